This is an optimization exercise on Yosys and OpenROAD, whose aim is small area, a short achievable clock period and few clock cycles per item, not a production implementation.
At most, simulation tests tie the RTL to the original design; equivalence was not proved.
Order is by start time. A run may have started before the one above it ended, and the first run may already hold edits.
Some runs may be left out. An edit can pass the tests and still lose a function that they never use.
For runs 3, 4, 7, 8, 10, 11, 18, 22, 24, 28 and 33, only the layout was checked, not whether the RTL still works.
Power and IR drop assume default switching activity.

File: flow/config.mk
export PLATFORM = sky130hd
export DESIGN_NAME = apt_frame_parser
export DESIGN_NICKNAME = apt_frame_parser
export VERILOG_FILES = /design/flow/design.v
export SDC_FILE = /design/flow/constraint.sdc
export NUM_CORES = 4
export LEC_CHECK = 0
export CAP_MARGIN = 20
export CORE_MARGIN = 2
export CORE_UTILIZATION = 40
export PLACE_DENSITY = 0.6
export SLEW_MARGIN = 20
File: flow/design.v
module apt_frame_parser (
    input  wire        clk,
    input  wire        rst,
    input  wire        in_valid,
    input  wire [7:0]  in_data,
    output wire        in_ready,
    output wire        out_valid,
    input  wire        out_ready,
    output reg  [1:0]  out_kind,
    output reg  [1:0]  out_err,
    output reg  [15:0] out_msgid,
    output reg  [6:0]  out_dest,
    output reg  [7:0]  out_source,
    output reg         out_long,
    output reg  [7:0]  out_param1,
    output reg  [7:0]  out_param2,
    output reg  [63:0] out_f0,
    output reg  [31:0] out_f1,
    output reg  [31:0] out_f2,
    output reg  [31:0] out_f3,
    output reg  [12:0] out_status
);
    localparam BUF_BYTES = 20;
    localparam [1:0] KIND_KNOWN     = 2'd0;
    localparam [1:0] KIND_UNKNOWN   = 2'd1;
    localparam [1:0] KIND_MALFORMED = 2'd2;
    localparam [1:0] ERR_NONE      = 2'd0;
    localparam [1:0] ERR_TOO_SHORT = 2'd1;
    localparam [1:0] ERR_BAD_ENUM  = 2'd2;
    reg  [7:0]  fbuf [0:BUF_BYTES-1];
    reg  [16:0] idx;         
    reg         pend;        
    reg         oval;        
    wire        out_free = !oval || out_ready;
    wire        move     = pend && out_free;
    assign in_ready  = !pend || move;
    assign out_valid = oval;
    wire        take     = in_valid && in_ready;
    wire        hdr_long = fbuf[4][7];
    wire [15:0] hdr_len  = {fbuf[3], fbuf[2]};
    wire        last_byte = (idx == 17'd5) ? (!hdr_long || hdr_len == 16'd0)
                          : (idx > 17'd5) && (idx == {1'b0, hdr_len} + 17'd5);
    integer i;
    always @(posedge clk) begin
        if (rst) begin
            idx  <= 17'd0;
            pend <= 1'b0;
        end else begin
            if (move)
                pend <= 1'b0;
            if (take) begin
                if (idx < BUF_BYTES)
                    fbuf[idx[4:0]] <= in_data;
                if (last_byte) begin
                    idx  <= 17'd0;
                    pend <= 1'b1;
                end else begin
                    idx  <= idx + 17'd1;
                end
            end
        end
    end
    function [15:0] le16(input integer o);
        le16 = {fbuf[o+1], fbuf[o]};
    endfunction
    function [31:0] le32(input integer o);
        le32 = {fbuf[o+3], fbuf[o+2], fbuf[o+1], fbuf[o]};
    endfunction
    function [12:0] status_flags(input [31:0] w);
        status_flags = {w[31], w[24], w[14], w[13], w[12], w[10], w[9],
                        w[7], w[6], w[5], w[4], w[1], w[0]};
    endfunction
    function [31:0] adc_scale(input [15:0] raw);
        adc_scale = {16'd0, raw} * 32'd5;
    endfunction
    wire [15:0] d_msgid  = le16(0);
    wire [15:0] d_len    = le16(2);
    wire        d_long   = fbuf[4][7];
    wire [16:0] d_size   = d_long ? {1'b0, d_len} + 17'd6 : 17'd6;
    reg         d_known;
    reg  [4:0]  d_min;
    reg         d_bad_enum;
    reg  [63:0] d_f0;
    reg  [31:0] d_f1, d_f2, d_f3;
    reg  [12:0] d_status;
    always @(*) begin
        d_known    = 1'b1;
        d_min      = 5'd6;
        d_bad_enum = 1'b0;
        d_f0       = 64'd0;
        d_f1       = 32'd0;
        d_f2       = 32'd0;
        d_f3       = 32'd0;
        d_status   = 13'd0;
        case (d_msgid)
            16'h1001: begin  
                d_min      = 5'd6;
                d_f0       = {56'd0, fbuf[2]};
                d_f1       = {31'd0, fbuf[3] == 8'd1};
                d_bad_enum = (fbuf[3] != 8'd1) && (fbuf[3] != 8'd2);
            end
            16'h1002: begin  
                d_min = 5'd12;
                d_f0  = {48'd0, le16(6)};
                d_f1  = le32(8);
            end
            16'h1003: begin  
                d_min    = 5'd20;
                d_f0     = {48'd0, le16(6)};
                d_f1     = le32(8);
                d_f2     = le32(12);
                d_status = status_flags(le32(16));
            end
            16'h1004: begin  
                d_min = 5'd10;
                d_f0  = {32'd0, adc_scale(le16(6))};
                d_f1  = adc_scale(le16(8));
            end
            16'h1005: begin  
                d_min = 5'd6;
                d_f0  = {60'd0, fbuf[2][3:0]};
            end
            16'h1006: begin  
                d_min = 5'd20;
                d_f0  = {fbuf[13], fbuf[12], fbuf[11], fbuf[10],
                         fbuf[9],  fbuf[8],  fbuf[7],  fbuf[6]};
                d_f1  = {{16{fbuf[15][7]}}, le16(14)};
                d_f2  = le32(16);
            end
            16'h1007: begin  
                d_min    = 5'd20;
                d_f0     = {48'd0, le16(6)};
                d_f1     = le32(8);
                d_f2     = {16'd0, le16(12)};
                d_status = status_flags(le32(16));
            end
            16'h1008: begin  
                d_min = 5'd14;
                d_f0  = {48'd0, le16(6)};
                d_f1  = {16'd0, le16(8)};
                d_f2  = {16'd0, le16(10)};
                d_f3  = {16'd0, le16(12)};
            end
            default: d_known = 1'b0;
        endcase
    end
    wire d_too_short = d_size < {12'd0, d_min};
    always @(posedge clk) begin
        if (rst) begin
            oval <= 1'b0;
        end else begin
            if (out_ready)
                oval <= 1'b0;
            if (move) begin
                oval       <= 1'b1;
                out_msgid  <= d_msgid;
                out_dest   <= fbuf[4][6:0];
                out_source <= fbuf[5];
                out_long   <= d_long;
                out_param1 <= fbuf[2];
                out_param2 <= fbuf[3];
                out_f0     <= d_f0;
                out_f1     <= d_f1;
                out_f2     <= d_f2;
                out_f3     <= d_f3;
                out_status <= d_status;
                if (!d_known) begin
                    out_kind <= KIND_UNKNOWN;
                    out_err  <= ERR_NONE;
                end else if (d_too_short) begin
                    out_kind <= KIND_MALFORMED;
                    out_err  <= ERR_TOO_SHORT;
                end else if (d_bad_enum) begin
                    out_kind <= KIND_MALFORMED;
                    out_err  <= ERR_BAD_ENUM;
                end else begin
                    out_kind <= KIND_KNOWN;
                    out_err  <= ERR_NONE;
                end
            end
        end
    end
endmodule
File: flow/run.sh
#!/bin/bash
# synth_recipe.tcl (not shown) runs the flow's synth.tcl, then flattens the netlist and writes it again
# the make line also repeats each setting of config.mk as NAME=value (left out here)
make -C /OpenROAD-flow-scripts/flow DESIGN_CONFIG=/design/flow/config.mk WORK_HOME=/design/flow/orfs CLKGATE_MAP_FILE= SYNTH_SCRIPT=/design/flow/synth_recipe.tcl finish
File: flow/constraint.sdc
create_clock -name core_clock -period 4.5 [get_ports {clk}]
set_input_delay 0.9000 -clock core_clock [delete_from_list [all_inputs] [get_ports {clk}]]
set_output_delay 0.9000 -clock core_clock [all_outputs]
set_load 0.01 [all_outputs]
==> results of run 1 <==
-- cells by family (layout without fill, tap and decap cells) --
logic type                 after synthesis  after routing
DFF                                    388            388
adders and majority gates               69             69
buffers and inverters                  110            356
other                                    1             17
and+or+nand+nor                        341            341
xor gates and xnor gates                60             60
muxes                                    3              3
AOI/OAI and AO/OA                      182            182
-- power groups by stage --
| stage | Combinational (mW) | Clock [mW] | Sequential [mW] |
|---|---|---|---|
| final | 0.0918 | 3.09 | 3.94 |
| after global routing | 0.101 | 3.31 | 3.94 |
| after CTS | 0.0931 | 3.16 | 3.94 |
| after detailed placement | 0.0919 | 0 | 4.02 |
| after global placement | 0.0925 | 0 | 4.02 |
| after floorplan | 0.0484 | 0 | 4.01 |
-- layer usage --
layer  part of all wire, %  track usage, %  vias to the layer above
met1                    43            25.8                     4988
met3                   6.7            3.63                       49
met2                    48            30.5                      362
met4                   2.0            5.34                        0
met5                     0               0                        -
li1                      -               -                     4769
-- flip-flops by register name, summed over array words and instances (netlist names) --
register    cells
idx            17
out_long        1
out_param2      8
oval            1
out_f1         32
out_param1      8
out_f3         16
out_status     13
out_f0         64
out_kind        2
out_err         2
out_source      8
out_f2         32
pend            1
out_msgid      16
out_dest        7
fbuf          160
-- worst max-delay path by stage --
stage | startpoint | to | slack, ns
floorplan | out_ready | out_dest[0] | -2.16
global placement | fbuf[1][0] | out_kind[1] | 0.78
detailed placement | fbuf[1][3] | out_kind[1] | 0.70
CTS | fbuf[1][3] | out_kind[1] | 0.68
global route | fbuf[1][3] | out_kind[1] | 0.37
finish | fbuf[1][3] | out_kind[1] | 0.75
-- per-stage QoR --
step                      setup TNS [ns]  util (%)  cell area (um^2)
after floorplan                  -452.47         -             16500
after global placement                 0      47.3             19300
after detailed placement               0      47.3             19300
after CTS                              0      50.3             20500
after global routing                   0      50.3             20500
final                                  0      50.3             20500
-- placed cells by master, fill, tap and decap left out, types with 4 or more instances in the layout --
master and n:
a211oi_1 6, xnor2_1 34, buf_4 13, conb_1 16, xor2_1 26, nand2b_1 9
clkinv_2 6, dfxtp_1 19, clkbuf_1 5, and3_1 7, a22o_1 22, nand3_1 20
inv_1 46, nor2_1 71, a221o_1 4, and2_1 81, a21oi_1 27, nor2b_1 15
nand2_1 78, clkdlybuf4s50_1 220, a31oi_1 6, ha_1 67, clkinv_1 9, edfxtp_1 369
o21ai_0 39, clkbuf_16 41, a21o_1 7, clkinvlp_4 6, a222oi_1 26, nand4_1 10
nor3_1 11, nor4_1 12, or3_1 5, o21a_1 8, a22oi_1 7
-- area by class of cell --
| type | instances | share of cell area [%] |
|---|---|---|
| clock inverter | 26 | 0.921 |
| clock buffer | 46 | 5.10 |
| inverter | 46 | 0.842 |
| tap | 532 | 3.25 |
| sequential | 388 | 55.9 |
| timing repair buffer | 238 | 11.6 |
| antenna | 1 | 0.0122 |
| multi-input combinational | 671 | 22.4 |
==> flow_metrics.env, run 1 <==
export IMPL_place_congestion=0.879
export IMPL_yosys_top_cells_area="edfxtp_1 67%, ha_1 5.1%, and2_1 3.1%, dfxtp_1 2.3%, xnor2_1 1.8%"
export IMPL_die_h_um=207
export IMPL_multi_input_area_um2=4600
export IMPL_hold_end="out_dest[3]"
export IMPL_antenna_found_initial=0
export IMPL_firstDrtPassIters=8
export IMPL_dp_cells=1875
export IMPL_crit_top_cell="buf_4"
export IMPL_path_max_fanout=21
export IMPL_die_w_um=207
export IMPL_yosysTopAreaCellShare_pct=67.3
export IMPL_cts_root_buf="clkbuf_16"
export IMPL_finClkSkew_ns=0.0129
export IMPL_ios=239
export IMPL_synth_fa_ha_area_share_pct=5.33
export IMPL_drtAntennaViolNets=0
export IMPL_synth_xor_area_share_pct=3.19
export IMPL_grt_total_usage_pct=18.8
export IMPL_grt_pass1_vias=9863
export IMPL_crit_arrival_ns=4.15
export IMPL_fill_cells=3504
export IMPL_yosysMostFrequentCell="edfxtp_1"
export IMPL_clk_latency_ns=0.54
export IMPL_ir_drop_uv=233
export IMPL_intPower_mw=5.69
export IMPL_drv_slew=0
export IMPL_worst_path_stages=15
export IMPL_reg2reg_depth=15
export IMPL_finalPower_mw=7.12
export IMPL_yosys_top_cells_count="369 x edfxtp_1, 81 x and2_1, 78 x nand2_1"
export IMPL_ys_ff_latch=388
export IMPL_synth_comb_area_leader="simple AND/OR/NAND/NOR gates"
export IMPL_run_status="timing/DRC/antenna clean"
export IMPL_hold_slack_ns=0.422
export IMPL_synth_area_um2=16500
export IMPL_synthMuxAreaShare_pct=0.190
export IMPL_synthCells=1154
export IMPL_hpwl_mm=28.0
export IMPL_routed_via_density=5.22
export IMPL_required_ns=4.90
export IMPL_num_nets_final=1467
export IMPL_end_kind="flop"
export IMPL_syn_to_final_growth_pct=24.5
export IMPL_worst_pin_slew_ns=1.12
export IMPL_fmax_mhz=267
export IMPL_crit_chain="nor4_1 -> nand3_1 -> nor2_1 -> nand2_1 -> buf_4 -> inv_1 -> buf_4 -> ha_1 -> o21a_1 -> o21ai_0 -> o22ai_1 -> or4_1 -> o21ai_1 -> and2b_1 -> nand2b_1"
export IMPL_synth_top_cell_by_area="edfxtp_1"
export IMPL_rsz0062_at_grt="no"
export IMPL_cp_slowest_stage_delay_ns=0.50
export IMPL_finalCriticalPeriod_ns=3.75
export IMPL_period_share_pct=83.4
export IMPL_syn_mean_instance_area_um2=14.3
export IMPL_critPathBufInv=3
export IMPL_finalHoldViolCount=0
export IMPL_drc=0
export IMPL_coreArea_um2=40700
export IMPL_finalSetupViolCount=0
export IMPL_synth_compound_area_share_pct=8.04
export IMPL_ys_warn_count=1
export IMPL_row_count=74
export IMPL_leakage_nw=7.02
export IMPL_grt_pass1_wl_mm=60.1
export IMPL_switchingPower_mw=1.43
export IMPL_fp_dieArea_um2=42800
export IMPL_io_buffers=222
export IMPL_wl_per_cell_um=20.8
export IMPL_grt_max_degree=98
export IMPL_hold_depth=0
export IMPL_seqCellArea_um2=11500
export IMPL_via_count=10200
export IMPL_timing_slew_headroom_pct=25.4
export IMPL_cts_tree="done"
export IMPL_min_path_type="flop to flop"
export IMPL_drive_gt1_share_pct=6.36
export IMPL_wl_mm=40.5
export IMPL_rr_endpoint="out_kind[1]"
export IMPL_place_ws_ns=0.704
export IMPL_htree_levels=2
export IMPL_ys_types=68
export IMPL_cts_resized=0
export IMPL_synthArstFlopShare_pct=0
export IMPL_drt_iter0_drc=744
export IMPL_r2r_setup_slack_ns=0.75
export IMPL_combPwrFrac_pct=1.3
export IMPL_path_clk_slew_ns=0.06
export IMPL_sw_frac_of_total_pct=20.1
export IMPL_seq_area_frac_synth_pct=69.6
export IMPL_maxCapViolCount=0
export IMPL_crit_slowest_cell="or4_1"
export IMPL_grt_overflow=0
export IMPL_fin_ws_ns=0.749
export IMPL_cts_buffers=41
export IMPL_holdBufCountCts=0
export IMPL_power_frac_clock_pct=43.3
export IMPL_fin_cells=1948
export IMPL_worstReg2RegStart="fbuf[1][3]"
export IMPL_synth_simple_area_share_pct=10.7
export IMPL_cts_sink_count=388
export IMPL_synth_edf_count=369
export IMPL_cts_setup_buffers=0
export IMPL_critical_path_class="flop to flop"
export IMPL_pwr_share_seq_pct=55.4
export IMPL_start_util_pct=40.4
export IMPL_power_density_nw_per_um2=347
export IMPL_critPathLaunchType="flop"
export IMPL_crit_family="simple AND/OR/NAND/NOR gates"
export IMPL_ys_flop_type="edfxtp_1"
export IMPL_hp_start="fbuf[4][3]"
export IMPL_clockBufferDepth=3
Testbench counts, summed over its fixed seeds: cycles 48,903, items 3,200.
==> run 2, diff against run 1 <==
==> flow/design.v (replaced) <==
module apt_frame_parser (
    input  wire        clk,
    input  wire        rst,
    input  wire        in_valid,
    input  wire [7:0]  in_data,
    output wire        in_ready,
    output wire        out_valid,
    input  wire        out_ready,
    output reg  [1:0]  out_kind,
    output wire [1:0]  out_err,
    output reg  [15:0] out_msgid,
    output reg  [6:0]  out_dest,
    output reg  [7:0]  out_source,
    output reg         out_long,
    output reg  [7:0]  out_param1,
    output reg  [7:0]  out_param2,
    output reg  [63:0] out_f0,
    output reg  [31:0] out_f1,
    output reg  [31:0] out_f2,
    output wire [31:0] out_f3,
    output wire [12:0] out_status
);
    reg         oval;        
    reg         inpay;       
    reg  [15:0] q;           
    reg         err_enum;    
    reg  [12:0] st;          
    reg  [2:0]  f3h;         
    assign in_ready   = !oval || out_ready;
    assign out_valid  = oval;
    assign out_err    = {err_enum, !err_enum};
    assign out_status = st;
    assign out_f3     = {16'd0, f3h, st};
    wire        take = in_valid && in_ready;
    wire [7:0]  d    = in_data;
    wire [15:0] len  = {out_param2, out_param1};
    wire        hdr5 = !inpay && q[2:0] == 3'd5;
    wire        last = hdr5 ? (!out_long || len == 16'd0) : (inpay && q == len);
    wire        pz = q[15:4] == 12'd0;
    function h(input integer k);
        h = take && !inpay && q[2:0] == k;
    endfunction
    function p(input integer k);
        p = take && inpay && pz && q[3:0] == k - 5;
    endfunction
    wire        mhi = out_msgid[15:4] == 12'h100;
    wire        c1  = mhi && out_msgid[3:0] == 4'h1;
    wire        c2  = mhi && out_msgid[3:0] == 4'h2;
    wire        c3  = mhi && out_msgid[3:0] == 4'h3;
    wire        c4  = mhi && out_msgid[3:0] == 4'h4;
    wire        c5  = mhi && out_msgid[3:0] == 4'h5;
    wire        c6  = mhi && out_msgid[3:0] == 4'h6;
    wire        c7  = mhi && out_msgid[3:0] == 4'h7;
    wire        c8  = mhi && out_msgid[3:0] == 4'h8;
    wire        known = c1 | c2 | c3 | c4 | c5 | c6 | c7 | c8;
    wire        l4   = len[15:2] == 14'd0;
    wire        l6   = len[15:3] == 13'd0 && len[2:1] != 2'b11;
    wire        l8   = len[15:3] == 13'd0;
    wire        l14  = len[15:4] == 12'd0 && len[3:1] != 3'b111;
    wire        lshort = c2 ? l6 : c4 ? l4 : c8 ? l8 : l14;
    wire        too_short = (c2 | c3 | c4 | c6 | c7 | c8) && (!out_long || lshort);
    wire        bad_enum  = c1 && out_param2 != 8'd1 && out_param2 != 8'd2;
    wire [18:0] adc1 = {3'd0, out_f0[15:0]} + {1'b0, out_f0[15:0], 2'b00};
    wire [18:0] adc2 = {3'd0, d, out_f1[7:0]} + {1'b0, d, out_f1[7:0], 2'b00};
    always @(posedge clk) begin
        if (rst) begin
            oval  <= 1'b0;
            inpay <= 1'b0;
            q     <= 16'd0;
        end else begin
            if (out_ready)
                oval <= 1'b0;
            if (take) begin
                if (last) begin
                    oval  <= 1'b1;
                    inpay <= 1'b0;
                    q     <= 16'd0;
                end else if (hdr5) begin
                    inpay <= 1'b1;
                    q     <= 16'd1;
                end else begin
                    q     <= q + 16'd1;
                end
            end
        end
    end
    always @(posedge clk) begin
        if (h(0)) out_msgid[7:0]  <= d;
        if (h(1)) out_msgid[15:8] <= d;
        if (h(2)) out_param1      <= d;
        if (h(3)) out_param2      <= d;
        if (h(4)) begin
            out_long <= d[7];
            out_dest <= d[6:0];
        end
        if (h(5)) begin
            out_source <= d;
            out_kind   <= !known ? 2'd1 : (too_short || bad_enum) ? 2'd2 : 2'd0;
            err_enum   <= !too_short;
        end
        if (h(2))
            out_f0 <= {56'd0, d[7:4] & {4{!c5}}, d[3:0]};
        if (p(6) && !(c1 || c5))
            out_f0[7:0] <= d;
        if (p(7) && !(c1 || c5))
            out_f0[15:8] <= d;
        if (p(8) && c4)
            out_f0[23:0] <= {5'd0, adc1};
        if (p(8) && c6)  out_f0[23:16] <= d;
        if (p(9) && c6)  out_f0[31:24] <= d;
        if (p(10) && c6) out_f0[39:32] <= d;
        if (p(11) && c6) out_f0[47:40] <= d;
        if (p(12) && c6) out_f0[55:48] <= d;
        if (p(13) && c6) out_f0[63:56] <= d;
        if (h(3))
            out_f1 <= {31'd0, d == 8'd1};
        if (p(8) && !(c1 || c5))
            out_f1[7:0] <= d;
        if (p(9) && c4)
            out_f1[23:0] <= {5'd0, adc2};
        if (p(9) && (c2 || c3 || c7 || c8))
            out_f1[15:8] <= d;
        if (p(10) && (c2 || c3 || c7))
            out_f1[23:16] <= d;
        if (p(11) && (c2 || c3 || c7))
            out_f1[31:24] <= d;
        if (p(14) && c6)
            out_f1[7:0] <= d;
        if (p(15) && c6)
            out_f1[31:8] <= {{16{d[7]}}, d};
        if (h(4))
            out_f2 <= 32'd0;
        if (p(10) && c8)          out_f2[7:0]   <= d;
        if (p(11) && c8)          out_f2[15:8]  <= d;
        if (p(12) && (c3 || c7))  out_f2[7:0]   <= d;
        if (p(13) && (c3 || c7))  out_f2[15:8]  <= d;
        if (p(14) && c3)          out_f2[23:16] <= d;
        if (p(15) && c3)          out_f2[31:24] <= d;
        if (p(16) && c6)          out_f2[7:0]   <= d;
        if (p(17) && c6)          out_f2[15:8]  <= d;
        if (p(18) && c6)          out_f2[23:16] <= d;
        if (p(19) && c6)          out_f2[31:24] <= d;
        if (p(12) && c8)
            st[7:0] <= d;
        if (p(13) && c8)
            {f3h, st[12:8]} <= d;
        if (p(16) && (c3 || c7))
            st[5:0] <= {d[7:4], d[1:0]};
        if (p(17) && (c3 || c7))
            st[10:6] <= {d[6:4], d[2:1]};
        if (p(19) && (c3 || c7))
            st[12:11] <= {d[7], d[0]};
    end
endmodule
==> run 2 against run 1 <==
  * Still clean
  * Worst setup slack better by 0.41 ns
  * Register-to-register slack better by 0.43 ns
  * Die area down 36%
  * Synthesized cell count down 25%
  * Final cell count down 27%
  * Sequential power down 44%
  * Utilization up 2.9 points
  * Global-route usage up 2.6 points
  * Cell area down 33%
  * Non-clock buffer count up 4
  * Sequential share of layout area down 11 points
  * Critical endpoint is now out_f0[7]
  * Largest cell class unchanged
==> flow_metrics.env, run 2 <==
export IMPL_yosysTopAreaCellShare_pct=56.2
export IMPL_synthArstFlopShare_pct=0
export IMPL_rsz0062_at_grt="no"
export IMPL_final_cell_mix="222 x clkdlybuf4s50_1, 195 x edfxtp_1, 75 x and2_1, 62 x nor2_1, 46 x nand2_1"
export IMPL_finalSetupViolCount=0
export IMPL_required_ns=4.69
export IMPL_fp_dieArea_um2=27300
export IMPL_coreArea_um2=25800
export IMPL_antenna_found_initial=1
export IMPL_run_status="timing/DRC/antenna clean"
export IMPL_fin_cells=1430
export IMPL_critPathLaunchType="primary input"
export IMPL_seq_area_frac_synth_pct=59.7
export IMPL_row_count=59
export IMPL_cts_tree="done"
export IMPL_grt_overflow=0
export IMPL_num_nets_final=1124
export IMPL_finClkSkew_ns=0.0115
export IMPL_largest_reg_flops=64
export IMPL_via_count=7637
export IMPL_synth_compound_area_share_pct=9.58
export IMPL_drtAntennaViolNets=0
export IMPL_routed_via_density=5.34
export IMPL_grt_pass1_wl_mm=43.7
export IMPL_leakage_nw=5.08
export IMPL_yosys_top_cells_count="195 x edfxtp_1, 75 x and2_1, 62 x nor2_1"
export IMPL_io_buffers=222
export IMPL_finalCriticalPeriod_ns=3.34
export IMPL_period_share_pct=74.3
export IMPL_ys_flop_type="edfxtp_1"
export IMPL_timing_slew_headroom_pct=25.5
export IMPL_cts_buffers=24
export IMPL_maxCapViolCount=0
export IMPL_syn_mean_instance_area_um2=12.1
export IMPL_fin_ws_ns=1.16
export IMPL_htree_levels=1
export IMPL_grt_pass1_vias=7250
export IMPL_synth_top_cell_by_area="edfxtp_1"
export IMPL_ir_drop_uv=213
export IMPL_fmax_mhz=299
export IMPL_final_common_cell="clkdlybuf4s50_1"
export IMPL_critical_path_class="primary input to flop"
export IMPL_synthMuxAreaShare_pct=1.19
export IMPL_drive_gt1_share_pct=7.76
export IMPL_cts_root_buf="clkbuf_16"
export IMPL_synth_xor_area_share_pct=4.54
export IMPL_dp_cells=1386
export IMPL_cts_resized=0
export IMPL_drc=0
export IMPL_yosysMostFrequentCell="edfxtp_1"
export IMPL_hpwl_mm=20.9
export IMPL_synth_fa_ha_area_share_pct=4.35
export IMPL_synth_simple_area_share_pct=16.5
export IMPL_path_clk_slew_ns=0.06
export IMPL_syn_to_final_growth_pct=32.1
export IMPL_wl_per_cell_um=20.7
export IMPL_finalHoldViolCount=0
export IMPL_power_density_nw_per_um2=324
export IMPL_clk_latency_ns=0.51
export IMPL_wl_mm=29.7
export IMPL_path_max_fanout=17
export IMPL_cts_sink_count=213
export IMPL_die_w_um=165
export IMPL_place_ws_ns=0.709
export IMPL_end_kind="flop"
export IMPL_synthCells=860
export IMPL_ys_warn_count=1
export IMPL_grt_max_degree=33
export IMPL_worst_pin_slew_ns=1.11
export IMPL_cts_setup_buffers=0
export IMPL_synth_comb_area_leader="simple AND/OR/NAND/NOR gates"
export IMPL_place_congestion=0.868
export IMPL_yosys_top_cells_area="edfxtp_1 56%, and2_1 4.5%, ha_1 4.0%, dfxtp_1 3.5%, xnor2_1 2.8%"
export IMPL_grt_total_usage_pct=21.4
export IMPL_drt_iter0_drc=559
export IMPL_ios=239
export IMPL_holdBufCountCts=0
export IMPL_synth_edf_count=195
export IMPL_finalPower_mw=4.46
export IMPL_crit_arrival_ns=3.53
export IMPL_clockBufferDepth=3
export IMPL_final_area_um2=13800
export IMPL_num_antenna_cells=0
export IMPL_min_path_type="flop to flop"
export IMPL_synth_area_um2=10400
export IMPL_drv_slew=0
export IMPL_firstDrtPassIters=5
export IMPL_ys_types=61
export IMPL_ys_ff_latch=213
export IMPL_fin_setup_tns_ns=0
export IMPL_start_util_pct=40.3
export IMPL_dpl_instance_area_um2=12900
export IMPL_die_h_um=165
==> run 2: worst paths after layout <==
check,end,cells after the start,start,slack [ns]
worst min register to register,q[15],2,q[15],0.59
worst max register to register,out_f0[7],5,inpay,1.18
worst min-delay path,q[15],2,q[15],0.59
worst max-delay path,out_f0[7],7,out_ready,1.16
==> run 2: logic make-up (layout without fill, tap and decap cells) <==
group           count (synthesis)  in the layout
simple gates                  316            316
flops                         213            213
compound gates                146            146
buf+inv                        84            304
xor+xnor                       54             54
fa+ha+maj                      35             35
mux                            11             11
other cells                     1             16
==> run 2: per-stage QoR <==
stage	hold slack (ns)	util [%]
final	0.586	53.2
after global routing	0.631	53.2
after CTS	0.581	53.2
after detailed placement	0.572	50.0
after global placement	0.556	50.0
after floorplan	0.503	-
==> run 2: final cells by class <==
class / count / area, um^2
fill: 2258 / 12100
sequential: 213 / 6220
multi-input combinational: 578 / 3850
timing repair buffer: 242 / 2370
clock buffer: 27 / 633
tap: 335 / 419
clock inverter: 17 / 199
inverter: 18 / 67.6
==> run 2: worst max-delay path, stage by stage <==
cell and delay, ns:
clkdlybuf4s50_1 0.47, nor2b_1 0.08, inv_1 0.11, and3_1 0.31, nand4_1 0.48, or4_1 0.86, nand2_1 0.32
==> run 2: where the power goes <==
part,switching (mW),internal (mW)
registers,0.0207,2.17
logic,0.149,0.0913
clock network,0.787,1.25
==> run 2: per-layer routing <==
| layer | up-vias | routed length (um) | GRT usage, % |
|---|---|---|---|
| li1 | 3579 | - | - |
| met3 | 37 | 2260 | 4.30 |
| met5 | - | 0 | 0 |
| met1 | 3699 | 13100 | 30.1 |
| met2 | 322 | 13700 | 34.5 |
| met4 | 0 | 560 | 4.94 |
Testbench counts for the RTL of run 2, summed over its fixed seeds: cycles 48,895, items 3,200.
==> run 3, diff against run 2 <==
==> flow/design.v (replaced) <==
module apt_frame_parser (
    input  wire        clk,
    input  wire        rst,
    input  wire        in_valid,
    input  wire [7:0]  in_data,
    output wire        in_ready,
    output wire        out_valid,
    input  wire        out_ready,
    output reg  [1:0]  out_kind,
    output wire [1:0]  out_err,
    output reg  [15:0] out_msgid,
    output reg  [6:0]  out_dest,
    output reg  [7:0]  out_source,
    output reg         out_long,
    output reg  [7:0]  out_param1,
    output reg  [7:0]  out_param2,
    output reg  [63:0] out_f0,
    output reg  [31:0] out_f1,
    output reg  [31:0] out_f2,
    output wire [31:0] out_f3,
    output wire [12:0] out_status
);
    reg         oval;        
    reg         inpay;       
    reg         far;         
    reg         kn;          
    reg  [15:0] q;           
    reg         err_enum;    
    reg  [12:0] st;          
    reg  [2:0]  f3h;         
    reg  [7:0]  nx0;
    assign in_ready   = !oval || (!inpay && q[2:0] == 3'd0);
    assign out_valid  = oval;
    assign out_err    = {err_enum, !err_enum};
    assign out_status = st;
    assign out_f3     = {16'd0, f3h, st};
    wire        take = in_valid && in_ready;
    wire [7:0]  d    = in_data;
    wire [15:0] len  = {out_param2, out_param1};
    wire        hdr5 = !inpay && q[2:0] == 3'd5;
    wire        last = hdr5 ? (!out_long || len == 16'd0) : (inpay && q == len);
    function h(input integer k);
        h = take && !inpay && q[2:0] == k;
    endfunction
    function p(input integer k);
        p = take && inpay && !far && q[3:0] == k - 5;
    endfunction
    wire        c1  = kn && out_msgid[3:0] == 4'h1;
    wire        c2  = kn && out_msgid[3:0] == 4'h2;
    wire        c3  = kn && out_msgid[3:0] == 4'h3;
    wire        c4  = kn && out_msgid[3:0] == 4'h4;
    wire        c5  = kn && out_msgid[3:0] == 4'h5;
    wire        c6  = kn && out_msgid[3:0] == 4'h6;
    wire        c7  = kn && out_msgid[3:0] == 4'h7;
    wire        c8  = kn && out_msgid[3:0] == 4'h8;
    wire        known = kn;
    wire        kn_d = d == 8'h10 && nx0[7:4] == 4'h0 &&
                       nx0[3:0] != 4'h0 && nx0[3:0] <= 4'h8;
    wire        l4   = len[15:2] == 14'd0;
    wire        l6   = len[15:3] == 13'd0 && len[2:1] != 2'b11;
    wire        l8   = len[15:3] == 13'd0;
    wire        l14  = len[15:4] == 12'd0 && len[3:1] != 3'b111;
    wire        lshort = c2 ? l6 : c4 ? l4 : c8 ? l8 : l14;
    wire        too_short = (c2 | c3 | c4 | c6 | c7 | c8) && (!out_long || lshort);
    wire        bad_enum  = c1 && out_param2 != 8'd1 && out_param2 != 8'd2;
    wire [18:0] adc = {3'd0, d, out_f1[7:0]} + {1'b0, d, out_f1[7:0], 2'b00};
    wire [7:0]  dz = d & {8{inpay}};
    always @(posedge clk) begin
        if (rst) begin
            oval  <= 1'b0;
            inpay <= 1'b0;
            far   <= 1'b0;
            q     <= 16'd0;
        end else begin
            if (out_ready)
                oval <= 1'b0;
            if (take) begin
                if (last) begin
                    oval  <= 1'b1;
                    inpay <= 1'b0;
                    far   <= 1'b0;
                    q     <= 16'd0;
                end else if (hdr5) begin
                    inpay <= 1'b1;
                    q     <= 16'd1;
                end else begin
                    q     <= q + 16'd1;
                    if (inpay && q[3:0] == 4'd14)
                        far <= 1'b1;
                end
            end
        end
    end
    wire c2378 = c2 | c3 | c7 | c8;
    wire c237  = c2 | c3 | c7;
    wire c37   = c3 | c7;
    wire n15   = !(c1 | c5);
    always @(posedge clk) begin
        if (h(0)) nx0 <= d;
        if (h(1)) begin
            out_msgid       <= {d, nx0};
            kn              <= kn_d;
        end
        if (h(2)) out_param1      <= d;
        if (h(3)) out_param2      <= d;
        if (h(4)) begin
            out_long <= d[7];
            out_dest <= d[6:0];
        end
        if (h(5)) begin
            out_source <= d;
            out_kind   <= !known ? 2'd1 : (too_short || bad_enum) ? 2'd2 : 2'd0;
            err_enum   <= !too_short;
        end
        if (h(2))
            out_f0[7:0] <= {d[7:4] & {4{!c5}}, d[3:0]};
        else if (p(6) && n15)
            out_f0[7:0] <= d;
        else if (p(7) && c4)
            out_f0[7:0] <= adc[7:0];
        if (p(7) && c4)
            out_f0[15:8] <= adc[15:8];
        else if (h(2) || (p(7) && n15))
            out_f0[15:8] <= dz;
        if (p(7) && c4)
            out_f0[23:16] <= {5'd0, adc[18:16]};
        else if (h(2) || (p(8) && c6))
            out_f0[23:16] <= dz;
        if (h(2) || (p(9) && c6))  out_f0[31:24] <= dz;
        if (h(2) || (p(10) && c6)) out_f0[39:32] <= dz;
        if (h(2) || (p(11) && c6)) out_f0[47:40] <= dz;
        if (h(2) || (p(12) && c6)) out_f0[55:48] <= dz;
        if (h(2) || (p(13) && c6)) out_f0[63:56] <= dz;
        if (h(3))
            out_f1[7:0] <= {7'd0, d == 8'd1};
        else if (p(9) && c4)
            out_f1[7:0] <= adc[7:0];
        else if ((p(6) && c4) || (p(8) && n15) || (p(14) && c6))
            out_f1[7:0] <= d;
        if (p(9) && c4)
            out_f1[15:8] <= adc[15:8];
        else if (h(3) || (p(9) && c2378) || (p(15) && c6))
            out_f1[15:8] <= dz;
        if (p(9) && c4)
            out_f1[23:16] <= {5'd0, adc[18:16]};
        else if (p(15) && c6)
            out_f1[23:16] <= {8{d[7]}};
        else if (h(3) || (p(10) && c237))
            out_f1[23:16] <= dz;
        if (p(15) && c6)
            out_f1[31:24] <= {8{d[7]}};
        else if (h(3) || (p(11) && c237))
            out_f1[31:24] <= dz;
        if ((p(10) && c8) || (p(12) && c37) || (p(16) && c6))
            out_f2[7:0] <= d;
        if ((p(11) && c8) || (p(13) && c37) || (p(17) && c6))
            out_f2[15:8] <= d;
        if (h(4) || (p(14) && c3) || (p(18) && c6))
            out_f2[23:16] <= dz;
        if (h(4) || (p(15) && c3) || (p(19) && c6))
            out_f2[31:24] <= dz;
        if (p(12) && c8)
            st[7:0] <= d;
        if (p(13) && c8)
            {f3h, st[12:8]} <= d;
        if (p(16) && c37)
            st[5:0] <= {d[7:4], d[1:0]};
        if (p(17) && c37)
            st[10:6] <= {d[6:4], d[2:1]};
        if (p(19) && c37)
            st[12:11] <= {d[7], d[0]};
    end
endmodule
==> flow/flow/run.sh (new file) <==
#!/bin/bash
# The standard layout (standard.sh, unchanged synthesis), with the
# port buffers made of sky130_fd_sc_hd__buf_2 instead of the buffer that
# buffer_ports picks by itself (a slow clock-delay buffer).
set -uo pipefail
bash standard.sh "BUFFER_PORTS_ARGS=-buffer_cell sky130_fd_sc_hd__buf_2" finish > standard.log 2>&1
==> flow/standard.sh (new file) <==
#!/bin/bash
# synth_recipe.tcl (not shown) runs the flow's synth.tcl, then flattens the netlist and writes it again
# the make line also repeats each setting of config.mk as NAME=value (left out here)
make -C /OpenROAD-flow-scripts/flow DESIGN_CONFIG=/design/flow/config.mk WORK_HOME=/design/flow/orfs CLKGATE_MAP_FILE= SYNTH_SCRIPT=/design/flow/synth_recipe.tcl "${@:-finish}"
--- a/flow/config.mk
+++ b/flow/config.mk
@@ -6,7 +6,9 @@
 export NUM_CORES = 4
 export LEC_CHECK = 0
+export ABC_CLOCK_PERIOD_IN_PS = 2500
 export CAP_MARGIN = 20
 export CORE_MARGIN = 2
 export CORE_UTILIZATION = 40
 export PLACE_DENSITY = 0.6
+export SETUP_SLACK_MARGIN = 2.0
 export SLEW_MARGIN = 20
removed: flow/run.sh
==> run 3 against run 2 <==
  * Clock skew down 0.00071 ns
  * Combinational power up 18%
  * Clock-buffer cell count increased by 4
  * Hold slack worse by 0.14 ns
  * Worst setup slack improved by 0.70 ns
  * Die area down 5.8%
  * Clock power is 7% lower
  * Critical path type is now flop to flop
==> flow_metrics.env, run 3 <==
export IMPL_run_status="timing/DRC/antenna clean"
export IMPL_path_clk_slew_ns=0.06
export IMPL_yosys_top_cells_area="edfxtp_1 57%, dfxtp_1 7.4%, ha_1 2.4%, xor2_1 2.4%, buf_4 2.3%"
export IMPL_fin_cells=1349
export IMPL_ys_flop_type="edfxtp_1"
export IMPL_syn_to_final_growth_pct=27.6
export IMPL_final_util_pct=51.7
export IMPL_finalCriticalPeriod_ns=2.64
export IMPL_yosysTopAreaCellShare_pct=57.3
export IMPL_crit_arrival_ns=2.90
export IMPL_leakage_nw=4.98
export IMPL_antenna_found_initial=0
export IMPL_synthCells=754
export IMPL_critPathBufInv=3
export IMPL_cts_sink_count=223
export IMPL_die_w_um=161
export IMPL_seq_area_frac_synth_pct=64.7
export IMPL_grt_pass1_vias=6583
export IMPL_drv_slew=0
export IMPL_dp_cells=1265
export IMPL_cts_buffers=24
export IMPL_io_buffers=222
export IMPL_crit_top_cell="buf_4"
export IMPL_required_ns=4.76
export IMPL_synth_top_cell_by_area="edfxtp_1"
export IMPL_grt_pass1_wl_mm=39.4
export IMPL_ys_warn_count=1
export IMPL_worst_pin_slew_ns=0.956
export IMPL_seqCellArea_um2=6350
export IMPL_syn_mean_instance_area_um2=13.0
export IMPL_via_count=7059
export IMPL_period_share_pct=58.7
export IMPL_yosys_top_cells_count="187 x edfxtp_1, 60 x nand2_1, 47 x nor2_1"
export IMPL_num_antenna_cells=0
export IMPL_wl_per_cell_um=19.6
export IMPL_synthArstFlopShare_pct=0
export IMPL_maxCapViolCount=0
export IMPL_critical_path_class="flop to flop"
export IMPL_hpwl_mm=17.9
export IMPL_fin_setup_tns_ns=0
export IMPL_min_path_type="flop to flop"
export IMPL_synth_edf_count=187
export IMPL_ios=239
export IMPL_crit_chain="ha_2 -> fa_2 -> a211o_1 -> a211oi_2 -> buf_4 -> o31ai_4 -> a21oi_2 -> buf_4 -> buf_6 -> o22ai_2"
export IMPL_fmax_mhz=379
export IMPL_drc=0
export IMPL_synth_area_um2=9800
export IMPL_power_density_nw_per_um2=357
export IMPL_final_cell_mix="214 x buf_2, 187 x edfxtp_1, 58 x nand2_1, 48 x buf_4, 45 x nor2_1"
export IMPL_finalHoldViolCount=0
export IMPL_timing_slew_headroom_pct=36.3
export IMPL_path_max_fanout=3
export IMPL_drt_iter0_drc=495
export IMPL_crit_family="compound AO/OA/AOI/OAI gates"
export IMPL_fp_dieArea_um2=25800
export IMPL_multi_input_area_um2=3360
export IMPL_ys_types=72
export IMPL_largest_reg_flops=64
export IMPL_cts_tree="done"
export IMPL_start_util_pct=40.5
export IMPL_yosysMostFrequentCell="edfxtp_1"
export IMPL_routed_via_density=5.23
export IMPL_fill_cells=2106
export IMPL_htree_levels=1
export IMPL_ir_drop_uv=252
export IMPL_wl_mm=26.5
export IMPL_drtAntennaViolNets=0
export IMPL_cts_root_buf="clkbuf_16"
export IMPL_rsz0062_at_grt="yes"
export IMPL_row_count=57
export IMPL_crit_slowest_cell="edfxtp_1"
export IMPL_end_kind="flop"
export IMPL_clk_latency_ns=0.52
export IMPL_drive_gt1_share_pct=38.1
export IMPL_finClkSkew_ns=0.0108
export IMPL_grt_overflow=0
export IMPL_clockBufferDepth=3
export IMPL_finalSetupViolCount=0
export IMPL_die_h_um=161
export IMPL_coreArea_um2=24200
export IMPL_num_nets_final=1039
export IMPL_firstDrtPassIters=5
export IMPL_critPathLaunchType="flop"
export IMPL_place_congestion=0.841
export IMPL_ys_ff_latch=223
export IMPL_grt_total_usage_pct=19.7
export IMPL_cp_slowest_stage_delay_ns=0.47
export IMPL_final_common_cell="buf_2"
export IMPL_grt_max_degree=27
export IMPL_holdBufCountCts=0
## run 3: cell count changes after synthesis, sizes merged, moves of 10 or more
cell / before / now
nand2: 46 / 62
a22o: 19 / 2
clkbuf: 33 / 13
buf: 33 / 47
nor2: 62 / 47
a21o: 19 / 5
o21ai: 29 / 39
and2: 75 / 6
ha: 33 / 19
mux2i: 0 / 16
dfxtp: 18 / 36
nand4: 16 / 6
xnor2: 33 / 14
## run 3: area by class of cell
type | count | share of cell area, %
Clock buffer | 31 | 5.18
Clock inverter | 13 | 0.870
Inverter | 24 | 0.820
Multi-Input combinational cell | 463 | 26.9
Sequential cell | 223 | 50.8
Tap cell | 324 | 3.24
Timing Repair Buffer | 271 | 12.2
## run 3: path summary, 6_finish.rpt
check            start      endpoint  slack, ns  cells past startpoint
max          out_f1[0]    out_f0[18]       1.86                     10
min reg2reg     nx0[6]  out_msgid[6]       0.44                      0
max reg2reg  out_f1[0]    out_f0[18]       1.86                     10
min             nx0[6]  out_msgid[6]       0.44                      0
## run 3: per-layer routing
metal	wire length (um)	global-route usage [%]	vias up
met5	0	0	-
met3	1800	3.36	40
met2	12200	31.3	286
li1	-	-	3268
met4	615	5.20	0
met1	11900	28.3	3465
## run 3: cell families (layout without fill, tap and decap cells)
group                    Yosys count  after routing  synth area share, %
AO/OA/AOI/OAI                    124            124                 8.68
XOR/XNOR                          41             41                 3.66
flip-flops                       223            223                 64.7
adder cells (fa/ha/maj)           20             20                 2.63
multiplexers                      33             33                 3.59
other                              1             16               0.0383
buffers and inverters             84            339                 4.56
AND/OR/NAND/NOR                  228            229                 12.2
## run 3: what timing repair did
item                       4_1_cts  5_1_grt
setup endpoints to repair      229      105
pin swaps                       10       10
setup buffers                   15       24
resized for setup               31       30
cloned                           0        1
## run 3: power breakdown
| group | switching [mW] | internal [mW] | total (mW) |
|---|---|---|---|
| clock | 0.803 | 1.08 | 1.89 |
| combinational | 0.176 | 0.108 | 0.284 |
| sequential | 0.0235 | 2.27 | 2.29 |
## run 3: stage by stage
stage / total power [mW] / setup WS, ns / hold slack, ns / area (um^2)
floorplan: 2.49 / 1.90 / 0.427 / 9930
global placement: 2.57 / 1.38 / 0.433 / 11200
detailed placement: 2.58 / 1.37 / 0.435 / 11200
CTS: 4.48 / 1.86 / 0.444 / 12200
global route: 4.60 / 1.74 / 0.454 / 12500
finish: 4.46 / 1.86 / 0.441 / 12500
==> run 4, diff against run 3 <==
--- a/flow/config.mk
+++ b/flow/config.mk
@@ -6,9 +6,7 @@
 export NUM_CORES = 4
 export LEC_CHECK = 0
-export ABC_CLOCK_PERIOD_IN_PS = 2500
 export CAP_MARGIN = 20
 export CORE_MARGIN = 2
 export CORE_UTILIZATION = 40
 export PLACE_DENSITY = 0.6
-export SETUP_SLACK_MARGIN = 2.0
 export SLEW_MARGIN = 20
==> run 4 against run 3 <==
  * Maximum frequency is 13% lower
  * Area after synthesis stayed put
  * Worst setup slack worse by 0.38 ns
  * Via count is 3.8% lower
  * Register-to-register slack worse by 0.38 ns
  * Clock skew hardly changed
  * Cell area is 4.7% lower
  * Synthesized cell count stayed put
  * Clock power hardly changed
  * Utilization is 2.4 points lower
  * Final cell count is 2.5% lower
  * Critical path type unchanged
  * Largest cell class unchanged
  * Highest routed layer unchanged
==> flow_metrics.env, run 4 <==
export IMPL_run_status="timing/DRC/antenna clean"
export IMPL_worst_pin_slew_ns=0.921
export IMPL_yosysTopAreaCellShare_pct=57.3
export IMPL_end_kind="flop"
export IMPL_finalSetupViolCount=0
export IMPL_htree_levels=1
export IMPL_finalHoldViolCount=0
export IMPL_syn_mean_instance_area_um2=13.0
export IMPL_ys_flop_type="edfxtp_1"
export IMPL_multi_input_area_um2=3090
export IMPL_cts_buffers=24
export IMPL_grt_pass1_wl_mm=39.6
export IMPL_grt_pass1_vias=6465
export IMPL_synthMuxAreaShare_pct=3.59
export IMPL_cp_slowest_stage_delay_ns=0.45
export IMPL_crit_slowest_cell="edfxtp_1"
export IMPL_synth_xor_area_share_pct=3.66
export IMPL_yosysMostFrequentCell="edfxtp_1"
export IMPL_fill_cells=2187
export IMPL_coreArea_um2=24200
export IMPL_fin_setup_tns_ns=0
export IMPL_rsz0062_at_grt="no"
export IMPL_synth_edf_count=187
export IMPL_path_clk_slew_ns=0.06
export IMPL_start_util_pct=40.5
export IMPL_die_w_um=161
export IMPL_synth_fa_ha_area_share_pct=2.63
export IMPL_crit_arrival_ns=3.28
export IMPL_wl_mm=26.0
export IMPL_cts_sink_count=223
export IMPL_synth_area_um2=9800
export IMPL_timing_slew_headroom_pct=38.6
export IMPL_seqCellArea_um2=6340
export IMPL_ys_warn_count=1
export IMPL_cts_resized=0
export IMPL_cts_tree="done"
export IMPL_fin_ws_ns=1.48
export IMPL_synth_comb_area_leader="simple AND/OR/NAND/NOR gates"
export IMPL_wl_per_cell_um=19.7
export IMPL_drt_iter0_drc=562
export IMPL_synthArstFlopShare_pct=0
export IMPL_yosys_top_cells_count="187 x edfxtp_1, 60 x nand2_1, 47 x nor2_1"
export IMPL_synth_compound_area_share_pct=8.68
export IMPL_cts_root_buf="clkbuf_16"
export IMPL_grt_total_usage_pct=19.9
export IMPL_clockBufferDepth=3
export IMPL_drv_slew=0
export IMPL_drc=0
export IMPL_path_max_fanout=3
export IMPL_yosys_top_cells_area="edfxtp_1 57%, dfxtp_1 7.4%, ha_1 2.4%, xor2_1 2.4%, buf_4 2.3%"
export IMPL_ir_drop_uv=212
export IMPL_critical_path_class="flop to flop"
export IMPL_grt_overflow=0
export IMPL_required_ns=4.76
export IMPL_power_density_nw_per_um2=374
export IMPL_crit_chain="ha_1 -> fa_1 -> a211o_1 -> a211oi_1 -> o31ai_1 -> a21oi_1 -> xor2_1 -> a21oi_1"
export IMPL_fmax_mhz=331
export IMPL_hpwl_mm=18.1
export IMPL_clk_latency_ns=0.52
export IMPL_largest_reg_flops=64
export IMPL_leakage_nw=4.77
export IMPL_antenna_found_initial=0
export IMPL_synth_top_cell_by_area="edfxtp_1"
export IMPL_ys_ff_latch=223
export IMPL_place_congestion=0.835
export IMPL_final_common_cell="buf_2"
export IMPL_routed_via_density=5.16
export IMPL_seq_area_frac_synth_pct=64.7
export IMPL_drive_gt1_share_pct=32.1
export IMPL_holdBufCountCts=0
export IMPL_io_buffers=222
export IMPL_cts_setup_buffers=0
export IMPL_critPathLaunchType="flop"
export IMPL_syn_to_final_growth_pct=21.6
export IMPL_ys_types=72
export IMPL_period_share_pct=67.2
export IMPL_row_count=57
export IMPL_critPathBufInv=0
export IMPL_drtAntennaViolNets=0
export IMPL_firstDrtPassIters=5
export IMPL_num_antenna_cells=0
export IMPL_crit_family="compound AO/OA/AOI/OAI gates"
export IMPL_min_path_type="flop to flop"
export IMPL_final_cell_mix="222 x buf_2, 187 x edfxtp_1, 60 x nand2_1, 45 x nor2_1, 38 x o21ai_0"
export IMPL_die_h_um=161
export IMPL_finalCriticalPeriod_ns=3.02
export IMPL_ios=239
export IMPL_maxCapViolCount=0
export IMPL_num_nets_final=1005
export IMPL_finClkSkew_ns=0.0105
export IMPL_place_ws_ns=1.15
export IMPL_crit_top_cell="a21oi_1"
export IMPL_synth_simple_area_share_pct=12.2
export IMPL_finalPower_mw=4.46
export IMPL_fp_dieArea_um2=25800
export IMPL_grt_max_degree=27
export IMPL_via_count=6788
export IMPL_synthCells=754
## run 4: final cells by class
type / instances / share of cell area [%]
flip-flops and latches: 223 / 53.2
well taps: 324 / 3.40
clock inverters: 17 / 1.17
clock buffers: 27 / 5.31
inverters: 24 / 0.756
repair buffers: 238 / 10.3
multi-input cells: 462 / 25.9
## run 4: final timing paths
kind	start	end	slack, ns	cells past startpoint
hold / removal	nx0[4]	out_msgid[4]	0.46	0
hold reg to reg	nx0[4]	out_msgid[4]	0.46	0
setup reg to reg	out_f1[0]	out_f1[16]	1.48	8
setup / recovery	out_f1[0]	out_f1[16]	1.48	8
## run 4: power by group
group	leakage (nW)	internal (mW)	switching, mW
Clock	0.376	1.13	0.796
Combinational	2.36	0.0797	0.161
Sequential	2.04	2.27	0.0236
Total	4.77	3.48	0.980
## run 4: cell families after synthesis
group,after synthesis
compound gates,124
simple gates,228
fa+ha+maj,20
flops,223
buf+inv,84
mux,33
xor+xnor,41
other cells,1
## run 4: worst reg2reg max path: cells and delay by family (launching register included)
| kind | cells | cell delay, ns |
|---|---|---|
| AO/OA/AOI/OAI | 5 | 1.38 |
| XOR/XNOR | 1 | 0.22 |
| adder cells (fa/ha/maj) | 2 | 0.71 |
| flip-flops | 1 | 0.45 |
## run 4: routing by layer
layer  vias up  GRT usage, %  routed length, um
met5         -             0                  0
li1       3200             -                  -
met3        28          3.20               1660
met1      3305          28.4              11800
met2       255          32.0              12100
met4         0          4.55                465
## run 4: stage by stage
stage / instance area [um^2] / util, % / instances / hold slack [ns]
final: 11900 / 49.3 / 1315 / 0.456
after global routing: 11900 / 49.3 / 1315 / 0.473
after CTS: 11900 / 49.3 / 1315 / 0.455
after detailed placement: 11100 / 46.1 / 1271 / 0.437
after global placement: 11100 / 46.1 / 1271 / 0.433
after floorplan: 9860 / - / 769 / 0.427
==> run 5, diff against run 4 <==
--- a/flow/design.v
+++ b/flow/design.v
@@ -30,5 +30,6 @@
     reg  [2:0]  f3h;         
     reg  [7:0]  nx0;
-    assign in_ready   = !oval || (!inpay && q[2:0] == 3'd0);
+    reg         rdy;
+    assign in_ready   = rdy;
     assign out_valid  = oval;
     assign out_err    = {err_enum, !err_enum};
@@ -66,4 +67,11 @@
     wire [18:0] adc = {3'd0, d, out_f1[7:0]} + {1'b0, d, out_f1[7:0], 2'b00};
     wire [7:0]  dz = d & {8{inpay}};
+    wire        at0 = !inpay && q[2:0] == 3'd0;
+    always @(posedge clk) begin
+        if (rst)
+            rdy <= 1'b1;
+        else
+            rdy <= (take && last) || !oval || out_ready || (at0 && !take);
+    end
     always @(posedge clk) begin
         if (rst) begin
--- a/flow/config.mk
+++ b/flow/config.mk
@@ -6,7 +6,9 @@
 export NUM_CORES = 4
 export LEC_CHECK = 0
+export ABC_CLOCK_PERIOD_IN_PS = 2000
 export CAP_MARGIN = 20
 export CORE_MARGIN = 2
 export CORE_UTILIZATION = 40
 export PLACE_DENSITY = 0.6
+export SETUP_SLACK_MARGIN = 2.5
 export SLEW_MARGIN = 20
==> run 5 against run 4 <==
  * Clock-buffer cell count up 1
  * Cell area up 15%
  * Final cell count grew 6.4%
  * Hold slack got worse by 0.016 ns
  * Power up 4.4%
  * Synthesized cell count unchanged
  * Die area fell by 2.3%
==> flow_metrics.env, run 5 <==
export IMPL_run_status="timing/DRC/antenna clean"
export IMPL_drt_iter0_drc=549
export IMPL_finalHoldViolCount=0
export IMPL_antenna_found_initial=0
export IMPL_leakage_nw=5.24
export IMPL_path_max_fanout=3
export IMPL_ios=239
export IMPL_grt_total_usage_pct=21.4
export IMPL_switchingPower_mw=1.00
export IMPL_syn_mean_instance_area_um2=12.7
export IMPL_finalSetupViolCount=0
export IMPL_drtAntennaViolNets=0
export IMPL_synthArstFlopShare_pct=0
export IMPL_final_common_cell="buf_2"
export IMPL_rsz0062_at_grt="yes"
export IMPL_cts_tree="done"
export IMPL_htree_levels=1
export IMPL_via_count=7432
export IMPL_synth_top_cell_by_area="edfxtp_1"
export IMPL_crit_family="compound AO/OA/AOI/OAI gates"
export IMPL_crit_slowest_cell="edfxtp_1"
export IMPL_cts_buffers=24
export IMPL_fmax_mhz=404
export IMPL_wl_per_cell_um=20.4
export IMPL_die_w_um=159
export IMPL_period_share_pct=55.0
export IMPL_ys_types=61
export IMPL_dpl_instance_area_um2=11100
export IMPL_critPathLaunchType="flop"
export IMPL_largest_reg_flops=64
export IMPL_multi_input_area_um2=3860
export IMPL_path_clk_slew_ns=0.06
export IMPL_start_util_pct=40.8
export IMPL_finalCriticalPeriod_ns=2.47
export IMPL_cts_root_buf="clkbuf_16"
export IMPL_ys_flop_type="edfxtp_1"
export IMPL_finClkSkew_ns=0.00821
export IMPL_routed_via_density=5.31
export IMPL_end_kind="flop"
export IMPL_required_ns=4.76
export IMPL_hold_end="out_msgid[2]"
export IMPL_final_cell_mix="201 x buf_2, 187 x edfxtp_1, 76 x buf_4, 69 x nand2_1, 39 x buf_6"
export IMPL_combPwrFrac_pct=6.5
export IMPL_intPower_mw=3.65
export IMPL_rr_endpoint="out_f1[16]"
export IMPL_fp_dieArea_um2=25200
export IMPL_ys_ff_latch=224
export IMPL_critical_path_class="flop to flop"
export IMPL_hp_start="nx0[2]"
export IMPL_num_antenna_cells=0
export IMPL_seq_area_frac_synth_pct=66.4
export IMPL_fin_setup_tns_ns=0
export IMPL_yosys_top_cells_area="edfxtp_1 59%, dfxtp_1 7.7%, o21ai_0 3.5%, nand2_1 3.3%, ha_1 2.5%"
export IMPL_synthCells=754
export IMPL_place_congestion=0.904
export IMPL_holdBufCountCts=0
export IMPL_die_h_um=159
export IMPL_synth_simple_area_share_pct=11.6
export IMPL_grt_pass1_wl_mm=40.3
export IMPL_ir_drop_uv=248
export IMPL_ys_warn_count=1
export IMPL_dp_cells=1258
export IMPL_fill_cells=1864
export IMPL_synth_area_um2=9570
export IMPL_seqCellArea_um2=6390
export IMPL_synth_compound_area_share_pct=9.04
export IMPL_grt_pass1_vias=7000
export IMPL_drc=0
export IMPL_io_buffers=222
export IMPL_r2r_setup_slack_ns=2.03
export IMPL_grt_max_degree=21
export IMPL_hpwl_mm=18.3
export IMPL_critPathBufInv=0
export IMPL_pwr_share_seq_pct=49.3
export IMPL_final_util_pct=58.2
export IMPL_num_nets_final=1094
export IMPL_crit_arrival_ns=2.74
export IMPL_hold_depth=0
export IMPL_drv_slew=0
export IMPL_synth_edf_count=187
export IMPL_finalPower_mw=4.65
export IMPL_sw_frac_of_total_pct=21.5
export IMPL_power_frac_clock_pct=44.2
export IMPL_worst_pin_slew_ns=1.08
export IMPL_worstReg2RegStart="out_f1[0]"
export IMPL_clockBufferDepth=3
export IMPL_synth_comb_area_leader="simple AND/OR/NAND/NOR gates"
export IMPL_syn_to_final_growth_pct=42.8
export IMPL_maxCapViolCount=0
export IMPL_grt_overflow=0
export IMPL_yosysMostFrequentCell="edfxtp_1"
export IMPL_yosysTopAreaCellShare_pct=58.7
export IMPL_crit_top_cell="a41oi_2"
export IMPL_reg2reg_depth=9
export IMPL_clk_latency_ns=0.51
export IMPL_synthMuxAreaShare_pct=2.55
export IMPL_coreArea_um2=23500
export IMPL_synth_fa_ha_area_share_pct=2.69
export IMPL_final_area_um2=13700
export IMPL_drive_gt1_share_pct=49.6
export IMPL_firstDrtPassIters=4
export IMPL_timing_slew_headroom_pct=27.6
export IMPL_crit_chain="ha_4 -> fa_2 -> a211oi_2 -> nor2_2 -> a41oi_2 -> o21ai_2 -> a41oi_2 -> xor2_1 -> a21oi_1"
export IMPL_fin_cells=1399
export IMPL_yosys_top_cells_count="187 x edfxtp_1, 84 x nand2_1, 67 x o21ai_0"
export IMPL_wl_mm=28.5
export IMPL_row_count=56
export IMPL_cp_slowest_stage_delay_ns=0.47
export IMPL_synth_xor_area_share_pct=3.30
export IMPL_power_density_nw_per_um2=341
export IMPL_min_path_type="flop to flop"
export IMPL_cts_sink_count=224
==> run 5: cell types whose count changed in the layout (fill, tap and decap cells not counted), moves of 10 or more <==
| cell | previous run | this run |
|---|---|---|
| buf_2 | 222 | 201 |
| buf_4 | 16 | 76 |
| buf_6 | 0 | 39 |
| dfxtp_1 | 36 | 24 |
| nand3_1 | 27 | 17 |
| nor2_1 | 45 | 32 |
| nor3_1 | 21 | 7 |
| o21ai_0 | 38 | 8 |
| o21ai_1 | 1 | 32 |
| o21ai_2 | 0 | 18 |
| o21ai_4 | 0 | 10 |
==> run 5: power by group through the flow <==
stage               Clock (mW)  Combinational, mW  Sequential, mW
finish                    2.06              0.305            2.29
global route              2.17              0.327            2.29
CTS                       2.07              0.266            2.29
detailed placement           0              0.230            2.34
global placement             0              0.228            2.34
floorplan                    0              0.135            2.35
==> run 5: what timing repair did <==
action | 4_1_cts | 5_1_grt
gates resized for setup | 114 | 123
gates cloned | 1 | 2
pin swaps | 40 | 47
setup buffers | 50 | 44
endpoints found under the hold margin | 0 | 0
setup endpoints to repair | 274 | 257
==> run 5: stage by stage <==
step           hold WS (ns)  setup slack, ns
2_1_floorplan         0.427             2.05
3_3_place_gp          0.430             1.55
3_5_place_dp          0.435             1.48
4_1_cts               0.442             2.06
5_1_grt               0.457             1.96
6_report              0.440             2.03
==> run 5: layout make-up <==
cell class	instances	share of cell area, %
clock inverter	16	1.35
multi-input combinational	470	28.3
tap	319	2.92
clock buffer	28	4.74
timing repair buffer	319	15.2
inverter	23	0.742
sequential	224	46.8
==> run 5: cells by family (layout without fill, tap and decap cells) <==
kind of cell,after synthesis,in the layout
AOI/OAI and AO/OA,143,143
xor gates and xnor gates,36,36
adders and majority gates,20,20
buffers and inverters,78,386
DFF,224,224
muxes,23,23
other,1,16
and+or+nand+nor,229,232
==> run 5: worst register-to-register path: stages, from the launching register on <==
cell,delay [ns]
edfxtp_1,0.47
ha_4,0.21
fa_2,0.36
a211oi_2,0.22
nor2_2,0.07
a41oi_2,0.22
o21ai_2,0.11
a41oi_2,0.21
xor2_1,0.25
a21oi_1,0.10
==> run 5: worst max-delay path by stage <==
stage	start	endpoint	slack, ns	cells after the start
floorplan	in_valid	st[11]	2.05	5
global placement	in_data[1]	out_f0[16]	1.55	9
detailed placement	in_valid	st[12]	1.48	5
CTS	out_f1[0]	out_f1[16]	2.06	9
global route	out_f1[0]	out_f1[16]	1.96	9
finish	out_f1[0]	out_f1[16]	2.03	9
==> run 5: metal layers <==
metal | GRT usage (%) | up-vias | routed length (um)
li1 | - | 3348 | -
met1 | 28.6 | 3636 | 12000
met2 | 34.5 | 378 | 13200
met3 | 4.16 | 70 | 2230
met4 | 8.28 | 0 | 1010
met5 | 0 | - | 0
Testbench counts for the RTL of run 5, summed over its fixed seeds: cycles 48,895, items 3,200.
==> run 6, diff against run 5 <==
==> flow/flow/run.sh (replaced) <==
#!/bin/bash
# The standard layout (standard.sh) with two changes: port buffers of
# sky130_fd_sc_hd__buf_2, and no full/half-adder cell extraction in synthesis
# (ADDER_MAP_FILE empty), so abc maps the adders for speed.
set -uo pipefail
bash standard.sh "BUFFER_PORTS_ARGS=-buffer_cell sky130_fd_sc_hd__buf_2" "ADDER_MAP_FILE=" finish > standard.log 2>&1
==> run 6 against run 5 <==
  * Power up 0.87%
  * Sequential share of layout area shrank 2.8 points
  * First-iteration DRC count rose by 56%
  * Register-to-register slack better by 0.27 ns
  * Critical path depth shrank 1
  * Non-clock buffer count up 29
  * Clock power is essentially flat
  * Critical path type is now primary input to flop
  * Critical endpoint is now out_f0[16]
  * Largest power group unchanged
==> flow_metrics.env, run 6 <==
export IMPL_synth_compound_area_share_pct=12.3
export IMPL_synth_edf_count=187
export IMPL_cts_buffers=25
export IMPL_synthMuxAreaShare_pct=2.68
export IMPL_cts_root_buf="clkbuf_16"
export IMPL_grt_busiest_layer="met2"
export IMPL_syn_to_final_growth_pct=43.5
export IMPL_start_util_pct=40.5
export IMPL_synth_area_um2=10100
export IMPL_grt_overflow=0
export IMPL_synthArstFlopShare_pct=0
export IMPL_grt_pass1_wl_mm=45.9
export IMPL_combPwrFrac_pct=6.9
export IMPL_worstReg2RegStart="out_f1[0]"
export IMPL_largest_reg_flops=64
export IMPL_finalSetupViolCount=0
export IMPL_required_ns=4.76
export IMPL_yosys_top_cells_count="187 x edfxtp_1, 74 x o21ai_0, 73 x nor2_1"
export IMPL_num_nets_final=1175
export IMPL_routed_via_density=5.45
export IMPL_synth_xor_area_share_pct=3.45
export IMPL_worst_pin_slew_ns=1.01
export IMPL_final_common_cell="buf_2"
export IMPL_seq_area_frac_synth_pct=62.7
export IMPL_drtAntennaViolNets=0
export IMPL_io_buffers=222
export IMPL_crit_arrival_ns=2.49
export IMPL_grtUsageMet1_pct=30.4
export IMPL_hp_start="nx0[6]"
export IMPL_run_status="timing/DRC/antenna clean"
export IMPL_reg2reg_depth=7
export IMPL_grt_max_degree=38
export IMPL_ys_warn_count=1
export IMPL_power_frac_clock_pct=44.5
export IMPL_sw_frac_of_total_pct=21.9
export IMPL_cts_tree="done"
export IMPL_fin_setup_tns_ns=0
export IMPL_critical_path_class="primary input to flop"
export IMPL_ys_ff_latch=224
export IMPL_finalHoldViolCount=0
export IMPL_hold_end="out_msgid[6]"
export IMPL_finalCriticalPeriod_ns=2.22
export IMPL_yosysTopAreaCellShare_pct=55.4
export IMPL_maxCapViolCount=0
export IMPL_drv_slew=0
export IMPL_ios=239
export IMPL_syn_mean_instance_area_um2=11.9
export IMPL_place_congestion=0.873
export IMPL_firstDrtPassIters=5
export IMPL_pwr_share_seq_pct=48.7
export IMPL_switchingPower_mw=1.03
export IMPL_synth_comb_area_leader="simple AND/OR/NAND/NOR gates"
export IMPL_path_max_fanout=28
export IMPL_num_antenna_cells=0
export IMPL_clk_latency_ns=0.52
export IMPL_end_kind="flop"
export IMPL_die_h_um=163
export IMPL_drt_iter0_drc=857
export IMPL_fin_cells=1511
export IMPL_drive_gt1_share_pct=48.8
export IMPL_fmax_mhz=449
export IMPL_clockBufferDepth=3
export IMPL_min_path_type="flop to flop"
export IMPL_leakage_nw=5.84
export IMPL_synthCells=856
export IMPL_grt_pass1_vias=7592
export IMPL_die_w_um=163
export IMPL_row_count=58
export IMPL_grt_use_met3_pct=4.75
export IMPL_via_count=8231
export IMPL_hold_depth=0
export IMPL_final_cell_mix="206 x buf_2, 187 x edfxtp_1, 76 x buf_4, 58 x nor2_1, 52 x nand2_1"
export IMPL_cts_sink_count=224
export IMPL_ir_drop_uv=312
export IMPL_fp_dieArea_um2=26700
export IMPL_rsz0062_at_grt="yes"
export IMPL_drc=0
export IMPL_critPathLaunchType="primary input"
export IMPL_grt_use_met2_pct=36.8
export IMPL_power_density_nw_per_um2=322
export IMPL_yosysMostFrequentCell="edfxtp_1"
export IMPL_hpwl_mm=20.2
export IMPL_ys_types=86
export IMPL_synth_top_cell_by_area="edfxtp_1"
export IMPL_antenna_found_initial=0
export IMPL_finalPower_mw=4.69
export IMPL_finClkSkew_ns=0.00938
export IMPL_synth_simple_area_share_pct=13.0
export IMPL_htree_levels=1
export IMPL_hold_slack_ns=0.443
export IMPL_wl_per_cell_um=20.9
export IMPL_final_util_pct=58.2
export IMPL_timing_slew_headroom_pct=32.6
export IMPL_intPower_mw=3.66
export IMPL_r2r_setup_slack_ns=2.30
export IMPL_wl_mm=31.6
export IMPL_yosys_top_cells_area="edfxtp_1 55%, dfxtp_1 7.3%, o21ai_0 3.7%, buf_4 2.7%, nor2_1 2.7%"
export IMPL_synth_fa_ha_area_share_pct=0.111
export IMPL_period_share_pct=49.4
export IMPL_dp_cells=1345
export IMPL_ys_flop_type="edfxtp_1"
export IMPL_grt_total_usage_pct=22.5
export IMPL_rr_endpoint="out_f1[17]"
export IMPL_coreArea_um2=25000
export IMPL_holdBufCountCts=0
export IMPL_path_clk_slew_ns=0.06
## run 6: worst max-delay path by stage
stage	startpoint	endpoint	slack [ns]	cells past startpoint
3_5_place_dp	in_data[4]	out_f1[16]	1.32	8
5_1_grt	out_f1[0]	out_f1[15]	2.22	8
2_1_floorplan	in_data[0]	out_f0[12]	2.09	9
3_3_place_gp	in_data[2]	out_f0[12]	1.39	8
4_1_cts	out_f1[0]	out_f1[0]	2.29	2
6_report	in_data[1]	out_f0[16]	2.28	8
## run 6: power by group through the flow
stage | logic, mW | clock network (mW) | registers, mW
2_1_floorplan | 0.188 | 0 | 2.33
3_3_place_gp | 0.231 | 0 | 2.33
3_5_place_dp | 0.234 | 0 | 2.33
4_1_cts | 0.286 | 2.12 | 2.28
5_1_grt | 0.342 | 2.21 | 2.29
6_report | 0.321 | 2.09 | 2.28
## run 6: worst max-delay path: stages
cell,delay (ns)
buf_8,0.20
o21ai_1,0.13
a221o_1,0.39
a2bb2o_4,0.22
a21oi_2,0.12
a41o_1,0.24
o21bai_4,0.18
o21ai_1,0.07
## run 6: layout make-up
cell class	instances	area, um^2
Inverter	24	106
Fill cell	2013	10500
Clock inverter	14	188
Timing Repair Buffer	348	2520
Sequential cell	224	6400
Multi-Input combinational cell	540	4270
Clock buffer	31	658
Tap cell	330	413
## run 6: what timing repair did
item                                    in CTS  in global routing
resized for setup                          132                124
gates cloned                                 1                  3
endpoints found under the setup margin     311                249
setup buffers                               89                 28
pin swaps                                   40                 41
## run 6: cell families after synthesis
logic type | after synthesis
AND/OR/NAND/NOR | 264
flip-flops | 224
AO/OA/AOI/OAI | 192
buffers and inverters | 108
XOR/XNOR | 40
multiplexers | 26
adder cells (fa/ha/maj) | 1
other | 1
## run 6: metal layers
metal,vias up,wire length [um],part of all wire (%)
li1,3737,-,-
met1,4037,13200,42
met2,397,14900,47
met3,60,2480,7.8
met4,0,1050,3.3
met5,-,0,0
## run 6: stage by stage
step	cell area (um^2)	worst slack [ns]
floorplan	10700	2.09
global placement	11700	1.39
detailed placement	11700	1.32
CTS	13800	2.29
global route	14600	2.22
finish	14600	2.28
==> run 7, diff against run 6 <==
--- a/flow/design.v
+++ b/flow/design.v
@@ -22,13 +22,15 @@
 );
     reg         oval;        
+    reg         rdy;         
     reg         inpay;       
     reg         far;         
+    reg  [15:0] q;           
+    reg         fix;         
+    reg         fixlast;     
+    reg  [7:0]  nx0;         
     reg         kn;          
-    reg  [15:0] q;           
     reg         err_enum;    
     reg  [12:0] st;          
     reg  [2:0]  f3h;         
-    reg  [7:0]  nx0;
-    reg         rdy;
     assign in_ready   = rdy;
     assign out_valid  = oval;
@@ -36,9 +38,10 @@
     assign out_status = st;
     assign out_f3     = {16'd0, f3h, st};
-    wire        take = in_valid && in_ready;
+    wire        take = in_valid && rdy;
     wire [7:0]  d    = in_data;
     wire [15:0] len  = {out_param2, out_param1};
     wire        hdr5 = !inpay && q[2:0] == 3'd5;
     wire        last = hdr5 ? (!out_long || len == 16'd0) : (inpay && q == len);
+    wire        at0  = !inpay && q[2:0] == 3'd0;
     function h(input integer k);
         h = take && !inpay && q[2:0] == k;
@@ -55,5 +58,8 @@
     wire        c7  = kn && out_msgid[3:0] == 4'h7;
     wire        c8  = kn && out_msgid[3:0] == 4'h8;
-    wire        known = kn;
+    wire        c2378 = c2 | c3 | c7 | c8;
+    wire        c237  = c2 | c3 | c7;
+    wire        c37   = c3 | c7;
+    wire        n15   = !(c1 | c5);
     wire        kn_d = d == 8'h10 && nx0[7:4] == 4'h0 &&
                        nx0[3:0] != 4'h0 && nx0[3:0] <= 4'h8;
@@ -65,25 +71,28 @@
     wire        too_short = (c2 | c3 | c4 | c6 | c7 | c8) && (!out_long || lshort);
     wire        bad_enum  = c1 && out_param2 != 8'd1 && out_param2 != 8'd2;
-    wire [18:0] adc = {3'd0, d, out_f1[7:0]} + {1'b0, d, out_f1[7:0], 2'b00};
+    wire [10:0] lo5 = {3'd0, out_f1[7:0]} + {1'b0, out_f1[7:0], 2'b00};
+    wire [10:0] hi5 = {3'd0, out_f1[15:8]} + {1'b0, out_f1[15:8], 2'b00}
+                    + {8'd0, out_f1[18:16]};
     wire [7:0]  dz = d & {8{inpay}};
-    wire        at0 = !inpay && q[2:0] == 3'd0;
-    always @(posedge clk) begin
-        if (rst)
-            rdy <= 1'b1;
-        else
-            rdy <= (take && last) || !oval || out_ready || (at0 && !take);
-    end
+    wire        p9c4 = p(9) && c4;
+    wire        oval_nx = (oval && !out_ready) || (take && last && !p9c4) ||
+                          (fix && fixlast);
+    wire        at0_nx  = take ? last : at0;
     always @(posedge clk) begin
         if (rst) begin
-            oval  <= 1'b0;
-            inpay <= 1'b0;
-            far   <= 1'b0;
-            q     <= 16'd0;
+            oval    <= 1'b0;
+            rdy     <= 1'b1;
+            inpay   <= 1'b0;
+            far     <= 1'b0;
+            q       <= 16'd0;
+            fix     <= 1'b0;
+            fixlast <= 1'b0;
         end else begin
-            if (out_ready)
-                oval <= 1'b0;
+            oval    <= oval_nx;
+            rdy     <= !oval_nx || at0_nx;
+            fix     <= p9c4;
+            fixlast <= p9c4 && last;
             if (take) begin
                 if (last) begin
-                    oval  <= 1'b1;
                     inpay <= 1'b0;
                     far   <= 1'b0;
@@ -100,16 +109,12 @@
         end
     end
-    wire c2378 = c2 | c3 | c7 | c8;
-    wire c237  = c2 | c3 | c7;
-    wire c37   = c3 | c7;
-    wire n15   = !(c1 | c5);
     always @(posedge clk) begin
         if (h(0)) nx0 <= d;
         if (h(1)) begin
-            out_msgid       <= {d, nx0};
-            kn              <= kn_d;
+            out_msgid <= {d, nx0};
+            kn        <= kn_d;
         end
-        if (h(2)) out_param1      <= d;
-        if (h(3)) out_param2      <= d;
+        if (h(2)) out_param1 <= d;
+        if (h(3)) out_param2 <= d;
         if (h(4)) begin
             out_long <= d[7];
@@ -118,5 +123,5 @@
         if (h(5)) begin
             out_source <= d;
-            out_kind   <= !known ? 2'd1 : (too_short || bad_enum) ? 2'd2 : 2'd0;
+            out_kind   <= !kn ? 2'd1 : (too_short || bad_enum) ? 2'd2 : 2'd0;
             err_enum   <= !too_short;
         end
@@ -126,11 +131,11 @@
             out_f0[7:0] <= d;
         else if (p(7) && c4)
-            out_f0[7:0] <= adc[7:0];
-        if (p(7) && c4)
-            out_f0[15:8] <= adc[15:8];
+            out_f0[7:0] <= lo5[7:0];
+        if (p(8) && c4)
+            out_f0[15:8] <= hi5[7:0];
         else if (h(2) || (p(7) && n15))
             out_f0[15:8] <= dz;
-        if (p(7) && c4)
-            out_f0[23:16] <= {5'd0, adc[18:16]};
+        if (p(8) && c4)
+            out_f0[23:16] <= {5'd0, hi5[10:8]};
         else if (h(2) || (p(8) && c6))
             out_f0[23:16] <= dz;
@@ -142,14 +147,16 @@
         if (h(3))
             out_f1[7:0] <= {7'd0, d == 8'd1};
-        else if (p(9) && c4)
-            out_f1[7:0] <= adc[7:0];
+        else if ((p(7) || p(9)) && c4)
+            out_f1[7:0] <= lo5[7:0];
         else if ((p(6) && c4) || (p(8) && n15) || (p(14) && c6))
             out_f1[7:0] <= d;
-        if (p(9) && c4)
-            out_f1[15:8] <= adc[15:8];
-        else if (h(3) || (p(9) && c2378) || (p(15) && c6))
+        if (fix)
+            out_f1[15:8] <= hi5[7:0];
+        else if (h(3) || (p(7) && c4) || (p(9) && (c2378 || c4)) || (p(15) && c6))
             out_f1[15:8] <= dz;
-        if (p(9) && c4)
-            out_f1[23:16] <= {5'd0, adc[18:16]};
+        if (fix)
+            out_f1[23:16] <= {5'd0, hi5[10:8]};
+        else if ((p(7) || p(9)) && c4)
+            out_f1[23:16] <= {5'd0, lo5[10:8]};
         else if (p(15) && c6)
             out_f1[23:16] <= {8{d[7]}};
==> run 7 against run 6 <==
  * Highest routed layer unchanged
  * Still clean on timing, DRC and antenna
  * Area after synthesis is 1.2% higher
  * Global-route usage is 0.28 points lower
  * Final cell count is 3.8% higher
==> flow_metrics.env, run 7 <==
export IMPL_min_path_type="flop to flop"
export IMPL_grt_total_usage_pct=22.3
export IMPL_seqCellArea_um2=6450
export IMPL_final_util_pct=59.5
export IMPL_die_w_um=164
export IMPL_ios=239
export IMPL_num_antenna_cells=0
export IMPL_wl_per_cell_um=20.7
export IMPL_end_kind="flop"
export IMPL_synthArstFlopShare_pct=0
export IMPL_clk_latency_ns=0.52
export IMPL_cts_buffers=24
export IMPL_fin_setup_tns_ns=0
export IMPL_crit_chain="buf_6 -> maj3_2 -> and3_4 -> buf_4 -> nor2_4 -> nor3_2 -> a221oi_2 -> xor2_2 -> mux2i_1"
export IMPL_reg2reg_depth=9
export IMPL_power_density_nw_per_um2=304
export IMPL_drive_gt1_share_pct=51.1
export IMPL_highest_layer="met4"
export IMPL_period_share_pct=51.3
export IMPL_synth_top_cell_by_area="edfxtp_1"
export IMPL_grt_max_degree=25
export IMPL_wl_met1_mm=13.8
export IMPL_firstDrtPassIters=5
export IMPL_row_count=58
export IMPL_path_max_fanout=4
export IMPL_finalPower_mw=4.55
export IMPL_finalHoldViolCount=0
export IMPL_hpwl_mm=19.6
export IMPL_dpl_instance_area_um2=11700
export IMPL_coreArea_um2=25200
export IMPL_synth_xor_area_share_pct=4.00
export IMPL_antenna_found_initial=0
export IMPL_run_status="timing/DRC/antenna clean"
export IMPL_wl_mm=32.6
export IMPL_finalCriticalPeriod_ns=2.31
export IMPL_finalSetupViolCount=0
export IMPL_yosysMostFrequentCell="edfxtp_1"
export IMPL_place_congestion=0.834
export IMPL_synth_compound_area_share_pct=11.4
export IMPL_synthCells=849
export IMPL_final_common_cell="buf_2"
export IMPL_via_count=8351
export IMPL_drv_slew=0
export IMPL_cp_slowest_stage_delay_ns=0.44
export IMPL_cts_root_buf="clkbuf_16"
export IMPL_synth_comb_area_leader="simple AND/OR/NAND/NOR gates"
export IMPL_drt_iter0_drc=923
export IMPL_leakage_nw=6.08
export IMPL_yosysTopAreaCellShare_pct=54.7
export IMPL_critPathLaunchType="flop"
export IMPL_final_area_um2=15000
export IMPL_synth_edf_count=187
export IMPL_routed_via_density=5.32
export IMPL_synthMuxAreaShare_pct=2.78
export IMPL_crit_slowest_cell="edfxtp_1"
export IMPL_final_cell_mix="206 x buf_2, 187 x edfxtp_1, 131 x buf_4, 53 x buf_6, 50 x nand2_1"
export IMPL_holdBufCountCts=0
export IMPL_ir_drop_uv=288
export IMPL_grt_pass1_vias=7557
export IMPL_syn_mean_instance_area_um2=12.1
export IMPL_hold_depth=0
export IMPL_synth_area_um2=10300
export IMPL_grt_pass1_wl_mm=45.1
export IMPL_cts_tree="done"
export IMPL_cts_sink_count=226
export IMPL_yosys_top_cells_count="187 x edfxtp_1, 66 x nand2_1, 58 x nor2_1"
export IMPL_seq_area_frac_synth_pct=62.3
export IMPL_largest_reg_flops=64
export IMPL_worst_pin_slew_ns=0.898
export IMPL_grt_overflow=0
export IMPL_yosys_top_cells_area="edfxtp_1 55%, dfxtp_1 7.6%, buf_4 2.5%, nand2_1 2.4%, a21oi_1 2.4%"
export IMPL_fp_dieArea_um2=27000
export IMPL_start_util_pct=40.8
export IMPL_synth_fa_ha_area_share_pct=0.500
export IMPL_met2WireLength_mm=15.5
export IMPL_io_buffers=222
export IMPL_rsz0062_at_grt="yes"
export IMPL_required_ns=4.74
export IMPL_die_h_um=164
export IMPL_synth_simple_area_share_pct=13.7
export IMPL_htree_levels=1
export IMPL_ys_ff_latch=226
export IMPL_multi_input_area_um2=4280
export IMPL_fill_cells=1962
export IMPL_ys_warn_count=1
export IMPL_finClkSkew_ns=0.00856
export IMPL_path_clk_slew_ns=0.06
export IMPL_ys_flop_type="edfxtp_1"
export IMPL_maxCapViolCount=0
export IMPL_fmax_mhz=433
export IMPL_syn_to_final_growth_pct=45.8
export IMPL_routed_wl_met3_mm=2.55
export IMPL_clockBufferDepth=3
export IMPL_num_nets_final=1233
export IMPL_ys_types=85
export IMPL_timing_slew_headroom_pct=40.1
export IMPL_drtAntennaViolNets=0
export IMPL_critical_path_class="flop to flop"
export IMPL_crit_arrival_ns=2.54
export IMPL_drc=0
-- run 7: cell count changes in the layout (fill, tap and decap cells not counted), moves of 5 or more --
cell | previous run | this run
buf_12 | 15 | 10
nor2b_1 | 2 | 7
a21oi_1 | 20 | 33
nor2_1 | 58 | 42
o21ai_1 | 40 | 19
nand4b_1 | 2 | 7
o21ai_4 | 11 | 2
nand3b_1 | 3 | 8
nor2_4 | 6 | 13
and2_1 | 2 | 9
buf_6 | 45 | 53
buf_4 | 76 | 131
xnor2_1 | 7 | 14
o31ai_1 | 11 | 1
-- run 7: critical path, delay by kind of cell, from the launching register on --
family | cells | cell delay (ns)
AOI/OAI and AO/OA | 1 | 0.25
xor gates and xnor gates | 1 | 0.25
adders and majority gates | 1 | 0.30
buffers and inverters | 2 | 0.30
DFF | 1 | 0.44
muxes | 1 | 0.10
and+or+nand+nor | 3 | 0.40
-- run 7: layout make-up --
cell class                      instances  share of cell area, %
Clock buffer                           36                   4.66
Clock inverter                          8                  0.836
Inverter                               22                  0.552
Multi-Input combinational cell        541                   28.6
Sequential cell                       226                   43.1
Tap cell                              330                   2.76
Timing Repair Buffer                  406                   19.5
-- run 7: cells by family (layout without fill, tap and decap cells) --
group                      Yosys count  in the layout
adders and majority gates            5              5
AOI/OAI and AO/OA                  179            179
muxes                               27             27
xor gates and xnor gates            46             46
buffers and inverters               99            472
other                                1             16
and+or+nand+nor                    266            268
DFF                                226            226
-- run 7: routing by layer --
metal | track usage [%] | vias to the layer above
li1 | - | 3837
met1 | 30.9 | 4083
met2 | 35.6 | 379
met3 | 3.91 | 52
met4 | 6.90 | 0
met5 | 0 | -
-- run 7: timing repair --
item | in CTS | in global routing
pin swaps | 39 | 86
endpoints found under the setup margin | 309 | 250
gates cloned | 3 | 2
gates resized for setup | 116 | 141
setup buffers | 113 | 61
-- run 7: power breakdown --
| part | internal (mW) | total (mW) | leakage [nW] | switching [mW] |
|---|---|---|---|---|
| Clock | 1.25 | 2.05 | 0.399 | 0.801 |
| Sequential | 2.27 | 2.30 | 2.12 | 0.0221 |
| Combinational | 0.0801 | 0.209 | 3.56 | 0.129 |
-- run 7: metrics by stage --
stage          hold slack [ns]  instances  setup WS, ns
3_5_place_dp             0.437       1346          1.25
4_1_cts                  0.451       1506          2.26
5_1_grt                  0.458       1569          2.11
6_report                 0.450       1569          2.19
3_3_place_gp             0.434       1346          1.40
2_1_floorplan            0.427        864          2.05
-- run 7: worst paths after layout --
path,startpoint,to,slack [ns]
worst max register to register,out_f1[9],out_f1[12],2.19
worst min-delay path,nx0[0],out_msgid[0],0.45
worst min register to register,nx0[0],out_msgid[0],0.45
worst max-delay path,out_f1[9],out_f1[12],2.19
==> run 8, diff against run 7 <==
==> flow/flow/run.sh (replaced) <==
#!/bin/bash
# The standard layout (standard.sh, unchanged synthesis), with the
# port buffers made of sky130_fd_sc_hd__buf_2 instead of the buffer that
# buffer_ports picks by itself (a slow clock-delay buffer).
set -uo pipefail
bash standard.sh "BUFFER_PORTS_ARGS=-buffer_cell sky130_fd_sc_hd__buf_2" finish > standard.log 2>&1
==> run 8 against run 7 <==
  * Critical path depth grew 1
  * Clock-buffer cell count fell by 8
  * Global-route usage down 1.4 points
  * Clock skew rose by 0.010 ns
  * Flip-flop and latch count stayed put
  * Die area fell by 3.7%
  * Via count decreased by 11%
  * Sequential power about the same
  * Non-clock buffer count down 66
  * Hold slack improved by 0.00074 ns
  * Sequential share of layout area is 2.7 points higher
  * Area after synthesis fell by 3.8%
  * Largest cell class unchanged
==> flow_metrics.env, run 8 <==
export IMPL_hp_start="nx0[4]"
export IMPL_yosysTopAreaCellShare_pct=56.8
export IMPL_fmax_mhz=390
export IMPL_min_path_type="flop to flop"
export IMPL_rr_endpoint="out_f1[16]"
export IMPL_start_util_pct=40.6
export IMPL_fin_setup_tns_ns=0
export IMPL_grt_max_degree=20
export IMPL_yosys_top_cells_count="187 x edfxtp_1, 81 x nand2_1, 45 x nor2_1"
export IMPL_seqCellArea_um2=6430
export IMPL_routed_via_density=5.19
export IMPL_fill_cells=2013
export IMPL_place_ws_ns=1.18
export IMPL_hpwl_mm=19.0
export IMPL_hold_depth=0
export IMPL_worstReg2RegStart="out_f1[8]"
export IMPL_end_kind="flop"
export IMPL_drt_iter0_drc=504
export IMPL_io_buffers=222
export IMPL_via_count=7395
export IMPL_grt_pass1_vias=6925
export IMPL_fin_cells=1426
export IMPL_num_nets_final=1125
export IMPL_cts_buffers=24
export IMPL_finClkSkew_ns=0.0189
export IMPL_die_w_um=161
export IMPL_maxCapViolCount=0
export IMPL_required_ns=4.75
export IMPL_row_count=57
export IMPL_yosys_top_cells_area="edfxtp_1 57%, dfxtp_1 7.9%, ha_1 3.3%, nand2_1 3.1%, buf_4 2.4%"
export IMPL_fin_ws_ns=1.94
export IMPL_antenna_found_initial=0
export IMPL_critical_path_class="flop to flop"
export IMPL_dp_cells=1266
export IMPL_coreArea_um2=24300
export IMPL_seq_area_frac_synth_pct=64.7
export IMPL_final_cell_mix="211 x buf_2, 187 x edfxtp_1, 83 x buf_4, 63 x nand2_1, 39 x nor2_1"
export IMPL_finalHoldViolCount=0
export IMPL_rsz0062_at_grt="yes"
export IMPL_multi_input_area_um2=3970
export IMPL_clockBufferDepth=3
export IMPL_yosysMostFrequentCell="edfxtp_1"
export IMPL_fp_dieArea_um2=26000
export IMPL_wl_mm=28.8
export IMPL_final_common_cell="buf_2"
export IMPL_r2r_setup_slack_ns=1.94
export IMPL_synthCells=756
export IMPL_run_status="timing/DRC/antenna clean"
export IMPL_wl_per_cell_um=20.2
export IMPL_met2WireLength_mm=13.7
export IMPL_ios=239
export IMPL_ys_flop_type="edfxtp_1"
export IMPL_hold_end="out_msgid[4]"
export IMPL_synthArstFlopShare_pct=0
export IMPL_drv_slew=0
export IMPL_reg2reg_depth=10
export IMPL_syn_to_final_growth_pct=42.1
export IMPL_grt_pass1_wl_mm=41.2
export IMPL_firstDrtPassIters=4
export IMPL_crit_start="out_f1[8]"
export IMPL_synth_area_um2=9880
export IMPL_worst_pin_slew_ns=0.770
export IMPL_grt_total_usage_pct=20.9
export IMPL_routed_wl_met3_mm=2.11
export IMPL_drive_gt1_share_pct=49.0
export IMPL_num_antenna_cells=0
export IMPL_drtAntennaViolNets=0
export IMPL_synth_edf_count=187
export IMPL_cts_sink_count=226
export IMPL_crit_arrival_ns=2.82
export IMPL_critPathLaunchType="flop"
export IMPL_leakage_nw=5.55
export IMPL_period_share_pct=57.0
export IMPL_holdBufCountCts=0
export IMPL_path_clk_slew_ns=0.06
export IMPL_die_h_um=161
export IMPL_path_max_fanout=2
export IMPL_ys_ff_latch=226
export IMPL_ys_warn_count=1
export IMPL_htree_levels=1
export IMPL_grt_overflow=0
export IMPL_syn_mean_instance_area_um2=13.1
export IMPL_clk_latency_ns=0.52
export IMPL_finalCriticalPeriod_ns=2.56
export IMPL_ir_drop_uv=263
export IMPL_largest_reg_flops=64
export IMPL_timing_slew_headroom_pct=48.5
export IMPL_drc=0
export IMPL_wl_met1_mm=12.3
export IMPL_place_congestion=0.879
export IMPL_synth_top_cell_by_area="edfxtp_1"
export IMPL_highest_layer="met4"
export IMPL_cts_tree="done"
export IMPL_finalSetupViolCount=0
export IMPL_cts_root_buf="clkbuf_16"
export IMPL_power_density_nw_per_um2=324
export IMPL_ys_types=75
## run 8: cell types whose count changed in the layout (fill, tap and decap cells not counted), sizes merged, moves of 9 or more
cell	delta
buf	-64
ha	+26
nand2	+16
nor2	-14
or2	-9
clkinv	+11
o21ai	-12
o22ai	-9
a21oi	-23
## run 8: kinds of logic after synthesis
family                   after synthesis  share of synthesized area, %
flip-flops                           226                          64.7
AND/OR/NAND/NOR                      223                          11.7
AO/OA/AOI/OAI                        115                          7.42
buffers and inverters                 84                          4.66
XOR/XNOR                              44                          3.90
multiplexers                          34                          3.62
adder cells (fa/ha/maj)               29                          3.90
other                                  1                        0.0379
## run 8: worst max-delay path, stage by stage (launching register included)
cell and delay (ns):
edfxtp_1 0.37, inv_2 0.05, fa_1 0.59, inv_2 0.06, ha_4 0.21, a211oi_2 0.19, o21bai_1 0.11, a31o_2 0.24
a21oi_2 0.16, xor2_2 0.24, mux2i_1 0.10
## run 8: worst max path at each step
stage,to,slack [ns],depth (start not counted)
finish,out_f1[16],1.94,10
global route,out_f1[16],1.82,10
CTS,out_f1[16],1.92,10
detailed placement,out_f0[12],1.18,5
global placement,out_f0[8],1.22,5
floorplan,out_f0[10],2.05,5
## run 8: metal layers
metal	up-vias	GRT usage, %
li1	3396	-
met1	3642	28.5
met2	312	34.2
met3	45	4.19
met4	0	5.97
met5	-	0
## run 8: metrics by stage
stage | util [%] | total power, mW | instance area [um^2] | hold WS, ns
floorplan | - | 2.47 | 10300 | 0.427
global placement | 46.9 | 2.54 | 11400 | 0.432
detailed placement | 46.9 | 2.54 | 11400 | 0.439
CTS | 54.4 | 4.55 | 13200 | 0.449
global route | 57.7 | 4.67 | 14000 | 0.458
finish | 57.7 | 4.55 | 14000 | 0.450
## run 8: area by class of cell
type	instances	area share [%]
flip-flops and latches	226	45.8
multi-input cells	461	28.3
repair buffers	340	16.5
clock buffers	28	4.54
well taps	324	2.89
clock inverters	16	1.14
inverters	31	0.891
## run 8: where the power goes
group / internal (mW) / switching [mW]
Combinational: 0.0948 / 0.154
Sequential: 2.29 / 0.0204
Clock: 1.19 / 0.808
Total: 3.57 / 0.981
## run 8: timing repair
| action | 4_1_cts | 5_1_grt |
|---|---|---|
| pin swaps | 32 | 35 |
| setup buffers | 78 | 37 |
| endpoints found under the setup margin | 298 | 224 |
| gates cloned | 0 | 1 |
| gates resized for setup | 89 | 95 |
==> run 9, diff against run 8 <==
==> flow/design.v: back to that of run 5 <==
==> flow/flow/run.sh (replaced) <==
#!/bin/bash
# The standard layout (standard.sh) with two changes: port buffers of
# sky130_fd_sc_hd__buf_2, and no full/half-adder cell extraction in synthesis
# (ADDER_MAP_FILE empty), so abc maps the adders for speed.
set -uo pipefail
bash standard.sh "BUFFER_PORTS_ARGS=-buffer_cell sky130_fd_sc_hd__buf_2" "ADDER_MAP_FILE=" finish > standard.log 2>&1
--- a/flow/config.mk
+++ b/flow/config.mk
@@ -10,4 +10,6 @@
 export CORE_MARGIN = 2
 export CORE_UTILIZATION = 40
+export CTS_BUF_LIST = sky130_fd_sc_hd__clkbuf_8
+export CTS_CLUSTER_SIZE = 16
 export PLACE_DENSITY = 0.6
 export SETUP_SLACK_MARGIN = 2.5
==> run 9 against run 8 <==
  * Still clean
  * Final cell count up 7.7%
  * Combinational power up 37%
  * Sequential share of layout area shrank 2.1 points
  * Largest cell class unchanged
  * Largest power group unchanged
  * Highest routed layer unchanged
==> flow_metrics.env, run 9 <==
export IMPL_yosysMostFrequentCell="edfxtp_1"
export IMPL_clockBufferDepth=3
export IMPL_reg2reg_depth=8
export IMPL_wl_per_cell_um=20.8
export IMPL_ir_drop_uv=211
export IMPL_grt_total_usage_pct=22.6
export IMPL_synth_area_um2=10100
export IMPL_synth_compound_area_share_pct=12.3
export IMPL_synth_top_cell_by_area="edfxtp_1"
export IMPL_drt_iter0_drc=944
export IMPL_htree_levels=2
export IMPL_worst_pin_slew_ns=1.20
export IMPL_r2r_setup_slack_ns=2.28
export IMPL_start_util_pct=40.5
export IMPL_ys_warn_count=1
export IMPL_io_buffers=222
export IMPL_cts_sink_count=224
export IMPL_num_nets_final=1190
export IMPL_hpwl_mm=20.2
export IMPL_syn_mean_instance_area_um2=11.9
export IMPL_firstDrtPassIters=5
export IMPL_synthArstFlopShare_pct=0
export IMPL_via_count=8243
export IMPL_hp_start="nx0[0]"
export IMPL_min_path_type="flop to flop"
export IMPL_grt_pass1_wl_mm=45.8
export IMPL_critPathLaunchType="flop"
export IMPL_cts_root_buf="clkbuf_8"
export IMPL_finalCriticalPeriod_ns=2.27
export IMPL_grt_max_degree=38
export IMPL_sw_frac_of_total_pct=24.5
export IMPL_yosys_top_cells_count="187 x edfxtp_1, 74 x o21ai_0, 73 x nor2_1"
export IMPL_seq_area_frac_synth_pct=62.7
export IMPL_yosys_top_cells_area="edfxtp_1 55%, dfxtp_1 7.3%, o21ai_0 3.7%, buf_4 2.7%, nor2_1 2.7%"
export IMPL_finalPower_mw=4.37
export IMPL_end_kind="output port"
export IMPL_num_antenna_cells=0
export IMPL_path_clk_slew_ns=0.06
export IMPL_drtAntennaViolNets=0
export IMPL_synth_comb_area_leader="simple AND/OR/NAND/NOR gates"
export IMPL_final_common_cell="buf_2"
export IMPL_cts_tree="done"
export IMPL_fin_setup_tns_ns=0
export IMPL_rsz0062_at_grt="yes"
export IMPL_fmax_mhz=441
export IMPL_wl_mm=32.0
export IMPL_pwr_share_seq_pct=52.2
export IMPL_holdBufCountCts=0
export IMPL_die_h_um=163
export IMPL_power_frac_clock_pct=40.0
export IMPL_worstReg2RegStart="out_f1[0]"
export IMPL_timing_slew_headroom_pct=19.9
export IMPL_required_ns=3.60
export IMPL_critical_path_class="flop to output port"
export IMPL_grt_overflow=0
export IMPL_combPwrFrac_pct=7.8
export IMPL_intPower_mw=3.30
export IMPL_maxCapViolCount=0
export IMPL_switchingPower_mw=1.07
export IMPL_grt_pass1_vias=7599
export IMPL_synth_fa_ha_area_share_pct=0.111
export IMPL_crit_arrival_ns=1.37
export IMPL_cts_buffers=39
export IMPL_routed_via_density=5.37
export IMPL_final_area_um2=14600
export IMPL_drive_gt1_share_pct=49.8
export IMPL_finalSetupViolCount=0
export IMPL_ys_ff_latch=224
export IMPL_ys_types=86
export IMPL_yosysTopAreaCellShare_pct=55.4
export IMPL_synthMuxAreaShare_pct=2.68
export IMPL_finalHoldViolCount=0
export IMPL_place_ws_ns=1.32
export IMPL_clk_latency_ns=0.54
export IMPL_hold_depth=0
export IMPL_run_status="timing/DRC/antenna clean"
export IMPL_multi_input_area_um2=4450
export IMPL_drv_slew=0
export IMPL_fin_ws_ns=2.23
export IMPL_place_congestion=0.873
export IMPL_period_share_pct=50.4
export IMPL_finClkSkew_ns=0.0294
export IMPL_coreArea_um2=25000
export IMPL_hold_end="out_msgid[0]"
export IMPL_seqCellArea_um2=6400
export IMPL_power_density_nw_per_um2=298
export IMPL_antenna_found_initial=0
export IMPL_synth_xor_area_share_pct=3.45
export IMPL_synth_edf_count=187
export IMPL_fp_dieArea_um2=26700
export IMPL_ios=239
export IMPL_dpl_instance_area_um2=11700
export IMPL_die_w_um=163
export IMPL_largest_reg_flops=64
export IMPL_path_max_fanout=4
export IMPL_fill_cells=2018
export IMPL_drc=0
export IMPL_synth_simple_area_share_pct=13.0
export IMPL_syn_to_final_growth_pct=44.4
export IMPL_row_count=58
export IMPL_final_util_pct=58.5
export IMPL_rr_endpoint="out_f1[12]"
export IMPL_ys_flop_type="edfxtp_1"
export IMPL_final_cell_mix="199 x buf_2, 187 x edfxtp_1, 75 x buf_4, 54 x nand2_1, 54 x buf_6"
export IMPL_leakage_nw=5.94
export IMPL_synthCells=856
[run 9: changes by cell type in the layout (fill, tap and decap cells not counted), sizes merged, moves of 7 or more]
| cell | change |
|---|---|
| o21ai | +37 |
| nor2 | +27 |
| ha | -26 |
| nand2 | -16 |
| a21oi | +14 |
| clkbuf | +13 |
| o31ai | +10 |
| xnor2 | -10 |
| buf | +8 |
| a221oi | +7 |
| nor3 | +7 |
[run 9: stage by stage]
step	cells	hold slack [ns]
4_1_cts	1494	0.450
6_report	1536	0.452
3_5_place_dp	1345	0.423
5_1_grt	1536	0.468
2_1_floorplan	871	0.417
3_3_place_gp	1345	0.425
[run 9: metal layers]
metal	GRT usage (%)	vias up	share of wire (%)
met5	0	-	0
met4	6.40	0	2.1
met3	4.65	49	7.6
met2	37.1	383	48
met1	30.3	4037	42
li1	-	3774	-
[run 9: worst max path at each step]
stage	from	endpoint	slack [ns]
after floorplan	in_data[0]	out_f0[12]	2.09
after global placement	in_data[2]	out_f0[12]	1.39
after detailed placement	in_data[4]	out_f1[16]	1.32
after CTS	out_f1[0]	out_f1[0]	2.24
after global routing	out_msgid[3]	out_f0[44]	2.19
final	out_f1[0]	out_f1[0]	2.23
[run 9: timing repair]
item | 4_1_cts | 5_1_grt
gates cloned | 1 | 2
setup buffers | 79 | 40
pin swaps | 30 | 75
resized for setup | 121 | 181
setup endpoints to repair | 334 | 302
[run 9: kinds of logic (layout without fill, tap and decap cells)]
group                    count (synthesis)  in the layout
buffers and inverters                  108            442
AO/OA/AOI/OAI                          192            193
other                                    1             16
AND/OR/NAND/NOR                        264            264
flip-flops                             224            224
multiplexers                            26             26
adder cells (fa/ha/maj)                  1              1
XOR/XNOR                                40             40
[run 9: worst max-delay path, stage by stage (launching register included)]
cell	delay (ns)
edfxtp_1	0.52
buf_6	0.19
buf_6	0.11
[run 9: final cells by class]
| class | instances | share of cell area [%] |
|---|---|---|
| Tap cell | 330 | 2.82 |
| Sequential cell | 224 | 43.7 |
| Clock inverter | 29 | 1.16 |
| Multi-Input combinational cell | 540 | 30.4 |
| Inverter | 24 | 0.701 |
| Timing Repair Buffer | 349 | 17.5 |
| Clock buffer | 40 | 3.76 |
[run 9: power groups by stage]
stage	sequential, mW	clock, mW	combinational, mW
floorplan	2.33	0	0.188
global placement	2.33	0	0.231
detailed placement	2.33	0	0.234
CTS	2.28	1.78	0.279
global route	2.28	1.88	0.362
finish	2.28	1.74	0.341
Testbench counts for the RTL of run 9, summed over its fixed seeds: cycles 48,895, items 3,200.
==> run 10, diff against run 9 <==
--- a/flow/design.v
+++ b/flow/design.v
@@ -42,8 +42,8 @@
     wire        last = hdr5 ? (!out_long || len == 16'd0) : (inpay && q == len);
     function h(input integer k);
-        h = take && !inpay && q[2:0] == k;
+        h = !inpay && q[2:0] == k;
     endfunction
     function p(input integer k);
-        p = take && inpay && !far && q[3:0] == k - 5;
+        p = inpay && !far && q[3:0] == k - 5;
     endfunction
     wire        c1  = kn && out_msgid[3:0] == 4'h1;
@@ -104,5 +104,5 @@
     wire c37   = c3 | c7;
     wire n15   = !(c1 | c5);
-    always @(posedge clk) begin
+    always @(posedge clk) if (take) begin
         if (h(0)) nx0 <= d;
         if (h(1)) begin
--- a/flow/config.mk
+++ b/flow/config.mk
@@ -10,6 +10,6 @@
 export CORE_MARGIN = 2
 export CORE_UTILIZATION = 40
-export CTS_BUF_LIST = sky130_fd_sc_hd__clkbuf_8
-export CTS_CLUSTER_SIZE = 16
+export CTS_CLUSTER_DIAMETER = 80
+export CTS_CLUSTER_SIZE = 24
 export PLACE_DENSITY = 0.6
 export SETUP_SLACK_MARGIN = 2.5
==> run 10 against run 9 <==
  * Still clean on timing, DRC and antenna
  * Non-clock buffer count is 62 higher
  * Clock-buffer cell count fell by 20
  * Utilization up 0.72 points
  * Clock power is 23% lower
  * Die area is 3.0% higher
  * Maximum frequency fell by 3.3%
  * Global-route usage up 0.80 points
  * Wire length rose by 7.3%
  * Worst setup slack worse by 0.076 ns
  * Critical endpoint is now out_f1[15]
==> flow_metrics.env, run 10 <==
export IMPL_run_status="timing/DRC/antenna clean"
export IMPL_power_density_nw_per_um2=269
export IMPL_via_count=8958
export IMPL_syn_mean_instance_area_um2=11.6
export IMPL_coreArea_um2=25800
export IMPL_finalCriticalPeriod_ns=2.34
export IMPL_dp_cells=1393
export IMPL_drv_slew=0
export IMPL_seq_area_frac_synth_pct=62.4
export IMPL_final_cell_mix="204 x edfxtp_1, 202 x buf_2, 115 x buf_4, 87 x nand2_1, 64 x buf_6"
export IMPL_clk_latency_ns=0.49
export IMPL_finalSetupViolCount=0
export IMPL_required_ns=4.74
export IMPL_row_count=59
export IMPL_drc=0
export IMPL_num_nets_final=1268
export IMPL_drtAntennaViolNets=0
export IMPL_synth_edf_count=204
export IMPL_fmax_mhz=427
export IMPL_firstDrtPassIters=5
export IMPL_ys_warn_count=1
export IMPL_yosys_top_cells_area="edfxtp_1 59%, dfxtp_1 3.8%, nand2_1 3.8%, o21ai_0 2.7%, xnor2_1 2.6%"
export IMPL_grt_overflow=0
export IMPL_critPathLaunchType="flop"
export IMPL_grt_pass1_wl_mm=50.2
export IMPL_ir_drop_uv=337
export IMPL_fin_cells=1599
export IMPL_r2r_setup_slack_ns=2.16
export IMPL_crit_start="out_f1[6]"
export IMPL_yosys_top_cells_count="204 x edfxtp_1, 105 x nand2_1, 57 x o21ai_0"
export IMPL_cts_tree="done"
export IMPL_path_max_fanout=2
export IMPL_clockBufferDepth=3
export IMPL_timing_slew_headroom_pct=53.1
export IMPL_fp_dieArea_um2=27400
export IMPL_largest_reg_flops=64
export IMPL_yosysMostFrequentCell="edfxtp_1"
export IMPL_ios=239
export IMPL_worstReg2RegStart="out_f1[6]"
export IMPL_cts_sink_count=224
export IMPL_place_ws_ns=1.01
export IMPL_path_clk_slew_ns=0.09
export IMPL_cts_root_buf="clkbuf_16"
export IMPL_synth_area_um2=10500
export IMPL_routed_via_density=5.60
export IMPL_period_share_pct=52.1
export IMPL_synthArstFlopShare_pct=0
export IMPL_synth_top_cell_by_area="edfxtp_1"
export IMPL_min_path_type="flop to flop"
export IMPL_wl_per_cell_um=21.5
export IMPL_die_w_um=166
export IMPL_finClkSkew_ns=0.0166
export IMPL_cts_buffers=14
export IMPL_htree_levels=1
export IMPL_end_kind="flop"
export IMPL_ys_types=87
export IMPL_place_congestion=0.874
export IMPL_finalHoldViolCount=0
export IMPL_yosysTopAreaCellShare_pct=58.6
export IMPL_finalPower_mw=4.11
export IMPL_grt_max_degree=37
export IMPL_fin_setup_tns_ns=0
export IMPL_worst_pin_slew_ns=0.701
export IMPL_crit_arrival_ns=2.58
export IMPL_endpoint="out_f1[15]"
export IMPL_maxCapViolCount=0
export IMPL_reg2reg_depth=8
export IMPL_synthCells=904
export IMPL_fin_ws_ns=2.16
export IMPL_ys_ff_latch=224
export IMPL_critical_path_class="flop to flop"
export IMPL_rsz0062_at_grt="yes"
export IMPL_leakage_nw=5.64
export IMPL_grt_total_usage_pct=23.4
export IMPL_hpwl_mm=21.7
export IMPL_wl_mm=34.3
export IMPL_hp_start="nx0[2]"
export IMPL_grt_pass1_vias=8233
export IMPL_ys_flop_type="edfxtp_1"
export IMPL_start_util_pct=40.5
export IMPL_drt_iter0_drc=1027
export IMPL_antenna_found_initial=0
export IMPL_final_common_cell="edfxtp_1"
export IMPL_rr_endpoint="out_f1[15]"
export IMPL_syn_to_final_growth_pct=46.4
export IMPL_die_h_um=166
export IMPL_io_buffers=222
export IMPL_num_antenna_cells=0
export IMPL_drive_gt1_share_pct=49.0
## run 10: cell types whose count changed after synthesis, sizes merged, moves of 14 or more
cell / previous run / this run
a31oi: 4 / 18
xnor2: 13 / 31
nor2: 74 / 50
nand2: 66 / 106
mux2i: 17 / 2
xor2: 27 / 9
o21ai: 84 / 63
edfxtp: 187 / 204
dfxtp: 37 / 20
## run 10: critical path: stages (launching register included)
cell and delay, ns:
edfxtp_1 0.42, buf_6 0.14, buf_6 0.11, or3b_4 0.37
a22oi_2 0.21, a31oi_2 0.13, o31a_1 0.28, o21ai_1 0.11
or3b_1 0.34
## run 10: cells by family after synthesis
logic type,synth area share [%]
XOR/XNOR,3.35
adder cells (fa/ha/maj),0.0958
AO/OA/AOI/OAI,12.7
buffers and inverters,5.78
AND/OR/NAND/NOR,15.3
multiplexers,0.299
other,0.0359
flip-flops,62.4
## run 10: area by class of cell
class                   instances  area [um^2]
fillers                      2010        10500
flip-flops and latches        224         6540
multi-input cells             578         4610
repair buffers                411         3160
well taps                     335          419
clock buffers                  20          394
inverters                      27          123
clock inverters                 4         46.3
## run 10: what timing repair did
action	in CTS	in global routing
pin swaps	56	62
gates resized for setup	193	116
hold buffers	0	0
endpoints found under the hold margin	0	0
gates cloned	0	3
setup buffers	143	36
endpoints found under the setup margin	334	295
## run 10: layer usage
layer	global-route usage (%)	vias up	share of wire (%)	wire length (um)
li1	-	4005	-	-
met1	33.1	4400	42	14400
met2	36.4	496	46	15800
met3	5.07	57	9.3	3190
met4	6.77	0	2.9	989
met5	0	-	0	0
## run 10: power by group
part | switching (mW) | internal, mW
Sequential | 0.0236 | 2.30
Combinational | 0.268 | 0.183
Clock | 0.707 | 0.636
Total | 0.999 | 3.12
## run 10: how the worst min path moves through the flow
stage	endpoint	slack, ns	depth (start not counted)
after floorplan	out_msgid[5]	0.43	0
after global placement	out_msgid[0]	0.43	0
after detailed placement	out_msgid[1]	0.44	0
after CTS	out_msgid[1]	0.46	0
after global routing	out_msgid[2]	0.47	0
final	out_msgid[2]	0.46	0
## run 10: per-stage QoR
stage	hold slack [ns]	utilization, %	instance area [um^2]
floorplan	0.427	-	11000
global placement	0.430	46.3	12000
detailed placement	0.435	46.3	12000
CTS	0.459	56.2	14500
global route	0.473	59.2	15300
finish	0.458	59.2	15300
==> run 11, diff against run 10 <==
--- a/flow/design.v
+++ b/flow/design.v
@@ -22,13 +22,15 @@
 );
     reg         oval;        
+    reg         rdy;         
     reg         inpay;       
     reg         far;         
+    reg  [15:0] q;           
+    reg         fix;         
+    reg         fixlast;     
+    reg  [7:0]  nx0;         
     reg         kn;          
-    reg  [15:0] q;           
     reg         err_enum;    
     reg  [12:0] st;          
     reg  [2:0]  f3h;         
-    reg  [7:0]  nx0;
-    reg         rdy;
     assign in_ready   = rdy;
     assign out_valid  = oval;
@@ -36,9 +38,10 @@
     assign out_status = st;
     assign out_f3     = {16'd0, f3h, st};
-    wire        take = in_valid && in_ready;
+    wire        take = in_valid && rdy;
     wire [7:0]  d    = in_data;
     wire [15:0] len  = {out_param2, out_param1};
     wire        hdr5 = !inpay && q[2:0] == 3'd5;
     wire        last = hdr5 ? (!out_long || len == 16'd0) : (inpay && q == len);
+    wire        at0  = !inpay && q[2:0] == 3'd0;
     function h(input integer k);
         h = !inpay && q[2:0] == k;
@@ -55,5 +58,8 @@
     wire        c7  = kn && out_msgid[3:0] == 4'h7;
     wire        c8  = kn && out_msgid[3:0] == 4'h8;
-    wire        known = kn;
+    wire        c2378 = c2 | c3 | c7 | c8;
+    wire        c237  = c2 | c3 | c7;
+    wire        c37   = c3 | c7;
+    wire        n15   = !(c1 | c5);
     wire        kn_d = d == 8'h10 && nx0[7:4] == 4'h0 &&
                        nx0[3:0] != 4'h0 && nx0[3:0] <= 4'h8;
@@ -65,25 +71,28 @@
     wire        too_short = (c2 | c3 | c4 | c6 | c7 | c8) && (!out_long || lshort);
     wire        bad_enum  = c1 && out_param2 != 8'd1 && out_param2 != 8'd2;
-    wire [18:0] adc = {3'd0, d, out_f1[7:0]} + {1'b0, d, out_f1[7:0], 2'b00};
+    wire [10:0] lo5 = {3'd0, out_f1[7:0]} + {1'b0, out_f1[7:0], 2'b00};
+    wire [10:0] hi5 = {3'd0, out_f1[15:8]} + {1'b0, out_f1[15:8], 2'b00}
+                    + {8'd0, out_f1[18:16]};
     wire [7:0]  dz = d & {8{inpay}};
-    wire        at0 = !inpay && q[2:0] == 3'd0;
-    always @(posedge clk) begin
-        if (rst)
-            rdy <= 1'b1;
-        else
-            rdy <= (take && last) || !oval || out_ready || (at0 && !take);
-    end
+    wire        p9c4 = take && p(9) && c4;
+    wire        oval_nx = (oval && !out_ready) || (take && last && !p9c4) ||
+                          (fix && fixlast);
+    wire        at0_nx  = take ? last : at0;
     always @(posedge clk) begin
         if (rst) begin
-            oval  <= 1'b0;
-            inpay <= 1'b0;
-            far   <= 1'b0;
-            q     <= 16'd0;
+            oval    <= 1'b0;
+            rdy     <= 1'b1;
+            inpay   <= 1'b0;
+            far     <= 1'b0;
+            q       <= 16'd0;
+            fix     <= 1'b0;
+            fixlast <= 1'b0;
         end else begin
-            if (out_ready)
-                oval <= 1'b0;
+            oval    <= oval_nx;
+            rdy     <= !oval_nx || at0_nx;
+            fix     <= p9c4;
+            fixlast <= p9c4 && last;
             if (take) begin
                 if (last) begin
-                    oval  <= 1'b1;
                     inpay <= 1'b0;
                     far   <= 1'b0;
@@ -100,16 +109,13 @@
         end
     end
-    wire c2378 = c2 | c3 | c7 | c8;
-    wire c237  = c2 | c3 | c7;
-    wire c37   = c3 | c7;
-    wire n15   = !(c1 | c5);
-    always @(posedge clk) if (take) begin
+    always @(posedge clk) begin
+      if (take) begin
         if (h(0)) nx0 <= d;
         if (h(1)) begin
-            out_msgid       <= {d, nx0};
-            kn              <= kn_d;
+            out_msgid <= {d, nx0};
+            kn        <= kn_d;
         end
-        if (h(2)) out_param1      <= d;
-        if (h(3)) out_param2      <= d;
+        if (h(2)) out_param1 <= d;
+        if (h(3)) out_param2 <= d;
         if (h(4)) begin
             out_long <= d[7];
@@ -118,5 +124,5 @@
         if (h(5)) begin
             out_source <= d;
-            out_kind   <= !known ? 2'd1 : (too_short || bad_enum) ? 2'd2 : 2'd0;
+            out_kind   <= !kn ? 2'd1 : (too_short || bad_enum) ? 2'd2 : 2'd0;
             err_enum   <= !too_short;
         end
@@ -126,11 +132,11 @@
             out_f0[7:0] <= d;
         else if (p(7) && c4)
-            out_f0[7:0] <= adc[7:0];
-        if (p(7) && c4)
-            out_f0[15:8] <= adc[15:8];
+            out_f0[7:0] <= lo5[7:0];
+        if (p(8) && c4)
+            out_f0[15:8] <= hi5[7:0];
         else if (h(2) || (p(7) && n15))
             out_f0[15:8] <= dz;
-        if (p(7) && c4)
-            out_f0[23:16] <= {5'd0, adc[18:16]};
+        if (p(8) && c4)
+            out_f0[23:16] <= {5'd0, hi5[10:8]};
         else if (h(2) || (p(8) && c6))
             out_f0[23:16] <= dz;
@@ -142,14 +148,12 @@
         if (h(3))
             out_f1[7:0] <= {7'd0, d == 8'd1};
-        else if (p(9) && c4)
-            out_f1[7:0] <= adc[7:0];
+        else if ((p(7) || p(9)) && c4)
+            out_f1[7:0] <= lo5[7:0];
         else if ((p(6) && c4) || (p(8) && n15) || (p(14) && c6))
             out_f1[7:0] <= d;
-        if (p(9) && c4)
-            out_f1[15:8] <= adc[15:8];
-        else if (h(3) || (p(9) && c2378) || (p(15) && c6))
+        if (h(3) || (p(7) && c4) || (p(9) && (c2378 || c4)) || (p(15) && c6))
             out_f1[15:8] <= dz;
-        if (p(9) && c4)
-            out_f1[23:16] <= {5'd0, adc[18:16]};
+        if ((p(7) || p(9)) && c4)
+            out_f1[23:16] <= {5'd0, lo5[10:8]};
         else if (p(15) && c6)
             out_f1[23:16] <= {8{d[7]}};
@@ -179,3 +183,6 @@
             st[12:11] <= {d[7], d[0]};
     end
+        if (fix)
+            out_f1[23:8] <= {5'd0, hi5};
+    end
 endmodule
==> run 11 against run 10 <==
  * Still clean
  * Critical path depth decreased by 1
  * First-iteration DRC count is 7.7% higher
  * Synthesized cell count is 3.7% lower
==> flow_metrics.env, run 11 <==
export IMPL_syn_mean_instance_area_um2=11.8
export IMPL_place_congestion=0.888
export IMPL_final_common_cell="buf_2"
export IMPL_wl_mm=34.4
export IMPL_ys_flop_type="edfxtp_1"
export IMPL_ys_ff_latch=226
export IMPL_grt_pass1_wl_mm=47.3
export IMPL_maxCapViolCount=0
export IMPL_grt_max_degree=27
export IMPL_min_path_type="flop to flop"
export IMPL_leakage_nw=5.99
export IMPL_drc=0
export IMPL_antenna_found_initial=0
export IMPL_largest_reg_flops=64
export IMPL_firstDrtPassIters=5
export IMPL_critPathLaunchType="flop"
export IMPL_htree_levels=1
export IMPL_cts_buffers=15
export IMPL_ys_warn_count=1
export IMPL_fin_setup_tns_ns=0
export IMPL_die_w_um=164
export IMPL_fin_cells=1578
export IMPL_io_buffers=222
export IMPL_synth_top_cell_by_area="edfxtp_1"
export IMPL_finalHoldViolCount=0
export IMPL_timing_slew_headroom_pct=31.0
export IMPL_drt_iter0_drc=1106
export IMPL_power_density_nw_per_um2=263
export IMPL_period_share_pct=56.1
export IMPL_yosys_top_cells_count="199 x edfxtp_1, 72 x nand2_1, 70 x nor2_1"
export IMPL_finClkSkew_ns=0.0323
export IMPL_seq_area_frac_synth_pct=63.3
export IMPL_cts_root_buf="clkbuf_16"
export IMPL_grt_total_usage_pct=23.0
export IMPL_syn_to_final_growth_pct=46.7
export IMPL_clk_latency_ns=0.51
export IMPL_finalCriticalPeriod_ns=2.52
export IMPL_critical_path_class="flop to flop"
export IMPL_synth_area_um2=10300
export IMPL_worst_pin_slew_ns=1.03
export IMPL_via_count=8873
export IMPL_hpwl_mm=19.9
export IMPL_synthCells=871
export IMPL_synthArstFlopShare_pct=0
export IMPL_path_clk_slew_ns=0.10
export IMPL_clockBufferDepth=3
export IMPL_coreArea_um2=25300
export IMPL_grt_pass1_vias=8151
export IMPL_run_status="timing/DRC/antenna clean"
export IMPL_num_antenna_cells=0
export IMPL_routed_via_density=5.62
export IMPL_yosys_top_cells_area="edfxtp_1 58%, dfxtp_1 5.3%, a21oi_1 2.9%, o21ai_0 2.9%, nand2_1 2.6%"
export IMPL_end_kind="flop"
export IMPL_required_ns=4.77
export IMPL_num_nets_final=1251
export IMPL_ios=239
export IMPL_rsz0062_at_grt="yes"
export IMPL_ir_drop_uv=259
export IMPL_crit_arrival_ns=2.79
export IMPL_final_cell_mix="200 x buf_2, 199 x edfxtp_1, 120 x buf_4, 76 x buf_6, 61 x nand2_1"
export IMPL_drtAntennaViolNets=0
export IMPL_wl_per_cell_um=21.8
export IMPL_fp_dieArea_um2=27000
export IMPL_drive_gt1_share_pct=50.8
export IMPL_yosysMostFrequentCell="edfxtp_1"
export IMPL_grt_overflow=0
export IMPL_cts_tree="done"
export IMPL_drv_slew=0
export IMPL_ys_types=75
export IMPL_finalSetupViolCount=0
export IMPL_fmax_mhz=396
export IMPL_start_util_pct=40.8
export IMPL_dp_cells=1362
export IMPL_row_count=58
export IMPL_yosysTopAreaCellShare_pct=58.0
export IMPL_die_h_um=164
export IMPL_path_max_fanout=5
export IMPL_synth_edf_count=199
export IMPL_cts_sink_count=226
## run 11: changes by cell type after synthesis, sizes merged, moves of 6 or more
| cell | before | now |
|---|---|---|
| a31oi | 18 | 2 |
| nor2 | 50 | 70 |
| and2 | 15 | 8 |
| nand2 | 106 | 72 |
| nor3 | 30 | 18 |
| mux2 | 1 | 12 |
| a21oi | 43 | 60 |
| and3 | 3 | 9 |
| dfxtp | 20 | 27 |
| buf | 59 | 44 |
| xnor2 | 31 | 24 |
| xor2 | 9 | 22 |
| nand3 | 31 | 25 |
## run 11: what timing repair did
action                     4_1_cts  5_1_grt
gates cloned                     3        2
setup buffers                  141       44
setup endpoints to repair      311      288
hold buffers                     0        0
pin swaps                       49       81
gates resized for setup        150      148
## run 11: worst max-delay path, stage by stage (launching register included)
cell	delay [ns]
edfxtp_1	0.53
or4b_4	0.55
a21boi_4	0.20
o22a_1	0.18
nor2_1	0.07
o311a_4	0.34
a21o_1	0.19
a31o_2	0.23
## run 11: layer usage
metal | up-vias | track usage [%] | share of wire [%]
li1 | 3911 | - | -
met1 | 4301 | 31.2 | 41
met5 | - | 0 | 0
met3 | 111 | 4.39 | 8.9
met4 | 0 | 6.21 | 3.4
met2 | 550 | 37.9 | 47
## run 11: cells by family after synthesis
| logic type | count (synthesis) | share of synthesized area, % |
|---|---|---|
| fa+ha+maj | 3 | 0.292 |
| simple gates | 277 | 13.6 |
| buf+inv | 107 | 5.19 |
| xor+xnor | 46 | 3.91 |
| other cells | 1 | 0.0364 |
| flops | 226 | 63.3 |
| compound gates | 192 | 11.7 |
| mux | 19 | 1.99 |
## run 11: worst paths after layout
| path | startpoint | end | slack (ns) | cells after the start |
|---|---|---|---|---|
| max | out_f1[9] | out_f1[15] | 1.98 | 7 |
| min | nx0[1] | out_msgid[1] | 0.47 | 0 |
| max reg2reg | out_f1[9] | out_f1[15] | 1.98 | 7 |
| min reg2reg | nx0[1] | out_msgid[1] | 0.47 | 0 |
## run 11: cell type report
class,count,area (um^2)
inverters,27,110
repair buffers,413,3080
multi-input cells,556,4470
flip-flops and latches,226,6540
fillers,1931,10200
clock inverters,5,87.6
well taps,330,413
clock buffers,21,398
## run 11: through the flow
step / area [um^2] / hold WS (ns) / total power [mW] / utilization, % / setup WS (ns)
6_report: 15100 / 0.468 / 3.97 / 59.8 / 1.98
5_1_grt: 15100 / 0.478 / 4.08 / 59.8 / 1.92
4_1_cts: 14100 / 0.468 / 3.96 / 55.8 / 2.07
3_3_place_gp: 11800 / 0.428 / 2.51 / 46.7 / 1.72
3_5_place_dp: 11800 / 0.440 / 2.51 / 46.7 / 1.70
2_1_floorplan: 10800 / 0.427 / 2.46 / - / 2.07
## run 11: where the power goes
| group | total, mW | internal [mW] | switching (mW) |
|---|---|---|---|
| logic | 0.239 | 0.0867 | 0.152 |
| registers | 2.30 | 2.29 | 0.0135 |
| clock network | 1.43 | 0.665 | 0.766 |
==> run 12, diff against run 11 <==
==> flow/design.v: back to that of run 5 <==
==> run 12 against run 11 <==
  * Still clean on timing, DRC and antenna
  * Via count is 9.3% lower
  * Power hardly changed
  * Area after synthesis is 1.5% lower
  * Die area is 1.4% lower
  * Critical path type unchanged
==> flow_metrics.env, run 12 <==
export IMPL_ir_drop_uv=302
export IMPL_via_count=8050
export IMPL_rr_endpoint="out_f1[4]"
export IMPL_leakage_nw=5.67
export IMPL_finalHoldViolCount=0
export IMPL_finalCriticalPeriod_ns=2.22
export IMPL_holdBufCountCts=0
export IMPL_drtAntennaViolNets=0
export IMPL_critPathLaunchType="flop"
export IMPL_fp_dieArea_um2=26700
export IMPL_start_util_pct=40.5
export IMPL_synthCells=856
export IMPL_coreArea_um2=25000
export IMPL_period_share_pct=49.4
export IMPL_die_h_um=163
export IMPL_io_buffers=222
export IMPL_hpwl_mm=20.2
export IMPL_drive_gt1_share_pct=48.2
export IMPL_ys_warn_count=1
export IMPL_hold_slack_ns=0.448
export IMPL_drv_slew=0
export IMPL_reg2reg_depth=8
export IMPL_grt_pass1_vias=7460
export IMPL_die_w_um=163
export IMPL_routed_via_density=5.41
export IMPL_synthArstFlopShare_pct=0
export IMPL_path_clk_slew_ns=0.10
export IMPL_fill_cells=2048
export IMPL_largest_reg_flops=64
export IMPL_antenna_found_initial=0
export IMPL_grt_max_degree=37
export IMPL_cts_root_buf="clkbuf_16"
export IMPL_final_common_cell="buf_2"
export IMPL_cts_sink_count=224
export IMPL_worstReg2RegStart="out_msgid[3]"
export IMPL_yosys_top_cells_area="edfxtp_1 55%, dfxtp_1 7.3%, o21ai_0 3.7%, buf_4 2.7%, nor2_1 2.7%"
export IMPL_num_antenna_cells=0
export IMPL_synth_edf_count=187
export IMPL_dp_cells=1345
export IMPL_yosysTopAreaCellShare_pct=55.4
export IMPL_grt_total_usage_pct=22.4
export IMPL_seq_area_frac_synth_pct=62.7
export IMPL_cts_tree="done"
export IMPL_finalPower_mw=3.97
export IMPL_final_util_pct=56.7
export IMPL_syn_to_final_growth_pct=40.0
export IMPL_grt_pass1_wl_mm=45.3
export IMPL_hold_depth=0
export IMPL_wl_per_cell_um=21.1
export IMPL_row_count=58
export IMPL_ys_ff_latch=224
export IMPL_maxCapViolCount=0
export IMPL_ys_flop_type="edfxtp_1"
export IMPL_final_cell_mix="204 x buf_2, 187 x edfxtp_1, 77 x buf_4, 55 x nor2_1, 52 x nand2_1"
export IMPL_synth_top_cell_by_area="edfxtp_1"
export IMPL_synth_area_um2=10100
export IMPL_fmax_mhz=450
export IMPL_fin_setup_tns_ns=0
export IMPL_yosysMostFrequentCell="edfxtp_1"
export IMPL_drt_iter0_drc=921
export IMPL_crit_arrival_ns=2.62
export IMPL_min_path_type="flop to flop"
export IMPL_cts_buffers=14
export IMPL_htree_levels=1
export IMPL_hold_end="out_msgid[6]"
export IMPL_rsz0062_at_grt="yes"
export IMPL_fin_cells=1487
export IMPL_path_max_fanout=6
export IMPL_wl_mm=31.3
export IMPL_clk_latency_ns=0.49
export IMPL_ys_types=86
export IMPL_finalSetupViolCount=0
export IMPL_run_status="timing/DRC/antenna clean"
export IMPL_finClkSkew_ns=0.0250
export IMPL_syn_mean_instance_area_um2=11.9
export IMPL_clockBufferDepth=3
export IMPL_critical_path_class="flop to flop"
export IMPL_hp_start="nx0[6]"
export IMPL_drc=0
export IMPL_ios=239
export IMPL_required_ns=4.90
export IMPL_num_nets_final=1161
export IMPL_timing_slew_headroom_pct=43.7
export IMPL_yosys_top_cells_count="187 x edfxtp_1, 74 x o21ai_0, 73 x nor2_1"
export IMPL_grt_overflow=0
export IMPL_power_density_nw_per_um2=279
export IMPL_end_kind="flop"
export IMPL_worst_pin_slew_ns=0.844
export IMPL_firstDrtPassIters=5
export IMPL_place_congestion=0.873
export IMPL_r2r_setup_slack_ns=2.28
-- run 12: cell type report --
type                            count  area [um^2]  area share [%]
Clock inverter                      3         45.0           0.317
Sequential cell                   224         6400            45.1
Inverter                           24          106           0.749
Timing Repair Buffer              345         2550            17.9
Clock buffer                       21          398            2.80
Tap cell                          330          413            2.91
Multi-Input combinational cell    540         4290            30.2
-- run 12: worst max-delay path, stage by stage (launching register included) --
cell and delay (ns):
edfxtp_1 0.46, nand3b_1 0.32, nor3b_4 0.36, mux2i_2 0.15
o32ai_4 0.31, buf_12 0.17, nor2_4 0.06, a221oi_2 0.23
nor2_1 0.07
-- run 12: worst max path at each step --
| stage | cells after the start | startpoint | end |
|---|---|---|---|
| floorplan | 9 | in_data[0] | out_f0[12] |
| CTS | 2 | out_f1[0] | out_f1[0] |
| finish | 8 | out_msgid[3] | out_f1[4] |
| detailed placement | 8 | in_data[4] | out_f1[16] |
| global route | 8 | out_msgid[3] | out_f1[7] |
| global placement | 8 | in_data[2] | out_f0[12] |
-- run 12: power breakdown --
part / internal, mW / switching (mW) / total, mW
Sequential: 2.26 / 0.0204 / 2.28
Combinational: 0.139 / 0.198 / 0.337
Clock: 0.643 / 0.712 / 1.35
-- run 12: cell families (layout without fill, tap and decap cells) --
group           after synthesis  in the layout  share of synthesized area [%]
compound gates              192            193                           12.3
xor+xnor                     40             40                           3.45
fa+ha+maj                     1              1                          0.111
buf+inv                     108            393                           5.75
flops                       224            224                           62.7
mux                          26             26                           2.68
other cells                   1             16                         0.0370
simple gates                264            264                           13.0
-- run 12: repair_timing --
action / CTS / global route
gates cloned: 2 / 1
setup endpoints to repair: 309 / 257
pin swaps: 41 / 49
resized for setup: 132 / 128
setup buffers: 80 / 35
-- run 12: metal layers --
metal	vias to the layer above	part of all wire [%]	GRT usage, %
li1	3698	-	-
met1	3948	42	29.9
met2	358	48	37.1
met3	46	7.6	4.70
met4	0	2.6	6.28
met5	-	0	0
-- run 12: stage by stage --
| stage | setup slack [ns] | area [um^2] |
|---|---|---|
| after floorplan | 2.09 | 10700 |
| after global placement | 1.39 | 11700 |
| after detailed placement | 1.32 | 11700 |
| after CTS | 2.29 | 13400 |
| after global routing | 2.18 | 14200 |
| final | 2.28 | 14200 |
Testbench counts for the RTL of run 12, summed over its fixed seeds: cycles 48,895, items 3,200.
==> run 13, diff against run 12 <==
==> flow/flow/run.sh (replaced) <==
#!/bin/bash
# The standard layout (standard.sh) with two changes: port buffers of
# sky130_fd_sc_hd__buf_1, and no full/half-adder cell extraction in synthesis
# (ADDER_MAP_FILE empty), so abc maps the adders for speed.
set -uo pipefail
bash standard.sh "BUFFER_PORTS_ARGS=-buffer_cell sky130_fd_sc_hd__buf_1" "ADDER_MAP_FILE=" finish > standard.log 2>&1
==> run 13 against run 12 <==
  * Power decreased by 3.7%
  * Wire length increased by 0.28%
  * Final cell count increased by 1.5%
  * Sequential power about the same
  * Register-to-register slack got worse by 0.03 ns
  * Clock skew about the same
  * Worst setup slack got worse by 0.063 ns
  * Largest cell class unchanged
  * Largest power group unchanged
  * Highest routed layer unchanged
==> flow_metrics.env, run 13 <==
export IMPL_wl_mm=31.4
export IMPL_run_status="timing/DRC/antenna clean"
export IMPL_fill_cells=2031
export IMPL_htree_levels=1
export IMPL_intPower_mw=2.93
export IMPL_synthMuxAreaShare_pct=2.68
export IMPL_synth_compound_area_share_pct=12.3
export IMPL_drtAntennaViolNets=0
export IMPL_antenna_found_initial=0
export IMPL_clockBufferDepth=3
export IMPL_ys_ff_latch=224
export IMPL_drive_gt1_share_pct=34.4
export IMPL_critPathBufInv=3
export IMPL_combPwrFrac_pct=8.7
export IMPL_cts_sink_count=224
export IMPL_routed_via_density=5.43
export IMPL_grt_pass1_vias=7309
export IMPL_syn_mean_instance_area_um2=11.9
export IMPL_period_share_pct=50.8
export IMPL_grt_total_usage_pct=21.7
export IMPL_crit_family="flip-flops"
export IMPL_cts_buffers=13
export IMPL_syn_to_final_growth_pct=38.5
export IMPL_seq_area_frac_synth_pct=62.7
export IMPL_drt_iter0_drc=731
export IMPL_worstReg2RegStart="out_msgid[3]"
export IMPL_final_area_um2=14000
export IMPL_final_cell_mix="187 x edfxtp_1, 178 x buf_1, 109 x buf_4, 53 x nor2_1, 52 x nand2_1"
export IMPL_path_clk_slew_ns=0.09
export IMPL_min_path_type="flop to flop"
export IMPL_ir_drop_uv=285
export IMPL_grt_pass1_wl_mm=44.1
export IMPL_die_w_um=163
export IMPL_rr_endpoint="out_f1[5]"
export IMPL_start_util_pct=40.5
export IMPL_cp_slowest_stage_delay_ns=0.50
export IMPL_crit_slowest_cell="edfxtp_1"
export IMPL_reg2reg_depth=9
export IMPL_fmax_mhz=438
export IMPL_hold_depth=0
export IMPL_drv_slew=0
export IMPL_io_buffers=222
export IMPL_power_density_nw_per_um2=272
export IMPL_hold_slack_ns=0.451
export IMPL_hold_end="out_msgid[5]"
export IMPL_place_ws_ns=1.12
export IMPL_synth_top_cell_by_area="edfxtp_1"
export IMPL_dpl_instance_area_um2=11400
export IMPL_clk_latency_ns=0.49
export IMPL_crit_chain="buf_4 -> buf_6 -> buf_6"
export IMPL_num_antenna_cells=0
export IMPL_finalSetupViolCount=0
export IMPL_yosysMostFrequentCell="edfxtp_1"
export IMPL_synthArstFlopShare_pct=0
export IMPL_hpwl_mm=20.6
export IMPL_yosys_top_cells_area="edfxtp_1 55%, dfxtp_1 7.3%, o21ai_0 3.7%, buf_4 2.7%, nor2_1 2.7%"
export IMPL_worst_pin_slew_ns=0.756
export IMPL_ys_flop_type="edfxtp_1"
export IMPL_timing_slew_headroom_pct=49.6
export IMPL_ys_warn_count=1
export IMPL_cts_tree="done"
export IMPL_rsz0062_at_grt="yes"
export IMPL_firstDrtPassIters=5
export IMPL_finClkSkew_ns=0.0252
export IMPL_synth_edf_count=187
export IMPL_fp_dieArea_um2=26700
export IMPL_largest_reg_flops=64
export IMPL_drc=0
export IMPL_die_h_um=163
export IMPL_path_max_fanout=4
export IMPL_yosysTopAreaCellShare_pct=55.4
export IMPL_sw_frac_of_total_pct=23.2
export IMPL_coreArea_um2=25000
export IMPL_r2r_setup_slack_ns=2.25
export IMPL_switchingPower_mw=0.888
export IMPL_hp_start="nx0[5]"
export IMPL_yosys_top_cells_count="187 x edfxtp_1, 74 x o21ai_0, 73 x nor2_1"
export IMPL_synth_fa_ha_area_share_pct=0.111
export IMPL_fin_setup_tns_ns=0
export IMPL_synth_simple_area_share_pct=13.0
export IMPL_finalCriticalPeriod_ns=2.29
export IMPL_synth_area_um2=10100
export IMPL_leakage_nw=5.19
export IMPL_maxCapViolCount=0
export IMPL_power_frac_clock_pct=31.6
export IMPL_num_nets_final=1187
export IMPL_row_count=58
export IMPL_fin_ws_ns=2.21
export IMPL_pwr_share_seq_pct=59.7
export IMPL_via_count=8196
export IMPL_cts_root_buf="clkbuf_16"
export IMPL_grt_overflow=0
export IMPL_synth_comb_area_leader="simple AND/OR/NAND/NOR gates"
export IMPL_finalHoldViolCount=0
export IMPL_final_common_cell="edfxtp_1"
export IMPL_place_congestion=0.856
export IMPL_required_ns=3.60
export IMPL_critPathLaunchType="flop"
export IMPL_ys_types=86
export IMPL_ios=239
export IMPL_wl_per_cell_um=20.8
export IMPL_critical_path_class="flop to output port"
export IMPL_synthCells=856
export IMPL_synth_xor_area_share_pct=3.45
export IMPL_grt_max_degree=27
export IMPL_crit_arrival_ns=1.39
export IMPL_crit_top_cell="buf_6"
export IMPL_end_kind="output port"
==> run 13: cell type report <==
class | instances | area, um^2 | share of cell area (%)
inverter | 24 | 103 | 0.730
timing repair buffer | 371 | 2430 | 17.3
sequential | 224 | 6400 | 45.6
multi-input combinational | 541 | 4330 | 30.8
clock inverter | 4 | 30.0 | 0.214
clock buffer | 16 | 337 | 2.40
tap | 330 | 413 | 2.94
==> run 13: worst register-to-register path: cells and delay by family, from the launching register on <==
kind / cells / cell delay, ns
muxes: 1 / 0.13
buffers and inverters: 2 / 0.35
and+or+nand+nor: 4 / 0.68
DFF: 1 / 0.49
AOI/OAI and AO/OA: 2 / 0.51
==> run 13: worst max-delay path by stage <==
stage / start / endpoint / slack (ns) / depth (start not counted)
floorplan: in_data[0] / out_f0[12] / 2.09 / 9
global placement: in_data[1] / out_f0[12] / 1.15 / 8
detailed placement: in_data[1] / out_f0[12] / 1.12 / 8
CTS: out_f1[0] / out_f1[0] / 2.32 / 2
global route: out_msgid[3] / out_f1[4] / 2.17 / 9
finish: out_f1[0] / out_f1[0] / 2.21 / 3
==> run 13: metrics by stage <==
step                cells  util, %  power [mW]
finish               1510     56.1        3.82
detailed placement   1353     45.7        2.57
global placement     1353     45.7        2.57
global route         1510     56.1        3.95
CTS                  1453     51.8        3.79
floorplan             871        -        2.51
==> run 13: routing by layer <==
| metal | part of all wire [%] | track usage [%] | wire length, um | up-vias |
|---|---|---|---|---|
| met4 | 3.1 | 6.32 | 978 | 0 |
| met5 | 0 | 0 | 0 | - |
| met2 | 48 | 35.8 | 15100 | 376 |
| li1 | - | - | - | 3741 |
| met3 | 7.4 | 3.40 | 2330 | 57 |
| met1 | 41 | 29.7 | 13000 | 4022 |
==> run 13: cells by family after synthesis <==
kind of cell	Yosys count
AOI/OAI and AO/OA	192
buffers and inverters	108
and+or+nand+nor	264
DFF	224
other	1
adders and majority gates	1
muxes	26
xor gates and xnor gates	40
==> run 13: timing repair <==
action	4_1_cts	5_1_grt
setup buffers	79	56
resized for setup	127	184
setup endpoints to repair	293	238
cloned	1	1
hold buffers	0	0
pin swaps	35	56
==> run 13: power groups by stage <==
| stage | clock network [mW] | logic (mW) | registers, mW |
|---|---|---|---|
| after floorplan | 0 | 0.188 | 2.33 |
| after global placement | 0 | 0.236 | 2.33 |
| after detailed placement | 0 | 0.238 | 2.33 |
| after CTS | 1.23 | 0.281 | 2.28 |
| after global routing | 1.31 | 0.354 | 2.29 |
| final | 1.21 | 0.331 | 2.28 |
==> run 14, diff against run 13 <==
==> flow/flow/run.sh (replaced) <==
#!/bin/bash
# The standard layout (standard.sh) with two changes: port buffers of
# sky130_fd_sc_hd__buf_2, and no full/half-adder cell extraction in synthesis
# (ADDER_MAP_FILE empty), so abc maps the adders for speed.
set -uo pipefail
bash standard.sh "BUFFER_PORTS_ARGS=-buffer_cell sky130_fd_sc_hd__buf_2" "ADDER_MAP_FILE=" finish > standard.log 2>&1
--- a/flow/config.mk
+++ b/flow/config.mk
@@ -9,8 +9,8 @@
 export CAP_MARGIN = 20
 export CORE_MARGIN = 2
-export CORE_UTILIZATION = 40
+export CORE_UTILIZATION = 60
 export CTS_CLUSTER_DIAMETER = 80
 export CTS_CLUSTER_SIZE = 24
-export PLACE_DENSITY = 0.6
+export PLACE_DENSITY = 0.75
 export SETUP_SLACK_MARGIN = 2.5
 export SLEW_MARGIN = 20
==> run 14 against run 13 <==
  * Wire length grew 14%
  * Clock skew grew 0.0099 ns
  * Critical path type is now flop to flop
  * Combinational power grew 14%
  * Global-route usage grew 9.0 points
  * Power grew 2.6%
  * Still clean
  * Area after synthesis is the same
  * Utilization grew 30 points
  * Flip-flop and latch count is the same
  * Clock-buffer cell count grew 3
  * Synthesized cell count is the same
==> flow_metrics.env, run 14 <==
export IMPL_grt_pass1_wl_mm=42.3
export IMPL_rr_endpoint="out_f0[14]"
export IMPL_hpwl_mm=18.1
export IMPL_min_path_type="flop to flop"
export IMPL_end_kind="flop"
export IMPL_via_count=9296
export IMPL_yosys_top_cells_area="edfxtp_1 55%, dfxtp_1 7.3%, o21ai_0 3.7%, buf_4 2.7%, nor2_1 2.7%"
export IMPL_worst_pin_slew_ns=0.824
export IMPL_finClkSkew_ns=0.0351
export IMPL_drtAntennaViolNets=0
export IMPL_cts_tree="done"
export IMPL_highest_layer="met4"
export IMPL_grt_overflow=0
export IMPL_num_antenna_cells=0
export IMPL_synthMuxAreaShare_pct=2.68
export IMPL_start_util_pct=61.2
export IMPL_die_w_um=134
export IMPL_critPathLaunchType="flop"
export IMPL_fp_dieArea_um2=18000
export IMPL_seqCellArea_um2=6400
export IMPL_cts_sink_count=224
export IMPL_required_ns=4.73
export IMPL_finalCriticalPeriod_ns=2.44
export IMPL_firstDrtPassIters=8
export IMPL_syn_to_final_growth_pct=41.5
export IMPL_power_density_nw_per_um2=273
export IMPL_routed_wl_met3_mm=4.78
export IMPL_ys_warn_count=1
export IMPL_synth_comb_area_leader="simple AND/OR/NAND/NOR gates"
export IMPL_hp_start="nx0[0]"
export IMPL_yosys_top_cells_count="187 x edfxtp_1, 74 x o21ai_0, 73 x nor2_1"
export IMPL_maxCapViolCount=0
export IMPL_drive_gt1_share_pct=50.7
export IMPL_antenna_found_initial=0
export IMPL_synthArstFlopShare_pct=0
export IMPL_drv_slew=0
export IMPL_synthCells=856
export IMPL_routed_via_density=6.68
export IMPL_grt_pass1_vias=7402
export IMPL_cts_buffers=13
export IMPL_ys_flop_type="edfxtp_1"
export IMPL_fin_setup_tns_ns=0
export IMPL_largest_reg_flops=64
export IMPL_ys_types=86
export IMPL_path_clk_slew_ns=0.10
export IMPL_period_share_pct=54.1
export IMPL_drc=0
export IMPL_ir_drop_uv=328
export IMPL_reg2reg_depth=7
export IMPL_timing_slew_headroom_pct=45.0
export IMPL_worstReg2RegStart="out_f1[0]"
export IMPL_synth_top_cell_by_area="edfxtp_1"
export IMPL_seq_area_frac_synth_pct=62.7
export IMPL_yosysMostFrequentCell="edfxtp_1"
export IMPL_yosysTopAreaCellShare_pct=55.4
export IMPL_synth_edf_count=187
export IMPL_critical_path_class="flop to flop"
export IMPL_wl_per_cell_um=25.7
export IMPL_grt_total_usage_pct=30.8
export IMPL_wl_met1_mm=12.5
export IMPL_final_common_cell="buf_2"
export IMPL_htree_levels=1
export IMPL_cts_root_buf="clkbuf_16"
export IMPL_rsz0062_at_grt="yes"
export IMPL_hold_depth=0
export IMPL_grt_max_degree=37
export IMPL_ios=239
export IMPL_multi_input_area_um2=4470
export IMPL_die_h_um=134
export IMPL_crit_start="out_f1[0]"
export IMPL_hold_end="out_msgid[0]"
export IMPL_synth_simple_area_share_pct=13.0
export IMPL_run_status="timing/DRC/antenna clean"
export IMPL_leakage_nw=5.80
export IMPL_fmax_mhz=411
export IMPL_num_nets_final=1177
export IMPL_path_max_fanout=8
export IMPL_final_cell_mix="207 x buf_2, 187 x edfxtp_1, 94 x buf_4, 53 x nand2_1, 50 x nor2_1"
export IMPL_clockBufferDepth=3
export IMPL_clk_latency_ns=0.50
export IMPL_place_congestion=0.889
export IMPL_fill_cells=727
export IMPL_r2r_setup_slack_ns=2.06
export IMPL_syn_mean_instance_area_um2=11.9
export IMPL_final_util_pct=86.5
export IMPL_met2WireLength_mm=15.9
export IMPL_finalHoldViolCount=0
export IMPL_io_buffers=222
export IMPL_crit_arrival_ns=2.66
export IMPL_drt_iter0_drc=1383
export IMPL_synth_area_um2=10100
export IMPL_wl_mm=35.7
export IMPL_ys_ff_latch=224
export IMPL_row_count=47
export IMPL_synth_compound_area_share_pct=12.3
export IMPL_synth_xor_area_share_pct=3.45
export IMPL_finalSetupViolCount=0
export IMPL_coreArea_um2=16600
export IMPL_synth_fa_ha_area_share_pct=0.111
run 14: changes by cell type in the layout (fill, tap and decap cells not counted), sizes merged:
cell    previous run  this run
inv               23        21
buf              346       352
bufbuf             0         1
clkbuf            41        27
run 14: power by group:
group	leakage, nW	total (mW)	switching [mW]	internal [mW]
combinational	3.50	0.378	0.228	0.151
sequential	2.11	2.28	0.0250	2.26
clock	0.193	1.26	0.664	0.596
total	5.80	3.92	0.917	3.00
run 14: how the worst max path moves through the flow:
stage / to / depth (start not counted)
after CTS: out_f1[0] / 2
after global placement: out_f0[12] / 8
after floorplan: out_f0[12] / 9
after detailed placement: out_f0[12] / 8
final: out_f0[14] / 7
after global routing: out_f0[14] / 7
run 14: area by class of cell:
| type | instances | share of cell area [%] |
|---|---|---|
| Clock buffer | 19 | 2.64 |
| Clock inverter | 2 | 0.0959 |
| Tap cell | 220 | 1.92 |
| Sequential cell | 224 | 44.6 |
| Inverter | 24 | 0.741 |
| Timing Repair Buffer | 361 | 18.9 |
| Multi-Input combinational cell | 541 | 31.1 |
run 14: cell families after synthesis:
logic type | count (synthesis)
AOI/OAI and AO/OA | 192
xor gates and xnor gates | 40
adders and majority gates | 1
buffers and inverters | 108
DFF | 224
muxes | 26
other | 1
and+or+nand+nor | 264
run 14: metal layers:
metal  global-route usage [%]  vias to the layer above
met3                     6.50                      270
met4                     10.9                        0
met5                        0                        -
met1                     42.6                     4327
li1                         -                     3730
met2                     48.8                      969
run 14: critical path, stage by stage, from the launching register on:
cell,delay (ns)
edfxtp_1,0.49
o21ai_2,0.10
a22oi_2,0.46
nand3_2,0.25
and4_4,0.28
o21a_1,0.24
nor3_2,0.24
mux2i_1,0.11
run 14: per-stage QoR:
step / setup WS, ns / power (mW) / cell area, um^2 / hold slack (ns) / std cells
after CTS: 2.33 / 3.81 / 13100 / 0.443 / 1327
final: 2.06 / 3.92 / 14400 / 0.429 / 1391
after global routing: 2.03 / 3.99 / 14400 / 0.447 / 1391
after global placement: 1.40 / 2.56 / 11500 / 0.419 / 1233
after detailed placement: 1.32 / 2.56 / 11500 / 0.436 / 1233
after floorplan: 2.09 / 2.51 / 10700 / 0.417 / 871
run 14: timing repair:
action | 4_1_cts | 5_1_grt
resized for setup | 128 | 163
setup buffers | 71 | 57
gates cloned | 2 | 7
pin swaps | 38 | 65
setup endpoints to repair | 267 | 207
hold buffers | 0 | 0
==> run 15, diff against run 14 <==
--- a/flow/config.mk
+++ b/flow/config.mk
@@ -9,8 +9,8 @@
 export CAP_MARGIN = 20
 export CORE_MARGIN = 2
-export CORE_UTILIZATION = 60
+export CORE_UTILIZATION = 40
 export CTS_CLUSTER_DIAMETER = 80
 export CTS_CLUSTER_SIZE = 24
-export PLACE_DENSITY = 0.75
-export SETUP_SLACK_MARGIN = 2.5
+export PLACE_DENSITY = 0.6
+export SETUP_SLACK_MARGIN = 2.2
 export SLEW_MARGIN = 20
==> run 15 against run 14 <==
  * Clock-buffer cell count shrank 1
  * Synthesized cell count is the same
  * Global-route usage shrank 10 points
  * Sequential power is essentially flat
  * Utilization shrank 37 points
  * Area after synthesis is the same
  * Still clean
  * Critical path type is now flop to output port
==> flow_metrics.env, run 15 <==
export IMPL_sw_frac_of_total_pct=22.9
export IMPL_grt_pass1_wl_mm=41.3
export IMPL_drc=0
export IMPL_clockBufferDepth=3
export IMPL_coreArea_um2=25000
export IMPL_worstReg2RegStart="out_f1[0]"
export IMPL_min_path_type="flop to flop"
export IMPL_fmax_mhz=424
export IMPL_rsz0062_at_grt="yes"
export IMPL_combPwrFrac_pct=6.3
export IMPL_yosysTopAreaCellShare_pct=55.4
export IMPL_drtAntennaViolNets=0
export IMPL_critPathBufInv=3
export IMPL_num_nets_final=1067
export IMPL_finalHoldViolCount=0
export IMPL_seq_area_frac_synth_pct=62.7
export IMPL_path_max_fanout=5
export IMPL_period_share_pct=52.5
export IMPL_io_buffers=222
export IMPL_num_antenna_cells=0
export IMPL_ios=239
export IMPL_via_count=7469
export IMPL_cts_sink_count=224
export IMPL_end_kind="output port"
export IMPL_yosys_top_cells_area="edfxtp_1 55%, dfxtp_1 7.3%, o21ai_0 3.7%, buf_4 2.7%, nor2_1 2.7%"
export IMPL_grt_use_met3_pct=3.96
export IMPL_grt_use_met2_pct=32.8
export IMPL_cts_root_buf="clkbuf_16"
export IMPL_hp_start="nx0[5]"
export IMPL_timing_slew_headroom_pct=33.6
export IMPL_final_common_cell="buf_2"
export IMPL_largest_reg_flops=64
export IMPL_grt_overflow=0
export IMPL_hold_end="out_msgid[5]"
export IMPL_synth_top_cell_by_area="edfxtp_1"
export IMPL_power_density_nw_per_um2=312
export IMPL_hold_slack_ns=0.453
export IMPL_required_ns=3.60
export IMPL_routed_via_density=5.37
export IMPL_hpwl_mm=19.7
export IMPL_cts_tree="done"
export IMPL_fin_setup_tns_ns=0
export IMPL_ys_types=86
export IMPL_finalSetupViolCount=0
export IMPL_grt_total_usage_pct=20.5
export IMPL_syn_mean_instance_area_um2=11.9
export IMPL_intPower_mw=2.97
export IMPL_synthArstFlopShare_pct=0
export IMPL_die_h_um=163
export IMPL_wl_per_cell_um=20.1
export IMPL_fill_cells=2241
export IMPL_grtUsageMet1_pct=28.2
export IMPL_crit_arrival_ns=1.46
export IMPL_place_congestion=0.883
export IMPL_crit_slowest_cell="edfxtp_1"
export IMPL_firstDrtPassIters=7
export IMPL_syn_to_final_growth_pct=21.8
export IMPL_r2r_setup_slack_ns=2.18
export IMPL_antenna_found_initial=0
export IMPL_yosys_top_cells_count="187 x edfxtp_1, 74 x o21ai_0, 73 x nor2_1"
export IMPL_cts_buffers=14
export IMPL_leakage_nw=4.80
export IMPL_ys_flop_type="edfxtp_1"
export IMPL_synthCells=856
export IMPL_die_w_um=163
export IMPL_hold_depth=0
export IMPL_run_status="timing/DRC/antenna clean"
export IMPL_cp_slowest_stage_delay_ns=0.52
export IMPL_finClkSkew_ns=0.0176
export IMPL_crit_chain="buf_4 -> buf_4 -> buf_2"
export IMPL_crit_top_cell="buf_4"
export IMPL_htree_levels=1
export IMPL_switchingPower_mw=0.883
export IMPL_wl_mm=28.0
export IMPL_crit_family="flip-flops"
export IMPL_grt_pass1_vias=6752
export IMPL_critical_path_class="flop to output port"
export IMPL_path_clk_slew_ns=0.09
export IMPL_final_util_pct=49.4
export IMPL_power_frac_clock_pct=34.5
export IMPL_final_cell_mix="215 x buf_2, 187 x edfxtp_1, 71 x nor2_1, 63 x nand2_1, 54 x o21ai_0"
export IMPL_drv_slew=0
export IMPL_drt_iter0_drc=765
export IMPL_ys_warn_count=1
export IMPL_critPathLaunchType="flop"
export IMPL_holdBufCountCts=0
export IMPL_start_util_pct=40.5
export IMPL_synth_area_um2=10100
export IMPL_finalCriticalPeriod_ns=2.36
export IMPL_clk_latency_ns=0.49
export IMPL_row_count=58
export IMPL_maxCapViolCount=0
export IMPL_worst_pin_slew_ns=0.992
export IMPL_synth_edf_count=187
export IMPL_ir_drop_uv=276
export IMPL_fp_dieArea_um2=26700
export IMPL_grt_max_degree=38
export IMPL_rr_endpoint="out_f1[17]"
export IMPL_pwr_share_seq_pct=59.2
export IMPL_ys_ff_latch=224
export IMPL_drive_gt1_share_pct=35.0
export IMPL_reg2reg_depth=8
export IMPL_grt_busiest_layer="met2"
export IMPL_yosysMostFrequentCell="edfxtp_1"
## run 15: cell counts after synthesis
Identical to the previous run, type by type.
## run 15: logic make-up after synthesis
kind of cell / share of synthesized area [%]
AND/OR/NAND/NOR: 13.0
flip-flops: 62.7
AO/OA/AOI/OAI: 12.3
buffers and inverters: 5.75
XOR/XNOR: 3.45
multiplexers: 2.68
adder cells (fa/ha/maj): 0.111
other: 0.0370
## run 15: layer usage
metal  vias up  wire length [um]
met5         -                 0
met4         0               798
met3        37              2330
met2       326             13000
met1      3605             11900
li1       3501                 -
## run 15: area by class of cell
class / instances / area (um^2) / area share, %
Sequential cell: 224 / 6390 / 51.7
Multi-Input combinational cell: 540 / 3650 / 29.5
Timing Repair Buffer: 251 / 1380 / 11.1
Tap cell: 330 / 413 / 3.34
Clock buffer: 18 / 387 / 3.13
Inverter: 24 / 98.8 / 0.800
Clock inverter: 5 / 48.8 / 0.395
## run 15: what timing repair did
| item | CTS | global route |
|---|---|---|
| setup buffers | 12 | 13 |
| setup endpoints to repair | 172 | 145 |
| gates resized for setup | 50 | 35 |
| cloned | 1 | 0 |
| pin swaps | 4 | 9 |
## run 15: how the worst max path moves through the flow
| stage | start | to | slack [ns] | depth (start not counted) |
|---|---|---|---|---|
| 2_1_floorplan | in_valid | out_f0[32] | 2.07 | 3 |
| 3_3_place_gp | in_data[3] | out_f0[12] | 1.35 | 8 |
| 3_5_place_dp | in_data[4] | out_f0[16] | 1.31 | 8 |
| 4_1_cts | inpay | out_f1[7] | 2.17 | 7 |
| 5_1_grt | out_msgid[3] | out_f1[5] | 2.11 | 7 |
| 6_report | out_f1[0] | out_f1[0] | 2.14 | 3 |
## run 15: stage by stage
step | instance area [um^2] | setup slack (ns) | std cells | power [mW]
floorplan | 10400 | 2.07 | 871 | 2.50
global placement | 11400 | 1.35 | 1343 | 2.56
detailed placement | 11400 | 1.31 | 1343 | 2.56
CTS | 12100 | 2.17 | 1379 | 3.89
global route | 12400 | 2.11 | 1392 | 3.99
finish | 12400 | 2.14 | 1392 | 3.85
## run 15: power groups by stage
stage	Combinational (mW)	Sequential (mW)	Clock [mW]
2_1_floorplan	0.176	2.33	0
3_3_place_gp	0.222	2.33	0
3_5_place_dp	0.223	2.33	0
4_1_cts	0.234	2.28	1.37
5_1_grt	0.264	2.29	1.44
6_report	0.244	2.28	1.33
==> run 16, diff against run 15 <==
--- a/flow/config.mk
+++ b/flow/config.mk
@@ -13,4 +13,4 @@
 export CTS_CLUSTER_SIZE = 24
 export PLACE_DENSITY = 0.6
-export SETUP_SLACK_MARGIN = 2.2
+export SETUP_SLACK_MARGIN = 2.0
 export SLEW_MARGIN = 20
==> run 16 against run 15 <==
  * Still clean on timing, DRC and antenna
  * Cell area fell by 3.1%
  * Wire length decreased by 1.6%
  * Maximum frequency down 2.1%
  * Critical path depth up 2
  * Die area unchanged
  * Non-clock buffer count decreased by 8
  * Power down 0.58%
  * Clock-buffer cell count is 1 higher
  * Global-route usage fell by 0.27 points
  * Area after synthesis is the same
  * Hold slack gained 0.0062 ns
  * Highest routed layer unchanged
==> flow_metrics.env, run 16 <==
export IMPL_drtAntennaViolNets=0
export IMPL_crit_slowest_cell="edfxtp_1"
export IMPL_via_count=7389
export IMPL_grt_overflow=0
export IMPL_final_cell_mix="216 x buf_2, 187 x edfxtp_1, 72 x nor2_1, 72 x o21ai_0, 65 x nand2_1"
export IMPL_num_nets_final=1059
export IMPL_final_util_pct=47.8
export IMPL_synth_area_um2=10100
export IMPL_worst_pin_slew_ns=1.01
export IMPL_power_density_nw_per_um2=320
export IMPL_ios=239
export IMPL_ys_types=86
export IMPL_yosys_top_cells_area="edfxtp_1 55%, dfxtp_1 7.3%, o21ai_0 3.7%, buf_4 2.7%, nor2_1 2.7%"
export IMPL_path_clk_slew_ns=0.10
export IMPL_row_count=58
export IMPL_num_antenna_cells=0
export IMPL_fp_dieArea_um2=26700
export IMPL_rsz0062_at_grt="yes"
export IMPL_fin_setup_tns_ns=0
export IMPL_holdBufCountCts=0
export IMPL_final_common_cell="buf_2"
export IMPL_grt_total_usage_pct=20.2
export IMPL_firstDrtPassIters=5
export IMPL_wl_per_cell_um=19.9
export IMPL_drt_iter0_drc=777
export IMPL_dpl_instance_area_um2=11400
export IMPL_finalCriticalPeriod_ns=2.41
export IMPL_place_congestion=0.856
export IMPL_ys_warn_count=1
export IMPL_place_ws_ns=1.26
export IMPL_die_w_um=163
export IMPL_maxCapViolCount=0
export IMPL_dp_cells=1354
export IMPL_fmax_mhz=415
export IMPL_min_path_type="flop to flop"
export IMPL_yosysTopAreaCellShare_pct=55.4
export IMPL_hold_slack_ns=0.459
export IMPL_finalHoldViolCount=0
export IMPL_finalSetupViolCount=0
export IMPL_path_max_fanout=21
export IMPL_cts_sink_count=224
export IMPL_wl_met1_mm=12.1
export IMPL_syn_mean_instance_area_um2=11.9
export IMPL_largest_reg_flops=64
export IMPL_period_share_pct=53.6
export IMPL_final_area_um2=12000
export IMPL_ys_ff_latch=224
export IMPL_ir_drop_uv=260
export IMPL_met2WireLength_mm=12.6
export IMPL_cts_buffers=14
export IMPL_seq_area_frac_synth_pct=62.7
export IMPL_hpwl_mm=19.5
export IMPL_run_status="timing/DRC/antenna clean"
export IMPL_grt_pass1_vias=6661
export IMPL_required_ns=4.73
export IMPL_timing_slew_headroom_pct=32.7
export IMPL_highest_layer="met4"
export IMPL_finalPower_mw=3.83
export IMPL_synthCells=856
export IMPL_cts_tree="done"
export IMPL_drive_gt1_share_pct=30.0
export IMPL_cp_slowest_stage_delay_ns=0.58
export IMPL_crit_arrival_ns=2.64
export IMPL_synth_top_cell_by_area="edfxtp_1"
export IMPL_synthArstFlopShare_pct=0
export IMPL_yosys_top_cells_count="187 x edfxtp_1, 74 x o21ai_0, 73 x nor2_1"
export IMPL_end_kind="flop"
export IMPL_crit_chain="nand3b_1 -> nor3_4 -> nand3_2 -> nor3_1 -> mux2i_1"
export IMPL_coreArea_um2=25000
export IMPL_htree_levels=1
export IMPL_critical_path_class="flop to flop"
export IMPL_fin_cells=1384
export IMPL_leakage_nw=4.71
export IMPL_cts_root_buf="clkbuf_16"
export IMPL_fin_ws_ns=2.09
export IMPL_synth_edf_count=187
export IMPL_drc=0
export IMPL_grt_max_degree=38
export IMPL_start_util_pct=40.5
export IMPL_ys_flop_type="edfxtp_1"
export IMPL_wl_mm=27.6
export IMPL_die_h_um=163
export IMPL_io_buffers=222
export IMPL_yosysMostFrequentCell="edfxtp_1"
export IMPL_routed_via_density=5.34
export IMPL_critPathLaunchType="flop"
export IMPL_drv_slew=0
export IMPL_grt_pass1_wl_mm=41.0
export IMPL_antenna_found_initial=0
export IMPL_clk_latency_ns=0.49
export IMPL_finClkSkew_ns=0.0257
export IMPL_routed_wl_met3_mm=2.17
export IMPL_fill_cells=2322
export IMPL_syn_to_final_growth_pct=18.1
export IMPL_clockBufferDepth=3
run 16: critical path: cells and delay by family (launching register included):
| family | cells | cell delay [ns] |
|---|---|---|
| and+or+nand+nor | 4 | 1.46 |
| muxes | 1 | 0.11 |
| DFF | 1 | 0.58 |
run 16: final timing paths:
kind / startpoint / end / slack [ns] / cells past startpoint
worst min register to register: nx0[0] / out_msgid[0] / 0.46 / 0
worst max-delay path: out_msgid[2] / out_f0[14] / 2.09 / 5
worst max register to register: out_msgid[2] / out_f0[14] / 2.09 / 5
worst min-delay path: nx0[0] / out_msgid[0] / 0.46 / 0
run 16: cells by family (layout without fill, tap and decap cells):
kind of cell	after synthesis	count (layout)	share of synthesized area (%)
muxes	26	26	2.68
DFF	224	224	62.7
xor gates and xnor gates	40	40	3.45
AOI/OAI and AO/OA	192	193	12.3
and+or+nand+nor	264	264	13.0
buffers and inverters	108	290	5.75
adders and majority gates	1	1	0.111
other	1	16	0.0370
run 16: cell type report:
class                   count  area, um^2  share of cell area, %
inverters                  24        93.8                  0.784
multi-input cells         540        3350                   28.0
well taps                 330         413                   3.45
repair buffers            243        1300                   10.9
flip-flops and latches    224        6380                   53.2
clock buffers              19         390                   3.26
clock inverters             4        48.8                  0.407
run 16: timing repair:
action                                  CTS  global route
gates resized for setup                  18            21
cloned                                    1             0
pin swaps                                 2             0
endpoints found under the setup margin   71            76
setup buffers                             2             4
run 16: report_power, final:
group          switching [mW]  leakage [nW]  internal [mW]
Combinational           0.147          2.39         0.0724
Clock                   0.691         0.212          0.635
Sequential             0.0272          2.10           2.26
Total                   0.865          4.71           2.97
run 16: metal layers:
metal  vias up  global-route usage (%)
met4         0                    5.31
met3        42                    4.06
li1       3478                       -
met5         -                       0
met1      3540                    28.5
met2       329                    32.0
==> run 17, diff against run 16 <==
--- a/flow/config.mk
+++ b/flow/config.mk
@@ -6,5 +6,5 @@
 export NUM_CORES = 4
 export LEC_CHECK = 0
-export ABC_CLOCK_PERIOD_IN_PS = 2000
+export ABC_CLOCK_PERIOD_IN_PS = 3000
 export CAP_MARGIN = 20
 export CORE_MARGIN = 2
@@ -13,4 +13,4 @@
 export CTS_CLUSTER_SIZE = 24
 export PLACE_DENSITY = 0.6
-export SETUP_SLACK_MARGIN = 2.0
+export SETUP_SLACK_MARGIN = 2.2
 export SLEW_MARGIN = 20
==> run 17 against run 16 <==
  * Worst setup slack better by 0.051 ns
  * Cell area is 3.2% higher
  * Final cell count is 0.58% higher
  * Die area stayed put
  * Power is 0.59% higher
  * Utilization is 1.5 points higher
  * Sequential share of layout area is 1.5 points lower
  * Global-route usage is 0.27 points higher
  * Combinational power is 11% higher
  * Clock skew is 0.0081 ns lower
==> flow_metrics.env, run 17 <==
export IMPL_grt_max_degree=38
export IMPL_syn_mean_instance_area_um2=11.9
export IMPL_cts_root_buf="clkbuf_16"
export IMPL_worstReg2RegStart="out_f1[0]"
export IMPL_num_antenna_cells=0
export IMPL_io_buffers=222
export IMPL_row_count=58
export IMPL_crit_arrival_ns=1.46
export IMPL_run_status="timing/DRC/antenna clean"
export IMPL_finalSetupViolCount=0
export IMPL_grt_total_usage_pct=20.5
export IMPL_die_h_um=163
export IMPL_yosysMostFrequentCell="edfxtp_1"
export IMPL_clk_latency_ns=0.49
export IMPL_finClkSkew_ns=0.0176
export IMPL_dp_cells=1343
export IMPL_fin_cells=1392
export IMPL_place_congestion=0.883
export IMPL_finalCriticalPeriod_ns=2.36
export IMPL_wl_mm=28.0
export IMPL_worst_pin_slew_ns=0.992
export IMPL_ys_warn_count=1
export IMPL_critPathBufInv=3
export IMPL_htree_levels=1
export IMPL_path_max_fanout=5
export IMPL_min_path_type="flop to flop"
export IMPL_hpwl_mm=19.7
export IMPL_end_kind="output port"
export IMPL_crit_top_cell="buf_4"
export IMPL_synthCells=856
export IMPL_finalHoldViolCount=0
export IMPL_path_clk_slew_ns=0.09
export IMPL_crit_slowest_cell="edfxtp_1"
export IMPL_largest_reg_flops=64
export IMPL_clockBufferDepth=3
export IMPL_grt_pass1_vias=6752
export IMPL_maxCapViolCount=0
export IMPL_coreArea_um2=25000
export IMPL_fmax_mhz=424
export IMPL_drv_slew=0
export IMPL_hold_slack_ns=0.453
export IMPL_yosysTopAreaCellShare_pct=55.4
export IMPL_required_ns=3.60
export IMPL_ys_flop_type="edfxtp_1"
export IMPL_cts_sink_count=224
export IMPL_ios=239
export IMPL_drtAntennaViolNets=0
export IMPL_period_share_pct=52.5
export IMPL_fin_setup_tns_ns=0
export IMPL_drc=0
export IMPL_leakage_nw=4.80
export IMPL_syn_to_final_growth_pct=21.8
export IMPL_power_density_nw_per_um2=312
export IMPL_critPathLaunchType="flop"
export IMPL_crit_start="out_f1[0]"
export IMPL_die_w_um=163
export IMPL_via_count=7469
export IMPL_synthArstFlopShare_pct=0
export IMPL_start_util_pct=40.5
export IMPL_crit_chain="buf_4 -> buf_4 -> buf_2"
export IMPL_ys_ff_latch=224
export IMPL_synth_top_cell_by_area="edfxtp_1"
export IMPL_seq_area_frac_synth_pct=62.7
export IMPL_critical_path_class="flop to output port"
export IMPL_crit_family="flip-flops"
export IMPL_rsz0062_at_grt="yes"
export IMPL_hp_start="nx0[5]"
export IMPL_yosys_top_cells_area="edfxtp_1 55%, dfxtp_1 7.3%, o21ai_0 3.7%, buf_4 2.7%, nor2_1 2.7%"
export IMPL_cts_buffers=14
export IMPL_antenna_found_initial=0
export IMPL_drive_gt1_share_pct=35.0
export IMPL_timing_slew_headroom_pct=33.6
export IMPL_cp_slowest_stage_delay_ns=0.52
export IMPL_ys_types=86
export IMPL_fill_cells=2241
export IMPL_fp_dieArea_um2=26700
export IMPL_routed_via_density=5.37
export IMPL_firstDrtPassIters=7
export IMPL_cts_tree="done"
export IMPL_final_common_cell="buf_2"
export IMPL_wl_per_cell_um=20.1
export IMPL_final_cell_mix="215 x buf_2, 187 x edfxtp_1, 71 x nor2_1, 63 x nand2_1, 54 x o21ai_0"
export IMPL_synth_edf_count=187
export IMPL_grt_pass1_wl_mm=41.3
export IMPL_seqCellArea_um2=6390
export IMPL_drt_iter0_drc=765
export IMPL_synth_area_um2=10100
export IMPL_num_nets_final=1067
export IMPL_ir_drop_uv=276
export IMPL_grt_overflow=0
export IMPL_multi_input_area_um2=3650
export IMPL_yosys_top_cells_count="187 x edfxtp_1, 74 x o21ai_0, 73 x nor2_1"
-- run 17: cells by family after synthesis --
group	synth area share, %
adder cells (fa/ha/maj)	0.111
AO/OA/AOI/OAI	12.3
XOR/XNOR	3.45
buffers and inverters	5.75
flip-flops	62.7
other	0.0370
multiplexers	2.68
AND/OR/NAND/NOR	13.0
-- run 17: routing by layer --
layer  GRT usage, %  vias to the layer above  routed length (um)
li1               -                     3501                   -
met2           32.8                      326               13000
met5              0                        -                   0
met4           6.32                        0                 798
met3           3.96                       37                2330
met1           28.2                     3605               11900
-- run 17: area by class of cell --
type	count	share of cell area, %
flip-flops and latches	224	51.7
multi-input cells	540	29.5
repair buffers	251	11.1
well taps	330	3.34
clock buffers	18	3.13
inverters	24	0.800
clock inverters	5	0.395
-- run 17: through the flow --
stage	instance area [um^2]	util (%)	worst slack [ns]	total power, mW
floorplan	10400	-	2.07	2.50
global placement	11400	45.6	1.35	2.56
detailed placement	11400	45.6	1.31	2.56
CTS	12100	48.4	2.17	3.89
global route	12400	49.4	2.11	3.99
finish	12400	49.4	2.14	3.85
-- run 17: worst paths after layout --
check	end	cells past startpoint	slack, ns
max	out_f1[0]	3	2.14
min	out_msgid[5]	0	0.45
max reg2reg	out_f1[17]	8	2.18
min reg2reg	out_msgid[5]	0	0.45
-- run 17: where the power goes --
group          internal [mW]  leakage [nW]  total (mW)  switching (mW)
Sequential              2.26          2.10        2.28          0.0250
Combinational         0.0820          2.48       0.244           0.162
Clock                  0.632         0.212        1.33           0.696
Total                   2.97          4.80        3.85           0.883
-- run 17: repair_timing --
action                     4_1_cts  5_1_grt
hold buffers                     0        0
setup buffers                   12       13
resized for setup               50       35
gates cloned                     1        0
pin swaps                        4        9
setup endpoints to repair      172      145
==> run 18, diff against run 17 <==
==> flow/design.v: back to that of run 7 <==
--- a/flow/config.mk
+++ b/flow/config.mk
@@ -6,5 +6,5 @@
 export NUM_CORES = 4
 export LEC_CHECK = 0
-export ABC_CLOCK_PERIOD_IN_PS = 3000
+export ABC_CLOCK_PERIOD_IN_PS = 2000
 export CAP_MARGIN = 20
 export CORE_MARGIN = 2
==> run 18 against run 17 <==
  * Still clean on timing, DRC and antenna
  * Flip-flop and latch count is 2 higher
  * Hold slack got worse by 0.0054 ns
  * Register-to-register slack better by 0.03 ns
  * Final cell count grew 1.8%
  * Clock skew grew 0.0014 ns
  * Wire length up 1.6%
  * Sequential power barely moved
  * Area after synthesis up 1.2%
  * First-iteration DRC count is 27% lower
  * Clock-buffer cell count up 2
  * Critical path type is now primary input to flop
  * Highest routed layer unchanged
==> flow_metrics.env, run 18 <==
export IMPL_synthArstFlopShare_pct=0
export IMPL_start_util_pct=40.8
export IMPL_clk_latency_ns=0.47
export IMPL_clockBufferDepth=3
export IMPL_power_frac_clock_pct=33.4
export IMPL_maxCapViolCount=0
export IMPL_drc=0
export IMPL_path_clk_slew_ns=0.09
export IMPL_synth_area_um2=10300
export IMPL_timing_slew_headroom_pct=36.1
export IMPL_final_cell_mix="221 x buf_2, 187 x edfxtp_1, 63 x nand2_1, 53 x nor2_1, 52 x buf_4"
export IMPL_row_count=58
export IMPL_num_nets_final=1093
export IMPL_finalSetupViolCount=0
export IMPL_grt_pass1_vias=7067
export IMPL_fin_ws_ns=2.18
export IMPL_yosysMostFrequentCell="edfxtp_1"
export IMPL_cts_sink_count=226
export IMPL_switchingPower_mw=0.769
export IMPL_combPwrFrac_pct=4.0
export IMPL_fin_cells=1417
export IMPL_die_w_um=164
export IMPL_fin_setup_tns_ns=0
export IMPL_fill_cells=2288
export IMPL_final_area_um2=12500
export IMPL_largest_reg_flops=64
export IMPL_syn_to_final_growth_pct=21.7
export IMPL_grt_overflow=0
export IMPL_critical_path_class="primary input to flop"
export IMPL_htree_levels=1
export IMPL_finalHoldViolCount=0
export IMPL_required_ns=4.70
export IMPL_firstDrtPassIters=5
export IMPL_yosys_top_cells_area="edfxtp_1 55%, dfxtp_1 7.6%, buf_4 2.5%, nand2_1 2.4%, a21oi_1 2.4%"
export IMPL_place_ws_ns=1.26
export IMPL_dp_cells=1344
export IMPL_num_antenna_cells=0
export IMPL_antenna_found_initial=0
export IMPL_yosysTopAreaCellShare_pct=54.7
export IMPL_coreArea_um2=25200
export IMPL_syn_mean_instance_area_um2=12.1
export IMPL_ys_warn_count=1
export IMPL_drtAntennaViolNets=0
export IMPL_worst_pin_slew_ns=0.957
export IMPL_seq_area_frac_synth_pct=62.3
export IMPL_synth_top_cell_by_area="edfxtp_1"
export IMPL_ios=239
export IMPL_ys_flop_type="edfxtp_1"
export IMPL_min_path_type="flop to flop"
export IMPL_drt_iter0_drc=558
export IMPL_ir_drop_uv=311
export IMPL_cp_slowest_stage_delay_ns=0.44
export IMPL_grt_total_usage_pct=20.3
export IMPL_finClkSkew_ns=0.0190
export IMPL_synth_edf_count=187
export IMPL_period_share_pct=51.5
export IMPL_crit_chain="buf_8 -> nand4b_1 -> or3_4 -> mux2i_2 -> nand3b_1 -> buf_6 -> nand2b_1 -> nand2b_4"
export IMPL_final_common_cell="buf_2"
export IMPL_crit_arrival_ns=2.51
export IMPL_dpl_instance_area_um2=11500
export IMPL_drv_slew=0
export IMPL_yosys_top_cells_count="187 x edfxtp_1, 66 x nand2_1, 58 x nor2_1"
export IMPL_sw_frac_of_total_pct=21.0
export IMPL_pwr_share_seq_pct=62.6
export IMPL_via_count=7521
export IMPL_end_kind="flop"
export IMPL_io_buffers=222
export IMPL_fp_dieArea_um2=27000
export IMPL_run_status="timing/DRC/antenna clean"
export IMPL_critPathLaunchType="primary input"
export IMPL_synthCells=849
export IMPL_hpwl_mm=19.6
export IMPL_rsz0062_at_grt="yes"
export IMPL_wl_per_cell_um=20.1
export IMPL_cts_buffers=13
export IMPL_leakage_nw=4.95
export IMPL_path_max_fanout=6
export IMPL_ys_types=85
export IMPL_die_h_um=164
export IMPL_cts_root_buf="clkbuf_16"
export IMPL_routed_via_density=5.31
export IMPL_grt_pass1_wl_mm=41.7
export IMPL_power_density_nw_per_um2=294
export IMPL_place_congestion=0.841
export IMPL_ys_ff_latch=226
export IMPL_drive_gt1_share_pct=34.6
export IMPL_cts_tree="done"
export IMPL_crit_slowest_cell="or3_4"
export IMPL_wl_mm=28.4
export IMPL_grt_max_degree=26
export IMPL_fmax_mhz=432
export IMPL_intPower_mw=2.90
export IMPL_finalCriticalPeriod_ns=2.32
## run 18: changes by cell type after synthesis, moves of 5 or more
cell,delta
o21ai_0,-34
a22oi_1,+5
xnor2_1,+6
nor3_1,-5
nor2_1,-15
buf_2,+5
a21oi_1,+12
o31ai_1,-11
nand3b_1,+5
o22ai_1,+6
clkbuf_1,-7
o21ai_1,+10
nand4b_1,+5
## run 18: worst max-delay path, delay by kind of cell
| family | cells | cell delay (ns) |
|---|---|---|
| buffers and inverters | 2 | 0.26 |
| multiplexers | 1 | 0.18 |
| AND/OR/NAND/NOR | 5 | 1.16 |
## run 18: cells by family (layout without fill, tap and decap cells)
| kind of cell | after synthesis | after routing | synth area share (%) |
|---|---|---|---|
| compound gates | 179 | 179 | 11.4 |
| xor+xnor | 46 | 46 | 4.00 |
| fa+ha+maj | 5 | 5 | 0.500 |
| buf+inv | 99 | 322 | 5.23 |
| flops | 226 | 226 | 62.3 |
| mux | 27 | 27 | 2.78 |
| other cells | 1 | 16 | 0.0365 |
| simple gates | 266 | 266 | 13.7 |
## run 18: path summary, 6_finish.rpt
kind	cells past startpoint	endpoint	start	slack, ns
worst max-delay path	8	out_f1[17]	in_valid	2.18
worst min-delay path	0	out_msgid[0]	nx0[0]	0.45
worst max register to register	7	out_f1[17]	out_f1[18]	2.21
worst min register to register	0	out_msgid[0]	nx0[0]	0.45
## run 18: power by group through the flow
stage / Combinational, mW / Sequential, mW / Clock, mW
floorplan: 0.0941 / 2.34 / 0
global route: 0.163 / 2.30 / 1.32
global placement: 0.139 / 2.35 / 0
detailed placement: 0.141 / 2.35 / 0
CTS: 0.147 / 2.30 / 1.25
finish: 0.149 / 2.30 / 1.22
## run 18: routing by layer
layer | track usage (%) | vias to the layer above | part of all wire, %
met1 | 27.7 | 3677 | 44
li1 | - | 3532 | -
met5 | 0 | - | 0
met3 | 4.27 | 32 | 7.4
met4 | 4.82 | 0 | 2.0
met2 | 33.1 | 280 | 47
## run 18: final cells by class
cell class              instances  area (um^2)  area share (%)
well taps                     330          413            3.30
clock buffers                  20          372            2.97
multi-input cells             539         3630            29.1
repair buffers                279         1580            12.6
clock inverters                 1         11.3          0.0901
inverters                      22         82.6           0.661
flip-flops and latches        226         6410            51.3
## run 18: timing repair
| action | CTS | global route |
|---|---|---|
| endpoints found under the setup margin | 177 | 113 |
| hold buffers | 0 | 0 |
| setup buffers | 40 | 12 |
| gates resized for setup | 20 | 30 |
| pin swaps | 2 | 13 |
## run 18: per-stage QoR
stage	hold WS (ns)	total power, mW	utilization [%]
after floorplan	0.427	2.43	-
after global placement	0.434	2.49	45.8
after detailed placement	0.437	2.49	45.8
after CTS	0.450	3.70	48.8
after global routing	0.456	3.79	49.6
final	0.447	3.67	49.6
==> run 19, diff against run 18 <==
==> flow/design.v: back to that of run 5 <==
==> flow/flow/run.sh (replaced) <==
#!/bin/bash
# The standard layout (standard.sh), with port buffers of
# sky130_fd_sc_hd__buf_1 instead of the buffer buffer_ports picks by itself.
set -uo pipefail
bash standard.sh "BUFFER_PORTS_ARGS=-buffer_cell sky130_fd_sc_hd__buf_1" finish > standard.log 2>&1
==> run 19 against run 18 <==
  * Still clean on timing, DRC and antenna
  * Worst setup slack got worse by 0.18 ns
  * First-iteration DRC count is 14% lower
  * Non-clock buffer count fell by 16
  * Synthesized cell count is 11% lower
  * Flip-flop and latch count is 2 lower
  * Wire length decreased by 7.7%
  * Cell area down 6.3%
  * Clock skew grew 0.0088 ns
  * Sequential share of layout area increased by 3.1 points
  * Critical endpoint is now out_f0[16]
  * Largest power group unchanged
  * Highest routed layer unchanged
==> flow_metrics.env, run 19 <==
export IMPL_htree_levels=1
export IMPL_grt_max_degree=26
export IMPL_coreArea_um2=23500
export IMPL_holdBufCountCts=0
export IMPL_cts_buffers=14
export IMPL_crit_family="compound AO/OA/AOI/OAI gates"
export IMPL_grt_pass1_vias=6327
export IMPL_final_area_um2=11700
export IMPL_fin_setup_tns_ns=0
export IMPL_finalHoldViolCount=0
export IMPL_die_w_um=159
export IMPL_ys_ff_latch=224
export IMPL_timing_slew_headroom_pct=33.9
export IMPL_end_kind="flop"
export IMPL_routed_via_density=5.23
export IMPL_fmax_mhz=401
export IMPL_clockBufferDepth=3
export IMPL_path_clk_slew_ns=0.10
export IMPL_cts_sink_count=224
export IMPL_path_max_fanout=3
export IMPL_switchingPower_mw=0.881
export IMPL_final_util_pct=49.9
export IMPL_drtAntennaViolNets=0
export IMPL_seq_area_frac_synth_pct=66.4
export IMPL_rsz0062_at_grt="yes"
export IMPL_synth_edf_count=187
export IMPL_ios=239
export IMPL_place_congestion=0.929
export IMPL_finalSetupViolCount=0
export IMPL_required_ns=4.73
export IMPL_combPwrFrac_pct=6.1
export IMPL_syn_mean_instance_area_um2=12.7
export IMPL_pwr_share_seq_pct=58.8
export IMPL_synth_area_um2=9570
export IMPL_cts_root_buf="clkbuf_16"
export IMPL_leakage_nw=3.98
export IMPL_crit_arrival_ns=2.73
export IMPL_wl_per_cell_um=19.9
export IMPL_row_count=56
export IMPL_dpl_instance_area_um2=10700
export IMPL_drive_gt1_share_pct=14.4
export IMPL_synthArstFlopShare_pct=0
export IMPL_power_density_nw_per_um2=333
export IMPL_antenna_found_initial=0
export IMPL_grt_total_usage_pct=20.4
export IMPL_firstDrtPassIters=5
export IMPL_intPower_mw=3.02
export IMPL_cts_tree="done"
export IMPL_drc=0
export IMPL_wl_mm=26.3
export IMPL_via_count=6898
export IMPL_ys_types=61
export IMPL_crit_chain="ha_4 -> fa_2 -> a211oi_2 -> nor2_2 -> a41oi_2 -> o21ai_2 -> a41oi_2 -> xor2_1 -> o21ai_0"
export IMPL_fp_dieArea_um2=25200
export IMPL_finClkSkew_ns=0.0278
export IMPL_worst_pin_slew_ns=0.987
export IMPL_io_buffers=222
export IMPL_die_h_um=159
export IMPL_reg2reg_depth=9
export IMPL_yosys_top_cells_area="edfxtp_1 59%, dfxtp_1 7.7%, o21ai_0 3.5%, nand2_1 3.3%, ha_1 2.5%"
export IMPL_syn_to_final_growth_pct=22.4
export IMPL_yosysMostFrequentCell="edfxtp_1"
export IMPL_num_nets_final=1025
export IMPL_power_frac_clock_pct=35.1
export IMPL_crit_top_cell="a41oi_2"
export IMPL_critPathLaunchType="flop"
export IMPL_final_common_cell="buf_1"
export IMPL_hpwl_mm=18.3
export IMPL_ir_drop_uv=214
export IMPL_synthCells=754
export IMPL_period_share_pct=55.4
export IMPL_final_cell_mix="220 x buf_1, 187 x edfxtp_1, 79 x nand2_1, 53 x o21ai_0, 39 x nor2_1"
export IMPL_drt_iter0_drc=481
export IMPL_clk_latency_ns=0.49
export IMPL_finalCriticalPeriod_ns=2.49
export IMPL_crit_slowest_cell="edfxtp_1"
export IMPL_worst_path_stages=9
export IMPL_synth_top_cell_by_area="edfxtp_1"
export IMPL_run_status="timing/DRC/antenna clean"
export IMPL_yosysTopAreaCellShare_pct=58.7
export IMPL_grt_overflow=0
export IMPL_ys_warn_count=1
export IMPL_yosys_top_cells_count="187 x edfxtp_1, 84 x nand2_1, 67 x o21ai_0"
export IMPL_grt_pass1_wl_mm=38.5
export IMPL_sw_frac_of_total_pct=22.6
export IMPL_hold_slack_ns=0.447
export IMPL_drv_slew=0
export IMPL_ys_flop_type="edfxtp_1"
export IMPL_hold_depth=0
export IMPL_maxCapViolCount=0
export IMPL_critical_path_class="flop to flop"
export IMPL_critPathBufInv=0
export IMPL_start_util_pct=40.8
export IMPL_min_path_type="flop to flop"
export IMPL_cp_slowest_stage_delay_ns=0.47
export IMPL_num_antenna_cells=0
export IMPL_largest_reg_flops=64
## run 19: cell families after synthesis
kind of cell | Yosys count | synth area share (%)
xor+xnor | 36 | 3.30
other cells | 1 | 0.0392
flops | 224 | 66.4
fa+ha+maj | 20 | 2.69
simple gates | 229 | 11.6
mux | 23 | 2.55
compound gates | 143 | 9.04
buf+inv | 78 | 4.36
## run 19: worst reg2reg max path, stage by stage (launching register included)
cell and delay [ns]:
edfxtp_1 0.47, ha_4 0.21, fa_2 0.36, a211oi_2 0.21, nor2_2 0.08, a41oi_2 0.24, o21ai_2 0.11, a41oi_2 0.22
xor2_1 0.24, o21ai_0 0.10
## run 19: power by group through the flow
stage | registers [mW] | logic (mW) | clock network (mW)
final | 2.29 | 0.238 | 1.37
after global routing | 2.30 | 0.260 | 1.47
after floorplan | 2.35 | 0.124 | 0
after CTS | 2.29 | 0.222 | 1.40
after global placement | 2.34 | 0.212 | 0
after detailed placement | 2.34 | 0.214 | 0
## run 19: path summary, 6_finish.rpt
kind                   from      endpoint  slack, ns
hold / removal       nx0[7]  out_msgid[7]       0.45
hold reg to reg      nx0[7]  out_msgid[7]       0.45
setup reg to reg  out_f1[0]    out_f0[16]       2.01
setup / recovery  out_f1[0]    out_f0[16]       2.01
## run 19: through the flow
stage                     std cells  power (mW)  setup WS (ns)
after CTS                      1301        3.92           2.01
after detailed placement       1267        2.56           1.30
after global routing           1320        4.03           1.90
after floorplan                 769        2.47           2.00
final                          1320        3.90           2.01
after global placement         1267        2.55           1.40
## run 19: area by class of cell
class / count / area [um^2]
Fill cell: 2102 / 11800
Sequential cell: 224 / 6360
Multi-Input combinational cell: 467 / 3190
Timing Repair Buffer: 263 / 1200
Clock buffer: 21 / 418
Tap cell: 319 / 399
Inverter: 23 / 91.3
Clock inverter: 3 / 47.5
## run 19: what timing repair did
action / in CTS / in global routing
resized for setup: 30 / 39
setup buffers: 10 / 19
endpoints found under the hold margin: 0 / 0
pin swaps: 10 / 16
setup endpoints to repair: 137 / 156
## run 19: layer usage
metal  GRT usage [%]  vias to the layer above  routed length, um
li1                -                     3190                  -
met1            28.4                     3344              11400
met2            32.9                      328              12100
met3            3.92                       36               2150
met4            5.19                        0                574
met5               0                        -                  0
Testbench counts for the RTL of run 19, summed over its fixed seeds: cycles 48,895, items 3,200.
==> run 20, diff against run 19 <==
==> flow/flow/run.sh (replaced) <==
#!/bin/bash
# The standard layout (standard.sh) with two changes: port buffers of
# sky130_fd_sc_hd__buf_1, and no full/half-adder cell extraction in synthesis
# (ADDER_MAP_FILE empty), so abc maps the adders for speed.
set -uo pipefail
bash standard.sh "BUFFER_PORTS_ARGS=-buffer_cell sky130_fd_sc_hd__buf_1" "ADDER_MAP_FILE=" finish > standard.log 2>&1
==> run 20 against run 19 <==
  * Via count is 9.1% higher
  * Highest routed layer unchanged
  * Largest cell class unchanged
  * Clock skew is 0.0043 ns lower
  * Combinational power is 5% higher
==> flow_metrics.env, run 20 <==
export IMPL_run_status="timing/DRC/antenna clean"
export IMPL_finClkSkew_ns=0.0234
export IMPL_hold_end="out_msgid[6]"
export IMPL_finalCriticalPeriod_ns=2.30
export IMPL_ir_drop_uv=397
export IMPL_antenna_found_initial=0
export IMPL_grt_total_usage_pct=20.5
export IMPL_ys_types=86
export IMPL_finalHoldViolCount=0
export IMPL_wl_per_cell_um=20.5
export IMPL_path_max_fanout=20
export IMPL_hold_slack_ns=0.437
export IMPL_final_util_pct=48.8
export IMPL_holdBufCountCts=0
export IMPL_io_buffers=222
export IMPL_yosys_top_cells_area="edfxtp_1 55%, dfxtp_1 7.3%, o21ai_0 3.7%, buf_4 2.7%, nor2_1 2.7%"
export IMPL_final_cell_mix="214 x buf_1, 187 x edfxtp_1, 71 x nor2_1, 62 x nand2_1, 55 x o21ai_0"
export IMPL_rr_endpoint="out_f1[15]"
export IMPL_grt_pass1_wl_mm=41.5
export IMPL_finalSetupViolCount=0
export IMPL_clockBufferDepth=3
export IMPL_drt_iter0_drc=780
export IMPL_yosys_top_cells_count="187 x edfxtp_1, 74 x o21ai_0, 73 x nor2_1"
export IMPL_synthCells=856
export IMPL_ys_ff_latch=224
export IMPL_crit_arrival_ns=2.65
export IMPL_cts_tree="done"
export IMPL_drc=0
export IMPL_htree_levels=1
export IMPL_grt_max_degree=38
export IMPL_place_congestion=0.886
export IMPL_finalPower_mw=3.86
export IMPL_num_antenna_cells=0
export IMPL_seq_area_frac_synth_pct=62.7
export IMPL_fp_dieArea_um2=26700
export IMPL_fin_setup_tns_ns=0
export IMPL_min_path_type="flop to flop"
export IMPL_r2r_setup_slack_ns=2.20
export IMPL_hpwl_mm=20.0
export IMPL_hp_start="nx0[6]"
export IMPL_largest_reg_flops=64
export IMPL_firstDrtPassIters=6
export IMPL_synth_xor_area_share_pct=3.45
export IMPL_fmax_mhz=435
export IMPL_hold_depth=0
export IMPL_power_density_nw_per_um2=316
export IMPL_via_count=7524
export IMPL_yosysMostFrequentCell="edfxtp_1"
export IMPL_critPathLaunchType="flop"
export IMPL_die_w_um=163
export IMPL_drv_slew=0
export IMPL_reg2reg_depth=8
export IMPL_ys_flop_type="edfxtp_1"
export IMPL_clk_latency_ns=0.48
export IMPL_timing_slew_headroom_pct=31.8
export IMPL_path_clk_slew_ns=0.09
export IMPL_row_count=58
export IMPL_start_util_pct=40.5
export IMPL_cts_buffers=14
export IMPL_synth_fa_ha_area_share_pct=0.111
export IMPL_synth_comb_area_leader="simple AND/OR/NAND/NOR gates"
export IMPL_die_h_um=163
export IMPL_yosysTopAreaCellShare_pct=55.4
export IMPL_synth_simple_area_share_pct=13.0
export IMPL_end_kind="flop"
export IMPL_synth_area_um2=10100
export IMPL_synthArstFlopShare_pct=0
export IMPL_synth_edf_count=187
export IMPL_grt_overflow=0
export IMPL_ys_warn_count=1
export IMPL_synthMuxAreaShare_pct=2.68
export IMPL_drtAntennaViolNets=0
export IMPL_routed_via_density=5.38
export IMPL_required_ns=4.85
export IMPL_critical_path_class="flop to flop"
export IMPL_cts_root_buf="clkbuf_16"
export IMPL_cts_sink_count=224
export IMPL_period_share_pct=51.1
export IMPL_grt_pass1_vias=6776
export IMPL_final_common_cell="buf_1"
export IMPL_ios=239
export IMPL_coreArea_um2=25000
export IMPL_rsz0062_at_grt="yes"
export IMPL_leakage_nw=4.23
export IMPL_wl_mm=28.7
export IMPL_synth_top_cell_by_area="edfxtp_1"
export IMPL_drive_gt1_share_pct=15.3
export IMPL_synth_compound_area_share_pct=12.3
export IMPL_num_nets_final=1075
export IMPL_syn_mean_instance_area_um2=11.9
export IMPL_syn_to_final_growth_pct=20.4
export IMPL_maxCapViolCount=0
export IMPL_worstReg2RegStart="out_msgid[3]"
export IMPL_worst_pin_slew_ns=1.02
-- run 20: layout make-up --
type                       count  area [um^2]
multi-input combinational    540         3650
clock inverter                 4         50.0
tap                          330          413
inverter                      24         98.8
timing repair buffer         259         1220
fill                        2300        12800
sequential                   224         6390
clock buffer                  18          387
-- run 20: through the flow --
step	setup slack [ns]	std cells	area, um^2
after floorplan	2.07	871	10400
final	2.20	1399	12200
after detailed placement	1.09	1350	11200
after global placement	1.16	1350	11200
after CTS	2.07	1380	11900
after global routing	2.14	1399	12200
-- run 20: metal layers --
layer  up-vias  routed length [um]  global-route usage [%]
met1      3670               12500                    28.6
met5         -                   0                       0
met3        37                2010                    3.33
li1       3502                   -                       -
met4         0                 704                    5.55
met2       315               13500                    33.1
-- run 20: what timing repair did --
action | 4_1_cts | 5_1_grt
hold endpoints to repair | 0 | 0
setup buffers | 7 | 18
setup endpoints to repair | 182 | 144
gates resized for setup | 49 | 46
gates cloned | 1 | 1
pin swaps | 2 | 10
-- run 20: how the worst max path moves through the flow --
stage / start / endpoint / slack (ns) / cells after the start
detailed placement: in_data[1] / out_f0[12] / 1.09 / 8
global placement: in_data[1] / out_f0[12] / 1.16 / 8
floorplan: in_valid / out_f0[32] / 2.07 / 3
finish: out_msgid[3] / out_f1[15] / 2.20 / 8
CTS: inpay / out_f1[15] / 2.07 / 8
global route: out_msgid[3] / out_f1[15] / 2.14 / 8
-- run 20: critical path, cell delays in order (launching register included) --
cell and delay (ns):
edfxtp_1 0.49, nand3b_1 0.30, nor3_4 0.35, and3_2 0.35
buf_4 0.28, nand3_1 0.10, o31ai_1 0.09, a21oi_1 0.08
nand2_1 0.13
-- run 20: cell families (layout without fill, tap and decap cells) --
| kind of cell | Yosys count | after routing |
|---|---|---|
| xor gates and xnor gates | 40 | 40 |
| muxes | 26 | 26 |
| adders and majority gates | 1 | 1 |
| AOI/OAI and AO/OA | 192 | 193 |
| other | 1 | 16 |
| buffers and inverters | 108 | 305 |
| DFF | 224 | 224 |
| and+or+nand+nor | 264 | 264 |
-- run 20: where the power goes --
| group | internal, mW | switching [mW] | leakage [nW] |
|---|---|---|---|
| clock network | 0.633 | 0.694 | 0.214 |
| registers | 2.26 | 0.0277 | 2.10 |
| logic | 0.0859 | 0.164 | 1.91 |
==> run 21, diff against run 20 <==
--- a/flow/config.mk
+++ b/flow/config.mk
@@ -13,4 +13,4 @@
 export CTS_CLUSTER_SIZE = 24
 export PLACE_DENSITY = 0.6
-export SETUP_SLACK_MARGIN = 2.2
+export SETUP_SLACK_MARGIN = 2.35
 export SLEW_MARGIN = 20
==> run 21 against run 20 <==
  * Utilization grew 3.2 points
  * Critical path depth shrank 5
  * Non-clock buffer count grew 46
  * Sequential power is essentially flat
  * Flip-flop and latch count is the same
  * Register-to-register slack gained 0.06 ns
  * Clock skew shrank 0.0041 ns
  * Via count grew 3.9%
  * Clock power grew 5%
  * Clock-buffer cell count shrank 2
  * Combinational power grew 21%
==> flow_metrics.env, run 21 <==
export IMPL_final_common_cell="buf_1"
export IMPL_finalHoldViolCount=0
export IMPL_drive_gt1_share_pct=23.1
export IMPL_finClkSkew_ns=0.0193
export IMPL_grt_max_degree=38
export IMPL_yosys_top_cells_count="187 x edfxtp_1, 74 x o21ai_0, 73 x nor2_1"
export IMPL_fill_cells=2205
export IMPL_yosysMostFrequentCell="edfxtp_1"
export IMPL_firstDrtPassIters=5
export IMPL_hpwl_mm=20.5
export IMPL_rsz0062_at_grt="yes"
export IMPL_row_count=58
export IMPL_synthArstFlopShare_pct=0
export IMPL_crit_top_cell="buf_6"
export IMPL_num_nets_final=1122
export IMPL_min_path_type="flop to flop"
export IMPL_crit_family="flip-flops"
export IMPL_critPathBufInv=3
export IMPL_hold_slack_ns=0.455
export IMPL_ir_drop_uv=264
export IMPL_finalSetupViolCount=0
export IMPL_grt_overflow=0
export IMPL_drc=0
export IMPL_cts_sink_count=224
export IMPL_crit_arrival_ns=1.37
export IMPL_power_density_nw_per_um2=305
export IMPL_clockBufferDepth=3
export IMPL_crit_chain="buf_6 -> buf_6 -> buf_6"
export IMPL_worst_pin_slew_ns=0.857
export IMPL_fmax_mhz=440
export IMPL_ys_types=86
export IMPL_io_buffers=222
export IMPL_ys_flop_type="edfxtp_1"
export IMPL_finalCriticalPeriod_ns=2.27
export IMPL_yosysTopAreaCellShare_pct=55.4
export IMPL_num_antenna_cells=0
export IMPL_maxCapViolCount=0
export IMPL_seq_area_frac_synth_pct=62.7
export IMPL_drt_iter0_drc=631
export IMPL_place_congestion=0.853
export IMPL_cts_tree="done"
export IMPL_ys_warn_count=1
export IMPL_synth_top_cell_by_area="edfxtp_1"
export IMPL_fp_dieArea_um2=26700
export IMPL_die_w_um=163
export IMPL_hp_start="nx0[2]"
export IMPL_period_share_pct=50.5
export IMPL_critical_path_class="flop to output port"
export IMPL_via_count=7820
export IMPL_die_h_um=163
export IMPL_routed_via_density=5.40
export IMPL_intPower_mw=3.02
export IMPL_cts_buffers=15
export IMPL_ys_ff_latch=224
export IMPL_syn_to_final_growth_pct=28.3
export IMPL_ios=239
export IMPL_drv_slew=0
export IMPL_coreArea_um2=25000
export IMPL_largest_reg_flops=64
export IMPL_pwr_share_seq_pct=57.4
export IMPL_grt_total_usage_pct=21.5
export IMPL_final_cell_mix="212 x buf_1, 187 x edfxtp_1, 64 x buf_4, 63 x nor2_1, 57 x nand2_1"
export IMPL_sw_frac_of_total_pct=23.9
export IMPL_path_max_fanout=3
export IMPL_worstReg2RegStart="out_f1[0]"
export IMPL_combPwrFrac_pct=7.6
export IMPL_run_status="timing/DRC/antenna clean"
export IMPL_drtAntennaViolNets=0
export IMPL_cp_slowest_stage_delay_ns=0.48
export IMPL_yosys_top_cells_area="edfxtp_1 55%, dfxtp_1 7.3%, o21ai_0 3.7%, buf_4 2.7%, nor2_1 2.7%"
export IMPL_required_ns=3.60
export IMPL_synthCells=856
export IMPL_switchingPower_mw=0.950
export IMPL_power_frac_clock_pct=35.0
export IMPL_leakage_nw=4.62
export IMPL_htree_levels=1
export IMPL_synth_edf_count=187
export IMPL_clk_latency_ns=0.49
export IMPL_wl_per_cell_um=21.0
export IMPL_syn_mean_instance_area_um2=11.9
export IMPL_cts_root_buf="clkbuf_16"
export IMPL_crit_slowest_cell="edfxtp_1"
export IMPL_synth_area_um2=10100
export IMPL_critPathLaunchType="flop"
export IMPL_fin_setup_tns_ns=0
export IMPL_crit_start="out_f1[0]"
export IMPL_grt_pass1_wl_mm=43.4
export IMPL_antenna_found_initial=0
export IMPL_holdBufCountCts=0
export IMPL_end_kind="output port"
export IMPL_path_clk_slew_ns=0.09
export IMPL_wl_mm=30.4
export IMPL_start_util_pct=40.5
export IMPL_timing_slew_headroom_pct=42.9
export IMPL_grt_pass1_vias=7167
## run 21: cell count changes in the layout (fill, tap and decap cells not counted), moves of 5 or more
cell / change
nand2_1: -5
nor2_1: -8
nor2_2: +5
buf_6: +10
buf_4: +32
o21ai_0: -7
o21ai_2: +5
a21oi_1: -5
## run 21: final timing paths
kind	end	slack [ns]	cells after the start
hold / removal	out_msgid[2]	0.45	0
setup / recovery	out_f1[0]	2.23	3
hold reg to reg	out_msgid[2]	0.45	0
setup reg to reg	out_f1[17]	2.26	8
## run 21: per-layer routing
| metal | share of wire (%) | wire (um) | track usage, % |
|---|---|---|---|
| met1 | 42 | 12700 | 29.3 |
| met2 | 47 | 14200 | 34.9 |
| met3 | 8.7 | 2640 | 4.34 |
| met4 | 2.6 | 784 | 6.40 |
| met5 | 0 | 0 | 0 |
## run 21: what timing repair did
action,4_1_cts,5_1_grt
gates cloned,1,1
pin swaps,27,37
setup buffers,38,33
gates resized for setup,95,57
endpoints found under the setup margin,248,170
## run 21: metrics by stage
| stage | power (mW) | setup WS (ns) | area [um^2] | util [%] | std cells |
|---|---|---|---|---|---|
| after floorplan | 2.51 | 2.09 | 10600 | - | 871 |
| after global placement | 2.56 | 1.08 | 11300 | 45.2 | 1350 |
| after detailed placement | 2.56 | 1.01 | 11300 | 45.2 | 1350 |
| after CTS | 3.97 | 2.26 | 12500 | 49.9 | 1414 |
| after global routing | 4.11 | 2.18 | 13000 | 52.0 | 1448 |
| final | 3.97 | 2.23 | 13000 | 52.0 | 1448 |
## run 21: final cells by class
cell class	instances	area [um^2]	area share (%)
clock buffers	16	379	2.91
clock inverters	9	88.8	0.682
inverters	24	98.8	0.759
multi-input cells	540	3960	30.4
flip-flops and latches	224	6400	49.1
well taps	330	413	3.17
repair buffers	305	1680	12.9
## run 21: cells by family (layout without fill, tap and decap cells)
| logic type | after synthesis | count (layout) | share of synthesized area [%] |
|---|---|---|---|
| flops | 224 | 224 | 62.7 |
| fa+ha+maj | 1 | 1 | 0.111 |
| compound gates | 192 | 193 | 12.3 |
| buf+inv | 108 | 354 | 5.75 |
| xor+xnor | 40 | 40 | 3.45 |
| mux | 26 | 26 | 2.68 |
| other cells | 1 | 16 | 0.0370 |
| simple gates | 264 | 264 | 13.0 |
## run 21: power by group through the flow
| stage | sequential (mW) | combinational, mW | clock (mW) |
|---|---|---|---|
| 6_report | 2.28 | 0.303 | 1.39 |
| 5_1_grt | 2.28 | 0.325 | 1.50 |
| 4_1_cts | 2.28 | 0.266 | 1.42 |
| 3_5_place_dp | 2.33 | 0.230 | 0 |
| 3_3_place_gp | 2.33 | 0.227 | 0 |
| 2_1_floorplan | 2.33 | 0.182 | 0 |
==> run 22, diff against run 21 <==
--- a/flow/design.v
+++ b/flow/design.v
@@ -29,7 +29,5 @@
     reg  [12:0] st;          
     reg  [2:0]  f3h;         
-    reg  [7:0]  nx0;
-    reg         rdy;
-    assign in_ready   = rdy;
+    assign in_ready   = !oval || out_ready;
     assign out_valid  = oval;
     assign out_err    = {err_enum, !err_enum};
@@ -56,6 +54,6 @@
     wire        c8  = kn && out_msgid[3:0] == 4'h8;
     wire        known = kn;
-    wire        kn_d = d == 8'h10 && nx0[7:4] == 4'h0 &&
-                       nx0[3:0] != 4'h0 && nx0[3:0] <= 4'h8;
+    wire        kn_d = d == 8'h10 && out_msgid[7:4] == 4'h0 &&
+                       out_msgid[3:0] != 4'h0 && out_msgid[3:0] <= 4'h8;
     wire        l4   = len[15:2] == 14'd0;
     wire        l6   = len[15:3] == 13'd0 && len[2:1] != 2'b11;
@@ -67,11 +65,4 @@
     wire [18:0] adc = {3'd0, d, out_f1[7:0]} + {1'b0, d, out_f1[7:0], 2'b00};
     wire [7:0]  dz = d & {8{inpay}};
-    wire        at0 = !inpay && q[2:0] == 3'd0;
-    always @(posedge clk) begin
-        if (rst)
-            rdy <= 1'b1;
-        else
-            rdy <= (take && last) || !oval || out_ready || (at0 && !take);
-    end
     always @(posedge clk) begin
         if (rst) begin
@@ -105,7 +96,7 @@
     wire n15   = !(c1 | c5);
     always @(posedge clk) begin
-        if (h(0)) nx0 <= d;
+        if (h(0)) out_msgid[7:0]  <= d;
         if (h(1)) begin
-            out_msgid       <= {d, nx0};
+            out_msgid[15:8] <= d;
             kn              <= kn_d;
         end
--- a/flow/config.mk
+++ b/flow/config.mk
@@ -13,4 +13,4 @@
 export CTS_CLUSTER_SIZE = 24
 export PLACE_DENSITY = 0.6
-export SETUP_SLACK_MARGIN = 2.35
+export SETUP_SLACK_MARGIN = 2.2
 export SLEW_MARGIN = 20
==> run 22 against run 21 <==
  * Still clean on timing, DRC and antenna
  * Die area shrank 1.9%
  * Register-to-register slack lost 0.05 ns
  * Worst setup slack lost 0.021 ns
  * Sequential power shrank 4%
  * First-iteration DRC count grew 8.4%
  * Combinational power shrank 5%
  * Synthesized cell count shrank 3.0%
  * Clock-buffer cell count grew 4
  * Global-route usage shrank 0.78 points
  * Cell area shrank 3.7%
  * Clock skew grew 0.0072 ns
  * Area after synthesis shrank 1.9%
  * Largest cell class unchanged
==> flow_metrics.env, run 22 <==
export IMPL_drt_iter0_drc=684
export IMPL_r2r_setup_slack_ns=2.21
export IMPL_cp_slowest_stage_delay_ns=0.57
export IMPL_firstDrtPassIters=5
export IMPL_synth_top_cell_by_area="edfxtp_1"
export IMPL_cts_buffers=14
export IMPL_fin_cells=1411
export IMPL_start_util_pct=40.8
export IMPL_ir_drop_uv=363
export IMPL_clk_latency_ns=0.49
export IMPL_finalHoldViolCount=0
export IMPL_yosysMostFrequentCell="edfxtp_1"
export IMPL_reg2reg_depth=4
export IMPL_worst_pin_slew_ns=0.619
export IMPL_fp_dieArea_um2=26200
export IMPL_drc=0
export IMPL_die_w_um=162
export IMPL_path_max_fanout=8
export IMPL_intPower_mw=2.95
export IMPL_pwr_share_seq_pct=57.0
export IMPL_synth_edf_count=179
export IMPL_num_nets_final=1091
export IMPL_multi_input_area_um2=3830
export IMPL_finalCriticalPeriod_ns=2.29
export IMPL_path_clk_slew_ns=0.10
export IMPL_drtAntennaViolNets=0
export IMPL_place_congestion=0.883
export IMPL_critical_path_class="flop to flop"
export IMPL_finClkSkew_ns=0.0266
export IMPL_dp_cells=1322
export IMPL_largest_reg_flops=64
export IMPL_grt_pass1_wl_mm=41.5
export IMPL_syn_to_final_growth_pct=26.0
export IMPL_final_cell_mix="214 x buf_1, 179 x edfxtp_1, 61 x buf_4, 57 x nor2_1"
export IMPL_required_ns=4.70
export IMPL_hpwl_mm=19.7
export IMPL_ys_ff_latch=215
export IMPL_rsz0062_at_grt="yes"
export IMPL_leakage_nw=4.39
export IMPL_routed_via_density=5.34
export IMPL_antenna_found_initial=0
export IMPL_worstReg2RegStart="out_msgid[0]"
export IMPL_yosys_top_cells_count="179 x edfxtp_1, 66 x o21ai_0, 63 x nor2_1"
export IMPL_ys_flop_type="edfxtp_1"
export IMPL_crit_arrival_ns=2.49
export IMPL_row_count=57
export IMPL_combPwrFrac_pct=7.5
export IMPL_grt_pass1_vias=6823
export IMPL_wl_mm=28.7
export IMPL_ys_types=84
export IMPL_period_share_pct=50.9
export IMPL_finalPower_mw=3.84
export IMPL_cts_sink_count=215
export IMPL_yosys_top_cells_area="edfxtp_1 54%, dfxtp_1 7.2%, o21ai_0 3.3%, buf_4 2.8%, xnor2_1 2.7%"
export IMPL_endpoint="out_f0[3]"
export IMPL_crit_slowest_cell="or4_4"
export IMPL_synth_area_um2=9950
export IMPL_crit_chain="buf_6 -> or3_4 -> or4_4 -> or2b_4"
export IMPL_final_common_cell="buf_1"
export IMPL_grt_overflow=0
export IMPL_drv_slew=0
export IMPL_ios=239
export IMPL_grt_max_degree=36
export IMPL_seqCellArea_um2=6130
export IMPL_power_density_nw_per_um2=306
export IMPL_fill_cells=2169
export IMPL_min_path_type="flop to flop"
export IMPL_synthArstFlopShare_pct=0
export IMPL_io_buffers=222
export IMPL_run_status="timing/DRC/antenna clean"
export IMPL_crit_start="out_msgid[0]"
export IMPL_grt_total_usage_pct=20.7
export IMPL_yosysTopAreaCellShare_pct=54.0
export IMPL_rr_endpoint="out_f0[3]"
export IMPL_final_util_pct=51.4
export IMPL_htree_levels=1
export IMPL_coreArea_um2=24400
export IMPL_fmax_mhz=436
export IMPL_clockBufferDepth=3
export IMPL_switchingPower_mw=0.891
export IMPL_die_h_um=162
export IMPL_wl_per_cell_um=20.4
export IMPL_maxCapViolCount=0
export IMPL_power_frac_clock_pct=35.5
export IMPL_synthCells=830
export IMPL_drive_gt1_share_pct=20.3
export IMPL_syn_mean_instance_area_um2=12.0
export IMPL_finalSetupViolCount=0
export IMPL_num_antenna_cells=0
export IMPL_sw_frac_of_total_pct=23.2
export IMPL_ys_warn_count=1
export IMPL_via_count=7539
export IMPL_seq_area_frac_synth_pct=61.3
export IMPL_end_kind="flop"
export IMPL_hold_slack_ns=0.505
export IMPL_fin_setup_tns_ns=0
export IMPL_timing_slew_headroom_pct=58.6
export IMPL_cts_tree="done"
export IMPL_cts_root_buf="clkbuf_16"
export IMPL_critPathLaunchType="flop"
==> run 22: cell types whose count changed after synthesis, moves of 5 or more <==
cell,previous run,this run
nor2_1,73,63
a31oi_1,4,9
buf_2,19,28
nand4_1,4,10
xor2_1,27,17
edfxtp_1,187,179
nor2b_1,7,2
nand3_1,29,17
xnor2_1,13,31
a21oi_1,37,25
clkbuf_1,24,12
o21ai_0,74,66
or3_1,3,9
==> run 22: repair_timing <==
action / CTS / global route
setup buffers: 23 / 37
resized for setup: 38 / 69
hold buffers: 0 / 0
pin swaps: 6 / 26
setup endpoints to repair: 189 / 142
gates cloned: 1 / 4
==> run 22: logic make-up after synthesis <==
kind of cell	count (synthesis)	synth area share, %
simple gates	262	14.5
buf+inv	107	6.01
flops	215	61.3
fa+ha+maj	1	0.113
xor+xnor	50	4.55
compound gates	174	11.4
other cells	1	0.0377
mux	20	2.10
==> run 22: worst min-delay path by stage <==
stage                          start         end  slack (ns)  cells past startpoint
after floorplan                q[14]       q[14]        0.48                      2
after global placement    out_f0[23]  out_f0[23]        0.48                      2
after detailed placement  out_f1[20]  out_f1[20]        0.49                      2
after CTS                 out_f1[20]  out_f1[20]        0.51                      2
after global routing      out_f1[20]  out_f1[20]        0.54                      2
final                     out_f0[19]  out_f0[19]        0.51                      2
==> run 22: cell type report <==
cell class	count	area share, %
flip-flops and latches	215	48.9
repair buffers	299	12.8
clock buffers	20	3.31
clock inverters	4	0.449
inverters	24	0.718
multi-input cells	525	30.6
well taps	324	3.23
==> run 22: layer usage <==
layer	vias to the layer above	GRT usage, %	part of all wire (%)
met5	-	0	0
met4	0	5.51	2.3
met3	41	4.78	8.4
met2	352	32.5	46
met1	3643	29.3	44
li1	3503	-	-
==> run 22: power by group through the flow <==
stage          clock [mW]  sequential [mW]  combinational [mW]
2_1_floorplan           0             2.23               0.167
3_3_place_gp            0             2.24               0.221
3_5_place_dp            0             2.24               0.223
4_1_cts              1.39             2.19               0.245
5_1_grt              1.46             2.19               0.312
6_report             1.36             2.19               0.289
==> run 22: per-stage QoR <==
| step | area [um^2] | setup slack (ns) |
|---|---|---|
| after floorplan | 10300 | 1.93 |
| after global placement | 11100 | 1.26 |
| after detailed placement | 11100 | 1.22 |
| after CTS | 11900 | 2.16 |
| after global routing | 12500 | 2.09 |
| final | 12500 | 2.21 |
==> run 22: critical path: cells and delay by family (launching register included) <==
kind / cells / cell delay [ns]
simple gates: 3 / 1.29
buf+inv: 1 / 0.18
flops: 1 / 0.51
==> run 23, diff against run 22 <==
--- a/flow/design.v
+++ b/flow/design.v
@@ -29,5 +29,7 @@
     reg  [12:0] st;          
     reg  [2:0]  f3h;         
-    assign in_ready   = !oval || out_ready;
+    reg  [7:0]  nx0;
+    reg         rdy;
+    assign in_ready   = rdy;
     assign out_valid  = oval;
     assign out_err    = {err_enum, !err_enum};
@@ -54,6 +56,6 @@
     wire        c8  = kn && out_msgid[3:0] == 4'h8;
     wire        known = kn;
-    wire        kn_d = d == 8'h10 && out_msgid[7:4] == 4'h0 &&
-                       out_msgid[3:0] != 4'h0 && out_msgid[3:0] <= 4'h8;
+    wire        kn_d = d == 8'h10 && nx0[7:4] == 4'h0 &&
+                       nx0[3:0] != 4'h0 && nx0[3:0] <= 4'h8;
     wire        l4   = len[15:2] == 14'd0;
     wire        l6   = len[15:3] == 13'd0 && len[2:1] != 2'b11;
@@ -65,4 +67,11 @@
     wire [18:0] adc = {3'd0, d, out_f1[7:0]} + {1'b0, d, out_f1[7:0], 2'b00};
     wire [7:0]  dz = d & {8{inpay}};
+    wire        at0 = !inpay && q[2:0] == 3'd0;
+    always @(posedge clk) begin
+        if (rst)
+            rdy <= 1'b1;
+        else
+            rdy <= (take && last) || !oval || out_ready || (at0 && !take);
+    end
     always @(posedge clk) begin
         if (rst) begin
@@ -96,7 +105,7 @@
     wire n15   = !(c1 | c5);
     always @(posedge clk) begin
-        if (h(0)) out_msgid[7:0]  <= d;
+        if (h(0)) nx0 <= d;
         if (h(1)) begin
-            out_msgid[15:8] <= d;
+            out_msgid       <= {d, nx0};
             kn              <= kn_d;
         end
--- a/flow/config.mk
+++ b/flow/config.mk
@@ -13,4 +13,4 @@
 export CTS_CLUSTER_SIZE = 24
 export PLACE_DENSITY = 0.6
-export SETUP_SLACK_MARGIN = 2.2
+export SETUP_SLACK_MARGIN = 2.1
 export SLEW_MARGIN = 20
==> run 23 against run 22 <==
  * Still clean
  * Sequential share of layout area up 3.9 points
  * Die area rose by 1.9%
  * Sequential power rose by 4%
  * Synthesized cell count rose by 3.1%
  * Clock-buffer cell count rose by 1
  * Final cell count stayed put
  * Cell area is 3.7% lower
  * Combinational power decreased by 17%
  * Highest routed layer unchanged
==> flow_metrics.env, run 23 <==
export IMPL_num_nets_final=1083
export IMPL_hold_end="out_msgid[5]"
export IMPL_period_share_pct=54.6
export IMPL_path_max_fanout=11
export IMPL_critPathLaunchType="flop"
export IMPL_yosys_top_cells_count="187 x edfxtp_1, 74 x o21ai_0, 73 x nor2_1"
export IMPL_die_h_um=163
export IMPL_ys_flop_type="edfxtp_1"
export IMPL_run_status="timing/DRC/antenna clean"
export IMPL_finClkSkew_ns=0.0222
export IMPL_ir_drop_uv=261
export IMPL_hold_slack_ns=0.452
export IMPL_finalCriticalPeriod_ns=2.46
export IMPL_num_antenna_cells=0
export IMPL_wl_mm=28.8
export IMPL_switchingPower_mw=0.974
export IMPL_crit_arrival_ns=2.70
export IMPL_drc=0
export IMPL_pwr_share_seq_pct=56.3
export IMPL_grt_overflow=0
export IMPL_clk_latency_ns=0.50
export IMPL_start_util_pct=40.5
export IMPL_synthArstFlopShare_pct=0
export IMPL_sw_frac_of_total_pct=24.0
export IMPL_crit_chain="nand3_1 -> nor4_1 -> mux2_2"
export IMPL_cp_slowest_stage_delay_ns=0.80
export IMPL_routed_via_density=5.33
export IMPL_min_path_type="flop to flop"
export IMPL_rr_endpoint="st[11]"
export IMPL_die_w_um=163
export IMPL_hp_start="nx0[5]"
export IMPL_critPathBufInv=0
export IMPL_path_clk_slew_ns=0.09
export IMPL_crit_family="simple AND/OR/NAND/NOR gates"
export IMPL_hpwl_mm=20.4
export IMPL_cts_sink_count=224
export IMPL_required_ns=4.75
export IMPL_largest_reg_flops=64
export IMPL_ys_ff_latch=224
export IMPL_ys_warn_count=1
export IMPL_hold_depth=0
export IMPL_drt_iter0_drc=828
export IMPL_finalPower_mw=4.06
export IMPL_ys_types=86
export IMPL_worstReg2RegStart="out_msgid[0]"
export IMPL_syn_mean_instance_area_um2=11.9
export IMPL_holdBufCountCts=0
export IMPL_row_count=58
export IMPL_yosysTopAreaCellShare_pct=55.4
export IMPL_finalSetupViolCount=0
export IMPL_rsz0062_at_grt="yes"
export IMPL_coreArea_um2=25000
export IMPL_firstDrtPassIters=5
export IMPL_htree_levels=1
export IMPL_grt_pass1_vias=6820
export IMPL_worst_pin_slew_ns=1.04
export IMPL_place_congestion=0.897
export IMPL_drv_slew=0
export IMPL_final_cell_mix="215 x buf_1, 187 x edfxtp_1, 71 x nor2_1, 66 x o21ai_0, 64 x nand2_1"
export IMPL_intPower_mw=3.08
export IMPL_fp_dieArea_um2=26700
export IMPL_fmax_mhz=407
export IMPL_cts_tree="done"
export IMPL_power_density_nw_per_um2=336
export IMPL_antenna_found_initial=0
export IMPL_yosys_top_cells_area="edfxtp_1 55%, dfxtp_1 7.3%, o21ai_0 3.7%, buf_4 2.7%, nor2_1 2.7%"
export IMPL_reg2reg_depth=3
export IMPL_grt_max_degree=26
export IMPL_final_common_cell="buf_1"
export IMPL_cts_root_buf="clkbuf_16"
export IMPL_clockBufferDepth=3
export IMPL_fill_cells=2327
export IMPL_syn_to_final_growth_pct=19.1
export IMPL_ios=239
export IMPL_grt_total_usage_pct=20.8
export IMPL_critical_path_class="flop to flop"
export IMPL_combPwrFrac_pct=5.9
export IMPL_wl_per_cell_um=20.4
export IMPL_synth_area_um2=10100
export IMPL_via_count=7517
export IMPL_timing_slew_headroom_pct=30.6
export IMPL_seq_area_frac_synth_pct=62.7
export IMPL_synth_edf_count=187
export IMPL_cts_buffers=16
export IMPL_synthCells=856
export IMPL_grt_pass1_wl_mm=42.1
export IMPL_fin_setup_tns_ns=0
export IMPL_leakage_nw=4.21
export IMPL_crit_slowest_cell="nor4_1"
export IMPL_drive_gt1_share_pct=13.0
export IMPL_maxCapViolCount=0
export IMPL_drtAntennaViolNets=0
export IMPL_synth_top_cell_by_area="edfxtp_1"
export IMPL_finalHoldViolCount=0
export IMPL_end_kind="flop"
export IMPL_power_frac_clock_pct=37.8
export IMPL_r2r_setup_slack_ns=2.04
export IMPL_yosysMostFrequentCell="edfxtp_1"
export IMPL_io_buffers=222
run 23: power groups by stage:
stage	Sequential (mW)	Clock, mW	Combinational [mW]
after floorplan	2.33	0	0.167
final	2.28	1.53	0.239
after detailed placement	2.33	0	0.222
after global placement	2.33	0	0.219
after CTS	2.28	1.57	0.226
after global routing	2.29	1.65	0.258
run 23: what timing repair did:
item                                    CTS  global route
pin swaps                                 2             4
setup buffers                             3            18
gates resized for setup                  31            26
cloned                                    1             0
endpoints found under the setup margin   97            96
run 23: layout make-up:
type | instances | area, um^2 | area share, %
sequential | 224 | 6380 | 52.8
timing repair buffer | 265 | 1220 | 10.1
multi-input combinational | 540 | 3430 | 28.4
clock buffer | 21 | 440 | 3.65
tap | 330 | 413 | 3.42
clock inverter | 7 | 110 | 0.911
inverter | 24 | 96.3 | 0.798
run 23: per-layer routing:
| layer | up-vias | track usage, % | wire [um] |
|---|---|---|---|
| li1 | 3530 | - | - |
| met2 | 318 | 34.5 | 13600 |
| met3 | 32 | 3.68 | 2160 |
| met5 | - | 0 | 0 |
| met4 | 0 | 4.63 | 501 |
| met1 | 3637 | 28.6 | 12500 |
run 23: worst max path at each step:
stage / depth (start not counted) / endpoint / start / slack (ns)
final: 3 / st[11] / out_msgid[0] / 2.04
after CTS: 6 / out_f0[16] / in_valid / 2.09
after global placement: 8 / out_f1[12] / in_data[1] / 1.13
after floorplan: 3 / out_f0[32] / in_valid / 2.06
after global routing: 4 / st[8] / inpay / 1.98
after detailed placement: 8 / out_f1[12] / in_data[1] / 1.06
run 23: through the flow:
stage          instance area [um^2]  utilization (%)  cells  setup WS [ns]
2_1_floorplan                 10300                -    871           2.06
3_3_place_gp                  11200             44.6   1361           1.13
3_5_place_dp                  11200             44.6   1361           1.06
4_1_cts                       11800             47.2   1393           2.09
5_1_grt                       12100             48.3   1411           1.98
6_report                      12100             48.3   1411           2.04
run 23: cell families after synthesis:
group,share of synthesized area [%]
AO/OA/AOI/OAI,12.3
XOR/XNOR,3.45
adder cells (fa/ha/maj),0.111
buffers and inverters,5.75
flip-flops,62.7
multiplexers,2.68
other,0.0370
AND/OR/NAND/NOR,13.0
Testbench counts for the RTL of run 23, summed over its fixed seeds: cycles 48,895, items 3,200.
==> run 24, diff against run 23 <==
--- a/flow/design.v
+++ b/flow/design.v
@@ -65,5 +65,7 @@
     wire        too_short = (c2 | c3 | c4 | c6 | c7 | c8) && (!out_long || lshort);
     wire        bad_enum  = c1 && out_param2 != 8'd1 && out_param2 != 8'd2;
-    wire [18:0] adc = {3'd0, d, out_f1[7:0]} + {1'b0, d, out_f1[7:0], 2'b00};
+    wire [10:0] adc_lo = {3'd0, out_f1[7:0]} + {1'b0, out_f1[7:0], 2'b00};
+    wire [10:0] adc_hi = {3'd0, d} + {1'b0, d, 2'b00} + {8'd0, adc_lo[10:8]};
+    wire [18:0] adc = {adc_hi, adc_lo[7:0]};
     wire [7:0]  dz = d & {8{inpay}};
     wire        at0 = !inpay && q[2:0] == 3'd0;
--- a/flow/config.mk
+++ b/flow/config.mk
@@ -13,4 +13,4 @@
 export CTS_CLUSTER_SIZE = 24
 export PLACE_DENSITY = 0.6
-export SETUP_SLACK_MARGIN = 2.1
+export SETUP_SLACK_MARGIN = 2.2
 export SLEW_MARGIN = 20
==> run 24 against run 23 <==
  * Still clean on timing, DRC and antenna
  * Utilization grew 3.7 points
  * Area after synthesis shrank 1.8%
  * Non-clock buffer count grew 34
  * Final cell count grew 1.2%
  * Clock skew grew 0.0030 ns
  * Sequential share of layout area shrank 2.4 points
  * Hold slack lost 0.029 ns
  * Synthesized cell count shrank 2.2%
  * Largest cell class unchanged
  * Critical endpoint is now out_f0[15]
  * Register-to-register slack lost 0.34 ns
==> flow_metrics.env, run 24 <==
export IMPL_htree_levels=1
export IMPL_ys_warn_count=1
export IMPL_die_h_um=162
export IMPL_num_antenna_cells=0
export IMPL_drc=0
export IMPL_fin_ws_ns=1.71
export IMPL_power_density_nw_per_um2=308
export IMPL_finalHoldViolCount=0
export IMPL_crit_slowest_cell="edfxtp_1"
export IMPL_grt_overflow=0
export IMPL_syn_mean_instance_area_um2=11.9
export IMPL_synth_area_um2=9970
export IMPL_io_buffers=222
export IMPL_cts_sink_count=224
export IMPL_ios=239
export IMPL_pwr_share_seq_pct=57.9
export IMPL_yosys_top_cells_count="187 x edfxtp_1, 75 x nand2_1, 72 x o21ai_0"
export IMPL_grt_total_usage_pct=21.2
export IMPL_cp_slowest_stage_delay_ns=0.53
export IMPL_drt_iter0_drc=645
export IMPL_drtAntennaViolNets=0
export IMPL_timing_slew_headroom_pct=38.9
export IMPL_syn_to_final_growth_pct=27.0
export IMPL_critPathLaunchType="flop"
export IMPL_intPower_mw=2.99
export IMPL_hold_slack_ns=0.423
export IMPL_critical_path_class="flop to flop"
export IMPL_cts_buffers=15
export IMPL_seqCellArea_um2=6390
export IMPL_drv_slew=0
export IMPL_ys_ff_latch=224
export IMPL_multi_input_area_um2=3790
export IMPL_antenna_found_initial=0
export IMPL_firstDrtPassIters=5
export IMPL_worst_pin_slew_ns=0.915
export IMPL_clockBufferDepth=3
export IMPL_row_count=57
export IMPL_period_share_pct=62.1
export IMPL_maxCapViolCount=0
export IMPL_fin_cells=1428
export IMPL_rsz0062_at_grt="yes"
export IMPL_seq_area_frac_synth_pct=63.8
export IMPL_required_ns=4.83
export IMPL_synthCells=837
export IMPL_path_max_fanout=6
export IMPL_reg2reg_depth=11
export IMPL_routed_via_density=5.32
export IMPL_final_common_cell="buf_1"
export IMPL_via_count=7600
export IMPL_yosys_top_cells_area="edfxtp_1 56%, dfxtp_1 7.4%, o21ai_0 3.6%, nand2_1 2.8%, nor2_1 2.6%"
export IMPL_coreArea_um2=24400
export IMPL_end_kind="flop"
export IMPL_place_congestion=0.866
export IMPL_sw_frac_of_total_pct=23.3
export IMPL_start_util_pct=40.9
export IMPL_cts_tree="done"
export IMPL_switchingPower_mw=0.911
export IMPL_synth_edf_count=187
export IMPL_ys_flop_type="edfxtp_1"
export IMPL_crit_chain="o211ai_2 -> a21oi_4 -> buf_6 -> maj3_2 -> xnor2_4 -> o211a_1 -> o21a_1 -> buf_4 -> o21a_1 -> or2_1 -> o221ai_1"
export IMPL_final_util_pct=51.9
export IMPL_power_frac_clock_pct=36.5
export IMPL_fp_dieArea_um2=26200
export IMPL_fin_setup_tns_ns=0
export IMPL_ir_drop_uv=313
export IMPL_ys_types=76
export IMPL_min_path_type="flop to flop"
export IMPL_finClkSkew_ns=0.0253
export IMPL_clk_latency_ns=0.50
export IMPL_synthArstFlopShare_pct=0
export IMPL_dp_cells=1340
export IMPL_grt_pass1_vias=6837
export IMPL_path_clk_slew_ns=0.10
export IMPL_crit_top_cell="o21a_1"
export IMPL_largest_reg_flops=64
export IMPL_yosysTopAreaCellShare_pct=56.3
export IMPL_crit_arrival_ns=3.13
export IMPL_finalCriticalPeriod_ns=2.79
export IMPL_grt_max_degree=26
export IMPL_num_nets_final=1108
export IMPL_drive_gt1_share_pct=19.4
export IMPL_die_w_um=162
export IMPL_finalSetupViolCount=0
export IMPL_wl_mm=29.0
export IMPL_wl_per_cell_um=20.3
export IMPL_fill_cells=2195
export IMPL_grt_pass1_wl_mm=42.4
export IMPL_synth_top_cell_by_area="edfxtp_1"
export IMPL_fmax_mhz=358
export IMPL_yosysMostFrequentCell="edfxtp_1"
export IMPL_run_status="timing/DRC/antenna clean"
export IMPL_hpwl_mm=19.7
export IMPL_combPwrFrac_pct=5.6
export IMPL_final_cell_mix="219 x buf_1, 187 x edfxtp_1, 69 x nand2_1, 66 x buf_4, 63 x nor2_1"
export IMPL_hold_depth=0
export IMPL_cts_root_buf="clkbuf_16"
export IMPL_leakage_nw=4.38
export IMPL_place_ws_ns=1.11
[run 24: cell type report]
cell class              instances  area share (%)
clock buffers                  20            3.19
clock inverters                 5           0.593
inverters                      21           0.623
multi-input cells             535            30.0
flip-flops and latches        224            50.4
well taps                     324            3.20
repair buffers                299            12.0
[run 24: worst paths after layout]
check	slack (ns)	end	startpoint
min	0.42	out_msgid[6]	nx0[6]
min reg2reg	0.42	out_msgid[6]	nx0[6]
max reg2reg	1.71	out_f0[15]	out_f1[0]
max	1.71	out_f0[15]	out_f1[0]
[run 24: timing repair]
action                     CTS  global route
pin swaps                   25            28
setup endpoints to repair  127           127
gates cloned                 1             1
hold buffers                 0             0
gates resized for setup     41            37
setup buffers               32            29
[run 24: cell families after synthesis]
| logic type | synth area share, % |
|---|---|
| flops | 63.8 |
| other cells | 0.0376 |
| mux | 2.31 |
| simple gates | 13.2 |
| fa+ha+maj | 0.314 |
| xor+xnor | 3.43 |
| buf+inv | 4.96 |
| compound gates | 12.0 |
[run 24: stage by stage]
| stage | power, mW | area [um^2] |
|---|---|---|
| floorplan | 2.45 | 10500 |
| global placement | 2.50 | 11300 |
| detailed placement | 2.51 | 11300 |
| CTS | 3.92 | 12300 |
| global route | 4.04 | 12700 |
| finish | 3.91 | 12700 |
[run 24: routing by layer]
metal  global-route usage, %  share of wire (%)  wire, um  vias up
met3                    3.70                7.4      2140       43
met1                    30.0                 44     12800     3666
met2                    34.1                 46     13400      343
li1                        -                  -         -     3548
met4                    5.47                2.7       771        0
met5                       0                  0         0        -
[run 24: worst max-delay path: cells and delay by family, from the launching register on]
family / cells / cell delay (ns)
xor gates and xnor gates: 1 / 0.16
and+or+nand+nor: 1 / 0.22
buffers and inverters: 2 / 0.29
AOI/OAI and AO/OA: 6 / 1.09
adders and majority gates: 1 / 0.34
DFF: 1 / 0.53
[run 24: power groups by stage]
stage / clock network [mW] / registers [mW] / logic [mW]
global placement: 0 / 2.31 / 0.189
floorplan: 0 / 2.31 / 0.131
CTS: 1.46 / 2.26 / 0.199
finish: 1.43 / 2.26 / 0.217
global route: 1.54 / 2.26 / 0.234
detailed placement: 0 / 2.31 / 0.190
==> run 25, diff against run 24 <==
--- a/flow/design.v
+++ b/flow/design.v
@@ -65,7 +65,5 @@
     wire        too_short = (c2 | c3 | c4 | c6 | c7 | c8) && (!out_long || lshort);
     wire        bad_enum  = c1 && out_param2 != 8'd1 && out_param2 != 8'd2;
-    wire [10:0] adc_lo = {3'd0, out_f1[7:0]} + {1'b0, out_f1[7:0], 2'b00};
-    wire [10:0] adc_hi = {3'd0, d} + {1'b0, d, 2'b00} + {8'd0, adc_lo[10:8]};
-    wire [18:0] adc = {adc_hi, adc_lo[7:0]};
+    wire [18:0] adc = {3'd0, d, out_f1[7:0]} + {1'b0, d, out_f1[7:0], 2'b00};
     wire [7:0]  dz = d & {8{inpay}};
     wire        at0 = !inpay && q[2:0] == 3'd0;
--- a/flow/config.mk
+++ b/flow/config.mk
@@ -12,5 +12,5 @@
 export CTS_CLUSTER_DIAMETER = 80
 export CTS_CLUSTER_SIZE = 24
-export PLACE_DENSITY = 0.6
+export PLACE_DENSITY = 0.85
 export SETUP_SLACK_MARGIN = 2.2
 export SLEW_MARGIN = 20
==> run 25 against run 24 <==
  * Still clean on timing, DRC and antenna
  * Combinational power is 22% higher
  * Synthesized cell count is 2.3% higher
  * Die area is 1.7% higher
  * Hold slack better by 0.014 ns
  * Power is 0.29% lower
  * Sequential power hardly changed
  * Area after synthesis is 1.8% higher
  * Largest cell class unchanged
==> flow_metrics.env, run 25 <==
export IMPL_run_status="timing/DRC/antenna clean"
export IMPL_seq_area_frac_synth_pct=62.7
export IMPL_yosysMostFrequentCell="edfxtp_1"
export IMPL_fin_ws_ns=2.19
export IMPL_min_path_type="flop to flop"
export IMPL_grt_max_degree=38
export IMPL_holdBufCountCts=0
export IMPL_ys_types=86
export IMPL_period_share_pct=51.4
export IMPL_fin_cells=1405
export IMPL_htree_levels=1
export IMPL_grt_pass1_vias=7339
export IMPL_clockBufferDepth=3
export IMPL_io_buffers=222
export IMPL_place_ws_ns=1.16
export IMPL_num_antenna_cells=0
export IMPL_wl_mm=29.7
export IMPL_dpl_instance_area_um2=11200
export IMPL_routed_via_density=5.67
export IMPL_synthArstFlopShare_pct=0
export IMPL_critPathLaunchType="flop"
export IMPL_drv_slew=0
export IMPL_grt_pass1_wl_mm=43.0
export IMPL_worst_pin_slew_ns=0.910
export IMPL_leakage_nw=4.28
export IMPL_fin_setup_tns_ns=0
export IMPL_ys_ff_latch=224
export IMPL_timing_slew_headroom_pct=39.3
export IMPL_coreArea_um2=25000
export IMPL_final_area_um2=12400
export IMPL_finalHoldViolCount=0
export IMPL_ys_warn_count=1
export IMPL_drtAntennaViolNets=0
export IMPL_num_nets_final=1080
export IMPL_row_count=58
export IMPL_required_ns=3.60
export IMPL_yosys_top_cells_area="edfxtp_1 55%, dfxtp_1 7.3%, o21ai_0 3.7%, buf_4 2.7%, nor2_1 2.7%"
export IMPL_critical_path_class="flop to output port"
export IMPL_hpwl_mm=20.6
export IMPL_drt_iter0_drc=912
export IMPL_antenna_found_initial=0
export IMPL_grt_overflow=0
export IMPL_finClkSkew_ns=0.0192
export IMPL_die_w_um=163
export IMPL_finalCriticalPeriod_ns=2.31
export IMPL_synth_top_cell_by_area="edfxtp_1"
export IMPL_fp_dieArea_um2=26700
export IMPL_largest_reg_flops=64
export IMPL_via_count=7966
export IMPL_drc=0
export IMPL_start_util_pct=40.5
export IMPL_yosysTopAreaCellShare_pct=55.4
export IMPL_dp_cells=1352
export IMPL_ios=239
export IMPL_cts_root_buf="clkbuf_16"
export IMPL_syn_mean_instance_area_um2=11.9
export IMPL_wl_per_cell_um=21.1
export IMPL_synth_edf_count=187
export IMPL_crit_arrival_ns=1.41
export IMPL_ir_drop_uv=304
export IMPL_place_congestion=0.966
export IMPL_finalPower_mw=3.89
export IMPL_power_density_nw_per_um2=315
export IMPL_grt_total_usage_pct=21.1
export IMPL_maxCapViolCount=0
export IMPL_cts_buffers=14
export IMPL_synthCells=856
export IMPL_die_h_um=163
export IMPL_fmax_mhz=433
export IMPL_synth_area_um2=10100
export IMPL_final_util_pct=49.4
export IMPL_path_clk_slew_ns=0.10
export IMPL_ys_flop_type="edfxtp_1"
export IMPL_finalSetupViolCount=0
export IMPL_cts_tree="done"
export IMPL_rsz0062_at_grt="yes"
export IMPL_yosys_top_cells_count="187 x edfxtp_1, 74 x o21ai_0, 73 x nor2_1"
export IMPL_syn_to_final_growth_pct=21.9
export IMPL_cts_sink_count=224
export IMPL_final_cell_mix="216 x buf_1, 187 x edfxtp_1, 69 x nor2_1, 62 x nand2_1, 52 x o21ai_0"
export IMPL_clk_latency_ns=0.48
export IMPL_drive_gt1_share_pct=16.6
export IMPL_final_common_cell="buf_1"
export IMPL_path_max_fanout=3
export IMPL_hold_slack_ns=0.437
export IMPL_end_kind="output port"
export IMPL_firstDrtPassIters=6
==> run 25: cell types whose count changed in the layout (fill, tap and decap cells not counted), sizes merged, moves of 5 or more <==
cell   change
nand3     +11
xnor2      -5
buf       -38
nor3      +10
or3        -7
xor2       +6
o31ai      +6
o21ai      +5
nor2b      -6
nand2      -9
==> run 25: final timing paths <==
check	cells after the start	startpoint	end	slack, ns
setup / recovery	3	out_f1[0]	out_f1[0]	2.19
hold / removal	0	nx0[5]	out_msgid[5]	0.44
setup reg to reg	7	out_msgid[3]	out_f1[4]	2.21
hold reg to reg	0	nx0[5]	out_msgid[5]	0.44
==> run 25: layout make-up <==
cell class / instances / area, um^2
Tap cell: 330 / 413
Clock inverter: 4 / 48.8
Inverter: 24 / 96.3
Sequential cell: 224 / 6390
Timing Repair Buffer: 264 / 1280
Multi-Input combinational cell: 540 / 3750
Fill cell: 2190 / 12700
Clock buffer: 19 / 390
==> run 25: logic make-up (layout without fill, tap and decap cells) <==
kind of cell,count (synthesis),after routing,share of synthesized area [%]
xor+xnor,40,40,3.45
flops,224,224,62.7
mux,26,26,2.68
fa+ha+maj,1,1,0.111
compound gates,192,193,12.3
simple gates,264,264,13.0
buf+inv,108,311,5.75
other cells,1,16,0.0370
==> run 25: report_power, final <==
group          switching [mW]  internal, mW  total (mW)
logic                   0.174        0.0907       0.265
clock network           0.707         0.638        1.34
registers              0.0273          2.26        2.28
total                   0.908          2.99        3.89
==> run 25: what timing repair did <==
action / 4_1_cts / 5_1_grt
pin swaps: 1 / 15
setup buffers: 6 / 23
gates resized for setup: 58 / 55
cloned: 1 / 0
endpoints found under the setup margin: 171 / 155
==> run 25: metal layers <==
layer	up-vias	wire [um]	track usage (%)	part of all wire, %
li1	3522	-	-	-
met1	3840	11400	26.4	38
met2	523	14300	35.9	48
met3	81	2900	4.55	9.8
met4	0	1160	8.17	3.9
met5	-	0	0	0
==> run 25: critical path, stage by stage (launching register included) <==
cell,delay (ns)
edfxtp_1,0.49
buf_6,0.17
buf_4,0.14
buf_1,0.12
Testbench counts for the RTL of run 25, summed over its fixed seeds: cycles 48,895, items 3,200.
==> run 26, diff against run 25 <==
--- a/flow/config.mk
+++ b/flow/config.mk
@@ -12,5 +12,5 @@
 export CTS_CLUSTER_DIAMETER = 80
 export CTS_CLUSTER_SIZE = 24
-export PLACE_DENSITY = 0.85
-export SETUP_SLACK_MARGIN = 2.2
+export PLACE_DENSITY = 0.72
+export SETUP_SLACK_MARGIN = 2.3
 export SLEW_MARGIN = 20
==> run 26 against run 25 <==
  * Critical endpoint is now out_f1[15]
  * Final cell count is 1.8% higher
  * Clock-buffer cell count rose by 2
  * Sequential power hardly changed
  * Critical path depth rose by 7
  * Via count fell by 1.2%
  * Cell area increased by 3.9%
  * Register-to-register slack improved by 0.06 ns
  * Power grew 0.80%
  * Still clean on timing, DRC and antenna
==> flow_metrics.env, run 26 <==
export IMPL_seq_area_frac_synth_pct=62.7
export IMPL_ys_warn_count=1
export IMPL_grt_pass1_vias=7166
export IMPL_drc=0
export IMPL_required_ns=4.85
export IMPL_timing_slew_headroom_pct=36.2
export IMPL_fp_dieArea_um2=26700
export IMPL_synthArstFlopShare_pct=0
export IMPL_ios=239
export IMPL_hp_start="nx0[6]"
export IMPL_synth_edf_count=187
export IMPL_cts_tree="done"
export IMPL_reg2reg_depth=10
export IMPL_synth_area_um2=10100
export IMPL_final_cell_mix="213 x buf_1, 187 x edfxtp_1, 67 x nor2_1, 61 x nand2_1, 50 x buf_4"
export IMPL_cts_sink_count=224
export IMPL_clk_latency_ns=0.49
export IMPL_intPower_mw=3.03
export IMPL_crit_arrival_ns=2.58
export IMPL_combPwrFrac_pct=7.0
export IMPL_critPathLaunchType="flop"
export IMPL_ys_flop_type="edfxtp_1"
export IMPL_num_nets_final=1104
export IMPL_rr_endpoint="out_f1[15]"
export IMPL_die_w_um=163
export IMPL_die_h_um=163
export IMPL_fmax_mhz=448
export IMPL_power_density_nw_per_um2=306
export IMPL_power_frac_clock_pct=34.9
export IMPL_run_status="timing/DRC/antenna clean"
export IMPL_clockBufferDepth=3
export IMPL_syn_to_final_growth_pct=26.6
export IMPL_synthCells=856
export IMPL_period_share_pct=49.6
export IMPL_firstDrtPassIters=5
export IMPL_drv_slew=0
export IMPL_htree_levels=1
export IMPL_io_buffers=222
export IMPL_worstReg2RegStart="out_msgid[0]"
export IMPL_cts_root_buf="clkbuf_16"
export IMPL_switchingPower_mw=0.895
export IMPL_grt_max_degree=38
export IMPL_drtAntennaViolNets=0
export IMPL_maxCapViolCount=0
export IMPL_syn_mean_instance_area_um2=11.9
export IMPL_grt_total_usage_pct=20.5
export IMPL_place_congestion=0.908
export IMPL_num_antenna_cells=0
export IMPL_grt_pass1_wl_mm=41.6
export IMPL_grt_overflow=0
export IMPL_min_path_type="flop to flop"
export IMPL_wl_per_cell_um=20.5
export IMPL_r2r_setup_slack_ns=2.27
export IMPL_hpwl_mm=19.8
export IMPL_end_kind="flop"
export IMPL_yosysTopAreaCellShare_pct=55.4
export IMPL_largest_reg_flops=64
export IMPL_routed_via_density=5.50
export IMPL_yosys_top_cells_count="187 x edfxtp_1, 74 x o21ai_0, 73 x nor2_1"
export IMPL_ir_drop_uv=300
export IMPL_pwr_share_seq_pct=58.1
export IMPL_crit_start="out_msgid[0]"
export IMPL_worst_pin_slew_ns=0.953
export IMPL_start_util_pct=40.5
export IMPL_critical_path_class="flop to flop"
export IMPL_ys_ff_latch=224
export IMPL_fin_setup_tns_ns=0
export IMPL_path_clk_slew_ns=0.10
export IMPL_finalHoldViolCount=0
export IMPL_holdBufCountCts=0
export IMPL_finalPower_mw=3.93
export IMPL_drt_iter0_drc=840
export IMPL_leakage_nw=4.52
export IMPL_final_common_cell="buf_1"
export IMPL_finalCriticalPeriod_ns=2.23
export IMPL_sw_frac_of_total_pct=22.8
export IMPL_drive_gt1_share_pct=20.5
export IMPL_ys_types=86
export IMPL_fill_cells=2162
export IMPL_coreArea_um2=25000
export IMPL_yosysMostFrequentCell="edfxtp_1"
export IMPL_row_count=58
export IMPL_wl_mm=29.3
export IMPL_hold_end="out_msgid[6]"
export IMPL_via_count=7867
export IMPL_cts_buffers=14
export IMPL_hold_depth=0
export IMPL_yosys_top_cells_area="edfxtp_1 55%, dfxtp_1 7.3%, o21ai_0 3.7%, buf_4 2.7%, nor2_1 2.7%"
export IMPL_rsz0062_at_grt="yes"
export IMPL_finalSetupViolCount=0
export IMPL_path_max_fanout=7
export IMPL_antenna_found_initial=0
export IMPL_synth_top_cell_by_area="edfxtp_1"
export IMPL_finClkSkew_ns=0.0268
run 26: cell count changes in the layout (fill, tap and decap cells not counted), moves of 3 or more:
cell	change
buf_1	-3
buf_12	+7
dfxtp_4	+4
o21ai_0	-4
dfxtp_2	-4
buf_4	+18
nor2_2	+3
run 26: power groups by stage:
stage | Combinational (mW) | Clock, mW | Sequential [mW]
detailed placement | 0.224 | 0 | 2.33
floorplan | 0.178 | 0 | 2.33
global placement | 0.222 | 0 | 2.33
finish | 0.276 | 1.37 | 2.28
global route | 0.296 | 1.46 | 2.28
CTS | 0.244 | 1.39 | 2.28
run 26: cell type report:
cell class                 instances  area (um^2)  share of cell area (%)
sequential                       224         6400                    49.8
tap                              330          413                    3.21
clock inverter                     3         43.8                   0.341
inverter                          24          103                   0.799
clock buffer                      21          419                    3.26
timing repair buffer             288         1570                    12.2
multi-input combinational        540         3900                    30.3
run 26: cell families (layout without fill, tap and decap cells):
| logic type | after synthesis | after routing | synth area share [%] |
|---|---|---|---|
| compound gates | 192 | 193 | 12.3 |
| simple gates | 264 | 264 | 13.0 |
| buf+inv | 108 | 336 | 5.75 |
| mux | 26 | 26 | 2.68 |
| xor+xnor | 40 | 40 | 3.45 |
| fa+ha+maj | 1 | 1 | 0.111 |
| flops | 224 | 224 | 62.7 |
| other cells | 1 | 16 | 0.0370 |
run 26: per-layer routing:
| layer | up-vias | track usage (%) | routed length, um |
|---|---|---|---|
| met2 | 484 | 34.8 | 14000 |
| met1 | 3765 | 26.5 | 11600 |
| met3 | 45 | 4.06 | 2900 |
| met4 | 0 | 6.56 | 758 |
| met5 | - | 0 | 0 |
| li1 | 3573 | - | - |
run 26: worst max-delay path by stage:
stage                 endpoint  slack [ns]
floorplan           out_f0[12]        2.09
global placement    out_f1[12]        1.04
detailed placement  out_f1[12]        0.99
CTS                  out_f1[7]        2.22
global route        out_f1[15]        2.19
finish              out_f1[15]        2.27
run 26: critical path, stage by stage, from the launching register on:
cell	delay [ns]
edfxtp_1	0.47
buf_4	0.18
buf_4	0.15
nor3_4	0.27
buf_4	0.17
buf_4	0.11
nand3_4	0.15
buf_4	0.21
nor3_1	0.19
mux2i_1	0.10
nand2_1	0.07
run 26: per-stage QoR:
| stage | setup slack, ns | instances | util (%) | hold WS (ns) | area, um^2 |
|---|---|---|---|---|---|
| after floorplan | 2.09 | 871 | - | 0.417 | 10500 |
| after global placement | 1.04 | 1347 | 44.9 | 0.423 | 11200 |
| after CTS | 2.22 | 1395 | 48.7 | 0.426 | 12200 |
| after global routing | 2.19 | 1430 | 51.3 | 0.426 | 12800 |
| final | 2.27 | 1430 | 51.3 | 0.424 | 12800 |
| after detailed placement | 0.989 | 1347 | 44.9 | 0.429 | 11200 |
run 26: repair_timing:
| action | CTS | global route |
|---|---|---|
| pin swaps | 9 | 25 |
| resized for setup | 69 | 66 |
| cloned | 1 | 1 |
| setup endpoints to repair | 210 | 184 |
| setup buffers | 23 | 34 |
==> run 27, diff against run 26 <==
--- a/flow/config.mk
+++ b/flow/config.mk
@@ -13,4 +13,4 @@
 export CTS_CLUSTER_SIZE = 24
 export PLACE_DENSITY = 0.72
-export SETUP_SLACK_MARGIN = 2.3
+export SETUP_SLACK_MARGIN = 2.2
 export SLEW_MARGIN = 20
==> run 27 against run 26 <==
  * Clock power decreased by 14%
  * Global-route usage decreased by 0.26 points
  * Hold slack better by 0.022 ns
  * Highest routed layer unchanged
  * Cell area down 5.8%
  * Synthesized cell count is the same
  * Clock-buffer cell count decreased by 2
==> flow_metrics.env, run 27 <==
export IMPL_grt_pass1_vias=6878
export IMPL_synth_edf_count=187
export IMPL_wl_mm=28.5
export IMPL_rr_endpoint="out_f0[11]"
export IMPL_finalHoldViolCount=0
export IMPL_firstDrtPassIters=5
export IMPL_num_antenna_cells=0
export IMPL_routed_via_density=5.51
export IMPL_min_path_type="flop to flop"
export IMPL_row_count=58
export IMPL_switchingPower_mw=0.830
export IMPL_worstReg2RegStart="out_f1[0]"
export IMPL_yosys_top_cells_area="edfxtp_1 55%, dfxtp_1 7.3%, o21ai_0 3.7%, buf_4 2.7%, nor2_1 2.7%"
export IMPL_intPower_mw=2.89
export IMPL_drc=0
export IMPL_coreArea_um2=25000
export IMPL_htree_levels=1
export IMPL_run_status="timing/DRC/antenna clean"
export IMPL_yosys_top_cells_count="187 x edfxtp_1, 74 x o21ai_0, 73 x nor2_1"
export IMPL_cts_buffers=13
export IMPL_clk_latency_ns=0.47
export IMPL_die_w_um=163
export IMPL_endpoint="out_f0[12]"
export IMPL_fin_setup_tns_ns=0
export IMPL_finalCriticalPeriod_ns=2.25
export IMPL_synthArstFlopShare_pct=0
export IMPL_finClkSkew_ns=0.0153
export IMPL_finalPower_mw=3.72
export IMPL_reg2reg_depth=8
export IMPL_wl_per_cell_um=20.4
export IMPL_yosysMostFrequentCell="edfxtp_1"
export IMPL_ys_warn_count=1
export IMPL_largest_reg_flops=64
export IMPL_seqCellArea_um2=6390
export IMPL_synthCells=856
export IMPL_pwr_share_seq_pct=61.4
export IMPL_rsz0062_at_grt="yes"
export IMPL_final_cell_mix="215 x buf_1, 187 x edfxtp_1, 71 x nor2_1, 62 x nand2_1, 57 x o21ai_0"
export IMPL_holdBufCountCts=0
export IMPL_worst_pin_slew_ns=0.935
export IMPL_clockBufferDepth=3
export IMPL_antenna_found_initial=0
export IMPL_ys_types=86
export IMPL_place_congestion=0.924
export IMPL_timing_slew_headroom_pct=37.5
export IMPL_drive_gt1_share_pct=14.7
export IMPL_syn_to_final_growth_pct=19.2
export IMPL_ys_ff_latch=224
export IMPL_cts_tree="done"
export IMPL_path_max_fanout=17
export IMPL_grt_max_degree=38
export IMPL_finalSetupViolCount=0
export IMPL_die_h_um=163
export IMPL_drt_iter0_drc=756
export IMPL_drtAntennaViolNets=0
export IMPL_sw_frac_of_total_pct=22.3
export IMPL_io_buffers=222
export IMPL_r2r_setup_slack_ns=2.28
export IMPL_leakage_nw=4.15
export IMPL_combPwrFrac_pct=6.8
export IMPL_critPathLaunchType="primary input"
export IMPL_power_density_nw_per_um2=308
export IMPL_fin_cells=1400
export IMPL_crit_start="in_data[1]"
export IMPL_fp_dieArea_um2=26700
export IMPL_num_nets_final=1076
export IMPL_required_ns=4.73
export IMPL_ys_flop_type="edfxtp_1"
export IMPL_seq_area_frac_synth_pct=62.7
export IMPL_fmax_mhz=444
export IMPL_via_count=7711
export IMPL_critical_path_class="primary input to flop"
export IMPL_fin_ws_ns=2.25
export IMPL_ir_drop_uv=313
export IMPL_end_kind="flop"
export IMPL_synth_area_um2=10100
export IMPL_start_util_pct=40.5
export IMPL_drv_slew=0
export IMPL_grt_total_usage_pct=20.3
export IMPL_period_share_pct=50.1
export IMPL_place_ws_ns=1.25
export IMPL_dp_cells=1352
export IMPL_yosysTopAreaCellShare_pct=55.4
export IMPL_power_frac_clock_pct=31.8
export IMPL_synth_top_cell_by_area="edfxtp_1"
export IMPL_crit_arrival_ns=2.48
export IMPL_ios=239
export IMPL_hpwl_mm=20.2
export IMPL_cts_sink_count=224
export IMPL_multi_input_area_um2=3610
export IMPL_path_clk_slew_ns=0.10
export IMPL_fill_cells=2225
export IMPL_grt_overflow=0
export IMPL_cts_root_buf="clkbuf_16"
export IMPL_final_common_cell="buf_1"
export IMPL_maxCapViolCount=0
export IMPL_syn_mean_instance_area_um2=11.9
export IMPL_grt_pass1_wl_mm=41.2
-- run 27: worst max-delay path, stage by stage --
cell and delay (ns):
buf_4 0.16, buf_8 0.19, o21ai_1 0.10, a221o_1 0.42
nand3_1 0.10, o21ai_1 0.09, a311oi_2 0.28, nor2_1 0.11
mux2i_1 0.13
-- run 27: repair_timing --
item | CTS | global route
pin swaps | 1 | 10
gates resized for setup | 47 | 38
setup buffers | 3 | 23
cloned | 1 | 0
endpoints found under the setup margin | 149 | 154
-- run 27: metrics by stage --
stage               util (%)  hold slack [ns]  instance area [um^2]
finish                  48.3            0.446                 12100
floorplan                  -            0.417                 10400
CTS                     46.9            0.447                 11800
detailed placement      44.7            0.425                 11200
global placement        44.7            0.424                 11200
global route            48.3            0.453                 12100
-- run 27: worst min path at each step --
stage | cells past startpoint | slack, ns | from | to
global route | 0 | 0.45 | nx0[6] | out_msgid[6]
floorplan | 0 | 0.42 | nx0[6] | out_msgid[6]
finish | 0 | 0.45 | nx0[6] | out_msgid[6]
CTS | 0 | 0.45 | nx0[6] | out_msgid[6]
global placement | 0 | 0.42 | nx0[6] | out_msgid[6]
detailed placement | 0 | 0.42 | nx0[6] | out_msgid[6]
-- run 27: final cells by class --
type / count / area share [%]
Sequential cell: 224 / 52.9
Multi-Input combinational cell: 540 / 29.8
Timing Repair Buffer: 261 / 10.1
Tap cell: 330 / 3.41
Clock buffer: 19 / 2.88
Inverter: 24 / 0.766
Clock inverter: 2 / 0.155
-- run 27: cell families (layout without fill, tap and decap cells) --
logic type | after synthesis | count (layout) | share of synthesized area, %
compound gates | 192 | 193 | 12.3
xor+xnor | 40 | 40 | 3.45
fa+ha+maj | 1 | 1 | 0.111
buf+inv | 108 | 306 | 5.75
flops | 224 | 224 | 62.7
mux | 26 | 26 | 2.68
other cells | 1 | 16 | 0.0370
simple gates | 264 | 264 | 13.0
-- run 27: layer usage --
layer  vias up  part of all wire (%)  GRT usage (%)  wire [um]
met4         0                   2.4           5.67        685
met3        38                   9.1           3.96       2610
met5         -                     0              0          0
li1       3518                     -              -          -
met2       419                    47           33.9      13600
met1      3736                    41           27.0      11700
-- run 27: power by group through the flow --
stage / registers, mW / logic, mW / clock network, mW
floorplan: 2.33 / 0.176 / 0
global placement: 2.33 / 0.224 / 0
detailed placement: 2.34 / 0.225 / 0
CTS: 2.29 / 0.234 / 1.21
global route: 2.29 / 0.271 / 1.28
finish: 2.28 / 0.253 / 1.18
==> run 28, diff against run 27 <==
--- a/flow/design.v
+++ b/flow/design.v
@@ -15,5 +15,5 @@
     output reg  [7:0]  out_param1,
     output reg  [7:0]  out_param2,
-    output reg  [63:0] out_f0,
+    output wire [63:0] out_f0,
     output reg  [31:0] out_f1,
     output reg  [31:0] out_f2,
@@ -25,4 +25,6 @@
     reg         far;         
     reg         kn;          
+    reg         is6;         
+    reg  [47:0] f0r;         
     reg  [15:0] q;           
     reg         err_enum;    
@@ -36,4 +38,5 @@
     assign out_status = st;
     assign out_f3     = {16'd0, f3h, st};
+    assign out_f0     = {{f3h, st} & {16{is6}}, f0r};
     wire        take = in_valid && in_ready;
     wire [7:0]  d    = in_data;
@@ -109,4 +112,5 @@
             out_msgid       <= {d, nx0};
             kn              <= kn_d;
+            is6             <= kn_d && nx0[3:0] == 4'h6;
         end
         if (h(2)) out_param1      <= d;
@@ -122,22 +126,20 @@
         end
         if (h(2))
-            out_f0[7:0] <= {d[7:4] & {4{!c5}}, d[3:0]};
+            f0r[7:0] <= {d[7:4] & {4{!c5}}, d[3:0]};
         else if (p(6) && n15)
-            out_f0[7:0] <= d;
+            f0r[7:0] <= d;
         else if (p(7) && c4)
-            out_f0[7:0] <= adc[7:0];
+            f0r[7:0] <= adc[7:0];
         if (p(7) && c4)
-            out_f0[15:8] <= adc[15:8];
+            f0r[15:8] <= adc[15:8];
         else if (h(2) || (p(7) && n15))
-            out_f0[15:8] <= dz;
+            f0r[15:8] <= dz;
         if (p(7) && c4)
-            out_f0[23:16] <= {5'd0, adc[18:16]};
+            f0r[23:16] <= {5'd0, adc[18:16]};
         else if (h(2) || (p(8) && c6))
-            out_f0[23:16] <= dz;
-        if (h(2) || (p(9) && c6))  out_f0[31:24] <= dz;
-        if (h(2) || (p(10) && c6)) out_f0[39:32] <= dz;
-        if (h(2) || (p(11) && c6)) out_f0[47:40] <= dz;
-        if (h(2) || (p(12) && c6)) out_f0[55:48] <= dz;
-        if (h(2) || (p(13) && c6)) out_f0[63:56] <= dz;
+            f0r[23:16] <= dz;
+        if (h(2) || (p(9) && c6))  f0r[31:24] <= dz;
+        if (h(2) || (p(10) && c6)) f0r[39:32] <= dz;
+        if (h(2) || (p(11) && c6)) f0r[47:40] <= dz;
         if (h(3))
             out_f1[7:0] <= {7'd0, d == 8'd1};
@@ -168,7 +170,7 @@
         if (h(4) || (p(15) && c3) || (p(19) && c6))
             out_f2[31:24] <= dz;
-        if (p(12) && c8)
+        if (p(12) && (c6 || c8))
             st[7:0] <= d;
-        if (p(13) && c8)
+        if (p(13) && (c6 || c8))
             {f3h, st[12:8]} <= d;
         if (p(16) && c37)
==> run 28 against run 27 <==
  * Clock-buffer cell count is 3 lower
  * Synthesized cell count up 3.0%
  * Die area is 2.0% lower
  * Largest cell class unchanged
  * Sequential power is 7% lower
  * Worst setup slack got worse by 0.18 ns
  * Hold slack improved by 0.013 ns
  * Area after synthesis down 2.1%
  * Final cell count rose by 3.6%
  * Cell area up 3.6%
==> flow_metrics.env, run 28 <==
export IMPL_run_status="timing/DRC/antenna clean"
export IMPL_hold_end="out_msgid[6]"
export IMPL_syn_to_final_growth_pct=26.1
export IMPL_synth_area_um2=9930
export IMPL_largest_reg_flops=48
export IMPL_r2r_setup_slack_ns=2.10
export IMPL_intPower_mw=2.78
export IMPL_min_path_type="flop to flop"
export IMPL_crit_chain="buf_2 -> buf_6 -> or3b_4 -> a22oi_2 -> nand3b_1 -> nand2_2 -> mux2_4 -> o21ai_2 -> mux2_4"
export IMPL_ir_drop_uv=248
export IMPL_syn_mean_instance_area_um2=11.3
export IMPL_critPathLaunchType="primary input"
export IMPL_sw_frac_of_total_pct=22.8
export IMPL_start_util_pct=40.8
export IMPL_rsz0062_at_grt="yes"
export IMPL_firstDrtPassIters=5
export IMPL_die_w_um=162
export IMPL_io_buffers=222
export IMPL_finalCriticalPeriod_ns=2.43
export IMPL_drt_iter0_drc=702
export IMPL_coreArea_um2=24300
export IMPL_synth_simple_area_share_pct=15.4
export IMPL_yosys_top_cells_count="172 x edfxtp_1, 71 x o21ai_0, 69 x nand2_1"
export IMPL_pwr_share_seq_pct=58.9
export IMPL_synthMuxAreaShare_pct=3.48
export IMPL_finClkSkew_ns=0.0302
export IMPL_synth_comb_area_leader="simple AND/OR/NAND/NOR gates"
export IMPL_synthArstFlopShare_pct=0
export IMPL_ys_ff_latch=209
export IMPL_crit_arrival_ns=2.68
export IMPL_period_share_pct=54.1
export IMPL_row_count=57
export IMPL_crit_slowest_cell="or3b_4"
export IMPL_combPwrFrac_pct=7.9
export IMPL_ys_warn_count=1
export IMPL_hpwl_mm=20.2
export IMPL_dpl_instance_area_um2=11100
export IMPL_routed_via_density=5.46
export IMPL_place_congestion=0.904
export IMPL_grt_pass1_wl_mm=42.3
export IMPL_reg2reg_depth=7
export IMPL_grt_total_usage_pct=21.0
export IMPL_path_max_fanout=3
export IMPL_cts_tree="done"
export IMPL_fmax_mhz=411
export IMPL_timing_slew_headroom_pct=35.5
export IMPL_ys_types=76
export IMPL_final_area_um2=12500
export IMPL_critical_path_class="primary input to flop"
export IMPL_fin_setup_tns_ns=0
export IMPL_crit_top_cell="mux2_4"
export IMPL_synthCells=882
export IMPL_synth_xor_area_share_pct=3.26
export IMPL_finalHoldViolCount=0
export IMPL_ios=239
export IMPL_drtAntennaViolNets=0
export IMPL_htree_levels=1
export IMPL_leakage_nw=4.39
export IMPL_hold_depth=0
export IMPL_path_clk_slew_ns=0.09
export IMPL_antenna_found_initial=0
export IMPL_hp_start="nx0[6]"
export IMPL_die_h_um=162
export IMPL_required_ns=4.75
export IMPL_via_count=7921
export IMPL_drv_slew=0
export IMPL_grt_pass1_vias=7138
export IMPL_fp_dieArea_um2=26100
export IMPL_wl_per_cell_um=19.9
export IMPL_maxCapViolCount=0
export IMPL_cts_root_buf="clkbuf_16"
export IMPL_synth_fa_ha_area_share_pct=0.113
export IMPL_dp_cells=1371
export IMPL_synth_compound_area_share_pct=12.2
export IMPL_cp_slowest_stage_delay_ns=0.37
export IMPL_worst_pin_slew_ns=0.964
export IMPL_cts_buffers=13
export IMPL_clk_latency_ns=0.49
export IMPL_final_util_pct=51.5
export IMPL_synth_edf_count=172
export IMPL_yosys_top_cells_area="edfxtp_1 52%, dfxtp_1 7.5%, o21ai_0 3.6%, a21oi_1 2.9%, nand2_1 2.6%"
export IMPL_yosysTopAreaCellShare_pct=52.0
export IMPL_worstReg2RegStart="out_f1[7]"
export IMPL_power_density_nw_per_um2=288
export IMPL_switchingPower_mw=0.823
export IMPL_end_kind="flop"
export IMPL_finalSetupViolCount=0
export IMPL_rr_endpoint="out_f1[15]"
export IMPL_ys_flop_type="edfxtp_1"
export IMPL_fill_cells=2115
export IMPL_num_antenna_cells=0
export IMPL_power_frac_clock_pct=33.3
export IMPL_grt_max_degree=26
export IMPL_drive_gt1_share_pct=21.5
export IMPL_num_nets_final=1133
export IMPL_final_common_cell="buf_1"
export IMPL_seq_area_frac_synth_pct=59.5
export IMPL_yosysMostFrequentCell="edfxtp_1"
export IMPL_drc=0
export IMPL_wl_mm=28.9
export IMPL_fin_cells=1450
export IMPL_synth_top_cell_by_area="edfxtp_1"
export IMPL_final_cell_mix="198 x buf_1, 172 x edfxtp_1, 61 x nand2_1, 61 x buf_4, 55 x o21ai_0"
export IMPL_grt_overflow=0
export IMPL_clockBufferDepth=3
export IMPL_cts_sink_count=209
==> run 28: timing repair <==
item	4_1_cts	5_1_grt
endpoints found under the setup margin	232	121
pin swaps	8	18
gates cloned	1	2
setup buffers	35	21
hold buffers	0	0
gates resized for setup	61	112
hold endpoints to repair	0	0
==> run 28: worst max-delay path by stage <==
stage	slack (ns)	depth (start not counted)	end	start
after floorplan	1.70	8	out_f1[15]	in_data[1]
after global placement	1.25	7	out_f1[15]	in_valid
after detailed placement	1.20	9	out_f1[15]	in_data[1]
after CTS	1.94	9	out_f1[15]	in_data[2]
after global routing	2.02	7	out_f1[15]	out_f1[7]
final	2.07	9	out_f1[15]	in_data[6]
==> run 28: final cells by class <==
type	instances	area [um^2]	share of cell area (%)
Multi-Input combinational cell	574	4000	31.9
Inverter	25	105	0.839
Timing Repair Buffer	298	1700	13.5
Tap cell	324	405	3.24
Sequential cell	209	5940	47.4
Clock inverter	4	45.0	0.359
Clock buffer	16	347	2.77
==> run 28: worst max-delay path: cells and delay by family <==
kind	cells	cell delay, ns
buf+inv	2	0.25
mux	2	0.63
simple gates	3	0.60
compound gates	2	0.30
==> run 28: cells by family (layout without fill, tap and decap cells) <==
group,Yosys count,after routing
simple gates,286,287
flops,209,209
compound gates,200,200
buf+inv,115,343
xor+xnor,37,37
mux,33,33
fa+ha+maj,1,1
other cells,1,16
==> run 28: power by group through the flow <==
stage / sequential, mW / clock, mW / combinational [mW]
finish: 2.12 / 1.20 / 0.283
global route: 2.12 / 1.29 / 0.303
CTS: 2.12 / 1.23 / 0.241
detailed placement: 2.17 / 0 / 0.219
global placement: 2.17 / 0 / 0.218
floorplan: 2.17 / 0 / 0.151
==> run 28: per-layer routing <==
metal  vias to the layer above  global-route usage [%]  share of wire (%)
met1                      3813                    29.5                 43
met5                         -                       0                  0
li1                       3651                       -                  -
met4                         0                    5.19                2.6
met3                        52                    3.24                7.9
met2                       405                    34.3                 46
==> run 28: per-stage QoR <==
| stage | hold WS [ns] | worst slack, ns | power (mW) |
|---|---|---|---|
| 6_report | 0.459 | 2.07 | 3.60 |
| 5_1_grt | 0.471 | 2.02 | 3.72 |
| 4_1_cts | 0.454 | 1.94 | 3.59 |
| 3_5_place_dp | 0.444 | 1.20 | 2.39 |
| 3_3_place_gp | 0.433 | 1.25 | 2.39 |
| 2_1_floorplan | 0.427 | 1.70 | 2.32 |
==> run 29, diff against run 28 <==
==> flow/design.v: back to that of run 5 <==
--- a/flow/config.mk
+++ b/flow/config.mk
@@ -12,5 +12,5 @@
 export CTS_CLUSTER_DIAMETER = 80
 export CTS_CLUSTER_SIZE = 24
-export PLACE_DENSITY = 0.72
+export PLACE_DENSITY = 0.68
 export SETUP_SLACK_MARGIN = 2.2
 export SLEW_MARGIN = 20
==> run 29 against run 28 <==
  * Still clean
  * Worst setup slack better by 0.16 ns
  * Area after synthesis up 2.1%
  * Global-route usage down 0.45 points
  * Clock-buffer cell count up 2
  * Clock skew down 0.011 ns
  * Critical endpoint is now out_f1[16]
  * Largest power group unchanged
==> flow_metrics.env, run 29 <==
export IMPL_final_common_cell="buf_1"
export IMPL_maxCapViolCount=0
export IMPL_cts_sink_count=224
export IMPL_critPathLaunchType="primary input"
export IMPL_synth_edf_count=187
export IMPL_crit_family="compound AO/OA/AOI/OAI gates"
export IMPL_grt_max_degree=38
export IMPL_critical_path_class="primary input to flop"
export IMPL_antenna_found_initial=0
export IMPL_drt_iter0_drc=677
export IMPL_clockBufferDepth=3
export IMPL_cts_root_buf="clkbuf_16"
export IMPL_yosys_top_cells_area="edfxtp_1 55%, dfxtp_1 7.3%, o21ai_0 3.7%, buf_4 2.7%, nor2_1 2.7%"
export IMPL_die_w_um=163
export IMPL_yosys_top_cells_count="187 x edfxtp_1, 74 x o21ai_0, 73 x nor2_1"
export IMPL_cts_tree="done"
export IMPL_worst_pin_slew_ns=0.979
export IMPL_final_cell_mix="216 x buf_1, 187 x edfxtp_1, 71 x nor2_1, 63 x nand2_1, 56 x o21ai_0"
export IMPL_coreArea_um2=25000
export IMPL_grt_pass1_vias=6927
export IMPL_clk_latency_ns=0.49
export IMPL_highest_layer="met4"
export IMPL_fp_dieArea_um2=26700
export IMPL_die_h_um=163
export IMPL_routed_wl_met3_mm=2.44
export IMPL_row_count=58
export IMPL_hpwl_mm=20.2
export IMPL_cts_buffers=13
export IMPL_num_nets_final=1075
export IMPL_wl_per_cell_um=20.3
export IMPL_start_util_pct=40.5
export IMPL_place_congestion=0.917
export IMPL_drtAntennaViolNets=0
export IMPL_grt_total_usage_pct=20.5
export IMPL_path_clk_slew_ns=0.09
export IMPL_synth_top_cell_by_area="edfxtp_1"
export IMPL_seqCellArea_um2=6390
export IMPL_cp_slowest_stage_delay_ns=0.36
export IMPL_synthCells=856
export IMPL_ys_warn_count=1
export IMPL_critPathBufInv=3
export IMPL_sw_frac_of_total_pct=22.3
export IMPL_grt_pass1_wl_mm=41.6
export IMPL_finalPower_mw=3.81
export IMPL_fmax_mhz=440
export IMPL_end_kind="flop"
export IMPL_yosysMostFrequentCell="edfxtp_1"
export IMPL_path_max_fanout=6
export IMPL_met2WireLength_mm=13.3
export IMPL_dpl_instance_area_um2=11200
export IMPL_crit_arrival_ns=2.50
export IMPL_drc=0
export IMPL_firstDrtPassIters=6
export IMPL_leakage_nw=4.18
export IMPL_seq_area_frac_synth_pct=62.7
export IMPL_wl_met1_mm=11.8
export IMPL_routed_via_density=5.48
export IMPL_final_area_um2=12100
export IMPL_yosysTopAreaCellShare_pct=55.4
export IMPL_switchingPower_mw=0.850
export IMPL_ios=239
export IMPL_syn_mean_instance_area_um2=11.9
export IMPL_grt_overflow=0
export IMPL_synth_area_um2=10100
export IMPL_finalCriticalPeriod_ns=2.27
export IMPL_ys_types=86
export IMPL_min_path_type="flop to flop"
export IMPL_synthArstFlopShare_pct=0
export IMPL_finalSetupViolCount=0
export IMPL_drv_slew=0
export IMPL_largest_reg_flops=64
export IMPL_fin_setup_tns_ns=0
export IMPL_combPwrFrac_pct=6.6
export IMPL_num_antenna_cells=0
export IMPL_rsz0062_at_grt="yes"
export IMPL_wl_mm=28.4
export IMPL_htree_levels=1
export IMPL_ys_flop_type="edfxtp_1"
export IMPL_crit_slowest_cell="a221o_1"
export IMPL_power_frac_clock_pct=33.5
export IMPL_finalHoldViolCount=0
export IMPL_io_buffers=222
export IMPL_power_density_nw_per_um2=315
export IMPL_ys_ff_latch=224
export IMPL_finClkSkew_ns=0.0191
export IMPL_via_count=7677
export IMPL_run_status="timing/DRC/antenna clean"
export IMPL_syn_to_final_growth_pct=19.4
export IMPL_drive_gt1_share_pct=14.7
export IMPL_period_share_pct=50.5
export IMPL_required_ns=4.73
export IMPL_pwr_share_seq_pct=59.9
export IMPL_timing_slew_headroom_pct=34.5
export IMPL_multi_input_area_um2=3600
export IMPL_crit_chain="buf_1 -> buf_6 -> clkinvlp_4 -> a221o_1 -> a2bb2o_4 -> a21oi_2 -> a41o_1 -> o21bai_1 -> a21oi_1"
export IMPL_intPower_mw=2.96
export IMPL_ir_drop_uv=272
export IMPL_fill_cells=2274
## run 29: changes by cell type in the layout (fill, tap and decap cells not counted), moves of 6 or more
cell / previous run / this run
nand3_1: 20 / 26
nor2_1: 53 / 71
buf_4: 61 / 31
edfxtp_1: 172 / 187
xor2_1: 18 / 26
and2_4: 17 / 1
o31ai_1: 0 / 12
nand3b_1: 11 / 3
mux2_4: 8 / 0
buf_6: 28 / 5
o22ai_1: 8 / 2
a21oi_1: 54 / 35
nand4b_1: 9 / 2
buf_1: 198 / 216
## run 29: cell type report
cell class                 count  share of cell area [%]
tap                          330                    3.41
timing repair buffer         260                    9.96
inverter                      24                   0.816
clock buffer                  18                    2.92
sequential                   224                    52.7
clock inverter                 4                   0.434
multi-input combinational    540                    29.7
## run 29: cells by family (layout without fill, tap and decap cells)
kind of cell	count (synthesis)	after routing	share of synthesized area, %
flops	224	224	62.7
mux	26	26	2.68
other cells	1	16	0.0370
buf+inv	108	306	5.75
xor+xnor	40	40	3.45
compound gates	192	193	12.3
fa+ha+maj	1	1	0.111
simple gates	264	264	13.0
## run 29: power by group through the flow
stage          Sequential, mW  Combinational, mW  Clock, mW
3_5_place_dp             2.34              0.226          0
4_1_cts                  2.29              0.235       1.31
6_report                 2.29              0.250       1.28
3_3_place_gp             2.33              0.223          0
5_1_grt                  2.29              0.270       1.39
2_1_floorplan            2.33              0.176          0
## run 29: layer usage
layer	up-vias	global-route usage, %
li1	3517	-
met1	3711	27.8
met2	392	32.9
met3	57	3.99
met4	0	7.44
met5	-	0
## run 29: worst paths after layout
| path | from | end | slack (ns) | depth (start not counted) |
|---|---|---|---|---|
| worst max-delay path | in_data[4] | out_f1[16] | 2.23 | 9 |
| worst min-delay path | nx0[4] | out_msgid[4] | 0.45 | 0 |
| worst max register to register | out_msgid[3] | out_f1[7] | 2.26 | 6 |
| worst min register to register | nx0[4] | out_msgid[4] | 0.45 | 0 |
## run 29: repair_timing
action | in CTS | in global routing
setup buffers | 3 | 22
setup endpoints to repair | 154 | 190
cloned | 1 | 0
pin swaps | 2 | 10
hold buffers | 0 | 0
gates resized for setup | 42 | 35
## run 29: through the flow
stage / setup WS (ns) / util (%) / instances / hold WS (ns)
after detailed placement: 1.20 / 44.7 / 1352 / 0.433
after global routing: 2.15 / 48.4 / 1400 / 0.459
after CTS: 1.97 / 47.1 / 1378 / 0.452
after global placement: 1.29 / 44.7 / 1351 / 0.425
final: 2.23 / 48.4 / 1400 / 0.455
after floorplan: 2.07 / - / 871 / 0.417
Testbench counts for the RTL of run 29, summed over its fixed seeds: cycles 48,895, items 3,200.
==> run 30, diff against run 29 <==
--- a/flow/config.mk
+++ b/flow/config.mk
@@ -10,7 +10,7 @@
 export CORE_MARGIN = 2
 export CORE_UTILIZATION = 40
-export CTS_CLUSTER_DIAMETER = 80
-export CTS_CLUSTER_SIZE = 24
-export PLACE_DENSITY = 0.68
+export CTS_CLUSTER_DIAMETER = 70
+export CTS_CLUSTER_SIZE = 20
+export PLACE_DENSITY = 0.72
 export SETUP_SLACK_MARGIN = 2.2
 export SLEW_MARGIN = 20
==> run 30 against run 29 <==
  * Sequential share of layout area shrank 0.77 points
  * Flip-flop and latch count stayed put
  * Combinational power is 3% higher
  * Register-to-register slack got worse by 0.03 ns
  * Clock-buffer cell count increased by 6
  * Worst setup slack is essentially flat
  * Critical path depth fell by 1
  * Utilization up 0.73 points
  * Area after synthesis unchanged
  * Sequential power hardly changed
  * Critical path type is now flop to flop
  * Highest routed layer unchanged
==> flow_metrics.env, run 30 <==
export IMPL_fin_setup_tns_ns=0
export IMPL_die_w_um=163
export IMPL_ios=239
export IMPL_start_util_pct=40.5
export IMPL_fill_cells=2211
export IMPL_end_kind="flop"
export IMPL_drc=0
export IMPL_cts_root_buf="clkbuf_16"
export IMPL_hold_depth=0
export IMPL_path_max_fanout=6
export IMPL_hold_end="out_msgid[6]"
export IMPL_ir_drop_uv=272
export IMPL_antenna_found_initial=0
export IMPL_cts_tree="done"
export IMPL_grt_max_degree=38
export IMPL_hp_start="nx0[6]"
export IMPL_crit_slowest_cell="edfxtp_1"
export IMPL_worst_pin_slew_ns=0.954
export IMPL_holdBufCountCts=0
export IMPL_period_share_pct=50.5
export IMPL_seq_area_frac_synth_pct=62.7
export IMPL_synthArstFlopShare_pct=0
export IMPL_firstDrtPassIters=5
export IMPL_drt_iter0_drc=780
export IMPL_ys_ff_latch=224
export IMPL_worstReg2RegStart="out_msgid[3]"
export IMPL_crit_family="simple AND/OR/NAND/NOR gates"
export IMPL_ys_flop_type="edfxtp_1"
export IMPL_path_clk_slew_ns=0.09
export IMPL_cp_slowest_stage_delay_ns=0.45
export IMPL_ys_types=86
export IMPL_clockBufferDepth=3
export IMPL_synth_top_cell_by_area="edfxtp_1"
export IMPL_syn_mean_instance_area_um2=11.9
export IMPL_yosysTopAreaCellShare_pct=55.4
export IMPL_r2r_setup_slack_ns=2.23
export IMPL_hpwl_mm=20.2
export IMPL_num_nets_final=1080
export IMPL_min_path_type="flop to flop"
export IMPL_htree_levels=1
export IMPL_cts_sink_count=224
export IMPL_wl_mm=28.9
export IMPL_finClkSkew_ns=0.0196
export IMPL_synth_edf_count=187
export IMPL_routed_via_density=5.51
export IMPL_worst_path_stages=8
export IMPL_reg2reg_depth=8
export IMPL_finalHoldViolCount=0
export IMPL_run_status="timing/DRC/antenna clean"
export IMPL_rr_endpoint="out_f0[15]"
export IMPL_leakage_nw=4.25
export IMPL_finalCriticalPeriod_ns=2.27
export IMPL_cts_buffers=16
export IMPL_yosys_top_cells_area="edfxtp_1 55%, dfxtp_1 7.3%, o21ai_0 3.7%, buf_4 2.7%, nor2_1 2.7%"
export IMPL_io_buffers=222
export IMPL_grt_total_usage_pct=20.5
export IMPL_critPathBufInv=1
export IMPL_synth_area_um2=10100
export IMPL_final_area_um2=12300
export IMPL_row_count=58
export IMPL_drtAntennaViolNets=0
export IMPL_drive_gt1_share_pct=16.0
export IMPL_required_ns=4.85
export IMPL_syn_to_final_growth_pct=21.2
export IMPL_die_h_um=163
export IMPL_grt_pass1_wl_mm=41.5
export IMPL_final_common_cell="buf_1"
export IMPL_num_antenna_cells=0
export IMPL_drv_slew=0
export IMPL_critical_path_class="flop to flop"
export IMPL_place_congestion=0.924
export IMPL_final_cell_mix="215 x buf_1, 187 x edfxtp_1, 70 x nor2_1, 62 x nand2_1, 56 x o21ai_0"
export IMPL_via_count=7765
export IMPL_critPathLaunchType="flop"
export IMPL_timing_slew_headroom_pct=36.4
export IMPL_yosysMostFrequentCell="edfxtp_1"
export IMPL_coreArea_um2=25000
export IMPL_crit_arrival_ns=2.62
export IMPL_grt_overflow=0
export IMPL_maxCapViolCount=0
export IMPL_ys_warn_count=1
export IMPL_hold_slack_ns=0.441
export IMPL_largest_reg_flops=64
export IMPL_clk_latency_ns=0.49
export IMPL_synthCells=856
export IMPL_fp_dieArea_um2=26700
export IMPL_dpl_instance_area_um2=11200
export IMPL_grt_pass1_vias=6931
export IMPL_fmax_mhz=440
export IMPL_wl_per_cell_um=20.5
export IMPL_power_density_nw_per_um2=325
export IMPL_finalSetupViolCount=0
export IMPL_crit_chain="nand3b_1 -> nor3_4 -> buf_4 -> and3_1 -> nand3_1 -> o31ai_1 -> a21oi_1 -> nand2_1"
export IMPL_rsz0062_at_grt="yes"
export IMPL_yosys_top_cells_count="187 x edfxtp_1, 74 x o21ai_0, 73 x nor2_1"
run 30: changes by cell type in the layout (fill, tap and decap cells not counted), moves of 3 or more:
cell | before | now
a221oi_2 | 1 | 4
clkbuf_16 | 13 | 18
a221oi_1 | 6 | 3
buf_4 | 31 | 35
run 30: cell families (layout without fill, tap and decap cells):
group,Yosys count,in the layout,share of synthesized area (%)
AO/OA/AOI/OAI,192,193,12.3
XOR/XNOR,40,40,3.45
adder cells (fa/ha/maj),1,1,0.111
buffers and inverters,108,314,5.75
flip-flops,224,224,62.7
multiplexers,26,26,2.68
other,1,16,0.0370
AND/OR/NAND/NOR,264,264,13.0
run 30: worst register-to-register path, stage by stage, from the launching register on:
cell and delay (ns):
edfxtp_1 0.45, nand3b_1 0.31, nor3_4 0.39, buf_4 0.19
and3_1 0.40, nand3_1 0.12, o31ai_1 0.10, a21oi_1 0.06
nand2_1 0.11
run 30: worst max-delay path by stage:
| stage | startpoint | to | slack [ns] |
|---|---|---|---|
| after floorplan | in_valid | out_f0[32] | 2.07 |
| after global placement | in_data[1] | out_f0[12] | 1.25 |
| after detailed placement | in_data[1] | out_f0[12] | 1.25 |
| after CTS | out_msgid[1] | out_f2[15] | 2.11 |
| after global routing | out_msgid[3] | out_f0[15] | 2.10 |
| final | out_msgid[3] | out_f0[15] | 2.23 |
run 30: metrics by stage:
stage / utilization [%] / power (mW) / cells / setup slack [ns]
6_report: 49.1 / 3.99 / 1408 / 2.23
5_1_grt: 49.1 / 4.12 / 1408 / 2.10
4_1_cts: 47.5 / 4.00 / 1384 / 2.11
3_5_place_dp: 44.7 / 2.56 / 1352 / 1.25
3_3_place_gp: 44.7 / 2.56 / 1351 / 1.25
2_1_floorplan: - / 2.50 / 871 / 2.07
run 30: cell type report:
class	count	area [um^2]	share of cell area (%)
inverters	24	95.1	0.773
multi-input cells	540	3650	29.7
repair buffers	262	1230	10.0
clock inverters	4	36.3	0.295
clock buffers	24	473	3.85
well taps	330	413	3.36
flip-flops and latches	224	6390	52.0
run 30: timing repair:
action                     CTS  global route
gates cloned                 1             0
setup endpoints to repair  150           164
setup buffers                3            24
pin swaps                    1            14
resized for setup           46            51
run 30: report_power, final:
group / switching (mW) / internal, mW
combinational: 0.171 / 0.0863
sequential: 0.0271 / 2.26
clock: 0.703 / 0.748
total: 0.901 / 3.09
run 30: metal layers:
metal | GRT usage [%] | share of wire, %
met1 | 27.4 | 41
met2 | 34.2 | 47
met3 | 3.71 | 8.8
met4 | 6.32 | 3.0
met5 | 0 | 0
==> run 31, diff against run 30 <==
--- a/flow/config.mk
+++ b/flow/config.mk
@@ -9,7 +9,7 @@
 export CAP_MARGIN = 20
 export CORE_MARGIN = 2
-export CORE_UTILIZATION = 40
-export CTS_CLUSTER_DIAMETER = 70
-export CTS_CLUSTER_SIZE = 20
+export CORE_UTILIZATION = 46
+export CTS_CLUSTER_DIAMETER = 80
+export CTS_CLUSTER_SIZE = 24
 export PLACE_DENSITY = 0.72
 export SETUP_SLACK_MARGIN = 2.2
==> run 31 against run 30 <==
  * Utilization up 7.4 points
  * Die area down 13%
  * Combinational power about the same
  * Wire length down 1.8%
  * Critical path depth down 2
  * Maximum frequency down 0.70%
  * Critical endpoint is now out_f0[3]
  * Non-clock buffer count up 6
  * Flip-flop and latch count unchanged
  * Largest cell class unchanged
  * Global-route usage up 2.3 points
  * Largest power group unchanged
  * Still clean
  * Hold slack better by 0.014 ns
  * Clock power down 6%
  * Cell area about the same
==> flow_metrics.env, run 31 <==
export IMPL_worst_pin_slew_ns=1.02
export IMPL_final_cell_mix="215 x buf_1, 187 x edfxtp_1, 71 x nor2_1, 62 x nand2_1, 56 x o21ai_0"
export IMPL_run_status="timing/DRC/antenna clean"
export IMPL_wl_per_cell_um=20.9
export IMPL_ys_flop_type="edfxtp_1"
export IMPL_routed_via_density=5.65
export IMPL_ios=239
export IMPL_synth_top_cell_by_area="edfxtp_1"
export IMPL_grt_overflow=0
export IMPL_clockBufferDepth=3
export IMPL_synthArstFlopShare_pct=0
export IMPL_via_count=7680
export IMPL_wl_mm=28.4
export IMPL_seqCellArea_um2=6390
export IMPL_syn_to_final_growth_pct=21.2
export IMPL_start_util_pct=46.6
export IMPL_num_antenna_cells=0
export IMPL_cts_tree="done"
export IMPL_grt_max_degree=38
export IMPL_cts_root_buf="clkbuf_16"
export IMPL_fin_setup_tns_ns=0
export IMPL_firstDrtPassIters=5
export IMPL_antenna_found_initial=0
export IMPL_drt_iter0_drc=630
export IMPL_die_w_um=153
export IMPL_largest_reg_flops=64
export IMPL_place_congestion=0.914
export IMPL_finalCriticalPeriod_ns=2.29
export IMPL_coreArea_um2=21800
export IMPL_hpwl_mm=19.5
export IMPL_critPathLaunchType="primary input"
export IMPL_maxCapViolCount=0
export IMPL_path_clk_slew_ns=0.09
export IMPL_crit_arrival_ns=2.51
export IMPL_synth_edf_count=187
export IMPL_htree_levels=1
export IMPL_num_nets_final=1084
export IMPL_period_share_pct=50.9
export IMPL_switchingPower_mw=0.892
export IMPL_io_buffers=222
export IMPL_ys_types=86
export IMPL_drc=0
export IMPL_synthCells=856
export IMPL_drive_gt1_share_pct=16.3
export IMPL_drv_slew=0
export IMPL_grt_pass1_vias=7104
export IMPL_ir_drop_uv=318
export IMPL_power_frac_clock_pct=35.0
export IMPL_multi_input_area_um2=3690
export IMPL_path_max_fanout=15
export IMPL_r2r_setup_slack_ns=2.25
export IMPL_yosysTopAreaCellShare_pct=55.4
export IMPL_min_path_type="flop to flop"
export IMPL_pwr_share_seq_pct=58.4
export IMPL_yosys_top_cells_area="edfxtp_1 55%, dfxtp_1 7.3%, o21ai_0 3.7%, buf_4 2.7%, nor2_1 2.7%"
export IMPL_finClkSkew_ns=0.0249
export IMPL_grt_total_usage_pct=22.8
export IMPL_leakage_nw=4.29
export IMPL_yosysMostFrequentCell="edfxtp_1"
export IMPL_power_density_nw_per_um2=318
export IMPL_end_kind="flop"
export IMPL_cts_sink_count=224
export IMPL_syn_mean_instance_area_um2=11.9
export IMPL_cts_buffers=14
export IMPL_ys_warn_count=1
export IMPL_synth_area_um2=10100
export IMPL_finalSetupViolCount=0
export IMPL_finalPower_mw=3.91
export IMPL_seq_area_frac_synth_pct=62.7
export IMPL_sw_frac_of_total_pct=22.8
export IMPL_rsz0062_at_grt="yes"
export IMPL_yosys_top_cells_count="187 x edfxtp_1, 74 x o21ai_0, 73 x nor2_1"
export IMPL_finalHoldViolCount=0
export IMPL_row_count=54
export IMPL_grt_pass1_wl_mm=41.8
export IMPL_ys_ff_latch=224
export IMPL_final_common_cell="buf_1"
export IMPL_timing_slew_headroom_pct=31.4
export IMPL_fmax_mhz=437
export IMPL_fill_cells=1864
export IMPL_intPower_mw=3.02
export IMPL_drtAntennaViolNets=0
export IMPL_fp_dieArea_um2=23300
export IMPL_critical_path_class="primary input to flop"
export IMPL_required_ns=4.72
export IMPL_die_h_um=153
export IMPL_combPwrFrac_pct=6.6
export IMPL_clk_latency_ns=0.49
export IMPL_holdBufCountCts=0
## run 31: cell counts after synthesis
Identical to the previous run, type by type.
## run 31: path summary, 6_finish.rpt
path	startpoint	to	cells past startpoint
max	in_valid	out_f0[3]	6
min	nx0[2]	out_msgid[2]	0
max reg2reg	out_f1[0]	out_f1[10]	8
min reg2reg	nx0[2]	out_msgid[2]	0
## run 31: final cells by class
| class | count | share of cell area, % |
|---|---|---|
| well taps | 280 | 2.85 |
| multi-input cells | 540 | 30.0 |
| inverters | 24 | 0.804 |
| clock buffers | 20 | 3.38 |
| repair buffers | 268 | 10.6 |
| clock inverters | 4 | 0.356 |
| flip-flops and latches | 224 | 52.0 |
## run 31: worst max-delay path: stages
cell and delay, ns:
buf_1 0.13, and2_1 0.34, nand3_2 0.32, o21ai_1 0.17
buf_4 0.24, mux2_2 0.39
## run 31: cells by family (layout without fill, tap and decap cells)
family                     count (synthesis)  after routing  share of synthesized area (%)
other                                      1             16                         0.0370
muxes                                     26             26                           2.68
adders and majority gates                  1              1                          0.111
AOI/OAI and AO/OA                        192            193                           12.3
buffers and inverters                    108            316                           5.75
xor gates and xnor gates                  40             40                           3.45
and+or+nand+nor                          264            264                           13.0
DFF                                      224            224                           62.7
## run 31: per-stage QoR
step	hold slack, ns	cell area (um^2)	worst slack [ns]	instances	utilization, %
3_5_place_dp	0.434	11100	1.13	1302	51.2
4_1_cts	0.455	11800	2.15	1331	54.3
5_1_grt	0.466	12300	2.11	1360	56.5
6_report	0.455	12300	2.21	1360	56.5
3_3_place_gp	0.426	11100	1.23	1302	51.2
2_1_floorplan	0.417	10400	2.07	871	-
## run 31: repair_timing
item / in CTS / in global routing
resized for setup: 57 / 49
endpoints found under the setup margin: 166 / 167
gates cloned: 1 / 1
setup buffers: 4 / 28
pin swaps: 1 / 13
## run 31: power by group through the flow
stage               Combinational, mW  Clock (mW)  Sequential, mW
floorplan                       0.176           0            2.33
global placement                0.220           0            2.33
detailed placement              0.223           0            2.33
CTS                             0.232        1.39            2.28
global route                    0.276        1.46            2.29
finish                          0.258        1.37            2.28
## run 31: metal layers
metal / GRT usage (%) / wire [um] / up-vias
met4: 6.17 / 824 / 0
li1: - / - / 3537
met2: 38.4 / 13700 / 372
met3: 3.90 / 2130 / 45
met5: 0 / 0 / -
met1: 30.9 / 11700 / 3726
==> run 32, diff against run 31 <==
--- a/flow/config.mk
+++ b/flow/config.mk
@@ -7,10 +7,10 @@
 export LEC_CHECK = 0
 export ABC_CLOCK_PERIOD_IN_PS = 2000
-export CAP_MARGIN = 20
+export CAP_MARGIN = 5
 export CORE_MARGIN = 2
-export CORE_UTILIZATION = 46
+export CORE_UTILIZATION = 40
 export CTS_CLUSTER_DIAMETER = 80
 export CTS_CLUSTER_SIZE = 24
 export PLACE_DENSITY = 0.72
 export SETUP_SLACK_MARGIN = 2.2
-export SLEW_MARGIN = 20
+export SLEW_MARGIN = 5
==> run 32 against run 31 <==
  * Die area rose by 15%
  * Final cell count up 3.2%
  * Utilization is 7.9 points lower
  * Combinational power down 2%
  * Power fell by 1.1%
  * Clock skew rose by 0.0069 ns
  * Global-route usage shrank 2.6 points
  * Worst setup slack better by 0.0017 ns
  * Sequential share of layout area rose by 0.56 points
  * Critical endpoint is now out_msgid[3]
==> flow_metrics.env, run 32 <==
export IMPL_die_h_um=163
export IMPL_cts_sink_count=224
export IMPL_period_share_pct=50.8
export IMPL_grt_pass1_vias=6815
export IMPL_hpwl_mm=20.1
export IMPL_drt_iter0_drc=828
export IMPL_htree_levels=1
export IMPL_place_congestion=0.924
export IMPL_finalHoldViolCount=0
export IMPL_wl_mm=28.5
export IMPL_holdBufCountCts=0
export IMPL_synthCells=856
export IMPL_worst_pin_slew_ns=1.21
export IMPL_clk_latency_ns=0.50
export IMPL_rsz0062_at_grt="yes"
export IMPL_synth_edf_count=187
export IMPL_path_max_fanout=5
export IMPL_ys_flop_type="edfxtp_1"
export IMPL_grt_overflow=0
export IMPL_ys_ff_latch=224
export IMPL_drv_slew=0
export IMPL_yosysMostFrequentCell="edfxtp_1"
export IMPL_seq_area_frac_synth_pct=62.7
export IMPL_ios=239
export IMPL_synth_area_um2=10100
export IMPL_antenna_found_initial=0
export IMPL_num_nets_final=1077
export IMPL_finClkSkew_ns=0.0318
export IMPL_cts_root_buf="clkbuf_16"
export IMPL_yosys_top_cells_count="187 x edfxtp_1, 74 x o21ai_0, 73 x nor2_1"
export IMPL_power_density_nw_per_um2=318
export IMPL_fp_dieArea_um2=26700
export IMPL_die_w_um=163
export IMPL_via_count=7690
export IMPL_hold_slack_ns=0.452
export IMPL_io_buffers=222
export IMPL_grt_pass1_wl_mm=40.9
export IMPL_required_ns=3.60
export IMPL_dp_cells=1351
export IMPL_grt_max_degree=38
export IMPL_coreArea_um2=25000
export IMPL_finalPower_mw=3.86
export IMPL_grt_total_usage_pct=20.2
export IMPL_final_common_cell="buf_1"
export IMPL_leakage_nw=4.19
export IMPL_syn_mean_instance_area_um2=11.9
export IMPL_yosys_top_cells_area="edfxtp_1 55%, dfxtp_1 7.3%, o21ai_0 3.7%, buf_4 2.7%, nor2_1 2.7%"
export IMPL_routed_via_density=5.48
export IMPL_yosysTopAreaCellShare_pct=55.4
export IMPL_critPathLaunchType="flop"
export IMPL_synth_top_cell_by_area="edfxtp_1"
export IMPL_largest_reg_flops=64
export IMPL_fin_cells=1403
export IMPL_clockBufferDepth=3
export IMPL_fmax_mhz=437
export IMPL_timing_slew_headroom_pct=19.1
export IMPL_crit_arrival_ns=1.39
export IMPL_maxCapViolCount=0
export IMPL_fin_setup_tns_ns=0
export IMPL_critical_path_class="flop to output port"
export IMPL_finalCriticalPeriod_ns=2.29
export IMPL_num_antenna_cells=0
export IMPL_firstDrtPassIters=6
export IMPL_cts_tree="done"
export IMPL_wl_per_cell_um=20.3
export IMPL_path_clk_slew_ns=0.09
export IMPL_row_count=58
export IMPL_min_path_type="flop to flop"
export IMPL_ys_types=86
export IMPL_cts_buffers=14
export IMPL_start_util_pct=40.5
export IMPL_ir_drop_uv=305
export IMPL_ys_warn_count=1
export IMPL_synthArstFlopShare_pct=0
export IMPL_drtAntennaViolNets=0
export IMPL_final_cell_mix="215 x buf_1, 187 x edfxtp_1, 71 x nor2_1, 62 x nand2_1, 56 x o21ai_0"
export IMPL_drc=0
export IMPL_syn_to_final_growth_pct=19.9
export IMPL_finalSetupViolCount=0
export IMPL_run_status="timing/DRC/antenna clean"
export IMPL_end_kind="output port"
export IMPL_drive_gt1_share_pct=14.4
run 32: cell types whose count changed in the layout (fill, tap and decap cells not counted), moves of 2 or more:
cell / before / now
and2_1: 6 / 4
o21ai_4: 9 / 6
clkbuf_16: 17 / 15
o21ai_1: 14 / 18
buf_4: 39 / 32
clkinvlp_4: 2 / 0
and2_2: 1 / 3
buf_6: 1 / 3
clkbuf_2: 2 / 0
run 32: power by group:
group	leakage [nW]	switching [mW]	total [mW]	internal, mW
Clock	0.215	0.693	1.33	0.634
Combinational	1.87	0.169	0.254	0.0849
Sequential	2.10	0.0264	2.28	2.26
Total	4.19	0.888	3.86	2.98
run 32: metrics by stage:
step	cell area, um^2	worst slack, ns	utilization, %
after detailed placement	11200	1.25	44.7
after global routing	12200	2.05	48.6
after CTS	11800	2.17	47.0
after floorplan	10400	2.07	-
after global placement	11200	1.25	44.7
final	12200	2.21	48.6
run 32: cell families after synthesis:
logic type | synth area share, %
adders and majority gates | 0.111
DFF | 62.7
AOI/OAI and AO/OA | 12.3
buffers and inverters | 5.75
other | 0.0370
and+or+nand+nor | 13.0
xor gates and xnor gates | 3.45
muxes | 2.68
run 32: what timing repair did:
action | in CTS | in global routing
pin swaps | 1 | 10
resized for setup | 41 | 44
endpoints found under the setup margin | 166 | 188
gates cloned | 1 | 0
setup buffers | 1 | 26
run 32: path summary, 6_finish.rpt:
check               start      endpoint  slack, ns  cells past startpoint
max          out_msgid[3]  out_msgid[3]       2.21                      3
max reg2reg            kn    out_f1[27]       2.22                      5
min reg2reg        nx0[6]  out_msgid[6]       0.45                      0
min                nx0[6]  out_msgid[6]       0.45                      0
run 32: critical path: stages, from the launching register on:
cell and delay, ns:
edfxtp_1 0.46, buf_4 0.18, buf_4 0.13, buf_1 0.15
run 32: metal layers:
| metal | vias to the layer above | track usage, % | part of all wire [%] |
|---|---|---|---|
| met3 | 50 | 3.78 | 9.1 |
| met4 | 0 | 6.84 | 2.8 |
| met1 | 3687 | 26.8 | 41 |
| li1 | 3527 | - | - |
| met5 | - | 0 | 0 |
| met2 | 426 | 33.4 | 48 |
run 32: final cells by class:
| cell class | count | area, um^2 |
|---|---|---|
| clock buffer | 19 | 390 |
| clock inverter | 5 | 50.0 |
| multi-input combinational | 540 | 3580 |
| timing repair buffer | 261 | 1240 |
| tap | 330 | 413 |
| sequential | 224 | 6390 |
| inverter | 24 | 92.6 |
| fill | 2217 | 12900 |
==> run 33, diff against run 32 <==
==> flow/design.v: back to that of run 28 <==
--- a/flow/config.mk
+++ b/flow/config.mk
@@ -7,10 +7,10 @@
 export LEC_CHECK = 0
 export ABC_CLOCK_PERIOD_IN_PS = 2000
-export CAP_MARGIN = 5
+export CAP_MARGIN = 20
 export CORE_MARGIN = 2
 export CORE_UTILIZATION = 40
 export CTS_CLUSTER_DIAMETER = 80
 export CTS_CLUSTER_SIZE = 24
-export PLACE_DENSITY = 0.72
+export PLACE_DENSITY = 0.68
 export SETUP_SLACK_MARGIN = 2.2
-export SLEW_MARGIN = 5
+export SLEW_MARGIN = 20
==> run 33 against run 32 <==
  * Area after synthesis fell by 2.1%
  * Utilization rose by 2.3 points
  * Cell area is 1.8% higher
  * Register-to-register slack got worse by 0.12 ns
  * Clock power is essentially flat
  * Hold slack improved by 0.0020 ns
  * Clock-buffer cell count is 2 lower
  * Largest power group unchanged
==> flow_metrics.env, run 33 <==
export IMPL_grt_overflow=0
export IMPL_io_buffers=222
export IMPL_synth_compound_area_share_pct=12.2
export IMPL_grt_pass1_vias=7022
export IMPL_fmax_mhz=405
export IMPL_run_status="timing/DRC/antenna clean"
export IMPL_maxCapViolCount=0
export IMPL_fill_cells=2160
export IMPL_seq_area_frac_synth_pct=59.5
export IMPL_cts_sink_count=209
export IMPL_finalSetupViolCount=0
export IMPL_coreArea_um2=24300
export IMPL_fin_setup_tns_ns=0
export IMPL_clockBufferDepth=3
export IMPL_ys_ff_latch=209
export IMPL_end_kind="flop"
export IMPL_cts_buffers=14
export IMPL_worst_pin_slew_ns=0.940
export IMPL_min_path_type="flop to flop"
export IMPL_wl_per_cell_um=19.9
export IMPL_crit_top_cell="mux2_4"
export IMPL_timing_slew_headroom_pct=37.3
export IMPL_syn_to_final_growth_pct=24.6
export IMPL_largest_reg_flops=48
export IMPL_crit_arrival_ns=2.72
export IMPL_drc=0
export IMPL_wl_mm=28.9
export IMPL_start_util_pct=40.8
export IMPL_finClkSkew_ns=0.0356
export IMPL_period_share_pct=54.9
export IMPL_synth_simple_area_share_pct=15.4
export IMPL_synth_area_um2=9930
export IMPL_path_clk_slew_ns=0.09
export IMPL_clk_latency_ns=0.49
export IMPL_synthMuxAreaShare_pct=3.48
export IMPL_finalHoldViolCount=0
export IMPL_yosys_top_cells_count="172 x edfxtp_1, 71 x o21ai_0, 69 x nand2_1"
export IMPL_via_count=7856
export IMPL_final_common_cell="buf_1"
export IMPL_num_antenna_cells=0
export IMPL_grt_total_usage_pct=20.9
export IMPL_cts_tree="done"
export IMPL_synth_comb_area_leader="simple AND/OR/NAND/NOR gates"
export IMPL_final_cell_mix="213 x buf_1, 172 x edfxtp_1, 64 x buf_4, 61 x nand2_1, 54 x nor2_1"
export IMPL_fin_cells=1448
export IMPL_holdBufCountCts=0
export IMPL_yosys_top_cells_area="edfxtp_1 52%, dfxtp_1 7.5%, o21ai_0 3.6%, a21oi_1 2.9%, nand2_1 2.6%"
export IMPL_ys_flop_type="edfxtp_1"
export IMPL_path_max_fanout=6
export IMPL_rsz0062_at_grt="yes"
export IMPL_ios=239
export IMPL_ys_types=76
export IMPL_place_congestion=0.899
export IMPL_required_ns=4.75
export IMPL_synthArstFlopShare_pct=0
export IMPL_drv_slew=0
export IMPL_synth_top_cell_by_area="edfxtp_1"
export IMPL_crit_chain="buf_8 -> buf_12 -> or3b_4 -> a22oi_2 -> nand3b_1 -> nand2_2 -> mux2_4 -> o21ai_2 -> mux2_4"
export IMPL_fp_dieArea_um2=26100
export IMPL_antenna_found_initial=0
export IMPL_firstDrtPassIters=5
export IMPL_ys_warn_count=1
export IMPL_drtAntennaViolNets=0
export IMPL_fin_ws_ns=2.03
export IMPL_yosysTopAreaCellShare_pct=52.0
export IMPL_row_count=57
export IMPL_hpwl_mm=19.8
export IMPL_cp_slowest_stage_delay_ns=0.37
export IMPL_synth_xor_area_share_pct=3.26
export IMPL_num_nets_final=1129
export IMPL_dp_cells=1371
export IMPL_grt_max_degree=32
export IMPL_ir_drop_uv=301
export IMPL_crit_slowest_cell="or3b_4"
export IMPL_die_h_um=162
export IMPL_htree_levels=1
export IMPL_power_density_nw_per_um2=300
export IMPL_synth_edf_count=172
export IMPL_critical_path_class="primary input to flop"
export IMPL_hold_slack_ns=0.454
export IMPL_synthCells=882
export IMPL_finalCriticalPeriod_ns=2.47
export IMPL_critPathLaunchType="primary input"
export IMPL_yosysMostFrequentCell="edfxtp_1"
export IMPL_routed_via_density=5.43
export IMPL_drive_gt1_share_pct=19.5
export IMPL_die_w_um=162
export IMPL_finalPower_mw=3.72
export IMPL_drt_iter0_drc=836
export IMPL_syn_mean_instance_area_um2=11.3
export IMPL_place_ws_ns=1.22
export IMPL_cts_root_buf="clkbuf_16"
export IMPL_grt_pass1_wl_mm=42.1
export IMPL_leakage_nw=4.32
export IMPL_synth_fa_ha_area_share_pct=0.113
## run 33: cell count changes in the layout (fill, tap and decap cells not counted), sizes merged, moves of 7 or more
cell	previous run	this run
edfxtp	187	172
buf	258	292
and2	9	24
a21oi	40	59
xor2	27	19
o31ai	12	2
o21ai	85	78
nand4b	2	9
nand3b	3	11
nand3	29	21
nor2	74	60
## run 33: power by group
group	leakage [nW]	total, mW	internal [mW]	switching, mW
Clock	0.221	1.32	0.639	0.683
Combinational	2.28	0.269	0.0986	0.171
Sequential	1.81	2.13	2.10	0.0216
## run 33: final cells by class
class                      count  area (um^2)  share of cell area [%]
clock inverter                 6         67.6                   0.546
inverter                      25         93.8                   0.758
tap                          324          405                    3.27
multi-input combinational    574         4020                    32.4
sequential                   209         5940                    48.0
clock buffer                  17          383                    3.09
timing repair buffer         293         1480                    11.9
## run 33: per-stage QoR
step	util [%]	area (um^2)
detailed placement	45.6	11100
floorplan	-	10300
global placement	45.6	11100
global route	50.9	12400
finish	50.9	12400
CTS	49.4	12000
## run 33: cells by family (layout without fill, tap and decap cells)
| group | count (synthesis) | after routing |
|---|---|---|
| adder cells (fa/ha/maj) | 1 | 1 |
| flip-flops | 209 | 209 |
| buffers and inverters | 115 | 341 |
| other | 1 | 16 |
| AND/OR/NAND/NOR | 286 | 287 |
| AO/OA/AOI/OAI | 200 | 200 |
| multiplexers | 33 | 33 |
| XOR/XNOR | 37 | 37 |
## run 33: path summary, 6_finish.rpt
| check | start | endpoint | slack, ns | depth (start not counted) |
|---|---|---|---|---|
| worst max-delay path | in_data[1] | out_f1[15] | 2.03 | 9 |
| worst max register to register | out_f1[7] | out_f1[15] | 2.10 | 7 |
| worst min-delay path | nx0[7] | out_msgid[7] | 0.45 | 0 |
| worst min register to register | nx0[7] | out_msgid[7] | 0.45 | 0 |
## run 33: timing repair
action / in CTS / in global routing
setup buffers: 36 / 16
endpoints found under the setup margin: 230 / 101
pin swaps: 15 / 21
gates cloned: 1 / 1
resized for setup: 52 / 64
## run 33: per-layer routing
metal | wire [um] | GRT usage [%]
met3 | 2160 | 3.31
met2 | 13700 | 34.5
met5 | 0 | 0
met4 | 498 | 5.19
met1 | 12500 | 28.9
## run 33: worst max-delay path, delay by kind of cell
kind,cells,cell delay (ns)
and+or+nand+nor,3,0.60
muxes,2,0.62
buffers and inverters,2,0.22
AOI/OAI and AO/OA,2,0.35
==> run 34, diff against run 33 <==
==> flow/design.v: back to that of run 5 <==
--- a/flow/config.mk
+++ b/flow/config.mk
@@ -12,5 +12,5 @@
 export CTS_CLUSTER_DIAMETER = 80
 export CTS_CLUSTER_SIZE = 24
-export PLACE_DENSITY = 0.68
-export SETUP_SLACK_MARGIN = 2.2
+export PLACE_DENSITY = 0.72
+export SETUP_SLACK_MARGIN = 2.15
 export SLEW_MARGIN = 20
==> run 34 against run 33 <==
  * Wire length barely moved
  * Non-clock buffer count fell by 22
  * Largest cell class unchanged
  * Worst setup slack improved by 0.12 ns
==> flow_metrics.env, run 34 <==
export IMPL_start_util_pct=40.5
export IMPL_antenna_found_initial=0
export IMPL_final_common_cell="buf_1"
export IMPL_io_buffers=222
export IMPL_drive_gt1_share_pct=14.3
export IMPL_cts_tree="done"
export IMPL_place_congestion=0.868
export IMPL_wl_per_cell_um=20.4
export IMPL_r2r_setup_slack_ns=2.20
export IMPL_synth_edf_count=187
export IMPL_fin_ws_ns=2.15
export IMPL_syn_mean_instance_area_um2=11.9
export IMPL_drc=0
export IMPL_finClkSkew_ns=0.0228
export IMPL_largest_reg_flops=64
export IMPL_fin_cells=1414
export IMPL_htree_levels=1
export IMPL_cts_sink_count=224
export IMPL_dpl_instance_area_um2=11200
export IMPL_hold_end="out_msgid[7]"
export IMPL_finalCriticalPeriod_ns=2.35
export IMPL_grt_pass1_wl_mm=42.2
export IMPL_drt_iter0_drc=905
export IMPL_maxCapViolCount=0
export IMPL_clockBufferDepth=3
export IMPL_ys_types=86
export IMPL_grt_max_degree=38
export IMPL_ir_drop_uv=329
export IMPL_wl_mm=28.8
export IMPL_cp_slowest_stage_delay_ns=0.36
export IMPL_reg2reg_depth=7
export IMPL_seq_area_frac_synth_pct=62.7
export IMPL_crit_chain="buf_1 -> and2_1 -> nand3_1 -> o21ai_1 -> buf_4 -> nand2b_1"
export IMPL_synthArstFlopShare_pct=0
export IMPL_finalSetupViolCount=0
export IMPL_timing_slew_headroom_pct=34.4
export IMPL_row_count=58
export IMPL_min_path_type="flop to flop"
export IMPL_synth_top_cell_by_area="edfxtp_1"
export IMPL_syn_to_final_growth_pct=19.4
export IMPL_firstDrtPassIters=5
export IMPL_required_ns=4.65
export IMPL_hp_start="nx0[7]"
export IMPL_via_count=7733
export IMPL_worstReg2RegStart="out_f1[0]"
export IMPL_combPwrFrac_pct=6.4
export IMPL_period_share_pct=52.2
export IMPL_ys_ff_latch=224
export IMPL_run_status="timing/DRC/antenna clean"
export IMPL_fp_dieArea_um2=26700
export IMPL_pwr_share_seq_pct=58.3
export IMPL_coreArea_um2=25000
export IMPL_critical_path_class="primary input to flop"
export IMPL_sw_frac_of_total_pct=22.5
export IMPL_die_w_um=163
export IMPL_crit_slowest_cell="nand3_1"
export IMPL_power_density_nw_per_um2=323
export IMPL_cts_buffers=14
export IMPL_leakage_nw=4.21
export IMPL_crit_family="simple AND/OR/NAND/NOR gates"
export IMPL_drv_slew=0
export IMPL_synth_area_um2=10100
export IMPL_grt_total_usage_pct=20.8
export IMPL_yosys_top_cells_area="edfxtp_1 55%, dfxtp_1 7.3%, o21ai_0 3.7%, buf_4 2.7%, nor2_1 2.7%"
export IMPL_finalHoldViolCount=0
export IMPL_yosysTopAreaCellShare_pct=55.4
export IMPL_hpwl_mm=20.3
export IMPL_worst_pin_slew_ns=0.981
export IMPL_num_antenna_cells=0
export IMPL_routed_via_density=5.47
export IMPL_grt_overflow=0
export IMPL_crit_arrival_ns=2.50
export IMPL_critPathBufInv=2
export IMPL_holdBufCountCts=0
export IMPL_final_area_um2=12100
export IMPL_intPower_mw=3.03
export IMPL_fin_setup_tns_ns=0
export IMPL_synthCells=856
export IMPL_ios=239
export IMPL_power_frac_clock_pct=35.3
export IMPL_hold_depth=0
export IMPL_yosys_top_cells_count="187 x edfxtp_1, 74 x o21ai_0, 73 x nor2_1"
export IMPL_rr_endpoint="out_f1[17]"
export IMPL_clk_latency_ns=0.48
export IMPL_path_clk_slew_ns=0.09
export IMPL_num_nets_final=1088
export IMPL_final_cell_mix="214 x buf_1, 187 x edfxtp_1, 70 x nor2_1, 63 x nand2_1, 63 x o21ai_0"
export IMPL_rsz0062_at_grt="yes"
export IMPL_ys_warn_count=1
export IMPL_end_kind="flop"
export IMPL_fmax_mhz=426
export IMPL_grt_pass1_vias=7070
export IMPL_place_ws_ns=1.10
export IMPL_critPathLaunchType="primary input"
export IMPL_die_h_um=163
export IMPL_cts_root_buf="clkbuf_16"
export IMPL_ys_flop_type="edfxtp_1"
export IMPL_yosysMostFrequentCell="edfxtp_1"
export IMPL_dp_cells=1361
export IMPL_switchingPower_mw=0.882
export IMPL_path_max_fanout=15
export IMPL_drtAntennaViolNets=0
## run 34: cells by family after synthesis
logic type	Yosys count	share of synthesized area, %
AO/OA/AOI/OAI	192	12.3
XOR/XNOR	40	3.45
adder cells (fa/ha/maj)	1	0.111
buffers and inverters	108	5.75
flip-flops	224	62.7
multiplexers	26	2.68
other	1	0.0370
AND/OR/NAND/NOR	264	13.0
## run 34: metal layers
| layer | up-vias | GRT usage [%] | routed length (um) |
|---|---|---|---|
| li1 | 3532 | - | - |
| met1 | 3729 | 27.1 | 11800 |
| met2 | 418 | 34.3 | 13700 |
| met3 | 54 | 4.65 | 2570 |
| met4 | 0 | 6.76 | 835 |
| met5 | - | 0 | 0 |
## run 34: cell type report
type                       instances  area [um^2]
clock buffer                      22          433
clock inverter                     2         36.3
fill                            2252        12900
inverter                          24         96.3
multi-input combinational        541         3490
sequential                       224         6390
tap                              330          413
timing repair buffer             271         1260
## run 34: power by group through the flow
stage | registers (mW) | logic [mW] | clock network (mW)
6_report | 2.28 | 0.251 | 1.38
5_1_grt | 2.29 | 0.272 | 1.49
4_1_cts | 2.29 | 0.235 | 1.41
3_5_place_dp | 2.33 | 0.224 | 0
3_3_place_gp | 2.33 | 0.220 | 0
2_1_floorplan | 2.33 | 0.169 | 0
## run 34: how the worst max path moves through the flow
stage                     from          to  slack [ns]  cells past startpoint
floorplan             in_valid  out_f0[32]        2.06                      3
global placement    in_data[1]  out_f1[12]        1.10                      8
detailed placement  in_data[1]  out_f1[12]        1.10                      8
CTS                      inpay  out_f1[15]        2.13                      8
global route          in_valid  out_f1[20]        2.07                      8
finish                in_valid   out_f0[0]        2.15                      6
## run 34: through the flow
step	hold WS, ns	power [mW]	utilization [%]
after floorplan	0.417	2.50	-
after global placement	0.427	2.55	44.8
after detailed placement	0.440	2.56	44.8
after CTS	0.457	3.93	47.2
after global routing	0.470	4.05	48.4
final	0.453	3.91	48.4
## run 34: repair_timing
item	4_1_cts	5_1_grt
endpoints found under the setup margin	118	119
pin swaps	1	6
setup buffers	4	23
cloned	1	1
resized for setup	38	30
Testbench counts for the RTL of run 34, summed over its fixed seeds: cycles 48,895, items 3,200.
==> run 35, diff against run 34 <==
==> flow/flow/run.sh (replaced) <==
#!/bin/bash
# The standard layout (standard.sh), with port buffers of
# sky130_fd_sc_hd__buf_1 instead of the buffer buffer_ports picks by itself.
set -uo pipefail
bash standard.sh "BUFFER_PORTS_ARGS=-buffer_cell sky130_fd_sc_hd__buf_1" finish > standard.log 2>&1
--- a/flow/config.mk
+++ b/flow/config.mk
@@ -13,4 +13,4 @@
 export CTS_CLUSTER_SIZE = 24
 export PLACE_DENSITY = 0.72
-export SETUP_SLACK_MARGIN = 2.15
+export SETUP_SLACK_MARGIN = 2.2
 export SLEW_MARGIN = 20
==> run 35 against run 34 <==
  * Critical endpoint is now out_f1[16]
  * Still clean on timing, DRC and antenna
  * Largest cell class unchanged
  * Flip-flop and latch count is the same
  * Die area decreased by 5.6%
  * Area after synthesis is 5.7% lower
  * Synthesized cell count decreased by 12%
  * Via count shrank 11%
  * Non-clock buffer count decreased by 9
==> flow_metrics.env, run 35 <==
export IMPL_drtAntennaViolNets=0
export IMPL_worstReg2RegStart="out_f1[0]"
export IMPL_final_cell_mix="220 x buf_1, 187 x edfxtp_1, 80 x nand2_1, 48 x o21ai_0, 38 x nor2_1"
export IMPL_path_max_fanout=3
export IMPL_place_congestion=0.899
export IMPL_synth_edf_count=187
export IMPL_min_path_type="flop to flop"
export IMPL_fmax_mhz=403
export IMPL_syn_to_final_growth_pct=22.2
export IMPL_cts_root_buf="clkbuf_16"
export IMPL_yosysMostFrequentCell="edfxtp_1"
export IMPL_synth_comb_area_leader="simple AND/OR/NAND/NOR gates"
export IMPL_synthMuxAreaShare_pct=2.55
export IMPL_critPathLaunchType="flop"
export IMPL_coreArea_um2=23500
export IMPL_die_h_um=159
export IMPL_row_count=56
export IMPL_grt_overflow=0
export IMPL_hold_slack_ns=0.466
export IMPL_clk_latency_ns=0.47
export IMPL_cts_sink_count=224
export IMPL_hp_start="nx0[6]"
export IMPL_crit_arrival_ns=2.69
export IMPL_finalPower_mw=3.83
export IMPL_final_area_um2=11700
export IMPL_ir_drop_uv=201
export IMPL_grt_pass1_vias=6273
export IMPL_switchingPower_mw=0.816
export IMPL_place_ws_ns=1.35
export IMPL_num_antenna_cells=0
export IMPL_start_util_pct=40.8
export IMPL_drt_iter0_drc=628
export IMPL_rr_endpoint="out_f1[16]"
export IMPL_wl_mm=26.2
export IMPL_run_status="timing/DRC/antenna clean"
export IMPL_path_clk_slew_ns=0.09
export IMPL_synth_simple_area_share_pct=11.6
export IMPL_synth_fa_ha_area_share_pct=2.69
export IMPL_maxCapViolCount=0
export IMPL_wl_per_cell_um=19.9
export IMPL_final_util_pct=49.8
export IMPL_num_nets_final=1023
export IMPL_yosys_top_cells_count="187 x edfxtp_1, 84 x nand2_1, 67 x o21ai_0"
export IMPL_via_count=6907
export IMPL_required_ns=4.71
export IMPL_rsz0062_at_grt="yes"
export IMPL_endpoint="out_f1[16]"
export IMPL_dpl_instance_area_um2=10700
export IMPL_leakage_nw=3.95
export IMPL_crit_start="out_f1[0]"
export IMPL_cts_tree="done"
export IMPL_routed_via_density=5.25
export IMPL_fin_cells=1316
export IMPL_grt_max_degree=26
export IMPL_fp_dieArea_um2=25200
export IMPL_die_w_um=159
export IMPL_finalCriticalPeriod_ns=2.48
export IMPL_antenna_found_initial=0
export IMPL_ys_ff_latch=224
export IMPL_htree_levels=1
export IMPL_synth_compound_area_share_pct=9.04
export IMPL_period_share_pct=55.2
export IMPL_final_common_cell="buf_1"
export IMPL_yosysTopAreaCellShare_pct=58.7
export IMPL_synth_xor_area_share_pct=3.30
export IMPL_timing_slew_headroom_pct=29.5
export IMPL_firstDrtPassIters=5
export IMPL_critical_path_class="flop to flop"
export IMPL_synthArstFlopShare_pct=0
export IMPL_dp_cells=1267
export IMPL_grt_pass1_wl_mm=37.4
export IMPL_finalSetupViolCount=0
export IMPL_power_density_nw_per_um2=327
export IMPL_drive_gt1_share_pct=13.9
export IMPL_worst_pin_slew_ns=1.06
export IMPL_finalHoldViolCount=0
export IMPL_combPwrFrac_pct=6.4
export IMPL_finClkSkew_ns=0.0115
export IMPL_drv_slew=0
export IMPL_syn_mean_instance_area_um2=12.7
export IMPL_largest_reg_flops=64
export IMPL_intPower_mw=3.01
export IMPL_synthCells=754
export IMPL_fin_setup_tns_ns=0
export IMPL_grt_total_usage_pct=19.9
export IMPL_yosys_top_cells_area="edfxtp_1 59%, dfxtp_1 7.7%, o21ai_0 3.5%, nand2_1 3.3%, ha_1 2.5%"
export IMPL_drc=0
export IMPL_ys_flop_type="edfxtp_1"
export IMPL_ys_types=61
export IMPL_io_buffers=222
export IMPL_clockBufferDepth=3
export IMPL_power_frac_clock_pct=33.7
export IMPL_r2r_setup_slack_ns=2.02
export IMPL_sw_frac_of_total_pct=21.3
export IMPL_ios=239
export IMPL_synth_top_cell_by_area="edfxtp_1"
export IMPL_cts_buffers=13
export IMPL_pwr_share_seq_pct=59.9
export IMPL_reg2reg_depth=9
export IMPL_hpwl_mm=18.0
export IMPL_fill_cells=2081
export IMPL_seq_area_frac_synth_pct=66.4
export IMPL_end_kind="flop"
export IMPL_synth_area_um2=9570
export IMPL_ys_warn_count=1
export IMPL_fin_ws_ns=2.02
## run 35: cell count changes in the layout (fill, tap and decap cells not counted), sizes merged, moves of 6 or more
cell / previous run / this run
a21oi: 40 / 28
a221oi: 8 / 0
and3: 5 / 12
buf: 267 / 261
clkbuf: 25 / 18
ha: 0 / 19
nand2: 66 / 85
nand3: 29 / 23
nor2: 74 / 45
o21ai: 86 / 68
o31ai: 12 / 6
## run 35: logic make-up after synthesis
group,after synthesis
other,1
AO/OA/AOI/OAI,143
buffers and inverters,78
multiplexers,23
adder cells (fa/ha/maj),20
XOR/XNOR,36
flip-flops,224
AND/OR/NAND/NOR,229
## run 35: worst min-delay path by stage
stage | cells after the start | slack, ns | end
5_1_grt | 0 | 0.47 | out_msgid[6]
3_3_place_gp | 0 | 0.43 | out_msgid[4]
6_report | 0 | 0.47 | out_msgid[6]
2_1_floorplan | 0 | 0.43 | out_msgid[5]
4_1_cts | 0 | 0.47 | out_msgid[4]
3_5_place_dp | 0 | 0.45 | out_msgid[2]
## run 35: cell type report
class	count	area, um^2	area share, %
Sequential cell	224	6360	54.4
Multi-Input combinational cell	467	3230	27.6
Timing Repair Buffer	262	1190	10.2
Tap cell	319	399	3.41
Clock buffer	17	340	2.91
Inverter	23	91.3	0.781
Clock inverter	4	72.6	0.621
## run 35: timing repair
item                       in CTS  in global routing
hold buffers                    0                  0
setup endpoints to repair     137                145
pin swaps                      12                 13
resized for setup              36                 43
setup buffers                  10                 18
## run 35: power by group through the flow
stage / combinational, mW / clock, mW / sequential (mW)
after floorplan: 0.124 / 0 / 2.35
after global placement: 0.209 / 0 / 2.34
after detailed placement: 0.211 / 0 / 2.34
after CTS: 0.218 / 1.32 / 2.29
after global routing: 0.265 / 1.39 / 2.30
final: 0.245 / 1.29 / 2.29
## run 35: per-layer routing
metal	up-vias	GRT usage, %	share of wire [%]
li1	3188	-	-
met1	3330	26.3	42
met2	333	33.4	48
met3	56	3.02	6.8
met4	0	7.38	3.2
met5	-	0	0
## run 35: worst max-delay path, cell delays in order, from the launching register on
cell and delay [ns]:
edfxtp_1 0.46, ha_4 0.20, fa_2 0.37, a211oi_2 0.22, nor2_2 0.07, a41oi_2 0.23
o21ai_2 0.13, a41oi_2 0.22, xor2_1 0.22, a21oi_1 0.09
==> run 36, diff against run 35 <==
==> flow/flow/run.sh (replaced) <==
#!/bin/bash
# The standard layout (standard.sh) with two changes: port buffers of
# sky130_fd_sc_hd__buf_1, and no full/half-adder cell extraction in synthesis
# (ADDER_MAP_FILE empty), so abc maps the adders for speed.
set -uo pipefail
bash standard.sh "BUFFER_PORTS_ARGS=-buffer_cell sky130_fd_sc_hd__buf_1" "ADDER_MAP_FILE=" finish > standard.log 2>&1
--- a/flow/config.mk
+++ b/flow/config.mk
@@ -6,5 +6,5 @@
 export NUM_CORES = 4
 export LEC_CHECK = 0
-export ABC_CLOCK_PERIOD_IN_PS = 2000
+export ABC_AREA = 1
 export CAP_MARGIN = 20
 export CORE_MARGIN = 2
==> run 36 against run 35 <==
  * Still clean on timing, DRC and antenna
  * Largest power group unchanged
  * Clock power increased by 4%
  * Hold slack got worse by 0.030 ns
  * Flip-flop and latch count unchanged
  * Utilization down 2.2 points
  * Combinational power grew 15%
==> flow_metrics.env, run 36 <==
export IMPL_run_status="timing/DRC/antenna clean"
export IMPL_fin_ws_ns=2.20
export IMPL_largest_reg_flops=64
export IMPL_synth_edf_count=187
export IMPL_routed_via_density=5.08
export IMPL_synth_comb_area_leader="simple AND/OR/NAND/NOR gates"
export IMPL_firstDrtPassIters=5
export IMPL_drtAntennaViolNets=0
export IMPL_fp_dieArea_um2=26500
export IMPL_antenna_found_initial=0
export IMPL_die_w_um=163
export IMPL_hp_start="nx0[5]"
export IMPL_htree_levels=1
export IMPL_yosysTopAreaCellShare_pct=55.8
export IMPL_drv_slew=0
export IMPL_wl_mm=29.4
export IMPL_dp_cells=1573
export IMPL_rsz0062_at_grt="yes"
export IMPL_crit_arrival_ns=2.50
export IMPL_synth_area_um2=10100
export IMPL_synthCells=1044
export IMPL_pwr_share_seq_pct=58.8
export IMPL_cts_root_buf="clkbuf_16"
export IMPL_critPathLaunchType="primary input"
export IMPL_die_h_um=163
export IMPL_grt_overflow=0
export IMPL_intPower_mw=3.00
export IMPL_ios=239
export IMPL_crit_start="in_valid"
export IMPL_combPwrFrac_pct=7.1
export IMPL_worst_pin_slew_ns=0.898
export IMPL_yosys_top_cells_area="edfxtp_1 56%, nand2_1 10%, dfxtp_1 7.4%, nor2_1 5.4%, inv_1 4.5%"
export IMPL_ys_types=43
export IMPL_start_util_pct=40.3
export IMPL_via_count=8161
export IMPL_final_area_um2=11900
export IMPL_cts_buffers=14
export IMPL_hpwl_mm=22.0
export IMPL_fin_setup_tns_ns=0
export IMPL_drc=0
export IMPL_ys_flop_type="edfxtp_1"
export IMPL_reg2reg_depth=7
export IMPL_r2r_setup_slack_ns=2.28
export IMPL_io_buffers=222
export IMPL_power_frac_clock_pct=34.0
export IMPL_synth_simple_area_share_pct=22.0
export IMPL_required_ns=4.71
export IMPL_drt_iter0_drc=1019
export IMPL_endpoint="out_f2[9]"
export IMPL_fmax_mhz=436
export IMPL_seq_area_frac_synth_pct=63.1
export IMPL_fin_cells=1606
export IMPL_critical_path_class="primary input to flop"
export IMPL_end_kind="flop"
export IMPL_yosys_top_cells_count="267 x nand2_1, 187 x edfxtp_1, 145 x nor2_1"
export IMPL_sw_frac_of_total_pct=23.8
export IMPL_synth_xor_area_share_pct=1.48
export IMPL_synth_top_cell_by_area="edfxtp_1"
export IMPL_ys_ff_latch=224
export IMPL_place_ws_ns=1.23
export IMPL_dpl_instance_area_um2=11200
export IMPL_place_congestion=0.917
export IMPL_syn_mean_instance_area_um2=9.64
export IMPL_drive_gt1_share_pct=7.60
export IMPL_num_antenna_cells=0
export IMPL_leakage_nw=4.70
export IMPL_finalHoldViolCount=0
export IMPL_row_count=58
export IMPL_grt_total_usage_pct=21.8
export IMPL_grt_max_degree=26
export IMPL_grt_pass1_vias=7563
export IMPL_synthMuxAreaShare_pct=0
export IMPL_grt_pass1_wl_mm=43.8
export IMPL_finalSetupViolCount=0
export IMPL_clockBufferDepth=3
export IMPL_timing_slew_headroom_pct=40.1
export IMPL_finalCriticalPeriod_ns=2.30
export IMPL_period_share_pct=51.0
export IMPL_clk_latency_ns=0.49
export IMPL_final_cell_mix="261 x nand2_1, 214 x buf_1, 187 x edfxtp_1, 141 x nor2_1, 119 x inv_1"
export IMPL_rr_endpoint="out_f1[11]"
export IMPL_maxCapViolCount=0
export IMPL_worstReg2RegStart="inpay"
export IMPL_wl_per_cell_um=18.3
export IMPL_path_max_fanout=17
export IMPL_final_common_cell="nand2_1"
export IMPL_ys_warn_count=1
export IMPL_num_nets_final=1280
export IMPL_power_density_nw_per_um2=332
export IMPL_final_util_pct=47.6
export IMPL_synth_fa_ha_area_share_pct=0
export IMPL_ir_drop_uv=266
export IMPL_synth_compound_area_share_pct=5.42
export IMPL_finClkSkew_ns=0.0238
export IMPL_cts_sink_count=224
export IMPL_min_path_type="flop to flop"
export IMPL_syn_to_final_growth_pct=18.0
export IMPL_path_clk_slew_ns=0.09
export IMPL_switchingPower_mw=0.940
export IMPL_cts_tree="done"
export IMPL_yosysMostFrequentCell="nand2_1"
export IMPL_synthArstFlopShare_pct=0
export IMPL_coreArea_um2=25000
==> run 36: cell count changes in the layout (fill, tap and decap cells not counted), sizes merged, moves of 9 or more <==
cell and delta:
nand3 +46, nor2 +107, buf -24, xor2 -11, and3 -12, o21ai -11, nand2b -9, ha -19
inv +106, mux2 -11, mux2i -12, nand2 +188
==> run 36: logic make-up (layout without fill, tap and decap cells) <==
group	Yosys count	in the layout
xor+xnor	17	17
flops	224	224
buf+inv	178	394
simple gates	526	527
other cells	1	16
compound gates	98	98
==> run 36: layout make-up <==
cell class                      instances  area, um^2
Sequential cell                       224        6360
Clock inverter                          5        55.1
Inverter                              129         490
Clock buffer                           19         390
Multi-Input combinational cell        658        3120
Tap cell                              330         413
Fill cell                            2349       13100
Timing Repair Buffer                  241        1050
==> run 36: power by group through the flow <==
stage | registers [mW] | clock network [mW] | logic, mW
after global routing | 2.33 | 1.43 | 0.309
final | 2.32 | 1.34 | 0.281
after detailed placement | 2.37 | 0 | 0.272
after floorplan | 2.38 | 0 | 0.148
after CTS | 2.32 | 1.36 | 0.277
after global placement | 2.37 | 0 | 0.269
==> run 36: layer usage <==
metal | wire length [um] | vias to the layer above | GRT usage, % | part of all wire (%)
met5 | 0 | - | 0 | 0
li1 | - | 3842 | - | -
met3 | 2590 | 62 | 4.58 | 8.8
met2 | 13500 | 424 | 35.4 | 46
met4 | 1070 | 0 | 7.60 | 3.6
met1 | 12200 | 3833 | 29.1 | 42
==> run 36: how the worst min path moves through the flow <==
stage,cells past startpoint,end,slack (ns)
global route,0,out_msgid[5],0.45
global placement,0,out_msgid[5],0.42
CTS,0,out_msgid[5],0.44
finish,0,out_msgid[5],0.44
detailed placement,0,out_msgid[0],0.43
floorplan,0,out_msgid[6],0.42
==> run 36: what timing repair did <==
action,4_1_cts,5_1_grt
setup endpoints to repair,123,111
gates cloned,1,0
setup buffers,4,4
hold buffers,0,0
pin swaps,4,2
resized for setup,17,13
==> run 36: critical path, cell delays in order <==
cell and delay [ns]:
buf_1 0.12, nand2_4 0.13, inv_4 0.20, nand3b_2 0.24, nor2_2 0.27, nand2_1 0.21
o221ai_4 0.26, buf_12 0.16
==> run 36: metrics by stage <==
stage | hold WS [ns] | power (mW)
after floorplan | 0.417 | 2.53
after global placement | 0.422 | 2.64
after detailed placement | 0.435 | 2.64
after CTS | 0.440 | 3.96
after global routing | 0.452 | 4.07
final | 0.436 | 3.94
==> run 37, diff against run 36 <==
--- a/flow/config.mk
+++ b/flow/config.mk
@@ -12,5 +12,5 @@
 export CTS_CLUSTER_DIAMETER = 80
 export CTS_CLUSTER_SIZE = 24
-export PLACE_DENSITY = 0.72
+export PLACE_DENSITY = 0.66
 export SETUP_SLACK_MARGIN = 2.2
 export SLEW_MARGIN = 20
==> run 37 against run 36 <==
  * Still clean
  * Die area unchanged
  * Non-clock buffer count up 3
  * Via count down 0.81%
  * Sequential power about the same
  * Combinational power down 2%
  * Worst setup slack better by 0.052 ns
  * Area after synthesis unchanged
  * Sequential share of layout area down 0.051 points
  * Critical endpoint is now out_f2[15]
  * Largest cell class unchanged
==> flow_metrics.env, run 37 <==
export IMPL_run_status="timing/DRC/antenna clean"
export IMPL_ys_ff_latch=224
export IMPL_ys_types=43
export IMPL_die_w_um=163
export IMPL_path_clk_slew_ns=0.09
export IMPL_maxCapViolCount=0
export IMPL_synthCells=1044
export IMPL_drv_slew=0
export IMPL_finClkSkew_ns=0.0281
export IMPL_grt_pass1_vias=7495
export IMPL_coreArea_um2=25000
export IMPL_routed_via_density=5.03
export IMPL_r2r_setup_slack_ns=2.35
export IMPL_clockBufferDepth=3
export IMPL_timing_slew_headroom_pct=42.4
export IMPL_period_share_pct=49.9
export IMPL_grt_pass1_wl_mm=43.7
export IMPL_final_common_cell="nand2_1"
export IMPL_critPathLaunchType="primary input"
export IMPL_start_util_pct=40.3
export IMPL_place_congestion=0.930
export IMPL_num_nets_final=1284
export IMPL_yosys_top_cells_count="267 x nand2_1, 187 x edfxtp_1, 145 x nor2_1"
export IMPL_rsz0062_at_grt="yes"
export IMPL_die_h_um=163
export IMPL_yosysMostFrequentCell="nand2_1"
export IMPL_drt_iter0_drc=780
export IMPL_hpwl_mm=22.2
export IMPL_ys_flop_type="edfxtp_1"
export IMPL_final_cell_mix="261 x nand2_1, 216 x buf_1, 187 x edfxtp_1, 140 x nor2_1, 118 x inv_1"
export IMPL_yosys_top_cells_area="edfxtp_1 56%, nand2_1 10%, dfxtp_1 7.4%, nor2_1 5.4%, inv_1 4.5%"
export IMPL_drive_gt1_share_pct=7.90
export IMPL_grt_total_usage_pct=22.0
export IMPL_ir_drop_uv=317
export IMPL_cp_slowest_stage_delay_ns=0.26
export IMPL_end_kind="flop"
export IMPL_synth_area_um2=10100
export IMPL_ios=239
export IMPL_htree_levels=1
export IMPL_grt_overflow=0
export IMPL_worst_pin_slew_ns=0.863
export IMPL_antenna_found_initial=0
export IMPL_required_ns=4.71
export IMPL_fin_ws_ns=2.26
export IMPL_finalSetupViolCount=0
export IMPL_leakage_nw=4.72
export IMPL_finalHoldViolCount=0
export IMPL_wl_mm=29.7
export IMPL_wl_per_cell_um=18.4
export IMPL_row_count=58
export IMPL_num_antenna_cells=0
export IMPL_yosysTopAreaCellShare_pct=55.8
export IMPL_min_path_type="flop to flop"
export IMPL_via_count=8095
export IMPL_seq_area_frac_synth_pct=63.1
export IMPL_synth_edf_count=187
export IMPL_cts_root_buf="clkbuf_16"
export IMPL_crit_slowest_cell="o221ai_4"
export IMPL_ys_warn_count=1
export IMPL_fmax_mhz=446
export IMPL_cts_sink_count=224
export IMPL_largest_reg_flops=64
export IMPL_synthArstFlopShare_pct=0
export IMPL_io_buffers=222
export IMPL_cts_buffers=15
export IMPL_place_ws_ns=1.27
export IMPL_finalCriticalPeriod_ns=2.24
export IMPL_crit_arrival_ns=2.46
export IMPL_critical_path_class="primary input to flop"
export IMPL_synth_top_cell_by_area="edfxtp_1"
export IMPL_grt_max_degree=26
export IMPL_fp_dieArea_um2=26500
export IMPL_cts_tree="done"
export IMPL_fin_setup_tns_ns=0
export IMPL_power_density_nw_per_um2=339
export IMPL_path_max_fanout=17
export IMPL_crit_chain="buf_1 -> nand2_4 -> inv_4 -> nand3b_2 -> nor2_2 -> nand2_1 -> o221ai_4 -> buf_12"
export IMPL_syn_mean_instance_area_um2=9.64
export IMPL_holdBufCountCts=0
export IMPL_drc=0
export IMPL_syn_to_final_growth_pct=18.1
export IMPL_clk_latency_ns=0.49
export IMPL_drtAntennaViolNets=0
export IMPL_firstDrtPassIters=6
-- run 37: changes by cell type in the layout (fill, tap and decap cells not counted), sizes merged --
cell	before	now
buf	237	241
clkinv	5	1
inv	128	131
clkbuf	23	21
bufinv	0	1
clkinvlp	1	2
-- run 37: critical path, delay by kind of cell --
kind	cells	cell delay, ns
buffers and inverters	3	0.48
AOI/OAI and AO/OA	1	0.26
and+or+nand+nor	4	0.80
-- run 37: layout make-up --
class                   instances  area [um^2]
multi-input cells             658         3110
well taps                     330          413
fillers                      2388        13100
clock inverters                 6         98.8
flip-flops and latches        224         6360
repair buffers                244         1030
inverters                     129          490
clock buffers                  18          387
-- run 37: path summary, 6_finish.rpt --
check / startpoint / end / depth (start not counted)
worst max-delay path: in_valid / out_f2[15] / 8
worst min-delay path: nx0[5] / out_msgid[5] / 0
worst max register to register: out_msgid[2] / out_f1[0] / 8
worst min register to register: nx0[5] / out_msgid[5] / 0
-- run 37: logic make-up after synthesis --
| group | Yosys count | synth area share (%) |
|---|---|---|
| simple gates | 526 | 22.0 |
| flops | 224 | 63.1 |
| buf+inv | 178 | 7.95 |
| compound gates | 98 | 5.42 |
| xor+xnor | 17 | 1.48 |
| other cells | 1 | 0.0372 |
-- run 37: per-layer routing --
layer / track usage [%] / up-vias / wire length, um
met5: 0 / - / 0
met4: 10.1 / 0 / 1500
met3: 6.01 / 76 / 3130
met2: 35.7 / 439 / 13300
met1: 27.5 / 3722 / 11700
li1: - / 3858 / -
-- run 37: report_power, final --
part | total (mW) | switching [mW] | internal [mW] | leakage (nW)
Clock | 1.43 | 0.727 | 0.707 | 0.231
Sequential | 2.32 | 0.0320 | 2.29 | 2.06
Combinational | 0.275 | 0.196 | 0.0785 | 2.43
Total | 4.03 | 0.955 | 3.08 | 4.72
-- run 37: repair_timing --
action                     CTS  global route
hold endpoints to repair     0             0
setup endpoints to repair  122            81
gates cloned                 1             0
setup buffers                3             8
pin swaps                    4             4
resized for setup           16            14
-- run 37: stage by stage --
step	hold WS (ns)	utilization, %	area (um^2)	power, mW	instances
floorplan	0.417	-	10200	2.53	1059
global placement	0.421	44.9	11200	2.64	1573
detailed placement	0.437	44.9	11200	2.64	1573
CTS	0.458	47.1	11800	4.06	1601
global route	0.468	47.6	11900	4.18	1609
finish	0.452	47.6	11900	4.03	1609
==> run 38, diff against run 37 <==
--- a/flow/config.mk
+++ b/flow/config.mk
@@ -12,5 +12,5 @@
 export CTS_CLUSTER_DIAMETER = 80
 export CTS_CLUSTER_SIZE = 24
-export PLACE_DENSITY = 0.66
-export SETUP_SLACK_MARGIN = 2.2
+export PLACE_DENSITY = 0.72
+export SETUP_SLACK_MARGIN = 2.3
 export SLEW_MARGIN = 20
==> run 38 against run 37 <==
  * Power decreased by 0.50%
  * Clock power hardly changed
  * First-iteration DRC count is 22% higher
  * Critical path depth unchanged
  * Sequential share of layout area is 0.81 points lower
  * Sequential power barely moved
  * Worst setup slack better by 0.066 ns
  * Global-route usage fell by 0.36 points
  * Utilization grew 0.76 points
  * Die area unchanged
  * Critical path type unchanged
==> flow_metrics.env, run 38 <==
export IMPL_run_status="timing/DRC/antenna clean"
export IMPL_die_h_um=163
export IMPL_synth_top_cell_by_area="edfxtp_1"
export IMPL_switchingPower_mw=0.981
export IMPL_power_density_nw_per_um2=332
export IMPL_syn_to_final_growth_pct=20.0
export IMPL_pwr_share_seq_pct=57.9
export IMPL_num_antenna_cells=0
export IMPL_sw_frac_of_total_pct=24.5
export IMPL_crit_arrival_ns=2.39
export IMPL_ios=239
export IMPL_wl_mm=29.3
export IMPL_largest_reg_flops=64
export IMPL_synthArstFlopShare_pct=0
export IMPL_drt_iter0_drc=955
export IMPL_start_util_pct=40.3
export IMPL_cts_tree="done"
export IMPL_ys_warn_count=1
export IMPL_final_area_um2=12100
export IMPL_finalCriticalPeriod_ns=2.18
export IMPL_seq_area_frac_synth_pct=63.1
export IMPL_drtAntennaViolNets=0
export IMPL_fin_setup_tns_ns=0
export IMPL_antenna_found_initial=0
export IMPL_yosys_top_cells_area="edfxtp_1 56%, nand2_1 10%, dfxtp_1 7.4%, nor2_1 5.4%, inv_1 4.5%"
export IMPL_grt_pass1_wl_mm=43.4
export IMPL_fmax_mhz=459
export IMPL_place_congestion=0.927
export IMPL_path_max_fanout=17
export IMPL_synth_edf_count=187
export IMPL_yosysTopAreaCellShare_pct=55.8
export IMPL_synth_area_um2=10100
export IMPL_combPwrFrac_pct=7.2
export IMPL_end_kind="flop"
export IMPL_maxCapViolCount=0
export IMPL_clockBufferDepth=3
export IMPL_cts_sink_count=224
export IMPL_drive_gt1_share_pct=9.72
export IMPL_fin_ws_ns=2.32
export IMPL_yosysMostFrequentCell="nand2_1"
export IMPL_ys_ff_latch=224
export IMPL_num_nets_final=1290
export IMPL_required_ns=4.72
export IMPL_io_buffers=222
export IMPL_crit_start="in_valid"
export IMPL_cts_root_buf="clkbuf_16"
export IMPL_grt_total_usage_pct=21.6
export IMPL_holdBufCountCts=0
export IMPL_synthCells=1044
export IMPL_seqCellArea_um2=6360
export IMPL_htree_levels=1
export IMPL_drv_slew=0
export IMPL_via_count=8207
export IMPL_finClkSkew_ns=0.0227
export IMPL_fp_dieArea_um2=26500
export IMPL_routed_via_density=5.08
export IMPL_final_cell_mix="254 x nand2_1, 215 x buf_1, 187 x edfxtp_1, 133 x nor2_1, 117 x inv_1"
export IMPL_min_path_type="flop to flop"
export IMPL_path_clk_slew_ns=0.10
export IMPL_final_common_cell="nand2_1"
export IMPL_place_ws_ns=1.25
export IMPL_grt_overflow=0
export IMPL_hp_start="nx0[5]"
export IMPL_power_frac_clock_pct=34.9
export IMPL_cts_buffers=15
export IMPL_die_w_um=163
export IMPL_worstReg2RegStart="out_msgid[2]"
export IMPL_yosys_top_cells_count="267 x nand2_1, 187 x edfxtp_1, 145 x nor2_1"
export IMPL_wl_per_cell_um=18.1
export IMPL_timing_slew_headroom_pct=39.8
export IMPL_critPathLaunchType="primary input"
export IMPL_fill_cells=2334
export IMPL_coreArea_um2=25000
export IMPL_finalSetupViolCount=0
export IMPL_final_util_pct=48.4
export IMPL_ys_types=43
export IMPL_hpwl_mm=21.5
export IMPL_finalHoldViolCount=0
export IMPL_ir_drop_uv=398
export IMPL_drc=0
export IMPL_leakage_nw=4.78
export IMPL_dpl_instance_area_um2=11300
export IMPL_firstDrtPassIters=5
export IMPL_worst_pin_slew_ns=0.903
export IMPL_intPower_mw=3.03
export IMPL_row_count=58
export IMPL_clk_latency_ns=0.50
export IMPL_critical_path_class="primary input to flop"
export IMPL_period_share_pct=48.4
export IMPL_grt_max_degree=26
export IMPL_syn_mean_instance_area_um2=9.64
export IMPL_finalPower_mw=4.01
export IMPL_ys_flop_type="edfxtp_1"
export IMPL_grt_pass1_vias=7516
export IMPL_rsz0062_at_grt="yes"
export IMPL_multi_input_area_um2=3210
[run 38: cell count changes in the layout (fill, tap and decap cells not counted), moves of 3 or more]
cell,change
buf_6,+3
clkbuf_4,+3
nand2_1,-7
nand2_2,+6
nor2_1,-7
nor2_2,+5
[run 38: power groups by stage]
| stage | sequential [mW] | combinational (mW) | clock (mW) |
|---|---|---|---|
| finish | 2.32 | 0.289 | 1.40 |
| global route | 2.33 | 0.317 | 1.50 |
| CTS | 2.32 | 0.279 | 1.42 |
| detailed placement | 2.37 | 0.273 | 0 |
| global placement | 2.37 | 0.272 | 0 |
| floorplan | 2.38 | 0.152 | 0 |
[run 38: final cells by class]
type,count,area share (%)
clock inverter,6,0.694
inverter,129,4.11
timing repair buffer,250,9.30
sequential,224,52.7
clock buffer,19,3.23
multi-input combinational,658,26.6
tap,330,3.42
[run 38: what timing repair did]
item	in CTS	in global routing
pin swaps	5	5
setup buffers	12	6
gates resized for setup	24	30
cloned	1	0
endpoints found under the setup margin	166	92
[run 38: per-layer routing]
layer / global-route usage [%] / wire, um / up-vias
li1: - / - / 3874
met2: 35.8 / 13500 / 438
met4: 6.56 / 966 / 0
met5: 0 / 0 / -
met1: 29.1 / 12200 / 3844
met3: 3.85 / 2700 / 51
[run 38: cell families (layout without fill, tap and decap cells)]
family,after synthesis,in the layout,synth area share [%]
XOR/XNOR,17,17,1.48
other,1,16,0.0372
flip-flops,224,224,63.1
AO/OA/AOI/OAI,98,98,5.42
AND/OR/NAND/NOR,526,527,22.0
buffers and inverters,178,404,7.95
[run 38: through the flow]
stage	cells	hold slack, ns
final	1616	0.445
after floorplan	1059	0.417
after CTS	1610	0.445
after global routing	1616	0.472
after global placement	1572	0.424
after detailed placement	1572	0.430
[run 38: critical path: stages]
cell and delay, ns:
buf_2 0.13, nand2_8 0.09, inv_4 0.19, nand3b_4 0.16
nor2_2 0.25, nand2_1 0.24, o221ai_4 0.27, buf_12 0.16
[run 38: final timing paths]
kind / endpoint / slack [ns] / cells past startpoint
min reg2reg: out_msgid[5] / 0.44 / 0
max: out_f2[11] / 2.32 / 8
min: out_msgid[5] / 0.44 / 0
max reg2reg: out_f1[0] / 2.36 / 6
==> run 39, diff against run 38 <==
--- a/flow/config.mk
+++ b/flow/config.mk
@@ -12,5 +12,5 @@
 export CTS_CLUSTER_DIAMETER = 80
 export CTS_CLUSTER_SIZE = 24
-export PLACE_DENSITY = 0.72
+export PLACE_DENSITY = 0.66
 export SETUP_SLACK_MARGIN = 2.3
 export SLEW_MARGIN = 20
==> run 39 against run 38 <==
  * Still clean on timing, DRC and antenna
  * Global-route usage fell by 0.099 points
  * Combinational power fell by 2%
  * Via count fell by 1.3%
  * Sequential power barely moved
  * Largest power group unchanged
==> flow_metrics.env, run 39 <==
export IMPL_run_status="timing/DRC/antenna clean"
export IMPL_r2r_setup_slack_ns=2.38
export IMPL_intPower_mw=3.01
export IMPL_cts_buffers=14
export IMPL_drc=0
export IMPL_place_congestion=0.898
export IMPL_leakage_nw=4.76
export IMPL_path_max_fanout=17
export IMPL_yosysMostFrequentCell="nand2_1"
export IMPL_cts_sink_count=224
export IMPL_drive_gt1_share_pct=8.98
export IMPL_synthArstFlopShare_pct=0
export IMPL_grt_pass1_wl_mm=43.2
export IMPL_grt_pass1_vias=7490
export IMPL_seq_area_frac_synth_pct=63.1
export IMPL_drtAntennaViolNets=0
export IMPL_syn_mean_instance_area_um2=9.64
export IMPL_num_antenna_cells=0
export IMPL_pwr_share_seq_pct=58.6
export IMPL_switchingPower_mw=0.945
export IMPL_synth_compound_area_share_pct=5.42
export IMPL_finalCriticalPeriod_ns=2.16
export IMPL_synthCells=1044
export IMPL_synthMuxAreaShare_pct=0
export IMPL_place_ws_ns=1.25
export IMPL_die_w_um=163
export IMPL_yosys_top_cells_count="267 x nand2_1, 187 x edfxtp_1, 145 x nor2_1"
export IMPL_row_count=58
export IMPL_routed_via_density=5.03
export IMPL_synth_edf_count=187
export IMPL_yosysTopAreaCellShare_pct=55.8
export IMPL_via_count=8101
export IMPL_synth_xor_area_share_pct=1.48
export IMPL_io_buffers=222
export IMPL_synth_fa_ha_area_share_pct=0
export IMPL_fp_dieArea_um2=26500
export IMPL_final_area_um2=12000
export IMPL_hpwl_mm=21.5
export IMPL_final_common_cell="nand2_1"
export IMPL_drv_slew=0
export IMPL_num_nets_final=1285
export IMPL_largest_reg_flops=64
export IMPL_power_frac_clock_pct=34.3
export IMPL_finClkSkew_ns=0.0324
export IMPL_sw_frac_of_total_pct=23.9
export IMPL_clockBufferDepth=3
export IMPL_critical_path_class="primary input to flop"
export IMPL_grt_max_degree=26
export IMPL_fin_setup_tns_ns=0
export IMPL_clk_latency_ns=0.50
export IMPL_antenna_found_initial=0
export IMPL_ys_warn_count=1
export IMPL_end_kind="flop"
export IMPL_combPwrFrac_pct=7.1
export IMPL_crit_arrival_ns=2.28
export IMPL_start_util_pct=40.3
export IMPL_grt_overflow=0
export IMPL_finalSetupViolCount=0
export IMPL_ir_drop_uv=251
export IMPL_synth_area_um2=10100
export IMPL_htree_levels=1
export IMPL_min_path_type="flop to flop"
export IMPL_synth_top_cell_by_area="edfxtp_1"
export IMPL_syn_to_final_growth_pct=19.2
export IMPL_ys_types=43
export IMPL_finalHoldViolCount=0
export IMPL_period_share_pct=48.0
export IMPL_coreArea_um2=25000
export IMPL_cts_tree="done"
export IMPL_rsz0062_at_grt="yes"
export IMPL_die_h_um=163
export IMPL_fin_cells=1611
export IMPL_wl_per_cell_um=18.0
export IMPL_dpl_instance_area_um2=11300
export IMPL_drt_iter0_drc=757
export IMPL_ys_ff_latch=224
export IMPL_worst_pin_slew_ns=0.894
export IMPL_power_density_nw_per_um2=330
export IMPL_maxCapViolCount=0
export IMPL_required_ns=4.62
export IMPL_dp_cells=1572
export IMPL_firstDrtPassIters=5
export IMPL_critPathLaunchType="primary input"
export IMPL_ios=239
export IMPL_path_clk_slew_ns=0.09
export IMPL_wl_mm=29.0
export IMPL_yosys_top_cells_area="edfxtp_1 56%, nand2_1 10%, dfxtp_1 7.4%, nor2_1 5.4%, inv_1 4.5%"
export IMPL_final_cell_mix="257 x nand2_1, 213 x buf_1, 187 x edfxtp_1, 137 x nor2_1, 117 x inv_1"
export IMPL_fin_ws_ns=2.34
export IMPL_grt_total_usage_pct=21.5
export IMPL_timing_slew_headroom_pct=40.3
export IMPL_cts_root_buf="clkbuf_16"
export IMPL_ys_flop_type="edfxtp_1"
export IMPL_synth_simple_area_share_pct=22.0
export IMPL_finalPower_mw=3.96
export IMPL_synth_comb_area_leader="simple AND/OR/NAND/NOR gates"
export IMPL_fmax_mhz=463
run 39: cell counts after synthesis:
No cell type changed its count.
run 39: path summary, 6_finish.rpt:
| kind | startpoint | end | cells past startpoint |
|---|---|---|---|
| min | nx0[5] | out_msgid[5] | 0 |
| max reg2reg | inpay | out_f1[15] | 7 |
| min reg2reg | nx0[5] | out_msgid[5] | 0 |
| max | in_valid | out_f0[60] | 7 |
run 39: cells by family (layout without fill, tap and decap cells):
kind of cell / count (synthesis) / count (layout)
buffers and inverters: 178 / 399
XOR/XNOR: 17 / 17
other: 1 / 16
AO/OA/AOI/OAI: 98 / 98
flip-flops: 224 / 224
AND/OR/NAND/NOR: 526 / 527
run 39: power groups by stage:
stage          clock [mW]  sequential [mW]  combinational (mW)
6_report             1.36             2.32               0.283
5_1_grt              1.46             2.33               0.312
4_1_cts              1.38             2.32               0.277
3_5_place_dp            0             2.37               0.272
3_3_place_gp            0             2.36               0.271
2_1_floorplan           0             2.38               0.152
run 39: what timing repair did:
action / CTS / global route
resized for setup: 20 / 24
setup endpoints to repair: 164 / 89
cloned: 1 / 0
hold buffers: 0 / 0
setup buffers: 10 / 4
pin swaps: 5 / 3
run 39: critical path, stage by stage:
cell and delay (ns):
buf_2 0.13, nand2_8 0.09, inv_4 0.20, nand3b_4 0.16, nor3_1 0.18, inv_1 0.18, o21ai_2 0.43
run 39: area by class of cell:
type	count	area [um^2]
Fill cell	2369	13000
Tap cell	330	413
Clock inverter	4	47.5
Inverter	129	499
Multi-Input combinational cell	658	3180
Sequential cell	224	6360
Timing Repair Buffer	246	1110
Clock buffer	20	394
run 39: stage by stage:
| step | hold WS [ns] | utilization (%) |
|---|---|---|
| after CTS | 0.450 | 47.6 |
| after floorplan | 0.417 | - |
| after global routing | 0.459 | 48.1 |
| final | 0.451 | 48.1 |
| after detailed placement | 0.433 | 45.1 |
| after global placement | 0.422 | 45.1 |
run 39: per-layer routing:
metal  GRT usage (%)  part of all wire (%)
met4            6.60                   3.3
met3            5.35                   9.7
met1            28.5                    42
met2            35.1                    45
met5               0                     0
==> run 40, diff against run 39 <==
--- a/flow/config.mk
+++ b/flow/config.mk
@@ -12,5 +12,5 @@
 export CTS_CLUSTER_DIAMETER = 80
 export CTS_CLUSTER_SIZE = 24
-export PLACE_DENSITY = 0.66
-export SETUP_SLACK_MARGIN = 2.3
+export PLACE_DENSITY = 0.72
+export SETUP_SLACK_MARGIN = 2.4
 export SLEW_MARGIN = 20
==> run 40 against run 39 <==
  * Still clean
  * First-iteration DRC count fell by 5.0%
  * Final cell count rose by 0.74%
  * Clock power fell by 3%
  * Clock skew fell by 0.0084 ns
  * Power fell by 0.47%
  * Flip-flop and latch count did not move
  * Hold slack improved by 0.0041 ns
  * Critical path type is now flop to output port
  * Largest cell class unchanged
  * Highest routed layer unchanged
==> flow_metrics.env, run 40 <==
export IMPL_ys_warn_count=1
export IMPL_grt_total_usage_pct=21.1
export IMPL_cp_slowest_stage_delay_ns=0.53
export IMPL_synth_simple_area_share_pct=22.0
export IMPL_finalCriticalPeriod_ns=2.11
export IMPL_drtAntennaViolNets=0
export IMPL_path_clk_slew_ns=0.09
export IMPL_drt_iter0_drc=719
export IMPL_hp_start="nx0[4]"
export IMPL_htree_levels=1
export IMPL_crit_arrival_ns=1.21
export IMPL_drv_slew=0
export IMPL_grt_overflow=0
export IMPL_ir_drop_uv=260
export IMPL_rr_endpoint="out_f0[16]"
export IMPL_largest_reg_flops=64
export IMPL_finalSetupViolCount=0
export IMPL_power_frac_clock_pct=33.5
export IMPL_fin_cells=1623
export IMPL_switchingPower_mw=0.924
export IMPL_path_max_fanout=4
export IMPL_min_path_type="flop to flop"
export IMPL_required_ns=3.60
export IMPL_hold_slack_ns=0.455
export IMPL_via_count=8093
export IMPL_pwr_share_seq_pct=58.9
export IMPL_crit_family="flip-flops"
export IMPL_synthArstFlopShare_pct=0
export IMPL_firstDrtPassIters=5
export IMPL_io_buffers=222
export IMPL_run_status="timing/DRC/antenna clean"
export IMPL_drc=0
export IMPL_dp_cells=1570
export IMPL_num_nets_final=1297
export IMPL_fin_setup_tns_ns=0
export IMPL_hold_end="out_msgid[4]"
export IMPL_synth_comb_area_leader="simple AND/OR/NAND/NOR gates"
export IMPL_rsz0062_at_grt="yes"
export IMPL_crit_chain="clkbuf_2"
export IMPL_cts_root_buf="clkbuf_16"
export IMPL_r2r_setup_slack_ns=2.41
export IMPL_finClkSkew_ns=0.0240
export IMPL_maxCapViolCount=0
export IMPL_hold_depth=0
export IMPL_yosysMostFrequentCell="nand2_1"
export IMPL_ys_ff_latch=224
export IMPL_synthMuxAreaShare_pct=0
export IMPL_ys_flop_type="edfxtp_1"
export IMPL_syn_mean_instance_area_um2=9.64
export IMPL_start_util_pct=40.3
export IMPL_reg2reg_depth=6
export IMPL_synth_top_cell_by_area="edfxtp_1"
export IMPL_fill_cells=2334
export IMPL_clk_latency_ns=0.49
export IMPL_yosys_top_cells_area="edfxtp_1 56%, nand2_1 10%, dfxtp_1 7.4%, nor2_1 5.4%, inv_1 4.5%"
export IMPL_grt_pass1_wl_mm=42.3
export IMPL_cts_sink_count=224
export IMPL_fp_dieArea_um2=26500
export IMPL_yosys_top_cells_count="267 x nand2_1, 187 x edfxtp_1, 145 x nor2_1"
export IMPL_row_count=58
export IMPL_final_cell_mix="235 x nand2_1, 209 x buf_1, 187 x edfxtp_1, 130 x nor2_1, 108 x inv_1"
export IMPL_synth_compound_area_share_pct=5.42
export IMPL_fin_ws_ns=2.39
export IMPL_antenna_found_initial=0
export IMPL_hpwl_mm=21.5
export IMPL_worstReg2RegStart="out_msgid[2]"
export IMPL_synth_edf_count=187
export IMPL_ios=239
export IMPL_syn_to_final_growth_pct=22.1
export IMPL_combPwrFrac_pct=7.6
export IMPL_fmax_mhz=474
export IMPL_cts_buffers=14
export IMPL_wl_mm=28.8
export IMPL_finalHoldViolCount=0
export IMPL_critPathBufInv=1
export IMPL_power_density_nw_per_um2=320
export IMPL_cts_tree="done"
export IMPL_intPower_mw=3.02
export IMPL_yosysTopAreaCellShare_pct=55.8
export IMPL_crit_slowest_cell="edfxtp_1"
export IMPL_end_kind="output port"
export IMPL_synth_area_um2=10100
export IMPL_timing_slew_headroom_pct=42.0
export IMPL_die_w_um=163
export IMPL_coreArea_um2=25000
export IMPL_synthCells=1044
export IMPL_clockBufferDepth=3
export IMPL_critical_path_class="flop to output port"
export IMPL_grt_pass1_vias=7510
export IMPL_worst_pin_slew_ns=0.869
export IMPL_seq_area_frac_synth_pct=63.1
export IMPL_leakage_nw=4.87
export IMPL_sw_frac_of_total_pct=23.4
export IMPL_num_antenna_cells=0
export IMPL_synth_fa_ha_area_share_pct=0
export IMPL_period_share_pct=46.8
export IMPL_wl_per_cell_um=17.7
export IMPL_synth_xor_area_share_pct=1.48
export IMPL_ys_types=43
export IMPL_critPathLaunchType="flop"
export IMPL_place_congestion=0.938
export IMPL_place_ws_ns=1.16
export IMPL_final_common_cell="nand2_1"
export IMPL_drive_gt1_share_pct=14.1
export IMPL_die_h_um=163
export IMPL_grt_max_degree=26
export IMPL_routed_via_density=4.99
==> run 40: cell count changes in the layout (fill, tap and decap cells not counted), moves of 5 or more <==
cell	change
buf_4	+11
nand3_2	+6
o21ai_1	+7
nand2_1	-22
inv_2	+9
nand3_1	-7
nor2_1	-7
nand2_4	+5
nand2_2	+18
o21ai_0	-8
inv_1	-9
==> run 40: routing by layer <==
| metal | GRT usage, % | share of wire [%] | vias to the layer above |
|---|---|---|---|
| li1 | - | - | 3877 |
| met2 | 35.2 | 46 | 364 |
| met5 | 0 | 0 | - |
| met4 | 7.32 | 3.2 | 0 |
| met1 | 27.8 | 42 | 3800 |
| met3 | 4.05 | 8.4 | 52 |
==> run 40: logic make-up (layout without fill, tap and decap cells) <==
logic type      Yosys count  count (layout)
other cells               1              16
simple gates            526             527
buf+inv                 178             411
xor+xnor                 17              17
compound gates           98              98
flops                   224             224
==> run 40: worst max-delay path by stage <==
stage | startpoint | to | cells past startpoint
after floorplan | in_valid | out_f2[0] | 5
after CTS | out_f1[0] | out_f1[0] | 1
after global placement | in_valid | out_f1[7] | 10
after detailed placement | in_valid | out_f1[3] | 9
after global routing | q[0] | q[11] | 10
final | out_f1[0] | out_f1[0] | 1
==> run 40: final cells by class <==
class	count	area, um^2	area share [%]
Tap cell	330	413	3.36
Clock buffer	20	394	3.20
Multi-Input combinational cell	658	3370	27.4
Sequential cell	224	6360	51.7
Timing Repair Buffer	257	1200	9.73
Timing Repair inverter	1	7.51	0.0610
Inverter	129	500	4.07
Clock inverter	4	48.8	0.397
==> run 40: per-stage QoR <==
step	power, mW	util (%)	cell area (um^2)
2_1_floorplan	2.55	-	10400
3_3_place_gp	2.64	45.5	11400
3_5_place_dp	2.65	45.5	11400
4_1_cts	3.96	48.1	12000
5_1_grt	4.08	49.3	12300
6_report	3.94	49.3	12300
==> run 40: power groups by stage <==
stage	clock [mW]	combinational, mW	sequential, mW
global placement	0	0.273	2.37
finish	1.32	0.298	2.32
floorplan	0	0.160	2.38
global route	1.43	0.329	2.33
detailed placement	0	0.277	2.37
CTS	1.36	0.285	2.32
==> run 40: worst reg2reg max path: cells and delay by family, from the launching register on <==
kind	cells	cell delay (ns)
flip-flops	1	0.42
buffers and inverters	2	0.33
AND/OR/NAND/NOR	4	1.03
==> run 40: timing repair <==
action	4_1_cts	5_1_grt
hold buffers	0	0
setup endpoints to repair	191	164
setup buffers	12	15
pin swaps	7	11
resized for setup	26	59
gates cloned	2	0
==> run 41, diff against run 40 <==
--- a/flow/config.mk
+++ b/flow/config.mk
@@ -13,4 +13,4 @@
 export CTS_CLUSTER_SIZE = 24
 export PLACE_DENSITY = 0.72
-export SETUP_SLACK_MARGIN = 2.4
+export SETUP_SLACK_MARGIN = 2.5
 export SLEW_MARGIN = 20
==> run 41 against run 40 <==
  * Sequential share of layout area fell by 2.9 points
  * Clock-buffer cell count fell by 1
  * Register-to-register slack improved by 0.10 ns
  * Final cell count rose by 3.0%
  * Synthesized cell count did not move
  * Power rose by 2.9%
  * First-iteration DRC count rose by 27%
  * Critical path type unchanged
  * Largest power group unchanged
==> flow_metrics.env, run 41 <==
export IMPL_run_status="timing/DRC/antenna clean"
export IMPL_grt_pass1_vias=7753
export IMPL_finalCriticalPeriod_ns=2.05
export IMPL_drc=0
export IMPL_power_density_nw_per_um2=311
export IMPL_clk_latency_ns=0.49
export IMPL_cp_slowest_stage_delay_ns=0.49
export IMPL_crit_family="flip-flops"
export IMPL_critPathLaunchType="flop"
export IMPL_pwr_share_seq_pct=57.2
export IMPL_io_buffers=222
export IMPL_drt_iter0_drc=912
export IMPL_yosys_top_cells_count="267 x nand2_1, 187 x edfxtp_1, 145 x nor2_1"
export IMPL_crit_arrival_ns=1.15
export IMPL_final_common_cell="nand2_1"
export IMPL_fp_dieArea_um2=26500
export IMPL_fmax_mhz=488
export IMPL_yosysTopAreaCellShare_pct=55.8
export IMPL_final_cell_mix="230 x nand2_1, 187 x edfxtp_1, 185 x buf_1, 120 x nor2_1, 104 x inv_1"
export IMPL_routed_via_density=5.06
export IMPL_seqCellArea_um2=6380
export IMPL_syn_to_final_growth_pct=29.6
export IMPL_grt_max_degree=26
export IMPL_switchingPower_mw=0.999
export IMPL_synth_area_um2=10100
export IMPL_fin_setup_tns_ns=0
export IMPL_seq_area_frac_synth_pct=63.1
export IMPL_critPathBufInv=1
export IMPL_sw_frac_of_total_pct=24.7
export IMPL_cts_tree="done"
export IMPL_hold_slack_ns=0.442
export IMPL_wl_per_cell_um=18.1
export IMPL_ir_drop_uv=330
export IMPL_power_frac_clock_pct=34.4
export IMPL_yosysMostFrequentCell="nand2_1"
export IMPL_ys_ff_latch=224
export IMPL_place_ws_ns=1.18
export IMPL_wl_mm=30.3
export IMPL_cts_root_buf="clkbuf_16"
export IMPL_via_count=8458
export IMPL_fin_ws_ns=2.45
export IMPL_path_max_fanout=3
export IMPL_ys_flop_type="edfxtp_1"
export IMPL_drive_gt1_share_pct=21.9
export IMPL_drv_slew=0
export IMPL_clockBufferDepth=3
export IMPL_end_kind="output port"
export IMPL_num_nets_final=1345
export IMPL_hp_start="nx0[6]"
export IMPL_crit_chain="clkbuf_2"
export IMPL_die_w_um=163
export IMPL_yosys_top_cells_area="edfxtp_1 56%, nand2_1 10%, dfxtp_1 7.4%, nor2_1 5.4%, inv_1 4.5%"
export IMPL_intPower_mw=3.05
export IMPL_coreArea_um2=25000
export IMPL_critical_path_class="flop to output port"
export IMPL_syn_mean_instance_area_um2=9.64
export IMPL_worstReg2RegStart="out_msgid[0]"
export IMPL_cts_sink_count=224
export IMPL_crit_slowest_cell="edfxtp_1"
export IMPL_place_congestion=0.909
export IMPL_combPwrFrac_pct=8.4
export IMPL_synthCells=1044
export IMPL_grt_pass1_wl_mm=43.9
export IMPL_antenna_found_initial=0
export IMPL_min_path_type="flop to flop"
export IMPL_ys_warn_count=1
export IMPL_leakage_nw=5.25
export IMPL_worst_pin_slew_ns=0.816
export IMPL_die_h_um=163
export IMPL_finClkSkew_ns=0.0161
export IMPL_synth_edf_count=187
export IMPL_synth_top_cell_by_area="edfxtp_1"
export IMPL_firstDrtPassIters=5
export IMPL_finalHoldViolCount=0
export IMPL_finalSetupViolCount=0
export IMPL_required_ns=3.60
export IMPL_cts_buffers=15
export IMPL_ios=239
export IMPL_fill_cells=2237
export IMPL_drtAntennaViolNets=0
export IMPL_synthArstFlopShare_pct=0
export IMPL_period_share_pct=45.5
export IMPL_multi_input_area_um2=3560
export IMPL_htree_levels=1
export IMPL_ys_types=43
export IMPL_crit_start="out_f1[0]"
export IMPL_largest_reg_flops=64
export IMPL_grt_overflow=0
export IMPL_final_util_pct=52.3
export IMPL_path_clk_slew_ns=0.09
export IMPL_maxCapViolCount=0
export IMPL_grt_total_usage_pct=21.8
export IMPL_num_antenna_cells=0
export IMPL_timing_slew_headroom_pct=45.6
export IMPL_start_util_pct=40.3
export IMPL_row_count=58
export IMPL_hpwl_mm=21.5
export IMPL_rsz0062_at_grt="yes"
## run 41: path summary, 6_finish.rpt
kind / cells past startpoint / slack [ns] / to
setup / recovery: 1 / 2.45 / out_f1[0]
hold / removal: 0 / 0.44 / out_msgid[6]
setup reg to reg: 8 / 2.51 / out_kind[1]
hold reg to reg: 0 / 0.44 / out_msgid[6]
## run 41: area by class of cell
type	instances	area share, %
well taps	330	3.17
repair inverters	1	0.0576
clock buffers	19	2.99
repair buffers	303	13.0
clock inverters	6	0.604
inverters	129	4.01
multi-input cells	659	27.3
flip-flops and latches	224	48.9
## run 41: per-stage QoR
step	instances	power [mW]	instance area [um^2]
detailed placement	1571	2.65	11400
global route	1671	4.19	13000
CTS	1640	4.04	12400
floorplan	1059	2.55	10500
finish	1671	4.05	13000
global placement	1571	2.64	11400
## run 41: cell families (layout without fill, tap and decap cells)
| logic type | Yosys count | in the layout | synth area share [%] |
|---|---|---|---|
| AO/OA/AOI/OAI | 98 | 98 | 5.42 |
| other | 1 | 16 | 0.0372 |
| AND/OR/NAND/NOR | 526 | 528 | 22.0 |
| buffers and inverters | 178 | 458 | 7.95 |
| flip-flops | 224 | 224 | 63.1 |
| XOR/XNOR | 17 | 17 | 1.48 |
## run 41: routing by layer
metal | vias up | share of wire [%] | track usage (%) | wire length, um
li1 | 3977 | - | - | -
met1 | 3954 | 41 | 28.3 | 12300
met2 | 460 | 46 | 36.0 | 14000
met3 | 67 | 9.4 | 4.61 | 2840
met4 | 0 | 3.8 | 8.17 | 1150
met5 | - | 0 | 0 | 0
## run 41: power by group through the flow
stage | Sequential (mW) | Clock, mW | Combinational [mW]
after CTS | 2.32 | 1.42 | 0.304
after global placement | 2.37 | 0 | 0.276
after floorplan | 2.38 | 0 | 0.163
after detailed placement | 2.37 | 0 | 0.282
after global routing | 2.32 | 1.50 | 0.367
final | 2.32 | 1.39 | 0.340
## run 41: worst reg2reg max path, cell delays in order (launching register included)
cell,delay [ns]
edfxtp_1,0.45
buf_4,0.17
nand4_1,0.22
buf_4,0.16
nand2_1,0.13
nor2_2,0.26
nand3_1,0.14
nand2_1,0.16
nand2_1,0.07
## run 41: timing repair
item                                    4_1_cts  5_1_grt
cloned                                        3        2
pin swaps                                    12       20
endpoints found under the setup margin      247      205
hold buffers                                  0        0
resized for setup                            69      122
setup buffers                                41       29
==> run 42, diff against run 41 <==
--- a/flow/config.mk
+++ b/flow/config.mk
@@ -10,7 +10,7 @@
 export CORE_MARGIN = 2
 export CORE_UTILIZATION = 40
-export CTS_CLUSTER_DIAMETER = 80
-export CTS_CLUSTER_SIZE = 24
+export CTS_CLUSTER_DIAMETER = 70
+export CTS_CLUSTER_SIZE = 20
 export PLACE_DENSITY = 0.72
-export SETUP_SLACK_MARGIN = 2.5
+export SETUP_SLACK_MARGIN = 2.4
 export SLEW_MARGIN = 20
==> run 42 against run 41 <==
  * Combinational power is 13% lower
  * Flip-flop and latch count stayed put
  * Die area stayed put
  * Wire length is 3.8% lower
  * Global-route usage is 0.47 points lower
  * Sequential share of layout area is 2.4 points higher
  * Worst setup slack worse by 0.063 ns
==> flow_metrics.env, run 42 <==
export IMPL_largest_reg_flops=64
export IMPL_wl_mm=29.1
export IMPL_drtAntennaViolNets=0
export IMPL_critPathLaunchType="flop"
export IMPL_drv_slew=0
export IMPL_synthArstFlopShare_pct=0
export IMPL_cts_tree="done"
export IMPL_die_h_um=163
export IMPL_cts_buffers=18
export IMPL_fp_dieArea_um2=26500
export IMPL_coreArea_um2=25000
export IMPL_drc=0
export IMPL_hpwl_mm=21.5
export IMPL_ys_ff_latch=224
export IMPL_clk_latency_ns=0.51
export IMPL_seq_area_frac_synth_pct=63.1
export IMPL_cp_slowest_stage_delay_ns=0.52
export IMPL_crit_family="flip-flops"
export IMPL_place_ws_ns=1.16
export IMPL_finalSetupViolCount=0
export IMPL_yosysMostFrequentCell="nand2_1"
export IMPL_routed_via_density=5.00
export IMPL_yosys_top_cells_area="edfxtp_1 56%, nand2_1 10%, dfxtp_1 7.4%, nor2_1 5.4%, inv_1 4.5%"
export IMPL_synth_edf_count=187
export IMPL_row_count=58
export IMPL_ios=239
export IMPL_grt_max_degree=22
export IMPL_crit_slowest_cell="edfxtp_1"
export IMPL_critical_path_class="flop to output port"
export IMPL_finalPower_mw=4.22
export IMPL_synthCells=1044
export IMPL_required_ns=3.60
export IMPL_ir_drop_uv=297
export IMPL_synth_top_cell_by_area="edfxtp_1"
export IMPL_grt_overflow=0
export IMPL_finalHoldViolCount=0
export IMPL_ys_flop_type="edfxtp_1"
export IMPL_place_congestion=0.938
export IMPL_clockBufferDepth=3
export IMPL_ys_types=43
export IMPL_finalCriticalPeriod_ns=2.11
export IMPL_critPathBufInv=1
export IMPL_num_antenna_cells=0
export IMPL_grt_total_usage_pct=21.3
export IMPL_syn_mean_instance_area_um2=9.64
export IMPL_crit_chain="clkbuf_2"
export IMPL_wl_per_cell_um=17.9
export IMPL_hold_slack_ns=0.440
export IMPL_final_common_cell="nand2_1"
export IMPL_ys_warn_count=1
export IMPL_final_cell_mix="237 x nand2_1, 208 x buf_1, 187 x edfxtp_1, 131 x nor2_1, 108 x inv_1"
export IMPL_synth_area_um2=10100
export IMPL_firstDrtPassIters=5
export IMPL_path_clk_slew_ns=0.08
export IMPL_crit_arrival_ns=1.21
export IMPL_period_share_pct=46.9
export IMPL_rsz0062_at_grt="yes"
export IMPL_maxCapViolCount=0
export IMPL_power_density_nw_per_um2=340
export IMPL_drive_gt1_share_pct=14.0
export IMPL_syn_to_final_growth_pct=23.3
export IMPL_yosys_top_cells_count="267 x nand2_1, 187 x edfxtp_1, 145 x nor2_1"
export IMPL_grt_pass1_vias=7551
export IMPL_finClkSkew_ns=0.0169
export IMPL_fmax_mhz=474
export IMPL_end_kind="output port"
export IMPL_start_util_pct=40.3
export IMPL_antenna_found_initial=0
export IMPL_run_status="timing/DRC/antenna clean"
export IMPL_io_buffers=222
export IMPL_htree_levels=1
export IMPL_worst_pin_slew_ns=0.887
export IMPL_fin_setup_tns_ns=0
export IMPL_die_w_um=163
export IMPL_num_nets_final=1296
export IMPL_timing_slew_headroom_pct=40.8
export IMPL_fin_ws_ns=2.39
export IMPL_cts_root_buf="clkbuf_16"
export IMPL_via_count=8131
export IMPL_drt_iter0_drc=680
export IMPL_path_max_fanout=4
export IMPL_min_path_type="flop to flop"
export IMPL_grt_pass1_wl_mm=42.7
export IMPL_cts_sink_count=224
export IMPL_leakage_nw=4.91
export IMPL_yosysTopAreaCellShare_pct=55.8
[run 42: cell types whose count changed in the layout (fill, tap and decap cells not counted), moves of 6 or more]
cell      previous run  this run
buf_1              185       208
nor2_1             120       131
dfxtp_1             25        31
nor2_2              17        10
nand2_1            230       237
buf_4               68        25
clkbuf_2            21         1
nand2_4             14         7
buf_6               11         5
[run 42: cell type report]
type / count / area [um^2]
Sequential cell: 224 / 6370
Fill cell: 2321 / 12600
Clock inverter: 9 / 97.6
Timing Repair Buffer: 252 / 1170
Clock buffer: 23 / 490
Inverter: 129 / 504
Multi-Input combinational cell: 658 / 3360
Tap cell: 330 / 413
Timing Repair inverter: 1 / 7.51
[run 42: power by group]
| part | leakage [nW] | internal (mW) | switching, mW |
|---|---|---|---|
| sequential | 2.06 | 2.29 | 0.0321 |
| combinational | 2.57 | 0.0889 | 0.208 |
| clock | 0.277 | 0.810 | 0.788 |
| total | 4.91 | 3.19 | 1.03 |
[run 42: cells by family (layout without fill, tap and decap cells)]
logic type	Yosys count	count (layout)	synth area share (%)
buf+inv	178	414	7.95
compound gates	98	98	5.42
flops	224	224	63.1
simple gates	526	527	22.0
xor+xnor	17	17	1.48
other cells	1	16	0.0372
[run 42: timing repair]
item / 4_1_cts / 5_1_grt
resized for setup: 33 / 61
hold buffers: 0 / 0
setup buffers: 13 / 9
pin swaps: 7 / 9
setup endpoints to repair: 193 / 159
cloned: 2 / 0
[run 42: worst paths after layout]
path | start | to | slack [ns] | cells past startpoint
worst max-delay path | out_f1[0] | out_f1[0] | 2.39 | 1
worst min-delay path | nx0[5] | out_msgid[5] | 0.44 | 0
worst max register to register | out_msgid[0] | out_f0[9] | 2.46 | 5
worst min register to register | nx0[5] | out_msgid[5] | 0.44 | 0
[run 42: through the flow]
stage,cells,utilization (%),cell area [um^2]
final,1626,49.7,12400
after floorplan,1059,-,10400
after global routing,1626,49.7,12400
after CTS,1617,48.8,12200
after detailed placement,1570,45.5,11400
after global placement,1570,45.5,11400
[run 42: metal layers]
layer | global-route usage [%] | part of all wire (%)
met1 | 27.8 | 42
met2 | 35.6 | 46
met3 | 4.15 | 8.0
met4 | 7.40 | 3.4
met5 | 0 | 0
==> run 43, diff against run 42 <==
--- a/flow/config.mk
+++ b/flow/config.mk
@@ -10,7 +10,7 @@
 export CORE_MARGIN = 2
 export CORE_UTILIZATION = 40
-export CTS_CLUSTER_DIAMETER = 70
-export CTS_CLUSTER_SIZE = 20
-export PLACE_DENSITY = 0.72
+export CTS_CLUSTER_DIAMETER = 80
+export CTS_CLUSTER_SIZE = 24
+export PLACE_DENSITY = 0.66
 export SETUP_SLACK_MARGIN = 2.4
 export SLEW_MARGIN = 20
==> run 43 against run 42 <==
  * Wire length shrank 1.5%
  * Die area unchanged
  * Clock skew is 0.0065 ns higher
  * Critical path type unchanged
  * Critical endpoint is now out_param1[1]
==> flow_metrics.env, run 43 <==
export IMPL_run_status="timing/DRC/antenna clean"
export IMPL_power_density_nw_per_um2=325
export IMPL_cts_tree="done"
export IMPL_io_buffers=222
export IMPL_synth_area_um2=10100
export IMPL_yosysTopAreaCellShare_pct=55.8
export IMPL_timing_slew_headroom_pct=42.1
export IMPL_crit_slowest_cell="edfxtp_1"
export IMPL_required_ns=3.60
export IMPL_cts_root_buf="clkbuf_16"
export IMPL_synth_edf_count=187
export IMPL_place_congestion=0.915
export IMPL_yosysMostFrequentCell="nand2_1"
export IMPL_die_h_um=163
export IMPL_fmax_mhz=485
export IMPL_finalHoldViolCount=0
export IMPL_via_count=8118
export IMPL_grt_total_usage_pct=21.1
export IMPL_clk_latency_ns=0.48
export IMPL_critPathLaunchType="flop"
export IMPL_firstDrtPassIters=5
export IMPL_cts_sink_count=224
export IMPL_coreArea_um2=25000
export IMPL_grtUsageMet1_pct=29.3
export IMPL_num_antenna_cells=0
export IMPL_finalCriticalPeriod_ns=2.06
export IMPL_crit_chain="buf_1"
export IMPL_start_util_pct=40.3
export IMPL_seq_area_frac_synth_pct=63.1
export IMPL_final_cell_mix="240 x nand2_1, 214 x buf_1, 187 x edfxtp_1, 134 x nor2_1, 108 x inv_1"
export IMPL_synth_top_cell_by_area="edfxtp_1"
export IMPL_grt_pass1_wl_mm=42.3
export IMPL_grt_busiest_layer="met2"
export IMPL_grt_use_met2_pct=33.8
export IMPL_drc=0
export IMPL_hpwl_mm=21.1
export IMPL_min_path_type="flop to flop"
export IMPL_critical_path_class="flop to output port"
export IMPL_grt_pass1_vias=7296
export IMPL_syn_mean_instance_area_um2=9.64
export IMPL_holdBufCountCts=0
export IMPL_yosys_top_cells_count="267 x nand2_1, 187 x edfxtp_1, 145 x nor2_1"
export IMPL_clockBufferDepth=3
export IMPL_grt_overflow=0
export IMPL_fin_cells=1626
export IMPL_drt_iter0_drc=730
export IMPL_ys_types=43
export IMPL_ios=239
export IMPL_final_common_cell="nand2_1"
export IMPL_ys_warn_count=1
export IMPL_maxCapViolCount=0
export IMPL_synthArstFlopShare_pct=0
export IMPL_ys_ff_latch=224
export IMPL_grt_use_met3_pct=4.38
export IMPL_fp_dieArea_um2=26500
export IMPL_crit_family="flip-flops"
export IMPL_critPathBufInv=1
export IMPL_num_nets_final=1301
export IMPL_routed_via_density=4.99
export IMPL_drtAntennaViolNets=0
export IMPL_die_w_um=163
export IMPL_worst_pin_slew_ns=0.868
export IMPL_antenna_found_initial=1
export IMPL_multi_input_area_um2=3340
export IMPL_ys_flop_type="edfxtp_1"
export IMPL_leakage_nw=4.88
export IMPL_fill_cells=2371
export IMPL_synthCells=1044
export IMPL_finalSetupViolCount=0
export IMPL_path_clk_slew_ns=0.09
export IMPL_path_max_fanout=6
export IMPL_drive_gt1_share_pct=13.0
export IMPL_htree_levels=1
export IMPL_yosys_top_cells_area="edfxtp_1 56%, nand2_1 10%, dfxtp_1 7.4%, nor2_1 5.4%, inv_1 4.5%"
export IMPL_wl_mm=28.7
export IMPL_seqCellArea_um2=6360
export IMPL_wl_per_cell_um=17.6
export IMPL_cp_slowest_stage_delay_ns=0.44
export IMPL_fin_setup_tns_ns=0
export IMPL_end_kind="output port"
export IMPL_row_count=58
export IMPL_period_share_pct=45.8
export IMPL_cts_buffers=15
export IMPL_rsz0062_at_grt="yes"
export IMPL_syn_to_final_growth_pct=22.3
export IMPL_crit_arrival_ns=1.16
export IMPL_grt_max_degree=26
export IMPL_largest_reg_flops=64
export IMPL_drv_slew=0
export IMPL_dp_cells=1570
export IMPL_ir_drop_uv=262
export IMPL_finClkSkew_ns=0.0234
run 43: final timing paths:
check / end / from / slack [ns] / depth (start not counted)
setup reg to reg: out_f2[20] / out_msgid[3] / 2.44 / 5
hold / removal: out_msgid[4] / nx0[4] / 0.44 / 0
setup / recovery: out_param1[1] / out_param1[1] / 2.44 / 1
hold reg to reg: out_msgid[4] / nx0[4] / 0.44 / 0
run 43: power breakdown:
part / total (mW) / switching [mW] / internal [mW]
combinational: 0.299 / 0.207 / 0.0926
sequential: 2.32 / 0.0309 / 2.29
clock: 1.38 / 0.726 / 0.651
total: 4.00 / 0.964 / 3.03
run 43: stage by stage:
step / total power [mW] / cell area (um^2) / utilization [%] / hold slack [ns] / setup WS (ns)
finish: 4.00 / 12300 / 49.3 / 0.440 / 2.44
global route: 4.14 / 12300 / 49.3 / 0.455 / 2.34
CTS: 4.01 / 12000 / 48.3 / 0.445 / 2.40
detailed placement: 2.64 / 11400 / 45.5 / 0.428 / 1.17
global placement: 2.64 / 11400 / 45.5 / 0.425 / 1.22
floorplan: 2.55 / 10400 / - / 0.417 / 2.18
run 43: logic make-up (layout without fill, tap and decap cells):
group                     count (synthesis)  count (layout)  synth area share (%)
and+or+nand+nor                         526             527                  22.0
DFF                                     224             224                  63.1
buffers and inverters                   178             414                  7.95
AOI/OAI and AO/OA                        98              98                  5.42
xor gates and xnor gates                 17              17                  1.48
other                                     1              16                0.0372
run 43: timing repair:
item / CTS / global route
cloned: 2 / 0
endpoints found under the setup margin: 180 / 161
pin swaps: 9 / 10
gates resized for setup: 22 / 47
setup buffers: 16 / 14
run 43: layout make-up:
type,count,area share (%)
Sequential cell,224,51.7
Timing Repair Buffer,260,9.95
Timing Repair inverter,1,0.0610
Clock buffer,18,3.14
Multi-Input combinational cell,658,27.2
Tap cell,330,3.35
Inverter,129,4.06
Clock inverter,6,0.630
run 43: layer usage:
| layer | part of all wire (%) | vias to the layer above |
|---|---|---|
| met3 | 9.2 | 42 |
| met2 | 45 | 404 |
| met4 | 2.4 | 0 |
| met5 | 0 | - |
| met1 | 43 | 3784 |
| li1 | - | 3888 |

==> separate check: timing with driven ports <==
No port has a modelled driver above. Below, the same layouts with a new extraction and two added sets of constraints.
Step 1 assumes that a clkbuf_16 drives the clock port and a buf_2 every other input.
Step 2, shift: input delay + t, output delay - t, t = (earliest + latest rising clock arrival at the registers) / 2. This alone moves slack from input paths to output paths.
a / b / c = ideal ports / drivers / drivers and shift; a / b = the first two.
run	t, ns	setup slack, ns	worst slew at a driven data input, ns	pins driven straight from the clock port
run 1	0.585	0.749 / 0.749 / 0.749	0.07	1
run 2	0.554	1.155 / 1.178 / 0.624	0.03	1
run 3	0.560	1.859 / 1.859 / 1.485	0.04	1
run 4	0.560	1.476 / 1.476 / 1.122	0.04	1
run 5	0.554	2.025 / 2.025 / 1.704	0.04	1
run 6	0.562	2.275 / 2.246 / 1.704	0.09	1
run 7	0.560	2.191 / 2.191 / 1.754	0.09	1
run 8	0.559	1.936 / 1.936 / 1.788	0.04	1
run 9	0.583	2.234 / 2.189 / 1.686	0.07	1
run 10	0.536	2.158 / 2.152 / 1.616	0.06	1
run 11	0.534	1.976 / 1.976 / 1.974	0.03	1
run 12	0.534	2.278 / 2.241 / 1.736	0.15	1
run 13	0.532	2.215 / 2.164 / 1.766	0.10	1
run 14	0.520	2.065 / 2.065 / 1.582	0.20	1
run 15	0.529	2.139 / 2.089 / 1.747	0.05	1
run 16	0.520	2.088 / 2.088 / 1.583	0.06	1
run 17	0.529	2.139 / 2.089 / 1.747	0.05	1
run 18	0.509	2.184 / 2.156 / 1.674	0.06	1
run 19	0.526	2.007 / 2.007 / 1.602	0.07	1
run 20	0.522	2.200 / 2.200 / 1.710	0.06	1
run 21	0.528	2.229 / 2.182 / 1.770	0.14	1
run 22	0.529	2.208 / 2.172 / 1.698	0.07	1
run 23	0.536	2.044 / 2.044 / 1.595	0.09	1
run 24	0.536	1.707 / 1.707 / 1.330	0.05	1
run 25	0.529	2.188 / 2.140 / 1.718	0.06	1
run 26	0.527	2.270 / 2.227 / 1.756	0.16	1
run 27	0.512	2.247 / 2.204 / 1.748	0.04	1
run 28	0.523	2.066 / 2.075 / 1.552	0.06	1
run 29	0.520	2.227 / 2.232 / 1.715	0.05	1
run 30	0.528	2.228 / 2.224 / 1.742	0.04	1
run 31	0.524	2.211 / 2.174 / 1.680	0.07	1
run 32	0.528	2.213 / 2.166 / 1.756	0.05	1
run 33	0.519	2.031 / 2.036 / 1.517	0.07	1
run 34	0.520	2.150 / 2.131 / 1.611	0.06	1
run 35	0.518	2.018 / 2.018 / 1.589	0.05	1
run 36	0.526	2.204 / 2.226 / 1.700	0.07	1
run 37	0.528	2.257 / 2.285 / 1.757	0.07	1
run 38	0.532	2.322 / 2.335 / 1.810	0.06	1
run 39	0.526	2.338 / 2.355 / 1.836	0.08	1
run 40	0.528	2.392 / 2.342 / 1.943	0.05	1
run 41	0.528	2.451 / 2.405 / 2.012	0.07	1
run 42	0.551	2.388 / 2.339 / 1.910	0.05	1
run 43	0.519	2.440 / 2.392 / 1.966	0.07	1
After both steps every run listed still meets setup and hold. For run 6, which loses most, drivers alone change the setup slack by -0.029 ns; drivers and shift together by -0.571 ns.
